Background: an optimization exercise with open tools, aiming at a short achievable clock period and few clock cycles per item. Do not read the settings as production practice.
RTL that was checked went through simulation tests only; none was proved equivalent to the original.
The runs stand in the order in which they began. Some may have run side by side, so a run need not build on the results above it, and the first need not be the original design.
The series may have gaps, and a smaller design here may also do less where the tests do not look.
For runs 3 to 7, 9, 11 to 13, 16 to 19 and 21, only the layout was checked, not whether the RTL still works.
No activity file was given, so power comes from the tool's default toggle rates.

--- flow/constraint.sdc ---
create_clock -name core_clock -period 6.0 [get_ports {clk}]
set_input_delay 1.2000 -clock core_clock [delete_from_list [all_inputs] [get_ports {clk}]]
set_output_delay 1.2000 -clock core_clock [all_outputs]
set_load 0.01 [all_outputs]
--- flow/design.v ---
module tms1100_core (
    input  wire        clk,
    input  wire        rst,         
    output wire [10:0] rom_addr,    
    input  wire [7:0]  rom_data,    
    input  wire [3:0]  k_in,        
    output wire [4:0]  o_out,       
    output wire [10:0] r_out,       
    output wire        retire       
);
    localparam ST_FETCH = 1'b0;
    localparam ST_EXEC  = 1'b1;
    reg        state;
    reg [1:0]  x;
    reg [3:0]  y;
    reg [3:0]  a;
    reg        s;
    reg        sl;
    reg [4:0]  o;
    reg [10:0] r;
    reg [3:0]  pa, pb;
    reg [5:0]  pc;
    reg [5:0]  sr;
    reg        cl;
    reg        ca, cb, cs;
    reg [3:0]  ram [0:63];
    assign rom_addr = {ca, pa, pc};
    assign o_out    = o;
    assign r_out    = r;
    assign retire   = (state == ST_EXEC);
    wire [7:0] op   = rom_data;
    wire [3:0] c4   = {op[0], op[1], op[2], op[3]};    
    wire [1:0] cx   = {op[1], op[2]};                  
    wire [1:0] bidx = {op[0], op[1]};                  
    wire [5:0] t6   = op[5:0];
    wire [5:0] ram_addr = {x, y};
    wire [3:0] m        = ram[ram_addr];
    wire [5:0] pc_inc   = pc + 6'd1;
    reg [1:0]  x_n;
    reg [3:0]  y_n, a_n;
    reg        s_n, sl_n;
    reg [4:0]  o_n;
    reg [10:0] r_n;
    reg [3:0]  pa_n, pb_n;
    reg [5:0]  pc_n, sr_n;
    reg        cl_n, ca_n, cb_n, cs_n;
    reg        ram_we;
    reg [3:0]  ram_wd;
    reg [4:0]  sum;
    always @(*) begin
        x_n    = x;
        y_n    = y;
        a_n    = a;
        s_n    = 1'b1;           
        sl_n   = sl;
        o_n    = o;
        r_n    = r;
        pa_n   = pa;
        pb_n   = pb;
        pc_n   = pc_inc;         
        sr_n   = sr;
        cl_n   = cl;
        ca_n   = ca;
        cb_n   = cb;
        cs_n   = cs;
        ram_we = 1'b0;
        ram_wd = 4'd0;
        sum    = 5'd0;
        casez (op)
            8'h00: s_n = (m != a);                                
            8'h01: begin                                          
                sum = {1'b0, m} + {1'b0, ~a} + 5'd1;
                s_n = sum[4];
            end
            8'h02: begin                                          
                s_n  = (y != a);
                sl_n = (y != a);
            end
            8'h03: begin                                          
                ram_we = 1'b1;
                ram_wd = a;
                a_n    = m;
            end
            8'h04: begin                                          
                sum = {1'b0, y} + 5'd15;
                s_n = sum[4];
                y_n = sum[3:0];
            end
            8'h05: begin                                          
                sum = {1'b0, y} + 5'd1;
                s_n = sum[4];
                y_n = sum[3:0];
            end
            8'h06: begin                                          
                sum = {1'b0, a} + {1'b0, m};
                s_n = sum[4];
                a_n = sum[3:0];
            end
            8'h07: begin                                          
                sum = {1'b0, m} + 5'd15;
                s_n = sum[4];
                a_n = sum[3:0];
            end
            8'h08: a_n = k_in;                                    
            8'h09: x_n = x ^ 2'b10;                               
            8'h0A: o_n = {sl, a};                                 
            8'h0B: cb_n = ~cb;                                    
            8'h0C: if (y <= 4'd10) r_n[y] = 1'b0;                 
            8'h0D: if (y <= 4'd10) r_n[y] = 1'b1;                 
            8'h0E: s_n = (k_in != 4'd0);                          
            8'h0F: begin                                          
                pa_n = pb;
                if (cl) begin
                    ca_n = cs;
                    pc_n = sr;
                    cl_n = 1'b0;
                end
            end
            8'h1?: pb_n = c4;                                     
            8'h20: y_n = a;                                       
            8'h21: a_n = m;                                       
            8'h22: y_n = m;                                       
            8'h23: a_n = y;                                       
            8'h24: begin                                          
                ram_we = 1'b1;
                ram_wd = a;
                sum    = {1'b0, y} + 5'd15;
                s_n    = sum[4];
                y_n    = sum[3:0];
            end
            8'h25: begin                                          
                ram_we = 1'b1;
                ram_wd = a;
                sum    = {1'b0, y} + 5'd1;
                s_n    = sum[4];
                y_n    = sum[3:0];
            end
            8'h26: begin                                          
                ram_we = 1'b1;
                ram_wd = a;
                a_n    = 4'd0;
            end
            8'h27: begin                                          
                ram_we = 1'b1;
                ram_wd = a;
            end
            8'b0010_1???: x_n = cx;                               
            8'b0011_00??: begin                                   
                ram_we       = 1'b1;
                ram_wd       = m;
                ram_wd[bidx] = 1'b1;
            end
            8'b0011_01??: begin                                   
                ram_we       = 1'b1;
                ram_wd       = m;
                ram_wd[bidx] = 1'b0;
            end
            8'b0011_10??: s_n = m[bidx];                          
            8'h3C: begin                                          
                sum = {1'b0, m} + {1'b0, ~a} + 5'd1;
                s_n = sum[4];
                a_n = sum[3:0];
            end
            8'h3D: begin                                          
                sum = {1'b0, ~a} + 5'd1;
                s_n = sum[4];
                a_n = sum[3:0];
            end
            8'h3E: begin                                          
                sum = {1'b0, m} + 5'd1;
                s_n = sum[4];
                a_n = sum[3:0];
            end
            8'h3F: s_n = (m != 4'd0);                             
            8'h4?: y_n = c4;                                      
            8'h5?: s_n = (y != c4);                               
            8'h6?: begin                                          
                ram_we = 1'b1;
                ram_wd = c4;
                y_n    = y + 4'd1;
            end
            8'h7F: a_n = 4'd0;                                    
            8'b0111_0???,
            8'b0111_10??,
            8'b0111_110?,
            8'h7E: begin                                          
                sum = {1'b0, a} + {1'b0, c4} + 5'd1;
                s_n = sum[4];
                a_n = sum[3:0];
            end
            8'b10??_????: begin                                   
                if (s) begin
                    ca_n = cb;
                    pc_n = t6;
                    if (!cl) pa_n = pb;
                end
            end
            default: begin                                        
                if (s) begin
                    if (!cl) begin
                        sr_n = pc_inc;
                        cs_n = ca;
                        pa_n = pb;
                        pb_n = pa;
                        cl_n = 1'b1;
                    end else begin
                        pb_n = pa;
                    end
                    ca_n = cb;
                    pc_n = t6;
                end
            end
        endcase
    end
    integer i;
    always @(posedge clk) begin
        if (rst) begin
            state <= ST_FETCH;
            x     <= 2'd0;
            y     <= 4'd0;
            a     <= 4'd0;
            s     <= 1'b1;
            sl    <= 1'b0;
            o     <= 5'd0;
            r     <= 11'd0;
            pa    <= 4'd0;
            pb    <= 4'd0;
            pc    <= 6'd0;
            sr    <= 6'd0;
            cl    <= 1'b0;
            ca    <= 1'b0;
            cb    <= 1'b0;
            cs    <= 1'b0;
            for (i = 0; i < 64; i = i + 1)
                ram[i] <= 4'hA;
        end else if (state == ST_FETCH) begin
            state <= ST_EXEC;
        end else begin
            state <= ST_FETCH;
            x     <= x_n;
            y     <= y_n;
            a     <= a_n;
            s     <= s_n;
            sl    <= sl_n;
            o     <= o_n;
            r     <= r_n;
            pa    <= pa_n;
            pb    <= pb_n;
            pc    <= pc_n;
            sr    <= sr_n;
            cl    <= cl_n;
            ca    <= ca_n;
            cb    <= cb_n;
            cs    <= cs_n;
            if (ram_we)
                ram[ram_addr] <= ram_wd;
        end
    end
endmodule
--- flow/config.mk ---
export PLATFORM = sky130hd
export DESIGN_NAME = tms1100_core
export DESIGN_NICKNAME = tms1100_core
export VERILOG_FILES = /design/flow/design.v
export SDC_FILE = /design/flow/constraint.sdc
export NUM_CORES = 4
export LEC_CHECK = 0
export CAP_MARGIN = 20
export CORE_MARGIN = 2
export CORE_UTILIZATION = 40
export SLEW_MARGIN = 20
--- flow/run.sh ---
#!/bin/bash
# synth_recipe.tcl (not shown) runs the flow's synth.tcl, then flattens the netlist and writes it again
# the make line also repeats each setting of config.mk as NAME=value (left out here)
make -C /OpenROAD-flow-scripts/flow DESIGN_CONFIG=/design/flow/config.mk WORK_HOME=/design/flow/orfs CLKGATE_MAP_FILE= SYNTH_SCRIPT=/design/flow/synth_recipe.tcl finish
==> flow_summary.json, run 1 <==
{
  "fin_cells": 2161,
  "start_util_pct": 40.7,
  "ys_seq_elements": 309,
  "cts-root-buf": "clkbuf_16",
  "areaGrowthSynthToFinish_pct": 11.2,
  "die_w_um": 208,
  "synth_top_area_share_pct": 46.1,
  "crit_fanout": 36,
  "grt-ovfl-total": 0,
  "r2r_start": "y[2]",
  "cts_buffers": 35,
  "fin_skew_ns": 0.0323,
  "ys_top_cells_by_area": "edfxtp_1, dfxtp_1, nor2_1",
  "critPathLaunch": "y[2]",
  "core_region_area_um2": 41000,
  "dp.cells": 2101,
  "n_antenna_cell": 0,
  "synth.distinct_cells": 85,
  "syn_area_per_cell_um2": 10.3,
  "wl_per_cell_um": 23.1,
  "grt_max_degree": 67,
  "post-route-drc-count": 0,
  "dr_total_vias": 12900,
  "worst_setup_path_end_kind": "flip-flop",
  "synth_cells": 1623,
  "fmax_mhz": 201,
  "cts_resized": 0,
  "critPathKind": "reg -> reg",
  "setup_viol": 0,
  "hold_violations": 0,
  "clock_latency_ns": 0.56,
  "cap_violations": 0,
  "fillers": 3806,
  "ioPinCount": 42,
  "place.gp.congestion": 0.901,
  "drt_wl_total_um": 49900,
  "ant_nets": 0,
  "clkTransAtPathRegs_ns": 0.06,
  "leakage_nw": 5.59,
  "ys_seq_area_share_pct": 52.5,
  "cts-hold-fix-buffers": 0,
  "fin_crit_ns": 4.99,
  "ys.flop_type": "edfxtp_1",
  "peakVddDrop_mv": 0.221,
  "worst_setup_path_start_kind": "flip-flop",
  "outcome": "timing/DRC/antenna clean",
  "critPathRequiredTime_ns": 6.42,
  "cts_setup_buffers": 0,
  "cts_tree": "done",
  "clk_path_buf_depth": 3,
  "die_h_um": 208,
  "cts.sinks": 309,
  "drive_above_1_share_pct": 12.5,
  "synthArstFlopShare_pct": 0,
  "rows": 74,
  "dr.pass1.iters": 6,
  "die_area_um2": 43300,
  "timing.hold.ws_ns": 0.456,
  "synthesis.area_um2": 16700,
  "dpl.hpwl_um": 32300,
  "relSlewSlack_pct": 28.0,
  "antenna_found_initial": 0,
  "rsz0062_at_grt": "no",
  "vias_per_cell": 5.99,
  "nets": 1647,
  "grt_pass1_vias": 12500,
  "slew_violations": 0,
  "total_power_mw": 4.84,
  "tns_ns": 0,
  "worst_pin_slew_ns": 1.08,
  "dr.first_iter.drc_count": 1196,
  "io_buffers": 41,
  "synth.most_common_cell": "edfxtp_1",
  "htree_levels": 2,
  "synth_top_area_cell": "edfxtp_1",
  "yosys_warnings": 1,
  "grt_first_pass_wirelength_um": 75800,
  "hold_path.class": "reg -> reg",
  "grt_util_all_layers_pct": 22.8,
  "synthTopCellsByCount": "edfxtp_1, nor2_1, nand2_1",
  "synth_fp_nets": 1664,
  "synth_edf_count": 256,
  "critPathArrivalTime_ns": 5.41,
  "post-route-period-util_pct": 83.1,
  "power.density_nw_per_um2": 261
}
## through the flow
| step | area [µm²] | utilization (%) | setup WS (ns) |
|---|---|---|---|
| 6_report | 18500 | 45.2 | 1.01 |
| 5_1_grt | 18500 | 45.2 | 0.774 |
| 4_1_cts | 18500 | 45.2 | 1.11 |
| 3_5_place_dp | 17400 | 42.5 | 0.997 |
| 3_3_place_gp | 17400 | 42.5 | 1.11 |
| 2_1_floorplan | 16700 | - | 2.23 |
## final timing paths
kind | to | cells after the start | slack, ns
worst max register to register | s | 16 | 1.01
worst min register to register | flip-flop | 2 | 0.46
worst max-delay path | s | 16 | 1.01
worst min-delay path | flip-flop | 2 | 0.46
## cells by family (layout without fill, tap and decap cells)
kind of cell / count (synthesis) / in the layout / synth area share [%]
XOR/XNOR: 27 / 27 / 1.42
AO/OA/AOI/OAI: 284 / 284 / 11.9
AND/OR/NAND/NOR: 707 / 707 / 19.7
adder cells (fa/ha/maj): 27 / 27 / 2.16
multiplexers: 108 / 108 / 7.58
buffers and inverters: 161 / 167 / 4.82
flip-flops: 309 / 309 / 52.5
## registers in the layout (all words and copies together), names as in the netlist, named ones only
signal and cells:
pc 6, y 4, o 5, cb 1, ram 256, cs 1, state 1, x 2
pa 4, s 1, sl 1, ca 1, cl 1, a 4, sr 6, pb 4
## worst max-delay path, stage by stage (launching register included)
cell      delay [ns]
dfxtp_4         0.71
buf_4           0.57
mux2_1          0.39
a221o_1         0.33
a22oi_1         0.20
o22ai_1         0.19
nor4b_4         0.50
inv_1           0.30
ha_1            0.42
a21oi_1         0.16
nor2_1          0.07
o31ai_1         0.20
o211ai_1        0.14
a21oi_1         0.17
nand4_1         0.12
a311oi_1        0.25
o22ai_1         0.11
## metal layers
metal  wire length, µm  GRT usage [%]  vias to the layer above
met4              1650           8.46                        0
li1                  -              -                     5880
met1             20300           30.5                     6337
met3              4100           3.41                      113
met5                 0              0                        -
met2             23800           37.7                      616
## where the power goes
| group | internal [mW] | switching (mW) | total [mW] |
|---|---|---|---|
| Sequential | 2.35 | 0.0352 | 2.39 |
| Clock | 1.21 | 0.885 | 2.10 |
| Combinational | 0.119 | 0.241 | 0.360 |
| Total | 3.68 | 1.16 | 4.84 |
## layout make-up
type	count	area [µm²]	area share (%)
Inverter	26	97.6	0.526
Tap cell	532	666	3.59
Multi-Input combinational cell	1153	7150	38.6
Clock buffer	44	951	5.13
Timing Repair Buffer	81	768	4.14
Sequential cell	309	8760	47.2
Clock inverter	16	146	0.790
## cells in the final DEF (no fill, tap or decap), types with 11 or more instances in the layout
cell,instances
mux4_2,12
a22oi_1,31
nor2_1,216
nand2_1,216
inv_1,22
a31oi_1,11
o21ai_0,65
a21oi_1,52
mux2i_1,72
buf_4,35
a211oi_1,14
mux2_2,13
edfxtp_1,256
nand3_1,40
xnor2_1,17
nor3_1,84
clkdlybuf4s50_1,40
nand2_2,60
clkbuf_16,36
nor2b_1,14
dfxtp_1,50
a221o_1,12
ha_1,24
a221oi_1,18
Testbench counts, summed over its fixed seeds: cycles 128,000, instructions 64,000.
==> inputs of run 2 (changes only) <==
--- a/flow/design.v
+++ b/flow/design.v
@@ -8,9 +8,15 @@
     output wire [10:0] r_out,       
     output wire        retire       
 );
-    localparam ST_FETCH = 1'b0;
-    localparam ST_EXEC  = 1'b1;
-    reg        state;
+    reg [10:0] fa;           
+    reg        dv;           
+    reg [3:0]  pa, pb;
+    reg [5:0]  pc;
+    reg [5:0]  sr;
+    reg        cl;
+    reg        ca, cb, cs;
+    reg [7:0]  ir;
+    reg        ev;
     reg [1:0]  x;
     reg [3:0]  y;
     reg [3:0]  a;
@@ -18,32 +24,22 @@
     reg        sl;
     reg [4:0]  o;
     reg [10:0] r;
-    reg [3:0]  pa, pb;
-    reg [5:0]  pc;
-    reg [5:0]  sr;
-    reg        cl;
-    reg        ca, cb, cs;
     reg [3:0]  ram [0:63];
-    assign rom_addr = {ca, pa, pc};
+    assign rom_addr = fa;
     assign o_out    = o;
     assign r_out    = r;
-    assign retire   = (state == ST_EXEC);
-    wire [7:0] op   = rom_data;
+    assign retire   = ev;
+    wire [7:0] op   = ir;
     wire [3:0] c4   = {op[0], op[1], op[2], op[3]};    
     wire [1:0] cx   = {op[1], op[2]};                  
     wire [1:0] bidx = {op[0], op[1]};                  
-    wire [5:0] t6   = op[5:0];
     wire [5:0] ram_addr = {x, y};
     wire [3:0] m        = ram[ram_addr];
-    wire [5:0] pc_inc   = pc + 6'd1;
     reg [1:0]  x_n;
     reg [3:0]  y_n, a_n;
     reg        s_n, sl_n;
     reg [4:0]  o_n;
     reg [10:0] r_n;
-    reg [3:0]  pa_n, pb_n;
-    reg [5:0]  pc_n, sr_n;
-    reg        cl_n, ca_n, cb_n, cs_n;
     reg        ram_we;
     reg [3:0]  ram_wd;
     reg [4:0]  sum;
@@ -51,18 +47,10 @@
         x_n    = x;
         y_n    = y;
         a_n    = a;
-        s_n    = 1'b1;           
+        s_n    = 1'b1;
         sl_n   = sl;
         o_n    = o;
         r_n    = r;
-        pa_n   = pa;
-        pb_n   = pb;
-        pc_n   = pc_inc;         
-        sr_n   = sr;
-        cl_n   = cl;
-        ca_n   = ca;
-        cb_n   = cb;
-        cs_n   = cs;
         ram_we = 1'b0;
         ram_wd = 4'd0;
         sum    = 5'd0;
@@ -104,19 +92,9 @@
             8'h08: a_n = k_in;                                    
             8'h09: x_n = x ^ 2'b10;                               
             8'h0A: o_n = {sl, a};                                 
-            8'h0B: cb_n = ~cb;                                    
             8'h0C: if (y <= 4'd10) r_n[y] = 1'b0;                 
             8'h0D: if (y <= 4'd10) r_n[y] = 1'b1;                 
             8'h0E: s_n = (k_in != 4'd0);                          
-            8'h0F: begin                                          
-                pa_n = pb;
-                if (cl) begin
-                    ca_n = cs;
-                    pc_n = sr;
-                    cl_n = 1'b0;
-                end
-            end
-            8'h1?: pb_n = c4;                                     
             8'h20: y_n = a;                                       
             8'h21: a_n = m;                                       
             8'h22: y_n = m;                                       
@@ -188,15 +166,49 @@
                 s_n = sum[4];
                 a_n = sum[3:0];
             end
+            default: ;                                            
+        endcase
+    end
+    wire [7:0] dop    = rom_data;
+    wire       ls     = ev ? s_n : s;        
+    wire [5:0] pc_inc = pc + 6'd1;
+    reg [3:0]  pa_n, pb_n;
+    reg [5:0]  pc_n, sr_n;
+    reg        cl_n, ca_n, cb_n, cs_n;
+    reg        redir;
+    always @(*) begin
+        pa_n  = pa;
+        pb_n  = pb;
+        pc_n  = pc_inc;
+        sr_n  = sr;
+        cl_n  = cl;
+        ca_n  = ca;
+        cb_n  = cb;
+        cs_n  = cs;
+        redir = 1'b0;
+        casez (dop)
+            8'h0B: cb_n = ~cb;                                    
+            8'h0F: begin                                          
+                redir = 1'b1;
+                pa_n  = pb;
+                if (cl) begin
+                    ca_n = cs;
+                    pc_n = sr;
+                    cl_n = 1'b0;
+                end
+            end
+            8'h1?: pb_n = {dop[0], dop[1], dop[2], dop[3]};       
             8'b10??_????: begin                                   
-                if (s) begin
-                    ca_n = cb;
-                    pc_n = t6;
+                if (ls) begin
+                    redir = 1'b1;
+                    ca_n  = cb;
+                    pc_n  = dop[5:0];
                     if (!cl) pa_n = pb;
                 end
             end
-            default: begin                                        
-                if (s) begin
+            8'b11??_????: begin                                   
+                if (ls) begin
+                    redir = 1'b1;
                     if (!cl) begin
                         sr_n = pc_inc;
                         cs_n = ca;
@@ -207,22 +219,19 @@
                         pb_n = pa;
                     end
                     ca_n = cb;
-                    pc_n = t6;
+                    pc_n = dop[5:0];
                 end
             end
+            default: ;
         endcase
     end
     integer i;
     always @(posedge clk) begin
         if (rst) begin
-            state <= ST_FETCH;
-            x     <= 2'd0;
-            y     <= 4'd0;
-            a     <= 4'd0;
-            s     <= 1'b1;
-            sl    <= 1'b0;
-            o     <= 5'd0;
-            r     <= 11'd0;
+            fa    <= 11'd0;
+            dv    <= 1'b0;
+            ev    <= 1'b0;
+            ir    <= 8'd0;
             pa    <= 4'd0;
             pb    <= 4'd0;
             pc    <= 6'd0;
@@ -231,29 +240,46 @@
             ca    <= 1'b0;
             cb    <= 1'b0;
             cs    <= 1'b0;
+            x     <= 2'd0;
+            y     <= 4'd0;
+            a     <= 4'd0;
+            s     <= 1'b1;
+            sl    <= 1'b0;
+            o     <= 5'd0;
+            r     <= 11'd0;
             for (i = 0; i < 64; i = i + 1)
                 ram[i] <= 4'hA;
-        end else if (state == ST_FETCH) begin
-            state <= ST_EXEC;
         end else begin
-            state <= ST_FETCH;
-            x     <= x_n;
-            y     <= y_n;
-            a     <= a_n;
-            s     <= s_n;
-            sl    <= sl_n;
-            o     <= o_n;
-            r     <= r_n;
-            pa    <= pa_n;
-            pb    <= pb_n;
-            pc    <= pc_n;
-            sr    <= sr_n;
-            cl    <= cl_n;
-            ca    <= ca_n;
-            cb    <= cb_n;
-            cs    <= cs_n;
-            if (ram_we)
-                ram[ram_addr] <= ram_wd;
+            ev <= dv;
+            ir <= dop;
+            if (dv) begin
+                pa <= pa_n;
+                pb <= pb_n;
+                pc <= pc_n;
+                sr <= sr_n;
+                cl <= cl_n;
+                ca <= ca_n;
+                cb <= cb_n;
+                cs <= cs_n;
+            end
+            if (dv && redir) begin
+                fa <= {ca_n, pa_n, pc_n};
+                dv <= 1'b0;
+            end else begin
+                fa <= {fa[10:6], fa[5:0] + 6'd1};
+                dv <= 1'b1;
+            end
+            if (ev) begin
+                x  <= x_n;
+                y  <= y_n;
+                a  <= a_n;
+                s  <= s_n;
+                sl <= sl_n;
+                o  <= o_n;
+                r  <= r_n;
+                if (ram_we)
+                    ram[ram_addr] <= ram_wd;
+            end
         end
     end
 endmodule
==> run 2 against run 1 <==
Effect of this change:
- critical path depth rose by 2
- worst hold slack barely moved
- design area rose by 5.2%
- total power rose by 11%
- area after synthesis rose by 3.8%
- clock skew barely moved
- critical endpoint is now pa[0]
- worst setup slack got worse by 0.42 ns
- highest routed layer unchanged
- flip-flop and latch count rose by 20
- global-route usage rose by 1.5 points
- still clean
==> flow_summary.json, run 2 <==
{
  "grt_pass1_vias": 13000,
  "grt_first_pass_wirelength_um": 81700,
  "synth.distinct_cells": 94,
  "ys_seq_elements": 329,
  "cts_buffers": 38,
  "cts.sinks": 329,
  "synth_cells": 1699,
  "fmax_mhz": 185,
  "ys.flop_type": "edfxtp_1",
  "grt-ovfl-total": 0,
  "post-route-period-util_pct": 90.0,
  "synthesis.area_um2": 17300,
  "power.density_nw_per_um2": 275,
  "crit_fanout": 30,
  "die_h_um": 212,
  "cts_setup_buffers": 0,
  "worst_setup_path_start_kind": "flip-flop",
  "clk_path_buf_depth": 3,
  "outcome": "timing/DRC/antenna clean",
  "worst_pin_slew_ns": 1.03,
  "drive_above_1_share_pct": 11.2,
  "antenna_found_initial": 0,
  "rows": 76,
  "critPathLaunch": "y[0]",
  "dr_total_vias": 13400,
  "largestRegisters": "ram: 256 flops, fa: 11 flops, ir: 8 flops",
  "synth_top_area_share_pct": 44.4,
  "synth_edf_count": 256,
  "synth_top_area_cell": "edfxtp_1",
  "dpl.hpwl_um": 35700,
  "setup_viol": 0,
  "ys_top_cells_by_area": "edfxtp_1, dfxtp_1, nand2_1",
  "fin_ws_ns": 0.598,
  "largest_reg_flops": 256,
  "rsz0062_at_grt": "no",
  "synthArstFlopShare_pct": 0,
  "critPathRequiredTime_ns": 6.49,
  "seq_power_share_pct": 47.4,
  "r2r_start": "y[0]",
  "n_antenna_cell": 0,
  "multi_input_area_um2": 7350,
  "cts_tree": "done",
  "cts-root-buf": "clkbuf_16",
  "die_w_um": 212,
  "switching_power_mw": 1.30,
  "syn_area_per_cell_um2": 10.2,
  "drt_wl_total_um": 53800,
  "hold_violations": 0,
  "ys_seq_area_share_pct": 52.8,
  "slew_violations": 0,
  "cap_violations": 0,
  "start_util_pct": 40.4,
  "relSlewSlack_pct": 31.3,
  "final_util_pct": 45.5,
  "tns_ns": 0,
  "crit_chain": "buf_4, mux4_2, and3_1, a211oi_2, o2111ai_1, or2_1, ha_1, a21o_1, a21oi_1, a2111oi_0, a311oi_1, nand4b_1, o21ai_1, a31oi_4, a31oi_1, buf_4, or3_1, a21oi_1",
  "dr.first_iter.drc_count": 1474,
  "p_sw_share_pct": 24.2,
  "timing.hold.ws_ns": 0.456,
  "core_region_area_um2": 42900,
  "io_buffers": 41,
  "worst_setup_path_end_kind": "flip-flop",
  "clock_latency_ns": 0.59,
  "areaGrowthSynthToFinish_pct": 12.7,
  "p_int_mw": 4.07,
  "slowest_delay_ns": 0.66,
  "rrSetupSlack_ns": 0.60,
  "final_cell_mix": "nand2_1, edfxtp_1, nor2_1",
  "synth.most_common_cell": "nand2_1",
  "cts-hold-fix-buffers": 0,
  "power_frac_clock_pct": 45.4,
  "crit_path_top_delay_cell": "dfxtp_4",
  "synthTopCellsByCount": "nand2_1, edfxtp_1, nor2_1",
  "vias_per_cell": 5.80,
  "critPathArrivalTime_ns": 5.89,
  "layout_commonest_cell": "nand2_1",
  "fin_crit_ns": 5.40,
  "critPathKind": "reg -> reg",
  "yosys_warnings": 1,
  "fin_skew_ns": 0.0326,
  "grt_util_all_layers_pct": 24.3,
  "clkTransAtPathRegs_ns": 0.06,
  "grt_max_degree": 66,
  "place_ws_ns": 0.469,
  "synth_fp_nets": 1739,
  "die_area_um2": 45000,
  "place.gp.congestion": 0.916,
  "dr.pass1.iters": 7,
  "regMostFlops": "ram",
  "nets": 1741,
  "leakage_nw": 5.98,
  "fillers": 4018,
  "post-route-drc-count": 0,
  "hold_path.class": "reg -> reg",
  "ant_nets": 0,
  "wl_per_cell_um": 23.2,
  "ff_latch_area_um2": 9160,
  "peakVddDrop_mv": 0.186,
  "htree_levels": 2,
  "combPwrFrac_pct": 7.2,
  "ioPinCount": 42
}
-- run 2: power groups by stage --
stage | clock network [mW] | registers (mW) | logic, mW
after floorplan | 0 | 2.56 | 0.280
after global placement | 0 | 2.59 | 0.377
after detailed placement | 0 | 2.59 | 0.379
after CTS | 2.46 | 2.54 | 0.382
after global routing | 2.55 | 2.55 | 0.419
final | 2.44 | 2.54 | 0.386
-- run 2: path summary, 6_finish.rpt --
path | cells past startpoint | endpoint
worst min-delay path | 2 | flip-flop
worst min register to register | 2 | flip-flop
worst max-delay path | 18 | pa[0]
worst max register to register | 18 | pa[0]
-- run 2: through the flow --
step | cell area, µm² | std cells | power (mW)
after floorplan | 17300 | 1699 | 2.84
after global placement | 18200 | 2246 | 2.96
after detailed placement | 18200 | 2246 | 2.97
after CTS | 19500 | 2313 | 5.38
after global routing | 19500 | 2313 | 5.51
final | 19500 | 2313 | 5.36
-- run 2: routing by layer --
layer	routed length, µm	track usage (%)	vias to the layer above
met4	1930	9.25	0
met1	21900	31.9	6593
met2	25200	38.9	613
met3	4760	5.86	103
met5	0	0	-
li1	-	-	6111
-- run 2: cells by family (layout without fill, tap and decap cells) --
group                      Yosys count  in the layout  synth area share (%)
muxes                              104            104                  8.37
adders and majority gates           26             26                  2.01
and+or+nand+nor                    782            782                  20.0
AOI/OAI and AO/OA                  263            263                  10.5
buffers and inverters              169            198                  5.03
xor gates and xnor gates            26             26                  1.31
DFF                                329            329                  52.8
-- run 2: area by class of cell --
type	count	share of cell area, %
flip-flops and latches	329	46.9
clock inverters	22	1.40
inverters	30	0.577
clock buffers	45	5.20
repair buffers	101	4.45
multi-input cells	1201	37.7
well taps	585	3.75
-- run 2: what timing repair did --
| action | in CTS | in global routing |
|---|---|---|
| setup endpoints to repair | 0 | 8 |
| endpoints found under the hold margin | 0 | 0 |
| gates resized for setup | 0 | 2 |
-- run 2: worst max-delay path: cells and delay by family, from the launching register on --
kind            cells  cell delay, ns
mux                 1            0.54
buf+inv             2            0.59
simple gates        4            0.99
fa+ha+maj           1            0.43
compound gates     10            2.10
flops               1            0.66
Testbench counts for the RTL of run 2, summed over its fixed seeds: cycles 76,550, instructions 64,000.
==> inputs of run 3 (changes only) <==
==> flow/design.v (replaced) <==
module tms1100_core (
    input  wire        clk,
    input  wire        rst,         
    output wire [10:0] rom_addr,    
    input  wire [7:0]  rom_data,    
    input  wire [3:0]  k_in,        
    output wire [4:0]  o_out,       
    output wire [10:0] r_out,       
    output wire        retire       
);
    reg        rst_q;
    reg [10:0] fa;           
    reg [10:0] fa_alt;       
    reg        dv;           
    reg [1:0]  x;
    reg [3:0]  y;
    reg [7:0]  ir;
    reg        ev;           
    reg        e_stype;      
    reg        e_sflag;      
    reg        pend;         
    reg [3:0]  mreg;         
    reg [5:0]  e_addr;       
    reg [3:0]  a;
    reg        s;
    reg        sl;
    reg [4:0]  o;
    reg [10:0] r;
    reg [3:0]  ram [0:63];
    reg [3:0]  pa, pb;
    reg [5:0]  pc;
    reg [5:0]  sr;
    reg        cl;
    reg        ca, cb, cs;
    assign rom_addr = fa;
    assign o_out    = o;
    assign r_out    = r;
    assign retire   = ev;
    function [3:0] inc4(input [3:0] v);
        inc4 = {v[3] ^ (v[2] & v[1] & v[0]), v[2] ^ (v[1] & v[0]), v[1] ^ v[0], ~v[0]};
    endfunction
    function [3:0] dec4(input [3:0] v);
        dec4 = {v[3] ^ ~(v[2] | v[1] | v[0]), v[2] ^ ~(v[1] | v[0]), v[1] ^ ~v[0], ~v[0]};
    endfunction
    wire [7:0] op   = ir;
    wire [3:0] c4   = {op[0], op[1], op[2], op[3]};    
    wire [1:0] bidx = {op[0], op[1]};                  
    wire [3:0] m    = mreg;
    reg [3:0]  a_n;
    reg        s_n, sl_n;
    reg [4:0]  o_n;
    reg [10:0] r_n;
    reg        ram_we;
    reg [3:0]  ram_wd;
    reg [4:0]  sum;
    always @(*) begin
        a_n    = a;
        s_n    = 1'b1;
        sl_n   = sl;
        o_n    = o;
        r_n    = r;
        ram_we = 1'b0;
        ram_wd = a;
        sum    = 5'd0;
        casez (op)
            8'h00: s_n = (m != a);                                
            8'h01: begin                                          
                sum = {1'b0, m} + {1'b0, ~a} + 5'd1;
                s_n = sum[4];
            end
            8'h02: begin                                          
                s_n  = (y != a);
                sl_n = (y != a);
            end
            8'h03: begin                                          
                ram_we = 1'b1;
                a_n    = m;
            end
            8'h04: s_n = e_sflag;                                 
            8'h05: s_n = e_sflag;                                 
            8'h06: begin                                          
                sum = {1'b0, a} + {1'b0, m};
                s_n = sum[4];
                a_n = sum[3:0];
            end
            8'h07: begin                                          
                sum = {1'b0, m} + 5'd15;
                s_n = sum[4];
                a_n = sum[3:0];
            end
            8'h08: a_n = k_in;                                    
            8'h0A: o_n = {sl, a};                                 
            8'h0C: if (y <= 4'd10) r_n[y] = 1'b0;                 
            8'h0D: if (y <= 4'd10) r_n[y] = 1'b1;                 
            8'h0E: s_n = (k_in != 4'd0);                          
            8'h21: a_n = m;                                       
            8'h23: a_n = y;                                       
            8'h24: begin                                          
                ram_we = 1'b1;
                s_n    = e_sflag;
            end
            8'h25: begin                                          
                ram_we = 1'b1;
                s_n    = e_sflag;
            end
            8'h26: begin                                          
                ram_we = 1'b1;
                a_n    = 4'd0;
            end
            8'h27: ram_we = 1'b1;                                 
            8'b0011_00??: begin                                   
                ram_we       = 1'b1;
                ram_wd       = m;
                ram_wd[bidx] = 1'b1;
            end
            8'b0011_01??: begin                                   
                ram_we       = 1'b1;
                ram_wd       = m;
                ram_wd[bidx] = 1'b0;
            end
            8'b0011_10??: s_n = m[bidx];                          
            8'h3C: begin                                          
                sum = {1'b0, m} + {1'b0, ~a} + 5'd1;
                s_n = sum[4];
                a_n = sum[3:0];
            end
            8'h3D: begin                                          
                sum = {1'b0, ~a} + 5'd1;
                s_n = sum[4];
                a_n = sum[3:0];
            end
            8'h3E: begin                                          
                sum = {1'b0, m} + 5'd1;
                s_n = sum[4];
                a_n = sum[3:0];
            end
            8'h3F: s_n = (m != 4'd0);                             
            8'h5?: s_n = (y != c4);                               
            8'h6?: begin                                          
                ram_we = 1'b1;
                ram_wd = c4;
            end
            8'h7F: a_n = 4'd0;                                    
            8'b0111_0???,
            8'b0111_10??,
            8'b0111_110?,
            8'h7E: begin                                          
                sum = {1'b0, a} + {1'b0, c4} + 5'd1;
                s_n = sum[4];
                a_n = sum[3:0];
            end
            default: ;           
        endcase
    end
    wire [5:0] pc_inc = pc + 6'd1;
    reg [3:0]  pa_n, pb_n;
    reg [5:0]  pc_n, sr_n;
    reg        cl_n, ca_n, cb_n, cs_n;
    always @(*) begin
        pa_n = pa;
        pb_n = pb;
        pc_n = pc_inc;
        sr_n = sr;
        cl_n = cl;
        ca_n = ca;
        cb_n = cb;
        cs_n = cs;
        casez (op)
            8'h0B: cb_n = ~cb;                                    
            8'h0F: begin                                          
                pa_n = pb;
                if (cl) begin
                    ca_n = cs;
                    pc_n = sr;
                    cl_n = 1'b0;
                end
            end
            8'h1?: pb_n = c4;                                     
            8'b10??_????: begin                                   
                if (s) begin
                    ca_n = cb;
                    pc_n = op[5:0];
                    if (!cl) pa_n = pb;
                end
            end
            8'b11??_????: begin                                   
                if (s) begin
                    if (!cl) begin
                        sr_n = pc_inc;
                        cs_n = ca;
                        pa_n = pb;
                        pb_n = pa;
                        cl_n = 1'b1;
                    end else begin
                        pb_n = pa;
                    end
                    ca_n = cb;
                    pc_n = op[5:0];
                end
            end
            default: ;
        endcase
    end
    wire [7:0] dop      = rom_data;
    wire       taken_l  = pend & s;           
    wire       ntaken_l = pend & ~s;          
    wire       d_ok     = dv & ~taken_l;      
    wire       e_ldp    = ev & (ir[7:4] == 4'h1);
    wire       e_comc   = ev & (ir == 8'h0B);
    wire [3:0] pb_f     = e_ldp ? c4 : pb;
    wire       cb_f     = cb ^ e_comc;
    wire [5:0] seq_w    = ntaken_l ? fa_alt[5:0] : fa[5:0];    
    wire [10:0] seq_nx  = ntaken_l ? fa_alt : {fa[10:6], fa[5:0] + 6'd1};
    wire [4:0] br_hi    = {cb_f, cl ? pa : pb_f};
    wire [10:0] rt_addr = cl ? {cs, pb_f, sr} : {ca, pb_f, seq_w};
    wire       br_go    = d_ok & (ev | s);    
    wire       d_br     = dop[7];
    wire       d_retn   = (dop == 8'h0F);
    wire       d_pend   = dv & d_br & ev & e_stype;
    wire d_stype = (dop[7:3] == 5'b00000 && dop[2:0] != 3'b011)      
                 | (dop == 8'h0E)                                    
                 | (dop == 8'h24) | (dop == 8'h25)                   
                 | (dop[7:3] == 5'b00111)                            
                 | (dop[7:4] == 4'h5)                                
                 | (dop[7:4] == 4'h7 && dop[3:0] != 4'hF);           
    wire [5:0] d_addr = {x, y};
    wire       m_fwd  = ev & ram_we & (e_addr == d_addr);
    wire [3:0] m_rd   = m_fwd ? ram_wd : ram[d_addr];
    wire [3:0] a_fwd  = ev ? a_n : a;         
    reg [1:0]  x_n;
    reg [3:0]  y_n;
    reg        sflag_n;
    always @(*) begin
        x_n     = x;
        y_n     = y;
        sflag_n = (y != 4'd0);
        casez (dop)
            8'h04, 8'h24: y_n = dec4(y);                          
            8'h05, 8'h25: begin                                   
                y_n     = inc4(y);
                sflag_n = (y == 4'd15);
            end
            8'h09: x_n = x ^ 2'b10;                               
            8'h20: y_n = a_fwd;                                   
            8'h22: y_n = m_rd;                                    
            8'b0010_1???: x_n = {dop[1], dop[2]};                 
            8'h4?: y_n = {dop[0], dop[1], dop[2], dop[3]};        
            8'h6?: y_n = inc4(y);                                 
            default: ;
        endcase
    end
    integer i;
    always @(posedge clk) begin
        rst_q <= rst;
        if (rst) begin
            fa   <= 11'd0;
            dv   <= 1'b0;
            ev   <= 1'b0;
            pend <= 1'b0;
        end else begin
            ev   <= d_ok;
            pend <= d_pend;
            if (d_ok & ((d_br & br_go) | d_retn)) begin
                fa <= (d_br & br_go) ? {br_hi, dop[5:0]} : rt_addr;
                dv <= d_pend;
            end else begin
                fa <= seq_nx;
                dv <= ~ntaken_l;
            end
        end
        fa_alt  <= {fa[10:6], fa[5:0] + 6'd1};
        ir      <= dop;
        e_stype <= d_stype;
        e_sflag <= sflag_n;
        mreg    <= m_rd;
        e_addr  <= d_addr;
        if (rst) begin
            o <= 5'd0;
            r <= 11'd0;
        end else if (ev) begin
            o <= o_n;
            r <= r_n;
        end
        if (rst_q) begin
            x  <= 2'd0;
            y  <= 4'd0;
            a  <= 4'd0;
            s  <= 1'b1;
            sl <= 1'b0;
            pa <= 4'd0;
            pb <= 4'd0;
            pc <= 6'd0;
            sr <= 6'd0;
            cl <= 1'b0;
            ca <= 1'b0;
            cb <= 1'b0;
            cs <= 1'b0;
            for (i = 0; i < 64; i = i + 1)
                ram[i] <= 4'hA;
        end else begin
            if (d_ok) begin
                x <= x_n;
                y <= y_n;
            end
            if (ev) begin
                a  <= a_n;
                s  <= s_n;
                sl <= sl_n;
                pa <= pa_n;
                pb <= pb_n;
                pc <= pc_n;
                sr <= sr_n;
                cl <= cl_n;
                ca <= ca_n;
                cb <= cb_n;
                cs <= cs_n;
                if (ram_we)
                    ram[e_addr] <= ram_wd;
            end
        end
    end
endmodule
--- a/flow/config.mk
+++ b/flow/config.mk
@@ -5,7 +5,9 @@
 export SDC_FILE = /design/flow/constraint.sdc
 export NUM_CORES = 4
 export LEC_CHECK = 0
+export ABC_CLOCK_PERIOD_IN_PS = 2500
 export CAP_MARGIN = 20
 export CORE_MARGIN = 2
 export CORE_UTILIZATION = 40
+export SETUP_SLACK_MARGIN = 3.5
 export SLEW_MARGIN = 20
==> run 3 against run 2 <==
Effect of this change:
- clock power up 9.0%
- largest power group unchanged
- count of clock-buffer cells in the layout up 14
- total power up 10%
- area after synthesis up 5.5%
- critical path depth down 10
- non-clock buffer count up 31
- flip-flop and latch count up 25
==> flow_summary.json, run 3 <==
{
  "ioPinCount": 42,
  "crit_buf_inv": 1,
  "critPathLaunch": "y[0]",
  "grt_first_pass_wirelength_um": 87100,
  "largest_reg_flops": 256,
  "final_cell_mix": "nor2_1, nand2_1, edfxtp_1",
  "fin_ws_ns": 3.43,
  "p_sw_share_pct": 23.9,
  "crit_path_top_delay_cell": "mux4_2",
  "core_region_area_um2": 45200,
  "syn_area_per_cell_um2": 10.4,
  "fin_crit_ns": 2.57,
  "grt_pass1_vias": 14100,
  "ys.flop_type": "edfxtp_1",
  "peakVddDrop_mv": 0.197,
  "p_int_mw": 4.50,
  "power.density_nw_per_um2": 268,
  "grt_max_degree": 66,
  "hold_start": "fa[7]",
  "outcome": "timing/DRC/antenna clean",
  "worst_pin_slew_ns": 1.11,
  "die_w_um": 218,
  "r2r_end": "y[3]",
  "synth.distinct_cells": 96,
  "fin_skew_ns": 0.0182,
  "cts_tree": "done",
  "synthArstFlopShare_pct": 0,
  "yosys_warnings": 1,
  "place_ws_ns": 2.31,
  "hold_depth": 0,
  "drt_wl_total_um": 60100,
  "dpl.hpwl_um": 35800,
  "die_area_um2": 47400,
  "slew_violations": 0,
  "clk_path_buf_depth": 3,
  "rrSetupSlack_ns": 3.43,
  "synthTopCellsByCount": "nand2_1, nor2_1, edfxtp_1",
  "critPathRequiredTime_ns": 6.42,
  "vias_per_cell": 5.97,
  "path_delay_family": "compound AO/OA/AOI/OAI gates",
  "rsz0062_at_grt": "yes",
  "synth.most_common_cell": "nand2_1",
  "worst_r2r_path_depth": 8,
  "ys_top_cells_by_area": "edfxtp_1, dfxtp_1, nand2_1",
  "hold_violations": 0,
  "ys_seq_area_share_pct": 52.8,
  "ant_nets": 0,
  "min_to": "fa_alt[7]",
  "areaGrowthSynthToFinish_pct": 21.0,
  "htree_levels": 2,
  "power_frac_clock_pct": 44.9,
  "timing.hold.ws_ns": 0.366,
  "die_h_um": 218,
  "post-route-period-util_pct": 42.8,
  "worst_setup_path_end_kind": "flip-flop",
  "r2r_start": "y[0]",
  "cap_violations": 0,
  "rows": 78,
  "dr.first_iter.drc_count": 1791,
  "final_util_pct": 48.9,
  "synth_fp_nets": 1794,
  "cts_buffers": 40,
  "clock_latency_ns": 0.57,
  "synth_top_area_cell": "edfxtp_1",
  "dr_total_vias": 14600,
  "largestRegisters": "ram: 256 flops, fa: 11 flops, fa_alt: 11 flops",
  "regMostFlops": "ram",
  "dr.pass1.iters": 6,
  "hold_path.class": "reg -> reg",
  "ys_seq_elements": 354,
  "cts-root-buf": "clkbuf_16",
  "leakage_nw": 7.25,
  "grt_util_all_layers_pct": 24.4,
  "synth_cells": 1753,
  "clkTransAtPathRegs_ns": 0.06,
  "slowest_delay_ns": 0.54,
  "synth_edf_count": 256,
  "critPathArrivalTime_ns": 2.98,
  "synth_top_area_share_pct": 42.1,
  "grt-ovfl-total": 0,
  "antenna_found_initial": 0,
  "cts.sinks": 354,
  "combPwrFrac_pct": 9.1,
  "synthesis.area_um2": 18300,
  "switching_power_mw": 1.42,
  "cts-hold-fix-buffers": 0,
  "n_antenna_cell": 0,
  "io_buffers": 41,
  "setup_viol": 0,
  "tns_ns": 0,
  "worst_setup_path_start_kind": "flip-flop",
  "start_util_pct": 40.4,
  "seq_power_share_pct": 46.1,
  "place.gp.congestion": 0.959,
  "crit_chain": "buf_8, mux4_2, mux2i_1, o21ai_0, o221ai_1, nand2_1, o211ai_1, a41oi_2",
  "critPathKind": "reg -> reg",
  "fmax_mhz": 390,
  "nets": 1848,
  "crit_fanout": 24,
  "post-route-drc-count": 0,
  "wl_per_cell_um": 24.6,
  "drive_above_1_share_pct": 22.1,
  "relSlewSlack_pct": 26.1
}
==> run 3: metal layers <==
layer | up-vias | track usage (%) | wire length, µm | part of all wire [%]
met1 | 7139 | 32.7 | 23700 | 39
met2 | 865 | 39.1 | 28100 | 47
li1 | 6421 | - | - | -
met4 | 0 | 9.61 | 2160 | 3.6
met3 | 136 | 4.88 | 6140 | 10
met5 | - | 0 | 0 | 0
==> run 3: power groups by stage <==
stage	sequential, mW	clock (mW)	combinational [mW]
2_1_floorplan	2.75	0	0.311
3_3_place_gp	2.79	0	0.425
3_5_place_dp	2.79	0	0.432
4_1_cts	2.73	2.68	0.489
5_1_grt	2.73	2.78	0.568
6_report	2.73	2.66	0.536
==> run 3: worst max-delay path by stage <==
stage | to | cells after the start
after floorplan | y[2] | 8
after global placement | fa[2] | 7
after detailed placement | fa[2] | 7
after CTS | y[0] | 7
after global routing | y[3] | 9
final | y[3] | 8
==> run 3: timing repair <==
item | in CTS | in global routing
resized for setup | 182 | 119
cloned | 4 | 4
setup buffers | 35 | 25
pin swaps | 19 | 27
setup endpoints to repair | 582 | 448
==> run 3: kinds of logic (layout without fill, tap and decap cells) <==
logic type | after synthesis | after routing | share of synthesized area, %
xor+xnor | 37 | 37 | 1.77
simple gates | 846 | 846 | 20.3
compound gates | 214 | 217 | 8.65
flops | 354 | 354 | 52.8
mux | 126 | 126 | 10.8
fa+ha+maj | 27 | 27 | 1.97
buf+inv | 149 | 232 | 3.64
==> run 3: cell type report <==
type,count,area [µm²]
Timing Repair Buffer,132,1400
Tap cell,600,751
Multi-Input combinational cell,1253,8700
Fill cell,4058,23100
Inverter,26,114
Clock inverter,15,215
Clock buffer,59,1230
Sequential cell,354,9710
==> run 3: per-stage QoR <==
stage	power [mW]	cells	cell area (µm²)
floorplan	3.06	1753	18300
global placement	3.21	2296	19100
detailed placement	3.22	2297	19200
CTS	5.90	2410	21400
global route	6.08	2439	22100
finish	5.92	2439	22100
==> inputs of run 4 (changes only) <==
--- a/flow/config.mk
+++ b/flow/config.mk
@@ -5,9 +5,9 @@
 export SDC_FILE = /design/flow/constraint.sdc
 export NUM_CORES = 4
 export LEC_CHECK = 0
-export ABC_CLOCK_PERIOD_IN_PS = 2500
+export ABC_CLOCK_PERIOD_IN_PS = 2000
 export CAP_MARGIN = 20
 export CORE_MARGIN = 2
 export CORE_UTILIZATION = 40
-export SETUP_SLACK_MARGIN = 3.5
+export SETUP_SLACK_MARGIN = 4.0
 export SLEW_MARGIN = 20
==> run 4 against run 3 <==
Effect of this change:
- count of clock-buffer cells in the layout is 13 lower
- non-clock buffer count grew 215
- synthesized cell count unchanged
- area after synthesis unchanged
- worst setup slack improved by 0.071 ns
- critical path depth up 2
- fmax is 2.8% higher
- global-route usage grew 3.5 points
- worst hold slack better by 0.093 ns
- design area rose by 25%
- die area unchanged
- sequential share of layout area fell by 8.5 points
- largest cell class is now multi-input combinational cells
- highest routed layer unchanged
==> flow_summary.json, run 4 <==
{
  "core_region_area_um2": 45200,
  "critPathCapture": "ram[11][3]",
  "crit_fanout": 7,
  "worst_r2r_path_depth": 10,
  "drive_above_1_share_pct": 48.1,
  "final_util_pct": 61.1,
  "grt_first_pass_wirelength_um": 99100,
  "ant_nets": 0,
  "ioPinCount": 42,
  "peakVddDrop_mv": 0.215,
  "critPathKind": "reg -> reg",
  "htree_levels": 2,
  "clk_path_buf_depth": 3,
  "hold_violations": 0,
  "grt-ovfl-total": 0,
  "rows": 78,
  "hold_start": "fa[9]",
  "largestRegisters": "ram: 256 flops, fa: 11 flops, fa_alt: 11 flops",
  "layout_commonest_cell": "edfxtp_1",
  "grt_max_degree": 66,
  "synthTopCellsByCount": "nand2_1, nor2_1, edfxtp_1",
  "areaGrowthSynthToFinish_pct": 51.0,
  "r2r_start": "ir[6]",
  "synth_cells": 1753,
  "rsz0062_at_grt": "yes",
  "synth_top_area_cell": "edfxtp_1",
  "dr.pass1.iters": 6,
  "largest_reg_flops": 256,
  "synth.distinct_cells": 96,
  "ys_seq_elements": 354,
  "critPathRequiredTime_ns": 6.24,
  "hold_depth": 1,
  "worst_pin_slew_ns": 1.23,
  "post-route-drc-count": 0,
  "cts_tree": "done",
  "syn_area_per_cell_um2": 10.4,
  "antenna_found_initial": 1,
  "power.density_nw_per_um2": 216,
  "r2r_end": "ram[11][3]",
  "placed_area_um2": 19700,
  "grt_util_all_layers_pct": 28.0,
  "cap_violations": 0,
  "yosys_warnings": 1,
  "clock_latency_ns": 0.56,
  "die_area_um2": 47400,
  "dr_total_vias": 16300,
  "ys_seq_area_share_pct": 52.8,
  "relSlewSlack_pct": 18.3,
  "n_antenna_cell": 0,
  "clkTransAtPathRegs_ns": 0.06,
  "wl_per_cell_um": 26.6,
  "nets": 2063,
  "die_w_um": 218,
  "synthesis.area_um2": 18300,
  "crit_path_top_delay_cell": "dfxtp_4",
  "ys_top_cells_by_area": "edfxtp_1, dfxtp_1, nand2_1",
  "ys.flop_type": "edfxtp_1",
  "tns_ns": 0,
  "cts-root-buf": "clkbuf_16",
  "rrSetupSlack_ns": 3.51,
  "slowest_delay_ns": 0.37,
  "fmax_mhz": 401,
  "design_area_um2": 27600,
  "outcome": "timing/DRC/antenna clean",
  "setup_viol": 0,
  "dr.first_iter.drc_count": 1739,
  "worst_setup_path_start_kind": "flip-flop",
  "vias_per_cell": 6.13,
  "post-route-period-util_pct": 41.6,
  "leakage_nw": 9.00,
  "regMostFlops": "ram",
  "worst_setup_path_end_kind": "flip-flop",
  "fin_crit_ns": 2.49,
  "synth.most_common_cell": "nand2_1",
  "synthArstFlopShare_pct": 0,
  "crit_chain": "buf_12, nor4_4, nand4_4, a21oi_4, nand2b_4, buf_6, nor2_4, buf_12, nand2_2, nand2_4",
  "slew_violations": 0,
  "cts.sinks": 354,
  "fin_skew_ns": 0.0266,
  "cts_buffers": 39,
  "synth_fp_nets": 1794,
  "place.gp.congestion": 0.884,
  "synth_edf_count": 256,
  "critPathArrivalTime_ns": 2.74,
  "start_util_pct": 40.4,
  "io_buffers": 41,
  "die_h_um": 218,
  "drt_wl_total_um": 70600,
  "dpl.hpwl_um": 35900,
  "hold_path.class": "reg -> reg",
  "fillers": 3331,
  "grt_pass1_vias": 15500,
  "critPathLaunch": "ir[6]",
  "synth_top_area_share_pct": 42.1,
  "critPathMostFrequentCell": "buf_12",
  "final_cell_mix": "edfxtp_1, nand2_1, nor2_1"
}
-- run 4: cell counts after synthesis --
Identical to the previous run, type by type.
-- run 4: cell type report --
cell class / count / area (µm²) / area share, %
Multi-Input combinational cell: 1254 / 11500 / 41.8
Inverter: 26 / 120 / 0.435
Clock buffer: 46 / 1040 / 3.78
Sequential cell: 354 / 9760 / 35.4
Tap cell: 600 / 751 / 2.72
Clock inverter: 25 / 238 / 0.862
Timing Repair Buffer: 347 / 4140 / 15.0
-- run 4: routing by layer --
layer,routed length (µm),global-route usage [%],vias to the layer above
li1,-,-,6894
met1,26600,36.4,8034
met2,32800,44.6,1028
met3,7120,5.69,307
met4,4150,13.5,0
met5,0,0,-
-- run 4: logic make-up after synthesis --
group	count (synthesis)	share of synthesized area (%)
AOI/OAI and AO/OA	214	8.65
xor gates and xnor gates	37	1.77
adders and majority gates	27	1.97
buffers and inverters	149	3.64
DFF	354	52.8
muxes	126	10.8
and+or+nand+nor	846	20.3
-- run 4: per-stage QoR --
stage,setup slack (ns),hold WS [ns],power [mW],cells
after floorplan,3.28,0.326,3.08,1753
after global placement,2.36,0.354,3.23,2301
after detailed placement,2.28,0.361,3.23,2301
after CTS,3.48,0.457,5.85,2575
after global routing,3.45,0.464,6.09,2652
final,3.51,0.459,5.96,2652
-- run 4: worst max-delay path: cells and delay by family (launching register included) --
family                 cells  cell delay, ns
buffers and inverters      3            0.49
flip-flops                 1            0.37
AO/OA/AOI/OAI              1            0.33
AND/OR/NAND/NOR            6            0.99
-- run 4: power by group --
| part | total (mW) | switching (mW) | leakage [nW] | internal, mW |
|---|---|---|---|---|
| registers | 2.72 | 0.0555 | 3.02 | 2.67 |
| clock network | 2.47 | 1.05 | 0.628 | 1.42 |
| logic | 0.762 | 0.449 | 5.36 | 0.313 |
-- run 4: worst min path at each step --
stage | slack, ns | endpoint
after global placement | 0.35 | fa_alt[7]
after global routing | 0.46 | fa_alt[6]
after floorplan | 0.33 | e_addr[3]
final | 0.46 | fa_alt[9]
after detailed placement | 0.36 | fa_alt[7]
after CTS | 0.46 | fa_alt[6]
-- run 4: repair_timing --
action                                  CTS  global route
resized for setup                       824           274
setup buffers                           186            69
endpoints found under the setup margin  604           600
gates cloned                             17             8
hold buffers                              0             0
pin swaps                               186           123
==> inputs of run 5 (changes only) <==
--- a/flow/design.v
+++ b/flow/design.v
@@ -14,9 +14,12 @@
     reg        dv;           
     reg [1:0]  x;
     reg [3:0]  y;
+    reg [3:0]  x_oh;         
+    reg [15:0] y_oh;         
     reg [7:0]  ir;
     reg        ev;           
     reg        e_stype;      
+    reg        e_sfl;        
     reg        e_sflag;      
     reg        pend;         
     reg [3:0]  mreg;         
@@ -42,6 +45,11 @@
     function [3:0] dec4(input [3:0] v);
         dec4 = {v[3] ^ ~(v[2] | v[1] | v[0]), v[2] ^ ~(v[1] | v[0]), v[1] ^ ~v[0], ~v[0]};
     endfunction
+    function [15:0] oh16(input [3:0] v);
+        integer k;
+        for (k = 0; k < 16; k = k + 1)
+            oh16[k] = (v == k);
+    endfunction
     wire [7:0] op   = ir;
     wire [3:0] c4   = {op[0], op[1], op[2], op[3]};    
     wire [1:0] bidx = {op[0], op[1]};                  
@@ -93,7 +101,9 @@
             8'h0C: if (y <= 4'd10) r_n[y] = 1'b0;                 
             8'h0D: if (y <= 4'd10) r_n[y] = 1'b1;                 
             8'h0E: s_n = (k_in != 4'd0);                          
+            8'h20: ;                                              
             8'h21: a_n = m;                                       
+            8'h22: ;                                              
             8'h23: a_n = y;                                       
             8'h24: begin                                          
                 ram_we = 1'b1;
@@ -209,43 +219,67 @@
     wire       e_comc   = ev & (ir == 8'h0B);
     wire [3:0] pb_f     = e_ldp ? c4 : pb;
     wire       cb_f     = cb ^ e_comc;
-    wire [5:0] seq_w    = ntaken_l ? fa_alt[5:0] : fa[5:0];    
+    wire [10:0] seq_cur = ntaken_l ? fa_alt : fa;                
     wire [10:0] seq_nx  = ntaken_l ? fa_alt : {fa[10:6], fa[5:0] + 6'd1};
     wire [4:0] br_hi    = {cb_f, cl ? pa : pb_f};
-    wire [10:0] rt_addr = cl ? {cs, pb_f, sr} : {ca, pb_f, seq_w};
-    wire       br_go    = d_ok & (ev | s);    
+    wire [10:0] rt_addr = cl ? {cs, pb_f, sr} : {ca, pb_f, seq_cur[5:0]};
+    wire       ls_k     = ~ev | ~e_stype | e_sfl;
+    wire       br_go    = d_ok & (~ls_k | (ev ? (e_sfl ? e_sflag : 1'b1) : s));
     wire       d_br     = dop[7];
     wire       d_retn   = (dop == 8'h0F);
-    wire       d_pend   = dv & d_br & ev & e_stype;
+    wire       d_ty     = (dop[7:2] == 6'b001000) & ~dop[0];      
+    wire       d_pend   = d_ok & d_br & ~ls_k;
     wire d_stype = (dop[7:3] == 5'b00000 && dop[2:0] != 3'b011)      
                  | (dop == 8'h0E)                                    
                  | (dop == 8'h24) | (dop == 8'h25)                   
                  | (dop[7:3] == 5'b00111)                            
                  | (dop[7:4] == 4'h5)                                
                  | (dop[7:4] == 4'h7 && dop[3:0] != 4'hF);           
+    wire d_sfl   = (dop[7:6] == 2'b00) & (dop[4:1] == 4'b0010);      
     wire [5:0] d_addr = {x, y};
     wire       m_fwd  = ev & ram_we & (e_addr == d_addr);
-    wire [3:0] m_rd   = m_fwd ? ram_wd : ram[d_addr];
-    wire [3:0] a_fwd  = ev ? a_n : a;         
+    reg  [3:0] m_ram;
+    integer    xi, yi;
+    always @(*) begin
+        m_ram = 4'd0;
+        for (xi = 0; xi < 4; xi = xi + 1)
+            for (yi = 0; yi < 16; yi = yi + 1)
+                m_ram = m_ram | ({4{x_oh[xi] & y_oh[yi]}} & ram[xi * 16 + yi]);
+    end
+    wire [3:0] m_rd   = m_fwd ? ram_wd : m_ram;
     reg [1:0]  x_n;
+    reg [3:0]  x_oh_n;
     reg [3:0]  y_n;
+    reg [15:0] y_oh_n;
     reg        sflag_n;
     always @(*) begin
         x_n     = x;
+        x_oh_n  = x_oh;
         y_n     = y;
-        sflag_n = (y != 4'd0);
+        y_oh_n  = y_oh;
+        sflag_n = ~y_oh[0];
         casez (dop)
-            8'h04, 8'h24: y_n = dec4(y);                          
-            8'h05, 8'h25: begin                                   
+            8'h04, 8'h24: begin                                   
+                y_n    = dec4(y);
+                y_oh_n = {y_oh[0], y_oh[15:1]};
+            end
+            8'h05, 8'h25, 8'h6?: begin                            
                 y_n     = inc4(y);
-                sflag_n = (y == 4'd15);
+                y_oh_n  = {y_oh[14:0], y_oh[15]};
+                sflag_n = y_oh[15];
+            end
+            8'h09: begin                                          
+                x_n    = x ^ 2'b10;
+                x_oh_n = {x_oh[1:0], x_oh[3:2]};
+            end
+            8'b0010_1???: begin                                   
+                x_n    = {dop[1], dop[2]};
+                x_oh_n = {dop[1] & dop[2], dop[1] & ~dop[2], ~dop[1] & dop[2], ~dop[1] & ~dop[2]};
+            end
+            8'h4?: begin                                          
+                y_n    = {dop[0], dop[1], dop[2], dop[3]};
+                y_oh_n = oh16({dop[0], dop[1], dop[2], dop[3]});
             end
-            8'h09: x_n = x ^ 2'b10;                               
-            8'h20: y_n = a_fwd;                                   
-            8'h22: y_n = m_rd;                                    
-            8'b0010_1???: x_n = {dop[1], dop[2]};                 
-            8'h4?: y_n = {dop[0], dop[1], dop[2], dop[3]};        
-            8'h6?: y_n = inc4(y);                                 
             default: ;
         endcase
     end
@@ -263,6 +297,9 @@
             if (d_ok & ((d_br & br_go) | d_retn)) begin
                 fa <= (d_br & br_go) ? {br_hi, dop[5:0]} : rt_addr;
                 dv <= d_pend;
+            end else if (d_ok & d_ty) begin
+                fa <= seq_cur;
+                dv <= 1'b0;
             end else begin
                 fa <= seq_nx;
                 dv <= ~ntaken_l;
@@ -271,6 +308,7 @@
         fa_alt  <= {fa[10:6], fa[5:0] + 6'd1};
         ir      <= dop;
         e_stype <= d_stype;
+        e_sfl   <= d_sfl;
         e_sflag <= sflag_n;
         mreg    <= m_rd;
         e_addr  <= d_addr;
@@ -282,8 +320,10 @@
             r <= r_n;
         end
         if (rst_q) begin
-            x  <= 2'd0;
-            y  <= 4'd0;
+            x    <= 2'd0;
+            y    <= 4'd0;
+            x_oh <= 4'b0001;
+            y_oh <= 16'd1;
             a  <= 4'd0;
             s  <= 1'b1;
             sl <= 1'b0;
@@ -299,8 +339,16 @@
                 ram[i] <= 4'hA;
         end else begin
             if (d_ok) begin
-                x <= x_n;
-                y <= y_n;
+                x    <= x_n;
+                x_oh <= x_oh_n;
+                y    <= y_n;
+                y_oh <= y_oh_n;
+            end else if (ev & (ir == 8'h20)) begin               
+                y    <= a;
+                y_oh <= oh16(a);
+            end else if (ev & (ir == 8'h22)) begin               
+                y    <= mreg;
+                y_oh <= oh16(mreg);
             end
             if (ev) begin
                 a  <= a_n;
==> run 5 against run 4 <==
Effect of this change:
- still clean on timing, DRC and antenna
- cell count rose by 7.1%
- non-clock buffer count rose by 53
- global-route usage rose by 4.4 points
- design area rose by 0.69%
- sequential power rose by 7%
- worst setup slack got worse by 0.090 ns
- first-iteration DRC count rose by 76%
- count of clock-buffer cells in the layout rose by 3
- total power rose by 2.7%
- largest cell class unchanged
- largest power group unchanged
- highest routed layer unchanged
==> flow_summary.json, run 5 <==
{
  "outcome": "timing/DRC/antenna clean",
  "worst_setup_path_end_kind": "flip-flop",
  "die_area_um2": 48700,
  "synth_top_area_share_pct": 40.9,
  "leakage_nw": 9.50,
  "synth.distinct_cells": 80,
  "grt_util_all_layers_pct": 32.4,
  "power.density_nw_per_um2": 220,
  "synth_cells": 1923,
  "wl_per_cell_um": 29.0,
  "io_buffers": 41,
  "nets": 2244,
  "critPathRequiredTime_ns": 6.26,
  "design_area_um2": 27800,
  "hold_depth": 0,
  "final_util_pct": 59.8,
  "tns_ns": 0,
  "dr.max_layer_used": "met4",
  "regMostFlops": "ram",
  "m1WireLength_um": 30200,
  "rows": 79,
  "crit_fanout": 5,
  "post-route-period-util_pct": 43.1,
  "dpl.hpwl_um": 45900,
  "rsz0062_at_grt": "yes",
  "cts.sinks": 375,
  "dr.first_iter.drc_count": 3063,
  "dr_total_vias": 18700,
  "relSlewSlack_pct": 17.6,
  "ff_latch_area_um2": 10200,
  "syn_area_per_cell_um2": 9.77,
  "final_cell_mix": "edfxtp_1, buf_4, nand2_1",
  "largest_reg_flops": 256,
  "yosys_warnings": 1,
  "synthesis.area_um2": 18800,
  "fin_cells": 2839,
  "layout_commonest_cell": "edfxtp_1",
  "grt_pass1_vias": 17100,
  "fin_skew_ns": 0.0256,
  "route.met2.wl_um": 35800,
  "multi_input_area_um2": 11100,
  "setup_viol": 0,
  "start_util_pct": 40.4,
  "post-route-drc-count": 0,
  "slew_violations": 0,
  "ys.flop_type": "edfxtp_1",
  "n_antenna_cell": 0,
  "fmax_mhz": 387,
  "fillers": 3640,
  "timing.hold.ws_ns": 0.409,
  "antenna_found_initial": 1,
  "synth_top_area_cell": "edfxtp_1",
  "dp.cells": 2438,
  "grt_first_pass_wirelength_um": 115000,
  "critPathArrivalTime_ns": 2.85,
  "areaGrowthSynthToFinish_pct": 47.9,
  "dr.pass1.iters": 9,
  "synth.most_common_cell": "nand2_1",
  "total_power_mw": 6.12,
  "die_w_um": 221,
  "largestRegisters": "ram: 256 flops, y_oh: 16 flops",
  "cts-root-buf": "clkbuf_16",
  "fin_ws_ns": 3.42,
  "drt_wl_total_um": 82300,
  "worst_setup_path_start_kind": "flip-flop",
  "htree_levels": 2,
  "vias_per_cell": 6.58,
  "die_h_um": 221,
  "place_ws_ns": 1.77,
  "hold_path.class": "reg -> reg",
  "synth_edf_count": 256,
  "ys_seq_area_share_pct": 53.6,
  "grt-ovfl-total": 0,
  "peakVddDrop_mv": 0.190,
  "synth_fp_nets": 1963,
  "ys_seq_elements": 375,
  "critPathKind": "reg -> reg",
  "cap_violations": 0,
  "hold_violations": 0,
  "worst_r2r_path_depth": 10,
  "worst_pin_slew_ns": 1.24,
  "cts_tree": "done",
  "cts_buffers": 41,
  "core_region_area_um2": 46500,
  "synthArstFlopShare_pct": 0,
  "fin_crit_ns": 2.58,
  "grt_max_degree": 73,
  "clk_path_buf_depth": 3,
  "place.gp.congestion": 0.961,
  "clkTransAtPathRegs_ns": 0.06,
  "clock_latency_ns": 0.58,
  "drive_above_1_share_pct": 44.9,
  "placed_area_um2": 20100,
  "ant_nets": 0,
  "synthTopCellsByCount": "nand2_1, edfxtp_1, nor2_1",
  "wl_met3_um": 11000,
  "ioPinCount": 42,
  "cts-hold-fix-buffers": 0,
  "ys_top_cells_by_area": "edfxtp_1, dfxtp_1, nand2_1"
}
==> run 5: worst max-delay path, stage by stage (launching register included) <==
cell and delay (ns):
dfxtp_4 0.36, or4_4 0.57, nor3_4 0.19, a22oi_2 0.19, buf_4 0.18, buf_6 0.12
nor4_4 0.14, buf_6 0.17, buf_12 0.15, nand2_2 0.06, nand2_2 0.15
==> run 5: repair_timing <==
item | in CTS | in global routing
resized for setup | 720 | 360
pin swaps | 88 | 126
setup endpoints to repair | 620 | 621
cloned | 23 | 7
hold endpoints to repair | 0 | 0
setup buffers | 221 | 79
==> run 5: path summary, 6_finish.rpt <==
path / from / endpoint / slack (ns)
max: ir[7] / ram[12][3] / 3.42
min: x[1] / e_addr[5] / 0.41
max reg2reg: ir[7] / ram[12][3] / 3.42
min reg2reg: x[1] / e_addr[5] / 0.41
==> run 5: per-layer routing <==
layer  up-vias  track usage [%]
met5         -                0
met4         0             18.6
met3       335             8.34
met2      1550             48.5
met1      9119             42.5
li1       7685                -
==> run 5: cells by family (layout without fill, tap and decap cells) <==
group | after synthesis | count (layout) | share of synthesized area [%]
XOR/XNOR | 38 | 38 | 1.77
flip-flops | 375 | 375 | 53.6
multiplexers | 31 | 31 | 1.73
adder cells (fa/ha/maj) | 26 | 26 | 1.85
buffers and inverters | 198 | 496 | 4.22
AND/OR/NAND/NOR | 807 | 817 | 19.6
AO/OA/AOI/OAI | 448 | 449 | 17.3
==> run 5: cell type report <==
cell class	instances	share of cell area, %
Multi-Input combinational cell	1361	39.9
Clock inverter	22	0.590
Inverter	25	0.432
Clock buffer	49	3.80
Tap cell	607	2.73
Timing Repair Buffer	400	15.8
Sequential cell	375	36.7
==> run 5: power by group <==
| part | switching (mW) | internal (mW) |
|---|---|---|
| clock | 1.09 | 1.34 |
| sequential | 0.0878 | 2.82 |
| combinational | 0.460 | 0.321 |
==> inputs of run 6 (changes only) <==
--- a/flow/design.v
+++ b/flow/design.v
@@ -22,6 +22,12 @@
     reg        e_sfl;        
     reg        e_sflag;      
     reg        pend;         
+    reg        pend_b;       
+    reg [10:0] rec;          
+    reg        d_pred;       
+    reg        bv;           
+    reg [10:0] btag;         
+    reg [10:0] btgt;         
     reg [3:0]  mreg;         
     reg [5:0]  e_addr;       
     reg [3:0]  a;
@@ -214,21 +220,29 @@
     wire [7:0] dop      = rom_data;
     wire       taken_l  = pend & s;           
     wire       ntaken_l = pend & ~s;          
-    wire       d_ok     = dv & ~taken_l;      
+    wire       rec_b    = pend_b & ~s;        
+    wire       d_ok     = dv & ~taken_l & ~rec_b;    
     wire       e_ldp    = ev & (ir[7:4] == 4'h1);
     wire       e_comc   = ev & (ir == 8'h0B);
     wire [3:0] pb_f     = e_ldp ? c4 : pb;
     wire       cb_f     = cb ^ e_comc;
-    wire [10:0] seq_cur = ntaken_l ? fa_alt : fa;                
-    wire [10:0] seq_nx  = ntaken_l ? fa_alt : {fa[10:6], fa[5:0] + 6'd1};
     wire [4:0] br_hi    = {cb_f, cl ? pa : pb_f};
-    wire [10:0] rt_addr = cl ? {cs, pb_f, sr} : {ca, pb_f, seq_cur[5:0]};
     wire       ls_k     = ~ev | ~e_stype | e_sfl;
-    wire       br_go    = d_ok & (~ls_k | (ev ? (e_sfl ? e_sflag : 1'b1) : s));
+    wire       ls_v     = ev ? (~e_sfl | e_sflag) : s;
+    wire       known_nt = ls_k & ~ls_v;
+    wire       hit_ok   = (fa[10:6] == br_hi);
+    wire       p_nt     = d_ok & d_pred & known_nt;             
+    wire       p_fix    = d_ok & d_pred & ~known_nt & ~hit_ok;  
+    wire       if_bad   = ntaken_l | p_nt;
+    wire [10:0] seq_cur = if_bad ? fa_alt : fa;                  
+    wire       hit      = bv & (fa == btag);
+    wire [10:0] rt_addr = cl ? {cs, pb_f, sr} : {ca, pb_f, seq_cur[5:0]};
     wire       d_br     = dop[7];
     wire       d_retn   = (dop == 8'h0F);
     wire       d_ty     = (dop[7:2] == 6'b001000) & ~dop[0];      
-    wire       d_pend   = d_ok & d_br & ~ls_k;
+    wire       br_go    = d_ok & ~d_pred & d_br & (~ls_k | ls_v);
+    wire       d_pend   = d_ok & ~d_pred & d_br & ~ls_k;
+    wire       d_pend_b = d_ok & d_pred & ~ls_k;
     wire d_stype = (dop[7:3] == 5'b00000 && dop[2:0] != 3'b011)      
                  | (dop == 8'h0E)                                    
                  | (dop == 8'h24) | (dop == 8'h25)                   
@@ -287,24 +301,47 @@
     always @(posedge clk) begin
         rst_q <= rst;
         if (rst) begin
-            fa   <= 11'd0;
-            dv   <= 1'b0;
-            ev   <= 1'b0;
-            pend <= 1'b0;
+            fa     <= 11'd0;
+            dv     <= 1'b0;
+            ev     <= 1'b0;
+            pend   <= 1'b0;
+            pend_b <= 1'b0;
+            d_pred <= 1'b0;
+            bv     <= 1'b0;
+            btag   <= 11'd0;
+            btgt   <= 11'd0;
         end else begin
-            ev   <= d_ok;
-            pend <= d_pend;
-            if (d_ok & ((d_br & br_go) | d_retn)) begin
-                fa <= (d_br & br_go) ? {br_hi, dop[5:0]} : rt_addr;
+            ev     <= d_ok;
+            pend   <= d_pend;
+            pend_b <= d_pend_b;
+            d_pred <= 1'b0;
+            if (rec_b) begin
+                fa <= rec;
+                dv <= 1'b0;
+            end else if (br_go | p_fix) begin
+                fa <= {br_hi, dop[5:0]};
                 dv <= d_pend;
-            end else if (d_ok & d_ty) begin
+            end else if (d_ok & d_retn) begin
+                fa <= rt_addr;
+                dv <= 1'b0;
+            end else if ((d_ok & d_ty) | if_bad) begin
                 fa <= seq_cur;
                 dv <= 1'b0;
+            end else if (hit) begin
+                fa     <= btgt;
+                dv     <= 1'b1;
+                d_pred <= 1'b1;
             end else begin
-                fa <= seq_nx;
-                dv <= ~ntaken_l;
+                fa <= {fa[10:6], fa[5:0] + 6'd1};
+                dv <= 1'b1;
+            end
+            if (ev & (ir[7:6] == 2'b10) & s) begin
+                bv   <= 1'b1;
+                btag <= {ca, pa, pc};
+                btgt <= {ca_n, pa_n, pc_n};
             end
         end
+        rec     <= fa_alt;
         fa_alt  <= {fa[10:6], fa[5:0] + 6'd1};
         ir      <= dop;
         e_stype <= d_stype;
==> run 6 against run 5 <==
Effect of this change:
- still clean
- fmax fell by 7.9%
- flip-flop and latch count rose by 36
- utilization rose by 1.3 points
- non-clock buffer count rose by 37
- die area rose by 7.5%
- clock power rose by 14%
- count of clock-buffer cells in the layout rose by 14
- sequential power rose by 8.6%
- register-to-register slack got worse by 0.22 ns
- critical path type unchanged
- critical endpoint is now ram[41][3]
- largest cell class unchanged
==> flow_summary.json, run 6 <==
{
  "ys_top_cells_by_area": "edfxtp_1, dfxtp_1, nand2_1",
  "drt_wl_total_um": 89200,
  "fin_crit_ns": 2.81,
  "htree_levels": 2,
  "drive_above_1_share_pct": 47.9,
  "vias_per_cell": 6.51,
  "synth_fp_nets": 2093,
  "seq_power_share_pct": 45.9,
  "synth_edf_count": 256,
  "post-route-drc-count": 0,
  "synthTopCellsByCount": "nand2_1, nor2_1, edfxtp_1",
  "die_area_um2": 52400,
  "clk_path_buf_depth": 3,
  "rsz0062_at_grt": "yes",
  "hold_violations": 0,
  "ys_seq_elements": 411,
  "critPathKind": "reg -> reg",
  "cap_violations": 0,
  "combPwrFrac_pct": 13.5,
  "design_area_um2": 30600,
  "peakVddDrop_mv": 0.252,
  "fin_skew_ns": 0.0592,
  "synth_top_area_share_pct": 38.0,
  "critPathMostFrequentCell": "buf_12",
  "fmax_mhz": 356,
  "nets": 2413,
  "grt-ovfl-total": 0,
  "final_util_pct": 61.1,
  "core_region_area_um2": 50100,
  "critPathArrivalTime_ns": 3.17,
  "switching_power_mw": 1.86,
  "worst_pin_slew_ns": 1.15,
  "grt_util_all_layers_pct": 31.8,
  "r2r_start": "ir[4]",
  "critPathRequiredTime_ns": 6.37,
  "relSlewSlack_pct": 22.9,
  "syn_area_per_cell_um2": 9.85,
  "total_power_mw": 6.86,
  "leakage_nw": 10.4,
  "worst_r2r_path_depth": 11,
  "ys_seq_area_share_pct": 53.4,
  "start_util_pct": 40.4,
  "largestRegisters": "ram: 256 flops, y_oh: 16 flops",
  "largest_reg_flops": 256,
  "worst_setup_path_start_kind": "flip-flop",
  "crit_path_top_delay_cell": "or3b_4",
  "regMostFlops": "ram",
  "areaGrowthSynthToFinish_pct": 51.4,
  "p_sw_share_pct": 27.1,
  "final_cell_mix": "edfxtp_1, buf_4, buf_6",
  "wl_per_cell_um": 29.0,
  "outcome": "timing/DRC/antenna clean",
  "cts_buffers": 46,
  "grt_first_pass_wirelength_um": 125000,
  "synth_cells": 2053,
  "cts.sinks": 411,
  "synthArstFlopShare_pct": 0,
  "cts_tree": "done",
  "rrSetupSlack_ns": 3.19,
  "ant_nets": 0,
  "antenna_found_initial": 2,
  "ys.flop_type": "edfxtp_1",
  "p_int_mw": 5.00,
  "power.density_nw_per_um2": 224,
  "power_frac_clock_pct": 40.6,
  "tns_ns": 0,
  "place.gp.congestion": 0.927,
  "rows": 82,
  "dr.pass1.iters": 9,
  "synth.distinct_cells": 79,
  "die_w_um": 229,
  "hold_path.class": "reg -> reg",
  "slew_violations": 0,
  "hold_start": "fa_alt[7]",
  "crit_chain": "nor4b_4, nand2_1, a21oi_2, o21ai_4, or3b_4, buf_12, buf_12, nor2_4, buf_4, buf_6, nand2_2",
  "synth_top_area_cell": "edfxtp_1",
  "r2r_end": "ram[41][3]",
  "clkTransAtPathRegs_ns": 0.06,
  "dr.first_iter.drc_count": 3518,
  "layout_commonest_cell": "edfxtp_1",
  "hold_depth": 0,
  "critPathLaunch": "ir[4]",
  "synth.most_common_cell": "nand2_1",
  "setup_viol": 0,
  "dpl.hpwl_um": 47300,
  "cts-hold-fix-buffers": 0,
  "clock_latency_ns": 0.63,
  "crit_fanout": 6,
  "yosys_warnings": 1,
  "timing.hold.ws_ns": 0.355,
  "die_h_um": 229,
  "critPathCapture": "ram[41][3]",
  "dr_total_vias": 20100,
  "n_antenna_cell": 0,
  "ioPinCount": 42,
  "slowest_delay_ns": 0.45,
  "cts-root-buf": "clkbuf_16",
  "synthesis.area_um2": 20200,
  "grt_max_degree": 54,
  "post-route-period-util_pct": 46.8,
  "worst_setup_path_end_kind": "flip-flop",
  "io_buffers": 41,
  "grt_pass1_vias": 19000,
  "placed_area_um2": 21900
}
==> run 6: cell types whose count changed after synthesis, moves of 12 or more <==
cell | previous run | this run
o21bai_1 | 3 | 33
buf_2 | 26 | 8
dfxtp_1 | 119 | 155
nor2_1 | 239 | 259
a221oi_1 | 25 | 38
a211oi_1 | 18 | 39
nand2_1 | 304 | 267
mux2i_1 | 29 | 41
o21ai_0 | 67 | 43
clkbuf_1 | 130 | 167
==> run 6: metrics by stage <==
stage	setup slack, ns	std cells
after floorplan	3.38	2053
after global placement	2.15	2621
after detailed placement	2.14	2621
after CTS	3.39	3007
after global routing	3.21	3081
final	3.19	3081
==> run 6: how the worst min path moves through the flow <==
stage | end | slack [ns]
final | rec[7] | 0.36
after floorplan | e_addr[3] | 0.33
after global placement | rec[4] | 0.34
after CTS | rec[7] | 0.36
after global routing | rec[2] | 0.37
after detailed placement | rec[7] | 0.34
==> run 6: layer usage <==
layer  wire, µm  part of all wire (%)  vias to the layer above  track usage (%)
li1           -                     -                     8282                -
met1      32600                    37                     9731             41.2
met2      39000                    44                     1640             48.3
met3      12100                    14                      399             9.56
met4       5470                   6.1                        2             16.1
met5         13                 0.015                        -                0
==> run 6: layout make-up <==
| cell class | count | area [µm²] |
|---|---|---|
| Clock inverter | 21 | 206 |
| Tap cell | 672 | 841 |
| Clock buffer | 63 | 1240 |
| Sequential cell | 411 | 10900 |
| Inverter | 29 | 139 |
| Fill cell | 3783 | 19500 |
| Multi-Input combinational cell | 1447 | 12400 |
| Timing Repair inverter | 1 | 6.26 |
| Timing Repair Buffer | 437 | 4830 |
==> run 6: cells by family after synthesis <==
| family | count (synthesis) | synth area share (%) |
|---|---|---|
| adders and majority gates | 26 | 1.72 |
| AOI/OAI and AO/OA | 495 | 17.9 |
| xor gates and xnor gates | 54 | 2.41 |
| and+or+nand+nor | 801 | 18.0 |
| muxes | 45 | 2.31 |
| buffers and inverters | 221 | 4.30 |
| DFF | 411 | 53.4 |
==> run 6: power groups by stage <==
stage	combinational [mW]	clock (mW)	sequential (mW)
6_report	0.929	2.78	3.15
5_1_grt	0.958	2.91	3.15
3_3_place_gp	0.566	0	3.21
4_1_cts	0.806	2.79	3.14
2_1_floorplan	0.421	0	3.15
3_5_place_dp	0.572	0	3.21
==> run 6: critical path, delay by kind of cell, from the launching register on <==
family          cells  cell delay, ns
buf+inv             4            0.57
compound gates      2            0.37
flops               1            0.40
simple gates        5            1.21
==> run 6: repair_timing <==
action                                  4_1_cts  5_1_grt
setup buffers                               260       74
resized for setup                           849      337
cloned                                       42        0
endpoints found under the setup margin      654      650
pin swaps                                   239      136
endpoints found under the hold margin         0        0
==> inputs of run 7 (changes only) <==
==> flow/design.v (replaced) <==
module tms1100_core (
    input  wire        clk,
    input  wire        rst,         
    output wire [10:0] rom_addr,    
    input  wire [7:0]  rom_data,    
    input  wire [3:0]  k_in,        
    output wire [4:0]  o_out,       
    output wire [10:0] r_out,       
    output wire        retire       
);
    reg        rst_q;
    reg [10:0] fa;           
    reg [10:0] fa_alt;       
    reg        dv;           
    reg        d_pred;       
    reg        bv;           
    reg [10:0] btag;         
    reg [10:0] btgt;         
    reg [1:0]  x;
    reg [3:0]  y;
    reg [3:0]  x_oh;         
    reg [15:0] y_oh;         
    reg [7:0]  ir;
    reg        ev;           
    reg        pend;         
    reg        pend_b;       
    reg [10:0] rec;          
    reg [3:0]  mreg;         
    reg [5:0]  e_addr;       
    reg        e_sflag;      
    reg        e_stype;      
    reg        e_sfl;        
    reg        e_we;         
    reg [63:0] e_wen;        
    reg        e_wd_a;       
    reg        e_wd_c4;      
    reg        e_wd_bit;     
    reg        e_a_m;        
    reg        e_a_k;        
    reg        e_a_y;        
    reg        e_a_0;        
    reg        e_a_sum;      
    reg        e_s_sum;      
    reg        e_s_mnea;     
    reg        e_s_ynea;     
    reg        e_s_knez;     
    reg        e_s_tbit;     
    reg        e_s_mnez;     
    reg        e_s_ynec;     
    reg        e_x_m;        
    reg        e_x_c4;
    reg        e_y_na;
    reg        e_y_a;
    reg        e_y_15;
    reg        e_cin;
    reg        e_tdo;        
    reg        e_rstr;       
    reg        e_setr;       
    reg        e_tay;        
    reg        e_tmy;        
    reg        e_br;         
    reg        e_call;       
    reg        e_retn;       
    reg        e_comc;       
    reg        e_ldp;        
    reg [3:0]  a;
    reg        s;
    reg        sl;
    reg [4:0]  o;
    reg [10:0] r;
    reg [3:0]  ram [0:63];
    reg [3:0]  pa, pb;
    reg [5:0]  pc;
    reg [5:0]  sr;
    reg        cl;
    reg        ca, cb, cs;
    assign rom_addr = fa;
    assign o_out    = o;
    assign r_out    = r;
    assign retire   = ev;
    function [3:0] inc4(input [3:0] v);
        inc4 = {v[3] ^ (v[2] & v[1] & v[0]), v[2] ^ (v[1] & v[0]), v[1] ^ v[0], ~v[0]};
    endfunction
    function [3:0] dec4(input [3:0] v);
        dec4 = {v[3] ^ ~(v[2] | v[1] | v[0]), v[2] ^ ~(v[1] | v[0]), v[1] ^ ~v[0], ~v[0]};
    endfunction
    function [15:0] oh16(input [3:0] v);
        integer k;
        for (k = 0; k < 16; k = k + 1)
            oh16[k] = (v == k);
    endfunction
    wire [7:0] op   = ir;
    wire [3:0] c4   = {op[0], op[1], op[2], op[3]};    
    wire [1:0] bidx = {op[0], op[1]};                  
    wire [3:0] m    = mreg;
    wire [3:0] bmask  = {bidx == 2'd3, bidx == 2'd2, bidx == 2'd1, bidx == 2'd0};
    wire [3:0] m_bit  = op[2] ? (m & ~bmask) : (m | bmask);
    wire [3:0] ram_wd = ({4{e_wd_a}} & a) | ({4{e_wd_c4}} & c4) | ({4{e_wd_bit}} & m_bit);
    wire [3:0] alu_x  = ({4{e_x_m}} & m) | ({4{e_x_c4}} & c4);
    wire [3:0] alu_y  = ({4{e_y_na}} & ~a) | ({4{e_y_a}} & a) | {4{e_y_15}};
    wire [4:0] sum    = {1'b0, alu_x} + {1'b0, alu_y} + {4'd0, e_cin};
    wire [3:0] a_n = e_a_m   ? m :
                     e_a_k   ? k_in :
                     e_a_y   ? y :
                     e_a_0   ? 4'd0 :
                     e_a_sum ? sum[3:0] : a;
    wire       s_n = ~((e_s_sum  & ~sum[4]) |
                       (e_s_mnea & (m == a)) |
                       (e_s_ynea & (y == a)) |
                       (e_sfl    & ~e_sflag) |
                       (e_s_knez & (k_in == 4'd0)) |
                       (e_s_tbit & ~|(m & bmask)) |
                       (e_s_mnez & (m == 4'd0)) |
                       (e_s_ynec & (y == c4)));
    wire [10:0] r_sel = y_oh[10:0];
    wire [10:0] r_n   = e_setr ? (r | r_sel) : e_rstr ? (r & ~r_sel) : r;
    wire [5:0] pc_inc = pc + 6'd1;
    wire       br_t   = (e_br | e_call) & s;      
    wire       call_n = e_call & s & ~cl;          
    wire [5:0] pc_n   = (e_retn & cl) ? sr : br_t ? op[5:0] : pc_inc;
    wire [3:0] pa_n   = (e_retn | (br_t & ~cl)) ? pb : pa;
    wire [3:0] pb_n   = e_ldp ? c4 : (e_call & s) ? pa : pb;
    wire [5:0] sr_n   = call_n ? pc_inc : sr;
    wire       cs_n   = call_n ? ca : cs;
    wire       cl_n   = ~e_retn & (cl | (e_call & s));
    wire       ca_n   = (e_retn & cl) ? cs : br_t ? cb : ca;
    wire       cb_n   = cb ^ e_comc;
    wire [7:0] dop      = rom_data;
    wire       taken_l  = pend & s;           
    wire       ntaken_l = pend & ~s;          
    wire       rec_b    = pend_b & ~s;        
    wire       d_ok     = dv & ~taken_l & ~rec_b;    
    wire [3:0] pb_f     = e_ldp ? c4 : pb;
    wire       cb_f     = cb ^ e_comc;
    wire [4:0] br_hi    = {cb_f, cl ? pa : pb_f};
    wire       ls_k     = ~e_stype;
    wire       ls_v     = ev ? (~e_sfl | e_sflag) : s;
    wire       known_nt = ls_k & ~ls_v;
    wire       hit_ok   = (fa[10:6] == br_hi);
    wire       p_nt     = d_ok & d_pred & known_nt;             
    wire       p_fix    = d_ok & d_pred & ~known_nt & ~hit_ok;  
    wire       if_bad   = ntaken_l | p_nt;
    wire [10:0] seq_cur = if_bad ? fa_alt : fa;                  
    wire       hit      = bv & (fa == btag);
    wire [10:0] rt_addr = cl ? {cs, pb_f, sr} : {ca, pb_f, seq_cur[5:0]};
    wire       d_br     = dop[7];
    wire       d_retn   = (dop == 8'h0F);
    wire       d_ty     = (dop[7:2] == 6'b001000) & ~dop[0];      
    wire       br_go    = d_ok & ~d_pred & d_br & (~ls_k | ls_v);
    wire       d_pend   = d_ok & ~d_pred & d_br & ~ls_k;
    wire       d_pend_b = d_ok & d_pred & ~ls_k;
    wire [5:0] d_addr = {x, y};
    wire       m_fwd  = e_we & (e_addr == d_addr);
    reg  [3:0] m_ram;
    integer    xi, yi;
    always @(*) begin
        m_ram = 4'd0;
        for (xi = 0; xi < 4; xi = xi + 1)
            for (yi = 0; yi < 16; yi = yi + 1)
                m_ram = m_ram | ({4{x_oh[xi] & y_oh[yi]}} & ram[xi * 16 + yi]);
    end
    wire [3:0] m_rd   = m_fwd ? ram_wd : m_ram;
    reg [1:0]  x_n;
    reg [3:0]  x_oh_n;
    reg [3:0]  y_n;
    reg [15:0] y_oh_n;
    reg        sflag_n;
    always @(*) begin
        x_n     = x;
        x_oh_n  = x_oh;
        y_n     = y;
        y_oh_n  = y_oh;
        sflag_n = ~y_oh[0];
        casez (dop)
            8'h04, 8'h24: begin                                   
                y_n    = dec4(y);
                y_oh_n = {y_oh[0], y_oh[15:1]};
            end
            8'h05, 8'h25, 8'h6?: begin                            
                y_n     = inc4(y);
                y_oh_n  = {y_oh[14:0], y_oh[15]};
                sflag_n = y_oh[15];
            end
            8'h09: begin                                          
                x_n    = x ^ 2'b10;
                x_oh_n = {x_oh[1:0], x_oh[3:2]};
            end
            8'b0010_1???: begin                                   
                x_n    = {dop[1], dop[2]};
                x_oh_n = {dop[1] & dop[2], dop[1] & ~dop[2], ~dop[1] & dop[2], ~dop[1] & ~dop[2]};
            end
            8'h4?: begin                                          
                y_n    = {dop[0], dop[1], dop[2], dop[3]};
                y_oh_n = oh16({dop[0], dop[1], dop[2], dop[3]});
            end
            default: ;
        endcase
    end
    reg d_we, d_wd_a, d_wd_c4, d_wd_bit;
    reg d_a_m, d_a_k, d_a_y, d_a_0, d_a_sum;
    reg d_s_sum, d_s_mnea, d_s_ynea, d_s_knez, d_s_tbit, d_s_mnez, d_s_ynec, d_sfl;
    reg d_x_m, d_x_c4, d_y_na, d_y_a, d_y_15, d_cin;
    reg d_tdo, d_rstr, d_setr, d_tay, d_tmy;
    always @(*) begin
        {d_we, d_wd_a, d_wd_c4, d_wd_bit} = 4'b0;
        {d_a_m, d_a_k, d_a_y, d_a_0, d_a_sum} = 5'b0;
        {d_s_sum, d_s_mnea, d_s_ynea, d_s_knez, d_s_tbit, d_s_mnez, d_s_ynec, d_sfl} = 8'b0;
        {d_x_m, d_x_c4, d_y_na, d_y_a, d_y_15, d_cin} = 6'b0;
        {d_tdo, d_rstr, d_setr, d_tay, d_tmy} = 5'b0;
        casez (dop)
            8'h00: d_s_mnea = 1'b1;                                           
            8'h01: {d_s_sum, d_x_m, d_y_na, d_cin} = 4'b1111;                 
            8'h02: d_s_ynea = 1'b1;                                           
            8'h03: {d_we, d_wd_a, d_a_m} = 3'b111;                            
            8'h04, 8'h05: d_sfl = 1'b1;                                       
            8'h06: {d_a_sum, d_s_sum, d_x_m, d_y_a} = 4'b1111;                
            8'h07: {d_a_sum, d_s_sum, d_x_m, d_y_15} = 4'b1111;               
            8'h08: d_a_k = 1'b1;                                              
            8'h0A: d_tdo = 1'b1;                                              
            8'h0C: d_rstr = 1'b1;                                             
            8'h0D: d_setr = 1'b1;                                             
            8'h0E: d_s_knez = 1'b1;                                           
            8'h20: d_tay = 1'b1;                                              
            8'h21: d_a_m = 1'b1;                                              
            8'h22: d_tmy = 1'b1;                                              
            8'h23: d_a_y = 1'b1;                                              
            8'h24, 8'h25: {d_we, d_wd_a, d_sfl} = 3'b111;                     
            8'h26: {d_we, d_wd_a, d_a_0} = 3'b111;                            
            8'h27: {d_we, d_wd_a} = 2'b11;                                    
            8'b0011_0???: {d_we, d_wd_bit} = 2'b11;                           
            8'b0011_10??: d_s_tbit = 1'b1;                                    
            8'h3C: {d_a_sum, d_s_sum, d_x_m, d_y_na, d_cin} = 5'b11111;       
            8'h3D: {d_a_sum, d_s_sum, d_y_na, d_cin} = 4'b1111;               
            8'h3E: {d_a_sum, d_s_sum, d_x_m, d_cin} = 4'b1111;                
            8'h3F: d_s_mnez = 1'b1;                                           
            8'h5?: d_s_ynec = 1'b1;                                           
            8'h6?: {d_we, d_wd_c4} = 2'b11;                                   
            8'h7F: d_a_0 = 1'b1;                                              
            8'h7?: {d_a_sum, d_s_sum, d_x_c4, d_y_a, d_cin} = 5'b11111;       
            default: ;
        endcase
    end
    wire d_stype = d_s_sum | d_s_mnea | d_s_ynea | d_s_knez | d_s_tbit | d_s_mnez | d_s_ynec;
    integer i;
    always @(posedge clk) begin
        rst_q <= rst;
        if (rst) begin
            fa     <= 11'd0;
            dv     <= 1'b0;
            ev     <= 1'b0;
            pend   <= 1'b0;
            pend_b <= 1'b0;
            d_pred <= 1'b0;
            bv     <= 1'b0;
            btag   <= 11'd0;
            btgt   <= 11'd0;
            e_stype  <= 1'b0;
            e_sfl    <= 1'b0;
            e_we     <= 1'b0;
            e_wen    <= 64'd0;
            e_wd_a   <= 1'b0;
            e_wd_c4  <= 1'b0;
            e_wd_bit <= 1'b0;
            e_a_m    <= 1'b0;
            e_a_k    <= 1'b0;
            e_a_y    <= 1'b0;
            e_a_0    <= 1'b0;
            e_a_sum  <= 1'b0;
            e_s_sum  <= 1'b0;
            e_s_mnea <= 1'b0;
            e_s_ynea <= 1'b0;
            e_s_knez <= 1'b0;
            e_s_tbit <= 1'b0;
            e_s_mnez <= 1'b0;
            e_s_ynec <= 1'b0;
            e_tdo    <= 1'b0;
            e_rstr   <= 1'b0;
            e_setr   <= 1'b0;
            e_tay    <= 1'b0;
            e_tmy    <= 1'b0;
            e_br     <= 1'b0;
            e_call   <= 1'b0;
            e_retn   <= 1'b0;
            e_comc   <= 1'b0;
            e_ldp    <= 1'b0;
        end else begin
            ev     <= d_ok;
            pend   <= d_pend;
            pend_b <= d_pend_b;
            d_pred <= 1'b0;
            if (rec_b) begin
                fa <= rec;
                dv <= 1'b0;
            end else if (br_go | p_fix) begin
                fa <= {br_hi, dop[5:0]};
                dv <= d_pend;
            end else if (d_ok & d_retn) begin
                fa <= rt_addr;
                dv <= 1'b0;
            end else if ((d_ok & d_ty) | if_bad) begin
                fa <= seq_cur;
                dv <= 1'b0;
            end else if (hit) begin
                fa     <= btgt;
                dv     <= 1'b1;
                d_pred <= 1'b1;
            end else begin
                fa <= {fa[10:6], fa[5:0] + 6'd1};
                dv <= 1'b1;
            end
            if (e_br & s) begin
                bv   <= 1'b1;
                btag <= {ca, pa, pc};
                btgt <= {ca_n, pa_n, pc_n};
            end
            e_stype  <= d_ok & d_stype;
            e_sfl    <= d_ok & d_sfl;
            e_we     <= d_ok & d_we;
            for (i = 0; i < 64; i = i + 1)
                e_wen[i] <= d_ok & d_we & x_oh[i / 16] & y_oh[i % 16];
            e_wd_a   <= d_ok & d_wd_a;
            e_wd_c4  <= d_ok & d_wd_c4;
            e_wd_bit <= d_ok & d_wd_bit;
            e_a_m    <= d_ok & d_a_m;
            e_a_k    <= d_ok & d_a_k;
            e_a_y    <= d_ok & d_a_y;
            e_a_0    <= d_ok & d_a_0;
            e_a_sum  <= d_ok & d_a_sum;
            e_s_sum  <= d_ok & d_s_sum;
            e_s_mnea <= d_ok & d_s_mnea;
            e_s_ynea <= d_ok & d_s_ynea;
            e_s_knez <= d_ok & d_s_knez;
            e_s_tbit <= d_ok & d_s_tbit;
            e_s_mnez <= d_ok & d_s_mnez;
            e_s_ynec <= d_ok & d_s_ynec;
            e_tdo    <= d_ok & d_tdo;
            e_rstr   <= d_ok & d_rstr;
            e_setr   <= d_ok & d_setr;
            e_tay    <= d_ok & d_tay;
            e_tmy    <= d_ok & d_tmy;
            e_br     <= d_ok & (dop[7:6] == 2'b10);
            e_call   <= d_ok & (dop[7:6] == 2'b11);
            e_retn   <= d_ok & d_retn;
            e_comc   <= d_ok & (dop == 8'h0B);
            e_ldp    <= d_ok & (dop[7:4] == 4'h1);
        end
        fa_alt  <= {fa[10:6], fa[5:0] + 6'd1};
        rec     <= fa_alt;
        ir      <= dop;
        e_x_m   <= d_x_m;
        e_x_c4  <= d_x_c4;
        e_y_na  <= d_y_na;
        e_y_a   <= d_y_a;
        e_y_15  <= d_y_15;
        e_cin   <= d_cin;
        e_sflag <= sflag_n;
        mreg    <= m_rd;
        e_addr  <= d_addr;
        if (rst) begin
            o <= 5'd0;
            r <= 11'd0;
        end else begin
            if (e_tdo)
                o <= {sl, a};
            r <= r_n;
        end
        if (rst_q) begin
            x    <= 2'd0;
            y    <= 4'd0;
            x_oh <= 4'b0001;
            y_oh <= 16'd1;
            a    <= 4'd0;
            s    <= 1'b1;
            sl   <= 1'b0;
            pa   <= 4'd0;
            pb   <= 4'd0;
            pc   <= 6'd0;
            sr   <= 6'd0;
            cl   <= 1'b0;
            ca   <= 1'b0;
            cb   <= 1'b0;
            cs   <= 1'b0;
            for (i = 0; i < 64; i = i + 1)
                ram[i] <= 4'hA;
        end else begin
            if (d_ok) begin
                x    <= x_n;
                x_oh <= x_oh_n;
                y    <= y_n;
                y_oh <= y_oh_n;
            end else if (e_tay) begin
                y    <= a;
                y_oh <= oh16(a);
            end else if (e_tmy) begin
                y    <= mreg;
                y_oh <= oh16(mreg);
            end
            if (ev) begin
                a  <= a_n;
                s  <= s_n;
                pa <= pa_n;
                pb <= pb_n;
                pc <= pc_n;
                sr <= sr_n;
                cl <= cl_n;
                ca <= ca_n;
                cb <= cb_n;
                cs <= cs_n;
            end
            if (e_s_ynea)
                sl <= s_n;
            for (i = 0; i < 64; i = i + 1)
                if (e_wen[i])
                    ram[i] <= ram_wd;
        end
    end
endmodule
==> run 7 against run 6 <==
Effect of this change:
- critical path depth shrank 2
- count of clock-buffer cells in the layout grew 14
- combinational power down 24%
- sequential share of layout area grew 3.4 points
- clock skew is 0.024 ns lower
- worst hold slack lost 0.0013 ns
- largest cell class unchanged
- largest power group unchanged
==> flow_summary.json, run 7 <==
{
  "path_delay_family": "simple AND/OR/NAND/NOR gates",
  "power.density_nw_per_um2": 289,
  "setup_viol": 0,
  "post-route-drc-count": 0,
  "critPathKind": "in -> reg",
  "rows": 83,
  "synthArstFlopShare_pct": 0,
  "dr_total_vias": 18100,
  "grt_first_pass_wirelength_um": 103000,
  "outcome": "timing/DRC/antenna clean",
  "antenna_found_initial": 1,
  "synth_fp_nets": 2248,
  "die_w_um": 232,
  "fin_cells": 3033,
  "critPathArrivalTime_ns": 3.05,
  "r2r_end": "fa[8]",
  "ys.flop_type": "dfxtp_1",
  "final_util_pct": 51.2,
  "hold_violations": 0,
  "tns_ns": 0,
  "timing.hold.ws_ns": 0.354,
  "die_h_um": 232,
  "synth.distinct_cells": 81,
  "wl_met3_um": 4820,
  "placed_area_um2": 21600,
  "cts-hold-fix-buffers": 0,
  "power_frac_clock_pct": 45.0,
  "synthTopCellsByCount": "dfxtp_1, nor2_1, clkbuf_1",
  "synth.most_common_cell": "dfxtp_1",
  "cap_violations": 0,
  "core_region_area_um2": 51300,
  "slowest_delay_ns": 0.57,
  "crit_path_top_delay_cell": "or4_4",
  "clock_latency_ns": 0.63,
  "m1WireLength_um": 29100,
  "min_to": "rec[2]",
  "critPathRequiredTime_ns": 6.54,
  "hold_path.class": "reg -> reg",
  "largestRegisters": "ram: 256 flops, e_wen: 64 flops, y_oh: 16 flops",
  "synth_edf_count": 0,
  "grt_pass1_vias": 17500,
  "post-route-period-util_pct": 41.9,
  "worst_setup_path_end_kind": "flip-flop",
  "yosys_warnings": 2,
  "peakVddDrop_mv": 0.220,
  "io_buffers": 41,
  "ys_seq_elements": 505,
  "cts-root-buf": "clkbuf_16",
  "synth_top_area_share_pct": 48.7,
  "regMostFlops": "ram",
  "cts_buffers": 53,
  "combPwrFrac_pct": 9.3,
  "hold_depth": 0,
  "grt-ovfl-total": 0,
  "hold_start": "fa_alt[2]",
  "final_cell_mix": "dfxtp_1, nor2_1, a211oi_1",
  "relSlewSlack_pct": 31.8,
  "crit_buf_inv": 3,
  "vias_per_cell": 5.97,
  "synth_cells": 2227,
  "route.met2.wl_um": 31600,
  "crit_chain": "buf_12, or4_4, or3_4, a21oi_4, nor3_4, buf_12, nor2_4, buf_12, and2_1",
  "worst_pin_slew_ns": 1.02,
  "ys_top_cells_by_area": "dfxtp_1, a211o_1, a211oi_1",
  "ioPinCount": 42,
  "slew_violations": 0,
  "layout_commonest_cell": "dfxtp_1",
  "dr.max_layer_used": "met5",
  "dr.pass1.iters": 7,
  "dpl.hpwl_um": 38100,
  "clkTransAtPathRegs_ns": 0.06,
  "fmax_mhz": 398,
  "areaGrowthSynthToFinish_pct": 26.6,
  "nets": 2331,
  "synthesis.area_um2": 20800,
  "cts_tree": "done",
  "grt_util_all_layers_pct": 24.4,
  "htree_levels": 2,
  "grt_max_degree": 203,
  "drive_above_1_share_pct": 21.6,
  "rsz0062_at_grt": "yes",
  "p_int_mw": 5.71,
  "design_area_um2": 26300,
  "worst_setup_path_start_kind": "input port",
  "die_area_um2": 53700,
  "cts.sinks": 505,
  "clk_path_buf_depth": 3,
  "worst_r2r_path_depth": 11,
  "leakage_nw": 9.15,
  "largest_reg_flops": 256,
  "rrSetupSlack_ns": 3.67,
  "p_sw_share_pct": 24.9,
  "dp.cells": 2797,
  "ant_nets": 0,
  "start_util_pct": 40.5,
  "critPathMostFrequentCell": "buf_12",
  "fin_crit_ns": 2.51,
  "seq_power_share_pct": 45.7,
  "wl_per_cell_um": 22.5,
  "syn_area_per_cell_um2": 9.32,
  "drt_wl_total_um": 68100,
  "fin_skew_ns": 0.0353,
  "switching_power_mw": 1.89,
  "dr.first_iter.drc_count": 1844,
  "synth_top_area_cell": "dfxtp_1",
  "r2r_start": "e_ldp",
  "crit_fanout": 12,
  "place.gp.congestion": 0.848,
  "fillers": 4595,
  "ys_seq_area_share_pct": 48.7
}
[run 7: per-stage QoR]
stage,total power [mW],worst slack (ns)
floorplan,3.83,2.88
global placement,4.01,1.89
detailed placement,4.01,1.77
CTS,7.58,3.52
global route,7.81,3.45
finish,7.60,3.49
[run 7: power groups by stage]
stage	Clock (mW)	Combinational [mW]	Sequential, mW
CTS	3.46	0.649	3.47
detailed placement	0	0.449	3.56
global placement	0	0.444	3.56
global route	3.59	0.741	3.48
finish	3.42	0.704	3.47
floorplan	0	0.326	3.51
[run 7: layout make-up]
cell class,instances,area (µm²),area share [%]
Antenna cell,1,2.50,0.00952
Clock buffer,77,1590,6.04
Clock inverter,20,239,0.910
Inverter,20,85.1,0.324
Multi-Input combinational cell,1521,10800,41.0
Sequential cell,505,10300,39.1
Tap cell,680,851,3.24
Timing Repair Buffer,209,2470,9.39
[run 7: logic make-up (layout without fill, tap and decap cells)]
kind of cell | Yosys count | after routing | synth area share [%]
XOR/XNOR | 48 | 48 | 2.03
buffers and inverters | 204 | 326 | 3.85
AND/OR/NAND/NOR | 745 | 746 | 18.0
other | 0 | 1 | 0
AO/OA/AOI/OAI | 663 | 665 | 24.1
flip-flops | 505 | 505 | 48.7
adder cells (fa/ha/maj) | 7 | 7 | 0.494
multiplexers | 55 | 55 | 2.75
[run 7: worst max-delay path by stage]
stage	start	end	slack, ns	depth (start not counted)
floorplan	rom_data[4]	x[1]	2.88	7
global placement	rom_data[4]	y_oh[7]	1.89	9
detailed placement	rom_data[5]	fa[8]	1.77	7
CTS	rom_data[7]	e_wen[57]	3.52	9
global route	rom_data[7]	x[1]	3.45	6
finish	rom_data[7]	e_wen[61]	3.49	9
[run 7: metal layers]
metal	GRT usage, %	vias to the layer above
met4	10.3	2
met5	0	-
met2	39.3	751
met3	4.46	196
met1	32.1	8804
li1	-	8354
[run 7: repair_timing]
| action | 4_1_cts | 5_1_grt |
|---|---|---|
| pin swaps | 95 | 54 |
| cloned | 11 | 2 |
| setup buffers | 100 | 25 |
| endpoints found under the setup margin | 450 | 344 |
| gates resized for setup | 477 | 73 |
==> inputs of run 8 (changes only) <==
--- a/flow/design.v
+++ b/flow/design.v
@@ -58,11 +58,6 @@
     reg        e_setr;       
     reg        e_tay;        
     reg        e_tmy;        
-    reg        e_br;         
-    reg        e_call;       
-    reg        e_retn;       
-    reg        e_comc;       
-    reg        e_ldp;        
     reg [3:0]  a;
     reg        s;
     reg        sl;
@@ -115,21 +110,61 @@
     wire [10:0] r_sel = y_oh[10:0];
     wire [10:0] r_n   = e_setr ? (r | r_sel) : e_rstr ? (r & ~r_sel) : r;
     wire [5:0] pc_inc = pc + 6'd1;
-    wire       br_t   = (e_br | e_call) & s;      
-    wire       call_n = e_call & s & ~cl;          
-    wire [5:0] pc_n   = (e_retn & cl) ? sr : br_t ? op[5:0] : pc_inc;
-    wire [3:0] pa_n   = (e_retn | (br_t & ~cl)) ? pb : pa;
-    wire [3:0] pb_n   = e_ldp ? c4 : (e_call & s) ? pa : pb;
-    wire [5:0] sr_n   = call_n ? pc_inc : sr;
-    wire       cs_n   = call_n ? ca : cs;
-    wire       cl_n   = ~e_retn & (cl | (e_call & s));
-    wire       ca_n   = (e_retn & cl) ? cs : br_t ? cb : ca;
-    wire       cb_n   = cb ^ e_comc;
+    reg [3:0]  pa_n, pb_n;
+    reg [5:0]  pc_n, sr_n;
+    reg        cl_n, ca_n, cb_n, cs_n;
+    always @(*) begin
+        pa_n = pa;
+        pb_n = pb;
+        pc_n = pc_inc;
+        sr_n = sr;
+        cl_n = cl;
+        ca_n = ca;
+        cb_n = cb;
+        cs_n = cs;
+        casez (op)
+            8'h0B: cb_n = ~cb;                                    
+            8'h0F: begin                                          
+                pa_n = pb;
+                if (cl) begin
+                    ca_n = cs;
+                    pc_n = sr;
+                    cl_n = 1'b0;
+                end
+            end
+            8'h1?: pb_n = c4;                                     
+            8'b10??_????: begin                                   
+                if (s) begin
+                    ca_n = cb;
+                    pc_n = op[5:0];
+                    if (!cl) pa_n = pb;
+                end
+            end
+            8'b11??_????: begin                                   
+                if (s) begin
+                    if (!cl) begin
+                        sr_n = pc_inc;
+                        cs_n = ca;
+                        pa_n = pb;
+                        pb_n = pa;
+                        cl_n = 1'b1;
+                    end else begin
+                        pb_n = pa;
+                    end
+                    ca_n = cb;
+                    pc_n = op[5:0];
+                end
+            end
+            default: ;
+        endcase
+    end
     wire [7:0] dop      = rom_data;
     wire       taken_l  = pend & s;           
     wire       ntaken_l = pend & ~s;          
     wire       rec_b    = pend_b & ~s;        
     wire       d_ok     = dv & ~taken_l & ~rec_b;    
+    wire       e_ldp    = ev & (ir[7:4] == 4'h1);
+    wire       e_comc   = ev & (ir == 8'h0B);
     wire [3:0] pb_f     = e_ldp ? c4 : pb;
     wire       cb_f     = cb ^ e_comc;
     wire [4:0] br_hi    = {cb_f, cl ? pa : pb_f};
@@ -278,11 +313,6 @@
             e_setr   <= 1'b0;
             e_tay    <= 1'b0;
             e_tmy    <= 1'b0;
-            e_br     <= 1'b0;
-            e_call   <= 1'b0;
-            e_retn   <= 1'b0;
-            e_comc   <= 1'b0;
-            e_ldp    <= 1'b0;
         end else begin
             ev     <= d_ok;
             pend   <= d_pend;
@@ -308,7 +338,7 @@
                 fa <= {fa[10:6], fa[5:0] + 6'd1};
                 dv <= 1'b1;
             end
-            if (e_br & s) begin
+            if (ev & (ir[7:6] == 2'b10) & s) begin
                 bv   <= 1'b1;
                 btag <= {ca, pa, pc};
                 btgt <= {ca_n, pa_n, pc_n};
@@ -338,11 +368,6 @@
             e_setr   <= d_ok & d_setr;
             e_tay    <= d_ok & d_tay;
             e_tmy    <= d_ok & d_tmy;
-            e_br     <= d_ok & (dop[7:6] == 2'b10);
-            e_call   <= d_ok & (dop[7:6] == 2'b11);
-            e_retn   <= d_ok & d_retn;
-            e_comc   <= d_ok & (dop == 8'h0B);
-            e_ldp    <= d_ok & (dop[7:4] == 4'h1);
         end
         fa_alt  <= {fa[10:6], fa[5:0] + 6'd1};
         rec     <= fa_alt;
==> run 8 against run 7 <==
Effect of this change:
- sequential share of layout area shrank 1.5 points
- area after synthesis grew 0.59%
- design area grew 3.4%
- cell count grew 1.7%
- worst setup slack gained 0.010 ns
- worst hold slack lost 0.0022 ns
- still clean on timing, DRC and antenna
- combinational power grew 25%
- first-iteration DRC count grew 15%
==> flow_summary.json, run 8 <==
{
  "outcome": "timing/DRC/antenna clean",
  "post-route-drc-count": 0,
  "grt_max_degree": 162,
  "ioPinCount": 42,
  "synth_fp_nets": 2264,
  "grt_first_pass_wirelength_um": 108000,
  "largestRegisters": "ram: 256 flops, e_wen: 64 flops, y_oh: 16 flops",
  "rows": 83,
  "cts-root-buf": "clkbuf_16",
  "start_util_pct": 40.6,
  "setup_viol": 0,
  "relSlewSlack_pct": 43.0,
  "synth_top_area_share_pct": 48.1,
  "grt-ovfl-total": 0,
  "synthesis.area_um2": 20900,
  "dp.cells": 2807,
  "clkTransAtPathRegs_ns": 0.06,
  "critPathMostFrequentCell": "buf_6",
  "fin_cells": 3086,
  "dpl.hpwl_um": 39100,
  "path_delay_family": "simple AND/OR/NAND/NOR gates",
  "crit_buf_inv": 2,
  "post-route-period-util_pct": 41.7,
  "crit_chain": "or3_4, buf_6, o211ai_1, a21oi_1, and4b_4, a31oi_4, buf_6, a2111oi_4, a211oi_2",
  "die_w_um": 232,
  "synth_edf_count": 0,
  "worst_pin_slew_ns": 0.853,
  "hold_path.class": "reg -> reg",
  "wl_per_cell_um": 23.9,
  "critPathRequiredTime_ns": 6.47,
  "cap_violations": 0,
  "fmax_mhz": 400,
  "cts-hold-fix-buffers": 0,
  "die_area_um2": 54000,
  "fillers": 4463,
  "rsz0062_at_grt": "yes",
  "die_h_um": 232,
  "clk_path_buf_depth": 3,
  "crit_fanout": 8,
  "clock_latency_ns": 0.62,
  "regMostFlops": "ram",
  "grt_pass1_vias": 17900,
  "cts_buffers": 52,
  "ys.flop_type": "dfxtp_1",
  "fin_skew_ns": 0.0274,
  "synthArstFlopShare_pct": 0,
  "synth.most_common_cell": "dfxtp_1",
  "critPathKind": "reg -> reg",
  "power.density_nw_per_um2": 280,
  "total_power_mw": 7.62,
  "nets": 2391,
  "leakage_nw": 9.54,
  "synth_cells": 2243,
  "slew_violations": 0,
  "htree_levels": 2,
  "ys_seq_elements": 502,
  "slowest_delay_ns": 0.46,
  "core_region_area_um2": 51400,
  "cts.sinks": 502,
  "worst_setup_path_start_kind": "flip-flop",
  "ys_seq_area_share_pct": 48.1,
  "ant_nets": 0,
  "layout_commonest_cell": "dfxtp_1",
  "drive_above_1_share_pct": 24.6,
  "dr.first_iter.drc_count": 2119,
  "antenna_found_initial": 0,
  "vias_per_cell": 6.08,
  "final_cell_mix": "dfxtp_1, nor2_1, a211oi_1",
  "ys_top_cells_by_area": "dfxtp_1, a211oi_1, a211o_1",
  "tns_ns": 0,
  "synth.distinct_cells": 74,
  "cts_tree": "done",
  "syn_area_per_cell_um2": 9.31,
  "grt_util_all_layers_pct": 25.7,
  "worst_setup_path_end_kind": "flip-flop",
  "synth_top_area_cell": "dfxtp_1",
  "drt_wl_total_um": 73700,
  "dr_total_vias": 18800,
  "place.gp.congestion": 0.949,
  "hold_violations": 0,
  "largest_reg_flops": 256,
  "areaGrowthSynthToFinish_pct": 30.1,
  "synthTopCellsByCount": "dfxtp_1, nor2_1, a211oi_1",
  "peakVddDrop_mv": 0.240,
  "critPathArrivalTime_ns": 2.97,
  "dr.pass1.iters": 9,
  "crit_path_top_delay_cell": "or3_4",
  "final_util_pct": 52.8,
  "fin_crit_ns": 2.50,
  "yosys_warnings": 2,
  "io_buffers": 41
}
[run 8: report_power, final]
part	total [mW]	internal [mW]	switching, mW
registers	3.46	3.39	0.0757
logic	0.877	0.379	0.498
clock network	3.28	1.90	1.38
total	7.62	5.67	1.95
[run 8: worst register-to-register path, delay by kind of cell, from the launching register on]
family          cells  cell delay, ns
compound gates      5            0.82
buf+inv             2            0.33
flops               1            0.34
simple gates        2            0.88
[run 8: layout make-up]
type	count	area [µm²]	area share (%)
Sequential cell	502	10200	37.5
Clock inverter	18	229	0.843
Multi-Input combinational cell	1542	11200	41.3
Tap cell	680	851	3.13
Timing Repair inverter	1	5.00	0.0184
Clock buffer	71	1480	5.46
Inverter	15	62.6	0.230
Timing Repair Buffer	256	3130	11.5
Antenna cell	1	2.50	0.00921
[run 8: per-layer routing]
metal  vias up  part of all wire, %  track usage, %
li1       8545                    -               -
met1      9113                   43            35.0
met2       885                   44            40.0
met3       233                  7.9            4.38
met4         0                  4.8            10.9
met5         -                    0               0
[run 8: cell families (layout without fill, tap and decap cells)]
group                    Yosys count  count (layout)  synth area share, %
AND/OR/NAND/NOR                  780             782                 18.8
AO/OA/AOI/OAI                    659             662                 24.5
flip-flops                       502             502                 48.1
buffers and inverters            204             361                 3.89
multiplexers                      46              46                 2.30
XOR/XNOR                          45              45                 1.89
adder cells (fa/ha/maj)            7               7                0.491
other                              0               1                    0
[run 8: repair_timing]
| item | in CTS | in global routing |
|---|---|---|
| pin swaps | 83 | 73 |
| gates cloned | 20 | 10 |
| resized for setup | 486 | 124 |
| setup buffers | 122 | 37 |
| setup endpoints to repair | 462 | 359 |
[run 8: worst paths after layout]
check                 start  endpoint  slack (ns)  depth (start not counted)
setup / recovery      ir[6]     fa[4]        3.50                          9
setup reg to reg      ir[6]     fa[4]        3.50                          9
hold reg to reg   fa_alt[3]    rec[3]        0.35                          0
hold / removal    fa_alt[3]    rec[3]        0.35                          0
[run 8: per-stage QoR]
| step | instance area, µm² | worst slack, ns | hold slack (ns) |
|---|---|---|---|
| floorplan | 21100 | 3.03 | 0.329 |
| global placement | 21800 | 1.73 | 0.335 |
| detailed placement | 21800 | 1.61 | 0.339 |
| CTS | 26100 | 3.58 | 0.351 |
| global route | 27200 | 3.44 | 0.359 |
| finish | 27200 | 3.50 | 0.352 |
Testbench counts for the RTL of run 8, summed over its fixed seeds: cycles 70,928, instructions 64,000.
==> inputs of run 9 (changes only) <==
--- a/flow/design.v
+++ b/flow/design.v
@@ -58,6 +58,11 @@
     reg        e_setr;       
     reg        e_tay;        
     reg        e_tmy;        
+    reg        e_br;         
+    reg        e_call;       
+    reg        e_retn;       
+    reg        e_comc;       
+    reg        e_ldp;        
     reg [3:0]  a;
     reg        s;
     reg        sl;
@@ -110,61 +115,21 @@
     wire [10:0] r_sel = y_oh[10:0];
     wire [10:0] r_n   = e_setr ? (r | r_sel) : e_rstr ? (r & ~r_sel) : r;
     wire [5:0] pc_inc = pc + 6'd1;
-    reg [3:0]  pa_n, pb_n;
-    reg [5:0]  pc_n, sr_n;
-    reg        cl_n, ca_n, cb_n, cs_n;
-    always @(*) begin
-        pa_n = pa;
-        pb_n = pb;
-        pc_n = pc_inc;
-        sr_n = sr;
-        cl_n = cl;
-        ca_n = ca;
-        cb_n = cb;
-        cs_n = cs;
-        casez (op)
-            8'h0B: cb_n = ~cb;                                    
-            8'h0F: begin                                          
-                pa_n = pb;
-                if (cl) begin
-                    ca_n = cs;
-                    pc_n = sr;
-                    cl_n = 1'b0;
-                end
-            end
-            8'h1?: pb_n = c4;                                     
-            8'b10??_????: begin                                   
-                if (s) begin
-                    ca_n = cb;
-                    pc_n = op[5:0];
-                    if (!cl) pa_n = pb;
-                end
-            end
-            8'b11??_????: begin                                   
-                if (s) begin
-                    if (!cl) begin
-                        sr_n = pc_inc;
-                        cs_n = ca;
-                        pa_n = pb;
-                        pb_n = pa;
-                        cl_n = 1'b1;
-                    end else begin
-                        pb_n = pa;
-                    end
-                    ca_n = cb;
-                    pc_n = op[5:0];
-                end
-            end
-            default: ;
-        endcase
-    end
+    wire       br_t   = (e_br | e_call) & s;      
+    wire       call_n = e_call & s & ~cl;          
+    wire [5:0] pc_n   = (e_retn & cl) ? sr : br_t ? op[5:0] : pc_inc;
+    wire [3:0] pa_n   = (e_retn | (br_t & ~cl)) ? pb : pa;
+    wire [3:0] pb_n   = e_ldp ? c4 : (e_call & s) ? pa : pb;
+    wire [5:0] sr_n   = call_n ? pc_inc : sr;
+    wire       cs_n   = call_n ? ca : cs;
+    wire       cl_n   = ~e_retn & (cl | (e_call & s));
+    wire       ca_n   = (e_retn & cl) ? cs : br_t ? cb : ca;
+    wire       cb_n   = cb ^ e_comc;
     wire [7:0] dop      = rom_data;
     wire       taken_l  = pend & s;           
     wire       ntaken_l = pend & ~s;          
     wire       rec_b    = pend_b & ~s;        
     wire       d_ok     = dv & ~taken_l & ~rec_b;    
-    wire       e_ldp    = ev & (ir[7:4] == 4'h1);
-    wire       e_comc   = ev & (ir == 8'h0B);
     wire [3:0] pb_f     = e_ldp ? c4 : pb;
     wire       cb_f     = cb ^ e_comc;
     wire [4:0] br_hi    = {cb_f, cl ? pa : pb_f};
@@ -181,7 +146,6 @@
     wire       d_br     = dop[7];
     wire       d_retn   = (dop == 8'h0F);
     wire       d_ty     = (dop[7:2] == 6'b001000) & ~dop[0];      
-    wire       br_go    = d_ok & ~d_pred & d_br & (~ls_k | ls_v);
     wire       d_pend   = d_ok & ~d_pred & d_br & ~ls_k;
     wire       d_pend_b = d_ok & d_pred & ~ls_k;
     wire [5:0] d_addr = {x, y};
@@ -195,42 +159,39 @@
                 m_ram = m_ram | ({4{x_oh[xi] & y_oh[yi]}} & ram[xi * 16 + yi]);
     end
     wire [3:0] m_rd   = m_fwd ? ram_wd : m_ram;
-    reg [1:0]  x_n;
-    reg [3:0]  x_oh_n;
-    reg [3:0]  y_n;
-    reg [15:0] y_oh_n;
-    reg        sflag_n;
-    always @(*) begin
-        x_n     = x;
-        x_oh_n  = x_oh;
-        y_n     = y;
-        y_oh_n  = y_oh;
-        sflag_n = ~y_oh[0];
-        casez (dop)
-            8'h04, 8'h24: begin                                   
-                y_n    = dec4(y);
-                y_oh_n = {y_oh[0], y_oh[15:1]};
-            end
-            8'h05, 8'h25, 8'h6?: begin                            
-                y_n     = inc4(y);
-                y_oh_n  = {y_oh[14:0], y_oh[15]};
-                sflag_n = y_oh[15];
-            end
-            8'h09: begin                                          
-                x_n    = x ^ 2'b10;
-                x_oh_n = {x_oh[1:0], x_oh[3:2]};
-            end
-            8'b0010_1???: begin                                   
-                x_n    = {dop[1], dop[2]};
-                x_oh_n = {dop[1] & dop[2], dop[1] & ~dop[2], ~dop[1] & dop[2], ~dop[1] & ~dop[2]};
-            end
-            8'h4?: begin                                          
-                y_n    = {dop[0], dop[1], dop[2], dop[3]};
-                y_oh_n = oh16({dop[0], dop[1], dop[2], dop[3]});
-            end
-            default: ;
-        endcase
-    end
+    wire [3:0] c4d    = {dop[0], dop[1], dop[2], dop[3]};              
+    wire       y_dec  = d_ok & (dop[7:6] == 2'b00) & (dop[4:0] == 5'b00100);   
+    wire       y_inc  = d_ok & (((dop[7:6] == 2'b00) & (dop[4:0] == 5'b00101)) |
+                                (dop[7:4] == 4'h6));                      
+    wire       y_tcy  = d_ok & (dop[7:4] == 4'h4);                        
+    wire       y_hold = ~(y_dec | y_inc | y_tcy | e_tay | e_tmy);
+    wire       x_comx = d_ok & (dop == 8'h09);                            
+    wire       x_ldx  = d_ok & (dop[7:3] == 5'b00101);                    
+    wire       x_hold = ~(x_comx | x_ldx);
+    wire [3:0] y_n    = ({4{y_dec}} & dec4(y)) | ({4{y_inc}} & inc4(y)) | ({4{y_tcy}} & c4d) |
+                        ({4{e_tay}} & a) | ({4{e_tmy}} & mreg) | ({4{y_hold}} & y);
+    wire [15:0] y_oh_n = ({16{y_dec}} & {y_oh[0], y_oh[15:1]}) |
+                         ({16{y_inc}} & {y_oh[14:0], y_oh[15]}) |
+                         ({16{y_tcy}} & oh16(c4d)) |
+                         ({16{e_tay}} & oh16(a)) | ({16{e_tmy}} & oh16(mreg)) |
+                         ({16{y_hold}} & y_oh);
+    wire [1:0] x_n    = ({2{x_comx}} & {~x[1], x[0]}) | ({2{x_ldx}} & {dop[1], dop[2]}) |
+                        ({2{x_hold}} & x);
+    wire [3:0] x_oh_n = ({4{x_comx}} & {x_oh[1:0], x_oh[3:2]}) |
+                        ({4{x_ldx}} & {dop[1] & dop[2], dop[1] & ~dop[2], ~dop[1] & dop[2], ~dop[1] & ~dop[2]}) |
+                        ({4{x_hold}} & x_oh);
+    wire       sflag_n = y_inc ? y_oh[15] : ~y_oh[0];
+    wire        base_seq = ~rec_b & ~if_bad;
+    wire [10:0] fa_inc   = {fa[10:6], fa[5:0] + 6'd1};
+    wire [10:0] fa_base  = rec_b ? rec : if_bad ? fa_alt : hit ? btgt : fa_inc;
+    wire        sel_br   = (d_ok & ~d_pred & (~ls_k | ls_v) & d_br) | p_fix;
+    wire        sel_rt   = d_ok & d_retn;
+    wire        sel_ty   = d_ok & d_ty;
+    wire        sel_none = ~(sel_br | sel_rt | sel_ty);
+    wire [10:0] fa_n     = ({11{sel_br}} & {br_hi, dop[5:0]}) | ({11{sel_rt}} & rt_addr) |
+                           ({11{sel_ty}} & seq_cur) | ({11{sel_none}} & fa_base);
+    wire        dv_n     = sel_br ? d_pend : (sel_none & base_seq);
+    wire        pred_n   = sel_none & base_seq & hit;
     reg d_we, d_wd_a, d_wd_c4, d_wd_bit;
     reg d_a_m, d_a_k, d_a_y, d_a_0, d_a_sum;
     reg d_s_sum, d_s_mnea, d_s_ynea, d_s_knez, d_s_tbit, d_s_mnez, d_s_ynec, d_sfl;
@@ -313,32 +274,19 @@
             e_setr   <= 1'b0;
             e_tay    <= 1'b0;
             e_tmy    <= 1'b0;
+            e_br     <= 1'b0;
+            e_call   <= 1'b0;
+            e_retn   <= 1'b0;
+            e_comc   <= 1'b0;
+            e_ldp    <= 1'b0;
         end else begin
             ev     <= d_ok;
             pend   <= d_pend;
             pend_b <= d_pend_b;
-            d_pred <= 1'b0;
-            if (rec_b) begin
-                fa <= rec;
-                dv <= 1'b0;
-            end else if (br_go | p_fix) begin
-                fa <= {br_hi, dop[5:0]};
-                dv <= d_pend;
-            end else if (d_ok & d_retn) begin
-                fa <= rt_addr;
-                dv <= 1'b0;
-            end else if ((d_ok & d_ty) | if_bad) begin
-                fa <= seq_cur;
-                dv <= 1'b0;
-            end else if (hit) begin
-                fa     <= btgt;
-                dv     <= 1'b1;
-                d_pred <= 1'b1;
-            end else begin
-                fa <= {fa[10:6], fa[5:0] + 6'd1};
-                dv <= 1'b1;
-            end
-            if (ev & (ir[7:6] == 2'b10) & s) begin
+            fa     <= fa_n;
+            dv     <= dv_n;
+            d_pred <= pred_n;
+            if (e_br & s) begin
                 bv   <= 1'b1;
                 btag <= {ca, pa, pc};
                 btgt <= {ca_n, pa_n, pc_n};
@@ -368,6 +316,11 @@
             e_setr   <= d_ok & d_setr;
             e_tay    <= d_ok & d_tay;
             e_tmy    <= d_ok & d_tmy;
+            e_br     <= d_ok & (dop[7:6] == 2'b10);
+            e_call   <= d_ok & (dop[7:6] == 2'b11);
+            e_retn   <= d_ok & d_retn;
+            e_comc   <= d_ok & (dop == 8'h0B);
+            e_ldp    <= d_ok & (dop[7:4] == 4'h1);
         end
         fa_alt  <= {fa[10:6], fa[5:0] + 6'd1};
         rec     <= fa_alt;
@@ -408,18 +361,10 @@
             for (i = 0; i < 64; i = i + 1)
                 ram[i] <= 4'hA;
         end else begin
-            if (d_ok) begin
-                x    <= x_n;
-                x_oh <= x_oh_n;
-                y    <= y_n;
-                y_oh <= y_oh_n;
-            end else if (e_tay) begin
-                y    <= a;
-                y_oh <= oh16(a);
-            end else if (e_tmy) begin
-                y    <= mreg;
-                y_oh <= oh16(mreg);
-            end
+            x    <= x_n;
+            x_oh <= x_oh_n;
+            y    <= y_n;
+            y_oh <= y_oh_n;
             if (ev) begin
                 a  <= a_n;
                 s  <= s_n;
==> run 9 against run 8 <==
Effect of this change:
- count of clock-buffer cells in the layout rose by 7
- clock skew fell by 0.0042 ns
- clock power about the same
- critical path depth increased by 2
- critical path type is now in -> reg
- largest cell class unchanged
==> flow_summary.json, run 9 <==
{
  "leakage_nw": 9.61,
  "crit_chain": "buf_12, nor2_4, buf_6, nand2_8, or4_4, o211ai_1, a21o_4, buf_6, buf_6, buf_8, and3_4",
  "drive_above_1_share_pct": 25.5,
  "post-route-drc-count": 0,
  "ys_seq_elements": 505,
  "grt_max_degree": 207,
  "worstSetupPathDepth": 11,
  "rsz0062_at_grt": "yes",
  "die_area_um2": 54000,
  "largest_reg_flops": 256,
  "fin_cells": 3075,
  "synth_top_area_cell": "dfxtp_1",
  "critPathArrivalTime_ns": 2.98,
  "crit_fanout": 5,
  "synth.most_common_cell": "dfxtp_1",
  "worst_r2r_path_depth": 11,
  "layout_commonest_cell": "dfxtp_1",
  "htree_levels": 2,
  "fmax_mhz": 411,
  "die_h_um": 232,
  "final_util_pct": 52.8,
  "hold_path.class": "reg -> reg",
  "fin_crit_ns": 2.43,
  "cts.sinks": 505,
  "cts_tree": "done",
  "syn_area_per_cell_um2": 9.29,
  "placed_area_um2": 21700,
  "fin_skew_ns": 0.0232,
  "design_area_um2": 27100,
  "synth.distinct_cells": 72,
  "place.gp.congestion": 0.912,
  "total_power_mw": 7.12,
  "synth_compound_area_share_pct": 24.0,
  "final_cell_mix": "dfxtp_1, nor2_1, a211oi_1",
  "synthesis.area_um2": 20800,
  "post-route-period-util_pct": 40.6,
  "hold_violations": 0,
  "wl_per_cell_um": 23.5,
  "synthArstFlopShare_pct": 0,
  "crit_path_top_delay_cell": "or4_4",
  "peakVddDrop_mv": 0.262,
  "crit_buf_inv": 5,
  "synthTopCellsByCount": "dfxtp_1, nor2_1, clkbuf_1",
  "critPathRequiredTime_ns": 6.55,
  "synth_top_area_share_pct": 48.5,
  "ys_top_cells_by_area": "dfxtp_1, a211o_1, a211oi_1",
  "die_w_um": 232,
  "dpl.hpwl_um": 39700,
  "slowest_delay_ns": 0.42,
  "relSlewSlack_pct": 31.1,
  "synth-xor-area-share_pct": 1.81,
  "clock_latency_ns": 0.62,
  "path_delay_family": "simple AND/OR/NAND/NOR gates",
  "cts_buffers": 54,
  "largestRegisters": "ram: 256 flops, e_wen: 64 flops, y_oh: 16 flops",
  "start_util_pct": 40.6,
  "worst_setup_path_start_kind": "input port",
  "areaGrowthSynthToFinish_pct": 30.1,
  "vias_per_cell": 6.02,
  "setup_viol": 0,
  "grt_first_pass_wirelength_um": 106000,
  "yosys.area_share.adder_pct": 0.612,
  "grt_util_all_layers_pct": 25.4,
  "dr_total_vias": 18500,
  "ioPinCount": 42,
  "core_region_area_um2": 51400,
  "slew_violations": 0,
  "hold_depth": 0,
  "cap_violations": 0,
  "clkTransAtPathRegs_ns": 0.06,
  "critPathKind": "in -> reg",
  "grt_pass1_vias": 17400,
  "synth_cells": 2244,
  "nets": 2379,
  "dp.cells": 2808,
  "cts-root-buf": "clkbuf_16",
  "rows": 83,
  "dr.first_iter.drc_count": 2076,
  "synth_mux_area_share_pct": 3.02,
  "ys.flop_type": "dfxtp_1",
  "cts-hold-fix-buffers": 0,
  "grt-ovfl-total": 0,
  "synth-simple-area-share_pct": 17.9,
  "io_buffers": 41,
  "synth_fp_nets": 2267,
  "synth_edf_count": 0,
  "antenna_found_initial": 1,
  "worst_pin_slew_ns": 1.03,
  "regMostFlops": "ram",
  "tns_ns": 0,
  "clk_path_buf_depth": 3,
  "yosys_warnings": 2,
  "ant_nets": 0,
  "dr.pass1.iters": 7,
  "synth_comb_area_leader": "compound AO/OA/AOI/OAI gates",
  "power.density_nw_per_um2": 263,
  "worst_setup_path_end_kind": "flip-flop",
  "drt_wl_total_um": 72200,
  "critPathMostFrequentCell": "buf_6",
  "ys_seq_area_share_pct": 48.5,
  "outcome": "timing/DRC/antenna clean"
}
==> run 9: cell count changes after synthesis, moves of 9 or more <==
cell / previous run / this run
a211oi_1: 173 / 148
o221ai_1: 0 / 10
and2_1: 70 / 2
nor3_1: 41 / 20
a22oi_1: 68 / 102
a311oi_1: 11 / 2
and3_1: 8 / 70
a21oi_1: 67 / 77
nor2_1: 266 / 244
nand2_1: 109 / 138
nand4_1: 37 / 21
or3_1: 3 / 14
==> run 9: repair_timing <==
action	CTS	global route
setup buffers	96	47
cloned	20	9
pin swaps	73	97
resized for setup	514	157
endpoints found under the setup margin	439	308
==> run 9: cell families after synthesis <==
group,Yosys count
AND/OR/NAND/NOR,756
AO/OA/AOI/OAI,657
flip-flops,505
buffers and inverters,216
multiplexers,58
XOR/XNOR,43
adder cells (fa/ha/maj),9
==> run 9: stage by stage <==
step,setup WS [ns],hold WS [ns]
after floorplan,3.32,0.329
after global placement,1.71,0.349
after CTS,3.58,0.367
final,3.57,0.365
after detailed placement,1.58,0.361
after global routing,3.54,0.378
==> run 9: cell type report <==
type	count	area (µm²)
fill	4472	24300
multi-input combinational	1528	11200
sequential	505	10300
timing repair buffer	248	2950
clock buffer	78	1550
tap	680	851
clock inverter	16	183
inverter	19	77.6
antenna	1	2.50
==> run 9: metal layers <==
layer / vias up / GRT usage (%) / wire length, µm
li1: 8493 / - / -
met5: - / 0 / 0
met3: 150 / 3.39 / 5150
met2: 781 / 41.6 / 33800
met4: 0 / 8.87 / 2370
met1: 9087 / 34.3 / 30900
==> run 9: final timing paths <==
check                    from   endpoint  slack (ns)
setup / recovery  rom_data[4]  e_wen[41]        3.57
hold / removal      fa_alt[1]     rec[1]        0.37
setup reg to reg           ev      fa[9]        3.64
hold reg to reg     fa_alt[1]     rec[1]        0.37
==> run 9: power by group <==
part	internal, mW	switching [mW]
Clock	1.88	1.41
Sequential	3.37	0.0460
Combinational	0.172	0.236
Total	5.43	1.69
==> inputs of run 10 (changes only) <==
--- a/flow/design.v
+++ b/flow/design.v
@@ -28,41 +28,70 @@
     reg [3:0]  mreg;         
     reg [5:0]  e_addr;       
     reg        e_sflag;      
-    reg        e_stype;      
-    reg        e_sfl;        
-    reg        e_we;         
-    reg [63:0] e_wen;        
-    reg        e_wd_a;       
-    reg        e_wd_c4;      
-    reg        e_wd_bit;     
-    reg        e_a_m;        
-    reg        e_a_k;        
-    reg        e_a_y;        
-    reg        e_a_0;        
-    reg        e_a_sum;      
-    reg        e_s_sum;      
-    reg        e_s_mnea;     
-    reg        e_s_ynea;     
-    reg        e_s_knez;     
-    reg        e_s_tbit;     
-    reg        e_s_mnez;     
-    reg        e_s_ynec;     
+    reg        f_stype;      
+    reg        f_sfl;        
+    reg        f_we;         
+    reg [63:0] e_sel;        
+    reg        f_wd_a;       
+    reg        f_wd_c4;      
+    reg        f_wd_bit;     
+    reg        f_a_m;        
+    reg        f_a_k;        
+    reg        f_a_y;        
+    reg        f_a_0;        
+    reg        f_a_sum;      
+    reg        f_s_sum;      
+    reg        f_s_mnea;     
+    reg        f_s_ynea;     
+    reg        f_s_knez;     
+    reg        f_s_tbit;     
+    reg        f_s_mnez;     
+    reg        f_s_ynec;     
     reg        e_x_m;        
     reg        e_x_c4;
     reg        e_y_na;
     reg        e_y_a;
     reg        e_y_15;
     reg        e_cin;
-    reg        e_tdo;        
-    reg        e_rstr;       
-    reg        e_setr;       
-    reg        e_tay;        
-    reg        e_tmy;        
-    reg        e_br;         
-    reg        e_call;       
-    reg        e_retn;       
-    reg        e_comc;       
-    reg        e_ldp;        
+    reg        f_tdo;        
+    reg        f_rstr;       
+    reg        f_setr;       
+    reg        f_tay;        
+    reg        f_tmy;        
+    reg        f_br;         
+    reg        f_call;       
+    reg        f_retn;       
+    reg        f_comc;       
+    reg        f_ldp;        
+    wire       e_stype = ev & f_stype;
+    wire       e_sfl = ev & f_sfl;
+    wire       e_we = ev & f_we;
+    wire       e_wd_a = ev & f_wd_a;
+    wire       e_wd_c4 = ev & f_wd_c4;
+    wire       e_wd_bit = ev & f_wd_bit;
+    wire       e_a_m = ev & f_a_m;
+    wire       e_a_k = ev & f_a_k;
+    wire       e_a_y = ev & f_a_y;
+    wire       e_a_0 = ev & f_a_0;
+    wire       e_a_sum = ev & f_a_sum;
+    wire       e_s_sum = ev & f_s_sum;
+    wire       e_s_mnea = ev & f_s_mnea;
+    wire       e_s_ynea = ev & f_s_ynea;
+    wire       e_s_knez = ev & f_s_knez;
+    wire       e_s_tbit = ev & f_s_tbit;
+    wire       e_s_mnez = ev & f_s_mnez;
+    wire       e_s_ynec = ev & f_s_ynec;
+    wire       e_tdo = ev & f_tdo;
+    wire       e_rstr = ev & f_rstr;
+    wire       e_setr = ev & f_setr;
+    wire       e_tay = ev & f_tay;
+    wire       e_tmy = ev & f_tmy;
+    wire       e_br = ev & f_br;
+    wire       e_call = ev & f_call;
+    wire       e_retn = ev & f_retn;
+    wire       e_comc = ev & f_comc;
+    wire       e_ldp = ev & f_ldp;
+    wire [63:0] e_wen = {64{e_we}} & e_sel;
     reg [3:0]  a;
     reg        s;
     reg        sl;
@@ -250,35 +279,6 @@
             bv     <= 1'b0;
             btag   <= 11'd0;
             btgt   <= 11'd0;
-            e_stype  <= 1'b0;
-            e_sfl    <= 1'b0;
-            e_we     <= 1'b0;
-            e_wen    <= 64'd0;
-            e_wd_a   <= 1'b0;
-            e_wd_c4  <= 1'b0;
-            e_wd_bit <= 1'b0;
-            e_a_m    <= 1'b0;
-            e_a_k    <= 1'b0;
-            e_a_y    <= 1'b0;
-            e_a_0    <= 1'b0;
-            e_a_sum  <= 1'b0;
-            e_s_sum  <= 1'b0;
-            e_s_mnea <= 1'b0;
-            e_s_ynea <= 1'b0;
-            e_s_knez <= 1'b0;
-            e_s_tbit <= 1'b0;
-            e_s_mnez <= 1'b0;
-            e_s_ynec <= 1'b0;
-            e_tdo    <= 1'b0;
-            e_rstr   <= 1'b0;
-            e_setr   <= 1'b0;
-            e_tay    <= 1'b0;
-            e_tmy    <= 1'b0;
-            e_br     <= 1'b0;
-            e_call   <= 1'b0;
-            e_retn   <= 1'b0;
-            e_comc   <= 1'b0;
-            e_ldp    <= 1'b0;
         end else begin
             ev     <= d_ok;
             pend   <= d_pend;
@@ -291,38 +291,36 @@
                 btag <= {ca, pa, pc};
                 btgt <= {ca_n, pa_n, pc_n};
             end
-            e_stype  <= d_ok & d_stype;
-            e_sfl    <= d_ok & d_sfl;
-            e_we     <= d_ok & d_we;
-            for (i = 0; i < 64; i = i + 1)
-                e_wen[i] <= d_ok & d_we & x_oh[i / 16] & y_oh[i % 16];
-            e_wd_a   <= d_ok & d_wd_a;
-            e_wd_c4  <= d_ok & d_wd_c4;
-            e_wd_bit <= d_ok & d_wd_bit;
-            e_a_m    <= d_ok & d_a_m;
-            e_a_k    <= d_ok & d_a_k;
-            e_a_y    <= d_ok & d_a_y;
-            e_a_0    <= d_ok & d_a_0;
-            e_a_sum  <= d_ok & d_a_sum;
-            e_s_sum  <= d_ok & d_s_sum;
-            e_s_mnea <= d_ok & d_s_mnea;
-            e_s_ynea <= d_ok & d_s_ynea;
-            e_s_knez <= d_ok & d_s_knez;
-            e_s_tbit <= d_ok & d_s_tbit;
-            e_s_mnez <= d_ok & d_s_mnez;
-            e_s_ynec <= d_ok & d_s_ynec;
-            e_tdo    <= d_ok & d_tdo;
-            e_rstr   <= d_ok & d_rstr;
-            e_setr   <= d_ok & d_setr;
-            e_tay    <= d_ok & d_tay;
-            e_tmy    <= d_ok & d_tmy;
-            e_br     <= d_ok & (dop[7:6] == 2'b10);
-            e_call   <= d_ok & (dop[7:6] == 2'b11);
-            e_retn   <= d_ok & d_retn;
-            e_comc   <= d_ok & (dop == 8'h0B);
-            e_ldp    <= d_ok & (dop[7:4] == 4'h1);
         end
         fa_alt  <= {fa[10:6], fa[5:0] + 6'd1};
+        f_stype <= d_stype;
+        f_sfl <= d_sfl;
+        f_we <= d_we;
+        f_wd_a <= d_wd_a;
+        f_wd_c4 <= d_wd_c4;
+        f_wd_bit <= d_wd_bit;
+        f_a_m <= d_a_m;
+        f_a_k <= d_a_k;
+        f_a_y <= d_a_y;
+        f_a_0 <= d_a_0;
+        f_a_sum <= d_a_sum;
+        f_s_sum <= d_s_sum;
+        f_s_mnea <= d_s_mnea;
+        f_s_ynea <= d_s_ynea;
+        f_s_knez <= d_s_knez;
+        f_s_tbit <= d_s_tbit;
+        f_s_mnez <= d_s_mnez;
+        f_s_ynec <= d_s_ynec;
+        f_tdo <= d_tdo;
+        f_rstr <= d_rstr;
+        f_setr <= d_setr;
+        f_tay <= d_tay;
+        f_tmy <= d_tmy;
+        f_br <= (dop[7:6] == 2'b10);
+        f_call <= (dop[7:6] == 2'b11);
+        f_retn <= d_retn;
+        f_comc <= (dop == 8'h0B);
+        f_ldp <= (dop[7:4] == 4'h1);
         rec     <= fa_alt;
         ir      <= dop;
         e_x_m   <= d_x_m;
@@ -334,6 +332,8 @@
         e_sflag <= sflag_n;
         mreg    <= m_rd;
         e_addr  <= d_addr;
+        for (i = 0; i < 64; i = i + 1)
+            e_sel[i] <= x_oh[i / 16] & y_oh[i % 16];
         if (rst) begin
             o <= 5'd0;
             r <= 11'd0;
--- a/flow/config.mk
+++ b/flow/config.mk
@@ -5,7 +5,7 @@
 export SDC_FILE = /design/flow/constraint.sdc
 export NUM_CORES = 4
 export LEC_CHECK = 0
-export ABC_CLOCK_PERIOD_IN_PS = 2000
+export ABC_CLOCK_PERIOD_IN_PS = 1200
 export CAP_MARGIN = 20
 export CORE_MARGIN = 2
 export CORE_UTILIZATION = 40
==> run 10 against run 9 <==
Effect of this change:
- count of clock-buffer cells in the layout shrank 3
- sequential share of layout area is 2.4 points lower
- wire length up 15%
==> flow_summary.json, run 10 <==
{
  "slew_violations": 0,
  "synth_top_area_share_pct": 48.0,
  "vias_per_cell": 6.21,
  "peakVddDrop_mv": 0.241,
  "crit_chain": "buf_12, buf_6",
  "clk_path_buf_depth": 3,
  "cts-root-buf": "clkbuf_16",
  "antenna_found_initial": 0,
  "ys.flop_type": "dfxtp_1",
  "timing.hold.ws_ns": 0.357,
  "p_sw_share_pct": 23.8,
  "regMostFlops": "ram",
  "crit_buf_inv": 2,
  "drive_above_1_share_pct": 31.3,
  "cts_buffers": 53,
  "dr_total_vias": 20400,
  "cts-hold-fix-buffers": 0,
  "crit_fanout": 2,
  "synth_edf_count": 0,
  "place_ws_ns": 2.13,
  "switching_power_mw": 1.74,
  "worst_setup_path_end_kind": "output port",
  "grt_max_degree": 171,
  "hold_start": "fa_alt[4]",
  "yosys_warnings": 2,
  "use_met3_pct": 5.04,
  "synth.most_common_cell": "dfxtp_1",
  "cts_tree": "done",
  "fillers": 4516,
  "crit_path_top_delay_cell": "dfxtp_4",
  "io_buffers": 41,
  "synthArstFlopShare_pct": 0,
  "power.density_nw_per_um2": 254,
  "synth.distinct_cells": 78,
  "fmax_mhz": 414,
  "cap_violations": 0,
  "cts.sinks": 505,
  "grt_util_all_layers_pct": 28.2,
  "die_area_um2": 54600,
  "worst_pin_slew_ns": 0.928,
  "final_cell_mix": "dfxtp_1, nor2_1, nand2_1",
  "fin_skew_ns": 0.0191,
  "power_frac_clock_pct": 47.2,
  "clkTransAtPathRegs_ns": 0.06,
  "synth_fp_nets": 2463,
  "hold_path.class": "reg -> reg",
  "ys_seq_elements": 505,
  "tns_ns": 0,
  "rows": 84,
  "dpl.hpwl_um": 44700,
  "drt_wl_total_um": 82700,
  "seq_power_share_pct": 46.9,
  "met1_usage_pct": 36.7,
  "grt_first_pass_wirelength_um": 117000,
  "htree_levels": 2,
  "slowest_delay_ns": 0.36,
  "areaGrowthSynthToFinish_pct": 36.9,
  "combPwrFrac_pct": 5.9,
  "critPathArrivalTime_ns": 1.21,
  "nets": 2584,
  "fin_crit_ns": 2.41,
  "leakage_nw": 9.83,
  "path_delay_family": "flip-flops",
  "core_region_area_um2": 52300,
  "grt-ovfl-total": 0,
  "synth_top_area_cell": "dfxtp_1",
  "r2r_start": "ev",
  "rsz0062_at_grt": "yes",
  "largest_reg_flops": 256,
  "start_util_pct": 40.3,
  "layout_commonest_cell": "dfxtp_1",
  "worst_setup_path_start_kind": "flip-flop",
  "critPathLaunch": "ev",
  "critPathKind": "reg -> out",
  "synthTopCellsByCount": "dfxtp_1, nor2_1, nand2_1",
  "grt_pass1_vias": 18600,
  "post-route-period-util_pct": 40.2,
  "die_h_um": 234,
  "n_antenna_cell": 0,
  "clock_latency_ns": 0.62,
  "ant_nets": 0,
  "dr.first_iter.drc_count": 2347,
  "post-route-drc-count": 0,
  "critPathRequiredTime_ns": 4.80,
  "outcome": "timing/DRC/antenna clean",
  "final_util_pct": 55.1,
  "ioPinCount": 42,
  "syn_area_per_cell_um2": 8.64,
  "hold_violations": 0,
  "fin_ws_ns": 3.59,
  "p_int_mw": 5.59,
  "grt_util_met2_pct": 45.7,
  "wl_per_cell_um": 25.1,
  "synth_cells": 2440,
  "setup_viol": 0,
  "die_w_um": 234,
  "ys_top_cells_by_area": "dfxtp_1, nor2_1, a211o_1",
  "top_usage_layer": "met2",
  "relSlewSlack_pct": 38.1,
  "largestRegisters": "ram: 256 flops, e_sel: 64 flops, y_oh: 16 flops",
  "place.gp.congestion": 0.890,
  "dr.pass1.iters": 5,
  "synthesis.area_um2": 21100,
  "ys_seq_area_share_pct": 48.0
}
[run 10: cell count changes in the layout (fill, tap and decap cells not counted), moves of 44 or more]
cell,change
nor2b_1,-128
a211oi_1,-121
nand2_1,+96
nor2_4,+92
a21oi_1,+91
and2_1,+67
nand3_2,+44
[run 10: power groups by stage]
stage                     logic, mW  registers [mW]  clock network, mW
final                         0.434            3.44               3.46
after global placement        0.274            3.52                  0
after floorplan               0.212            3.49                  0
after detailed placement      0.277            3.53                  0
after CTS                     0.387            3.44               3.47
after global routing          0.453            3.44               3.63
[run 10: layout make-up]
class | instances | area (µm²) | share of cell area, %
Sequential cell | 505 | 10300 | 35.6
Timing Repair Buffer | 258 | 3390 | 11.7
Multi-Input combinational cell | 1717 | 12400 | 43.0
Inverter | 26 | 108 | 0.373
Tap cell | 688 | 861 | 2.98
Clock inverter | 23 | 267 | 0.923
Clock buffer | 75 | 1560 | 5.41
[run 10: path summary, 6_finish.rpt]
check	cells after the start	slack, ns	endpoint
worst max-delay path	2	3.59	retire
worst min-delay path	0	0.36	rec[4]
worst max register to register	7	3.61	fa[1]
worst min register to register	0	0.36	rec[4]
[run 10: worst reg2reg max path: cells and delay by family (launching register included)]
kind / cells / cell delay, ns
AOI/OAI and AO/OA: 3 / 0.91
xor gates and xnor gates: 1 / 0.11
buffers and inverters: 1 / 0.16
DFF: 1 / 0.36
and+or+nand+nor: 2 / 0.75
[run 10: repair_timing]
action	CTS	global route
pin swaps	140	247
resized for setup	514	374
setup buffers	104	38
gates cloned	25	12
endpoints found under the setup margin	415	360
[run 10: logic make-up (layout without fill, tap and decap cells)]
kind of cell             after synthesis  count (layout)  share of synthesized area, %
AND/OR/NAND/NOR                      951             954                          20.6
AO/OA/AOI/OAI                        668             672                          22.8
flip-flops                           505             505                          48.0
buffers and inverters                225             382                          4.19
XOR/XNOR                              42              42                          1.81
multiplexers                          40              40                          2.08
adder cells (fa/ha/maj)                9               9                         0.605
[run 10: metrics by stage]
step                      instances  power [mW]  area (µm²)
after global placement         3015        3.80       22200
after CTS                      3242        7.30       26600
after global routing           3292        7.52       28900
final                          3292        7.33       28900
after detailed placement       3015        3.80       22200
after floorplan                2440        3.70       21600
[run 10: routing by layer]
layer  wire length, µm  part of all wire [%]
met1             32900                    40
met2             37900                    46
met3              7330                   8.9
met4              4540                   5.5
met5                 0                     0
Testbench counts for the RTL of run 10, summed over its fixed seeds: cycles 70,928, instructions 64,000.
==> inputs of run 11 (changes only) <==
--- a/flow/design.v
+++ b/flow/design.v
@@ -212,7 +212,10 @@
     wire       sflag_n = y_inc ? y_oh[15] : ~y_oh[0];
     wire        base_seq = ~rec_b & ~if_bad;
     wire [10:0] fa_inc   = {fa[10:6], fa[5:0] + 6'd1};
-    wire [10:0] fa_base  = rec_b ? rec : if_bad ? fa_alt : hit ? btgt : fa_inc;
+    wire        nt_next  = d_ok & (dop[7:6] == 2'b00) & (dop[4:1] == 4'b0010) &
+                           (dop[0] ? ~y_oh[15] : y_oh[0]);
+    wire        hit_p    = hit & ~nt_next;
+    wire [10:0] fa_base  = rec_b ? rec : if_bad ? fa_alt : hit_p ? btgt : fa_inc;
     wire        sel_br   = (d_ok & ~d_pred & (~ls_k | ls_v) & d_br) | p_fix;
     wire        sel_rt   = d_ok & d_retn;
     wire        sel_ty   = d_ok & d_ty;
@@ -220,7 +223,7 @@
     wire [10:0] fa_n     = ({11{sel_br}} & {br_hi, dop[5:0]}) | ({11{sel_rt}} & rt_addr) |
                            ({11{sel_ty}} & seq_cur) | ({11{sel_none}} & fa_base);
     wire        dv_n     = sel_br ? d_pend : (sel_none & base_seq);
-    wire        pred_n   = sel_none & base_seq & hit;
+    wire        pred_n   = sel_none & base_seq & hit_p;
     reg d_we, d_wd_a, d_wd_c4, d_wd_bit;
     reg d_a_m, d_a_k, d_a_y, d_a_0, d_a_sum;
     reg d_s_sum, d_s_mnea, d_s_ynea, d_s_knez, d_s_tbit, d_s_mnez, d_s_ynec, d_sfl;
--- a/flow/config.mk
+++ b/flow/config.mk
@@ -5,7 +5,7 @@
 export SDC_FILE = /design/flow/constraint.sdc
 export NUM_CORES = 4
 export LEC_CHECK = 0
-export ABC_CLOCK_PERIOD_IN_PS = 1200
+export ABC_CLOCK_PERIOD_IN_PS = 2000
 export CAP_MARGIN = 20
 export CORE_MARGIN = 2
 export CORE_UTILIZATION = 40
==> run 11 against run 10 <==
Effect of this change:
- via count grew 4.2%
- sequential share of layout area shrank 0.95 points
- highest routed layer is now met5
- total power grew 2.4%
- still clean
==> flow_summary.json, run 11 <==
{
  "placed_area_um2": 22100,
  "htree_levels": 2,
  "rows": 84,
  "outcome": "timing/DRC/antenna clean",
  "critPathKind": "reg -> reg",
  "regMostFlops": "ram",
  "synthArstFlopShare_pct": 0,
  "dpl.hpwl_um": 46000,
  "fin_skew_ns": 0.0317,
  "leakage_nw": 10.0,
  "vias_per_cell": 6.37,
  "worst_pin_slew_ns": 0.826,
  "power.density_nw_per_um2": 254,
  "cap_violations": 0,
  "slowest_delay_ns": 0.52,
  "layout_commonest_cell": "dfxtp_1",
  "start_util_pct": 40.4,
  "core_region_area_um2": 52600,
  "cts.sinks": 505,
  "areaGrowthSynthToFinish_pct": 39.5,
  "largest_reg_flops": 256,
  "setup_viol": 0,
  "cts_tree": "done",
  "post-route-drc-count": 0,
  "clock_latency_ns": 0.65,
  "die_w_um": 234,
  "syn_area_per_cell_um2": 8.61,
  "post-route-period-util_pct": 41.1,
  "synth_fp_nets": 2489,
  "wl_per_cell_um": 26.0,
  "crit_buf_inv": 1,
  "worst_setup_path_end_kind": "flip-flop",
  "largestRegisters": "ram: 256 flops, e_sel: 64 flops, y_oh: 16 flops",
  "ioPinCount": 42,
  "dr_total_vias": 21300,
  "critPathRequiredTime_ns": 6.52,
  "die_area_um2": 54900,
  "drive_above_1_share_pct": 32.7,
  "ys_top_cells_by_area": "dfxtp_1, nand2_1, a211o_1",
  "antenna_found_initial": 3,
  "die_h_um": 234,
  "final_cell_mix": "dfxtp_1, nand2_1, a21oi_1",
  "cts-root-buf": "clkbuf_16",
  "peakVddDrop_mv": 0.230,
  "synthTopCellsByCount": "dfxtp_1, nand2_1, nor2_1",
  "io_buffers": 41,
  "grt_first_pass_wirelength_um": 122000,
  "clkTransAtPathRegs_ns": 0.07,
  "synthesis.area_um2": 21200,
  "crit_fanout": 3,
  "slew_violations": 0,
  "nets": 2635,
  "fmax_mhz": 406,
  "synth_top_area_cell": "dfxtp_1",
  "design_area_um2": 29600,
  "ys.flop_type": "dfxtp_1",
  "grt_util_all_layers_pct": 29.4,
  "ys_seq_area_share_pct": 47.6,
  "drt_wl_total_um": 87100,
  "tns_ns": 0,
  "yosys_warnings": 2,
  "worst_setup_path_start_kind": "flip-flop",
  "relSlewSlack_pct": 44.9,
  "grt_max_degree": 147,
  "cts_buffers": 54,
  "place.gp.congestion": 0.924,
  "critPathMostFrequentCell": "nand4_1",
  "path_delay_family": "simple AND/OR/NAND/NOR gates",
  "synth_cells": 2466,
  "ys_seq_elements": 505,
  "fillers": 4500,
  "grt_pass1_vias": 19000,
  "fin_crit_ns": 2.46,
  "synth_top_area_share_pct": 47.6,
  "synth.most_common_cell": "dfxtp_1",
  "synth_edf_count": 0,
  "crit_path_top_delay_cell": "a222oi_1",
  "dr.pass1.iters": 8,
  "dr.first_iter.drc_count": 2846,
  "rsz0062_at_grt": "yes",
  "cts-hold-fix-buffers": 0,
  "hold_path.class": "reg -> reg",
  "grt-ovfl-total": 0,
  "critPathArrivalTime_ns": 2.98,
  "synth.distinct_cells": 74,
  "hold_violations": 0,
  "clk_path_buf_depth": 3,
  "crit_chain": "buf_12, and2_4, a222oi_1, nand4_1, nor4_2, nand4_1, mux2_4",
  "ant_nets": 0
}
-- run 11: metrics by stage --
stage	total power, mW	hold WS, ns	utilization (%)	cells	setup slack (ns)
3_5_place_dp	3.78	0.334	42.1	3022	1.74
4_1_cts	7.45	0.350	51.6	3285	3.61
3_3_place_gp	3.78	0.332	42.1	3022	1.85
2_1_floorplan	3.69	0.325	-	2466	3.11
6_report	7.51	0.350	56.3	3346	3.54
5_1_grt	7.69	0.359	56.3	3345	3.54
-- run 11: layer usage --
metal	global-route usage (%)	vias to the layer above	share of wire, %
met4	11.1	2	4.1
met1	41.1	10400	41
met5	0	-	0.021
met3	6.86	259	11
li1	-	9292	-
met2	43.8	1319	43
-- run 11: cell families after synthesis --
kind of cell | Yosys count | share of synthesized area, %
compound gates | 709 | 23.8
simple gates | 943 | 20.4
flops | 505 | 47.6
fa+ha+maj | 9 | 0.601
xor+xnor | 45 | 1.93
buf+inv | 229 | 4.30
mux | 26 | 1.32
-- run 11: final cells by class --
| type | instances | area, µm² | share of cell area, % |
|---|---|---|---|
| diodes | 1 | 2.50 | 0.00845 |
| clock buffers | 74 | 1540 | 5.19 |
| clock inverters | 27 | 398 | 1.34 |
| inverters | 23 | 90.1 | 0.304 |
| multi-input cells | 1743 | 12900 | 43.5 |
| flip-flops and latches | 505 | 10200 | 34.6 |
| well taps | 688 | 861 | 2.91 |
| repair buffers | 285 | 3600 | 12.2 |
-- run 11: final timing paths --
kind              cells after the start      end  slack [ns]      start
setup reg to reg                      7  mreg[2]        3.54    y_oh[3]
setup / recovery                      7  mreg[2]        3.54    y_oh[3]
hold / removal                        0   rec[4]        0.35  fa_alt[4]
hold reg to reg                       0   rec[4]        0.35  fa_alt[4]
-- run 11: what timing repair did --
action / in CTS / in global routing
setup buffers: 138 / 44
pin swaps: 128 / 293
gates resized for setup: 547 / 435
setup endpoints to repair: 421 / 333
cloned: 24 / 16
-- run 11: power by group --
group,internal (mW),leakage (nW),switching [mW]
clock network,2.11,0.948,1.50
registers,3.38,4.11,0.0521
logic,0.189,4.98,0.274
==> inputs of run 12 (changes only) <==
--- a/flow/design.v
+++ b/flow/design.v
@@ -11,6 +11,7 @@
     reg        rst_q;
     reg [10:0] fa;           
     reg [10:0] fa_alt;       
+    reg [10:0] fa_d;         
     reg        dv;           
     reg        d_pred;       
     reg        bv;           
@@ -27,6 +28,7 @@
     reg [10:0] rec;          
     reg [3:0]  mreg;         
     reg [5:0]  e_addr;       
+    reg [10:0] e_pc;         
     reg        e_sflag;      
     reg        f_stype;      
     reg        f_sfl;        
@@ -63,34 +65,36 @@
     reg        f_retn;       
     reg        f_comc;       
     reg        f_ldp;        
-    wire       e_stype = ev & f_stype;
-    wire       e_sfl = ev & f_sfl;
-    wire       e_we = ev & f_we;
-    wire       e_wd_a = ev & f_wd_a;
-    wire       e_wd_c4 = ev & f_wd_c4;
-    wire       e_wd_bit = ev & f_wd_bit;
-    wire       e_a_m = ev & f_a_m;
-    wire       e_a_k = ev & f_a_k;
-    wire       e_a_y = ev & f_a_y;
-    wire       e_a_0 = ev & f_a_0;
-    wire       e_a_sum = ev & f_a_sum;
-    wire       e_s_sum = ev & f_s_sum;
-    wire       e_s_mnea = ev & f_s_mnea;
-    wire       e_s_ynea = ev & f_s_ynea;
-    wire       e_s_knez = ev & f_s_knez;
-    wire       e_s_tbit = ev & f_s_tbit;
-    wire       e_s_mnez = ev & f_s_mnez;
-    wire       e_s_ynec = ev & f_s_ynec;
-    wire       e_tdo = ev & f_tdo;
-    wire       e_rstr = ev & f_rstr;
-    wire       e_setr = ev & f_setr;
-    wire       e_tay = ev & f_tay;
-    wire       e_tmy = ev & f_tmy;
-    wire       e_br = ev & f_br;
-    wire       e_call = ev & f_call;
-    wire       e_retn = ev & f_retn;
-    wire       e_comc = ev & f_comc;
-    wire       e_ldp = ev & f_ldp;
+    reg        f_s1;         
+    wire       e_stype = f_stype;
+    wire       e_sfl = f_sfl;
+    wire       e_we = f_we;
+    wire       e_wd_a = f_wd_a;
+    wire       e_wd_c4 = f_wd_c4;
+    wire       e_wd_bit = f_wd_bit;
+    wire       e_a_m = f_a_m;
+    wire       e_a_k = f_a_k;
+    wire       e_a_y = f_a_y;
+    wire       e_a_0 = f_a_0;
+    wire       e_a_sum = f_a_sum;
+    wire       e_s_sum = f_s_sum;
+    wire       e_s_mnea = f_s_mnea;
+    wire       e_s_ynea = f_s_ynea;
+    wire       e_s_knez = f_s_knez;
+    wire       e_s_tbit = f_s_tbit;
+    wire       e_s_mnez = f_s_mnez;
+    wire       e_s_ynec = f_s_ynec;
+    wire       e_tdo = f_tdo;
+    wire       e_rstr = f_rstr;
+    wire       e_setr = f_setr;
+    wire       e_tay = f_tay;
+    wire       e_tmy = f_tmy;
+    wire       e_br = f_br;
+    wire       e_call = f_call;
+    wire       e_retn = f_retn;
+    wire       e_comc = f_comc;
+    wire       e_ldp = f_ldp;
+    wire       e_s1 = f_s1;
     wire [63:0] e_wen = {64{e_we}} & e_sel;
     reg [3:0]  a;
     reg        s;
@@ -98,11 +102,10 @@
     reg [4:0]  o;
     reg [10:0] r;
     reg [3:0]  ram [0:63];
-    reg [3:0]  pa, pb;
-    reg [5:0]  pc;
+    reg [3:0]  pb;
     reg [5:0]  sr;
     reg        cl;
-    reg        ca, cb, cs;
+    reg        cb, cs;
     assign rom_addr = fa;
     assign o_out    = o;
     assign r_out    = r;
@@ -143,17 +146,15 @@
                        (e_s_ynec & (y == c4)));
     wire [10:0] r_sel = y_oh[10:0];
     wire [10:0] r_n   = e_setr ? (r | r_sel) : e_rstr ? (r & ~r_sel) : r;
-    wire [5:0] pc_inc = pc + 6'd1;
     wire       br_t   = (e_br | e_call) & s;      
     wire       call_n = e_call & s & ~cl;          
-    wire [5:0] pc_n   = (e_retn & cl) ? sr : br_t ? op[5:0] : pc_inc;
-    wire [3:0] pa_n   = (e_retn | (br_t & ~cl)) ? pb : pa;
-    wire [3:0] pb_n   = e_ldp ? c4 : (e_call & s) ? pa : pb;
-    wire [5:0] sr_n   = call_n ? pc_inc : sr;
-    wire       cs_n   = call_n ? ca : cs;
+    wire [3:0] pb_n   = e_ldp ? c4 : (e_call & s) ? e_pc[9:6] : pb;
+    wire [5:0] sr_n   = call_n ? e_pc[5:0] + 6'd1 : sr;
+    wire       cs_n   = call_n ? e_pc[10] : cs;
     wire       cl_n   = ~e_retn & (cl | (e_call & s));
-    wire       ca_n   = (e_retn & cl) ? cs : br_t ? cb : ca;
     wire       cb_n   = cb ^ e_comc;
+    wire [10:0] br_tgt = {cb, cl ? e_pc[9:6] : pb, op[5:0]};
+    wire       s_next = e_s1 | ((e_stype | e_sfl) ? s_n : s);
     wire [7:0] dop      = rom_data;
     wire       taken_l  = pend & s;           
     wire       ntaken_l = pend & ~s;          
@@ -161,9 +162,9 @@
     wire       d_ok     = dv & ~taken_l & ~rec_b;    
     wire [3:0] pb_f     = e_ldp ? c4 : pb;
     wire       cb_f     = cb ^ e_comc;
-    wire [4:0] br_hi    = {cb_f, cl ? pa : pb_f};
+    wire [4:0] br_hi    = {cb_f, cl ? fa_d[9:6] : pb_f};
     wire       ls_k     = ~e_stype;
-    wire       ls_v     = ev ? (~e_sfl | e_sflag) : s;
+    wire       ls_v     = e_s1 | (e_sfl & e_sflag) | (~e_s1 & ~e_sfl & s);
     wire       known_nt = ls_k & ~ls_v;
     wire       hit_ok   = (fa[10:6] == br_hi);
     wire       p_nt     = d_ok & d_pred & known_nt;             
@@ -171,7 +172,7 @@
     wire       if_bad   = ntaken_l | p_nt;
     wire [10:0] seq_cur = if_bad ? fa_alt : fa;                  
     wire       hit      = bv & (fa == btag);
-    wire [10:0] rt_addr = cl ? {cs, pb_f, sr} : {ca, pb_f, seq_cur[5:0]};
+    wire [10:0] rt_addr = cl ? {cs, pb_f, sr} : {fa_d[10], pb_f, seq_cur[5:0]};
     wire       d_br     = dop[7];
     wire       d_retn   = (dop == 8'h0F);
     wire       d_ty     = (dop[7:2] == 6'b001000) & ~dop[0];      
@@ -291,40 +292,75 @@
             d_pred <= pred_n;
             if (e_br & s) begin
                 bv   <= 1'b1;
-                btag <= {ca, pa, pc};
-                btgt <= {ca_n, pa_n, pc_n};
+                btag <= e_pc;
+                btgt <= br_tgt;
             end
         end
         fa_alt  <= {fa[10:6], fa[5:0] + 6'd1};
-        f_stype <= d_stype;
-        f_sfl <= d_sfl;
-        f_we <= d_we;
-        f_wd_a <= d_wd_a;
-        f_wd_c4 <= d_wd_c4;
-        f_wd_bit <= d_wd_bit;
-        f_a_m <= d_a_m;
-        f_a_k <= d_a_k;
-        f_a_y <= d_a_y;
-        f_a_0 <= d_a_0;
-        f_a_sum <= d_a_sum;
-        f_s_sum <= d_s_sum;
-        f_s_mnea <= d_s_mnea;
-        f_s_ynea <= d_s_ynea;
-        f_s_knez <= d_s_knez;
-        f_s_tbit <= d_s_tbit;
-        f_s_mnez <= d_s_mnez;
-        f_s_ynec <= d_s_ynec;
-        f_tdo <= d_tdo;
-        f_rstr <= d_rstr;
-        f_setr <= d_setr;
-        f_tay <= d_tay;
-        f_tmy <= d_tmy;
-        f_br <= (dop[7:6] == 2'b10);
-        f_call <= (dop[7:6] == 2'b11);
-        f_retn <= d_retn;
-        f_comc <= (dop == 8'h0B);
-        f_ldp <= (dop[7:4] == 4'h1);
         rec     <= fa_alt;
+        fa_d    <= fa;
+        e_pc    <= fa_d;
+        if (rst) begin
+            f_stype <= 1'b0;
+            f_sfl <= 1'b0;
+            f_we <= 1'b0;
+            f_wd_a <= 1'b0;
+            f_wd_c4 <= 1'b0;
+            f_wd_bit <= 1'b0;
+            f_a_m <= 1'b0;
+            f_a_k <= 1'b0;
+            f_a_y <= 1'b0;
+            f_a_0 <= 1'b0;
+            f_a_sum <= 1'b0;
+            f_s_sum <= 1'b0;
+            f_s_mnea <= 1'b0;
+            f_s_ynea <= 1'b0;
+            f_s_knez <= 1'b0;
+            f_s_tbit <= 1'b0;
+            f_s_mnez <= 1'b0;
+            f_s_ynec <= 1'b0;
+            f_tdo <= 1'b0;
+            f_rstr <= 1'b0;
+            f_setr <= 1'b0;
+            f_tay <= 1'b0;
+            f_tmy <= 1'b0;
+            f_br <= 1'b0;
+            f_call <= 1'b0;
+            f_retn <= 1'b0;
+            f_comc <= 1'b0;
+            f_ldp <= 1'b0;
+            f_s1 <= 1'b0;
+        end else begin
+            f_stype <= d_ok & d_stype;
+            f_sfl <= d_ok & d_sfl;
+            f_we <= d_ok & d_we;
+            f_wd_a <= d_ok & d_wd_a;
+            f_wd_c4 <= d_ok & d_wd_c4;
+            f_wd_bit <= d_ok & d_wd_bit;
+            f_a_m <= d_ok & d_a_m;
+            f_a_k <= d_ok & d_a_k;
+            f_a_y <= d_ok & d_a_y;
+            f_a_0 <= d_ok & d_a_0;
+            f_a_sum <= d_ok & d_a_sum;
+            f_s_sum <= d_ok & d_s_sum;
+            f_s_mnea <= d_ok & d_s_mnea;
+            f_s_ynea <= d_ok & d_s_ynea;
+            f_s_knez <= d_ok & d_s_knez;
+            f_s_tbit <= d_ok & d_s_tbit;
+            f_s_mnez <= d_ok & d_s_mnez;
+            f_s_ynec <= d_ok & d_s_ynec;
+            f_tdo <= d_ok & d_tdo;
+            f_rstr <= d_ok & d_rstr;
+            f_setr <= d_ok & d_setr;
+            f_tay <= d_ok & d_tay;
+            f_tmy <= d_ok & d_tmy;
+            f_br <= d_ok & ((dop[7:6] == 2'b10));
+            f_call <= d_ok & ((dop[7:6] == 2'b11));
+            f_retn <= d_ok & d_retn;
+            f_comc <= d_ok & ((dop == 8'h0B));
+            f_ldp <= d_ok & ((dop[7:4] == 4'h1));
+            f_s1 <= d_ok & ~d_stype & ~d_sfl;
+        end
         ir      <= dop;
         e_x_m   <= d_x_m;
         e_x_c4  <= d_x_c4;
@@ -353,12 +389,9 @@
             a    <= 4'd0;
             s    <= 1'b1;
             sl   <= 1'b0;
-            pa   <= 4'd0;
             pb   <= 4'd0;
-            pc   <= 6'd0;
             sr   <= 6'd0;
             cl   <= 1'b0;
-            ca   <= 1'b0;
             cb   <= 1'b0;
             cs   <= 1'b0;
             for (i = 0; i < 64; i = i + 1)
@@ -368,18 +401,13 @@
             x_oh <= x_oh_n;
             y    <= y_n;
             y_oh <= y_oh_n;
-            if (ev) begin
-                a  <= a_n;
-                s  <= s_n;
-                pa <= pa_n;
-                pb <= pb_n;
-                pc <= pc_n;
-                sr <= sr_n;
-                cl <= cl_n;
-                ca <= ca_n;
-                cb <= cb_n;
-                cs <= cs_n;
-            end
+            a  <= a_n;
+            s  <= s_next;
+            pb <= pb_n;
+            sr <= sr_n;
+            cl <= cl_n;
+            cb <= cb_n;
+            cs <= cs_n;
             if (e_s_ynea)
                 sl <= s_n;
             for (i = 0; i < 64; i = i + 1)
==> run 12 against run 11 <==
Effect of this change:
- still clean on timing, DRC and antenna
- sequential power hardly changed
- cell count is 3.2% lower
- count of clock-buffer cells in the layout stayed put
- critical endpoint is now fa[0]
- highest routed layer is now met4
==> flow_summary.json, run 12 <==
{
  "post-route-period-util_pct": 44.8,
  "synth_top_area_cell": "dfxtp_1",
  "critPathArrivalTime_ns": 3.18,
  "grt_first_pass_wirelength_um": 115000,
  "cts-root-buf": "clkbuf_16",
  "tns_ns": 0,
  "crit_buf_inv": 1,
  "largestRegisters": "ram: 256 flops, e_sel: 64 flops, y_oh: 16 flops",
  "synth_edf_count": 0,
  "cts.sinks": 507,
  "synth-simple-area-share_pct": 19.9,
  "clk_path_buf_depth": 3,
  "wl_per_cell_um": 25.5,
  "clkTransAtPathRegs_ns": 0.06,
  "dr.pass1.iters": 6,
  "fin_crit_ns": 2.69,
  "worst_r2r_path_depth": 7,
  "yosys.area_share.adder_pct": 0.618,
  "synth_top_area_share_pct": 49.2,
  "rrSetupSlack_ns": 3.54,
  "critPathKind": "in -> reg",
  "fin_cells": 3240,
  "crit_chain": "buf_12, or3_4, or3_4, or3_4, and2_4, o211ai_2, a31oi_1, a221o_1",
  "r2r_end": "fa[7]",
  "ys_seq_area_share_pct": 49.2,
  "dpl.hpwl_um": 44000,
  "hold_violations": 0,
  "worst_pin_slew_ns": 1.01,
  "synth.most_common_cell": "dfxtp_1",
  "antenna_found_initial": 0,
  "r2r_start": "f_sfl",
  "ant_nets": 0,
  "die_w_um": 231,
  "grt_util_all_layers_pct": 28.2,
  "nets": 2543,
  "crit_fanout": 6,
  "layout_commonest_cell": "dfxtp_1",
  "total_power_mw": 7.14,
  "areaGrowthSynthToFinish_pct": 39.9,
  "ff_latch_area_um2": 10300,
  "dp.cells": 2956,
  "synthTopCellsByCount": "dfxtp_1, nor2_1, nand2_1",
  "synth-xor-area-share_pct": 1.89,
  "drive_above_1_share_pct": 35.1,
  "synth_fp_nets": 2409,
  "leakage_nw": 9.99,
  "regMostFlops": "ram",
  "worst_setup_path_start_kind": "input port",
  "grt_pass1_vias": 18000,
  "rsz0062_at_grt": "yes",
  "cap_violations": 0,
  "ys.flop_type": "dfxtp_1",
  "outcome": "timing/DRC/antenna clean",
  "synthArstFlopShare_pct": 0,
  "rows": 83,
  "grt-ovfl-total": 0,
  "slowest_delay_ns": 0.40,
  "dr.first_iter.drc_count": 2305,
  "fin_skew_ns": 0.0294,
  "power.density_nw_per_um2": 247,
  "synth_mux_area_share_pct": 2.14,
  "core_region_area_um2": 51200,
  "post-route-drc-count": 0,
  "fmax_mhz": 372,
  "die_area_um2": 53400,
  "setup_viol": 0,
  "slew_violations": 0,
  "critPathCapture": "fa[0]",
  "synthesis.area_um2": 20600,
  "htree_levels": 2,
  "grt_max_degree": 167,
  "vias_per_cell": 6.10,
  "cts_buffers": 52,
  "ys_top_cells_by_area": "dfxtp_1, nor2_1, a211o_1",
  "largest_reg_flops": 256,
  "yosys_warnings": 2,
  "fillers": 4296,
  "synth.distinct_cells": 73,
  "ioPinCount": 42,
  "relSlewSlack_pct": 32.8,
  "ys_seq_elements": 507,
  "drt_wl_total_um": 82500,
  "critPathMostFrequentCell": "or3_4",
  "peakVddDrop_mv": 0.244,
  "synth_compound_area_share_pct": 22.4,
  "synth_comb_area_leader": "compound AO/OA/AOI/OAI gates",
  "dr_total_vias": 19800,
  "worstSetupPathDepth": 8,
  "cts_tree": "done",
  "die_h_um": 231,
  "clock_latency_ns": 0.63,
  "syn_area_per_cell_um2": 8.65,
  "final_cell_mix": "dfxtp_1, nor2_1, nor2_4",
  "place.gp.congestion": 0.890,
  "cts-hold-fix-buffers": 0,
  "hold_path.class": "reg -> reg",
  "start_util_pct": 40.3,
  "crit_path_top_delay_cell": "or3_4",
  "worst_setup_path_end_kind": "flip-flop",
  "critPathLaunch": "rom_data[6]",
  "critPathRequiredTime_ns": 6.50,
  "io_buffers": 41,
  "synth_cells": 2386,
  "multi_input_area_um2": 12500,
  "path_delay_family": "simple AND/OR/NAND/NOR gates"
}
## run 12: cell count changes after synthesis, moves of 8 or more
cell	before	now
a31oi_1	25	9
a21boi_0	9	1
nand3_1	172	38
nor2_1	228	476
o31a_1	9	1
nand2_1	334	209
clkbuf_1	166	155
mux2i_1	19	34
## run 12: cell families after synthesis
kind of cell	count (synthesis)
AO/OA/AOI/OAI	648
XOR/XNOR	43
adder cells (fa/ha/maj)	9
buffers and inverters	201
flip-flops	507
multiplexers	42
AND/OR/NAND/NOR	936
## run 12: worst min-delay path by stage
| stage | start | to | slack (ns) | depth (start not counted) |
|---|---|---|---|---|
| after floorplan | fa_d[0] | e_pc[0] | 0.31 | 0 |
| after global placement | fa_d[3] | e_pc[3] | 0.31 | 0 |
| after detailed placement | fa_d[3] | e_pc[3] | 0.31 | 0 |
| after CTS | fa_d[0] | e_pc[0] | 0.33 | 0 |
| after global routing | fa_d[1] | e_pc[1] | 0.33 | 0 |
| final | fa_d[2] | e_pc[2] | 0.32 | 0 |
## run 12: repair_timing
item	in CTS	in global routing
gates cloned	25	15
gates resized for setup	600	530
setup endpoints to repair	375	354
hold endpoints to repair	0	0
pin swaps	153	283
setup buffers	111	39
## run 12: through the flow
step / area, µm² / utilization (%) / setup slack [ns] / hold WS (ns)
floorplan: 21100 / - / 2.72 / 0.310
finish: 28900 / 56.4 / 3.31 / 0.324
global placement: 21600 / 42.3 / 1.66 / 0.311
global route: 28900 / 56.4 / 3.27 / 0.331
detailed placement: 21600 / 42.3 / 1.62 / 0.313
CTS: 26300 / 51.4 / 3.28 / 0.327
## run 12: cell type report
cell class	count	area share, %
Antenna cell	1	0.00866
Clock buffer	74	5.28
Clock inverter	19	0.801
Inverter	16	0.234
Multi-Input combinational cell	1679	43.4
Sequential cell	507	35.7
Tap cell	680	2.94
Timing Repair Buffer	264	11.6
## run 12: power by group
group / internal [mW] / total [mW] / switching (mW)
combinational: 0.144 / 0.357 / 0.213
sequential: 3.39 / 3.44 / 0.0503
clock: 1.94 / 3.34 / 1.40
total: 5.48 / 7.14 / 1.67
## run 12: metal layers
metal	GRT usage [%]	up-vias	routed length [µm]
met2	46.6	1089	37200
met1	37.5	9571	32900
met5	0	-	0
li1	-	8792	-
met4	10.6	0	4690
met3	4.07	303	7690
==> inputs of run 13 (changes only) <==
--- a/flow/design.v
+++ b/flow/design.v
@@ -14,6 +14,7 @@
     reg [10:0] fa_d;         
     reg        dv;           
     reg        d_pred;       
+    reg        hit_q;        
     reg        bv;           
     reg [10:0] btag;         
     reg [10:0] btgt;         
@@ -171,7 +172,7 @@
     wire       p_fix    = d_ok & d_pred & ~known_nt & ~hit_ok;  
     wire       if_bad   = ntaken_l | p_nt;
     wire [10:0] seq_cur = if_bad ? fa_alt : fa;                  
-    wire       hit      = bv & (fa == btag);
+    wire       hit      = hit_q;               
     wire [10:0] rt_addr = cl ? {cs, pb_f, sr} : {fa_d[10], pb_f, seq_cur[5:0]};
     wire       d_br     = dop[7];
     wire       d_retn   = (dop == 8'h0F);
@@ -180,15 +181,21 @@
     wire       d_pend_b = d_ok & d_pred & ~ls_k;
     wire [5:0] d_addr = {x, y};
     wire       m_fwd  = e_we & (e_addr == d_addr);
+    wire [3:0] x_rd   = x_oh & {4{~m_fwd}};
+    reg  [3:0] m_col [0:3];
     reg  [3:0] m_ram;
     integer    xi, yi;
     always @(*) begin
+        for (xi = 0; xi < 4; xi = xi + 1) begin
+            m_col[xi] = 4'd0;
+            for (yi = 0; yi < 16; yi = yi + 1)
+                m_col[xi] = m_col[xi] | ({4{y_oh[yi]}} & ram[xi * 16 + yi]);
+        end
         m_ram = 4'd0;
         for (xi = 0; xi < 4; xi = xi + 1)
-            for (yi = 0; yi < 16; yi = yi + 1)
-                m_ram = m_ram | ({4{x_oh[xi] & y_oh[yi]}} & ram[xi * 16 + yi]);
+            m_ram = m_ram | ({4{x_rd[xi]}} & m_col[xi]);
     end
-    wire [3:0] m_rd   = m_fwd ? ram_wd : m_ram;
+    wire [3:0] m_rd   = m_ram | ({4{m_fwd}} & ram_wd);
     wire [3:0] c4d    = {dop[0], dop[1], dop[2], dop[3]};              
     wire       y_dec  = d_ok & (dop[7:6] == 2'b00) & (dop[4:0] == 5'b00100);   
     wire       y_inc  = d_ok & (((dop[7:6] == 2'b00) & (dop[4:0] == 5'b00101)) |
@@ -225,6 +232,8 @@
                            ({11{sel_ty}} & seq_cur) | ({11{sel_none}} & fa_base);
     wire        dv_n     = sel_br ? d_pend : (sel_none & base_seq);
     wire        pred_n   = sel_none & base_seq & hit_p;
+    wire [10:0] btag_n   = (e_br & s) ? e_pc : btag;
+    wire        hit_n    = sel_none & base_seq & ~hit_p & (bv | (e_br & s)) & (fa_inc == btag_n);
     reg d_we, d_wd_a, d_wd_c4, d_wd_bit;
     reg d_a_m, d_a_k, d_a_y, d_a_0, d_a_sum;
     reg d_s_sum, d_s_mnea, d_s_ynea, d_s_knez, d_s_tbit, d_s_mnez, d_s_ynec, d_sfl;
@@ -280,6 +289,7 @@
             pend   <= 1'b0;
             pend_b <= 1'b0;
             d_pred <= 1'b0;
+            hit_q  <= 1'b0;
             bv     <= 1'b0;
             btag   <= 11'd0;
             btgt   <= 11'd0;
@@ -290,6 +300,7 @@
             fa     <= fa_n;
             dv     <= dv_n;
             d_pred <= pred_n;
+            hit_q  <= hit_n;
             if (e_br & s) begin
                 bv   <= 1'b1;
                 btag <= e_pc;
==> run 13 against run 12 <==
Effect of this change:
- clock power up 2%
- combinational power rose by 9.8%
- count of clock-buffer cells in the layout up 4
- utilization is 0.49 points higher
- fmax up 5.6%
- design area increased by 0.86%
- sequential share of layout area down 0.31 points
- cell count down 1.0%
- clock skew down 0.0041 ns
- sequential power is essentially flat
- still clean on timing, DRC and antenna
- highest routed layer unchanged
==> flow_summary.json, run 13 <==
{
  "synthArstFlopShare_pct": 0,
  "regMostFlops": "ram",
  "worst_pin_slew_ns": 1.20,
  "fmax_mhz": 393,
  "peakVddDrop_mv": 0.226,
  "post-route-drc-count": 0,
  "synth_edf_count": 0,
  "drt_wl_total_um": 76500,
  "hold_path.class": "reg -> reg",
  "critPathRequiredTime_ns": 6.47,
  "grt_max_degree": 213,
  "dr.pass1.iters": 8,
  "ys_top_cells_by_area": "dfxtp_1, nor2_1, a211o_1",
  "cts_tree": "done",
  "relSlewSlack_pct": 19.6,
  "core_region_area_um2": 51200,
  "cts.sinks": 508,
  "crit_path_top_delay_cell": "or4_4",
  "fillers": 4229,
  "critPathMostFrequentCell": "buf_12",
  "crit_chain": "buf_12, buf_4, buf_12, or4_4, o22ai_4, a2111oi_2, a211o_2, nand2b_4, o221ai_1",
  "worstSetupPathDepth": 9,
  "ant_nets": 0,
  "ys_seq_area_share_pct": 49.2,
  "place.gp.congestion": 0.890,
  "nets": 2508,
  "synth_fp_nets": 2394,
  "p_sw_share_pct": 23.3,
  "power.density_nw_per_um2": 249,
  "crit_buf_inv": 3,
  "path_delay_family": "compound AO/OA/AOI/OAI gates",
  "crit_fanout": 6,
  "die_area_um2": 53500,
  "synthTopCellsByCount": "dfxtp_1, nor2_1, a21oi_1",
  "final_cell_mix": "dfxtp_1, nor2_1, nor2_4",
  "largestRegisters": "ram: 256 flops, e_sel: 64 flops, y_oh: 16 flops",
  "synth.distinct_cells": 66,
  "n_antenna_cell": 0,
  "critPathArrivalTime_ns": 3.01,
  "outcome": "timing/DRC/antenna clean",
  "tns_ns": 0,
  "rsz0062_at_grt": "yes",
  "ys.flop_type": "dfxtp_1",
  "switching_power_mw": 1.69,
  "cts_buffers": 53,
  "fin_skew_ns": 0.0254,
  "cts-hold-fix-buffers": 0,
  "vias_per_cell": 5.98,
  "setup_viol": 0,
  "worst_setup_path_start_kind": "input port",
  "seq_power_share_pct": 47.7,
  "dr_total_vias": 19200,
  "dpl.hpwl_um": 38500,
  "drive_above_1_share_pct": 36.3,
  "start_util_pct": 40.4,
  "die_w_um": 231,
  "antenna_found_initial": 0,
  "clk_path_buf_depth": 3,
  "synth_cells": 2371,
  "rows": 83,
  "final_util_pct": 56.9,
  "die_h_um": 231,
  "dr.first_iter.drc_count": 1983,
  "cap_violations": 0,
  "synth_top_area_share_pct": 49.2,
  "hold_depth": 0,
  "syn_area_per_cell_um2": 8.72,
  "grt-ovfl-total": 0,
  "hold_violations": 0,
  "fin_crit_ns": 2.54,
  "yosys_warnings": 3,
  "combPwrFrac_pct": 5.4,
  "cts-root-buf": "clkbuf_16",
  "synth_top_area_cell": "dfxtp_1",
  "critPathKind": "in -> reg",
  "power_frac_clock_pct": 46.9,
  "wl_per_cell_um": 23.8,
  "grt_util_all_layers_pct": 24.9,
  "largest_reg_flops": 256,
  "io_buffers": 41,
  "htree_levels": 2,
  "synthesis.area_um2": 20700,
  "worst_setup_path_end_kind": "flip-flop",
  "clkTransAtPathRegs_ns": 0.06,
  "areaGrowthSynthToFinish_pct": 40.9,
  "ioPinCount": 42,
  "leakage_nw": 10.1,
  "grt_first_pass_wirelength_um": 105000,
  "ys_seq_elements": 508,
  "post-route-period-util_pct": 42.4,
  "slew_violations": 0,
  "slowest_delay_ns": 0.46,
  "synth.most_common_cell": "dfxtp_1",
  "clock_latency_ns": 0.61,
  "layout_commonest_cell": "dfxtp_1",
  "grt_pass1_vias": 17700,
  "worst_r2r_path_depth": 8,
  "p_int_mw": 5.56
}
[run 13: metal layers]
metal	GRT usage [%]	share of wire [%]	wire length, µm
met3	3.44	7.0	5380
met1	33.7	41	31300
met5	0	0	0
met2	40.8	47	36100
met4	8.37	4.8	3670
[run 13: worst paths after layout]
path / startpoint / end / slack [ns]
max: rom_data[7] / fa[8] / 3.46
min: fa_d[4] / e_pc[4] / 0.33
max reg2reg: s / fa[3] / 3.55
min reg2reg: fa_d[4] / e_pc[4] / 0.33
[run 13: through the flow]
step	hold slack (ns)	instance area (µm²)	setup WS [ns]	total power, mW	instances
floorplan	0.310	21000	3.04	3.70	2371
finish	0.326	29100	3.46	7.25	3207
global route	0.332	29100	3.41	7.46	3207
global placement	0.311	21700	1.55	3.79	2935
detailed placement	0.315	21700	1.46	3.79	2935
CTS	0.329	25500	3.57	7.22	3139
[run 13: repair_timing]
action,in CTS,in global routing
pin swaps,72,402
setup buffers,92,44
resized for setup,456,716
gates cloned,15,24
setup endpoints to repair,379,345
[run 13: area by class of cell]
class                   instances  area [µm²]  share of cell area (%)
flip-flops and latches        508       10300                    35.4
repair buffers                252        3260                    11.2
multi-input cells            1649       12800                    44.0
clock inverters                19         219                   0.751
well taps                     680         851                    2.92
inverters                      21        90.1                   0.309
clock buffers                  78        1580                    5.43
[run 13: power groups by stage]
stage | Sequential, mW | Combinational (mW) | Clock [mW]
after floorplan | 3.51 | 0.193 | 0
after global placement | 3.55 | 0.242 | 0
after detailed placement | 3.55 | 0.245 | 0
after CTS | 3.46 | 0.334 | 3.43
after global routing | 3.46 | 0.412 | 3.58
final | 3.46 | 0.392 | 3.40
[run 13: logic make-up after synthesis]
| group | synth area share (%) |
|---|---|
| AO/OA/AOI/OAI | 22.9 |
| XOR/XNOR | 1.91 |
| adder cells (fa/ha/maj) | 0.617 |
| buffers and inverters | 4.18 |
| flip-flops | 49.2 |
| multiplexers | 2.17 |
| AND/OR/NAND/NOR | 19.0 |
[run 13: worst register-to-register path: stages (launching register included)]
cell and delay, ns:
dfxtp_4 0.46, mux2i_2 0.34, nand2_4 0.24, o41ai_4 0.50, buf_6 0.21, mux2i_1 0.21
nor2_1 0.06, a221oi_1 0.21, o21ai_1 0.11
==> inputs of run 14 (changes only) <==
--- a/flow/design.v
+++ b/flow/design.v
@@ -160,7 +160,10 @@
     wire       taken_l  = pend & s;           
     wire       ntaken_l = pend & ~s;          
     wire       rec_b    = pend_b & ~s;        
-    wire       d_ok     = dv & ~taken_l & ~rec_b;    
+    wire       e_kill   = e_retn | e_tay | e_tmy;
+    wire [10:0] e_tgt   = (e_retn & cl) ? {cs, pb, sr} :
+                          {e_pc[10], e_retn ? pb : e_pc[9:6], e_pc[5:0] + 6'd1};
+    wire       d_ok     = dv & ~taken_l & ~rec_b & ~e_kill;    
     wire [3:0] pb_f     = e_ldp ? c4 : pb;
     wire       cb_f     = cb ^ e_comc;
     wire [4:0] br_hi    = {cb_f, cl ? fa_d[9:6] : pb_f};
@@ -173,10 +176,8 @@
     wire       if_bad   = ntaken_l | p_nt;
     wire [10:0] seq_cur = if_bad ? fa_alt : fa;                  
     wire       hit      = hit_q;               
-    wire [10:0] rt_addr = cl ? {cs, pb_f, sr} : {fa_d[10], pb_f, seq_cur[5:0]};
     wire       d_br     = dop[7];
     wire       d_retn   = (dop == 8'h0F);
-    wire       d_ty     = (dop[7:2] == 6'b001000) & ~dop[0];      
     wire       d_pend   = d_ok & ~d_pred & d_br & ~ls_k;
     wire       d_pend_b = d_ok & d_pred & ~ls_k;
     wire [5:0] d_addr = {x, y};
@@ -218,18 +219,15 @@
                         ({4{x_ldx}} & {dop[1] & dop[2], dop[1] & ~dop[2], ~dop[1] & dop[2], ~dop[1] & ~dop[2]}) |
                         ({4{x_hold}} & x_oh);
     wire       sflag_n = y_inc ? y_oh[15] : ~y_oh[0];
-    wire        base_seq = ~rec_b & ~if_bad;
+    wire        base_seq = ~rec_b & ~e_kill & ~if_bad;
     wire [10:0] fa_inc   = {fa[10:6], fa[5:0] + 6'd1};
     wire        nt_next  = d_ok & (dop[7:6] == 2'b00) & (dop[4:1] == 4'b0010) &
                            (dop[0] ? ~y_oh[15] : y_oh[0]);
     wire        hit_p    = hit & ~nt_next;
-    wire [10:0] fa_base  = rec_b ? rec : if_bad ? fa_alt : hit_p ? btgt : fa_inc;
+    wire [10:0] fa_base  = rec_b ? rec : e_kill ? e_tgt : if_bad ? fa_alt : hit_p ? btgt : fa_inc;
     wire        sel_br   = (d_ok & ~d_pred & (~ls_k | ls_v) & d_br) | p_fix;
-    wire        sel_rt   = d_ok & d_retn;
-    wire        sel_ty   = d_ok & d_ty;
-    wire        sel_none = ~(sel_br | sel_rt | sel_ty);
-    wire [10:0] fa_n     = ({11{sel_br}} & {br_hi, dop[5:0]}) | ({11{sel_rt}} & rt_addr) |
-                           ({11{sel_ty}} & seq_cur) | ({11{sel_none}} & fa_base);
+    wire        sel_none = ~sel_br;
+    wire [10:0] fa_n     = sel_br ? {br_hi, dop[5:0]} : fa_base;
     wire        dv_n     = sel_br ? d_pend : (sel_none & base_seq);
     wire        pred_n   = sel_none & base_seq & hit_p;
     wire [10:0] btag_n   = (e_br & s) ? e_pc : btag;
==> run 14 against run 13 <==
Effect of this change:
- critical path depth rose by 1
- wire length fell by 0.35%
- area after synthesis rose by 0.45%
- non-clock buffer count fell by 1
- clock power fell by 3%
- utilization fell by 3.7 points
- clock skew rose by 0.012 ns
- largest cell class unchanged
- fmax rose by 7.3%
- critical path type unchanged
- worst hold slack got worse by 0.0016 ns
- flip-flop and latch count did not move
- still clean
- via count fell by 0.42%
- worst setup slack improved by 0.17 ns
==> flow_summary.json, run 14 <==
{
  "place.gp.congestion": 0.886,
  "tns_ns": 0,
  "clkTransAtPathRegs_ns": 0.06,
  "antenna_found_initial": 1,
  "drt_wl_total_um": 76200,
  "synthArstFlopShare_pct": 0,
  "critPathRequiredTime_ns": 6.47,
  "fin_crit_ns": 2.37,
  "cts.sinks": 508,
  "post-route-drc-count": 0,
  "die_area_um2": 53800,
  "critPathKind": "in -> reg",
  "grt_first_pass_wirelength_um": 108000,
  "core_region_area_um2": 51300,
  "worst_pin_slew_ns": 1.01,
  "cap_violations": 0,
  "synth_fp_nets": 2317,
  "yosys_warnings": 3,
  "syn_area_per_cell_um2": 9.06,
  "ys_top_cells_by_area": "dfxtp_1, nor2_1, a211o_1",
  "cts-hold-fix-buffers": 0,
  "grt_pass1_vias": 17800,
  "grt_max_degree": 221,
  "cts-root-buf": "clkbuf_16",
  "layout_commonest_cell": "dfxtp_1",
  "rows": 83,
  "outcome": "timing/DRC/antenna clean",
  "fin_skew_ns": 0.0374,
  "synthesis.area_um2": 20800,
  "cts_tree": "done",
  "setup_viol": 0,
  "synth_top_area_cell": "dfxtp_1",
  "drive_above_1_share_pct": 26.0,
  "io_buffers": 41,
  "grt_util_all_layers_pct": 25.9,
  "final_cell_mix": "dfxtp_1, nor2_1, nand2_1",
  "placed_area_um2": 21600,
  "synth.distinct_cells": 77,
  "ys.flop_type": "dfxtp_1",
  "leakage_nw": 9.63,
  "vias_per_cell": 6.13,
  "largestRegisters": "ram: 256 flops, e_sel: 64 flops, y_oh: 16 flops",
  "slew_violations": 0,
  "ant_nets": 0,
  "htree_levels": 2,
  "worst_setup_path_end_kind": "flip-flop",
  "fmax_mhz": 422,
  "design_area_um2": 27300,
  "power.density_nw_per_um2": 262,
  "ys_seq_elements": 508,
  "clock_latency_ns": 0.62,
  "wl_per_cell_um": 24.5,
  "synth_top_area_share_pct": 48.9,
  "dr.pass1.iters": 6,
  "crit_fanout": 6,
  "synthTopCellsByCount": "dfxtp_1, nor2_1, nand2_1",
  "clk_path_buf_depth": 3,
  "synth.most_common_cell": "dfxtp_1",
  "hold_path.class": "reg -> reg",
  "die_w_um": 232,
  "ioPinCount": 42,
  "relSlewSlack_pct": 32.7,
  "ys_seq_area_share_pct": 48.9,
  "post-route-period-util_pct": 39.5,
  "dpl.hpwl_um": 38900,
  "nets": 2422,
  "critPathArrivalTime_ns": 2.84,
  "synth_edf_count": 0,
  "worst_setup_path_start_kind": "input port",
  "die_h_um": 232,
  "dr_total_vias": 19100,
  "cts_buffers": 53,
  "grt-ovfl-total": 0,
  "synth_cells": 2294,
  "dr.first_iter.drc_count": 2156,
  "regMostFlops": "ram",
  "largest_reg_flops": 256,
  "rsz0062_at_grt": "yes",
  "hold_violations": 0,
  "peakVddDrop_mv": 0.238,
  "areaGrowthSynthToFinish_pct": 31.5,
  "start_util_pct": 40.5
}
==> run 14: what timing repair did <==
action                                  in CTS  in global routing
pin swaps                                   76                131
gates cloned                                19                 18
gates resized for setup                    494                205
endpoints found under the setup margin     373                309
setup buffers                              111                 34
==> run 14: worst max-delay path: stages <==
cell	delay (ns)
buf_12	0.10
nor4_4	0.25
buf_4	0.19
buf_12	0.11
a32oi_4	0.11
nor2_4	0.31
buf_6	0.17
nor3_4	0.06
a221oi_2	0.25
nor2_1	0.07
==> run 14: through the flow <==
stage	std cells	total power [mW]	hold WS (ns)	worst slack, ns	utilization (%)
3_5_place_dp	2842	3.81	0.312	1.54	42.1
2_1_floorplan	2294	3.72	0.310	3.32	-
5_1_grt	3117	7.36	0.331	3.56	53.3
3_3_place_gp	2842	3.80	0.310	1.61	42.1
6_report	3117	7.16	0.324	3.63	53.3
4_1_cts	3064	7.14	0.326	3.68	50.4
==> run 14: final timing paths <==
check	cells past startpoint	to	slack, ns	start
min	0	e_pc[4]	0.32	fa_d[4]
max	10	y_oh[4]	3.63	rom_data[3]
max reg2reg	11	sl	3.65	e_y_na
min reg2reg	0	e_pc[4]	0.32	fa_d[4]
==> run 14: per-layer routing <==
| metal | routed length, µm | GRT usage (%) |
|---|---|---|
| met3 | 5690 | 4.05 |
| met1 | 31900 | 34.8 |
| met5 | 0 | 0 |
| met2 | 35600 | 41.9 |
| met4 | 3080 | 9.78 |
==> run 14: final cells by class <==
type / instances / area [µm²]
Antenna cell: 1 / 2.50
Clock buffer: 78 / 1580
Clock inverter: 14 / 155
Fill cell: 4492 / 24000
Inverter: 24 / 97.6
Multi-Input combinational cell: 1561 / 11100
Sequential cell: 508 / 10300
Tap cell: 680 / 851
Timing Repair Buffer: 251 / 3240
==> run 14: power breakdown <==
part           switching (mW)  leakage, nW  internal [mW]
combinational           0.232         4.63          0.175
sequential             0.0559         4.14           3.41
clock                    1.39        0.858           1.90
==> run 14: cell families (layout without fill, tap and decap cells) <==
| kind of cell | count (synthesis) | count (layout) | share of synthesized area, % |
|---|---|---|---|
| flip-flops | 508 | 508 | 48.9 |
| XOR/XNOR | 41 | 41 | 1.79 |
| other | 0 | 1 | 0 |
| adder cells (fa/ha/maj) | 9 | 9 | 0.614 |
| buffers and inverters | 229 | 367 | 4.54 |
| multiplexers | 37 | 37 | 1.87 |
| AO/OA/AOI/OAI | 706 | 706 | 25.6 |
| AND/OR/NAND/NOR | 764 | 768 | 16.6 |
Testbench counts for the RTL of run 14, summed over its fixed seeds: cycles 70,922, instructions 64,000.
==> inputs of run 15 (changes only) <==
==> flow/design.v: back to that of run 10 <==
==> run 15 against run 14 <==
Effect of this change:
- still clean
- global-route usage up 2.3 points
- non-clock buffer count up 7
- design area up 5.6%
- combinational power up 6.6%
- fmax down 1.7%
- register-to-register slack worse by 0.04 ns
- die area up 1.4%
- count of clock-buffer cells in the layout down 3
- clock power up 5%
- critical endpoint is now retire
- largest cell class unchanged
==> flow_summary.json, run 15 <==
{
  "outcome": "timing/DRC/antenna clean",
  "hold_path.class": "reg -> reg",
  "start_util_pct": 40.3,
  "synthesis.area_um2": 21100,
  "worst_setup_path_start_kind": "flip-flop",
  "ys_top_cells_by_area": "dfxtp_1, nor2_1, a211o_1",
  "rsz0062_at_grt": "yes",
  "leakage_nw": 9.83,
  "synth_cells": 2440,
  "crit_fanout": 2,
  "drive_above_1_share_pct": 31.3,
  "critPathKind": "reg -> out",
  "m1WireLength_um": 32900,
  "synthArstFlopShare_pct": 0,
  "fin_crit_ns": 2.41,
  "fmax_mhz": 414,
  "design_area_um2": 28900,
  "synth-simple-area-share_pct": 20.6,
  "final_util_pct": 55.1,
  "dr.pass1.iters": 5,
  "critPathArrivalTime_ns": 1.21,
  "drt_wl_total_um": 82700,
  "slew_violations": 0,
  "areaGrowthSynthToFinish_pct": 36.9,
  "fin_skew_ns": 0.0191,
  "ioPinCount": 42,
  "grt_first_pass_wirelength_um": 117000,
  "syn_area_per_cell_um2": 8.64,
  "synth_edf_count": 0,
  "cts_buffers": 53,
  "tns_ns": 0,
  "peakVddDrop_mv": 0.241,
  "hold_depth": 0,
  "synth_mux_area_share_pct": 2.08,
  "dp.cells": 3015,
  "clk_path_buf_depth": 3,
  "ys_seq_elements": 505,
  "worst_r2r_path_depth": 7,
  "cts.sinks": 505,
  "die_h_um": 234,
  "htree_levels": 2,
  "core_region_area_um2": 52300,
  "synth_top_area_cell": "dfxtp_1",
  "vias_per_cell": 6.21,
  "dpl.hpwl_um": 44700,
  "ys.flop_type": "dfxtp_1",
  "yosys_warnings": 2,
  "largest_reg_flops": 256,
  "dr.max_layer_used": "met4",
  "wl_met3_um": 7330,
  "synth_comb_area_leader": "compound AO/OA/AOI/OAI gates",
  "grt_max_degree": 171,
  "nets": 2584,
  "final_cell_mix": "dfxtp_1, nor2_1, nand2_1",
  "clkTransAtPathRegs_ns": 0.06,
  "synth.most_common_cell": "dfxtp_1",
  "setup_viol": 0,
  "place.gp.congestion": 0.890,
  "cts_tree": "done",
  "synthTopCellsByCount": "dfxtp_1, nor2_1, nand2_1",
  "yosys.area_share.adder_pct": 0.605,
  "regMostFlops": "ram",
  "placed_area_um2": 22200,
  "worst_pin_slew_ns": 0.928,
  "die_area_um2": 54600,
  "power.density_nw_per_um2": 254,
  "cts-root-buf": "clkbuf_16",
  "n_antenna_cell": 0,
  "post-route-drc-count": 0,
  "ant_nets": 0,
  "cts-hold-fix-buffers": 0,
  "hold_violations": 0,
  "synth-xor-area-share_pct": 1.81,
  "ys_seq_area_share_pct": 48.0,
  "synth_fp_nets": 2463,
  "largestRegisters": "ram: 256 flops, e_sel: 64 flops, y_oh: 16 flops",
  "synth_top_area_share_pct": 48.0,
  "layout_commonest_cell": "dfxtp_1",
  "cap_violations": 0,
  "worst_setup_path_end_kind": "output port",
  "dr.first_iter.drc_count": 2347,
  "dr_total_vias": 20400,
  "io_buffers": 41,
  "timing.hold.ws_ns": 0.357,
  "critPathRequiredTime_ns": 4.80,
  "clock_latency_ns": 0.62,
  "grt_util_all_layers_pct": 28.2,
  "synth_compound_area_share_pct": 22.8,
  "route.met2.wl_um": 37900,
  "rows": 84,
  "synth.distinct_cells": 78,
  "post-route-period-util_pct": 40.2,
  "relSlewSlack_pct": 38.1,
  "wl_per_cell_um": 25.1,
  "fin_cells": 3292,
  "grt-ovfl-total": 0,
  "grt_pass1_vias": 18600,
  "die_w_um": 234,
  "antenna_found_initial": 0
}
run 15: path summary, 6_finish.rpt:
kind | startpoint | to | slack, ns
setup reg to reg | ev | fa[1] | 3.61
hold reg to reg | fa_alt[4] | rec[4] | 0.36
hold / removal | fa_alt[4] | rec[4] | 0.36
setup / recovery | ev | retire | 3.59
run 15: critical path, cell delays in order (launching register included):
cell and delay, ns:
dfxtp_4 0.36, buf_12 0.13, buf_6 0.11
run 15: metrics by stage:
step,total power [mW],worst slack (ns)
after floorplan,3.70,3.22
after global placement,3.80,2.11
after detailed placement,3.80,2.13
after CTS,7.30,3.57
after global routing,7.52,3.56
final,7.33,3.59
run 15: routing by layer:
metal | vias to the layer above | track usage [%]
met5 | - | 0
met4 | 0 | 12.4
met3 | 286 | 5.04
met2 | 1035 | 45.7
met1 | 10000 | 36.7
li1 | 9083 | -
run 15: logic make-up after synthesis:
group	Yosys count
AOI/OAI and AO/OA	668
xor gates and xnor gates	42
adders and majority gates	9
buffers and inverters	225
DFF	505
muxes	40
and+or+nand+nor	951
run 15: layout make-up:
type,count,area [µm²]
Timing Repair Buffer,258,3390
Inverter,26,108
Sequential cell,505,10300
Tap cell,688,861
Fill cell,4516,23500
Clock buffer,75,1560
Multi-Input combinational cell,1717,12400
Clock inverter,23,267
run 15: where the power goes:
part | switching (mW) | internal [mW]
logic | 0.253 | 0.182
registers | 0.0567 | 3.38
clock network | 1.43 | 2.03
run 15: repair_timing:
| action | CTS | global route |
|---|---|---|
| setup buffers | 104 | 38 |
| cloned | 25 | 12 |
| endpoints found under the setup margin | 415 | 360 |
| pin swaps | 140 | 247 |
| resized for setup | 514 | 374 |
Testbench counts for the RTL of run 15, summed over its fixed seeds: cycles 70,928, instructions 64,000.
==> inputs of run 16 (changes only) <==
--- a/flow/design.v
+++ b/flow/design.v
@@ -11,8 +11,10 @@
     reg        rst_q;
     reg [10:0] fa;           
     reg [10:0] fa_alt;       
+    reg [10:0] fa_d;         
     reg        dv;           
     reg        d_pred;       
+    reg        hit_q;        
     reg        bv;           
     reg [10:0] btag;         
     reg [10:0] btgt;         
@@ -27,6 +29,7 @@
     reg [10:0] rec;          
     reg [3:0]  mreg;         
     reg [5:0]  e_addr;       
+    reg [10:0] e_pc;         
     reg        e_sflag;      
     reg        f_stype;      
     reg        f_sfl;        
@@ -35,62 +38,92 @@
     reg        f_wd_a;       
     reg        f_wd_c4;      
     reg        f_wd_bit;     
-    reg        f_a_m;        
-    reg        f_a_k;        
-    reg        f_a_y;        
-    reg        f_a_0;        
-    reg        f_a_sum;      
-    reg        f_s_sum;      
-    reg        f_s_mnea;     
-    reg        f_s_ynea;     
-    reg        f_s_knez;     
-    reg        f_s_tbit;     
-    reg        f_s_mnez;     
-    reg        f_s_ynec;     
     reg        e_x_m;        
     reg        e_x_c4;
     reg        e_y_na;
     reg        e_y_a;
     reg        e_y_15;
     reg        e_cin;
-    reg        f_tdo;        
-    reg        f_rstr;       
-    reg        f_setr;       
-    reg        f_tay;        
-    reg        f_tmy;        
-    reg        f_br;         
-    reg        f_call;       
-    reg        f_retn;       
     reg        f_comc;       
     reg        f_ldp;        
-    wire       e_stype = ev & f_stype;
-    wire       e_sfl = ev & f_sfl;
-    wire       e_we = ev & f_we;
-    wire       e_wd_a = ev & f_wd_a;
-    wire       e_wd_c4 = ev & f_wd_c4;
-    wire       e_wd_bit = ev & f_wd_bit;
-    wire       e_a_m = ev & f_a_m;
-    wire       e_a_k = ev & f_a_k;
-    wire       e_a_y = ev & f_a_y;
-    wire       e_a_0 = ev & f_a_0;
-    wire       e_a_sum = ev & f_a_sum;
-    wire       e_s_sum = ev & f_s_sum;
-    wire       e_s_mnea = ev & f_s_mnea;
-    wire       e_s_ynea = ev & f_s_ynea;
-    wire       e_s_knez = ev & f_s_knez;
-    wire       e_s_tbit = ev & f_s_tbit;
-    wire       e_s_mnez = ev & f_s_mnez;
-    wire       e_s_ynec = ev & f_s_ynec;
-    wire       e_tdo = ev & f_tdo;
-    wire       e_rstr = ev & f_rstr;
-    wire       e_setr = ev & f_setr;
-    wire       e_tay = ev & f_tay;
-    wire       e_tmy = ev & f_tmy;
-    wire       e_br = ev & f_br;
-    wire       e_call = ev & f_call;
-    wire       e_retn = ev & f_retn;
-    wire       e_comc = ev & f_comc;
-    wire       e_ldp = ev & f_ldp;
+    reg        f_s1;         
+    reg g_we, g_wd_a, g_wd_c4, g_wd_bit;
+    reg g_a_m, g_a_k, g_a_y, g_a_0, g_a_sum;
+    reg g_s_sum, g_s_mnea, g_s_ynea, g_s_knez, g_s_tbit, g_s_mnez, g_s_ynec, g_sfl;
+    reg g_x_m, g_x_c4, g_y_na, g_y_a, g_y_15, g_cin;
+    reg g_tdo, g_rstr, g_setr, g_tay, g_tmy;
+    always @(*) begin
+        {g_we, g_wd_a, g_wd_c4, g_wd_bit} = 4'b0;
+        {g_a_m, g_a_k, g_a_y, g_a_0, g_a_sum} = 5'b0;
+        {g_s_sum, g_s_mnea, g_s_ynea, g_s_knez, g_s_tbit, g_s_mnez, g_s_ynec, g_sfl} = 8'b0;
+        {g_x_m, g_x_c4, g_y_na, g_y_a, g_y_15, g_cin} = 6'b0;
+        {g_tdo, g_rstr, g_setr, g_tay, g_tmy} = 5'b0;
+        casez (ir)
+            8'h00: g_s_mnea = 1'b1;                                           
+            8'h01: {g_s_sum, g_x_m, g_y_na, g_cin} = 4'b1111;                 
+            8'h02: g_s_ynea = 1'b1;                                           
+            8'h03: {g_we, g_wd_a, g_a_m} = 3'b111;                            
+            8'h04, 8'h05: g_sfl = 1'b1;                                       
+            8'h06: {g_a_sum, g_s_sum, g_x_m, g_y_a} = 4'b1111;                
+            8'h07: {g_a_sum, g_s_sum, g_x_m, g_y_15} = 4'b1111;               
+            8'h08: g_a_k = 1'b1;                                              
+            8'h0A: g_tdo = 1'b1;                                              
+            8'h0C: g_rstr = 1'b1;                                             
+            8'h0D: g_setr = 1'b1;                                             
+            8'h0E: g_s_knez = 1'b1;                                           
+            8'h20: g_tay = 1'b1;                                              
+            8'h21: g_a_m = 1'b1;                                              
+            8'h22: g_tmy = 1'b1;                                              
+            8'h23: g_a_y = 1'b1;                                              
+            8'h24, 8'h25: {g_we, g_wd_a, g_sfl} = 3'b111;                     
+            8'h26: {g_we, g_wd_a, g_a_0} = 3'b111;                            
+            8'h27: {g_we, g_wd_a} = 2'b11;                                    
+            8'b0011_0???: {g_we, g_wd_bit} = 2'b11;                           
+            8'b0011_10??: g_s_tbit = 1'b1;                                    
+            8'h3C: {g_a_sum, g_s_sum, g_x_m, g_y_na, g_cin} = 5'b11111;       
+            8'h3D: {g_a_sum, g_s_sum, g_y_na, g_cin} = 4'b1111;               
+            8'h3E: {g_a_sum, g_s_sum, g_x_m, g_cin} = 4'b1111;                
+            8'h3F: g_s_mnez = 1'b1;                                           
+            8'h5?: g_s_ynec = 1'b1;                                           
+            8'h6?: {g_we, g_wd_c4} = 2'b11;                                   
+            8'h7F: g_a_0 = 1'b1;                                              
+            8'h7?: {g_a_sum, g_s_sum, g_x_c4, g_y_a, g_cin} = 5'b11111;       
+            default: ;
+        endcase
+    end
+    wire g_br   = (ir[7:6] == 2'b10);
+    wire g_call = (ir[7:6] == 2'b11);
+    wire g_retn = (ir == 8'h0F);
+    wire       e_stype = f_stype;
+    wire       e_sfl = f_sfl;
+    wire       e_we = f_we;
+    wire       e_wd_a = f_wd_a;
+    wire       e_wd_c4 = f_wd_c4;
+    wire       e_wd_bit = f_wd_bit;
+    wire       e_a_m = ev_i & g_a_m;
+    wire       e_a_k = ev_i & g_a_k;
+    wire       e_a_y = ev_i & g_a_y;
+    wire       e_a_0 = ev_i & g_a_0;
+    wire       e_a_sum = ev_i & g_a_sum;
+    wire       e_s_sum = ev_i & g_s_sum;
+    wire       e_s_mnea = ev_i & g_s_mnea;
+    wire       e_s_ynea = ev_i & g_s_ynea;
+    wire       e_s_knez = ev_i & g_s_knez;
+    wire       e_s_tbit = ev_i & g_s_tbit;
+    wire       e_s_mnez = ev_i & g_s_mnez;
+    wire       e_s_ynec = ev_i & g_s_ynec;
+    wire       e_tdo = ev_i & g_tdo;
+    wire       e_rstr = ev_i & g_rstr;
+    wire       e_setr = ev_i & g_setr;
+    wire       e_tay = ev_i & g_tay;
+    wire       e_tmy = ev_i & g_tmy;
+    wire       e_br = ev_i & g_br;
+    wire       e_call = ev_i & g_call;
+    wire       e_retn = ev_i & g_retn;
+    wire       e_comc = f_comc;
+    wire       e_ldp = f_ldp;
+    wire       e_s1 = f_s1;
+    wire       ev_i = f_s1 | f_stype | f_sfl;    
     wire [63:0] e_wen = {64{e_we}} & e_sel;
     reg [3:0]  a;
     reg        s;
@@ -98,11 +131,10 @@
     reg [4:0]  o;
     reg [10:0] r;
     reg [3:0]  ram [0:63];
-    reg [3:0]  pa, pb;
-    reg [5:0]  pc;
+    reg [3:0]  pb;
     reg [5:0]  sr;
     reg        cl;
-    reg        ca, cb, cs;
+    reg        cb, cs;
     assign rom_addr = fa;
     assign o_out    = o;
     assign r_out    = r;
@@ -143,51 +175,56 @@
                        (e_s_ynec & (y == c4)));
     wire [10:0] r_sel = y_oh[10:0];
     wire [10:0] r_n   = e_setr ? (r | r_sel) : e_rstr ? (r & ~r_sel) : r;
-    wire [5:0] pc_inc = pc + 6'd1;
     wire       br_t   = (e_br | e_call) & s;      
     wire       call_n = e_call & s & ~cl;          
-    wire [5:0] pc_n   = (e_retn & cl) ? sr : br_t ? op[5:0] : pc_inc;
-    wire [3:0] pa_n   = (e_retn | (br_t & ~cl)) ? pb : pa;
-    wire [3:0] pb_n   = e_ldp ? c4 : (e_call & s) ? pa : pb;
-    wire [5:0] sr_n   = call_n ? pc_inc : sr;
-    wire       cs_n   = call_n ? ca : cs;
+    wire [3:0] pb_n   = e_ldp ? c4 : (e_call & s) ? e_pc[9:6] : pb;
+    wire [5:0] sr_n   = call_n ? e_pc[5:0] + 6'd1 : sr;
+    wire       cs_n   = call_n ? e_pc[10] : cs;
     wire       cl_n   = ~e_retn & (cl | (e_call & s));
-    wire       ca_n   = (e_retn & cl) ? cs : br_t ? cb : ca;
     wire       cb_n   = cb ^ e_comc;
+    wire [10:0] br_tgt = {cb, cl ? e_pc[9:6] : pb, op[5:0]};
+    wire       s_next = e_s1 | ((e_stype | e_sfl) ? s_n : s);
     wire [7:0] dop      = rom_data;
     wire       taken_l  = pend & s;           
     wire       ntaken_l = pend & ~s;          
     wire       rec_b    = pend_b & ~s;        
-    wire       d_ok     = dv & ~taken_l & ~rec_b;    
+    wire       e_kill   = e_retn | e_tay | e_tmy;
+    wire [10:0] e_tgt   = (e_retn & cl) ? {cs, pb, sr} :
+                          {e_pc[10], e_retn ? pb : e_pc[9:6], e_pc[5:0] + 6'd1};
+    wire       d_ok     = dv & ~taken_l & ~rec_b & ~e_kill;    
     wire [3:0] pb_f     = e_ldp ? c4 : pb;
     wire       cb_f     = cb ^ e_comc;
-    wire [4:0] br_hi    = {cb_f, cl ? pa : pb_f};
+    wire [4:0] br_hi    = {cb_f, cl ? fa_d[9:6] : pb_f};
     wire       ls_k     = ~e_stype;
-    wire       ls_v     = ev ? (~e_sfl | e_sflag) : s;
+    wire       ls_v     = e_s1 | (e_sfl & e_sflag) | (~e_s1 & ~e_sfl & s);
     wire       known_nt = ls_k & ~ls_v;
     wire       hit_ok   = (fa[10:6] == br_hi);
     wire       p_nt     = d_ok & d_pred & known_nt;             
     wire       p_fix    = d_ok & d_pred & ~known_nt & ~hit_ok;  
     wire       if_bad   = ntaken_l | p_nt;
     wire [10:0] seq_cur = if_bad ? fa_alt : fa;                  
-    wire       hit      = bv & (fa == btag);
-    wire [10:0] rt_addr = cl ? {cs, pb_f, sr} : {ca, pb_f, seq_cur[5:0]};
+    wire       hit      = hit_q;               
     wire       d_br     = dop[7];
     wire       d_retn   = (dop == 8'h0F);
-    wire       d_ty     = (dop[7:2] == 6'b001000) & ~dop[0];      
     wire       d_pend   = d_ok & ~d_pred & d_br & ~ls_k;
     wire       d_pend_b = d_ok & d_pred & ~ls_k;
     wire [5:0] d_addr = {x, y};
     wire       m_fwd  = e_we & (e_addr == d_addr);
+    wire [3:0] x_rd   = x_oh & {4{~m_fwd}};
+    reg  [3:0] m_col [0:3];
     reg  [3:0] m_ram;
     integer    xi, yi;
     always @(*) begin
+        for (xi = 0; xi < 4; xi = xi + 1) begin
+            m_col[xi] = 4'd0;
+            for (yi = 0; yi < 16; yi = yi + 1)
+                m_col[xi] = m_col[xi] | ({4{y_oh[yi]}} & ram[xi * 16 + yi]);
+        end
         m_ram = 4'd0;
         for (xi = 0; xi < 4; xi = xi + 1)
-            for (yi = 0; yi < 16; yi = yi + 1)
-                m_ram = m_ram | ({4{x_oh[xi] & y_oh[yi]}} & ram[xi * 16 + yi]);
+            m_ram = m_ram | ({4{x_rd[xi]}} & m_col[xi]);
     end
-    wire [3:0] m_rd   = m_fwd ? ram_wd : m_ram;
+    wire [3:0] m_rd   = m_ram | ({4{m_fwd}} & ram_wd);
     wire [3:0] c4d    = {dop[0], dop[1], dop[2], dop[3]};              
     wire       y_dec  = d_ok & (dop[7:6] == 2'b00) & (dop[4:0] == 5'b00100);   
     wire       y_inc  = d_ok & (((dop[7:6] == 2'b00) & (dop[4:0] == 5'b00101)) |
@@ -210,17 +247,19 @@
                         ({4{x_ldx}} & {dop[1] & dop[2], dop[1] & ~dop[2], ~dop[1] & dop[2], ~dop[1] & ~dop[2]}) |
                         ({4{x_hold}} & x_oh);
     wire       sflag_n = y_inc ? y_oh[15] : ~y_oh[0];
-    wire        base_seq = ~rec_b & ~if_bad;
+    wire        base_seq = ~rec_b & ~e_kill & ~if_bad;
     wire [10:0] fa_inc   = {fa[10:6], fa[5:0] + 6'd1};
-    wire [10:0] fa_base  = rec_b ? rec : if_bad ? fa_alt : hit ? btgt : fa_inc;
+    wire        nt_next  = d_ok & (dop[7:6] == 2'b00) & (dop[4:1] == 4'b0010) &
+                           (dop[0] ? ~y_oh[15] : y_oh[0]);
+    wire        hit_p    = hit & ~nt_next;
+    wire [10:0] fa_base  = rec_b ? rec : e_kill ? e_tgt : if_bad ? fa_alt : hit_p ? btgt : fa_inc;
     wire        sel_br   = (d_ok & ~d_pred & (~ls_k | ls_v) & d_br) | p_fix;
-    wire        sel_rt   = d_ok & d_retn;
-    wire        sel_ty   = d_ok & d_ty;
-    wire        sel_none = ~(sel_br | sel_rt | sel_ty);
-    wire [10:0] fa_n     = ({11{sel_br}} & {br_hi, dop[5:0]}) | ({11{sel_rt}} & rt_addr) |
-                           ({11{sel_ty}} & seq_cur) | ({11{sel_none}} & fa_base);
+    wire        sel_none = ~sel_br;
+    wire [10:0] fa_n     = sel_br ? {br_hi, dop[5:0]} : fa_base;
     wire        dv_n     = sel_br ? d_pend : (sel_none & base_seq);
-    wire        pred_n   = sel_none & base_seq & hit;
+    wire        pred_n   = sel_none & base_seq & hit_p;
+    wire [10:0] btag_n   = (e_br & s) ? e_pc : btag;
+    wire        hit_n    = sel_none & base_seq & ~hit_p & (bv | (e_br & s)) & (fa_inc == btag_n);
     reg d_we, d_wd_a, d_wd_c4, d_wd_bit;
     reg d_a_m, d_a_k, d_a_y, d_a_0, d_a_sum;
     reg d_s_sum, d_s_mnea, d_s_ynea, d_s_knez, d_s_tbit, d_s_mnez, d_s_ynec, d_sfl;
@@ -276,6 +315,7 @@
             pend   <= 1'b0;
             pend_b <= 1'b0;
             d_pred <= 1'b0;
+            hit_q  <= 1'b0;
             bv     <= 1'b0;
             btag   <= 11'd0;
             btgt   <= 11'd0;
@@ -286,42 +326,38 @@
             fa     <= fa_n;
             dv     <= dv_n;
             d_pred <= pred_n;
+            hit_q  <= hit_n;
             if (e_br & s) begin
                 bv   <= 1'b1;
-                btag <= {ca, pa, pc};
-                btgt <= {ca_n, pa_n, pc_n};
+                btag <= e_pc;
+                btgt <= br_tgt;
             end
         end
         fa_alt  <= {fa[10:6], fa[5:0] + 6'd1};
-        f_stype <= d_stype;
-        f_sfl <= d_sfl;
-        f_we <= d_we;
-        f_wd_a <= d_wd_a;
-        f_wd_c4 <= d_wd_c4;
-        f_wd_bit <= d_wd_bit;
-        f_a_m <= d_a_m;
-        f_a_k <= d_a_k;
-        f_a_y <= d_a_y;
-        f_a_0 <= d_a_0;
-        f_a_sum <= d_a_sum;
-        f_s_sum <= d_s_sum;
-        f_s_mnea <= d_s_mnea;
-        f_s_ynea <= d_s_ynea;
-        f_s_knez <= d_s_knez;
-        f_s_tbit <= d_s_tbit;
-        f_s_mnez <= d_s_mnez;
-        f_s_ynec <= d_s_ynec;
-        f_tdo <= d_tdo;
-        f_rstr <= d_rstr;
-        f_setr <= d_setr;
-        f_tay <= d_tay;
-        f_tmy <= d_tmy;
-        f_br <= (dop[7:6] == 2'b10);
-        f_call <= (dop[7:6] == 2'b11);
-        f_retn <= d_retn;
-        f_comc <= (dop == 8'h0B);
-        f_ldp <= (dop[7:4] == 4'h1);
         rec     <= fa_alt;
+        fa_d    <= fa;
+        e_pc    <= fa_d;
+        if (rst) begin
+            f_stype <= 1'b0;
+            f_sfl <= 1'b0;
+            f_we <= 1'b0;
+            f_wd_a <= 1'b0;
+            f_wd_c4 <= 1'b0;
+            f_wd_bit <= 1'b0;
+            f_comc <= 1'b0;
+            f_ldp <= 1'b0;
+            f_s1 <= 1'b0;
+        end else begin
+            f_stype <= d_ok & d_stype;
+            f_sfl <= d_ok & d_sfl;
+            f_we <= d_ok & d_we;
+            f_wd_a <= d_ok & d_wd_a;
+            f_wd_c4 <= d_ok & d_wd_c4;
+            f_wd_bit <= d_ok & d_wd_bit;
+            f_comc <= d_ok & ((dop == 8'h0B));
+            f_ldp <= d_ok & ((dop[7:4] == 4'h1));
+            f_s1 <= d_ok & ~d_stype & ~d_sfl;
+        end
         ir      <= dop;
         e_x_m   <= d_x_m;
         e_x_c4  <= d_x_c4;
@@ -350,12 +386,9 @@
             a    <= 4'd0;
             s    <= 1'b1;
             sl   <= 1'b0;
-            pa   <= 4'd0;
             pb   <= 4'd0;
-            pc   <= 6'd0;
             sr   <= 6'd0;
             cl   <= 1'b0;
-            ca   <= 1'b0;
             cb   <= 1'b0;
             cs   <= 1'b0;
             for (i = 0; i < 64; i = i + 1)
@@ -365,18 +398,13 @@
             x_oh <= x_oh_n;
             y    <= y_n;
             y_oh <= y_oh_n;
-            if (ev) begin
-                a  <= a_n;
-                s  <= s_n;
-                pa <= pa_n;
-                pb <= pb_n;
-                pc <= pc_n;
-                sr <= sr_n;
-                cl <= cl_n;
-                ca <= ca_n;
-                cb <= cb_n;
-                cs <= cs_n;
-            end
+            a  <= a_n;
+            s  <= s_next;
+            pb <= pb_n;
+            sr <= sr_n;
+            cl <= cl_n;
+            cb <= cb_n;
+            cs <= cs_n;
             if (e_s_ynea)
                 sl <= s_n;
             for (i = 0; i < 64; i = i + 1)
==> run 16 against run 15 <==
Effect of this change:
- wire length fell by 7.2%
- worst hold slack got worse by 0.031 ns
- global-route usage shrank 0.59 points
- first-iteration DRC count shrank 7.1%
- clock power is 2% higher
- non-clock buffer count grew 5
- flip-flop and latch count decreased by 15
- count of clock-buffer cells in the layout unchanged
- utilization is 0.44 points higher
- combinational power down 9.9%
- critical path depth increased by 6
- via count down 5.4%
==> flow_summary.json, run 16 <==
{
  "synth_fp_nets": 2370,
  "yosys_warnings": 3,
  "die_area_um2": 52300,
  "ys.flop_type": "dfxtp_1",
  "peakVddDrop_mv": 0.252,
  "wl_per_cell_um": 24.0,
  "ys_seq_area_share_pct": 48.6,
  "critPathRequiredTime_ns": 6.47,
  "syn_area_per_cell_um2": 8.60,
  "yosys.area_share.adder_pct": 0.632,
  "synth_top_area_share_pct": 48.6,
  "grt_util_all_layers_pct": 27.6,
  "synth.distinct_cells": 79,
  "worst_pin_slew_ns": 1.13,
  "relSlewSlack_pct": 24.5,
  "clock_latency_ns": 0.63,
  "layout_commonest_cell": "dfxtp_1",
  "post-route-period-util_pct": 43.0,
  "synth_comb_area_leader": "compound AO/OA/AOI/OAI gates",
  "design_area_um2": 27800,
  "synth-simple-area-share_pct": 20.3,
  "synth_mux_area_share_pct": 2.11,
  "clkTransAtPathRegs_ns": 0.06,
  "cts_buffers": 52,
  "synth.most_common_cell": "dfxtp_1",
  "critPathKind": "in -> reg",
  "total_power_mw": 7.26,
  "slew_violations": 0,
  "crit_fanout": 20,
  "cts-root-buf": "clkbuf_16",
  "outcome": "timing/DRC/antenna clean",
  "setup_viol": 0,
  "hold_violations": 0,
  "cts-hold-fix-buffers": 0,
  "worst_setup_path_start_kind": "input port",
  "critPathArrivalTime_ns": 3.05,
  "drive_above_1_share_pct": 31.6,
  "ant_nets": 0,
  "switching_power_mw": 1.70,
  "synth-xor-area-share_pct": 2.04,
  "drt_wl_total_um": 76700,
  "ioPinCount": 42,
  "synth_cells": 2347,
  "vias_per_cell": 6.05,
  "placed_area_um2": 21200,
  "place.gp.congestion": 0.907,
  "final_cell_mix": "dfxtp_1, nand2_1, nor2_1",
  "die_h_um": 229,
  "cap_violations": 0,
  "dpl.hpwl_um": 38900,
  "p_int_mw": 5.56,
  "leakage_nw": 10.8,
  "synthArstFlopShare_pct": 0,
  "dr.first_iter.drc_count": 2180,
  "worst_setup_path_end_kind": "flip-flop",
  "grt-ovfl-total": 0,
  "htree_levels": 2,
  "timing.hold.ws_ns": 0.326,
  "die_w_um": 229,
  "power_frac_clock_pct": 48.7,
  "dr.pass1.iters": 10,
  "hold_path.class": "reg -> reg",
  "antenna_found_initial": 0,
  "grt_first_pass_wirelength_um": 112000,
  "synthTopCellsByCount": "dfxtp_1, nor2_1, nand2_1",
  "synth_compound_area_share_pct": 22.3,
  "power.density_nw_per_um2": 261,
  "largestRegisters": "ram: 256 flops, e_sel: 64 flops, y_oh: 16 flops",
  "fin_crit_ns": 2.58,
  "combPwrFrac_pct": 5.4,
  "synth_edf_count": 0,
  "largest_reg_flops": 256,
  "p_sw_share_pct": 23.5,
  "rows": 82,
  "fmax_mhz": 387,
  "cts_tree": "done",
  "clk_path_buf_depth": 3,
  "tns_ns": 0,
  "grt_max_degree": 75,
  "seq_power_share_pct": 45.9,
  "synthesis.area_um2": 20200,
  "grt_pass1_vias": 18400,
  "dr_total_vias": 19300,
  "n_antenna_cell": 0,
  "ys_seq_elements": 490,
  "fillers": 4280,
  "regMostFlops": "ram",
  "post-route-drc-count": 0,
  "core_region_area_um2": 50000,
  "cts.sinks": 490,
  "io_buffers": 41,
  "areaGrowthSynthToFinish_pct": 37.6,
  "fin_skew_ns": 0.0614,
  "synth_top_area_cell": "dfxtp_1",
  "rsz0062_at_grt": "yes",
  "start_util_pct": 40.4,
  "nets": 2502,
  "ys_top_cells_by_area": "dfxtp_1, nor2_1, nand2_1"
}
## run 16: cell types whose count changed after synthesis, moves of 12 or more
cell	delta
o21ai_0	+15
clkbuf_1	-23
mux2i_1	+19
nor2_1	-24
a211o_1	-130
nand3_1	-85
o211ai_1	+127
nand2_1	+75
xor2_1	+16
dfxtp_1	-15
and3_1	-12
a22oi_1	-16
mux2_2	-18
## run 16: power groups by stage
stage	sequential (mW)	clock, mW	combinational [mW]
global placement	3.42	0	0.247
CTS	3.33	3.56	0.346
finish	3.33	3.54	0.391
detailed placement	3.42	0	0.249
floorplan	3.38	0	0.188
global route	3.33	3.71	0.408
## run 16: logic make-up after synthesis
family,after synthesis
and+or+nand+nor,908
AOI/OAI and AO/OA,650
DFF,490
buffers and inverters,202
xor gates and xnor gates,47
muxes,41
adders and majority gates,9
## run 16: critical path, stage by stage
cell	delay (ns)
buf_6	0.17
nor3b_4	0.33
nand2_2	0.19
nand2_1	0.26
a31oi_4	0.13
buf_12	0.16
a222oi_1	0.43
a31oi_1	0.15
## run 16: metrics by stage
stage | worst slack (ns) | std cells | utilization (%)
5_1_grt | 3.44 | 3193 | 55.6
2_1_floorplan | 3.28 | 2347 | -
3_3_place_gp | 1.93 | 2910 | 42.4
4_1_cts | 3.51 | 3152 | 52.1
3_5_place_dp | 1.88 | 2911 | 42.4
6_report | 3.42 | 3193 | 55.6
## run 16: layer usage
layer  vias up  share of wire (%)  track usage [%]  wire, µm
li1       8710                  -                -         -
met1      9376                 40             35.1     30500
met2       990                 47             45.0     35800
met3       253                8.7             6.05      6680
met4         0                4.9             12.3      3780
met5         -                  0                0         0
## run 16: final cells by class
class	count	area, µm²	share of cell area, %
clock buffer	75	1560	5.61
timing repair buffer	263	3350	12.1
inverter	15	63.8	0.230
multi-input combinational	1657	11700	42.0
sequential	490	9950	35.8
tap	672	841	3.03
clock inverter	21	339	1.22
## run 16: final timing paths
check / endpoint / from / cells past startpoint / slack (ns)
worst min-delay path: e_pc[3] / fa_d[3] / 0 / 0.33
worst max register to register: y_oh[10] / ir[3] / 7 / 3.48
worst max-delay path: y_oh[10] / rom_data[2] / 8 / 3.42
worst min register to register: e_pc[3] / fa_d[3] / 0 / 0.33
## run 16: repair_timing
action / in CTS / in global routing
setup buffers: 112 / 36
resized for setup: 554 / 352
gates cloned: 33 / 5
pin swaps: 117 / 240
setup endpoints to repair: 392 / 373
==> inputs of run 17 (changes only) <==
--- a/flow/design.v
+++ b/flow/design.v
@@ -38,34 +38,34 @@
     reg        f_wd_a;       
     reg        f_wd_c4;      
     reg        f_wd_bit;     
-    reg        e_x_m;        
-    reg        e_x_c4;
-    reg        e_y_na;
-    reg        e_y_a;
-    reg        e_y_15;
-    reg        e_cin;
+    reg        e_k1;        
+    reg        e_k2;
+    reg        e_k3;
+    reg        e_k4;
+    reg        e_k5;
+    reg        e_k6;
     reg        f_comc;       
     reg        f_ldp;        
     reg        f_s1;         
     reg g_we, g_wd_a, g_wd_c4, g_wd_bit;
     reg g_a_m, g_a_k, g_a_y, g_a_0, g_a_sum;
     reg g_s_sum, g_s_mnea, g_s_ynea, g_s_knez, g_s_tbit, g_s_mnez, g_s_ynec, g_sfl;
-    reg g_x_m, g_x_c4, g_y_na, g_y_a, g_y_15, g_cin;
+    reg g_k1, g_k2, g_k3, g_k4, g_k5, g_k6;
     reg g_tdo, g_rstr, g_setr, g_tay, g_tmy;
     always @(*) begin
         {g_we, g_wd_a, g_wd_c4, g_wd_bit} = 4'b0;
         {g_a_m, g_a_k, g_a_y, g_a_0, g_a_sum} = 5'b0;
         {g_s_sum, g_s_mnea, g_s_ynea, g_s_knez, g_s_tbit, g_s_mnez, g_s_ynec, g_sfl} = 8'b0;
-        {g_x_m, g_x_c4, g_y_na, g_y_a, g_y_15, g_cin} = 6'b0;
+        {g_k1, g_k2, g_k3, g_k4, g_k5, g_k6} = 6'b0;
         {g_tdo, g_rstr, g_setr, g_tay, g_tmy} = 5'b0;
         casez (ir)
             8'h00: g_s_mnea = 1'b1;                                           
-            8'h01: {g_s_sum, g_x_m, g_y_na, g_cin} = 4'b1111;                 
+            8'h01: {g_s_sum, g_k1} = 2'b11;                                 
             8'h02: g_s_ynea = 1'b1;                                           
             8'h03: {g_we, g_wd_a, g_a_m} = 3'b111;                            
             8'h04, 8'h05: g_sfl = 1'b1;                                       
-            8'h06: {g_a_sum, g_s_sum, g_x_m, g_y_a} = 4'b1111;                
-            8'h07: {g_a_sum, g_s_sum, g_x_m, g_y_15} = 4'b1111;               
+            8'h06: {g_a_sum, g_s_sum, g_k2} = 3'b111;                      
+            8'h07: {g_a_sum, g_s_sum, g_k3} = 3'b111;                      
             8'h08: g_a_k = 1'b1;                                              
             8'h0A: g_tdo = 1'b1;                                              
             8'h0C: g_rstr = 1'b1;                                             
@@ -80,14 +80,14 @@
             8'h27: {g_we, g_wd_a} = 2'b11;                                    
             8'b0011_0???: {g_we, g_wd_bit} = 2'b11;                           
             8'b0011_10??: g_s_tbit = 1'b1;                                    
-            8'h3C: {g_a_sum, g_s_sum, g_x_m, g_y_na, g_cin} = 5'b11111;       
-            8'h3D: {g_a_sum, g_s_sum, g_y_na, g_cin} = 4'b1111;               
-            8'h3E: {g_a_sum, g_s_sum, g_x_m, g_cin} = 4'b1111;                
+            8'h3C: {g_a_sum, g_s_sum, g_k1} = 3'b111;                      
+            8'h3D: {g_a_sum, g_s_sum, g_k4} = 3'b111;                      
+            8'h3E: {g_a_sum, g_s_sum, g_k5} = 3'b111;                      
             8'h3F: g_s_mnez = 1'b1;                                           
             8'h5?: g_s_ynec = 1'b1;                                           
             8'h6?: {g_we, g_wd_c4} = 2'b11;                                   
             8'h7F: g_a_0 = 1'b1;                                              
-            8'h7?: {g_a_sum, g_s_sum, g_x_c4, g_y_a, g_cin} = 5'b11111;       
+            8'h7?: {g_a_sum, g_s_sum, g_k6} = 3'b111;                      
             default: ;
         endcase
     end
@@ -157,9 +157,14 @@
     wire [3:0] bmask  = {bidx == 2'd3, bidx == 2'd2, bidx == 2'd1, bidx == 2'd0};
     wire [3:0] m_bit  = op[2] ? (m & ~bmask) : (m | bmask);
     wire [3:0] ram_wd = ({4{e_wd_a}} & a) | ({4{e_wd_c4}} & c4) | ({4{e_wd_bit}} & m_bit);
-    wire [3:0] alu_x  = ({4{e_x_m}} & m) | ({4{e_x_c4}} & c4);
-    wire [3:0] alu_y  = ({4{e_y_na}} & ~a) | ({4{e_y_a}} & a) | {4{e_y_15}};
-    wire [4:0] sum    = {1'b0, alu_x} + {1'b0, alu_y} + {4'd0, e_cin};
+    wire [4:0] sum_1  = {1'b0, m} + {1'b0, ~a} + 5'd1;       
+    wire [4:0] sum_2  = {1'b0, a} + {1'b0, m};               
+    wire [4:0] sum_3  = {1'b0, m} + 5'd15;                   
+    wire [4:0] sum_4  = {1'b0, ~a} + 5'd1;                   
+    wire [4:0] sum_5  = {1'b0, m} + 5'd1;                    
+    wire [4:0] sum_6  = {1'b0, a} + {1'b0, c4} + 5'd1;       
+    wire [4:0] sum    = ({5{e_k1}} & sum_1) | ({5{e_k2}} & sum_2) | ({5{e_k3}} & sum_3) |
+                        ({5{e_k4}} & sum_4) | ({5{e_k5}} & sum_5) | ({5{e_k6}} & sum_6);
     wire [3:0] a_n = e_a_m   ? m :
                      e_a_k   ? k_in :
                      e_a_y   ? y :
@@ -226,26 +231,22 @@
     end
     wire [3:0] m_rd   = m_ram | ({4{m_fwd}} & ram_wd);
     wire [3:0] c4d    = {dop[0], dop[1], dop[2], dop[3]};              
-    wire       y_dec  = d_ok & (dop[7:6] == 2'b00) & (dop[4:0] == 5'b00100);   
-    wire       y_inc  = d_ok & (((dop[7:6] == 2'b00) & (dop[4:0] == 5'b00101)) |
-                                (dop[7:4] == 4'h6));                      
-    wire       y_tcy  = d_ok & (dop[7:4] == 4'h4);                        
-    wire       y_hold = ~(y_dec | y_inc | y_tcy | e_tay | e_tmy);
+    wire       c_t    = (dop[7:6] == 2'b01) & ~dop[4];                    
+    wire       c_d    = (dop[7:6] == 2'b00) & (dop[4:1] == 4'b0010);      
+    wire       y_inc  = d_ok & ((c_t & dop[5]) | (c_d & dop[0]));        
+    wire       y_dec  = d_ok & c_d & ~dop[0];                            
+    wire       y_tcy  = d_ok & c_t & ~dop[5];                            
     wire       x_comx = d_ok & (dop == 8'h09);                            
     wire       x_ldx  = d_ok & (dop[7:3] == 5'b00101);                    
-    wire       x_hold = ~(x_comx | x_ldx);
-    wire [3:0] y_n    = ({4{y_dec}} & dec4(y)) | ({4{y_inc}} & inc4(y)) | ({4{y_tcy}} & c4d) |
-                        ({4{e_tay}} & a) | ({4{e_tmy}} & mreg) | ({4{y_hold}} & y);
-    wire [15:0] y_oh_n = ({16{y_dec}} & {y_oh[0], y_oh[15:1]}) |
-                         ({16{y_inc}} & {y_oh[14:0], y_oh[15]}) |
-                         ({16{y_tcy}} & oh16(c4d)) |
-                         ({16{e_tay}} & oh16(a)) | ({16{e_tmy}} & oh16(mreg)) |
-                         ({16{y_hold}} & y_oh);
-    wire [1:0] x_n    = ({2{x_comx}} & {~x[1], x[0]}) | ({2{x_ldx}} & {dop[1], dop[2]}) |
-                        ({2{x_hold}} & x);
-    wire [3:0] x_oh_n = ({4{x_comx}} & {x_oh[1:0], x_oh[3:2]}) |
-                        ({4{x_ldx}} & {dop[1] & dop[2], dop[1] & ~dop[2], ~dop[1] & dop[2], ~dop[1] & ~dop[2]}) |
-                        ({4{x_hold}} & x_oh);
+    wire [3:0]  y_e    = e_tay ? a : e_tmy ? mreg : y;
+    wire [15:0] y_oh_e = e_tay ? oh16(a) : e_tmy ? oh16(mreg) : y_oh;
+    wire [3:0]  y_n    = y_inc ? inc4(y) : y_dec ? dec4(y) : y_tcy ? c4d : d_ok ? y : y_e;
+    wire [15:0] y_oh_n = y_inc ? {y_oh[14:0], y_oh[15]} : y_dec ? {y_oh[0], y_oh[15:1]} :
+                         y_tcy ? oh16(c4d) : d_ok ? y_oh : y_oh_e;
+    wire [1:0]  x_n    = x_comx ? {~x[1], x[0]} : x_ldx ? {dop[1], dop[2]} : x;
+    wire [3:0]  x_oh_n = x_comx ? {x_oh[1:0], x_oh[3:2]} :
+                         x_ldx ? {dop[1] & dop[2], dop[1] & ~dop[2], ~dop[1] & dop[2], ~dop[1] & ~dop[2]} :
+                         x_oh;
     wire       sflag_n = y_inc ? y_oh[15] : ~y_oh[0];
     wire        base_seq = ~rec_b & ~e_kill & ~if_bad;
     wire [10:0] fa_inc   = {fa[10:6], fa[5:0] + 6'd1};
@@ -263,22 +264,22 @@
     reg d_we, d_wd_a, d_wd_c4, d_wd_bit;
     reg d_a_m, d_a_k, d_a_y, d_a_0, d_a_sum;
     reg d_s_sum, d_s_mnea, d_s_ynea, d_s_knez, d_s_tbit, d_s_mnez, d_s_ynec, d_sfl;
-    reg d_x_m, d_x_c4, d_y_na, d_y_a, d_y_15, d_cin;
+    reg d_k1, d_k2, d_k3, d_k4, d_k5, d_k6;
     reg d_tdo, d_rstr, d_setr, d_tay, d_tmy;
     always @(*) begin
         {d_we, d_wd_a, d_wd_c4, d_wd_bit} = 4'b0;
         {d_a_m, d_a_k, d_a_y, d_a_0, d_a_sum} = 5'b0;
         {d_s_sum, d_s_mnea, d_s_ynea, d_s_knez, d_s_tbit, d_s_mnez, d_s_ynec, d_sfl} = 8'b0;
-        {d_x_m, d_x_c4, d_y_na, d_y_a, d_y_15, d_cin} = 6'b0;
+        {d_k1, d_k2, d_k3, d_k4, d_k5, d_k6} = 6'b0;
         {d_tdo, d_rstr, d_setr, d_tay, d_tmy} = 5'b0;
         casez (dop)
             8'h00: d_s_mnea = 1'b1;                                           
-            8'h01: {d_s_sum, d_x_m, d_y_na, d_cin} = 4'b1111;                 
+            8'h01: {d_s_sum, d_k1} = 2'b11;                                 
             8'h02: d_s_ynea = 1'b1;                                           
             8'h03: {d_we, d_wd_a, d_a_m} = 3'b111;                            
             8'h04, 8'h05: d_sfl = 1'b1;                                       
-            8'h06: {d_a_sum, d_s_sum, d_x_m, d_y_a} = 4'b1111;                
-            8'h07: {d_a_sum, d_s_sum, d_x_m, d_y_15} = 4'b1111;               
+            8'h06: {d_a_sum, d_s_sum, d_k2} = 3'b111;                      
+            8'h07: {d_a_sum, d_s_sum, d_k3} = 3'b111;                      
             8'h08: d_a_k = 1'b1;                                              
             8'h0A: d_tdo = 1'b1;                                              
             8'h0C: d_rstr = 1'b1;                                             
@@ -293,14 +294,14 @@
             8'h27: {d_we, d_wd_a} = 2'b11;                                    
             8'b0011_0???: {d_we, d_wd_bit} = 2'b11;                           
             8'b0011_10??: d_s_tbit = 1'b1;                                    
-            8'h3C: {d_a_sum, d_s_sum, d_x_m, d_y_na, d_cin} = 5'b11111;       
-            8'h3D: {d_a_sum, d_s_sum, d_y_na, d_cin} = 4'b1111;               
-            8'h3E: {d_a_sum, d_s_sum, d_x_m, d_cin} = 4'b1111;                
+            8'h3C: {d_a_sum, d_s_sum, d_k1} = 3'b111;                      
+            8'h3D: {d_a_sum, d_s_sum, d_k4} = 3'b111;                      
+            8'h3E: {d_a_sum, d_s_sum, d_k5} = 3'b111;                      
             8'h3F: d_s_mnez = 1'b1;                                           
             8'h5?: d_s_ynec = 1'b1;                                           
             8'h6?: {d_we, d_wd_c4} = 2'b11;                                   
             8'h7F: d_a_0 = 1'b1;                                              
-            8'h7?: {d_a_sum, d_s_sum, d_x_c4, d_y_a, d_cin} = 5'b11111;       
+            8'h7?: {d_a_sum, d_s_sum, d_k6} = 3'b111;                      
             default: ;
         endcase
     end
@@ -359,12 +360,12 @@
             f_s1 <= d_ok & ~d_stype & ~d_sfl;
         end
         ir      <= dop;
-        e_x_m   <= d_x_m;
-        e_x_c4  <= d_x_c4;
-        e_y_na  <= d_y_na;
-        e_y_a   <= d_y_a;
-        e_y_15  <= d_y_15;
-        e_cin   <= d_cin;
+        e_k1   <= d_k1;
+        e_k2  <= d_k2;
+        e_k3  <= d_k3;
+        e_k4   <= d_k4;
+        e_k5  <= d_k5;
+        e_k6   <= d_k6;
         e_sflag <= sflag_n;
         mreg    <= m_rd;
         e_addr  <= d_addr;
@@ -406,7 +407,7 @@
             cb <= cb_n;
             cs <= cs_n;
             if (e_s_ynea)
-                sl <= s_n;
+                sl <= (y != a);
             for (i = 0; i < 64; i = i + 1)
                 if (e_wen[i])
                     ram[i] <= ram_wd;
==> run 17 against run 16 <==
Effect of this change:
- still clean on timing, DRC and antenna
- worst hold slack gained 0.00081 ns
- non-clock buffer count grew 24
- sequential power grew 2%
- die area grew 2.8%
- count of clock-buffer cells in the layout shrank 1
- total power grew 0.55%
- first-iteration DRC count shrank 0.55%
- clock skew shrank 0.041 ns
- fmax shrank 7.6%
- combinational power grew 58%
- worst setup slack lost 0.21 ns
- design area grew 7.4%
- critical path type is now reg -> reg
- largest power group is now registers
- highest routed layer unchanged
==> flow_summary.json, run 17 <==
{
  "syn_area_per_cell_um2": 8.67,
  "fin_crit_ns": 2.79,
  "hold_path.class": "reg -> reg",
  "outcome": "timing/DRC/antenna clean",
  "yosys_warnings": 3,
  "cts_tree": "done",
  "combPwrFrac_pct": 8.5,
  "hold_violations": 0,
  "setup_viol": 0,
  "core_region_area_um2": 51300,
  "grt_first_pass_wirelength_um": 113000,
  "synthArstFlopShare_pct": 0,
  "vias_per_cell": 6.09,
  "cts_buffers": 51,
  "clk_path_buf_depth": 3,
  "start_util_pct": 40.5,
  "antenna_found_initial": 0,
  "synth_edf_count": 0,
  "dr_total_vias": 19900,
  "ys_top_cells_by_area": "dfxtp_1, nor2_1, a211o_1",
  "place.gp.congestion": 0.918,
  "slew_violations": 0,
  "worst_pin_slew_ns": 1.04,
  "m1WireLength_um": 33100,
  "power_frac_clock_pct": 45.3,
  "route.met2.wl_um": 35900,
  "areaGrowthSynthToFinish_pct": 43.7,
  "fin_skew_ns": 0.0200,
  "clkTransAtPathRegs_ns": 0.06,
  "wl_per_cell_um": 24.1,
  "io_buffers": 41,
  "worst_setup_path_start_kind": "flip-flop",
  "synth.distinct_cells": 79,
  "p_int_mw": 5.52,
  "rows": 83,
  "tns_ns": 0,
  "post-route-period-util_pct": 46.6,
  "fmax_mhz": 358,
  "die_area_um2": 53700,
  "peakVddDrop_mv": 0.289,
  "grt_max_degree": 77,
  "ys_seq_elements": 490,
  "grt-ovfl-total": 0,
  "drive_above_1_share_pct": 38.4,
  "critPathRequiredTime_ns": 6.53,
  "cap_violations": 0,
  "dpl.hpwl_um": 39400,
  "switching_power_mw": 1.78,
  "power.density_nw_per_um2": 245,
  "critPathArrivalTime_ns": 3.32,
  "synth_top_area_share_pct": 47.2,
  "p_sw_share_pct": 24.4,
  "ant_nets": 0,
  "die_h_um": 232,
  "cts-root-buf": "clkbuf_16",
  "worst_setup_path_end_kind": "flip-flop",
  "grt_util_all_layers_pct": 27.4,
  "placed_area_um2": 21700,
  "design_area_um2": 29800,
  "grt_pass1_vias": 18500,
  "synth_fp_nets": 2432,
  "ys.flop_type": "dfxtp_1",
  "leakage_nw": 10.2,
  "dr.pass1.iters": 8,
  "synth_cells": 2395,
  "synthTopCellsByCount": "dfxtp_1, nor2_1, a21oi_1",
  "dr.first_iter.drc_count": 2168,
  "ys_seq_area_share_pct": 47.2,
  "final_cell_mix": "dfxtp_1, nor2_1, nor2_4",
  "htree_levels": 2,
  "largestRegisters": "ram: 256 flops, e_sel: 64 flops, y_oh: 16 flops",
  "layout_commonest_cell": "dfxtp_1",
  "nets": 2575,
  "synthesis.area_um2": 20800,
  "drt_wl_total_um": 78400,
  "critPathKind": "reg -> reg",
  "dr.max_layer_used": "met4",
  "relSlewSlack_pct": 30.6,
  "seq_power_share_pct": 46.3,
  "cts.sinks": 490,
  "synth.most_common_cell": "dfxtp_1",
  "clock_latency_ns": 0.61,
  "synth_top_area_cell": "dfxtp_1",
  "largest_reg_flops": 256,
  "post-route-drc-count": 0,
  "wl_met3_um": 6260,
  "die_w_um": 232,
  "regMostFlops": "ram",
  "rsz0062_at_grt": "yes",
  "ioPinCount": 42,
  "crit_fanout": 11
}
[run 17: cell types whose count changed in the layout (fill, tap and decap cells not counted), moves of 16 or more]
cell	change
nand2_1	-145
a211o_1	+128
o211ai_1	-115
nor2_4	+112
a22oi_1	-63
a21oi_1	-38
nor2_1	+32
a21oi_2	+30
a221oi_2	+28
a22o_1	+24
a211oi_1	+23
a222oi_1	-17
buf_6	+16
[run 17: worst paths after layout]
check	slack [ns]	from	cells past startpoint	end
max	3.21	ir[5]	9	y_oh[6]
min	0.33	fa_d[0]	0	e_pc[0]
max reg2reg	3.21	ir[5]	9	y_oh[6]
min reg2reg	0.33	fa_d[0]	0	e_pc[0]
[run 17: cell type report]
| cell class | instances | area, µm² |
|---|---|---|
| fillers | 4178 | 21500 |
| flip-flops and latches | 490 | 9970 |
| repair buffers | 287 | 3710 |
| diodes | 2 | 5.00 |
| multi-input cells | 1680 | 13400 |
| clock buffers | 74 | 1460 |
| well taps | 680 | 851 |
| inverters | 28 | 131 |
| clock inverters | 16 | 256 |
[run 17: power by group through the flow]
stage / Combinational, mW / Clock [mW] / Sequential (mW)
CTS: 0.552 / 3.33 / 3.37
floorplan: 0.309 / 0 / 3.41
detailed placement: 0.399 / 0 / 3.46
global route: 0.647 / 3.45 / 3.38
finish: 0.618 / 3.31 / 3.38
global placement: 0.394 / 0 / 3.46
[run 17: logic make-up after synthesis]
kind of cell	count (synthesis)	synth area share (%)
buffers and inverters	227	4.38
multiplexers	43	2.18
XOR/XNOR	46	1.94
flip-flops	490	47.2
AND/OR/NAND/NOR	880	18.7
adder cells (fa/ha/maj)	23	1.49
AO/OA/AOI/OAI	686	24.1
[run 17: worst max-delay path: stages, from the launching register on]
cell and delay, ns:
dfxtp_4 0.37, buf_4 0.12, nor2b_1 0.39, nand4_1 0.23
buf_4 0.24, mux2_2 0.31, nand2_1 0.07, o21ai_1 0.52
o211ai_1 0.27, a21oi_2 0.19
[run 17: repair_timing]
item                                    4_1_cts  5_1_grt
cloned                                       32        5
pin swaps                                   137      319
setup buffers                               143       30
gates resized for setup                     678      569
endpoints found under the setup margin      380      375
hold buffers                                  0        0
hold endpoints to repair                      0        0
[run 17: through the flow]
step           std cells  hold WS (ns)  total power [mW]  util (%)  setup slack (ns)
2_1_floorplan       2395         0.310              3.72         -              2.67
3_3_place_gp        2955         0.310              3.85      42.3              1.55
3_5_place_dp        2955         0.312              3.86      42.3              1.48
4_1_cts             3220         0.326              7.25      53.1              3.17
5_1_grt             3255         0.328              7.48      58.2              3.12
6_report            3257         0.327              7.30      58.2              3.21
[run 17: layer usage]
layer	up-vias	GRT usage [%]
li1	8948	-
met1	9727	37.1
met2	952	43.6
met3	223	4.40
met4	0	11.0
met5	-	0
==> inputs of run 18 (changes only) <==
--- a/flow/design.v
+++ b/flow/design.v
@@ -38,92 +38,64 @@
     reg        f_wd_a;       
     reg        f_wd_c4;      
     reg        f_wd_bit;     
+    reg        f_a_m;        
+    reg        f_a_k;        
+    reg        f_a_y;        
+    reg        f_a_0;        
+    reg        f_a_sum;      
+    reg        f_s_sum;      
+    reg        f_s_mnea;     
+    reg        f_s_ynea;     
+    reg        f_s_knez;     
+    reg        f_s_tbit;     
+    reg        f_s_mnez;     
+    reg        f_s_ynec;     
     reg        e_k1;        
     reg        e_k2;
     reg        e_k3;
     reg        e_k4;
     reg        e_k5;
     reg        e_k6;
+    reg        f_tdo;        
+    reg        f_rstr;       
+    reg        f_setr;       
+    reg        f_tay;        
+    reg        f_tmy;        
+    reg        f_br;         
+    reg        f_call;       
+    reg        f_retn;       
     reg        f_comc;       
     reg        f_ldp;        
     reg        f_s1;         
-    reg g_we, g_wd_a, g_wd_c4, g_wd_bit;
-    reg g_a_m, g_a_k, g_a_y, g_a_0, g_a_sum;
-    reg g_s_sum, g_s_mnea, g_s_ynea, g_s_knez, g_s_tbit, g_s_mnez, g_s_ynec, g_sfl;
-    reg g_k1, g_k2, g_k3, g_k4, g_k5, g_k6;
-    reg g_tdo, g_rstr, g_setr, g_tay, g_tmy;
-    always @(*) begin
-        {g_we, g_wd_a, g_wd_c4, g_wd_bit} = 4'b0;
-        {g_a_m, g_a_k, g_a_y, g_a_0, g_a_sum} = 5'b0;
-        {g_s_sum, g_s_mnea, g_s_ynea, g_s_knez, g_s_tbit, g_s_mnez, g_s_ynec, g_sfl} = 8'b0;
-        {g_k1, g_k2, g_k3, g_k4, g_k5, g_k6} = 6'b0;
-        {g_tdo, g_rstr, g_setr, g_tay, g_tmy} = 5'b0;
-        casez (ir)
-            8'h00: g_s_mnea = 1'b1;                                           
-            8'h01: {g_s_sum, g_k1} = 2'b11;                                 
-            8'h02: g_s_ynea = 1'b1;                                           
-            8'h03: {g_we, g_wd_a, g_a_m} = 3'b111;                            
-            8'h04, 8'h05: g_sfl = 1'b1;                                       
-            8'h06: {g_a_sum, g_s_sum, g_k2} = 3'b111;                      
-            8'h07: {g_a_sum, g_s_sum, g_k3} = 3'b111;                      
-            8'h08: g_a_k = 1'b1;                                              
-            8'h0A: g_tdo = 1'b1;                                              
-            8'h0C: g_rstr = 1'b1;                                             
-            8'h0D: g_setr = 1'b1;                                             
-            8'h0E: g_s_knez = 1'b1;                                           
-            8'h20: g_tay = 1'b1;                                              
-            8'h21: g_a_m = 1'b1;                                              
-            8'h22: g_tmy = 1'b1;                                              
-            8'h23: g_a_y = 1'b1;                                              
-            8'h24, 8'h25: {g_we, g_wd_a, g_sfl} = 3'b111;                     
-            8'h26: {g_we, g_wd_a, g_a_0} = 3'b111;                            
-            8'h27: {g_we, g_wd_a} = 2'b11;                                    
-            8'b0011_0???: {g_we, g_wd_bit} = 2'b11;                           
-            8'b0011_10??: g_s_tbit = 1'b1;                                    
-            8'h3C: {g_a_sum, g_s_sum, g_k1} = 3'b111;                      
-            8'h3D: {g_a_sum, g_s_sum, g_k4} = 3'b111;                      
-            8'h3E: {g_a_sum, g_s_sum, g_k5} = 3'b111;                      
-            8'h3F: g_s_mnez = 1'b1;                                           
-            8'h5?: g_s_ynec = 1'b1;                                           
-            8'h6?: {g_we, g_wd_c4} = 2'b11;                                   
-            8'h7F: g_a_0 = 1'b1;                                              
-            8'h7?: {g_a_sum, g_s_sum, g_k6} = 3'b111;                      
-            default: ;
-        endcase
-    end
-    wire g_br   = (ir[7:6] == 2'b10);
-    wire g_call = (ir[7:6] == 2'b11);
-    wire g_retn = (ir == 8'h0F);
     wire       e_stype = f_stype;
     wire       e_sfl = f_sfl;
     wire       e_we = f_we;
     wire       e_wd_a = f_wd_a;
     wire       e_wd_c4 = f_wd_c4;
     wire       e_wd_bit = f_wd_bit;
-    wire       e_a_m = ev_i & g_a_m;
-    wire       e_a_k = ev_i & g_a_k;
-    wire       e_a_y = ev_i & g_a_y;
-    wire       e_a_0 = ev_i & g_a_0;
-    wire       e_a_sum = ev_i & g_a_sum;
-    wire       e_s_sum = ev_i & g_s_sum;
-    wire       e_s_mnea = ev_i & g_s_mnea;
-    wire       e_s_ynea = ev_i & g_s_ynea;
-    wire       e_s_knez = ev_i & g_s_knez;
-    wire       e_s_tbit = ev_i & g_s_tbit;
-    wire       e_s_mnez = ev_i & g_s_mnez;
-    wire       e_s_ynec = ev_i & g_s_ynec;
-    wire       e_tdo = ev_i & g_tdo;
-    wire       e_rstr = ev_i & g_rstr;
-    wire       e_setr = ev_i & g_setr;
-    wire       e_tay = ev_i & g_tay;
-    wire       e_tmy = ev_i & g_tmy;
-    wire       e_br = ev_i & g_br;
-    wire       e_call = ev_i & g_call;
-    wire       e_retn = ev_i & g_retn;
+    wire       e_a_m = f_a_m;
+    wire       e_a_k = f_a_k;
+    wire       e_a_y = f_a_y;
+    wire       e_a_0 = f_a_0;
+    wire       e_a_sum = f_a_sum;
+    wire       e_s_sum = f_s_sum;
+    wire       e_s_mnea = f_s_mnea;
+    wire       e_s_ynea = f_s_ynea;
+    wire       e_s_knez = f_s_knez;
+    wire       e_s_tbit = f_s_tbit;
+    wire       e_s_mnez = f_s_mnez;
+    wire       e_s_ynec = f_s_ynec;
+    wire       e_tdo = f_tdo;
+    wire       e_rstr = f_rstr;
+    wire       e_setr = f_setr;
+    wire       e_tay = f_tay;
+    wire       e_tmy = f_tmy;
+    wire       e_br = f_br;
+    wire       e_call = f_call;
+    wire       e_retn = f_retn;
     wire       e_comc = f_comc;
     wire       e_ldp = f_ldp;
     wire       e_s1 = f_s1;
-    wire       ev_i = f_s1 | f_stype | f_sfl;    
     wire [63:0] e_wen = {64{e_we}} & e_sel;
     reg [3:0]  a;
     reg        s;
@@ -345,6 +317,26 @@
             f_wd_a <= 1'b0;
             f_wd_c4 <= 1'b0;
             f_wd_bit <= 1'b0;
+            f_a_m <= 1'b0;
+            f_a_k <= 1'b0;
+            f_a_y <= 1'b0;
+            f_a_0 <= 1'b0;
+            f_a_sum <= 1'b0;
+            f_s_sum <= 1'b0;
+            f_s_mnea <= 1'b0;
+            f_s_ynea <= 1'b0;
+            f_s_knez <= 1'b0;
+            f_s_tbit <= 1'b0;
+            f_s_mnez <= 1'b0;
+            f_s_ynec <= 1'b0;
+            f_tdo <= 1'b0;
+            f_rstr <= 1'b0;
+            f_setr <= 1'b0;
+            f_tay <= 1'b0;
+            f_tmy <= 1'b0;
+            f_br <= 1'b0;
+            f_call <= 1'b0;
+            f_retn <= 1'b0;
             f_comc <= 1'b0;
             f_ldp <= 1'b0;
             f_s1 <= 1'b0;
@@ -355,6 +347,26 @@
             f_wd_a <= d_ok & d_wd_a;
             f_wd_c4 <= d_ok & d_wd_c4;
             f_wd_bit <= d_ok & d_wd_bit;
+            f_a_m <= d_ok & d_a_m;
+            f_a_k <= d_ok & d_a_k;
+            f_a_y <= d_ok & d_a_y;
+            f_a_0 <= d_ok & d_a_0;
+            f_a_sum <= d_ok & d_a_sum;
+            f_s_sum <= d_ok & d_s_sum;
+            f_s_mnea <= d_ok & d_s_mnea;
+            f_s_ynea <= d_ok & d_s_ynea;
+            f_s_knez <= d_ok & d_s_knez;
+            f_s_tbit <= d_ok & d_s_tbit;
+            f_s_mnez <= d_ok & d_s_mnez;
+            f_s_ynec <= d_ok & d_s_ynec;
+            f_tdo <= d_ok & d_tdo;
+            f_rstr <= d_ok & d_rstr;
+            f_setr <= d_ok & d_setr;
+            f_tay <= d_ok & d_tay;
+            f_tmy <= d_ok & d_tmy;
+            f_br <= d_ok & ((dop[7:6] == 2'b10));
+            f_call <= d_ok & ((dop[7:6] == 2'b11));
+            f_retn <= d_ok & d_retn;
             f_comc <= d_ok & ((dop == 8'h0B));
             f_ldp <= d_ok & ((dop[7:4] == 4'h1));
             f_s1 <= d_ok & ~d_stype & ~d_sfl;
==> run 18 against run 17 <==
Effect of this change:
- count of clock-buffer cells in the layout decreased by 2
- first-iteration DRC count is 0.69% higher
- wire length increased by 0.60%
- worst setup slack better by 0.30 ns
- total power up 5.7%
- combinational power down 7.0%
- clock power rose by 11%
- sequential power increased by 3%
- cell count down 0.37%
- via count is 1.3% higher
- design area shrank 1.8%
- critical path type is now in -> reg
- critical endpoint is now fa[6]
==> flow_summary.json, run 18 <==
{
  "rows": 84,
  "antenna_found_initial": 0,
  "worst_setup_path_end_kind": "flip-flop",
  "synth.most_common_cell": "dfxtp_1",
  "p_sw_share_pct": 23.9,
  "cts-root-buf": "clkbuf_16",
  "grt_util_met2_pct": 40.8,
  "place.gp.congestion": 0.908,
  "clk_path_buf_depth": 3,
  "switching_power_mw": 1.84,
  "dr.first_iter.drc_count": 2183,
  "ioPinCount": 42,
  "critPathArrivalTime_ns": 3.01,
  "largestRegisters": "ram: 256 flops, e_sel: 64 flops, y_oh: 16 flops",
  "post-route-drc-count": 0,
  "synth_cells": 2374,
  "wl_per_cell_um": 24.3,
  "fillers": 4365,
  "use_met3_pct": 4.55,
  "tns_ns": 0,
  "grt-ovfl-total": 0,
  "synth-simple-area-share_pct": 16.9,
  "p_int_mw": 5.88,
  "n_antenna_cell": 0,
  "synth_comb_area_leader": "compound AO/OA/AOI/OAI gates",
  "dr_total_vias": 20100,
  "seq_power_share_pct": 45.1,
  "grt_util_all_layers_pct": 25.9,
  "leakage_nw": 10.1,
  "rsz0062_at_grt": "yes",
  "cap_violations": 0,
  "multi_input_area_um2": 12500,
  "ys.flop_type": "dfxtp_1",
  "synth-xor-area-share_pct": 1.85,
  "met1_usage_pct": 35.1,
  "synth_mux_area_share_pct": 2.26,
  "regMostFlops": "ram",
  "largest_reg_flops": 256,
  "outcome": "timing/DRC/antenna clean",
  "grt_pass1_vias": 18600,
  "synth_fp_nets": 2410,
  "ant_nets": 0,
  "worst_setup_path_start_kind": "input port",
  "combPwrFrac_pct": 7.5,
  "core_region_area_um2": 52700,
  "synthTopCellsByCount": "dfxtp_1, nor2_1, a21oi_1",
  "synthesis.area_um2": 21300,
  "fin_crit_ns": 2.49,
  "cts-hold-fix-buffers": 0,
  "cts.sinks": 508,
  "synth_top_area_share_pct": 47.7,
  "synth.distinct_cells": 85,
  "slew_violations": 0,
  "synthArstFlopShare_pct": 0,
  "ff_latch_area_um2": 10400,
  "yosys.area_share.adder_pct": 1.40,
  "clock_latency_ns": 0.63,
  "power_frac_clock_pct": 47.4,
  "grt_first_pass_wirelength_um": 113000,
  "grt_max_degree": 165,
  "total_power_mw": 7.72,
  "final_cell_mix": "dfxtp_1, nor2_1, nand2_1",
  "clkTransAtPathRegs_ns": 0.06,
  "die_area_um2": 55200,
  "dpl.hpwl_um": 40600,
  "cts_tree": "done",
  "worst_pin_slew_ns": 0.886,
  "ys_seq_area_share_pct": 47.7,
  "die_h_um": 235,
  "syn_area_per_cell_um2": 8.99,
  "setup_viol": 0,
  "io_buffers": 41,
  "ys_top_cells_by_area": "dfxtp_1, nor2_1, a211o_1",
  "dr.pass1.iters": 6,
  "fmax_mhz": 402,
  "synth_compound_area_share_pct": 25.4,
  "areaGrowthSynthToFinish_pct": 37.4,
  "ys_seq_elements": 508,
  "vias_per_cell": 6.20,
  "peakVddDrop_mv": 0.235,
  "cts_buffers": 53,
  "synth_top_area_cell": "dfxtp_1",
  "die_w_um": 235,
  "critPathKind": "in -> reg",
  "post-route-period-util_pct": 41.5,
  "layout_commonest_cell": "dfxtp_1",
  "yosys_warnings": 3,
  "power.density_nw_per_um2": 263,
  "start_util_pct": 40.5,
  "top_usage_layer": "met2",
  "critPathRequiredTime_ns": 6.52,
  "timing.hold.ws_ns": 0.326,
  "fin_skew_ns": 0.0369,
  "drt_wl_total_um": 78900,
  "hold_path.class": "reg -> reg",
  "relSlewSlack_pct": 40.9,
  "nets": 2550,
  "drive_above_1_share_pct": 32.6,
  "hold_violations": 0,
  "htree_levels": 2,
  "synth_edf_count": 0,
  "crit_fanout": 5
}
-- run 18: cell count changes after synthesis, moves of 12 or more --
cell,previous run,this run
a21oi_1,197,185
a311oi_1,4,84
nor2_1,488,381
o21ai_0,28,52
dfxtp_1,490,508
a211oi_1,36,22
-- run 18: worst max-delay path: stages --
cell and delay [ns]:
buf_8 0.10, buf_12 0.12, nor4b_4 0.27, buf_6 0.17, nand2_8 0.06, o31a_4 0.34, nor3_4 0.27, a222oi_1 0.18
a311oi_2 0.29
-- run 18: worst paths after layout --
kind               startpoint      end  slack (ns)  cells past startpoint
setup reg to reg        f_tay    fa[6]        3.60                      7
setup / recovery  rom_data[3]    fa[6]        3.51                      9
hold / removal        fa_d[5]  e_pc[5]        0.33                      0
hold reg to reg       fa_d[5]  e_pc[5]        0.33                      0
-- run 18: final cells by class --
class                           count  share of cell area, %
Tap cell                          688                   2.94
Clock inverter                     26                   1.47
Multi-Input combinational cell   1630                   42.6
Timing Repair Buffer              290                   12.0
Inverter                           31                  0.452
Sequential cell                   508                   35.3
Clock buffer                       72                   5.18
-- run 18: cells by family (layout without fill, tap and decap cells) --
kind of cell	Yosys count	count (layout)
simple gates	780	783
compound gates	734	736
flops	508	508
buf+inv	241	419
xor+xnor	45	45
mux	44	44
fa+ha+maj	22	22
-- run 18: power by group through the flow --
stage / clock network, mW / registers, mW / logic, mW
4_1_cts: 3.69 / 3.49 / 0.506
3_5_place_dp: 0 / 3.58 / 0.355
6_report: 3.66 / 3.48 / 0.575
2_1_floorplan: 0 / 3.53 / 0.269
3_3_place_gp: 0 / 3.58 / 0.350
5_1_grt: 3.83 / 3.49 / 0.603
-- run 18: layer usage --
metal	wire, µm	part of all wire (%)
met5	0	0
met4	3420	4.3
met3	6870	8.7
met2	35600	45
met1	33000	42
-- run 18: what timing repair did --
item                                    CTS  global route
cloned                                   22            11
setup buffers                           148            40
hold endpoints to repair                  0             0
endpoints found under the setup margin  373           319
pin swaps                                85           241
resized for setup                       536           419
-- run 18: stage by stage --
step / cells / instance area, µm² / util [%] / setup WS (ns)
floorplan: 2374 / 21600 / - / 3.02
global placement: 2926 / 22200 / 42.1 / 1.84
detailed placement: 2926 / 22200 / 42.1 / 1.67
CTS: 3194 / 27100 / 51.4 / 3.57
global route: 3245 / 29300 / 55.7 / 3.46
finish: 3245 / 29300 / 55.7 / 3.51
==> inputs of run 19 (changes only) <==
--- a/flow/design.v
+++ b/flow/design.v
@@ -203,22 +203,26 @@
     end
     wire [3:0] m_rd   = m_ram | ({4{m_fwd}} & ram_wd);
     wire [3:0] c4d    = {dop[0], dop[1], dop[2], dop[3]};              
-    wire       c_t    = (dop[7:6] == 2'b01) & ~dop[4];                    
-    wire       c_d    = (dop[7:6] == 2'b00) & (dop[4:1] == 4'b0010);      
-    wire       y_inc  = d_ok & ((c_t & dop[5]) | (c_d & dop[0]));        
-    wire       y_dec  = d_ok & c_d & ~dop[0];                            
-    wire       y_tcy  = d_ok & c_t & ~dop[5];                            
+    wire       y_dec  = d_ok & (dop[7:6] == 2'b00) & (dop[4:0] == 5'b00100);   
+    wire       y_inc  = d_ok & (((dop[7:6] == 2'b00) & (dop[4:0] == 5'b00101)) |
+                                (dop[7:4] == 4'h6));                      
+    wire       y_tcy  = d_ok & (dop[7:4] == 4'h4);                        
+    wire       y_hold = ~(y_dec | y_inc | y_tcy | e_tay | e_tmy);
     wire       x_comx = d_ok & (dop == 8'h09);                            
     wire       x_ldx  = d_ok & (dop[7:3] == 5'b00101);                    
-    wire [3:0]  y_e    = e_tay ? a : e_tmy ? mreg : y;
-    wire [15:0] y_oh_e = e_tay ? oh16(a) : e_tmy ? oh16(mreg) : y_oh;
-    wire [3:0]  y_n    = y_inc ? inc4(y) : y_dec ? dec4(y) : y_tcy ? c4d : d_ok ? y : y_e;
-    wire [15:0] y_oh_n = y_inc ? {y_oh[14:0], y_oh[15]} : y_dec ? {y_oh[0], y_oh[15:1]} :
-                         y_tcy ? oh16(c4d) : d_ok ? y_oh : y_oh_e;
-    wire [1:0]  x_n    = x_comx ? {~x[1], x[0]} : x_ldx ? {dop[1], dop[2]} : x;
-    wire [3:0]  x_oh_n = x_comx ? {x_oh[1:0], x_oh[3:2]} :
-                         x_ldx ? {dop[1] & dop[2], dop[1] & ~dop[2], ~dop[1] & dop[2], ~dop[1] & ~dop[2]} :
-                         x_oh;
+    wire       x_hold = ~(x_comx | x_ldx);
+    wire [3:0] y_n    = ({4{y_dec}} & dec4(y)) | ({4{y_inc}} & inc4(y)) | ({4{y_tcy}} & c4d) |
+                        ({4{e_tay}} & a) | ({4{e_tmy}} & mreg) | ({4{y_hold}} & y);
+    wire [15:0] y_oh_n = ({16{y_dec}} & {y_oh[0], y_oh[15:1]}) |
+                         ({16{y_inc}} & {y_oh[14:0], y_oh[15]}) |
+                         ({16{y_tcy}} & oh16(c4d)) |
+                         ({16{e_tay}} & oh16(a)) | ({16{e_tmy}} & oh16(mreg)) |
+                         ({16{y_hold}} & y_oh);
+    wire [1:0] x_n    = ({2{x_comx}} & {~x[1], x[0]}) | ({2{x_ldx}} & {dop[1], dop[2]}) |
+                        ({2{x_hold}} & x);
+    wire [3:0] x_oh_n = ({4{x_comx}} & {x_oh[1:0], x_oh[3:2]}) |
+                        ({4{x_ldx}} & {dop[1] & dop[2], dop[1] & ~dop[2], ~dop[1] & dop[2], ~dop[1] & ~dop[2]}) |
+                        ({4{x_hold}} & x_oh);
     wire       sflag_n = y_inc ? y_oh[15] : ~y_oh[0];
     wire        base_seq = ~rec_b & ~e_kill & ~if_bad;
     wire [10:0] fa_inc   = {fa[10:6], fa[5:0] + 6'd1};
==> run 19 against run 18 <==
Effect of this change:
- still clean on timing, DRC and antenna
- count of clock-buffer cells in the layout grew 3
- worst hold slack is essentially flat
- clock power shrank 3%
- cell count grew 0.65%
- largest power group unchanged
- highest routed layer unchanged
==> flow_summary.json, run 19 <==
{
  "core_region_area_um2": 51600,
  "worst_setup_path_start_kind": "input port",
  "cap_violations": 0,
  "outcome": "timing/DRC/antenna clean",
  "dr.pass1.iters": 9,
  "fin_cells": 3266,
  "crit_chain": "buf_6, buf_8, nor3b_4, nand2_2, buf_4, buf_4, or3_1, o21ai_0, a221oi_2, nor2_1",
  "die_area_um2": 54400,
  "fmax_mhz": 426,
  "grt-ovfl-total": 0,
  "ys_seq_area_share_pct": 48.4,
  "cts-hold-fix-buffers": 0,
  "place.gp.congestion": 0.896,
  "setup_viol": 0,
  "fin_ws_ns": 3.66,
  "critPathMostFrequentCell": "buf_4",
  "synthArstFlopShare_pct": 0,
  "grt_first_pass_wirelength_um": 113000,
  "regMostFlops": "ram",
  "drive_above_1_share_pct": 28.9,
  "grt_pass1_vias": 18800,
  "ioPinCount": 42,
  "crit_fanout": 4,
  "cts.sinks": 508,
  "p_int_mw": 5.71,
  "rows": 83,
  "ys_seq_elements": 508,
  "start_util_pct": 40.7,
  "hold_path.class": "reg -> reg",
  "place_ws_ns": 1.88,
  "slowest_delay_ns": 0.37,
  "die_w_um": 233,
  "power_frac_clock_pct": 47.7,
  "grt_util_all_layers_pct": 27.0,
  "power.density_nw_per_um2": 261,
  "fin_skew_ns": 0.0472,
  "post-route-drc-count": 0,
  "p_sw_share_pct": 23.1,
  "rsz0062_at_grt": "yes",
  "crit_path_top_delay_cell": "or3_1",
  "synth_cells": 2408,
  "cts-root-buf": "clkbuf_16",
  "cts_tree": "done",
  "dr_total_vias": 19500,
  "dp.cells": 2965,
  "synth_top_area_cell": "dfxtp_1",
  "io_buffers": 41,
  "leakage_nw": 9.98,
  "synthTopCellsByCount": "dfxtp_1, nor2_1, a21oi_1",
  "antenna_found_initial": 0,
  "fin_crit_ns": 2.34,
  "worst_pin_slew_ns": 1.06,
  "vias_per_cell": 5.98,
  "tns_ns": 0,
  "clk_path_buf_depth": 3,
  "synth_edf_count": 0,
  "final_cell_mix": "dfxtp_1, nor2_1, nand2_1",
  "ys.flop_type": "dfxtp_1",
  "synth.most_common_cell": "dfxtp_1",
  "clock_latency_ns": 0.63,
  "htree_levels": 2,
  "worst_setup_path_end_kind": "flip-flop",
  "areaGrowthSynthToFinish_pct": 35.4,
  "ant_nets": 0,
  "critPathKind": "in -> reg",
  "relSlewSlack_pct": 29.1,
  "largestRegisters": "ram: 256 flops, e_sel: 64 flops, y_oh: 16 flops",
  "drt_wl_total_um": 76400,
  "hold_violations": 0,
  "die_h_um": 233,
  "post-route-period-util_pct": 39.1,
  "largest_reg_flops": 256,
  "peakVddDrop_mv": 0.210,
  "synthesis.area_um2": 21000,
  "grt_max_degree": 219,
  "slew_violations": 0,
  "critPathArrivalTime_ns": 2.90,
  "clkTransAtPathRegs_ns": 0.06,
  "layout_commonest_cell": "dfxtp_1",
  "ys_top_cells_by_area": "dfxtp_1, nor2_1, a211o_1",
  "wl_per_cell_um": 23.4,
  "synth_top_area_share_pct": 48.4,
  "final_util_pct": 55.1,
  "synth_fp_nets": 2450,
  "synth.distinct_cells": 73,
  "dr.first_iter.drc_count": 2111,
  "dpl.hpwl_um": 41100,
  "combPwrFrac_pct": 5.7,
  "n_antenna_cell": 0,
  "switching_power_mw": 1.71,
  "syn_area_per_cell_um2": 8.72,
  "critPathRequiredTime_ns": 6.55,
  "cts_buffers": 53,
  "seq_power_share_pct": 46.5,
  "nets": 2587,
  "yosys_warnings": 3
}
-- run 19: metrics by stage --
step | power [mW] | hold slack (ns) | area [µm²]
after global routing | 7.63 | 0.327 | 28400
after global placement | 3.82 | 0.312 | 21900
after floorplan | 3.72 | 0.310 | 21300
after CTS | 7.42 | 0.324 | 27200
after detailed placement | 3.82 | 0.313 | 21900
final | 7.42 | 0.326 | 28400
-- run 19: routing by layer --
| layer | track usage [%] | routed length (µm) |
|---|---|---|
| met4 | 13.0 | 3860 |
| met3 | 4.92 | 6210 |
| met5 | 0 | 0 |
| met2 | 45.1 | 35600 |
| met1 | 33.4 | 30700 |
-- run 19: critical path, delay by kind of cell --
kind            cells  cell delay [ns]
compound gates      2             0.41
simple gates        4             0.78
buf+inv             4             0.51
-- run 19: kinds of logic (layout without fill, tap and decap cells) --
family	Yosys count	in the layout	synth area share [%]
compound gates	682	683	23.4
flops	508	508	48.4
fa+ha+maj	28	28	1.78
mux	32	32	1.60
simple gates	889	891	18.7
xor+xnor	44	44	1.83
buf+inv	225	400	4.26
-- run 19: final cells by class --
| cell class | count | area (µm²) |
|---|---|---|
| Clock buffer | 75 | 1540 |
| Clock inverter | 21 | 324 |
| Fill cell | 4475 | 23200 |
| Inverter | 33 | 159 |
| Multi-Input combinational cell | 1678 | 11900 |
| Sequential cell | 508 | 10400 |
| Tap cell | 680 | 851 |
| Timing Repair Buffer | 271 | 3350 |
-- run 19: worst paths after layout --
check	cells past startpoint	end	startpoint	slack [ns]
hold reg to reg	0	rec[1]	fa_alt[1]	0.33
setup / recovery	10	y[1]	rom_data[3]	3.66
setup reg to reg	9	fa[6]	f_tmy	3.67
hold / removal	0	rec[1]	fa_alt[1]	0.33
-- run 19: repair_timing --
item,in CTS,in global routing
pin swaps,156,157
setup buffers,149,24
endpoints found under the setup margin,379,359
gates resized for setup,646,235
cloned,24,8
-- run 19: power by group through the flow --
stage	registers, mW	clock network, mW	logic [mW]
5_1_grt	3.45	3.72	0.448
2_1_floorplan	3.51	0	0.208
6_report	3.45	3.54	0.425
3_3_place_gp	3.55	0	0.265
4_1_cts	3.45	3.58	0.389
3_5_place_dp	3.55	0	0.267
==> inputs of run 20 (changes only) <==
==> flow/design.v: back to that of run 14 <==
--- a/flow/config.mk
+++ b/flow/config.mk
@@ -5,9 +5,8 @@
 export SDC_FILE = /design/flow/constraint.sdc
 export NUM_CORES = 4
 export LEC_CHECK = 0
-export ABC_CLOCK_PERIOD_IN_PS = 2000
 export CAP_MARGIN = 20
 export CORE_MARGIN = 2
 export CORE_UTILIZATION = 40
-export SETUP_SLACK_MARGIN = 4.0
+export SETUP_SLACK_MARGIN = 4.5
 export SLEW_MARGIN = 20
==> run 20 against run 19 <==
Effect of this change:
- utilization increased by 2.6 points
- flip-flop and latch count unchanged
- combinational power increased by 12%
- sequential share of layout area decreased by 1.5 points
- total power decreased by 0.92%
- worst hold slack got worse by 0.0049 ns
- synthesized cell count decreased by 4.7%
- still clean on timing, DRC and antenna
- fmax about the same
- clock power decreased by 4%
- sequential power about the same
==> flow_summary.json, run 20 <==
{
  "cts_tree": "done",
  "rsz0062_at_grt": "yes",
  "peakVddDrop_mv": 0.216,
  "route.met2.wl_um": 37200,
  "cts-root-buf": "clkbuf_16",
  "relSlewSlack_pct": 38.7,
  "post-route-period-util_pct": 39.1,
  "clkTransAtPathRegs_ns": 0.06,
  "critPathArrivalTime_ns": 2.81,
  "layout_commonest_cell": "dfxtp_1",
  "place.gp.congestion": 0.906,
  "rows": 83,
  "htree_levels": 2,
  "nets": 2486,
  "fillers": 4115,
  "slew_violations": 0,
  "start_util_pct": 40.5,
  "clock_latency_ns": 0.61,
  "synth.distinct_cells": 77,
  "largest_reg_flops": 256,
  "power_frac_clock_pct": 46.4,
  "post-route-drc-count": 0,
  "seq_power_share_pct": 47.1,
  "syn_area_per_cell_um2": 9.06,
  "dpl.hpwl_um": 39200,
  "grt_util_all_layers_pct": 28.6,
  "io_buffers": 41,
  "ys_top_cells_by_area": "dfxtp_1, nor2_1, a211o_1",
  "worst_pin_slew_ns": 0.918,
  "p_int_mw": 5.61,
  "grt-ovfl-total": 0,
  "worstSetupPathDepth": 11,
  "synth_cells": 2294,
  "crit_path_top_delay_cell": "a221oi_4",
  "fmax_mhz": 427,
  "largestRegisters": "ram: 256 flops, e_sel: 64 flops, y_oh: 16 flops",
  "path_delay_family": "buffers and inverters",
  "dr.max_layer_used": "met5",
  "n_antenna_cell": 0,
  "combPwrFrac_pct": 6.5,
  "wl_met3_um": 6860,
  "die_h_um": 232,
  "regMostFlops": "ram",
  "drive_above_1_share_pct": 36.0,
  "setup_viol": 0,
  "outcome": "timing/DRC/antenna clean",
  "die_area_um2": 53800,
  "leakage_nw": 10.4,
  "critPathRequiredTime_ns": 6.46,
  "p_sw_share_pct": 23.8,
  "synthTopCellsByCount": "dfxtp_1, nor2_1, nand2_1",
  "synthesis.area_um2": 20800,
  "yosys_warnings": 3,
  "cap_violations": 0,
  "vias_per_cell": 6.25,
  "crit_chain": "buf_12, nor4_4, buf_4, nand2_4, buf_6, nor3_4, buf_6, nor3_4, buf_12, a221oi_4, nor2_1",
  "antenna_found_initial": 1,
  "hold_depth": 0,
  "cts.sinks": 508,
  "dr.first_iter.drc_count": 2526,
  "worst_setup_path_end_kind": "flip-flop",
  "synth_edf_count": 0,
  "dr_total_vias": 19900,
  "critPathKind": "in -> reg",
  "final_cell_mix": "dfxtp_1, nor2_1, nand2_1",
  "switching_power_mw": 1.75,
  "ys_seq_elements": 508,
  "synthArstFlopShare_pct": 0,
  "grt_max_degree": 169,
  "tns_ns": 0,
  "clk_path_buf_depth": 3,
  "synth_top_area_share_pct": 48.9,
  "fin_skew_ns": 0.0173,
  "grt_pass1_vias": 18400,
  "ys.flop_type": "dfxtp_1",
  "wl_per_cell_um": 25.8,
  "dr.pass1.iters": 7,
  "areaGrowthSynthToFinish_pct": 42.4,
  "m1WireLength_um": 33400,
  "die_w_um": 232,
  "final_util_pct": 57.7,
  "synth_top_area_cell": "dfxtp_1",
  "ant_nets": 0,
  "fin_crit_ns": 2.34,
  "grt_first_pass_wirelength_um": 118000,
  "slowest_delay_ns": 0.27,
  "drt_wl_total_um": 82100,
  "power.density_nw_per_um2": 249,
  "worst_setup_path_start_kind": "input port",
  "worst_r2r_path_depth": 12,
  "crit_fanout": 8,
  "ioPinCount": 42,
  "crit_buf_inv": 5,
  "hold_violations": 0,
  "cts-hold-fix-buffers": 0,
  "hold_path.class": "reg -> reg",
  "synth_fp_nets": 2317,
  "ys_seq_area_share_pct": 48.9,
  "cts_buffers": 54,
  "synth.most_common_cell": "dfxtp_1",
  "core_region_area_um2": 51300
}
[run 20: final cells by class]
cell class / count / area [µm²] / area share, %
repair buffers: 317 / 4330 / 14.6
well taps: 680 / 851 / 2.88
multi-input cells: 1558 / 12200 / 41.1
clock inverters: 20 / 239 / 0.808
inverters: 24 / 113 / 0.381
clock buffers: 79 / 1540 / 5.19
flip-flops and latches: 508 / 10300 / 35.0
[run 20: timing repair]
item / 4_1_cts / 5_1_grt
cloned: 42 / 1
setup buffers: 148 / 53
endpoints found under the hold margin: 0 / 0
resized for setup: 650 / 295
pin swaps: 99 / 89
setup endpoints to repair: 430 / 378
[run 20: cell families after synthesis]
kind of cell | Yosys count | synth area share [%]
xor+xnor | 41 | 1.79
compound gates | 706 | 25.6
fa+ha+maj | 9 | 0.614
flops | 508 | 48.9
simple gates | 764 | 16.6
mux | 37 | 1.87
buf+inv | 229 | 4.54
[run 20: worst register-to-register path: cells and delay by family (launching register included)]
kind / cells / cell delay (ns)
AOI/OAI and AO/OA: 3 / 0.61
adders and majority gates: 2 / 0.62
buffers and inverters: 2 / 0.19
DFF: 1 / 0.33
muxes: 1 / 0.12
and+or+nand+nor: 4 / 0.32
[run 20: worst paths after layout]
kind	from	endpoint	slack, ns
worst max-delay path	rom_data[7]	y_oh[10]	3.66
worst min-delay path	fa_d[2]	e_pc[2]	0.32
worst min register to register	fa_d[2]	e_pc[2]	0.32
worst max register to register	e_y_na	sl	3.67
[run 20: per-stage QoR]
step | cells | total power, mW | area [µm²] | setup WS [ns] | hold WS [ns]
6_report | 3186 | 7.35 | 29600 | 3.66 | 0.321
5_1_grt | 3186 | 7.54 | 29600 | 3.55 | 0.334
4_1_cts | 3132 | 7.30 | 27800 | 3.68 | 0.321
3_5_place_dp | 2843 | 3.81 | 21900 | 1.59 | 0.312
3_3_place_gp | 2843 | 3.81 | 21900 | 1.65 | 0.311
2_1_floorplan | 2294 | 3.74 | 21900 | 3.32 | 0.310
[run 20: power by group through the flow]
stage,registers (mW),clock network (mW),logic (mW)
finish,3.47,3.41,0.476
global route,3.47,3.58,0.494
CTS,3.46,3.44,0.400
detailed placement,3.55,0,0.261
global placement,3.55,0,0.259
floorplan,3.51,0,0.223
[run 20: metal layers]
metal / vias up / GRT usage [%]
met5: - / 0
met4: 2 / 12.4
met3: 305 / 5.51
met2: 1050 / 45.0
met1: 9785 / 38.1
li1: 8764 / -
Testbench counts for the RTL of run 20, summed over its fixed seeds: cycles 70,922, instructions 64,000.
==> inputs of run 21 (changes only) <==
==> flow/design.v: back to that of run 19 <==
==> run 21 against run 20 <==
Effect of this change:
- sequential power hardly changed
- clock skew is 0.012 ns higher
- synthesized cell count is 5.0% higher
- design area is 0.97% higher
- highest routed layer unchanged
==> flow_summary.json, run 21 <==
{
  "vias_per_cell": 6.15,
  "dr.pass1.iters": 9,
  "synth.most_common_cell": "dfxtp_1",
  "grt_first_pass_wirelength_um": 116000,
  "die_w_um": 233,
  "slew_violations": 0,
  "drive_above_1_share_pct": 35.5,
  "cts-root-buf": "clkbuf_16",
  "crit_path_top_delay_cell": "dfxtp_4",
  "start_util_pct": 40.7,
  "crit_fanout": 6,
  "tns_ns": 0,
  "grt_max_degree": 122,
  "largest_reg_flops": 256,
  "yosys_warnings": 3,
  "critPathArrivalTime_ns": 2.92,
  "core_region_area_um2": 51600,
  "rows": 83,
  "dr_total_vias": 20200,
  "leakage_nw": 10.4,
  "fin_crit_ns": 2.43,
  "clk_path_buf_depth": 3,
  "final_cell_mix": "dfxtp_1, nor2_1, a21oi_2",
  "outcome": "timing/DRC/antenna clean",
  "die_area_um2": 54400,
  "drt_wl_total_um": 82400,
  "post-route-drc-count": 0,
  "cts_tree": "done",
  "ys_top_cells_by_area": "dfxtp_1, nor2_1, a211o_1",
  "place.gp.congestion": 0.906,
  "path_delay_family": "buffers and inverters",
  "synth_top_area_cell": "dfxtp_1",
  "grt-ovfl-total": 0,
  "critPathKind": "reg -> reg",
  "peakVddDrop_mv": 0.218,
  "cap_violations": 0,
  "synth_top_area_share_pct": 48.4,
  "timing.hold.ws_ns": 0.323,
  "layout_commonest_cell": "dfxtp_1",
  "hold_path.class": "reg -> reg",
  "clkTransAtPathRegs_ns": 0.06,
  "cts.sinks": 508,
  "slowest_delay_ns": 0.43,
  "synthTopCellsByCount": "dfxtp_1, nor2_1, a21oi_1",
  "synthArstFlopShare_pct": 0,
  "post-route-period-util_pct": 40.4,
  "grt_pass1_vias": 19000,
  "nets": 2607,
  "syn_area_per_cell_um2": 8.72,
  "clock_latency_ns": 0.62,
  "cts-hold-fix-buffers": 0,
  "grt_util_all_layers_pct": 28.1,
  "areaGrowthSynthToFinish_pct": 42.2,
  "total_power_mw": 7.28,
  "hold_violations": 0,
  "wl_per_cell_um": 25.1,
  "worst_pin_slew_ns": 0.873,
  "synth_edf_count": 0,
  "io_buffers": 41,
  "dr.first_iter.drc_count": 2367,
  "ys.flop_type": "dfxtp_1",
  "critPathRequiredTime_ns": 6.50,
  "htree_levels": 2,
  "place_ws_ns": 1.73,
  "ioPinCount": 42,
  "synth_cells": 2408,
  "final_util_pct": 57.9,
  "cts_buffers": 52,
  "regMostFlops": "ram",
  "worst_setup_path_end_kind": "flip-flop",
  "rsz0062_at_grt": "yes",
  "synth_fp_nets": 2450,
  "dpl.hpwl_um": 41400,
  "synthesis.area_um2": 21000,
  "fmax_mhz": 412,
  "rrSetupSlack_ns": 3.57,
  "ys_seq_area_share_pct": 48.4,
  "setup_viol": 0,
  "relSlewSlack_pct": 41.7,
  "worst_setup_path_start_kind": "flip-flop",
  "power.density_nw_per_um2": 244,
  "fin_skew_ns": 0.0293,
  "ant_nets": 0,
  "largestRegisters": "ram: 256 flops, e_sel: 64 flops, y_oh: 16 flops",
  "ys_seq_elements": 508,
  "antenna_found_initial": 1,
  "die_h_um": 233,
  "crit_chain": "buf_4, inv_4, o21ai_2, o31ai_1, a222oi_1, buf_4, buf_6, buf_6, buf_12, buf_16, nor2_1, a211o_1",
  "crit_buf_inv": 7,
  "synth.distinct_cells": 73,
  "fin_ws_ns": 3.57
}
[run 21: metrics by stage]
step / cell area, µm² / std cells
finish: 29900 / 3286
global route: 29900 / 3285
CTS: 27600 / 3228
detailed placement: 22100 / 2968
global placement: 22100 / 2968
floorplan: 21900 / 2408
[run 21: layer usage]
metal  routed length, µm  track usage, %  vias up
met5                  13               0        -
met4                4270            13.2        2
met3                6540            4.49      300
met2               38900            46.8     1067
met1               32700            35.5     9892
li1                    -               -     8935
[run 21: final cells by class]
| cell class | instances | area [µm²] |
|---|---|---|
| flip-flops and latches | 508 | 10300 |
| clock inverters | 24 | 263 |
| inverters | 33 | 181 |
| repair buffers | 292 | 3920 |
| well taps | 680 | 851 |
| clock buffers | 70 | 1470 |
| multi-input cells | 1678 | 12800 |
| diodes | 1 | 2.50 |
| fillers | 4175 | 21700 |
[run 21: kinds of logic after synthesis]
kind of cell,Yosys count,share of synthesized area [%]
AND/OR/NAND/NOR,889,18.7
AO/OA/AOI/OAI,682,23.4
XOR/XNOR,44,1.83
multiplexers,32,1.60
buffers and inverters,225,4.26
adder cells (fa/ha/maj),28,1.78
flip-flops,508,48.4
[run 21: timing repair]
| action | 4_1_cts | 5_1_grt |
|---|---|---|
| cloned | 30 | 9 |
| endpoints found under the setup margin | 410 | 377 |
| setup buffers | 136 | 48 |
| pin swaps | 77 | 79 |
| gates resized for setup | 678 | 405 |
[run 21: worst paths after layout]
check / from / end / depth (start not counted)
worst max-delay path: ir[1] / ram[53][1] / 12
worst min-delay path: fa_d[0] / e_pc[0] / 0
worst max register to register: ir[1] / ram[53][1] / 12
worst min register to register: fa_d[0] / e_pc[0] / 0
[run 21: report_power, final]
part	leakage [nW]	internal (mW)	switching, mW
Sequential	4.15	3.40	0.0531
Clock	0.863	1.94	1.41
Combinational	5.43	0.207	0.279
Total	10.4	5.55	1.74
==> inputs of run 22 (changes only) <==
==> flow/design.v: back to that of run 14 <==
--- a/flow/config.mk
+++ b/flow/config.mk
@@ -8,5 +8,6 @@
 export CAP_MARGIN = 20
 export CORE_MARGIN = 2
 export CORE_UTILIZATION = 40
+export PLACE_DENSITY = 0.75
 export SETUP_SLACK_MARGIN = 4.5
 export SLEW_MARGIN = 20
==> run 22 against run 21 <==
Effect of this change:
- sequential power hardly changed
- first-iteration DRC count is 47% higher
- fmax is 12% lower
- die area is 1.1% lower
- utilization is 0.13 points lower
- sequential share of layout area is 0.28 points higher
- critical path type unchanged
==> flow_summary.json, run 22 <==
{
  "ioPinCount": 42,
  "synth_fp_nets": 2317,
  "fin_skew_ns": 0.0456,
  "fillers": 3781,
  "dr.first_iter.drc_count": 3483,
  "antenna_found_initial": 3,
  "cts-root-buf": "clkbuf_16",
  "synth_compound_area_share_pct": 25.6,
  "regMostFlops": "ram",
  "yosys_warnings": 3,
  "dpl.hpwl_um": 37500,
  "layout_commonest_cell": "dfxtp_1",
  "largestRegisters": "ram: 256 flops, e_sel: 64 flops, y_oh: 16 flops",
  "die_h_um": 232,
  "fin_ws_ns": 3.25,
  "synth_top_area_cell": "dfxtp_1",
  "nets": 2491,
  "synth_edf_count": 0,
  "synthesis.area_um2": 20800,
  "vias_per_cell": 6.74,
  "synth-simple-area-share_pct": 16.6,
  "worst_setup_path_end_kind": "flip-flop",
  "ys.flop_type": "dfxtp_1",
  "tns_ns": 0,
  "cts.sinks": 508,
  "largest_reg_flops": 256,
  "synth_top_area_share_pct": 48.9,
  "drt_wl_total_um": 89700,
  "critPathKind": "reg -> reg",
  "yosys.area_share.adder_pct": 0.614,
  "synthTopCellsByCount": "dfxtp_1, nor2_1, nand2_1",
  "clkTransAtPathRegs_ns": 0.07,
  "critPathRequiredTime_ns": 6.40,
  "setup_viol": 0,
  "timing.hold.ws_ns": 0.326,
  "cts_tree": "done",
  "cts-hold-fix-buffers": 0,
  "wl_per_cell_um": 28.2,
  "grt_pass1_vias": 20100,
  "synth_cells": 2294,
  "grt_first_pass_wirelength_um": 123000,
  "grt-ovfl-total": 0,
  "syn_area_per_cell_um2": 9.06,
  "outcome": "timing/DRC/antenna clean",
  "post-route-drc-count": 0,
  "synth_mux_area_share_pct": 1.87,
  "die_area_um2": 53800,
  "ff_latch_area_um2": 10300,
  "drive_above_1_share_pct": 36.1,
  "synth.distinct_cells": 77,
  "fin_cells": 3185,
  "rsz0062_at_grt": "yes",
  "post-route-period-util_pct": 45.8,
  "critPathArrivalTime_ns": 3.15,
  "peakVddDrop_mv": 0.325,
  "ys_seq_elements": 508,
  "power.density_nw_per_um2": 239,
  "grt_util_all_layers_pct": 29.9,
  "io_buffers": 41,
  "hold_violations": 0,
  "hold_path.class": "reg -> reg",
  "leakage_nw": 10.4,
  "relSlewSlack_pct": 26.9,
  "dp.cells": 2838,
  "place.gp.congestion": 0.918,
  "ant_nets": 0,
  "slew_violations": 0,
  "die_w_um": 232,
  "crit_fanout": 8,
  "multi_input_area_um2": 12200,
  "place_ws_ns": 1.87,
  "htree_levels": 2,
  "dr_total_vias": 21500,
  "clock_latency_ns": 0.61,
  "grt_max_degree": 104,
  "cts_buffers": 50,
  "worst_setup_path_start_kind": "flip-flop",
  "core_region_area_um2": 51300,
  "fmax_mhz": 364,
  "worst_pin_slew_ns": 1.09,
  "cap_violations": 0,
  "synth-xor-area-share_pct": 1.79,
  "dr.pass1.iters": 10,
  "ys_top_cells_by_area": "dfxtp_1, nor2_1, a211o_1",
  "start_util_pct": 40.5,
  "synthArstFlopShare_pct": 0,
  "clk_path_buf_depth": 3,
  "ys_seq_area_share_pct": 48.9,
  "synth_comb_area_leader": "compound AO/OA/AOI/OAI gates",
  "rows": 83,
  "rrSetupSlack_ns": 3.25,
  "areaGrowthSynthToFinish_pct": 42.6,
  "fin_crit_ns": 2.75,
  "final_cell_mix": "dfxtp_1, nor2_1, nand2_1",
  "synth.most_common_cell": "dfxtp_1"
}
==> run 22: path summary, 6_finish.rpt <==
| path | startpoint | cells past startpoint | end |
|---|---|---|---|
| worst max-delay path | ir[1] | 10 | ram[24][2] |
| worst min-delay path | fa_d[4] | 0 | e_pc[4] |
| worst max register to register | ir[1] | 10 | ram[24][2] |
| worst min register to register | fa_d[4] | 0 | e_pc[4] |
==> run 22: power breakdown <==
part | leakage, nW | switching [mW] | total (mW) | internal (mW)
sequential | 4.15 | 0.0615 | 3.47 | 3.40
clock | 0.767 | 1.42 | 3.13 | 1.71
combinational | 5.44 | 0.272 | 0.477 | 0.206
==> run 22: per-stage QoR <==
stage               util (%)  power [mW]  cell area, µm²
floorplan                  -        3.74           21900
detailed placement      42.6        3.81           21900
CTS                     54.8        6.92           28100
global placement        42.6        3.80           21900
global route            57.7        7.22           29600
finish                  57.7        7.07           29600
==> run 22: cell families after synthesis <==
family,count (synthesis)
and+or+nand+nor,764
AOI/OAI and AO/OA,706
DFF,508
buffers and inverters,229
xor gates and xnor gates,41
muxes,37
adders and majority gates,9
==> run 22: critical path, stage by stage, from the launching register on <==
cell and delay [ns]:
dfxtp_4 0.38, buf_6 0.13, buf_6 0.11, buf_6 0.12
o31ai_2 0.22, a222oi_1 0.13, buf_4 0.17, buf_12 0.15
buf_12 0.14, buf_16 0.15, a311oi_1 0.84
==> run 22: routing by layer <==
layer	track usage, %	up-vias	share of wire (%)	wire (µm)
li1	-	8782	-	-
met1	35.1	10200	34	30600
met2	46.7	1811	44	39100
met3	8.72	652	13	11900
met4	21.2	4	9.1	8130
met5	0	-	0.023	21
==> run 22: repair_timing <==
item / in CTS / in global routing
pin swaps: 112 / 89
setup endpoints to repair: 415 / 376
resized for setup: 734 / 237
cloned: 46 / 2
setup buffers: 160 / 50
==> run 22: layout make-up <==
| type | instances | area share [%] |
|---|---|---|
| multi-input cells | 1560 | 41.3 |
| clock buffers | 71 | 4.73 |
| repair buffers | 324 | 15.2 |
| well taps | 680 | 2.87 |
| inverters | 24 | 0.393 |
| flip-flops and latches | 508 | 34.9 |
| clock inverters | 17 | 0.562 |
| diodes | 1 | 0.00845 |
Testbench counts for the RTL of run 22, summed over its fixed seeds: cycles 70,922, instructions 64,000.
==> inputs of run 23 (changes only) <==
--- a/flow/config.mk
+++ b/flow/config.mk
@@ -8,6 +8,5 @@
 export CAP_MARGIN = 20
 export CORE_MARGIN = 2
 export CORE_UTILIZATION = 40
-export PLACE_DENSITY = 0.75
-export SETUP_SLACK_MARGIN = 4.5
+export SETUP_SLACK_MARGIN = 5.0
 export SLEW_MARGIN = 20
==> run 23 against run 22 <==
Effect of this change:
- fmax is 13% higher
- critical path depth increased by 1
- critical path type is now in -> reg
- cell count up 3.0%
- area after synthesis stayed put
- sequential share of layout area is 1.8 points lower
- die area stayed put
- synthesized cell count did not move
==> flow_summary.json, run 23 <==
{
  "tns_ns": 0,
  "clock_latency_ns": 0.63,
  "ant_nets": 0,
  "cts.sinks": 508,
  "worst_r2r_path_depth": 11,
  "cts_tree": "done",
  "worst_pin_slew_ns": 0.865,
  "place_ws_ns": 1.88,
  "rows": 83,
  "r2r_end": "ram[43][1]",
  "synth.distinct_cells": 77,
  "vias_per_cell": 6.27,
  "cap_violations": 0,
  "fillers": 3945,
  "dr.first_iter.drc_count": 2317,
  "rrSetupSlack_ns": 3.61,
  "met1_usage_pct": 38.3,
  "hold_depth": 0,
  "synth_cells": 2294,
  "fin_ws_ns": 3.57,
  "fin_crit_ns": 2.43,
  "fin_skew_ns": 0.0362,
  "grt_first_pass_wirelength_um": 123000,
  "setup_viol": 0,
  "fmax_mhz": 411,
  "use_met3_pct": 5.01,
  "placed_area_um2": 22000,
  "clkTransAtPathRegs_ns": 0.06,
  "dpl.hpwl_um": 39400,
  "core_region_area_um2": 51300,
  "synth_top_area_cell": "dfxtp_1",
  "design_area_um2": 31300,
  "ys_seq_elements": 508,
  "critPathRequiredTime_ns": 6.49,
  "synthTopCellsByCount": "dfxtp_1, nor2_1, nand2_1",
  "regMostFlops": "ram",
  "ys_seq_area_share_pct": 48.9,
  "drive_above_1_share_pct": 41.6,
  "ioPinCount": 42,
  "grt_util_met2_pct": 48.6,
  "relSlewSlack_pct": 42.2,
  "die_w_um": 232,
  "grt_util_all_layers_pct": 30.1,
  "die_area_um2": 53800,
  "synth_fp_nets": 2317,
  "hold_path.class": "reg -> reg",
  "min_to": "e_pc[0]",
  "worst_setup_path_start_kind": "input port",
  "leakage_nw": 11.0,
  "outcome": "timing/DRC/antenna clean",
  "post-route-drc-count": 0,
  "crit_fanout": 8,
  "total_power_mw": 7.40,
  "syn_area_per_cell_um2": 9.06,
  "critPathArrivalTime_ns": 2.92,
  "top_usage_layer": "met2",
  "io_buffers": 41,
  "ys.flop_type": "dfxtp_1",
  "hold_start": "fa_d[0]",
  "areaGrowthSynthToFinish_pct": 50.6,
  "power.density_nw_per_um2": 236,
  "largestRegisters": "ram: 256 flops, e_sel: 64 flops, y_oh: 16 flops",
  "synth_top_area_share_pct": 48.9,
  "grt_max_degree": 110,
  "drt_wl_total_um": 87500,
  "cts-root-buf": "clkbuf_16",
  "die_h_um": 232,
  "hold_violations": 0,
  "htree_levels": 2,
  "ys_top_cells_by_area": "dfxtp_1, nor2_1, a211o_1",
  "yosys_warnings": 3,
  "dr.pass1.iters": 6,
  "antenna_found_initial": 3,
  "synth_edf_count": 0,
  "start_util_pct": 40.5,
  "n_antenna_cell": 0,
  "dr_total_vias": 20600,
  "rsz0062_at_grt": "yes",
  "nets": 2581,
  "final_cell_mix": "dfxtp_1, nor2_1, nand2_1, buf_4, a211o_1",
  "clk_path_buf_depth": 3,
  "synthArstFlopShare_pct": 0,
  "layout_commonest_cell": "dfxtp_1",
  "peakVddDrop_mv": 0.275,
  "wl_per_cell_um": 26.7,
  "synth.most_common_cell": "dfxtp_1",
  "final_util_pct": 61.0,
  "slew_violations": 0,
  "worst_setup_path_end_kind": "flip-flop",
  "post-route-period-util_pct": 40.5,
  "synthesis.area_um2": 20800,
  "grt-ovfl-total": 0,
  "cts_buffers": 53,
  "largest_reg_flops": 256,
  "r2r_start": "ir[0]",
  "place.gp.congestion": 0.888,
  "critPathKind": "in -> reg",
  "grt_pass1_vias": 19400
}
## run 23: cell types whose count changed in the layout (fill, tap and decap cells not counted), sizes merged, moves of 4 or more
| cell | delta |
|---|---|
| buf | +90 |
| bufbuf | -5 |
| clkbuf | +8 |
| clkinv | +4 |
## run 23: cells by family after synthesis
kind of cell / count (synthesis) / synth area share (%)
simple gates: 764 / 16.6
mux: 37 / 1.87
flops: 508 / 48.9
compound gates: 706 / 25.6
xor+xnor: 41 / 1.79
buf+inv: 229 / 4.54
fa+ha+maj: 9 / 0.614
## run 23: area by class of cell
| cell class | count | area, µm² | area share (%) |
|---|---|---|---|
| sequential | 508 | 10400 | 33.1 |
| tap | 680 | 851 | 2.72 |
| clock buffer | 75 | 1520 | 4.85 |
| inverter | 24 | 105 | 0.336 |
| timing repair buffer | 413 | 5690 | 18.2 |
| multi-input combinational | 1558 | 12500 | 40.0 |
| clock inverter | 23 | 235 | 0.752 |
## run 23: power breakdown
part | internal, mW | switching (mW)
clock | 1.90 | 1.45
combinational | 0.276 | 0.309
sequential | 3.40 | 0.0563
total | 5.58 | 1.82
## run 23: worst max-delay path, cell delays in order
cell and delay (ns):
buf_12 0.11, nor4_4 0.31, buf_4 0.20, nand2_8 0.07
buf_12 0.13, nor3_4 0.14, buf_6 0.15, nor3_4 0.06
buf_6 0.18, a221oi_4 0.28, nor2_1 0.08
## run 23: routing by layer
metal	part of all wire (%)	vias to the layer above
li1	-	8964
met1	38	10100
met2	46	1150
met3	8.5	384
met4	7.6	0
met5	0	-
## run 23: how the worst max path moves through the flow
stage,end,cells past startpoint,slack [ns],start
floorplan,fa[1],6,3.32,rom_data[7]
global placement,fa[1],7,1.97,rom_data[4]
detailed placement,fa[5],7,1.88,rom_data[4]
CTS,rom_addr[9],1,3.68,fa[9]
global route,y_oh[4],11,3.53,rom_data[4]
finish,y_oh[4],11,3.57,rom_data[4]
## run 23: per-stage QoR
step / hold WS [ns] / instances
floorplan: 0.309 / 2294
global placement: 0.312 / 2844
detailed placement: 0.315 / 2844
CTS: 0.327 / 3182
global route: 0.334 / 3281
finish: 0.326 / 3281
## run 23: what timing repair did
| action | 4_1_cts | 5_1_grt |
|---|---|---|
| gates resized for setup | 788 | 333 |
| gates cloned | 53 | 7 |
| endpoints found under the setup margin | 487 | 438 |
| setup buffers | 187 | 92 |
| pin swaps | 96 | 98 |
| hold buffers | 0 | 0 |
==> inputs of run 24 (changes only) <==
--- a/flow/design.v
+++ b/flow/design.v
@@ -50,12 +50,12 @@
     reg        f_s_tbit;     
     reg        f_s_mnez;     
     reg        f_s_ynec;     
-    reg        e_x_m;        
-    reg        e_x_c4;
-    reg        e_y_na;
-    reg        e_y_a;
-    reg        e_y_15;
-    reg        e_cin;
+    reg        e_k1;        
+    reg        e_k2;
+    reg        e_k3;
+    reg        e_k4;
+    reg        e_k5;
+    reg        e_k6;
     reg        f_tdo;        
     reg        f_rstr;       
     reg        f_setr;       
@@ -129,9 +129,14 @@
     wire [3:0] bmask  = {bidx == 2'd3, bidx == 2'd2, bidx == 2'd1, bidx == 2'd0};
     wire [3:0] m_bit  = op[2] ? (m & ~bmask) : (m | bmask);
     wire [3:0] ram_wd = ({4{e_wd_a}} & a) | ({4{e_wd_c4}} & c4) | ({4{e_wd_bit}} & m_bit);
-    wire [3:0] alu_x  = ({4{e_x_m}} & m) | ({4{e_x_c4}} & c4);
-    wire [3:0] alu_y  = ({4{e_y_na}} & ~a) | ({4{e_y_a}} & a) | {4{e_y_15}};
-    wire [4:0] sum    = {1'b0, alu_x} + {1'b0, alu_y} + {4'd0, e_cin};
+    wire [4:0] sum_1  = {1'b0, m} + {1'b0, ~a} + 5'd1;       
+    wire [4:0] sum_2  = {1'b0, a} + {1'b0, m};               
+    wire [4:0] sum_3  = {1'b0, m} + 5'd15;                   
+    wire [4:0] sum_4  = {1'b0, ~a} + 5'd1;                   
+    wire [4:0] sum_5  = {1'b0, m} + 5'd1;                    
+    wire [4:0] sum_6  = {1'b0, a} + {1'b0, c4} + 5'd1;       
+    wire [4:0] sum    = ({5{e_k1}} & sum_1) | ({5{e_k2}} & sum_2) | ({5{e_k3}} & sum_3) |
+                        ({5{e_k4}} & sum_4) | ({5{e_k5}} & sum_5) | ({5{e_k6}} & sum_6);
     wire [3:0] a_n = e_a_m   ? m :
                      e_a_k   ? k_in :
                      e_a_y   ? y :
@@ -160,10 +165,7 @@
     wire       taken_l  = pend & s;           
     wire       ntaken_l = pend & ~s;          
     wire       rec_b    = pend_b & ~s;        
-    wire       e_kill   = e_retn | e_tay | e_tmy;
-    wire [10:0] e_tgt   = (e_retn & cl) ? {cs, pb, sr} :
-                          {e_pc[10], e_retn ? pb : e_pc[9:6], e_pc[5:0] + 6'd1};
-    wire       d_ok     = dv & ~taken_l & ~rec_b & ~e_kill;    
+    wire       d_ok     = dv & ~taken_l & ~rec_b;    
     wire [3:0] pb_f     = e_ldp ? c4 : pb;
     wire       cb_f     = cb ^ e_comc;
     wire [4:0] br_hi    = {cb_f, cl ? fa_d[9:6] : pb_f};
@@ -176,8 +178,10 @@
     wire       if_bad   = ntaken_l | p_nt;
     wire [10:0] seq_cur = if_bad ? fa_alt : fa;                  
     wire       hit      = hit_q;               
+    wire [10:0] rt_addr = cl ? {cs, pb_f, sr} : {fa_d[10], pb_f, seq_cur[5:0]};
     wire       d_br     = dop[7];
     wire       d_retn   = (dop == 8'h0F);
+    wire       d_ty     = (dop[7:2] == 6'b001000) & ~dop[0];      
     wire       d_pend   = d_ok & ~d_pred & d_br & ~ls_k;
     wire       d_pend_b = d_ok & d_pred & ~ls_k;
     wire [5:0] d_addr = {x, y};
@@ -219,15 +223,18 @@
                         ({4{x_ldx}} & {dop[1] & dop[2], dop[1] & ~dop[2], ~dop[1] & dop[2], ~dop[1] & ~dop[2]}) |
                         ({4{x_hold}} & x_oh);
     wire       sflag_n = y_inc ? y_oh[15] : ~y_oh[0];
-    wire        base_seq = ~rec_b & ~e_kill & ~if_bad;
+    wire        base_seq = ~rec_b & ~if_bad;
     wire [10:0] fa_inc   = {fa[10:6], fa[5:0] + 6'd1};
     wire        nt_next  = d_ok & (dop[7:6] == 2'b00) & (dop[4:1] == 4'b0010) &
                            (dop[0] ? ~y_oh[15] : y_oh[0]);
     wire        hit_p    = hit & ~nt_next;
-    wire [10:0] fa_base  = rec_b ? rec : e_kill ? e_tgt : if_bad ? fa_alt : hit_p ? btgt : fa_inc;
+    wire [10:0] fa_base  = rec_b ? rec : if_bad ? fa_alt : hit_p ? btgt : fa_inc;
     wire        sel_br   = (d_ok & ~d_pred & (~ls_k | ls_v) & d_br) | p_fix;
-    wire        sel_none = ~sel_br;
-    wire [10:0] fa_n     = sel_br ? {br_hi, dop[5:0]} : fa_base;
+    wire        sel_rt   = d_ok & d_retn;
+    wire        sel_ty   = d_ok & d_ty;
+    wire        sel_none = ~(sel_br | sel_rt | sel_ty);
+    wire [10:0] fa_n     = ({11{sel_br}} & {br_hi, dop[5:0]}) | ({11{sel_rt}} & rt_addr) |
+                           ({11{sel_ty}} & seq_cur) | ({11{sel_none}} & fa_base);
     wire        dv_n     = sel_br ? d_pend : (sel_none & base_seq);
     wire        pred_n   = sel_none & base_seq & hit_p;
     wire [10:0] btag_n   = (e_br & s) ? e_pc : btag;
@@ -235,22 +242,22 @@
     reg d_we, d_wd_a, d_wd_c4, d_wd_bit;
     reg d_a_m, d_a_k, d_a_y, d_a_0, d_a_sum;
     reg d_s_sum, d_s_mnea, d_s_ynea, d_s_knez, d_s_tbit, d_s_mnez, d_s_ynec, d_sfl;
-    reg d_x_m, d_x_c4, d_y_na, d_y_a, d_y_15, d_cin;
+    reg d_k1, d_k2, d_k3, d_k4, d_k5, d_k6;
     reg d_tdo, d_rstr, d_setr, d_tay, d_tmy;
     always @(*) begin
         {d_we, d_wd_a, d_wd_c4, d_wd_bit} = 4'b0;
         {d_a_m, d_a_k, d_a_y, d_a_0, d_a_sum} = 5'b0;
         {d_s_sum, d_s_mnea, d_s_ynea, d_s_knez, d_s_tbit, d_s_mnez, d_s_ynec, d_sfl} = 8'b0;
-        {d_x_m, d_x_c4, d_y_na, d_y_a, d_y_15, d_cin} = 6'b0;
+        {d_k1, d_k2, d_k3, d_k4, d_k5, d_k6} = 6'b0;
         {d_tdo, d_rstr, d_setr, d_tay, d_tmy} = 5'b0;
         casez (dop)
             8'h00: d_s_mnea = 1'b1;                                           
-            8'h01: {d_s_sum, d_x_m, d_y_na, d_cin} = 4'b1111;                 
+            8'h01: {d_s_sum, d_k1} = 2'b11;                                 
             8'h02: d_s_ynea = 1'b1;                                           
             8'h03: {d_we, d_wd_a, d_a_m} = 3'b111;                            
             8'h04, 8'h05: d_sfl = 1'b1;                                       
-            8'h06: {d_a_sum, d_s_sum, d_x_m, d_y_a} = 4'b1111;                
-            8'h07: {d_a_sum, d_s_sum, d_x_m, d_y_15} = 4'b1111;               
+            8'h06: {d_a_sum, d_s_sum, d_k2} = 3'b111;                      
+            8'h07: {d_a_sum, d_s_sum, d_k3} = 3'b111;                      
             8'h08: d_a_k = 1'b1;                                              
             8'h0A: d_tdo = 1'b1;                                              
             8'h0C: d_rstr = 1'b1;                                             
@@ -265,14 +272,14 @@
             8'h27: {d_we, d_wd_a} = 2'b11;                                    
             8'b0011_0???: {d_we, d_wd_bit} = 2'b11;                           
             8'b0011_10??: d_s_tbit = 1'b1;                                    
-            8'h3C: {d_a_sum, d_s_sum, d_x_m, d_y_na, d_cin} = 5'b11111;       
-            8'h3D: {d_a_sum, d_s_sum, d_y_na, d_cin} = 4'b1111;               
-            8'h3E: {d_a_sum, d_s_sum, d_x_m, d_cin} = 4'b1111;                
+            8'h3C: {d_a_sum, d_s_sum, d_k1} = 3'b111;                      
+            8'h3D: {d_a_sum, d_s_sum, d_k4} = 3'b111;                      
+            8'h3E: {d_a_sum, d_s_sum, d_k5} = 3'b111;                      
             8'h3F: d_s_mnez = 1'b1;                                           
             8'h5?: d_s_ynec = 1'b1;                                           
             8'h6?: {d_we, d_wd_c4} = 2'b11;                                   
             8'h7F: d_a_0 = 1'b1;                                              
-            8'h7?: {d_a_sum, d_s_sum, d_x_c4, d_y_a, d_cin} = 5'b11111;       
+            8'h7?: {d_a_sum, d_s_sum, d_k6} = 3'b111;                      
             default: ;
         endcase
     end
@@ -371,12 +378,12 @@
             f_s1 <= d_ok & ~d_stype & ~d_sfl;
         end
         ir      <= dop;
-        e_x_m   <= d_x_m;
-        e_x_c4  <= d_x_c4;
-        e_y_na  <= d_y_na;
-        e_y_a   <= d_y_a;
-        e_y_15  <= d_y_15;
-        e_cin   <= d_cin;
+        e_k1   <= d_k1;
+        e_k2  <= d_k2;
+        e_k3  <= d_k3;
+        e_k4   <= d_k4;
+        e_k5  <= d_k5;
+        e_k6   <= d_k6;
         e_sflag <= sflag_n;
         mreg    <= m_rd;
         e_addr  <= d_addr;
@@ -418,7 +425,7 @@
             cb <= cb_n;
             cs <= cs_n;
             if (e_s_ynea)
-                sl <= s_n;
+                sl <= (y != a);
             for (i = 0; i < 64; i = i + 1)
                 if (e_wen[i])
                     ram[i] <= ram_wd;
--- a/flow/config.mk
+++ b/flow/config.mk
@@ -8,5 +8,5 @@
 export CAP_MARGIN = 20
 export CORE_MARGIN = 2
 export CORE_UTILIZATION = 40
-export SETUP_SLACK_MARGIN = 5.0
+export SETUP_SLACK_MARGIN = 4.5
 export SLEW_MARGIN = 20
==> run 24 against run 23 <==
Effect of this change:
- still clean
- cell count rose by 1.8%
- sequential power about the same
- utilization shrank 0.74 points
- area after synthesis up 0.86%
- sequential share of layout area up 0.21 points
- wire length grew 0.61%
- worst setup slack improved by 0.081 ns
- clock power barely moved
- non-clock buffer count is 49 lower
- global-route usage increased by 0.41 points
- critical path type unchanged
- largest cell class unchanged
- largest power group unchanged
==> flow_summary.json, run 24 <==
{
  "outcome": "timing/DRC/antenna clean",
  "worst_setup_path_start_kind": "input port",
  "rows": 83,
  "htree_levels": 2,
  "start_util_pct": 40.7,
  "critPathKind": "in -> reg",
  "areaGrowthSynthToFinish_pct": 48.1,
  "largestRegisters": "ram: 256 flops, e_sel: 64 flops, y_oh: 16 flops",
  "synth.most_common_cell": "dfxtp_1",
  "final_util_pct": 60.3,
  "synthArstFlopShare_pct": 0,
  "worst_pin_slew_ns": 1.02,
  "cts.sinks": 508,
  "dpl.hpwl_um": 41000,
  "regMostFlops": "ram",
  "setup_viol": 0,
  "hold_path.class": "reg -> reg",
  "fillers": 4099,
  "dr_total_vias": 20900,
  "post-route-period-util_pct": 39.2,
  "drt_wl_total_um": 88100,
  "synth_fp_nets": 2423,
  "largest_reg_flops": 256,
  "nets": 2662,
  "grt_util_met2_pct": 49.1,
  "ys_seq_area_share_pct": 48.5,
  "tns_ns": 0,
  "ant_nets": 0,
  "ff_latch_area_um2": 10300,
  "top_usage_layer": "met2",
  "post-route-drc-count": 0,
  "multi_input_area_um2": 13100,
  "ioPinCount": 42,
  "synthTopCellsByCount": "dfxtp_1, nor2_1, a21oi_1",
  "grt_pass1_vias": 19600,
  "ys_top_cells_by_area": "dfxtp_1, nor2_1, a211o_1",
  "fin_skew_ns": 0.0369,
  "die_area_um2": 54200,
  "clkTransAtPathRegs_ns": 0.06,
  "hold_violations": 0,
  "fin_crit_ns": 2.35,
  "crit_path_top_delay_cell": "nor3b_4",
  "final_cell_mix": "dfxtp_1, nor2_1, buf_4",
  "grt_first_pass_wirelength_um": 125000,
  "wl_per_cell_um": 26.4,
  "grt_max_degree": 185,
  "synth_cells": 2381,
  "rrSetupSlack_ns": 3.75,
  "synth.distinct_cells": 69,
  "relSlewSlack_pct": 31.8,
  "cts_tree": "done",
  "peakVddDrop_mv": 0.221,
  "die_w_um": 233,
  "synth_edf_count": 0,
  "power.density_nw_per_um2": 239,
  "cap_violations": 0,
  "drive_above_1_share_pct": 38.8,
  "critPathArrivalTime_ns": 2.92,
  "path_delay_family": "simple AND/OR/NAND/NOR gates",
  "slew_violations": 0,
  "cts-root-buf": "clkbuf_16",
  "crit_chain": "buf_12, buf_4, nor2b_4, a31oi_4, o221ai_2, o31a_1, nor3b_4, nand3_2, nor2_1",
  "synthesis.area_um2": 21000,
  "rsz0062_at_grt": "yes",
  "met1_usage_pct": 38.7,
  "n_antenna_cell": 0,
  "antenna_found_initial": 1,
  "syn_area_per_cell_um2": 8.80,
  "critPathRequiredTime_ns": 6.57,
  "crit_fanout": 6,
  "leakage_nw": 11.1,
  "worst_setup_path_end_kind": "flip-flop",
  "grt_util_all_layers_pct": 30.5,
  "cts_buffers": 53,
  "dr.pass1.iters": 7,
  "yosys_warnings": 3,
  "fmax_mhz": 426,
  "io_buffers": 41,
  "clk_path_buf_depth": 3,
  "layout_commonest_cell": "dfxtp_1",
  "synth_top_area_cell": "dfxtp_1",
  "place.gp.congestion": 0.884,
  "slowest_delay_ns": 0.37,
  "crit_buf_inv": 2,
  "core_region_area_um2": 51500,
  "use_met3_pct": 4.99,
  "grt-ovfl-total": 0,
  "dr.first_iter.drc_count": 2528,
  "ys_seq_elements": 508,
  "ys.flop_type": "dfxtp_1",
  "synth_top_area_share_pct": 48.5,
  "cts-hold-fix-buffers": 0,
  "clock_latency_ns": 0.64,
  "die_h_um": 233,
  "vias_per_cell": 6.25
}
-- run 24: cell count changes in the layout (fill, tap and decap cells not counted), moves of 21 or more --
cell,previous run,this run
a311oi_1,36,0
nor2_1,204,335
a21oi_2,78,143
nor2_2,68,10
a311oi_2,36,0
a21oi_1,91,65
nor2_4,94,135
buf_6,110,89
-- run 24: final timing paths --
path,from,to,cells after the start
setup / recovery,rom_data[7],hit_q,9
hold reg to reg,fa_d[2],e_pc[2],0
setup reg to reg,s,fa[4],7
hold / removal,fa_d[2],e_pc[2],0
-- run 24: cell type report --
cell class	instances	area share (%)
multi-input cells	1657	42.3
inverters	36	0.677
clock inverters	21	0.677
clock buffers	74	5.05
well taps	680	2.74
repair buffers	364	15.3
flip-flops and latches	508	33.3
-- run 24: layer usage --
metal / vias to the layer above / share of wire (%)
li1: 9064 / -
met1: 10200 / 39
met2: 1263 / 45
met3: 384 / 8.5
met4: 0 / 7.2
met5: - / 0
-- run 24: timing repair --
| action | 4_1_cts | 5_1_grt |
|---|---|---|
| hold endpoints to repair | 0 | 0 |
| pin swaps | 118 | 94 |
| gates resized for setup | 898 | 241 |
| gates cloned | 43 | 5 |
| setup endpoints to repair | 416 | 376 |
| setup buffers | 191 | 58 |
-- run 24: stage by stage --
stage          hold slack, ns  setup WS, ns  instance area, µm²  std cells  power (mW)
2_1_floorplan           0.310          3.33               22200       2381        3.75
3_3_place_gp            0.314          1.94               22300       2948        3.84
3_5_place_dp            0.312          1.84               22300       2948        3.84
4_1_cts                 0.323          3.65               29400       3277        7.33
5_1_grt                 0.333          3.59               31000       3340        7.58
6_report                0.323          3.65               31000       3340        7.41
-- run 24: kinds of logic after synthesis --
| group | Yosys count | share of synthesized area, % |
|---|---|---|
| and+or+nand+nor | 855 | 17.8 |
| AOI/OAI and AO/OA | 671 | 23.0 |
| DFF | 508 | 48.5 |
| buffers and inverters | 222 | 4.38 |
| muxes | 49 | 2.42 |
| xor gates and xnor gates | 48 | 2.08 |
| adders and majority gates | 28 | 1.78 |
-- run 24: power by group --
part	internal (mW)	leakage, nW	switching (mW)
logic	0.250	6.04	0.323
clock network	1.91	0.876	1.47
registers	3.40	4.14	0.0526
total	5.57	11.1	1.84
Testbench counts for the RTL of run 24, summed over its fixed seeds: cycles 69,942, instructions 64,000.
==> inputs of run 25 (changes only) <==
--- a/flow/design.v
+++ b/flow/design.v
@@ -38,27 +38,12 @@
     reg        f_wd_a;       
     reg        f_wd_c4;      
     reg        f_wd_bit;     
-    reg        f_a_m;        
-    reg        f_a_k;        
-    reg        f_a_y;        
-    reg        f_a_0;        
-    reg        f_a_sum;      
-    reg        f_s_sum;      
-    reg        f_s_mnea;     
-    reg        f_s_ynea;     
-    reg        f_s_knez;     
-    reg        f_s_tbit;     
-    reg        f_s_mnez;     
-    reg        f_s_ynec;     
     reg        e_k1;        
     reg        e_k2;
     reg        e_k3;
     reg        e_k4;
     reg        e_k5;
     reg        e_k6;
-    reg        f_tdo;        
-    reg        f_rstr;       
-    reg        f_setr;       
     reg        f_tay;        
     reg        f_tmy;        
     reg        f_br;         
@@ -67,27 +52,72 @@
     reg        f_comc;       
     reg        f_ldp;        
     reg        f_s1;         
+    reg g_we, g_wd_a, g_wd_c4, g_wd_bit;
+    reg g_a_m, g_a_k, g_a_y, g_a_0, g_a_sum;
+    reg g_s_sum, g_s_mnea, g_s_ynea, g_s_knez, g_s_tbit, g_s_mnez, g_s_ynec, g_sfl;
+    reg g_k1, g_k2, g_k3, g_k4, g_k5, g_k6;
+    reg g_tdo, g_rstr, g_setr, g_tay, g_tmy;
+    always @(*) begin
+        {g_we, g_wd_a, g_wd_c4, g_wd_bit} = 4'b0;
+        {g_a_m, g_a_k, g_a_y, g_a_0, g_a_sum} = 5'b0;
+        {g_s_sum, g_s_mnea, g_s_ynea, g_s_knez, g_s_tbit, g_s_mnez, g_s_ynec, g_sfl} = 8'b0;
+        {g_k1, g_k2, g_k3, g_k4, g_k5, g_k6} = 6'b0;
+        {g_tdo, g_rstr, g_setr, g_tay, g_tmy} = 5'b0;
+        casez (ir)
+            8'h00: g_s_mnea = 1'b1;                                           
+            8'h01: {g_s_sum, g_k1} = 2'b11;                                 
+            8'h02: g_s_ynea = 1'b1;                                           
+            8'h03: {g_we, g_wd_a, g_a_m} = 3'b111;                            
+            8'h04, 8'h05: g_sfl = 1'b1;                                       
+            8'h06: {g_a_sum, g_s_sum, g_k2} = 3'b111;                      
+            8'h07: {g_a_sum, g_s_sum, g_k3} = 3'b111;                      
+            8'h08: g_a_k = 1'b1;                                              
+            8'h0A: g_tdo = 1'b1;                                              
+            8'h0C: g_rstr = 1'b1;                                             
+            8'h0D: g_setr = 1'b1;                                             
+            8'h0E: g_s_knez = 1'b1;                                           
+            8'h20: g_tay = 1'b1;                                              
+            8'h21: g_a_m = 1'b1;                                              
+            8'h22: g_tmy = 1'b1;                                              
+            8'h23: g_a_y = 1'b1;                                              
+            8'h24, 8'h25: {g_we, g_wd_a, g_sfl} = 3'b111;                     
+            8'h26: {g_we, g_wd_a, g_a_0} = 3'b111;                            
+            8'h27: {g_we, g_wd_a} = 2'b11;                                    
+            8'b0011_0???: {g_we, g_wd_bit} = 2'b11;                           
+            8'b0011_10??: g_s_tbit = 1'b1;                                    
+            8'h3C: {g_a_sum, g_s_sum, g_k1} = 3'b111;                      
+            8'h3D: {g_a_sum, g_s_sum, g_k4} = 3'b111;                      
+            8'h3E: {g_a_sum, g_s_sum, g_k5} = 3'b111;                      
+            8'h3F: g_s_mnez = 1'b1;                                           
+            8'h5?: g_s_ynec = 1'b1;                                           
+            8'h6?: {g_we, g_wd_c4} = 2'b11;                                   
+            8'h7F: g_a_0 = 1'b1;                                              
+            8'h7?: {g_a_sum, g_s_sum, g_k6} = 3'b111;                      
+            default: ;
+        endcase
+    end
+    wire       ev_i = f_s1 | f_stype | f_sfl;    
     wire       e_stype = f_stype;
     wire       e_sfl = f_sfl;
     wire       e_we = f_we;
     wire       e_wd_a = f_wd_a;
     wire       e_wd_c4 = f_wd_c4;
     wire       e_wd_bit = f_wd_bit;
-    wire       e_a_m = f_a_m;
-    wire       e_a_k = f_a_k;
-    wire       e_a_y = f_a_y;
-    wire       e_a_0 = f_a_0;
-    wire       e_a_sum = f_a_sum;
-    wire       e_s_sum = f_s_sum;
-    wire       e_s_mnea = f_s_mnea;
-    wire       e_s_ynea = f_s_ynea;
-    wire       e_s_knez = f_s_knez;
-    wire       e_s_tbit = f_s_tbit;
-    wire       e_s_mnez = f_s_mnez;
-    wire       e_s_ynec = f_s_ynec;
-    wire       e_tdo = f_tdo;
-    wire       e_rstr = f_rstr;
-    wire       e_setr = f_setr;
+    wire       e_a_m = ev_i & g_a_m;
+    wire       e_a_k = ev_i & g_a_k;
+    wire       e_a_y = ev_i & g_a_y;
+    wire       e_a_0 = ev_i & g_a_0;
+    wire       e_a_sum = ev_i & g_a_sum;
+    wire       e_s_sum = ev_i & g_s_sum;
+    wire       e_s_mnea = ev_i & g_s_mnea;
+    wire       e_s_ynea = ev_i & g_s_ynea;
+    wire       e_s_knez = ev_i & g_s_knez;
+    wire       e_s_tbit = ev_i & g_s_tbit;
+    wire       e_s_mnez = ev_i & g_s_mnez;
+    wire       e_s_ynec = ev_i & g_s_ynec;
+    wire       e_tdo = ev_i & g_tdo;
+    wire       e_rstr = ev_i & g_rstr;
+    wire       e_setr = ev_i & g_setr;
     wire       e_tay = f_tay;
     wire       e_tmy = f_tmy;
     wire       e_br = f_br;
@@ -323,21 +353,6 @@
             f_wd_a <= 1'b0;
             f_wd_c4 <= 1'b0;
             f_wd_bit <= 1'b0;
-            f_a_m <= 1'b0;
-            f_a_k <= 1'b0;
-            f_a_y <= 1'b0;
-            f_a_0 <= 1'b0;
-            f_a_sum <= 1'b0;
-            f_s_sum <= 1'b0;
-            f_s_mnea <= 1'b0;
-            f_s_ynea <= 1'b0;
-            f_s_knez <= 1'b0;
-            f_s_tbit <= 1'b0;
-            f_s_mnez <= 1'b0;
-            f_s_ynec <= 1'b0;
-            f_tdo <= 1'b0;
-            f_rstr <= 1'b0;
-            f_setr <= 1'b0;
             f_tay <= 1'b0;
             f_tmy <= 1'b0;
             f_br <= 1'b0;
@@ -353,21 +368,6 @@
             f_wd_a <= d_ok & d_wd_a;
             f_wd_c4 <= d_ok & d_wd_c4;
             f_wd_bit <= d_ok & d_wd_bit;
-            f_a_m <= d_ok & d_a_m;
-            f_a_k <= d_ok & d_a_k;
-            f_a_y <= d_ok & d_a_y;
-            f_a_0 <= d_ok & d_a_0;
-            f_a_sum <= d_ok & d_a_sum;
-            f_s_sum <= d_ok & d_s_sum;
-            f_s_mnea <= d_ok & d_s_mnea;
-            f_s_ynea <= d_ok & d_s_ynea;
-            f_s_knez <= d_ok & d_s_knez;
-            f_s_tbit <= d_ok & d_s_tbit;
-            f_s_mnez <= d_ok & d_s_mnez;
-            f_s_ynec <= d_ok & d_s_ynec;
-            f_tdo <= d_ok & d_tdo;
-            f_rstr <= d_ok & d_rstr;
-            f_setr <= d_ok & d_setr;
             f_tay <= d_ok & d_tay;
             f_tmy <= d_ok & d_tmy;
             f_br <= d_ok & ((dop[7:6] == 2'b10));
==> run 25 against run 24 <==
Effect of this change:
- non-clock buffer count down 35
- utilization down 1.6 points
- combinational power down about 20%
- worst setup slack worse by 0.095 ns
- clock skew down 0.0062 ns
- die area about the same
- worst hold slack better by 0.0055 ns
- first-iteration DRC count down 3.0%
- flip-flop and latch count down 13
- cell count down 0.33%
- largest power group unchanged
- global-route usage down 2.0 points
==> flow_summary.json, run 25 <==
{
  "vias_per_cell": 6.14,
  "fmax_mhz": 409,
  "rsz0062_at_grt": "yes",
  "synth_cells": 2410,
  "fin_ws_ns": 3.56,
  "grt_util_all_layers_pct": 28.5,
  "fin_crit_ns": 2.44,
  "clk_path_buf_depth": 3,
  "relSlewSlack_pct": 33.1,
  "regMostFlops": "ram",
  "synthTopCellsByCount": "dfxtp_1, nor2_1, a21oi_1",
  "rows": 83,
  "clkTransAtPathRegs_ns": 0.06,
  "dr_total_vias": 20500,
  "ys_seq_area_share_pct": 47.3,
  "synth_comb_area_leader": "compound AO/OA/AOI/OAI gates",
  "fin_skew_ns": 0.0307,
  "peakVddDrop_mv": 0.203,
  "synth.distinct_cells": 69,
  "worst_setup_path_end_kind": "flip-flop",
  "hold_start": "fa_d[4]",
  "synth.most_common_cell": "dfxtp_1",
  "synth_fp_nets": 2451,
  "die_area_um2": 54200,
  "grt_max_degree": 136,
  "areaGrowthSynthToFinish_pct": 44.2,
  "power.density_nw_per_um2": 236,
  "yosys_warnings": 3,
  "power_frac_clock_pct": 46.4,
  "drt_wl_total_um": 82200,
  "synth_mux_area_share_pct": 2.07,
  "synthesis.area_um2": 21000,
  "cts_tree": "done",
  "worst_pin_slew_ns": 1.00,
  "start_util_pct": 40.7,
  "syn_area_per_cell_um2": 8.69,
  "drive_above_1_share_pct": 37.3,
  "synth_top_area_cell": "dfxtp_1",
  "setup_viol": 0,
  "dpl.hpwl_um": 40600,
  "r2r_start": "d_pred",
  "ys.flop_type": "dfxtp_1",
  "core_region_area_um2": 51500,
  "die_h_um": 233,
  "place.gp.congestion": 0.862,
  "tns_ns": 0,
  "place_ws_ns": 1.60,
  "final_cell_mix": "dfxtp_1, nor2_1, nand2_1",
  "crit_fanout": 6,
  "synth-xor-area-share_pct": 2.05,
  "hold_violations": 0,
  "ant_nets": 0,
  "cts.sinks": 495,
  "worst_r2r_path_depth": 7,
  "outcome": "timing/DRC/antenna clean",
  "largest_reg_flops": 256,
  "fillers": 4163,
  "htree_levels": 2,
  "post-route-period-util_pct": 40.7,
  "p_int_mw": 5.43,
  "hold_depth": 0,
  "dr.pass1.iters": 7,
  "ys_seq_elements": 495,
  "wl_per_cell_um": 24.7,
  "largestRegisters": "ram: 256 flops, e_sel: 64 flops, y_oh: 16 flops",
  "cap_violations": 0,
  "grt_pass1_vias": 19300,
  "synth-simple-area-share_pct": 18.9,
  "slew_violations": 0,
  "nets": 2651,
  "critPathRequiredTime_ns": 6.49,
  "synthArstFlopShare_pct": 0,
  "cts_buffers": 53,
  "grt-ovfl-total": 0,
  "worst_setup_path_start_kind": "input port",
  "synth_top_area_share_pct": 47.3,
  "p_sw_share_pct": 23.8,
  "synth_edf_count": 0,
  "critPathKind": "in -> reg",
  "clock_latency_ns": 0.62,
  "grt_first_pass_wirelength_um": 119000,
  "critPathLaunch": "rom_data[1]",
  "switching_power_mw": 1.70,
  "dr.first_iter.drc_count": 2452,
  "cts-root-buf": "clkbuf_16",
  "combPwrFrac_pct": 6.5,
  "yosys.area_share.adder_pct": 1.72,
  "die_w_um": 233,
  "io_buffers": 41,
  "leakage_nw": 10.8,
  "cts-hold-fix-buffers": 0,
  "antenna_found_initial": 1,
  "post-route-drc-count": 0,
  "ys_top_cells_by_area": "dfxtp_1, nor2_1, a211o_1",
  "ioPinCount": 42,
  "hold_path.class": "reg -> reg",
  "synth_compound_area_share_pct": 23.7,
  "critPathArrivalTime_ns": 2.93,
  "seq_power_share_pct": 47.1,
  "layout_commonest_cell": "dfxtp_1"
}
-- run 25: path summary, 6_finish.rpt --
path	to	slack, ns
setup / recovery	fa[10]	3.56
setup reg to reg	fa[3]	3.73
hold reg to reg	e_pc[4]	0.33
hold / removal	e_pc[4]	0.33
-- run 25: worst max-delay path, stage by stage --
cell and delay, ns:
buf_8 0.10, buf_12 0.12, nor4b_4 0.29, nand2_2 0.12, o31ai_4 0.22, buf_12 0.17, mux2i_2 0.22, o211ai_1 0.16
a221oi_2 0.26, nor2_1 0.07
-- run 25: logic make-up (layout without fill, tap and decap cells) --
family / count (synthesis) / after routing
and+or+nand+nor: 883 / 889
buffers and inverters: 215 / 446
muxes: 42 / 42
AOI/OAI and AO/OA: 699 / 700
DFF: 495 / 495
xor gates and xnor gates: 49 / 49
adders and majority gates: 27 / 27
other: 0 / 1
-- run 25: what timing repair did --
item | CTS | global route
setup endpoints to repair | 411 | 377
gates cloned | 42 | 4
pin swaps | 106 | 103
resized for setup | 800 | 317
setup buffers | 170 | 47
-- run 25: final cells by class --
| class | instances | area (µm²) | share of cell area, % |
|---|---|---|---|
| antenna | 1 | 2.50 | 0.00828 |
| clock buffer | 81 | 1570 | 5.21 |
| clock inverter | 12 | 164 | 0.543 |
| inverter | 24 | 124 | 0.410 |
| multi-input combinational | 1707 | 13200 | 43.7 |
| sequential | 495 | 10100 | 33.5 |
| tap | 680 | 851 | 2.82 |
| timing repair buffer | 329 | 4160 | 13.8 |
-- run 25: power groups by stage --
stage               Combinational, mW  Clock [mW]  Sequential [mW]
floorplan                       0.222           0             3.41
global placement                0.253           0             3.46
detailed placement              0.256           0             3.46
CTS                             0.404        3.34             3.35
global route                    0.478        3.46             3.36
finish                          0.461        3.31             3.36
-- run 25: through the flow --
step | hold WS [ns] | utilization [%] | total power, mW | instances | cell area [µm²]
floorplan | 0.310 | - | 3.64 | 2410 | 22100
global placement | 0.310 | 43.0 | 3.71 | 2972 | 22100
detailed placement | 0.313 | 43.0 | 3.71 | 2972 | 22100
CTS | 0.327 | 55.2 | 7.10 | 3277 | 28400
global route | 0.335 | 58.6 | 7.30 | 3328 | 30200
finish | 0.329 | 58.6 | 7.12 | 3329 | 30200
-- run 25: routing by layer --
metal	GRT usage [%]	share of wire [%]	vias to the layer above
met1	36.4	40	9994
met3	4.95	8.3	310
li1	-	-	9071
met2	46.9	46	1074
met4	12.9	5.5	2
met5	0	0.013	-
Testbench counts for the RTL of run 25, summed over its fixed seeds: cycles 69,942, instructions 64,000.
==> inputs of run 26 (changes only) <==
--- a/flow/design.v
+++ b/flow/design.v
@@ -195,7 +195,10 @@
     wire       taken_l  = pend & s;           
     wire       ntaken_l = pend & ~s;          
     wire       rec_b    = pend_b & ~s;        
-    wire       d_ok     = dv & ~taken_l & ~rec_b;    
+    wire       e_kill   = e_retn | e_tay | e_tmy;
+    wire [10:0] e_tgt   = (e_retn & cl) ? {cs, pb, sr} :
+                          {e_pc[10], e_retn ? pb : e_pc[9:6], e_pc[5:0] + 6'd1};
+    wire       d_ok     = dv & ~taken_l & ~rec_b & ~e_kill;    
     wire [3:0] pb_f     = e_ldp ? c4 : pb;
     wire       cb_f     = cb ^ e_comc;
     wire [4:0] br_hi    = {cb_f, cl ? fa_d[9:6] : pb_f};
@@ -208,10 +211,8 @@
     wire       if_bad   = ntaken_l | p_nt;
     wire [10:0] seq_cur = if_bad ? fa_alt : fa;                  
     wire       hit      = hit_q;               
-    wire [10:0] rt_addr = cl ? {cs, pb_f, sr} : {fa_d[10], pb_f, seq_cur[5:0]};
     wire       d_br     = dop[7];
     wire       d_retn   = (dop == 8'h0F);
-    wire       d_ty     = (dop[7:2] == 6'b001000) & ~dop[0];      
     wire       d_pend   = d_ok & ~d_pred & d_br & ~ls_k;
     wire       d_pend_b = d_ok & d_pred & ~ls_k;
     wire [5:0] d_addr = {x, y};
@@ -253,18 +254,15 @@
                         ({4{x_ldx}} & {dop[1] & dop[2], dop[1] & ~dop[2], ~dop[1] & dop[2], ~dop[1] & ~dop[2]}) |
                         ({4{x_hold}} & x_oh);
     wire       sflag_n = y_inc ? y_oh[15] : ~y_oh[0];
-    wire        base_seq = ~rec_b & ~if_bad;
+    wire        base_seq = ~rec_b & ~e_kill & ~if_bad;
     wire [10:0] fa_inc   = {fa[10:6], fa[5:0] + 6'd1};
     wire        nt_next  = d_ok & (dop[7:6] == 2'b00) & (dop[4:1] == 4'b0010) &
                            (dop[0] ? ~y_oh[15] : y_oh[0]);
     wire        hit_p    = hit & ~nt_next;
-    wire [10:0] fa_base  = rec_b ? rec : if_bad ? fa_alt : hit_p ? btgt : fa_inc;
+    wire [10:0] fa_base  = rec_b ? rec : e_kill ? e_tgt : if_bad ? fa_alt : hit_p ? btgt : fa_inc;
     wire        sel_br   = (d_ok & ~d_pred & (~ls_k | ls_v) & d_br) | p_fix;
-    wire        sel_rt   = d_ok & d_retn;
-    wire        sel_ty   = d_ok & d_ty;
-    wire        sel_none = ~(sel_br | sel_rt | sel_ty);
-    wire [10:0] fa_n     = ({11{sel_br}} & {br_hi, dop[5:0]}) | ({11{sel_rt}} & rt_addr) |
-                           ({11{sel_ty}} & seq_cur) | ({11{sel_none}} & fa_base);
+    wire        sel_none = ~sel_br;
+    wire [10:0] fa_n     = sel_br ? {br_hi, dop[5:0]} : fa_base;
     wire        dv_n     = sel_br ? d_pend : (sel_none & base_seq);
     wire        pred_n   = sel_none & base_seq & hit_p;
     wire [10:0] btag_n   = (e_br & s) ? e_pc : btag;
==> run 26 against run 25 <==
Effect of this change:
- combinational power increased by 16%
- non-clock buffer count increased by 12
- utilization decreased by 0.49 points
- critical path depth decreased by 2
- sequential power about the same
- flip-flop and latch count unchanged
- worst setup slack improved by 0.096 ns
- highest routed layer is now met4
- total power increased by 2.6%
- largest cell class unchanged
- wire length increased by 2.5%
- global-route usage increased by 1.3 points
- clock skew decreased by 0.017 ns
- still clean on timing, DRC and antenna
==> flow_summary.json, run 26 <==
{
  "tns_ns": 0,
  "seq_power_share_pct": 46.3,
  "ys_seq_area_share_pct": 47.6,
  "drive_above_1_share_pct": 35.1,
  "grt-ovfl-total": 0,
  "synth.most_common_cell": "dfxtp_1",
  "dr.first_iter.drc_count": 2494,
  "synth_top_area_cell": "dfxtp_1",
  "final_util_pct": 58.1,
  "cts_tree": "done",
  "ioPinCount": 42,
  "worst_setup_path_start_kind": "flip-flop",
  "critPathKind": "reg -> reg",
  "hold_path.class": "reg -> reg",
  "ys_seq_elements": 495,
  "rrSetupSlack_ns": 3.65,
  "power_frac_clock_pct": 46.4,
  "grt_util_all_layers_pct": 29.8,
  "clock_latency_ns": 0.61,
  "switching_power_mw": 1.76,
  "setup_viol": 0,
  "synth_fp_nets": 2381,
  "synthArstFlopShare_pct": 0,
  "crit_fanout": 3,
  "cts.sinks": 495,
  "synth_edf_count": 0,
  "r2r_start": "f_retn",
  "clkTransAtPathRegs_ns": 0.07,
  "die_w_um": 232,
  "ys_top_cells_by_area": "dfxtp_1, nand2_1, a21oi_1",
  "die_area_um2": 53900,
  "post-route-drc-count": 0,
  "grt_max_degree": 77,
  "ant_nets": 0,
  "fin_crit_ns": 2.35,
  "worst_r2r_path_depth": 8,
  "combPwrFrac_pct": 7.3,
  "rows": 83,
  "relSlewSlack_pct": 35.5,
  "yosys_warnings": 3,
  "largestRegisters": "ram: 256 flops, e_sel: 64 flops, y_oh: 16 flops",
  "critPathRequiredTime_ns": 6.53,
  "largest_reg_flops": 256,
  "rsz0062_at_grt": "yes",
  "ys.flop_type": "dfxtp_1",
  "vias_per_cell": 6.37,
  "clk_path_buf_depth": 3,
  "regMostFlops": "ram",
  "dpl.hpwl_um": 41000,
  "layout_commonest_cell": "dfxtp_1",
  "slew_violations": 0,
  "core_region_area_um2": 51400,
  "htree_levels": 2,
  "post-route-period-util_pct": 39.1,
  "grt_pass1_vias": 19600,
  "power.density_nw_per_um2": 245,
  "dr.pass1.iters": 9,
  "synthesis.area_um2": 20800,
  "io_buffers": 41,
  "hold_violations": 0,
  "die_h_um": 232,
  "synth_cells": 2340,
  "nets": 2570,
  "synth.distinct_cells": 75,
  "cts-root-buf": "clkbuf_16",
  "areaGrowthSynthToFinish_pct": 43.4,
  "worst_setup_path_end_kind": "flip-flop",
  "fmax_mhz": 426,
  "hold_start": "fa_d[0]",
  "final_cell_mix": "dfxtp_1, nand2_1, o211ai_1",
  "fin_skew_ns": 0.0135,
  "cts_buffers": 51,
  "synth_top_area_share_pct": 47.6,
  "critPathArrivalTime_ns": 2.88,
  "leakage_nw": 11.3,
  "antenna_found_initial": 1,
  "cap_violations": 0,
  "hold_depth": 0,
  "peakVddDrop_mv": 0.236,
  "outcome": "timing/DRC/antenna clean",
  "p_int_mw": 5.54,
  "worst_pin_slew_ns": 0.967,
  "place.gp.congestion": 0.873,
  "syn_area_per_cell_um2": 8.90,
  "r2r_end": "y_oh[3]",
  "wl_per_cell_um": 25.9,
  "cts-hold-fix-buffers": 0,
  "grt_first_pass_wirelength_um": 123000,
  "dr_total_vias": 20700,
  "drt_wl_total_um": 84300,
  "p_sw_share_pct": 24.1,
  "critPathLaunch": "f_retn",
  "synthTopCellsByCount": "dfxtp_1, nand2_1, nor2_1",
  "min_to": "e_pc[0]",
  "start_util_pct": 40.5
}
## run 26: changes by cell type after synthesis, moves of 16 or more
cell      previous run  this run
nor2_1             469       214
a211o_1            129         4
o211ai_1             8       133
nand2_1            167       286
a311oi_1             2        76
clkbuf_1           134       183
buf_2               46         7
a21oi_1            221       201
a221oi_1            82        63
a222oi_1            15        31
## run 26: cells by family (layout without fill, tap and decap cells)
kind of cell | count (synthesis) | count (layout) | share of synthesized area (%)
and+or+nand+nor | 762 | 762 | 17.1
AOI/OAI and AO/OA | 744 | 744 | 25.7
DFF | 495 | 495 | 47.6
buffers and inverters | 237 | 468 | 4.44
xor gates and xnor gates | 44 | 44 | 1.85
muxes | 31 | 31 | 1.57
adders and majority gates | 27 | 27 | 1.73
other | 0 | 1 | 0
## run 26: metrics by stage
stage                     cell area, µm²  worst slack, ns  hold WS (ns)  cells  total power, mW
after floorplan                    22200             3.42         0.310   2340             3.70
after global placement             22200             2.06         0.312   2891             3.78
after detailed placement           22200             2.02         0.313   2891             3.78
after CTS                          28400             3.67         0.324   3197             7.25
after global routing               29900             3.58         0.331   3251             7.48
final                              29900             3.65         0.322   3252             7.31
## run 26: layout make-up
cell class | count | area, µm²
Fill cell | 4151 | 21500
Multi-Input combinational cell | 1608 | 12400
Sequential cell | 495 | 10100
Timing Repair Buffer | 341 | 4570
Clock buffer | 76 | 1570
Tap cell | 680 | 851
Clock inverter | 19 | 218
Inverter | 32 | 164
Antenna cell | 1 | 2.50
## run 26: worst max-delay path by stage
stage | end | slack (ns) | cells past startpoint
finish | y_oh[3] | 3.65 | 8
global route | y_oh[3] | 3.58 | 8
CTS | rom_addr[1] | 3.67 | 1
detailed placement | y[2] | 2.02 | 7
global placement | y[2] | 2.06 | 7
floorplan | fa[5] | 3.42 | 8
## run 26: power by group through the flow
stage / sequential (mW) / combinational (mW) / clock, mW
after floorplan: 3.43 / 0.261 / 0
after global placement: 3.48 / 0.296 / 0
after detailed placement: 3.48 / 0.300 / 0
after CTS: 3.38 / 0.465 / 3.41
after global routing: 3.38 / 0.555 / 3.54
final: 3.38 / 0.535 / 3.39
## run 26: what timing repair did
action,4_1_cts,5_1_grt
resized for setup,672,222
pin swaps,109,111
setup buffers,168,52
gates cloned,43,2
setup endpoints to repair,417,377
endpoints found under the hold margin,0,0
## run 26: per-layer routing
layer	up-vias	routed length (µm)	part of all wire, %	global-route usage, %
li1	9062	-	-	-
met1	10100	32900	39	37.5
met2	1222	38800	46	47.5
met3	319	7650	9.1	6.10
met4	0	5020	5.9	16.6
met5	-	0	0	0
## run 26: worst max-delay path: stages (launching register included)
cell	delay (ns)
dfxtp_4	0.35
or3_4	0.39
or3_4	0.37
buf_12	0.15
buf_6	0.11
nor4_4	0.33
and3_4	0.27
a222oi_1	0.10
a21oi_1	0.19
Testbench counts for the RTL of run 26, summed over its fixed seeds: cycles 70,922, instructions 64,000.
==> inputs of run 27 (changes only) <==
--- a/flow/config.mk
+++ b/flow/config.mk
@@ -8,5 +8,5 @@
 export CAP_MARGIN = 20
 export CORE_MARGIN = 2
 export CORE_UTILIZATION = 40
-export SETUP_SLACK_MARGIN = 4.5
+export SETUP_SLACK_MARGIN = 4.75
 export SLEW_MARGIN = 20
==> run 27 against run 26 <==
Effect of this change:
- critical endpoint is now y_oh[1]
- largest cell class unchanged
- combinational power rose by 5.4%
- count of clock-buffer cells in the layout did not move
- global-route usage fell by 1.3 points
- die area did not move
- design area rose by 2.9%
==> flow_summary.json, run 27 <==
{
  "synth.most_common_cell": "dfxtp_1",
  "yosys_warnings": 3,
  "critPathArrivalTime_ns": 2.87,
  "worst_pin_slew_ns": 1.03,
  "slew_violations": 0,
  "ys_seq_area_share_pct": 47.6,
  "drt_wl_total_um": 84400,
  "tns_ns": 0,
  "p_sw_share_pct": 24.5,
  "dr.pass1.iters": 7,
  "slowest_delay_ns": 0.48,
  "multi_input_area_um2": 12800,
  "p_int_mw": 5.54,
  "ant_nets": 0,
  "peakVddDrop_mv": 0.236,
  "hold_violations": 0,
  "ys.flop_type": "dfxtp_1",
  "outcome": "timing/DRC/antenna clean",
  "layout_commonest_cell": "dfxtp_1",
  "die_area_um2": 53900,
  "fin_skew_ns": 0.0325,
  "cts_buffers": 51,
  "fin_crit_ns": 2.36,
  "grt_util_all_layers_pct": 28.5,
  "combPwrFrac_pct": 7.7,
  "largestRegisters": "ram: 256 flops, e_sel: 64 flops, y_oh: 16 flops",
  "total_power_mw": 7.34,
  "vias_per_cell": 6.37,
  "final_util_pct": 59.8,
  "synth_top_area_share_pct": 47.6,
  "grt_pass1_vias": 19500,
  "synth.distinct_cells": 75,
  "syn_area_per_cell_um2": 8.90,
  "critPathLaunch": "f_tay",
  "drive_above_1_share_pct": 38.5,
  "start_util_pct": 40.5,
  "cap_violations": 0,
  "setup_viol": 0,
  "hold_depth": 0,
  "grt_first_pass_wirelength_um": 119000,
  "synthArstFlopShare_pct": 0,
  "relSlewSlack_pct": 31.3,
  "synthTopCellsByCount": "dfxtp_1, nand2_1, nor2_1",
  "clkTransAtPathRegs_ns": 0.07,
  "r2r_start": "f_tay",
  "r2r_end": "y_oh[1]",
  "post-route-period-util_pct": 39.3,
  "cts.sinks": 495,
  "synth_edf_count": 0,
  "ys_seq_elements": 495,
  "die_w_um": 232,
  "post-route-drc-count": 0,
  "critPathKind": "reg -> reg",
  "cts-root-buf": "clkbuf_16",
  "ioPinCount": 42,
  "synthesis.area_um2": 20800,
  "fin_cells": 3302,
  "grt_max_degree": 84,
  "core_region_area_um2": 51400,
  "path_delay_family": "simple AND/OR/NAND/NOR gates",
  "switching_power_mw": 1.80,
  "dr_total_vias": 21000,
  "regMostFlops": "ram",
  "rows": 83,
  "hold_start": "fa_d[3]",
  "min_to": "e_pc[3]",
  "cts_tree": "done",
  "die_h_um": 232,
  "crit_buf_inv": 1,
  "worst_r2r_path_depth": 7,
  "met1_usage_pct": 36.8,
  "nets": 2621,
  "dp.cells": 2895,
  "ff_latch_area_um2": 10100,
  "synth_top_area_cell": "dfxtp_1",
  "crit_chain": "or3_4, or3_4, or4_4, buf_6, nor2_4, a222oi_1, a21oi_1",
  "crit_path_top_delay_cell": "or4_4",
  "antenna_found_initial": 0,
  "fmax_mhz": 424,
  "critPathMostFrequentCell": "or3_4",
  "final_cell_mix": "dfxtp_1, nand2_1, buf_4",
  "n_antenna_cell": 0,
  "clock_latency_ns": 0.62,
  "fillers": 4013,
  "use_met3_pct": 4.67,
  "top_usage_layer": "met2",
  "grt-ovfl-total": 0,
  "crit_fanout": 4,
  "htree_levels": 2,
  "synth_fp_nets": 2381,
  "power_frac_clock_pct": 46.2,
  "timing.hold.ws_ns": 0.327,
  "synth_cells": 2340,
  "critPathRequiredTime_ns": 6.51,
  "hold_path.class": "reg -> reg",
  "power.density_nw_per_um2": 239,
  "place.gp.congestion": 0.891,
  "largest_reg_flops": 256,
  "worst_setup_path_start_kind": "flip-flop",
  "seq_power_share_pct": 46.1,
  "ys_top_cells_by_area": "dfxtp_1, nand2_1, a21oi_1",
  "dpl.hpwl_um": 40300,
  "grt_util_met2_pct": 46.0,
  "areaGrowthSynthToFinish_pct": 47.6,
  "worst_setup_path_end_kind": "flip-flop",
  "wl_per_cell_um": 25.6,
  "dr.first_iter.drc_count": 2577,
  "clk_path_buf_depth": 3,
  "rsz0062_at_grt": "yes",
  "leakage_nw": 11.8,
  "io_buffers": 41,
  "rrSetupSlack_ns": 3.64
}
[run 27: cell counts after synthesis]
Identical to the previous run, type by type.
[run 27: kinds of logic after synthesis]
| family | after synthesis | synth area share [%] |
|---|---|---|
| fa+ha+maj | 27 | 1.73 |
| simple gates | 762 | 17.1 |
| compound gates | 744 | 25.7 |
| buf+inv | 237 | 4.44 |
| flops | 495 | 47.6 |
| xor+xnor | 44 | 1.85 |
| mux | 31 | 1.57 |
[run 27: routing by layer]
layer / part of all wire (%) / up-vias
met2: 47 / 1203
met4: 5.8 / 0
met3: 8.8 / 349
li1: - / 9174
met1: 39 / 10300
met5: 0 / -
[run 27: worst max-delay path by stage]
stage,to,cells past startpoint
2_1_floorplan,fa[5],8
3_3_place_gp,y[2],7
3_5_place_dp,y[2],7
4_1_cts,rom_addr[5],1
5_1_grt,y_oh[8],6
6_report,y_oh[1],7
[run 27: stage by stage]
step / setup WS [ns] / area (µm²)
2_1_floorplan: 3.42 / 22300
3_3_place_gp: 2.22 / 22200
3_5_place_dp: 2.15 / 22200
4_1_cts: 3.67 / 28500
5_1_grt: 3.58 / 30800
6_report: 3.64 / 30800
[run 27: final cells by class]
cell class / count / area share [%]
multi-input combinational: 1610 / 41.6
sequential: 495 / 32.9
timing repair buffer: 390 / 16.4
clock buffer: 76 / 5.15
tap: 680 / 2.77
clock inverter: 19 / 0.684
inverter: 32 / 0.529
[run 27: worst reg2reg max path, cell delays in order (launching register included)]
cell and delay (ns):
dfxtp_4 0.36, or3_4 0.39, or3_4 0.41, or4_4 0.48, buf_6 0.15, nor2_4 0.13
a222oi_1 0.14, a21oi_1 0.20
[run 27: power groups by stage]
stage / Combinational [mW] / Clock [mW] / Sequential [mW]
after detailed placement: 0.307 / 0 / 3.48
after floorplan: 0.263 / 0 / 3.43
after CTS: 0.471 / 3.39 / 3.38
after global routing: 0.585 / 3.54 / 3.38
final: 0.564 / 3.39 / 3.38
after global placement: 0.304 / 0 / 3.48
[run 27: timing repair]
action / CTS / global route
setup endpoints to repair: 432 / 428
setup buffers: 188 / 76
hold buffers: 0 / 0
cloned: 41 / 7
pin swaps: 125 / 126
gates resized for setup: 672 / 351
==> inputs of run 28 (changes only) <==
--- a/flow/config.mk
+++ b/flow/config.mk
@@ -8,5 +8,5 @@
 export CAP_MARGIN = 20
 export CORE_MARGIN = 2
 export CORE_UTILIZATION = 40
-export SETUP_SLACK_MARGIN = 4.75
+export SETUP_SLACK_MARGIN = 4.25
 export SLEW_MARGIN = 20
==> run 28 against run 27 <==
Effect of this change:
- via count decreased by 3.2%
- register-to-register slack is essentially flat
- critical path type unchanged
- wire length shrank 4.3%
- die area unchanged
- cell count shrank 2.6%
- worst setup slack got worse by 0.0018 ns
- worst hold slack gained 0.0024 ns
- clock skew down 0.0040 ns
- first-iteration DRC count up 3.6%
==> flow_summary.json, run 28 <==
{
  "outcome": "timing/DRC/antenna clean",
  "worst_pin_slew_ns": 0.944,
  "antenna_found_initial": 2,
  "synth_cells": 2340,
  "hold_violations": 0,
  "n_antenna_cell": 0,
  "synth_top_area_cell": "dfxtp_1",
  "critPathMostFrequentCell": "nor2_4",
  "grt_pass1_vias": 19100,
  "clkTransAtPathRegs_ns": 0.06,
  "ys_seq_elements": 495,
  "die_area_um2": 53900,
  "slew_violations": 0,
  "worst_setup_path_start_kind": "flip-flop",
  "ys.flop_type": "dfxtp_1",
  "crit_chain": "buf_12, buf_6, nor2_4, mux2i_1, a222oi_1, buf_4, clkbuf_16, nor2_4, a21oi_2, nor2_1",
  "die_w_um": 232,
  "tns_ns": 0,
  "grt-ovfl-total": 0,
  "io_buffers": 41,
  "synth_edf_count": 0,
  "place.gp.congestion": 0.879,
  "critPathRequiredTime_ns": 6.49,
  "vias_per_cell": 6.33,
  "grt_max_degree": 94,
  "synthesis.area_um2": 20800,
  "rsz0062_at_grt": "yes",
  "layout_commonest_cell": "dfxtp_1",
  "ioPinCount": 42,
  "grt_util_all_layers_pct": 27.9,
  "relSlewSlack_pct": 37.0,
  "final_util_pct": 56.5,
  "fmax_mhz": 424,
  "cap_violations": 0,
  "slowest_delay_ns": 0.50,
  "design_area_um2": 29000,
  "clk_path_buf_depth": 3,
  "rows": 83,
  "synth_top_area_share_pct": 47.6,
  "path_delay_family": "buffers and inverters",
  "yosys_warnings": 3,
  "die_h_um": 232,
  "areaGrowthSynthToFinish_pct": 39.3,
  "ys_seq_area_share_pct": 47.6,
  "placed_area_um2": 21900,
  "start_util_pct": 40.5,
  "ant_nets": 0,
  "hold_path.class": "reg -> reg",
  "wl_per_cell_um": 25.1,
  "largest_reg_flops": 256,
  "synth.most_common_cell": "dfxtp_1",
  "synth.distinct_cells": 75,
  "crit_fanout": 8,
  "critPathKind": "reg -> reg",
  "core_region_area_um2": 51400,
  "clock_latency_ns": 0.63,
  "cts_tree": "done",
  "syn_area_per_cell_um2": 8.90,
  "grt_first_pass_wirelength_um": 116000,
  "cts-root-buf": "clkbuf_16",
  "drt_wl_total_um": 80800,
  "ys_top_cells_by_area": "dfxtp_1, nand2_1, a21oi_1",
  "fin_cells": 3215,
  "fin_skew_ns": 0.0284,
  "nets": 2537,
  "dr.first_iter.drc_count": 2670,
  "post-route-period-util_pct": 39.3,
  "critPathArrivalTime_ns": 2.85,
  "largestRegisters": "ram: 256 flops, e_sel: 64 flops, y_oh: 16 flops",
  "fin_crit_ns": 2.36,
  "timing.hold.ws_ns": 0.330,
  "drive_above_1_share_pct": 32.3,
  "power.density_nw_per_um2": 253,
  "final_cell_mix": "dfxtp_1, nand2_1, o211ai_1",
  "htree_levels": 2,
  "regMostFlops": "ram",
  "synthArstFlopShare_pct": 0,
  "post-route-drc-count": 0,
  "setup_viol": 0,
  "cts-hold-fix-buffers": 0,
  "crit_buf_inv": 4,
  "dr.pass1.iters": 8,
  "synth_fp_nets": 2381,
  "cts.sinks": 495,
  "dp.cells": 2896,
  "dr_total_vias": 20300,
  "dpl.hpwl_um": 41700,
  "leakage_nw": 11.0,
  "worst_setup_path_end_kind": "flip-flop",
  "peakVddDrop_mv": 0.230,
  "cts_buffers": 52,
  "crit_path_top_delay_cell": "a222oi_1",
  "synthTopCellsByCount": "dfxtp_1, nand2_1, nor2_1"
}
-- run 28: repair_timing --
item / in CTS / in global routing
gates cloned: 33 / 13
setup buffers: 136 / 44
pin swaps: 164 / 233
resized for setup: 651 / 226
setup endpoints to repair: 398 / 372
-- run 28: metrics by stage --
step,setup WS (ns),total power [mW]
after floorplan,3.42,3.68
after global placement,2.05,3.77
after detailed placement,1.94,3.77
after CTS,3.67,7.29
after global routing,3.63,7.51
final,3.64,7.34
-- run 28: layout make-up --
type	count	area (µm²)
clock buffers	72	1510
clock inverters	21	320
fillers	4191	22400
inverters	32	168
multi-input cells	1610	12200
flip-flops and latches	495	10100
well taps	680	851
repair buffers	305	3890
-- run 28: logic make-up after synthesis --
kind of cell	Yosys count	share of synthesized area [%]
flip-flops	495	47.6
AO/OA/AOI/OAI	744	25.7
adder cells (fa/ha/maj)	27	1.73
XOR/XNOR	44	1.85
buffers and inverters	237	4.44
AND/OR/NAND/NOR	762	17.1
multiplexers	31	1.57
-- run 28: power by group --
part | leakage, nW | internal, mW | switching (mW)
clock | 0.902 | 2.02 | 1.43
combinational | 6.08 | 0.216 | 0.282
sequential | 4.04 | 3.32 | 0.0632
-- run 28: path summary, 6_finish.rpt --
kind	startpoint	end	slack, ns	cells after the start
min	fa_d[5]	e_pc[5]	0.33	0
max reg2reg	ir[0]	ram[7][0]	3.64	10
max	ir[0]	ram[7][0]	3.64	10
min reg2reg	fa_d[5]	e_pc[5]	0.33	0
-- run 28: routing by layer --
metal / up-vias / part of all wire, % / wire (µm) / global-route usage (%)
li1: 8998 / - / - / -
met1: 9960 / 41 / 33300 / 37.1
met2: 1116 / 45 / 36500 / 44.1
met3: 270 / 8.9 / 7170 / 5.78
met4: 2 / 4.7 / 3820 / 11.3
met5: - / 0.022 / 18 / 0

[port drivers added, routing unchanged]
The results above use ideal ports. As a check the final layouts listed here were re-extracted and re-timed, cells and wires unchanged. Step 1, drivers: a clkbuf_16 drives clk and a buf_2 each remaining input, both assumed. Step 2 also shifts input and output timing later by t, the mid clock arrival at the registers, as if the neighbouring blocks saw the same clock. Three values: no drivers, after step 1, after step 2; two values: the first two.
run	t (ns)	setup slack, ns	cell pins on the clock port's net
run 1	0.593	1.013 / 1.013 / 0.934	1
run 2	0.619	0.598 / 0.598 / 0.598	1
run 3	0.611	3.435 / 3.435 / 2.938	1
run 4	0.608	3.505 / 3.505 / 2.985	1
run 5	0.631	3.416 / 3.416 / 3.074	1
run 6	0.660	3.193 / 3.193 / 2.958	1
run 7	0.669	3.488 / 3.493 / 2.824	1
run 8	0.665	3.498 / 3.498 / 2.842	1
run 9	0.673	3.566 / 3.532 / 2.912	1
run 10	0.665	3.587 / 3.528 / 2.973	1
run 11	0.690	3.536 / 3.507 / 2.956	1
run 12	0.673	3.314 / 3.327 / 2.654	1
run 13	0.659	3.456 / 3.464 / 2.805	1
run 14	0.661	3.628 / 3.631 / 2.971	1
run 15	0.665	3.587 / 3.528 / 2.973	1
run 16	0.655	3.419 / 3.434 / 2.779	1
run 17	0.655	3.206 / 3.206 / 2.587	1
run 18	0.667	3.510 / 3.530 / 2.863	1
run 19	0.662	3.655 / 3.625 / 3.019	1
run 20	0.652	3.656 / 3.640 / 2.988	1
run 21	0.657	3.574 / 3.574 / 2.948	1
run 22	0.647	3.255 / 3.255 / 2.829	1
run 23	0.670	3.570 / 3.583 / 2.913	1
run 24	0.682	3.651 / 3.614 / 2.986	1
run 25	0.663	3.556 / 3.576 / 2.913	1
run 26	0.667	3.652 / 3.627 / 3.016	1
run 27	0.674	3.644 / 3.584 / 3.085	1
run 28	0.676	3.643 / 3.633 / 3.025	1
After both steps every run listed still meets setup and hold. The setup slack of run 20, which loses most, moves by -0.016 ns with the drivers and by -0.668 ns with both steps.
